What follows belongs to an exercise in optimizing a design on an open flow for small area, a short achievable clock period and few clock cycles per item; a production flow would make more cautious choices. Where RTL was checked, it was by simulation tests only, not by an equivalence proof against the original. Runs are listed by start time; runs that overlapped did not see each other's results, and the first one shown may already differ from the original design. Some runs may be left out. An edit can pass the tests and still lose a function that they never use. Only the layout flow was run in runs 15, 16, 32 and 35; the RTL was not checked for function there.

==> design/flow/design.v <==
module hacodec (
    input  wire       clk,
    input  wire       rst,
    input  wire       in_valid,
    output wire       in_ready,
    input  wire [7:0] in_data,
    input  wire       in_last,
    output wire       out_valid,
    input  wire       out_ready,
    output wire [7:0] out_data,
    output wire       out_last
);
    localparam [7:0] MAXLEN = 8'd10;
    localparam [2:0] S_OK     = 3'd0;
    localparam [2:0] S_CONFIG = 3'd1;
    localparam [2:0] S_TOOBIG = 3'd2;
    localparam [2:0] S_BADBCD = 3'd3;
    localparam [2:0] S_BADLEN = 3'd4;
    localparam [2:0] S_RANGE  = 3'd5;
    localparam [2:0] S_ILLEGAL= 3'd6;
    localparam [2:0] S_HALTED = 3'd7;
    localparam [7:0] OP_BCDDEC = 8'h00;
    localparam [7:0] OP_BCDENC = 8'h01;
    localparam [7:0] OP_ADRENC = 8'h10;
    localparam [7:0] OP_ADRDEC = 8'h11;
    localparam [7:0] OP_CMDENC = 8'h20;
    localparam [7:0] OP_CMDDEC = 8'h21;
    localparam [7:0] OP_FBUILD = 8'h30;
    localparam [7:0] OP_FLOAD  = 8'h31;
    localparam [7:0] OP_FPARSE = 8'h32;
    localparam [7:0] OP_FREAD  = 8'h33;
    localparam [7:0] OP_FCLR   = 8'h34;
    localparam [7:0] OP_TSENC  = 8'h40;
    localparam [7:0] OP_TSDEC  = 8'h41;
    localparam [7:0] OP_V16ENC = 8'h42;
    localparam [7:0] OP_V16DEC = 8'h43;
    localparam [7:0] OP_TSPUT  = 8'h44;
    localparam [7:0] OP_TSGET  = 8'h45;
    localparam [7:0] OP_V16PUT = 8'h46;
    localparam [7:0] OP_V16GET = 8'h47;
    localparam [7:0] OP_STATUS = 8'hF0;
    localparam [1:0] ST_RX   = 2'd0;
    localparam [1:0] ST_EXEC = 2'd1;
    localparam [1:0] ST_TX   = 2'd2;
    function [7:0] bcd_dec;            
        input [7:0] b;
        bcd_dec = b[7:4] * 8'd10 + {4'd0, b[3:0]};
    endfunction
    function bcd_ok;
        input [7:0] b;
        bcd_ok = (b[7:4] <= 4'd9) && (b[3:0] <= 4'd9);
    endfunction
    function [7:0] bcd_enc;            
        input [7:0] v;
        reg [7:0] tens, units;
        begin
            tens    = v / 8'd10;
            units   = v % 8'd10;
            bcd_enc = {tens[3:0], units[3:0]};
        end
    endfunction
    function [15:0] comb16;            
        input [7:0] hi;
        input [7:0] lo;
        comb16 = {8'd0, bcd_dec(hi)} * 16'd100 + {8'd0, bcd_dec(lo)};
    endfunction
    function [15:0] enc16;             
        input [15:0] v;
        reg [15:0] h, l;
        begin
            h     = v / 16'd100;
            l     = v % 16'd100;
            enc16 = {bcd_enc(h[7:0]), bcd_enc(l[7:0])};
        end
    endfunction
    reg [7:0] fbuf [0:9];              
    reg [3:0] flen;                    
    reg       st_fatal;                
    reg [2:0] st_err;                  
    reg [1:0] state;
    reg [8:0] rcnt;                    
    reg [7:0] opsel;
    reg [7:0] rb [1:11];               
    reg [7:0] ob [0:11];
    reg [3:0] olen;                    
    reg [3:0] optr;
    assign in_ready  = (state == ST_RX);
    assign out_valid = (state == ST_TX);
    assign out_data  = ob[optr];
    assign out_last  = (optr == olen - 4'd1);
    wire [8:0] rlen = rcnt;            
    reg        known;
    reg [8:0]  exp_len;
    reg [2:0]  status;
    reg [7:0]  res [0:11];
    reg [3:0]  res_len;
    reg        wr_frame;               
    reg [7:0]  nf [0:9];
    reg [3:0]  nflen;
    reg        wr_err;
    reg        set_fatal;
    reg [15:0] v16, y16;
    reg        rng_bad;
    integer    k;
    always @(*) begin
        known   = 1'b1;
        exp_len = 9'd1;
        case (opsel)
            OP_FPARSE, OP_FREAD, OP_FCLR, OP_TSGET, OP_V16GET, OP_STATUS:
                exp_len = 9'd1;
            OP_BCDDEC, OP_BCDENC, OP_ADRDEC, OP_CMDDEC:
                exp_len = 9'd2;
            OP_ADRENC, OP_V16ENC, OP_V16DEC:
                exp_len = 9'd3;
            OP_CMDENC, OP_V16PUT:
                exp_len = 9'd4;
            OP_TSENC, OP_TSDEC:
                exp_len = 9'd7;
            OP_TSPUT:
                exp_len = 9'd8;
            OP_FLOAD:
                exp_len = 9'd2 + {1'b0, rb[1]};
            OP_FBUILD:
                exp_len = 9'd3 + {1'b0, rb[2]};
            default:
                known = 1'b0;
        endcase
        status    = S_OK;
        res_len   = 4'd1;
        wr_frame  = 1'b0;
        wr_err    = (opsel != OP_STATUS);
        set_fatal = 1'b0;
        nflen     = 4'd0;
        v16       = 16'd0;
        y16       = 16'd0;
        rng_bad   = 1'b0;
        for (k = 0; k < 12; k = k + 1) res[k] = 8'h00;
        for (k = 0; k < 10; k = k + 1) nf[k] = 8'h00;
        if (st_fatal && opsel != OP_STATUS) begin
            status = S_HALTED;
            wr_err = 1'b0;
        end else if (!known) begin
            status = S_ILLEGAL;
        end else if ((opsel == OP_FLOAD && rlen < 9'd2) ||
                     (opsel == OP_FBUILD && rlen < 9'd3) ||
                     rlen != exp_len) begin
            status = S_ILLEGAL;
        end else if (opsel == OP_CMDENC && (rb[1] > 8'd1 || rb[2] > 8'd1)) begin
            status = S_ILLEGAL;
        end else begin
            case (opsel)
                OP_BCDDEC: begin
                    status  = bcd_ok(rb[1]) ? S_OK : S_BADBCD;
                    res[1]  = bcd_dec(rb[1]);
                    res_len = 4'd2;
                end
                OP_BCDENC: begin
                    if (rb[1] > 8'd99) status = S_RANGE;
                    else begin
                        res[1]  = bcd_enc(rb[1]);
                        res_len = 4'd2;
                    end
                end
                OP_ADRENC: begin
                    if (rb[1] > 8'd15 || rb[2] > 8'd15) begin
                        status    = S_CONFIG;
                        set_fatal = 1'b1;
                    end else begin
                        res[1]  = {rb[1][3:0], rb[2][3:0]};
                        res_len = 4'd2;
                    end
                end
                OP_ADRDEC: begin
                    res[1]  = {4'd0, rb[1][7:4]};
                    res[2]  = {4'd0, rb[1][3:0]};
                    res_len = 4'd3;
                end
                OP_CMDENC: begin
                    if (rb[3] > 8'd63) begin
                        status    = S_CONFIG;
                        set_fatal = 1'b1;
                    end else begin
                        res[1]  = {rb[1][0], rb[2][0], rb[3][5:0]};
                        res_len = 4'd2;
                    end
                end
                OP_CMDDEC: begin
                    res[1]  = {7'd0, rb[1][7]};
                    res[2]  = {7'd0, rb[1][6]};
                    res[3]  = {2'd0, rb[1][5:0]};
                    res_len = 4'd4;
                end
                OP_FBUILD: begin
                    if (rb[2] > MAXLEN - 8'd1) status = S_TOOBIG;
                    else begin
                        wr_frame = 1'b1;
                        nf[0]    = rb[1];
                        for (k = 1; k < 10; k = k + 1)
                            if (k <= rb[2]) nf[k] = rb[k + 2];
                        nflen = rb[2][3:0] + 4'd1;
                    end
                end
                OP_FLOAD: begin
                    if (rb[1] == 8'd0 || rb[1] > MAXLEN) status = S_BADLEN;
                    else begin
                        wr_frame = 1'b1;
                        for (k = 0; k < 10; k = k + 1)
                            if (k < rb[1]) nf[k] = rb[k + 2];
                        nflen = rb[1][3:0];
                    end
                end
                OP_FPARSE: begin
                    if (flen == 4'd0) status = S_BADLEN;
                    else begin
                        res[1] = fbuf[0];
                        res[2] = {4'd0, flen - 4'd1};
                        for (k = 1; k < 10; k = k + 1) res[k + 2] = fbuf[k];
                        res_len = flen + 4'd2;
                    end
                end
                OP_FREAD: begin
                    res[1] = {4'd0, flen};
                    for (k = 0; k < 10; k = k + 1) res[k + 2] = fbuf[k];
                    res_len = flen + 4'd2;
                end
                OP_FCLR: begin
                    wr_frame = 1'b1;
                    nflen    = 4'd0;
                end
                OP_TSENC: begin
                    y16 = {rb[1], rb[2]};
                    rng_bad = (y16 > 16'd9999) || (rb[3] > 8'd99) || (rb[4] > 8'd99) ||
                              (rb[5] > 8'd99) || (rb[6] > 8'd99);
                    if (rng_bad) status = S_RANGE;
                    else begin
                        {res[1], res[2]} = enc16(y16);
                        res[3]  = bcd_enc(rb[3]);
                        res[4]  = bcd_enc(rb[4]);
                        res[5]  = bcd_enc(rb[5]);
                        res[6]  = bcd_enc(rb[6]);
                        res_len = 4'd7;
                    end
                end
                OP_TSDEC: begin
                    status = (bcd_ok(rb[1]) && bcd_ok(rb[2]) && bcd_ok(rb[3]) &&
                              bcd_ok(rb[4]) && bcd_ok(rb[5]) && bcd_ok(rb[6])) ? S_OK : S_BADBCD;
                    y16 = comb16(rb[1], rb[2]);
                    res[1]  = y16[15:8];
                    res[2]  = y16[7:0];
                    res[3]  = bcd_dec(rb[3]);
                    res[4]  = bcd_dec(rb[4]);
                    res[5]  = bcd_dec(rb[5]);
                    res[6]  = bcd_dec(rb[6]);
                    res_len = 4'd7;
                end
                OP_V16ENC: begin
                    v16 = {rb[1], rb[2]};
                    if (v16 > 16'd9999) status = S_RANGE;
                    else begin
                        {res[1], res[2]} = enc16(v16);
                        res_len = 4'd3;
                    end
                end
                OP_V16DEC: begin
                    status  = (bcd_ok(rb[1]) && bcd_ok(rb[2])) ? S_OK : S_BADBCD;
                    v16     = comb16(rb[1], rb[2]);
                    res[1]  = v16[15:8];
                    res[2]  = v16[7:0];
                    res_len = 4'd3;
                end
                OP_TSPUT: begin
                    y16 = {rb[2], rb[3]};
                    rng_bad = (y16 > 16'd9999) || (rb[4] > 8'd99) || (rb[5] > 8'd99) ||
                              (rb[6] > 8'd99) || (rb[7] > 8'd99);
                    if (rng_bad) status = S_RANGE;
                    else begin
                        wr_frame = 1'b1;
                        nf[0] = rb[1];
                        {nf[1], nf[2]} = enc16(y16);
                        nf[3] = bcd_enc(rb[4]);
                        nf[4] = bcd_enc(rb[5]);
                        nf[5] = bcd_enc(rb[6]);
                        nf[6] = bcd_enc(rb[7]);
                        nflen = 4'd7;
                    end
                end
                OP_TSGET: begin
                    if (flen < 4'd7) status = S_BADLEN;
                    else begin
                        status = (bcd_ok(fbuf[1]) && bcd_ok(fbuf[2]) && bcd_ok(fbuf[3]) &&
                                  bcd_ok(fbuf[4]) && bcd_ok(fbuf[5]) && bcd_ok(fbuf[6])) ? S_OK : S_BADBCD;
                        y16 = comb16(fbuf[1], fbuf[2]);
                        res[1]  = y16[15:8];
                        res[2]  = y16[7:0];
                        res[3]  = bcd_dec(fbuf[3]);
                        res[4]  = bcd_dec(fbuf[4]);
                        res[5]  = bcd_dec(fbuf[5]);
                        res[6]  = bcd_dec(fbuf[6]);
                        res_len = 4'd7;
                    end
                end
                OP_V16PUT: begin
                    v16 = {rb[2], rb[3]};
                    if (v16 > 16'd9999) status = S_RANGE;
                    else begin
                        wr_frame = 1'b1;
                        nf[0] = rb[1];
                        {nf[1], nf[2]} = enc16(v16);
                        nflen = 4'd3;
                    end
                end
                OP_V16GET: begin
                    if (flen < 4'd3) status = S_BADLEN;
                    else begin
                        status  = (bcd_ok(fbuf[1]) && bcd_ok(fbuf[2])) ? S_OK : S_BADBCD;
                        v16     = comb16(fbuf[1], fbuf[2]);
                        res[1]  = v16[15:8];
                        res[2]  = v16[7:0];
                        res_len = 4'd3;
                    end
                end
                OP_STATUS: begin
                    res[1]  = {st_fatal, 4'd0, st_err};
                    res[2]  = MAXLEN;
                    res_len = 4'd3;
                end
                default: ;
            endcase
        end
        if (status != S_OK && status != S_BADBCD) res_len = 4'd1;
        res[0] = {5'd0, status};
    end
    always @(posedge clk) begin
        if (rst) begin
            state    <= ST_RX;
            rcnt     <= 9'd0;
            optr     <= 4'd0;
            olen     <= 4'd1;
            flen     <= 4'd0;
            st_fatal <= 1'b0;
            st_err   <= 3'd0;
            for (k = 0; k < 10; k = k + 1) fbuf[k] <= 8'h00;
        end else begin
            case (state)
                ST_RX: begin
                    if (in_valid) begin
                        if (rcnt == 9'd0) opsel <= in_data;
                        else if (rcnt <= 9'd11) rb[rcnt[3:0]] <= in_data;
                        if (rcnt != 9'h1FF) rcnt <= rcnt + 9'd1;
                        if (in_last) state <= ST_EXEC;
                    end
                end
                ST_EXEC: begin
                    for (k = 0; k < 12; k = k + 1) ob[k] <= res[k];
                    olen <= res_len;
                    optr <= 4'd0;
                    if (wr_err) st_err <= status;
                    if (set_fatal) st_fatal <= 1'b1;
                    if (wr_frame) begin
                        for (k = 0; k < 10; k = k + 1) fbuf[k] <= nf[k];
                        flen <= nflen;
                    end
                    state <= ST_TX;
                end
                default: begin  
                    if (out_ready) begin
                        if (optr == olen - 4'd1) begin
                            state <= ST_RX;
                            rcnt  <= 9'd0;
                        end else begin
                            optr <= optr + 4'd1;
                        end
                    end
                end
            endcase
        end
    end
endmodule
==> design/flow/run.sh <==
#!/bin/bash
# synth_recipe.tcl (not shown) runs the flow's synth.tcl, then flattens the netlist and writes it again
# the make line also repeats each setting of config.mk as NAME=value (left out here)
make -C /OpenROAD-flow-scripts/flow DESIGN_CONFIG=/design/flow/config.mk WORK_HOME=/design/flow/orfs CLKGATE_MAP_FILE= SYNTH_SCRIPT=/design/flow/synth_recipe.tcl finish
==> design/flow/config.mk <==
export PLATFORM = sky130hd
export DESIGN_NAME = hacodec
export DESIGN_NICKNAME = hacodec
export VERILOG_FILES = /design/flow/design.v
export SDC_FILE = /design/flow/constraint.sdc
export NUM_CORES = 4
export LEC_CHECK = 0
export CAP_MARGIN = 20
export CORE_MARGIN = 2
export CORE_UTILIZATION = 40
export SLEW_MARGIN = 20
==> design/flow/constraint.sdc <==
create_clock -name core_clock -period 10.0 [get_ports {clk}]
set_input_delay 2.0000 -clock core_clock [delete_from_list [all_inputs] [get_ports {clk}]]
set_output_delay 2.0000 -clock core_clock [all_outputs]
set_load 0.01 [all_outputs]
==> results.txt, run 1 <==
The run finished with no timing, DRC or antenna violations. The startpoint class of the critical path is a flop. The cell count of the worst reg-to-reg path came out at 29.

The minimum period implied by the final worst setup slack came out at 8.94 ns. The endpoint type of the worst setup path is a flop. The clock slew seen by the registers of the worst setup and hold paths is 0.06 ns. Entering global routing, the biggest net connects 81 pins. The slowest stage of the critical path belongs to the cell a31oi_1. The number of buffers inserted by port buffering is 23.

The distinct cell type count of the synthesized netlist is 122. The root buffer cell chosen for the clock tree is clkbuf_16. Detailed placement finished with a half-perimeter wire length of 68.3 mm.

The most critical setup path has its startpoint at rb[1][3]. The number of H-tree levels is 2. The number of placement rows is 96.

The detailed-route via count came out at 25.9k. The aggregate routed wire length came out at 92.8 mm. The category of the critical setup timing path is reg2reg. The max-slew violation total from the final report came out at 0. The total CTS buffers came out at 35. After synthesis the cells add up to roughly 0.028 sq mm.

The post-CTS resize count came out at 0. Dividing the detail-routed wire length by the instance count gives 22.4 um. Compared with the post-synthesis result, the final layout area differs by 7.45%.

In this run the critical register-to-register path is launched from rb[1][3]. Dividing the detail-routed via count by the number of cells gives 6.24. The critical register-to-register path endpoint is ob[2][3]. After the flow finishes, the layout carries non-filler instances totaling 4,141.

The violation count after the first detailed-route iteration came out at between 3k and 4k. The first-pass iteration count of the detailed router came out at 9. The maximum count of clock buffers along a single path is 3.

With fillers left out, the area of the finished cells amounts to 0.0296 sq mm. In this run the worst setup path terminates at ob[2][3]. The starting density of the core came out at a little over 40%.

At the later pin of the worst-skew pair, clock insertion delay measures 0.56 ns. On the worst path, the slowest cell contributes a delay of between 0.7 and 0.8 ns. The share of cells above drive strength 1 came out at approximately 5.8%. Data on the critical path is required at its endpoint by approximately 10 ns. The initial antenna violation count was 3.

The type of the worst min-delay path is reg2reg. The number of global-route vias before repair came out at 23.8k. On the final layout, the worst clock skew is ~0.022 ns. The count of hold buffers inserted by post-cts repair came out at 0.

The global-route wire length before repair is 143 mm. For the worst setup path, the data arrival time is 9.34 ns. The count of maximum capacitance violations is 0.

The count of yosys warnings during synthesis is 5. Yosys mapped a number of flops with a built-in enable equal to around 190. Measured along the x axis, the die boundary spans 266 um. The cell total after placement came out at 4,077. The DRC violation count after routing is 0. After the last flow step, the layout net total stands at around 3.5k. The floorplan die area came out at 0.0709 sq mm. Of all nets on the critical path, the largest fanout is 31. The tree built by TritonCTS fans out to 294 sinks. The fraction of registers with async set/reset is 0%. The average footprint of a synthesized cell came out at 8.24 sq um. The setup check on the worst reg-to-reg path leaves a slack of between 1 and 1.5 ns. The final hold violation count is 0. The core area is slightly below 0.07 sq mm. Setup repair after global routing left no endpoint under its margin.

At the end of routability-driven placement, the weighted congestion stood at 0.958. The detail route stage leaves a number of antenna-violating nets equal to 0. The worst-margin pin slew is 1.16 ns. Among all flip-flop cells after synthesis, the most frequent one is edfxtp_1.

The boundary pin count came out at 24. For the final routed database, the setup TNS stands at 0 ns. From bottom edge to top edge, the die measures 266 um. Leaving out fill and tap cells, the most frequent cell in the layout is nand2_1.

In this run the tightest slew margin relative to its limit is 22.2%. The setup fix buffers added after clock tree synthesis is 0. The post-route clock period utilization came out at 89.4%.

The count of final setup violators came out at 0. Cells fill between 40% and 50% of the core in the end. After global routing the overflow that remains totals 0. The total routing usage reported by global routing came out at 25.6%. Synthesis produced a netlist whose cell count is about 3.3k. The library cells used most frequently in the layout, excluding fill and tap cells, are 317 x nand2_1, 311 x nor2_1, 263 x a21oi_1, 194 x o21ai_0, 191 x ha_1. Summing all placed instances gives a cell area of around 0.028 sq mm.

In this run, synthesis produced a sequential element count of 294. Of the synthesized area, sequential elements account for 28.2%. TritonCTS built the clock tree. The upper clock frequency limit came out at 112 MHz.
registers in the layout (all words and copies together), names as in the netlist, 4 cells and up:
name	cells
fbuf	80
opsel	8
rb	88
optr	4
flen	4
ob	91
olen	4
rcnt	9
cell families (layout without fill, tap and decap cells):
| family | Yosys count | in the layout | synth area share [%] |
|---|---|---|---|
| flops | 294 | 294 | 28.2 |
| other cells | 0 | 1 | 0 |
| xor+xnor | 212 | 212 | 6.78 |
| compound gates | 1083 | 1083 | 27.0 |
| buf+inv | 298 | 219 | 4.38 |
| mux | 51 | 51 | 1.99 |
| fa+ha+maj | 232 | 232 | 11.3 |
| simple gates | 1167 | 1167 | 20.3 |
stage by stage:
stage	hold WS (ns)	setup slack, ns
detailed placement	0.439	1.12
global placement	0.435	1.34
finish	0.446	1.06
CTS	0.447	1.11
floorplan	0.427	2.85
global route	0.465	0.264
worst min path at each step:
stage / depth (start not counted) / from / end / slack (ns)
finish: 2 / fbuf[7][0] / fbuf[7][0] / 0.45
global route: 2 / fbuf[7][7] / fbuf[7][7] / 0.46
CTS: 2 / fbuf[8][1] / fbuf[8][1] / 0.45
detailed placement: 2 / fbuf[8][1] / fbuf[8][1] / 0.44
global placement: 2 / fbuf[8][3] / fbuf[8][3] / 0.44
floorplan: 2 / fbuf[7][0] / fbuf[7][0] / 0.43
area by class of cell:
| cell class | instances | area [sq um] |
|---|---|---|
| antenna | 1 | 2.50 |
| inverter | 81 | 309 |
| tap | 882 | 1100 |
| sequential | 294 | 7760 |
| clock inverter | 12 | 151 |
| timing repair buffer | 75 | 613 |
| multi-input combinational | 2745 | 18600 |
| fill | 6776 | 38800 |
| clock buffer | 51 | 1030 |
worst max-delay path, delay by kind of cell, from the launching register on:
kind | cells | cell delay, ns
compound gates | 19 | 5.22
xor+xnor | 1 | 0.19
fa+ha+maj | 1 | 0.22
buf+inv | 2 | 0.22
flops | 1 | 0.76
mux | 1 | 0.41
simple gates | 5 | 1.74
Yosys cell counts, types with 51 or more instances:
cell type	number	area [sq um]
nor2_1	313	1170
xnor2_1	168	1470
a21oi_1	263	1320
inv_1	68	255
nand2_1	317	1190
ha_1	191	2390
a21o_1	51	383
nand3_1	111	556
o21ai_0	194	971
edfxtp_1	187	5620
a222oi_1	53	531
clkbuf_1	161	604
nor3_1	96	480
dfxtp_1	107	2140
and2_1	72	450
a22oi_1	64	480
per-layer routing:
layer  share of wire [%]  up-vias  global-route usage, %
li1                    -    12400                      -
met1                  44    12300                   35.6
met2                  44     1007                   39.6
met3                 7.2      182                   3.80
met4                 4.2        4                   10.5
met5               0.026        -                      0
Testbench counts, summed over its fixed seeds: cycles 265,792, requests 32,000.
Power of run 1 is not shown: the default activity estimate is doubtful for this run.
==> run 2: changes to the inputs <==
==> design/flow/design.v (replaced) <==
module hacodec (
    input  wire       clk,
    input  wire       rst,
    input  wire       in_valid,
    output wire       in_ready,
    input  wire [7:0] in_data,
    input  wire       in_last,
    output wire       out_valid,
    input  wire       out_ready,
    output wire [7:0] out_data,
    output wire       out_last
);
    function [7:0] bdec;               
        input [7:0] b;
        bdec = {1'b0, b[7:4], 3'b000} + {3'b000, b[7:4], 1'b0} + {4'd0, b[3:0]};
    endfunction
    function bok;
        input [7:0] b;
        bok = (b[7:4] <= 4'd9) && (b[3:0] <= 4'd9);
    endfunction
    function [7:0] benc;               
        input [7:0] v;
        reg [6:0] t;
        begin
            t    = v[6:0];
            benc[7:4] = t / 7'd10;
            benc[3:0] = t % 7'd10;
        end
    endfunction
    function [15:0] dstep;
        input [7:0] a;                 
        input [7:0] q;
        reg [7:0] a2;
        reg       ge;
        begin
            a2 = {a[6:0], q[7]};
            ge = (a2 >= 8'd100);
            dstep = {ge ? a2 - 8'd100 : a2, q[6:0], ge};
        end
    endfunction
    reg [7:0] F [0:9];                 
    reg [3:0] flen;
    reg       fbin;                    
    reg       fatal;
    reg [2:0] err;
    reg [7:0] S [0:9];                 
    reg       tx;                      
    reg       ov, ol;
    reg [7:0] od;
    reg [1:0] hp;                      
    reg [3:0] wp;                      
    reg [7:0] rem;                     
    reg [7:0] op;
    reg       bad, oe, eq39;
    reg [3:0] nlen;
    reg       nfb;
    reg       cpend;
    reg [2:0] dc;                      
    assign in_ready  = ~tx;
    assign out_valid = ov;
    assign out_data  = od;
    assign out_last  = ol;
    wire o_bcddec = (op == 8'h00);
    wire o_bcdenc = (op == 8'h01);
    wire o_adrenc = (op == 8'h10);
    wire o_adrdec = (op == 8'h11);
    wire o_cmdenc = (op == 8'h20);
    wire o_cmddec = (op == 8'h21);
    wire o_fbuild = (op == 8'h30);
    wire o_fload  = (op == 8'h31);
    wire o_tsenc  = (op == 8'h40);
    wire o_tsdec  = (op == 8'h41);
    wire o_v16enc = (op == 8'h42);
    wire o_v16dec = (op == 8'h43);
    wire o_tsput  = (op == 8'h44);
    wire o_v16put = (op == 8'h46);
    wire o_enc16  = o_tsenc | o_v16enc | o_tsput | o_v16put;
    wire o_put    = o_tsput | o_v16put;
    wire o_dec2   = o_tsdec | o_v16dec;
    wire i_fparse = (in_data == 8'h32);
    wire i_fread  = (in_data == 8'h33);
    wire i_fclr   = (in_data == 8'h34);
    wire i_tsget  = (in_data == 8'h45);
    wire i_v16get = (in_data == 8'h47);
    wire i_status = (in_data == 8'hF0);
    wire i_len1   = i_fparse | i_fread | i_fclr | i_tsget | i_v16get | i_status;
    reg  [7:0] i_rem;                  
    always @(*) begin
        case (in_data)
            8'h00, 8'h01, 8'h11, 8'h21, 8'h31: i_rem = 8'd1;
            8'h10, 8'h42, 8'h43, 8'h30:        i_rem = 8'd2;
            8'h20, 8'h46:                      i_rem = 8'd3;
            8'h40, 8'h41:                      i_rem = 8'd6;
            8'h44:                             i_rem = 8'd7;
            default:                           i_rem = 8'd0;
        endcase
    end
    reg i_known;
    always @(*) begin
        case (in_data)
            8'h00, 8'h01, 8'h10, 8'h11, 8'h20, 8'h21, 8'h30, 8'h31, 8'h32, 8'h33,
            8'h34, 8'h40, 8'h41, 8'h42, 8'h43, 8'h44, 8'h45, 8'h46, 8'h47, 8'hF0:
                i_known = 1'b1;
            default: i_known = 1'b0;
        endcase
    end
    wire okF2 = fbin | (bok(F[1]) & bok(F[2]));
    wire okF6 = fbin | (bok(F[1]) & bok(F[2]) & bok(F[3]) & bok(F[4]) & bok(F[5]) & bok(F[6]));
    wire first  = (hp == 2'd0);
    wire b_gt99 = (in_data > 8'd99);
    wire b_gt39 = (in_data > 8'd39);
    wire b_gt15 = (in_data > 8'd15);
    wire b_nok  = ~bok(in_data);
    wire hdr    = (o_fload & hp == 2'd1) | (o_fbuild & hp == 2'd2);
    reg chk_oe;
    always @(*) begin
        chk_oe = 1'b0;
        if (o_bcddec | o_dec2)              chk_oe = b_nok;
        if (o_bcdenc)                       chk_oe = b_gt99;
        if (o_adrenc)                       chk_oe = b_gt15;
        if (o_cmdenc)                       chk_oe = (wp == 4'd2) & (in_data > 8'd63);
        if (o_fbuild)                       chk_oe = (hp == 2'd2) & (in_data > 8'd9);
        if (o_fload)                        chk_oe = (hp == 2'd1) & ((in_data == 8'd0) | (in_data > 8'd10));
        if (o_tsenc | o_v16enc)
            chk_oe = (wp == 4'd0) ? b_gt39 : (wp == 4'd1) ? (eq39 & b_gt15) : b_gt99;
        if (o_tsput | o_v16put)
            chk_oe = (wp == 4'd0) ? 1'b0 : (wp == 4'd1) ? b_gt39 :
                     (wp == 4'd2) ? (eq39 & b_gt15) : b_gt99;
    end
    wire chk_bad = o_cmdenc & (wp < 4'd2) & (in_data > 8'd1);
    reg [2:0] code;                    
    always @(*) begin
        code = 3'd5;
        if (o_bcddec | o_dec2)  code = 3'd3;
        if (o_adrenc | o_cmdenc) code = 3'd1;
        if (o_fbuild)           code = 3'd2;
        if (o_fload)            code = 3'd4;
    end
    wire       n_bad = bad | chk_bad | (hdr ? (in_data != 8'd0) : (rem != 8'd1));
    wire       n_oe  = oe | chk_oe;
    wire [2:0] st_n  = (fatal & op != 8'hF0) ? 3'd7 : n_bad ? 3'd6 : n_oe ? code : 3'd0;
    reg [2:0] st_1;
    always @(*) begin
        if (fatal & ~i_status)              st_1 = 3'd7;
        else if (~i_len1)                   st_1 = 3'd6;
        else if (i_fparse)                  st_1 = (flen == 4'd0) ? 3'd4 : 3'd0;
        else if (i_tsget)                   st_1 = (flen < 4'd7) ? 3'd4 : okF6 ? 3'd0 : 3'd3;
        else if (i_v16get)                  st_1 = (flen < 4'd3) ? 3'd4 : okF2 ? 3'd0 : 3'd3;
        else                                st_1 = 3'd0;
    end
    wire [2:0] status = first ? st_1 : st_n;
    wire       res_ok = (status == 3'd0) | (status == 3'd3);
    reg [7:0] rl_n, rl_1;
    always @(*) begin
        rl_n = 8'd0;
        if (o_bcddec | o_bcdenc | o_adrenc | o_cmdenc) rl_n = 8'd1;
        if (o_adrdec | o_v16enc | o_v16dec)            rl_n = 8'd2;
        if (o_cmddec)                                  rl_n = 8'd3;
        if (o_tsenc | o_tsdec)                         rl_n = 8'd6;
        rl_1 = 8'd0;
        if (i_fparse | i_fread) rl_1 = {4'd0, flen} + 8'd1;
        if (i_tsget)            rl_1 = 8'd6;
        if (i_v16get | i_status) rl_1 = 8'd2;
    end
    wire [7:0] rl = res_ok ? (first ? rl_1 : rl_n) : 8'd0;
    wire [3:0] bp0 = first ? ((i_fparse | i_fread) ? 4'd15 : (i_tsget | i_v16get) ? 4'd1 : 4'd0) : 4'd0;
    wire [7:0]  py   = first ? (fbin ? F[2] : F[1]) : S[0];
    wire [7:0]  pyd  = (first & fbin) ? py : bdec(py);
    wire [15:0] pval = {8'd0, pyd} * 16'd100;
    reg        r_get;                  
    reg        r_fr;                   
    always @(*) begin
        r_get = (op == 8'h45) | (op == 8'h47);
        r_fr  = (op == 8'h32) | (op == 8'h33);
    end
    wire [3:0] sidx = (o_tsenc | o_v16enc) & (wp[3:1] == 3'd0) ? {3'd0, ~wp[0]} : wp;
    wire [3:0] fidx = (fbin & (wp == 4'd1 | wp == 4'd2)) ? {2'd0, wp[1:0] ^ 2'b11} : wp;
    wire [7:0] xs = S[sidx];
    wire [7:0] xf = F[fidx];
    wire [7:0] xr = r_get ? (fbin ? F[1] : F[2]) : S[1];
    wire [7:0] xrd = (r_get & fbin) ? xr : bdec(xr);
    wire [15:0] rv = {S[8], S[9]} + {8'd0, xrd};
    reg [7:0] nb;                      
    always @(*) begin
        nb = 8'h00;
        case (op)
            8'h00: nb = bdec(xs);
            8'h01, 8'h40, 8'h42: nb = benc(xs);
            8'h10: nb = {S[0][3:0], S[1][3:0]};
            8'h11: nb = (wp == 4'd0) ? {4'd0, S[0][7:4]} : {4'd0, S[0][3:0]};
            8'h20: nb = {S[0][0], S[1][0], S[2][5:0]};
            8'h21: nb = (wp == 4'd0) ? {7'd0, S[0][7]} : (wp == 4'd1) ? {7'd0, S[0][6]} :
                        {2'd0, S[0][5:0]};
            8'h41: nb = (wp == 4'd0) ? rv[15:8] : (wp == 4'd1) ? rv[7:0] : bdec(xs);
            8'h43: nb = (wp == 4'd0) ? rv[15:8] : rv[7:0];
            8'h45: nb = (wp == 4'd1) ? rv[15:8] : (wp == 4'd2) ? rv[7:0] :
                        (fbin ? xf : bdec(xf));
            8'h47: nb = (wp == 4'd1) ? rv[15:8] : rv[7:0];
            8'h33: nb = (wp == 4'd15) ? {4'd0, flen} :
                        (fbin & wp != 4'd0) ? benc(xf) : xf;
            8'h32: nb = (wp == 4'd15) ? F[0] : (wp == 4'd0) ? {4'd0, flen - 4'd1} :
                        fbin ? benc(xf) : xf;
            8'hF0: nb = (wp == 4'd0) ? {fatal, 4'd0, err} : 8'h0A;
            default: nb = 8'h00;
        endcase
    end
    wire        dh  = o_put;
    wire [7:0]  da  = dh ? S[1] : S[0];
    wire [7:0]  dq  = dh ? S[2] : S[1];
    wire [15:0] d1  = dstep(da, dq);
    wire [15:0] d2  = dstep(d1[15:8], d1[7:0]);
    wire acc  = in_valid & ~tx;
    wire last = acc & in_last;
    wire xfer = ov & out_ready;
    wire dgo  = acc & ~first & o_enc16 & (wp == (dh ? 4'd2 : 4'd1));
    wire dact = (dc != 3'd0);
    wire [2:0] dc_n = first & acc ? 3'd0 : dgo ? 3'd4 : dact ? dc - 3'd1 : 3'd0;
    integer k;
    always @(posedge clk) begin
        if (acc & ~first & ~hdr & (wp < 4'd10))
            S[wp] <= in_data;
        if (dact) begin
            if (dh) begin S[1] <= d2[15:8]; S[2] <= d2[7:0]; end
            else    begin S[0] <= d2[15:8]; S[1] <= d2[7:0]; end
        end
        if (~tx & (first | (o_dec2 & wp == 4'd1)))
            {S[8], S[9]} <= pval;
        if (rst) begin
            tx    <= 1'b0;
            ov    <= 1'b0;
            hp    <= 2'd0;
            dc    <= 3'd0;
            cpend <= 1'b0;
            flen  <= 4'd0;
            fbin  <= 1'b0;
            fatal <= 1'b0;
            err   <= 3'd0;
        end else begin
            dc <= dc_n;
            if (cpend & ~dact) begin
                for (k = 0; k < 10; k = k + 1) F[k] <= S[k];
                flen  <= nlen;
                fbin  <= nfb;
                cpend <= 1'b0;
            end
            if (acc) begin
                eq39 <= (in_data == 8'd39);
                if (first) begin
                    op  <= in_data;
                    hp  <= 2'd1;
                    wp  <= 4'd0;
                    bad <= ~i_known;
                    oe  <= 1'b0;
                    rem <= i_rem;
                end else begin
                    if (hp != 2'd3) hp <= hp + 2'd1;
                    if (~hdr & (wp != 4'd15)) wp <= wp + 4'd1;
                    bad <= bad | chk_bad | (rem == 8'd0);
                    oe  <= oe | chk_oe;
                    rem <= hdr ? in_data : rem - 8'd1;
                    if (o_fload & hp == 2'd1)  nlen <= in_data[3:0];
                    if (o_fbuild & hp == 2'd2) nlen <= in_data[3:0] + 4'd1;
                end
            end
            if (last) begin
                tx  <= 1'b1;
                ov  <= (dc_n == 3'd0);
                od  <= {5'd0, status};
                ol  <= (rl == 8'd0);
                rem <= rl;
                wp  <= bp0;
                if (first) op <= in_data;
                if (first ? ~i_status : (op != 8'hF0)) begin
                    if (status != 3'd7) err <= status;
                    if (status == 3'd1) fatal <= 1'b1;
                end
                if (first) begin
                    if (i_fclr & status == 3'd0) begin
                        cpend <= 1'b0;
                        flen  <= 4'd0;
                    end
                end else if (status == 3'd0 & (o_fload | o_fbuild | o_put)) begin
                    cpend <= 1'b1;
                    nfb   <= o_put;
                    if (o_tsput)  nlen <= 4'd7;
                    if (o_v16put) nlen <= 4'd3;
                end
            end else if (tx) begin
                if (~ov) begin
                    if (dc_n == 3'd0) ov <= 1'b1;
                end else if (out_ready) begin
                    if (ol) begin
                        tx <= 1'b0;
                        ov <= 1'b0;
                        hp <= 2'd0;
                    end else begin
                        od  <= nb;
                        wp  <= wp + 4'd1;
                        rem <= rem - 8'd1;
                        ol  <= (rem == 8'd1);
                    end
                end
            end
        end
    end
endmodule
==> results.txt, run 2 <==
The area share of the largest cell type after synthesis was 40.4% (+20 points). Setup repair after global routing left no endpoint under its margin. The worst-case clock skew came to 0.0158 ns (-0.00638 ns). The total half-perimeter wirelength after legalization and detailed placement is 49.4 mm (-28%).

The top cell types in the final layout, fill and taps aside, are 242 x edfxtp_1, 165 x nand2_1, 148 x a21oi_1, 134 x nor2_1, 119 x o21ai_0. The area of the mapped netlist was 0.0180 sq mm (-35%). The post-layout net count is 1,972 (-43%). The starting density of the core came out at 40.5% (+0.30 points).

The root buffer cell chosen for the clock tree is clkbuf_16. Among the stages of the critical path, the cell type that occurs most often is inv_1. The average footprint of a synthesized cell is 9.84 sq um (+19%).

The total CTS buffers is 29 (-17%). The number of global-route vias before repair came out at 15.0k (-37%). The worst-margin pin slew came out at 1.21 ns (+0.0507 ns).

The accumulated negative setup slack came out at 0 ns (unchanged). The worst max-slew margin expressed relative to the limit came out at 19.0% (-3.1 points). The required time reported for the critical path endpoint came out at 10.33 ns (-0.07 ns).

The proportion of synthesized chip area in sequential cells was 42.7% (+14 points). The slowest stage of the critical path belongs to the cell buf_4. The count of mapped cells out of synthesis was 1,827 (-45%).

The maximum count of clock buffers along a single path came out at 3 (unchanged). The final hold violation count came out at 0 (unchanged). The minimum period implied by the final worst setup slack is 7.21 ns (-1.73 ns). Ranked by flip-flop count, first place goes to S. The number of flip-flops under the largest register name came to 128 (+41%). The DRC violation count after routing came out at 0 (unchanged). The count of yosys warnings during synthesis is 2 (-3).

The fraction of registers with async set/reset came out at 0% (unchanged). The count of final setup violators is 0 (unchanged). The floorplan die area is 0.0466 sq mm (-34%). The max-slew violation total from the final report came out at 0 (unchanged). Yosys attributes the largest share of cell area to edfxtp_1 40%, ha_1 6.5%, a21oi_1 4.1%. The detailed-route via count came out at 15.7k (-39%). In this run the worst hold path is classified as reg2reg. The count of maximum capacitance violations was 0 (unchanged). The total number of clock tree sinks is 262 (-11%). The total grt overflow is 0 (unchanged). The number of flip-flops and latches in the synthesized netlist is 262 (-11%). The most frequent cell after synthesis is edfxtp_1. The distinct cell type count of the synthesized netlist came out at 97 (-20%). The global-route wire length before repair is 99.4 mm (-30%). TritonCTS built the clock tree. The core area is 0.0443 sq mm (-35%). The initial antenna violation count came out at 3 (unchanged). The post-CTS resize count came out at 0 (unchanged). Summed over all instances, the cell type with the most area after synthesis is edfxtp_1. The via-per-instance ratio came out at 6.35 (+1.7%). The share of cells above drive strength 1 came to 9.01% (+3.2 points). The first-pass iteration count of the detailed router was 8 (-1). The height of the chip came to 216 um (-19%). STA classifies the critical path startpoint as a flop. The clock slew seen by the registers of the worst setup and hold paths came out at 0.06 ns (about the same). The count of hold buffers inserted by post-cts repair is 0 (unchanged). The pin count of the biggest net entering global routing is 66 (-19%). The number of buffers inserted by port buffering is 23 (unchanged).

The number of synthesized flops with an enable pin was 242 (+29%). The biggest fanout along the worst timing path is 55 (+77%). The total routing usage reported by global routing is 28.5% (+2.9 points). The number of H-tree levels is 1 (-1). The flow ran to the end and the layout has no timing, DRC or antenna violations. The die outline width is 216 um (-19%).

The worst endpoint data arrival time is 7.54 ns (-1.80 ns). The remaining antenna violation count after routing came out at 0 (unchanged). The worst setup path is captured at a flop. The area added between synthesis and finish came out at 10.8%. In the synthesized netlist the dominant register cell turns out to be edfxtp_1. Leaving out fill and tap cells, the most frequent cell in the layout is edfxtp_1. The violation count after the first detailed-route iteration is 2,202 (-29%). The aggregate routed wire length came to 67.0 mm (-28%). The clock insertion delay at the later pin of the skew report came out at 0.59 ns (+0.03 ns). The hold slack came out at 0.446 ns (+0.0000100 ns). The share of the core filled with cells in the final layout is 44.9% (+1.7 points). The category of the critical setup timing path is reg2reg. After synthesis, the most frequently instantiated cells are 242 x edfxtp_1, 165 x nand2_1, 148 x a21oi_1.

The number of placement rows came out at 77 (-20%). The reg-to-reg setup timing slack is 2.79 ns (+1.73 ns). The upper clock frequency limit is 139 MHz (+24%). The routed wirelength normalized by instance count is 27.1 um (+21%). The setup fix buffers added after clock tree synthesis came out at 0 (unchanged).

The boundary pin count came out at 24 (unchanged). The weighted congestion at the end of routability-driven global placement was 1.01 (+5.2%). The number of fill cells came to 4,245 (-37%).

The maximum cell stage delay along the critical path is 0.52 ns (-0.27 ns). The post-route clock period utilization came out at 72.1% (-17 points).
-- run 2: cells by family after synthesis --
family,Yosys count,synth area share (%)
simple gates,561,15.2
compound gates,537,19.7
flops,262,42.7
buf+inv,182,4.01
mux,115,7.39
fa+ha+maj,107,7.94
xor+xnor,62,3.02
other cells,1,0.0209
-- run 2: final cells by class --
cell class	count	area [sq um]	area share (%)
flip-flops and latches	262	7670	38.5
well taps	592	741	3.72
inverters	81	304	1.53
diodes	1	2.50	0.0126
clock buffers	33	741	3.72
repair buffers	65	546	2.74
multi-input cells	1414	9740	48.9
clock inverters	21	175	0.880
-- run 2: path summary, 6_finish.rpt --
| path | to | depth (start not counted) | from |
|---|---|---|---|
| setup / recovery | od[4] | 28 | wp[1] |
| hold reg to reg | F[7][0] | 0 | S[7][0] |
| setup reg to reg | od[4] | 28 | wp[1] |
| hold / removal | F[7][0] | 0 | S[7][0] |
-- run 2: layer usage --
layer  up-vias  routed length (um)  track usage (%)
li1       6959                   -                -
met4         0                2630             10.4
met1      7616               27600             39.6
met5         -                   0                0
met3       154                7350             5.53
met2       942               29400             44.1
-- run 2: stage by stage --
| stage | area, sq um | instances | setup slack, ns |
|---|---|---|---|
| CTS | 19900 | 2468 | 2.92 |
| finish | 19900 | 2469 | 2.79 |
| floorplan | 18100 | 1858 | 3.70 |
| global route | 19900 | 2468 | 2.19 |
| detailed placement | 19000 | 2414 | 2.97 |
| global placement | 19000 | 2414 | 3.21 |
-- run 2: worst max-delay path: cells and delay by family, from the launching register on --
kind,cells,cell delay (ns)
simple gates,7,1.48
compound gates,9,2.24
xor+xnor,1,0.26
flops,1,0.33
buf+inv,7,1.60
fa+ha+maj,4,1.01
Testbench counts for the RTL of run 2, summed over its fixed seeds: cycles 246,222, requests 32,000.
Power of run 2 is not shown: the default activity estimate is doubtful for this run.
==> run 3: changes to the inputs <==
--- a/design/flow/design.v
+++ b/design/flow/design.v
@@ -38,12 +38,12 @@
             dstep = {ge ? a2 - 8'd100 : a2, q[6:0], ge};
         end
     endfunction
-    reg [7:0] F [0:9];                 
+    reg [79:0] Fv;                     
     reg [3:0] flen;
     reg       fbin;                    
     reg       fatal;
     reg [2:0] err;
-    reg [7:0] S [0:9];                 
+    reg [79:0] Sv;                     
     reg       tx;                      
     reg       ov, ol;
     reg [7:0] od;
@@ -56,6 +56,13 @@
     reg       nfb;
     reg       cpend;
     reg [2:0] dc;                      
+    wire [7:0] F [0:9];
+    wire [7:0] S [0:9];
+    genvar g;
+    generate for (g = 0; g < 10; g = g + 1) begin : bytes
+        assign F[g] = Fv[8*g +: 8];
+        assign S[g] = Sv[8*g +: 8];
+    end endgenerate
     assign in_ready  = ~tx;
     assign out_valid = ov;
     assign out_data  = od;
@@ -164,42 +171,45 @@
     end
     wire [7:0] rl = res_ok ? (first ? rl_1 : rl_n) : 8'd0;
     wire [3:0] bp0 = first ? ((i_fparse | i_fread) ? 4'd15 : (i_tsget | i_v16get) ? 4'd1 : 4'd0) : 4'd0;
-    wire [7:0]  py   = first ? (fbin ? F[2] : F[1]) : S[0];
-    wire [7:0]  pyd  = (first & fbin) ? py : bdec(py);
-    wire [15:0] pval = {8'd0, pyd} * 16'd100;
-    reg        r_get;                  
-    reg        r_fr;                   
-    always @(*) begin
-        r_get = (op == 8'h45) | (op == 8'h47);
-        r_fr  = (op == 8'h32) | (op == 8'h33);
-    end
-    wire [3:0] sidx = (o_tsenc | o_v16enc) & (wp[3:1] == 3'd0) ? {3'd0, ~wp[0]} : wp;
-    wire [3:0] fidx = (fbin & (wp == 4'd1 | wp == 4'd2)) ? {2'd0, wp[1:0] ^ 2'b11} : wp;
-    wire [7:0] xs = S[sidx];
-    wire [7:0] xf = F[fidx];
-    wire [7:0] xr = r_get ? (fbin ? F[1] : F[2]) : S[1];
-    wire [7:0] xrd = (r_get & fbin) ? xr : bdec(xr);
-    wire [15:0] rv = {S[8], S[9]} + {8'd0, xrd};
+    wire r_get = (op == 8'h45) | (op == 8'h47);
+    wire r_fr  = (op == 8'h32) | (op == 8'h33);
+    wire r_fop = r_get | r_fr;
+    reg  [3:0] sidx, fidx;
+    always @(*) begin
+        sidx = wp;
+        if (~tx)                               sidx = 4'd0;
+        else if ((o_dec2 | o_tsenc | o_v16enc) & (wp[3:1] == 3'd0))
+            sidx = o_dec2 ? 4'd1 : {3'd0, ~wp[0]};
+        fidx = wp;
+        if (~tx)                               fidx = fbin ? 4'd2 : 4'd1;
+        else if (r_get & (wp == 4'd1 | wp == 4'd2)) fidx = fbin ? 4'd1 : 4'd2;
+        else if (r_fr & wp == 4'd15)           fidx = 4'd0;
+        else if (fbin & (wp == 4'd1 | wp == 4'd2)) fidx = {2'd0, wp[1:0] ^ 2'b11};
+    end
+    wire        xsel_f = tx ? r_fop : first;
+    wire [7:0]  X   = xsel_f ? F[fidx] : S[sidx];
+    wire [7:0]  dX  = (xsel_f & fbin) ? X : bdec(X);
+    wire [7:0]  eX  = benc(X);
+    wire [15:0] pval = {8'd0, dX} * 16'd100;
+    wire [15:0] rv  = {S[8], S[9]} + {8'd0, dX};
+    wire        rhi = r_get ? (wp == 4'd1) : (wp == 4'd0);
+    wire [7:0]  rb  = rhi ? rv[15:8] : rv[7:0];
     reg [7:0] nb;                      
     always @(*) begin
         nb = 8'h00;
         case (op)
-            8'h00: nb = bdec(xs);
-            8'h01, 8'h40, 8'h42: nb = benc(xs);
+            8'h00: nb = dX;
+            8'h01, 8'h40, 8'h42: nb = eX;
             8'h10: nb = {S[0][3:0], S[1][3:0]};
             8'h11: nb = (wp == 4'd0) ? {4'd0, S[0][7:4]} : {4'd0, S[0][3:0]};
             8'h20: nb = {S[0][0], S[1][0], S[2][5:0]};
             8'h21: nb = (wp == 4'd0) ? {7'd0, S[0][7]} : (wp == 4'd1) ? {7'd0, S[0][6]} :
                         {2'd0, S[0][5:0]};
-            8'h41: nb = (wp == 4'd0) ? rv[15:8] : (wp == 4'd1) ? rv[7:0] : bdec(xs);
-            8'h43: nb = (wp == 4'd0) ? rv[15:8] : rv[7:0];
-            8'h45: nb = (wp == 4'd1) ? rv[15:8] : (wp == 4'd2) ? rv[7:0] :
-                        (fbin ? xf : bdec(xf));
-            8'h47: nb = (wp == 4'd1) ? rv[15:8] : rv[7:0];
-            8'h33: nb = (wp == 4'd15) ? {4'd0, flen} :
-                        (fbin & wp != 4'd0) ? benc(xf) : xf;
-            8'h32: nb = (wp == 4'd15) ? F[0] : (wp == 4'd0) ? {4'd0, flen - 4'd1} :
-                        fbin ? benc(xf) : xf;
+            8'h41: nb = (wp[3:1] == 3'd0) ? rb : dX;
+            8'h43, 8'h47: nb = rb;
+            8'h45: nb = (wp < 4'd3) ? rb : dX;
+            8'h33: nb = (wp == 4'd15) ? {4'd0, flen} : (fbin & wp != 4'd0) ? eX : X;
+            8'h32: nb = (wp == 4'd0) ? {4'd0, flen - 4'd1} : (fbin & wp != 4'd15) ? eX : X;
             8'hF0: nb = (wp == 4'd0) ? {fatal, 4'd0, err} : 8'h0A;
             default: nb = 8'h00;
         endcase
@@ -217,14 +227,15 @@
     wire [2:0] dc_n = first & acc ? 3'd0 : dgo ? 3'd4 : dact ? dc - 3'd1 : 3'd0;
     integer k;
     always @(posedge clk) begin
-        if (acc & ~first & ~hdr & (wp < 4'd10))
-            S[wp] <= in_data;
+        for (k = 0; k < 10; k = k + 1)
+            if (acc & ~first & ~hdr & (wp == k))
+                Sv[8*k +: 8] <= in_data;
         if (dact) begin
-            if (dh) begin S[1] <= d2[15:8]; S[2] <= d2[7:0]; end
-            else    begin S[0] <= d2[15:8]; S[1] <= d2[7:0]; end
+            if (dh) begin Sv[15:8] <= d2[15:8]; Sv[23:16] <= d2[7:0]; end
+            else    begin Sv[7:0]  <= d2[15:8]; Sv[15:8]  <= d2[7:0]; end
         end
         if (~tx & (first | (o_dec2 & wp == 4'd1)))
-            {S[8], S[9]} <= pval;
+            {Sv[71:64], Sv[79:72]} <= pval;
         if (rst) begin
             tx    <= 1'b0;
             ov    <= 1'b0;
@@ -238,7 +249,7 @@
         end else begin
             dc <= dc_n;
             if (cpend & ~dact) begin
-                for (k = 0; k < 10; k = k + 1) F[k] <= S[k];
+                Fv <= Sv;
                 flen  <= nlen;
                 fbin  <= nfb;
                 cpend <= 1'b0;
==> results.txt, run 3 <==
The run finished with no timing, DRC or antenna violations. The most numerous cell type found on the critical path is ha_1. The fraction of met2 tracks used by global routing came to 47.9% (+3.8 points). The fraction of registers with async set/reset came out at 0% (unchanged). The average footprint of a synthesized cell is 9.33 sq um (-5.1%). The height of the chip is 194 um (-10%). The post-route clock period utilization came out at 89.2% (+17 points).

The cell count of the worst reg-to-reg path came out at 27 (-3.6%). The required time reported for the critical path endpoint is 10.29 ns (-0.04 ns). The first-pass iteration count of the detailed router is 6 (-2). The launch point of the worst reg-to-reg path is wp[0].

The number of flip-flops and latches in the synthesized netlist came out at 214 (-18%). The library cell used most frequently in the layout, excluding fill and tap cells, is edfxtp_1. The upper clock frequency limit is 112 MHz (-19%).

The number of H-tree levels came out at 1 (unchanged). The total grt overflow is 0 (unchanged). The worst setup path is captured at a flop.

The remaining antenna violation count after routing came out at 0 (unchanged). The count of final setup violators came out at 0 (unchanged). The setup fix buffers added after clock tree synthesis is 0 (unchanged). The number of buffers inserted by port buffering is 23 (unchanged). The met1 usage came to 40.4% (+0.79 points).

The clock insertion delay at the later pin of the skew report came to 0.58 ns (about the same). The count of maximum capacitance violations came to 0 (unchanged). The worst endpoint data arrival time came out at 9.21 ns (+1.67 ns). The total number of clock tree sinks came to 214 (-18%). The total routing usage reported by global routing is 29.8% (+1.3 points). The critical path launch point is wp[0].

The top cell types in the final layout, fill and taps aside, are 179 x edfxtp_1, 174 x nand2_1, 116 x nor2_1, 115 x a21oi_1, 113 x o21ai_0. TritonCTS built the clock tree. The number of fill cells came out at 3,511 (-17%). The total CTS buffers came out at 26 (-10%).

The category of the critical setup timing path is reg2reg. The largest individual stage delay along the critical path comes from the cell edfxtp_1. The proportion of synthesized chip area in sequential cells is 41.9% (-0.79 points). The distinct cell type count of the synthesized netlist came to 101 (+4.1%). The starting density of the core is 40.7% (+0.14 points).

The pin count of the biggest net entering global routing is 81 (+23%). The number of placement rows came to 69 (-10%). The initial antenna violation count is 2 (-1).

The area share of the largest cell type after synthesis is 37.0% (-3.4 points). The final hold violation count is 0 (unchanged). The path class of the tightest hold or removal check is reg2reg.

The reg-to-reg setup timing slack is 1.08 ns (-1.71 ns). The number of synthesized flops with an enable pin came out at 179 (-26%). The DRC violation count after routing came out at 0 (unchanged). The core area is 0.0357 sq mm (-20%). The worst max-slew margin expressed relative to the limit came out at 25.9% (+6.9 points).

The worst register-to-register path ends at Sv[70]. The most used flip-flop cell after synthesis is edfxtp_1. The accumulated negative setup slack came out at 0 ns (unchanged). The weighted congestion at the end of routability-driven global placement was 0.985 (-2.3%). The total half-perimeter wirelength after legalization and detailed placement came out at 42.3 mm (-14%).

The worst-margin pin slew came to 1.08 ns (-0.131 ns). The number of global-route vias before repair was 12.7k (-15%). The via-per-instance ratio is 6.48 (+2.1%). The boundary pin count came to 24 (unchanged). The global-route wire length before repair was 83.9 mm (-16%). The most used routing layer in global routing is met2. The routed wirelength normalized by instance count is 28.0 um (+3.1%).

The floorplan die area is 0.0378 sq mm (-19%). The tree is rooted in a clkbuf_16. The maximum count of clock buffers along a single path is 3 (unchanged). The worst-case clock skew came to 0.0301 ns (+0.0143 ns). The count of yosys warnings during synthesis is 1 (-1). The aggregate routed wire length came out at 56.9 mm (-15%). The count of mapped cells out of synthesis was 1,555 (-15%). The share of cells above drive strength 1 was 8.45% (-0.56 points). The startpoint identified for the worst hold timing path is Sv[35].

The met3 routing resource usage after global routing came out at 5.66% (+0.13 points). The violation count after the first detailed-route iteration came to 1,523 (-31%). The count of hold buffers inserted by post-cts repair is 0 (unchanged). Setup repair after global routing left no endpoint under its margin. In the post-synthesis netlist, the cell with the most instances is edfxtp_1. The die outline width was 194 um (-10%). The maximum cell stage delay along the critical path is 0.78 ns (+0.26 ns).

The top cell type by total area after synthesis is edfxtp_1. The area of the mapped netlist came to 0.0145 sq mm (-19%). The startpoint class of the critical path is a flop.

The post-layout net count is 1,642 (-17%). The capturing instance or port of the critical path is Sv[70]. The detailed-route via count came out at 13.2k (-16%). The commonest cells after synthesis are 179 x edfxtp_1, 174 x nand2_1, 117 x nor2_1.

The biggest fanout along the worst timing path was 17 (-69%). The minimum period implied by the final worst setup slack came out at 8.92 ns (+1.71 ns). The clock slew seen by the registers of the worst setup and hold paths is 0.06 ns (about the same).

The max-slew violation total from the final report came out at 0 (unchanged). The area added between synthesis and finish came out at 10.8% (about the same). Yosys attributes the largest share of cell area to edfxtp_1 37%, ha_1 5.8%, dfxtp_1 4.8%. The post-CTS resize count was 0 (unchanged).
run 3: changes by cell type after synthesis, sizes merged, moves of 11 or more:
cell | previous run | this run
edfxtp | 242 | 179
mux2i | 72 | 34
a21oi | 149 | 119
inv | 80 | 52
ha | 94 | 67
mux2 | 32 | 8
a22oi | 16 | 37
nor2 | 137 | 118
dfxtp | 20 | 35
nand2b | 23 | 11
mux4 | 11 | 0
run 3: layout make-up:
type / count / area [sq um] / share of cell area [%]
multi-input cells: 1198 / 7870 / 49.0
well taps: 461 / 577 / 3.59
diodes: 1 / 2.50 / 0.0156
clock inverters: 10 / 88.8 / 0.553
clock buffers: 36 / 729 / 4.54
flip-flops and latches: 214 / 6080 / 37.8
repair buffers: 61 / 519 / 3.23
inverters: 55 / 208 / 1.29
run 3: logic make-up after synthesis:
| group | Yosys count | synth area share, % |
|---|---|---|
| and+or+nand+nor | 525 | 17.6 |
| AOI/OAI and AO/OA | 508 | 23.7 |
| DFF | 214 | 41.9 |
| buffers and inverters | 143 | 4.09 |
| adders and majority gates | 74 | 6.67 |
| xor gates and xnor gates | 49 | 3.01 |
| muxes | 42 | 2.99 |
run 3: critical path: cells and delay by family (launching register included):
kind	cells	cell delay (ns)
adders and majority gates	7	2.83
AOI/OAI and AO/OA	9	2.15
and+or+nand+nor	6	1.50
DFF	1	0.78
buffers and inverters	2	0.65
muxes	1	0.39
xor gates and xnor gates	2	0.31
run 3: through the flow:
stage / instance area (sq um) / util, % / setup WS, ns / hold slack, ns / instances
6_report: 16100 / 45.1 / 1.08 / 0.448 / 2036
2_1_floorplan: 14500 / - / 2.92 / 0.420 / 1555
4_1_cts: 16000 / 45.0 / 1.23 / 0.447 / 2034
3_3_place_gp: 15200 / 42.7 / 1.38 / 0.431 / 1988
3_5_place_dp: 15200 / 42.7 / 1.26 / 0.435 / 1988
5_1_grt: 16100 / 45.1 / 0.389 / 0.454 / 2035
run 3: metal layers:
layer | vias up | wire (um)
met5 | - | 12
met4 | 2 | 2030
met3 | 132 | 4900
met2 | 610 | 25800
met1 | 6512 | 24200
li1 | 5937 | -
run 3: worst min-delay path by stage:
stage | to | slack [ns] | depth (start not counted)
2_1_floorplan | Fv[29] | 0.42 | 0
3_5_place_dp | Fv[35] | 0.44 | 0
4_1_cts | Fv[43] | 0.45 | 0
6_report | Fv[35] | 0.45 | 0
3_3_place_gp | Fv[37] | 0.43 | 0
5_1_grt | Fv[43] | 0.45 | 0
Testbench counts for the RTL of run 3, summed over its fixed seeds: cycles 246,222, requests 32,000.
Power of run 3 is not shown: the default activity estimate is doubtful for this run.
==> run 4: changes to the inputs <==
--- a/design/flow/design.v
+++ b/design/flow/design.v
@@ -22,11 +22,15 @@
         input [7:0] v;
         reg [6:0] t;
         begin
-            t    = v[6:0];
+            t         = v[6:0];
             benc[7:4] = t / 7'd10;
             benc[3:0] = t % 7'd10;
         end
     endfunction
+    function [15:0] hund;
+        input [7:0] y;
+        hund = {12'd0, y[7:4]} * 16'd1000 + {12'd0, y[3:0]} * 16'd100;
+    endfunction
     function [15:0] dstep;
         input [7:0] a;                 
         input [7:0] q;
@@ -39,23 +43,25 @@
         end
     endfunction
     reg [79:0] Fv;                     
-    reg [3:0] flen;
-    reg       fbin;                    
-    reg       fatal;
-    reg [2:0] err;
+    reg [3:0]  flen;
+    reg        fbin;                   
+    reg        fatal;
+    reg [2:0]  err;
     reg [79:0] Sv;                     
-    reg       tx;                      
-    reg       ov, ol;
-    reg [7:0] od;
-    reg [1:0] hp;                      
-    reg [3:0] wp;                      
-    reg [7:0] rem;                     
-    reg [7:0] op;
-    reg       bad, oe, eq39;
-    reg [3:0] nlen;
-    reg       nfb;
-    reg       cpend;
-    reg [2:0] dc;                      
+    reg        tx;                     
+    reg        ov, ol;
+    reg [7:0]  od;
+    reg [7:0]  X;                      
+    reg [1:0]  hp;                     
+    reg [3:0]  wp;                     
+    reg [7:0]  rem;                    
+    reg [7:0]  op;
+    reg        bad, oe, eq39;
+    reg [3:0]  nlen;
+    reg        nfb;
+    reg        cpend;
+    reg        dec1;                   
+    reg [2:0]  dc;                     
     wire [7:0] F [0:9];
     wire [7:0] S [0:9];
     genvar g;
@@ -75,15 +81,23 @@
     wire o_cmddec = (op == 8'h21);
     wire o_fbuild = (op == 8'h30);
     wire o_fload  = (op == 8'h31);
+    wire o_fparse = (op == 8'h32);
+    wire o_fread  = (op == 8'h33);
     wire o_tsenc  = (op == 8'h40);
     wire o_tsdec  = (op == 8'h41);
     wire o_v16enc = (op == 8'h42);
     wire o_v16dec = (op == 8'h43);
     wire o_tsput  = (op == 8'h44);
+    wire o_tsget  = (op == 8'h45);
     wire o_v16put = (op == 8'h46);
-    wire o_enc16  = o_tsenc | o_v16enc | o_tsput | o_v16put;
+    wire o_v16get = (op == 8'h47);
+    wire o_status = (op == 8'hF0);
+    wire o_enc    = o_tsenc | o_v16enc;
+    wire o_enc16  = o_enc | o_tsput | o_v16put;
     wire o_put    = o_tsput | o_v16put;
     wire o_dec2   = o_tsdec | o_v16dec;
+    wire o_get    = o_tsget | o_v16get;
+    wire o_fr     = o_fparse | o_fread;
     wire i_fparse = (in_data == 8'h32);
     wire i_fread  = (in_data == 8'h33);
     wire i_fclr   = (in_data == 8'h34);
@@ -91,6 +105,7 @@
     wire i_v16get = (in_data == 8'h47);
     wire i_status = (in_data == 8'hF0);
     wire i_len1   = i_fparse | i_fread | i_fclr | i_tsget | i_v16get | i_status;
+    wire i_enc    = (in_data == 8'h40) | (in_data == 8'h42);
     reg  [7:0] i_rem;                  
     always @(*) begin
         case (in_data)
@@ -128,9 +143,7 @@
         if (o_cmdenc)                       chk_oe = (wp == 4'd2) & (in_data > 8'd63);
         if (o_fbuild)                       chk_oe = (hp == 2'd2) & (in_data > 8'd9);
         if (o_fload)                        chk_oe = (hp == 2'd1) & ((in_data == 8'd0) | (in_data > 8'd10));
-        if (o_tsenc | o_v16enc)
-            chk_oe = (wp == 4'd0) ? b_gt39 : (wp == 4'd1) ? (eq39 & b_gt15) : b_gt99;
-        if (o_tsput | o_v16put)
+        if (o_enc16)
             chk_oe = (wp == 4'd0) ? 1'b0 : (wp == 4'd1) ? b_gt39 :
                      (wp == 4'd2) ? (eq39 & b_gt15) : b_gt99;
     end
@@ -145,7 +158,7 @@
     end
     wire       n_bad = bad | chk_bad | (hdr ? (in_data != 8'd0) : (rem != 8'd1));
     wire       n_oe  = oe | chk_oe;
-    wire [2:0] st_n  = (fatal & op != 8'hF0) ? 3'd7 : n_bad ? 3'd6 : n_oe ? code : 3'd0;
+    wire [2:0] st_n  = (fatal & ~o_status) ? 3'd7 : n_bad ? 3'd6 : n_oe ? code : 3'd0;
     reg [2:0] st_1;
     always @(*) begin
         if (fatal & ~i_status)              st_1 = 3'd7;
@@ -170,30 +183,21 @@
         if (i_v16get | i_status) rl_1 = 8'd2;
     end
     wire [7:0] rl = res_ok ? (first ? rl_1 : rl_n) : 8'd0;
-    wire [3:0] bp0 = first ? ((i_fparse | i_fread) ? 4'd15 : (i_tsget | i_v16get) ? 4'd1 : 4'd0) : 4'd0;
-    wire r_get = (op == 8'h45) | (op == 8'h47);
-    wire r_fr  = (op == 8'h32) | (op == 8'h33);
-    wire r_fop = r_get | r_fr;
-    reg  [3:0] sidx, fidx;
-    always @(*) begin
-        sidx = wp;
-        if (~tx)                               sidx = 4'd0;
-        else if ((o_dec2 | o_tsenc | o_v16enc) & (wp[3:1] == 3'd0))
-            sidx = o_dec2 ? 4'd1 : {3'd0, ~wp[0]};
-        fidx = wp;
-        if (~tx)                               fidx = fbin ? 4'd2 : 4'd1;
-        else if (r_get & (wp == 4'd1 | wp == 4'd2)) fidx = fbin ? 4'd1 : 4'd2;
-        else if (r_fr & wp == 4'd15)           fidx = 4'd0;
-        else if (fbin & (wp == 4'd1 | wp == 4'd2)) fidx = {2'd0, wp[1:0] ^ 2'b11};
-    end
-    wire        xsel_f = tx ? r_fop : first;
-    wire [7:0]  X   = xsel_f ? F[fidx] : S[sidx];
-    wire [7:0]  dX  = (xsel_f & fbin) ? X : bdec(X);
-    wire [7:0]  eX  = benc(X);
-    wire [15:0] pval = {8'd0, dX} * 16'd100;
-    wire [15:0] rv  = {S[8], S[9]} + {8'd0, dX};
-    wire        rhi = r_get ? (wp == 4'd1) : (wp == 4'd0);
-    wire [7:0]  rb  = rhi ? rv[15:8] : rv[7:0];
+    wire [3:0] bp0 = first ? ((i_fparse | i_fread) ? 4'd0 : (i_tsget | i_v16get) ? 4'd2 : 4'd1)
+                           : (o_enc ? 4'd2 : 4'd1);
+    wire       i_frb = fbin & (i_fparse | i_fread);
+    wire [7:0]  pa   = first ? F[1] : S[0];
+    wire [15:0] pval = hund(pa);
+    wire [7:0]  fbd  = fbin ? F[2] : bdec(F[2]);
+    wire [15:0] rv   = (o_get & fbin) ? {F[1], F[2]} : {S[8], S[9]} + {8'd0, S[1]};
+    wire        rhi  = o_get ? (wp == 4'd2) : (wp == 4'd1);
+    wire [7:0]  rb   = rhi ? rv[15:8] : rv[7:0];
+    wire       xsf = (o_fr | o_get) & ~(o_fr & fbin & (wp == 4'd1 | wp == 4'd2));
+    wire [7:0] xn  = xsf ? F[wp] : S[wp];
+    wire       sdir = ~(o_fr | o_get) & (wp == (o_enc ? 4'd2 : 4'd1));
+    wire [7:0] Y  = sdir ? (o_enc ? S[1] : S[0]) : X;
+    wire [7:0] dX = bdec(Y);
+    wire [7:0] eX = benc(Y);
     reg [7:0] nb;                      
     always @(*) begin
         nb = 8'h00;
@@ -201,41 +205,43 @@
             8'h00: nb = dX;
             8'h01, 8'h40, 8'h42: nb = eX;
             8'h10: nb = {S[0][3:0], S[1][3:0]};
-            8'h11: nb = (wp == 4'd0) ? {4'd0, S[0][7:4]} : {4'd0, S[0][3:0]};
+            8'h11: nb = (wp == 4'd1) ? {4'd0, S[0][7:4]} : {4'd0, S[0][3:0]};
             8'h20: nb = {S[0][0], S[1][0], S[2][5:0]};
-            8'h21: nb = (wp == 4'd0) ? {7'd0, S[0][7]} : (wp == 4'd1) ? {7'd0, S[0][6]} :
+            8'h21: nb = (wp == 4'd1) ? {7'd0, S[0][7]} : (wp == 4'd2) ? {7'd0, S[0][6]} :
                         {2'd0, S[0][5:0]};
-            8'h41: nb = (wp[3:1] == 3'd0) ? rb : dX;
+            8'h41: nb = (wp < 4'd3) ? rb : dX;
             8'h43, 8'h47: nb = rb;
-            8'h45: nb = (wp < 4'd3) ? rb : dX;
-            8'h33: nb = (wp == 4'd15) ? {4'd0, flen} : (fbin & wp != 4'd0) ? eX : X;
-            8'h32: nb = (wp == 4'd0) ? {4'd0, flen - 4'd1} : (fbin & wp != 4'd15) ? eX : X;
-            8'hF0: nb = (wp == 4'd0) ? {fatal, 4'd0, err} : 8'h0A;
+            8'h45: nb = (wp < 4'd4) ? rb : fbin ? X : dX;
+            8'h33: nb = (wp == 4'd0) ? {4'd0, flen} : (fbin & wp != 4'd1) ? eX : X;
+            8'h32: nb = (wp == 4'd0) ? F[0] : (wp == 4'd1) ? {4'd0, flen - 4'd1} :
+                        fbin ? eX : X;
+            8'hF0: nb = (wp == 4'd1) ? {fatal, 4'd0, err} : 8'h0A;
             default: nb = 8'h00;
         endcase
     end
-    wire        dh  = o_put;
-    wire [7:0]  da  = dh ? S[1] : S[0];
-    wire [7:0]  dq  = dh ? S[2] : S[1];
-    wire [15:0] d1  = dstep(da, dq);
-    wire [15:0] d2  = dstep(d1[15:8], d1[7:0]);
+    wire [15:0] d1 = dstep(S[2], S[1]);
+    wire [15:0] d2 = dstep(d1[15:8], d1[7:0]);
     wire acc  = in_valid & ~tx;
     wire last = acc & in_last;
-    wire xfer = ov & out_ready;
-    wire dgo  = acc & ~first & o_enc16 & (wp == (dh ? 4'd2 : 4'd1));
+    wire dgo  = acc & (first ? i_frb : o_enc & (wp == 4'd2));
     wire dact = (dc != 3'd0);
-    wire [2:0] dc_n = first & acc ? 3'd0 : dgo ? 3'd4 : dact ? dc - 3'd1 : 3'd0;
+    wire [2:0] dc_n = dgo ? 3'd4 : first & acc ? 3'd0 : dact ? dc - 3'd1 : 3'd0;
+    wire [3:0] wi = (o_enc & (wp == 4'd1 | wp == 4'd2)) ? {2'd0, wp[1:0] ^ 2'b11} : wp;
+    wire dec1_n = acc & ~first & o_dec2 & (wp == 4'd1);
     integer k;
     always @(posedge clk) begin
         for (k = 0; k < 10; k = k + 1)
-            if (acc & ~first & ~hdr & (wp == k))
+            if (acc & ~first & ~hdr & (wi == k))
                 Sv[8*k +: 8] <= in_data;
-        if (dact) begin
-            if (dh) begin Sv[15:8] <= d2[15:8]; Sv[23:16] <= d2[7:0]; end
-            else    begin Sv[7:0]  <= d2[15:8]; Sv[15:8]  <= d2[7:0]; end
-        end
+        if (dact)
+            Sv[23:8] <= d2;
+        if (dec1)
+            Sv[15:8] <= bdec(S[1]);
+        if (~tx & first)
+            Sv[23:8] <= {F[1], fbd};
         if (~tx & (first | (o_dec2 & wp == 4'd1)))
             {Sv[71:64], Sv[79:72]} <= pval;
+        dec1 <= dec1_n;
         if (rst) begin
             tx    <= 1'b0;
             ov    <= 1'b0;
@@ -249,7 +255,7 @@
         end else begin
             dc <= dc_n;
             if (cpend & ~dact) begin
-                Fv <= Sv;
+                Fv    <= Sv;
                 flen  <= nlen;
                 fbin  <= nfb;
                 cpend <= 1'b0;
@@ -259,7 +265,7 @@
                 if (first) begin
                     op  <= in_data;
                     hp  <= 2'd1;
-                    wp  <= 4'd0;
+                    wp  <= {3'd0, i_enc};
                     bad <= ~i_known;
                     oe  <= 1'b0;
                     rem <= i_rem;
@@ -275,21 +281,19 @@
             end
             if (last) begin
                 tx  <= 1'b1;
-                ov  <= (dc_n == 3'd0);
+                ov  <= (dc_n == 3'd0) & ~dec1_n;
                 od  <= {5'd0, status};
                 ol  <= (rl == 8'd0);
                 rem <= rl;
                 wp  <= bp0;
                 if (first) op <= in_data;
-                if (first ? ~i_status : (op != 8'hF0)) begin
+                if (first ? ~i_status : ~o_status) begin
                     if (status != 3'd7) err <= status;
                     if (status == 3'd1) fatal <= 1'b1;
                 end
                 if (first) begin
-                    if (i_fclr & status == 3'd0) begin
-                        cpend <= 1'b0;
-                        flen  <= 4'd0;
-                    end
+                    if (i_fclr & status == 3'd0)
+                        flen <= 4'd0;
                 end else if (status == 3'd0 & (o_fload | o_fbuild | o_put)) begin
                     cpend <= 1'b1;
                     nfb   <= o_put;
@@ -298,7 +302,7 @@
                 end
             end else if (tx) begin
                 if (~ov) begin
-                    if (dc_n == 3'd0) ov <= 1'b1;
+                    if (o_fr ? (dc_n[2:1] == 2'd0) : (dc_n == 3'd0)) ov <= 1'b1;
                 end else if (out_ready) begin
                     if (ol) begin
                         tx <= 1'b0;
@@ -306,6 +310,7 @@
                         hp <= 2'd0;
                     end else begin
                         od  <= nb;
+                        X   <= xn;
                         wp  <= wp + 4'd1;
                         rem <= rem - 8'd1;
                         ol  <= (rem == 8'd1);
==> results.txt, run 4 <==
The number of global-route vias before repair came to 13.5k (+5.9%). The number of flip-flops and latches in the synthesized netlist is 223 (+4.2%). After synthesis, the cell types taking the most area are edfxtp_1 39%, ha_1 6.7%, nand2_1 5.0%. The total routing usage reported by global routing is 29.5% (-0.26 points). The worst endpoint data arrival time is 6.94 ns (-2.27 ns). The detailed-route via count came to 14.2k (+7.8%). The fraction of registers with async set/reset came to 0% (unchanged). The minimum period implied by the final worst setup slack came to 6.62 ns (-2.30 ns). The total CTS buffers is 26 (unchanged). The clock insertion delay at the later pin of the skew report came out at 0.58 ns (about the same). The proportion of synthesized chip area in sequential cells came to 41.3% (-0.61 points). TritonCTS built the clock tree. The core area is 0.0388 sq mm (+8.9%). The total grt overflow came out at 0 (unchanged). The number of H-tree levels came out at 1 (unchanged). The clock slew seen by the registers of the worst setup and hold paths is 0.06 ns (about the same). The violation count after the first detailed-route iteration is 2,081 (+37%). The max-slew violation total from the final report came out at 0 (unchanged). Leaving out fill and tap cells, the most frequent cells in the layout are 211 x nand2_1, 205 x edfxtp_1, 133 x nor2_1, 117 x a21oi_1, 116 x o21ai_0. The number of buffers inserted by port buffering was 23 (unchanged).

The routed wirelength normalized by instance count came out at 27.5 um (-1.7%). The count of maximum capacitance violations came out at 0 (unchanged). The required time reported for the critical path endpoint is 10.32 ns (+0.03 ns). The area added between synthesis and finish came out at 11.0%. The maximum count of clock buffers along a single path came out at 3 (unchanged). The area of the mapped netlist was 0.0158 sq mm (+8.8%).

The cell count of the worst reg-to-reg path is 20 (-26%). The aggregate routed wire length was 61.2 mm (+7.5%). The worst hold path stage count is 0 (unchanged).

Clock tree synthesis selected as its root buffer the cell clkbuf_16. The worst setup path is launched from a flop. The dominant synthesized flop cell is edfxtp_1.

The total half-perimeter wirelength after legalization and detailed placement came out at 45.4 mm (+7.5%). The path class of the tightest hold or removal check is reg2reg. The count of yosys warnings during synthesis is 1 (unchanged). The post-layout net count came out at 1,801 (+9.7%). The worst-case clock skew came out at 0.0138 ns (-0.0163 ns). The upper clock frequency limit came to 151 MHz (+35%). The die outline width came to 203 um (+4.2%). The floorplan die area is 0.0411 sq mm (+8.7%). The setup fix buffers added after clock tree synthesis is 0 (unchanged). The count of mapped cells out of synthesis came out at 1,696 (+9.1%).

The number of placement rows came to 72 (+4.3%). The average footprint of a synthesized cell is 9.31 sq um (-0.21%). The accumulated negative setup slack was 0 ns (unchanged). The distinct cell type count of the synthesized netlist is 92 (-8.9%). The worst max-slew margin expressed relative to the limit is 31.9% (+6.0 points).

The largest total area in the synthesized netlist belongs to edfxtp_1. The number of fill cells is 3,700 (+5.4%). The biggest fanout along the worst timing path was 19 (+2). The count of final setup violators is 0 (unchanged).

The area share of the largest cell type after synthesis was 39.0% (+1.9 points). The weighted congestion at the end of routability-driven global placement came out at 0.971 (-1.5%). The post-CTS resize count was 0 (unchanged). The endpoint type of the worst setup path is a flop. The post-route clock period utilization is 66.2% (-23 points). The flow ran to the end and the layout has no timing, DRC or antenna violations. The number of synthesized flops with an enable pin came to 205 (+15%). Leaving out fill and tap cells, the most frequent cell in the layout is nand2_1. The global-route wire length before repair was 90.0 mm (+7.3%). The count of hold buffers inserted by post-cts repair came to 0 (unchanged). The final hold violation count came out at 0 (unchanged). The critical path in this run is classified as reg2reg. The commonest cells after synthesis are 211 x nand2_1, 205 x edfxtp_1, 134 x nor2_1. Setup repair after global routing left no endpoint under its margin.

The height of the chip is 203 um (+4.2%). The via-per-instance ratio is 6.39 (-1.4%). The first-pass iteration count of the detailed router came out at 6 (unchanged). The most common cell in the synthesized netlist is nand2_1.

The reg-to-reg setup timing slack came out at 3.38 ns (+2.30 ns). The worst-margin pin slew came out at 1.02 ns (-0.0654 ns). The initial antenna violation count came out at 0 (-2). The starting density of the core was 40.7% (about the same).

The total number of clock tree sinks came out at 223 (+4.2%). The remaining antenna violation count after routing is 0 (unchanged). The share of cells above drive strength 1 is 6.62% (-1.8 points). The boundary pin count is 24 (unchanged). The DRC violation count after routing came to 0 (unchanged). The pin count of the biggest net entering global routing is 47 (-42%).
[run 4: cell families (layout without fill, tap and decap cells)]
logic type / Yosys count / count (layout) / share of synthesized area [%]
flops: 223 / 223 / 41.3
xor+xnor: 57 / 57 / 3.16
simple gates: 581 / 581 / 17.4
mux: 49 / 49 / 3.24
buf+inv: 167 / 177 / 4.15
compound gates: 517 / 517 / 21.9
fa+ha+maj: 102 / 102 / 8.83
other cells: 0 / 1 / 0
[run 4: per-layer routing]
layer / global-route usage, % / share of wire (%)
met5: 0 / 0
met4: 10.6 / 3.9
met3: 4.67 / 8.7
met2: 46.4 / 45
met1: 41.2 / 43
[run 4: per-stage QoR]
| stage | std cells | utilization (%) | setup WS, ns | hold WS (ns) | instance area, sq um |
|---|---|---|---|---|---|
| final | 2225 | 45.1 | 3.38 | 0.449 | 17500 |
| after global routing | 2224 | 45.1 | 2.95 | 0.456 | 17500 |
| after global placement | 2174 | 42.6 | 3.73 | 0.431 | 16500 |
| after floorplan | 1696 | - | 3.73 | 0.424 | 15800 |
| after detailed placement | 2175 | 42.7 | 3.54 | 0.434 | 16600 |
| after CTS | 2222 | 45.0 | 3.49 | 0.449 | 17500 |
[run 4: path summary, 6_finish.rpt]
kind              endpoint    from
setup / recovery     od[2]   op[5]
hold / removal      Fv[52]  Sv[52]
setup reg to reg     od[2]   op[5]
hold reg to reg     Fv[52]  Sv[52]
[run 4: cell type report]
type | count | area [sq um] | share of cell area [%]
Multi-Input combinational cell | 1306 | 8640 | 49.3
Clock inverter | 18 | 248 | 1.41
Tap cell | 518 | 648 | 3.70
Timing Repair Buffer | 61 | 548 | 3.13
Antenna cell | 1 | 2.50 | 0.0143
Sequential cell | 223 | 6520 | 37.2
Clock buffer | 29 | 662 | 3.78
Inverter | 69 | 259 | 1.48
[run 4: critical path, stage by stage (launching register included)]
cell and delay [ns]:
edfxtp_1 0.63, nor4b_2 0.29, buf_4 0.23, and4b_1 0.59
a2111o_1 0.56, o21ai_0 0.42, ha_1 0.31, nor2_1 0.11
o221ai_2 0.17, a311oi_2 0.35, o21a_1 0.25, xnor2_1 0.26
ha_1 0.27, o221ai_1 0.15, and2_1 0.24, o311a_1 0.42
xnor2_1 0.20, ha_1 0.27, o211ai_4 0.26, o311ai_1 0.13
a211o_1 0.24
Testbench counts for the RTL of run 4, summed over its fixed seeds: cycles 245,825, requests 32,000.
Power of run 4 is not shown: the default activity estimate is doubtful for this run.
==> run 5: changes to the inputs <==
--- a/design/flow/config.mk
+++ b/design/flow/config.mk
@@ -5,7 +5,9 @@
 export SDC_FILE = /design/flow/constraint.sdc
 export NUM_CORES = 4
 export LEC_CHECK = 0
+export ABC_CLOCK_PERIOD_IN_PS = 4000
 export CAP_MARGIN = 20
 export CORE_MARGIN = 2
 export CORE_UTILIZATION = 40
+export SETUP_SLACK_MARGIN = 5
 export SLEW_MARGIN = 20
==> results.txt, run 5 <==
The max-slew violation total from the final report came out at 0 (unchanged). The final standard cell count with taps included and fillers excluded is 2,298 (+3.3%). The pin count of the biggest net entering global routing came out at 81 (+72%). The total grt overflow is 0 (unchanged). After synthesis, the cell types taking the most area are edfxtp_1 39%, ha_1 6.7%, nand2_1 5.0%. The commonest cells after synthesis are 211 x nand2_1, 205 x edfxtp_1, 134 x nor2_1.

The accumulated negative setup slack was 0 ns (unchanged). The clock insertion delay at the later pin of the skew report came to 0.58 ns (about the same). The routed wirelength normalized by instance count came out at 27.0 um (-1.9%). The number of H-tree levels is 1 (unchanged). The die outline width came to 203 um (unchanged). The number of placement rows was 72 (unchanged).

After synthesis, the largest family of logic cells by area is compound AO/OA/AOI/OAI gates. The remaining antenna violation count after routing came to 0 (unchanged). The post-layout net count came out at 1,874 (+4.1%).

The multiplexer fraction of the synthesized cell area came out at 3.24% (unchanged). The number of synthesized flops with an enable pin is 205 (unchanged). The number of buffers inserted by port buffering is 23 (unchanged). The total number of clock tree sinks was 223 (unchanged). The initial antenna violation count is 1 (+1). The upper clock frequency limit came to 201 MHz (+33%). The library cell used most frequently in the layout, excluding fill and tap cells, is nand2_1. The required time reported for the critical path endpoint is 10.29 ns (-0.03 ns).

The worst setup path is of the in2reg kind. The total half-perimeter wirelength after legalization and detailed placement is 44.3 mm (-2.5%). The distinct cell type count of the synthesized netlist is 92 (unchanged). The most critical setup path has its startpoint at in_data[7]. The CTS tree is done. The core area is 0.0388 sq mm (unchanged). The worst endpoint data arrival time came to 5.25 ns (-1.69 ns). The maximum count of clock buffers along a single path is 3 (unchanged). Setup repair after global routing could not meet its margin everywhere. The final hold violation count came out at 0 (unchanged). The biggest fanout along the worst timing path is 18 (-1).

The fraction of registers with async set/reset was 0% (unchanged). The share of cells above drive strength 1 came out at 13.4% (+6.7 points). The worst max-slew margin expressed relative to the limit came to 25.0% (-6.9 points).

The worst-case clock skew came out at 0.0191 ns (+0.00530 ns). The via-per-instance ratio is 6.37 (-0.26%). The cell total after placement came out at 2,172 (-0.14%). The first-pass iteration count of the detailed router came to 5 (-1). The type of the worst min-delay path is reg2reg.

The clock slew seen by the registers of the worst setup and hold paths came out at 0.06 ns (about the same). The floorplan die area is 0.0411 sq mm (unchanged). The xor and xnor fraction of the mapped netlist area came out at 3.16% (unchanged).

The signal on the critical path passes through clkdlybuf4s50_1 > buf_4 > or4b_4 > nor3b_4 > nand2_2 > maj3_1 > o22ai_1 > nor3b_1 > a22oi_1 > nand2_2 > nor3b_4 > and4_4 > mux2i_1. The count of final setup violators is 0 (unchanged). The number of global-route vias before repair came out at 13.9k (+3.1%).

The boundary pin count is 24 (unchanged). The area added between synthesis and finish came out at 16.7%. The flow ran to the end and the layout has no timing, DRC or antenna violations. The global-route wire length before repair is 90.9 mm (+1.0%).

The maximum cell stage delay along the critical path was 0.55 ns (-0.08 ns). The post-route clock period utilization is 49.6% (-17 points). The aggregate routed wire length is 62.0 mm (+1.3%). The height of the chip is 203 um (unchanged). The proportion of synthesized chip area in sequential cells came out at 41.3% (unchanged). The dominant synthesized flop cell is edfxtp_1. The count of yosys warnings during synthesis is 1 (unchanged). In this run the critical register-to-register path is launched from op[4]. The area of the mapped netlist is 0.0158 sq mm (unchanged). The basic-gate share of the synthesized area counting and, or, nand and nor cells came out at 17.4% (unchanged). The worst-margin pin slew is 1.12 ns (+0.0982 ns). The count of mapped cells out of synthesis came out at 1,696 (unchanged). edfxtp_1 takes more of the synthesized area than any other cell. The count of maximum capacitance violations came to 0 (unchanged). The weighted congestion at the end of routability-driven global placement came out at 0.987 (+1.7%). The total CTS buffers is 26 (unchanged).

The cell chosen for the clock root is clkbuf_16. The adder and majority cell fraction of the synthesized area is 8.83% (unchanged). The starting density of the core came to 40.7% (unchanged). The most frequent cell after synthesis is nand2_1.

The count of antenna diodes in the layout came out at 0 (-1). The number of flip-flops and latches in the synthesized netlist is 223 (unchanged). The compound-cell area share of the yosys netlist came to 21.9% (unchanged). The startpoint of the most critical hold path is Sv[52]. The violation count after the first detailed-route iteration came out at 1,959 (-5.9%). The DRC violation count after routing came to 0 (unchanged). STA classifies the critical path endpoint as a flop. The minimum period implied by the final worst setup slack came out at 4.96 ns (-1.66 ns).

The largest individual stage delay along the critical path comes from the cell or4b_4. The average footprint of a synthesized cell came out at 9.31 sq um (unchanged). The area share of the largest cell type after synthesis came out at 39.0% (unchanged). The detailed-route via count came to 14.6k (+3.0%). The total routing usage reported by global routing is 29.7% (+0.20 points). The startpoint class of the critical path is a primary input. The library cells used most frequently in the layout, excluding fill and tap cells, are 208 x nand2_1, 205 x edfxtp_1, 130 x nor2_1, 117 x a21oi_1, 113 x o21ai_0.
-- run 5: cell counts after synthesis --
No cell type changed its count.
-- run 5: what timing repair did --
action	4_1_cts	5_1_grt
hold buffers	0	0
cloned	0	1
setup buffers	54	21
pin swaps	18	29
setup endpoints to repair	24	20
endpoints found under the hold margin	0	0
gates resized for setup	42	54
-- run 5: worst paths after layout --
path	to	cells after the start	slack, ns
hold reg to reg	Fv[52]	0	0.45
setup / recovery	nlen[2]	13	5.04
hold / removal	Fv[52]	0	0.45
setup reg to reg	od[2]	21	5.07
-- run 5: metrics by stage --
stage	util, %	instance area, sq um	hold WS (ns)	worst slack, ns
global placement	42.6	16600	0.434	3.91
finish	47.5	18400	0.449	5.04
global route	47.5	18400	0.454	4.88
floorplan	-	15800	0.424	4.89
detailed placement	42.7	16600	0.436	3.76
CTS	46.2	17900	0.450	4.99
-- run 5: area by class of cell --
class,count,area [sq um]
clock buffer,38,726
tap,518,648
inverter,69,263
timing repair buffer,134,1200
sequential,223,6520
fill,3661,20400
clock inverter,10,91.3
multi-input combinational,1306,8990
-- run 5: worst max-delay path, delay by kind of cell --
family,cells,cell delay [ns]
and+or+nand+nor,7,1.77
buffers and inverters,2,0.61
AOI/OAI and AO/OA,2,0.40
adders and majority gates,1,0.37
muxes,1,0.09
-- run 5: logic make-up (layout without fill, tap and decap cells) --
logic type      Yosys count  in the layout
compound gates          517            517
xor+xnor                 57             57
fa+ha+maj               102            102
buf+inv                 167            251
flops                   223            223
mux                      49             49
simple gates            581            581
-- run 5: metal layers --
metal  up-vias  part of all wire (%)  GRT usage, %
met1      7125                    41          40.7
met4         2                   4.8          13.1
met5         -                 0.021             0
met2       859                    44          45.6
met3       174                    10          5.78
li1       6489                     -             -
Power of run 5 is not shown: the default activity estimate is doubtful for this run.
==> run 6: changes to the inputs <==
--- a/design/flow/config.mk
+++ b/design/flow/config.mk
@@ -5,7 +5,7 @@
 export SDC_FILE = /design/flow/constraint.sdc
 export NUM_CORES = 4
 export LEC_CHECK = 0
-export ABC_CLOCK_PERIOD_IN_PS = 4000
+export ABC_AREA = 1
 export CAP_MARGIN = 20
 export CORE_MARGIN = 2
 export CORE_UTILIZATION = 40
==> results.txt, run 6 <==
The upper clock frequency limit is 207 MHz (+3.0%). The clock insertion delay at the later pin of the skew report is 0.58 ns (about the same). The detailed-route via count came to 14.9k (+1.6%).

The count of final setup violators came out at 0 (unchanged). The total number of clock tree sinks is 223 (unchanged). The final hold violation count came out at 0 (unchanged). The signal on the critical path passes through inv_2 > nand2_2 > nor2_8 > nand2_8 > nand2_8 > buf_4 > nand2_1 > o21ai_1 > nand2_4 > nand2_4 > inv_8 > buf_4 > fa_1 > inv_1 > fa_1 > nor2_1 > a211oi_1 > o21ai_0 > a2111oi_0 > o21ai_1 > nor2_1 > a21oi_1. The boundary pin count came to 24 (unchanged). The clock slew seen by the registers of the worst setup and hold paths came out at 0.06 ns (about the same). The number of synthesized flops with an enable pin came out at 205 (unchanged).

By area the synthesized netlist is led by edfxtp_1 39%, nand2_1 9.3%, inv_1 7.0%. The floorplan die area came to 0.0410 sq mm (-0.16%). The post-layout net count is 2,176 (+16%).

The count of yosys warnings during synthesis came out at 1 (unchanged). The run finished with no timing, DRC or antenna violations. The number of buffers inserted by port buffering is 23 (unchanged). The count of mapped cells out of synthesis came to 1,943 (+15%). The count of antenna diodes in the layout is 0 (unchanged). The post-detailed-placement cell area came out at 0.0167 sq mm (+1.0%). The total half-perimeter wirelength after legalization and detailed placement is 45.0 mm (+1.5%). The type of the worst min-delay path is reg2reg. The routed wirelength normalized by instance count is 23.2 um (-14%). The number of global-route vias before repair came out at 14.5k (+4.2%). The dominant synthesized flop cell is edfxtp_1. The aggregate routed wire length was 60.2 mm (-2.9%). The DRC violation count after routing is 0 (unchanged).

The area share of the largest cell type after synthesis came out at 39.0% (+0.065 points). The family of cells with the greatest summed delay on the critical path is compound AO/OA/AOI/OAI gates. The area added between synthesis and finish came out at 18.7%. TritonCTS built the clock tree. The worst-case clock skew came out at 0.0289 ns (+0.00980 ns).

The number of buffers and inverters on the critical path came out at 5 (+3). The accumulated negative setup slack is 0 ns (unchanged). The starting density of the core came out at 40.7% (about the same). Of all cell types, the one taking the most synthesized area is edfxtp_1. The distinct cell type count of the synthesized netlist came out at 61 (-34%). The worst endpoint data arrival time is 5.13 ns (-0.12 ns).

Leaving out fill and tap cells, the most frequent cell in the layout is nand2_1. The maximum cell stage delay along the critical path is 0.81 ns (+0.26 ns). The worst-margin pin slew is 1.10 ns (-0.0177 ns). The number of flip-flops and latches in the synthesized netlist is 223 (unchanged). By count the netlist is led by 391 x nand2_1, 292 x inv_1, 205 x edfxtp_1. The core area is 0.0387 sq mm (-0.23%). The critical path in this run is classified as reg2reg. The initial antenna violation count was 0 (-1).

The count of maximum capacitance violations came out at 0 (unchanged). The weighted congestion at the end of routability-driven global placement is 0.977 (-1.0%). The maximum count of clock buffers along a single path was 3 (unchanged). For this design, the slowest cell found on the critical path is a2111oi_0.

The total grt overflow is 0 (unchanged). The first-pass iteration count of the detailed router is 6 (+1). The area of the mapped netlist was 0.0158 sq mm (-0.17%).

The share of cells above drive strength 1 is 15.1% (+1.7 points). The minimum period implied by the final worst setup slack came to 4.82 ns (-0.143 ns). The remaining antenna violation count after routing came out at 0 (unchanged).

The fraction of registers with async set/reset is 0% (unchanged). The number of placement rows is 72 (unchanged). The via-per-instance ratio came out at 5.72 (-10%). The worst setup path is launched from a flop. The worst setup path is captured at a flop. In the post-synthesis netlist, the cell with the most instances is nand2_1. The final non-filler cell area came out at 0.0187 sq mm (+1.5%). Setup repair after global routing could not meet its margin everywhere. The number of H-tree levels is 1 (unchanged).

The global-route wire length before repair is 89.3 mm (-1.8%). In this run the clock root is driven by a clkbuf_16. The height of the chip came out at 203 um (about the same).

The top cell types in the final layout, fill and taps aside, are 361 x nand2_1, 276 x inv_1, 205 x edfxtp_1, 177 x nor2_1, 159 x o21ai_0. The worst max-slew margin expressed relative to the limit is 26.2% (+1.2 points). The max-slew violation total from the final report came out at 0 (unchanged).

The total CTS buffers came to 27 (+3.8%). The total routing usage reported by global routing is 28.8% (-0.85 points). The average footprint of a synthesized cell came out at 8.11 sq um (-13%). The proportion of synthesized chip area in sequential cells was 41.3% (+0.069 points). The required time reported for the critical path endpoint is 10.31 ns (+0.02 ns). The biggest fanout along the worst timing path came to 7 (-11). The die outline width was 203 um (about the same). The post-route clock period utilization came to 48.2% (-1.4 points).

The violation count after the first detailed-route iteration came out at 1,695 (-13%). The pin count of the biggest net entering global routing came to 76 (-6.2%).
==> run 6: cell types whose count changed after synthesis, moves of 39 or more <==
cell,change
inv_1,+223
nand2_1,+180
nor2_1,+64
a22oi_1,-53
mux2i_1,-44
o21ai_0,+44
clkbuf_1,-39
==> run 6: worst paths after layout <==
path | startpoint | endpoint | slack, ns | depth (start not counted)
worst max-delay path | op[7] | od[3] | 5.18 | 22
worst min-delay path | Sv[53] | Fv[53] | 0.44 | 0
worst max register to register | op[7] | od[3] | 5.18 | 22
worst min register to register | Sv[53] | Fv[53] | 0.44 | 0
==> run 6: repair_timing <==
action / 4_1_cts / 5_1_grt
setup buffers: 30 / 46
hold buffers: 0 / 0
pin swaps: 15 / 53
resized for setup: 34 / 123
setup endpoints to repair: 36 / 31
gates cloned: 1 / 2
==> run 6: routing by layer <==
metal  routed length (um)  part of all wire [%]  GRT usage (%)  vias up
met5                    0                     0              0        -
met4                 2780                   4.6           12.7        0
met3                 5080                   8.4           4.27      129
met2                26900                    45           45.1      663
met1                25500                    42           39.8     7151
li1                     -                     -              -     6935
==> run 6: cells by family (layout without fill, tap and decap cells) <==
kind of cell | count (synthesis) | in the layout | share of synthesized area, %
AO/OA/AOI/OAI | 466 | 466 | 18.4
XOR/XNOR | 39 | 39 | 2.17
adder cells (fa/ha/maj) | 101 | 101 | 8.78
buffers and inverters | 356 | 493 | 8.56
flip-flops | 223 | 223 | 41.3
AND/OR/NAND/NOR | 758 | 760 | 20.8
==> run 6: through the flow <==
step                      hold WS [ns]  cells  setup slack, ns  utilization (%)
after global routing             0.458   2600             4.86             48.3
after floorplan                  0.426   1943             5.08                -
final                            0.442   2600             5.18             48.3
after global placement           0.430   2471             3.93             43.2
after CTS                        0.445   2552             5.00             46.2
after detailed placement         0.432   2472             3.84             43.2
==> run 6: final cells by class <==
type	count	area, sq um
clock buffers	37	744
repair buffers	136	1110
inverters	308	1180
multi-input cells	1366	8430
clock inverters	12	76.3
fillers	3793	20000
flip-flops and latches	223	6520
well taps	518	648
Power of run 6 is not shown: the default activity estimate is doubtful for this run.
==> run 7: changes to the inputs <==
==> design/flow/flow/run.sh (new file) <==
#!/bin/bash
set -euo pipefail
bash standard.sh SETUP_SLACK_MARGIN=6 finish > flow_standard.log 2>&1
==> design/flow/standard.sh (new file) <==
#!/bin/bash
# synth_recipe.tcl (not shown) runs the flow's synth.tcl, then flattens the netlist and writes it again
# the make line also repeats each setting of config.mk as NAME=value (left out here)
make -C /OpenROAD-flow-scripts/flow DESIGN_CONFIG=/design/flow/config.mk WORK_HOME=/design/flow/orfs CLKGATE_MAP_FILE= SYNTH_SCRIPT=/design/flow/synth_recipe.tcl "${@:-finish}"
--- a/design/flow/config.mk
+++ b/design/flow/config.mk
@@ -5,7 +5,7 @@
 export SDC_FILE = /design/flow/constraint.sdc
 export NUM_CORES = 4
 export LEC_CHECK = 0
-export ABC_AREA = 1
+export ABC_CLOCK_PERIOD_IN_PS = 4000
 export CAP_MARGIN = 20
 export CORE_MARGIN = 2
 export CORE_UTILIZATION = 40
removed: design/flow/run.sh
==> results.txt, run 7 <==
The most numerous cell type found on the critical path is o221ai_2. Leaving out fill and tap cells, the most frequent cell in the layout is edfxtp_1. The total CTS buffers came out at 26 (-3.7%). The final non-filler cell area came out at 0.0194 sq mm (+3.8%). The final standard cell count with taps included and fillers excluded came out at 2,360 (-9.2%). The run finished with no timing, DRC or antenna violations. Among all stages on the critical path, the largest delay is contributed by or4b_4.

The count of final setup violators came out at 0 (unchanged). The via-per-instance ratio is 6.38 (+12%). The total grt overflow is 0 (unchanged).

The distinct cell type count of the synthesized netlist is 92 (+51%). The floorplan die area came out at 0.0411 sq mm (+0.16%). In the post-synthesis netlist, the biggest area contributors are edfxtp_1 39%, ha_1 6.7%, nand2_1 5.0%. The aggregate routed wire length was 64.6 mm (+7.3%). The count of antenna diodes in the layout was 0 (unchanged). The reg-to-reg setup timing slack is 5.01 ns (-0.17 ns). The most frequent cell after synthesis is nand2_1. The dominant synthesized flop cell is edfxtp_1. CTS placed an instance of clkbuf_16 at the clock tree root.

The clock slew seen by the registers of the worst setup and hold paths came to 0.06 ns (about the same). The largest total area in the synthesized netlist belongs to edfxtp_1. The routed wirelength normalized by instance count is 27.4 um (+18%). The worst endpoint data arrival time is 5.30 ns (+0.17 ns). The total half-perimeter wirelength after legalization and detailed placement came to 44.6 mm (-0.90%). The post-layout net count was 1,936 (-11%). The violation count after the first detailed-route iteration is 1,976 (+17%).

The startpoint class of the critical path is a flop. The area added between synthesis and finish came out at 23.0%. The share of cells above drive strength 1 came to 21.1% (+6.0 points). The fraction of registers with async set/reset was 0% (unchanged).

The accumulated negative setup slack was 0 ns (unchanged). The area of the mapped netlist is 0.0158 sq mm (+0.17%). Walking the worst path, the cells encountered are or4b_4 > nor4_2 > buf_4 > mux2i_4 > o21ai_4 > ha_4 > nor2_4 > o221ai_2 > a311oi_2 > o21a_1 > xnor2_2 > ha_2 > o221ai_2 > and2_4 > o311a_4 > mux2_4 > o211ai_4 > o311ai_1 > a211o_1. The average footprint of a synthesized cell is 9.31 sq um (+15%). The boundary pin count came out at 24 (unchanged). The number of fill cells came out at 3,562 (-6.1%). The final hold violation count came to 0 (unchanged). The number of global-route vias before repair is 14.3k (-1.3%).

The first-pass iteration count of the detailed router came to 6 (unchanged). The worst max-slew margin expressed relative to the limit came out at 25.9% (-0.30 points). The worst setup path is of the reg2reg kind.

The worst-margin pin slew is 1.11 ns (+0.0129 ns). The count of hold buffers inserted by post-cts repair came out at 0 (unchanged). The count of mapped cells out of synthesis came to 1,696 (-13%).

The number of H-tree levels is 1 (unchanged). The cell total after placement came out at 2,173 (-12%). The starting density of the core is 40.7% (about the same). In the synthesized netlist, the cells that appear most often are 211 x nand2_1, 205 x edfxtp_1, 134 x nor2_1. The upper clock frequency limit is 200 MHz (-3.4%).

The core area came to 0.0388 sq mm (+0.23%). The proportion of synthesized chip area in sequential cells came out at 41.3% (-0.069 points). The pin count of the biggest net entering global routing is 78 (+2.6%). The worst slack at placement is 3.95 ns (+0.111 ns). The setup slack after layout came out at 5.01 ns (-0.172 ns).

The total number of clock tree sinks came to 223 (unchanged). The die outline width is 203 um (about the same). The total routing usage reported by global routing is 30.9% (+2.0 points). The clock insertion delay at the later pin of the skew report was 0.57 ns (about the same). TritonCTS built the clock tree. The biggest fanout along the worst timing path came out at 6 (-1).

The count of maximum capacitance violations was 0 (unchanged). The DRC violation count after routing is 0 (unchanged). The maximum count of clock buffers along a single path came out at 3 (unchanged).

The endpoint type of the worst setup path is a flop. The height of the chip came out at 203 um (about the same). The post-detailed-placement cell area is 0.0167 sq mm (-0.26%). Setup repair after global routing could not meet its margin everywhere. The remaining antenna violation count after routing is 0 (unchanged). The worst-case clock skew came out at 0.0141 ns (-0.0148 ns). The post-route clock period utilization is 49.9% (+1.7 points). The required time reported for the critical path endpoint is 10.31 ns (about the same). The global-route wire length before repair is 94.2 mm (+5.5%).

The max-slew violation total from the final report came to 0 (unchanged). The number of buffers inserted by port buffering is 23 (unchanged). The detailed-route via count is 15.1k (+1.2%). The number of placement rows was 72 (unchanged).

The weighted congestion at the end of routability-driven global placement is 0.980 (+0.31%). In the layout the commonest cells are 205 x edfxtp_1, 195 x nand2_1, 149 x buf_4, 124 x nor2_1, 104 x o21ai_0. The count of yosys warnings during synthesis was 1 (unchanged). The maximum cell stage delay along the critical path is 0.64 ns (-0.17 ns). The number of synthesized flops with an enable pin is 205 (unchanged). The initial antenna violation count came to 0 (unchanged). The worst hold path belongs to the class reg2reg. The minimum period implied by the final worst setup slack is 4.99 ns (+0.172 ns). The number of flip-flops and latches in the synthesized netlist came out at 223 (unchanged). The area share of the largest cell type after synthesis came to 39.0% (-0.065 points).
-- run 7: cell count changes in the layout (fill, tap and decap cells not counted), moves of 20 or more --
cell     previous run  this run
inv_1             276        55
nand2_1           361       195
o21ai_0           159       104
a22oi_1             0        53
nor2_1            177       124
buf_4             106       149
mux2i_1             0        41
nor2b_1             0        23
a21o_1              0        20
-- run 7: worst paths after layout --
kind,startpoint,end,cells past startpoint
setup / recovery,op[5],od[2],19
hold / removal,Sv[39],Fv[39],0
setup reg to reg,op[5],od[2],19
hold reg to reg,Sv[39],Fv[39],0
-- run 7: per-layer routing --
layer	routed length, um	vias up	global-route usage (%)
met4	3620	0	15.3
met3	6490	170	5.89
met2	28300	884	47.0
met1	26200	7391	42.2
li1	-	6617	-
met5	0	-	0
-- run 7: cell families (layout without fill, tap and decap cells) --
| family | count (synthesis) | in the layout | share of synthesized area, % |
|---|---|---|---|
| and+or+nand+nor | 581 | 582 | 17.4 |
| muxes | 49 | 49 | 3.24 |
| xor gates and xnor gates | 57 | 57 | 3.16 |
| DFF | 223 | 223 | 41.3 |
| adders and majority gates | 102 | 102 | 8.83 |
| buffers and inverters | 167 | 312 | 4.15 |
| AOI/OAI and AO/OA | 517 | 517 | 21.9 |
-- run 7: critical path: cells and delay by family (launching register included) --
kind	cells	cell delay, ns
AO/OA/AOI/OAI	9	1.83
AND/OR/NAND/NOR	4	1.06
multiplexers	2	0.59
flip-flops	1	0.47
adder cells (fa/ha/maj)	2	0.41
buffers and inverters	1	0.21
XOR/XNOR	1	0.16
-- run 7: final cells by class --
cell class                 instances  area, sq um  share of cell area [%]
clock buffer                      36          718                    3.70
clock inverter                    12          119                   0.612
inverter                          69          278                    1.43
multi-input combinational       1307         9420                    48.5
sequential                       223         6520                    33.6
tap                              518          648                    3.34
timing repair buffer             195         1720                    8.83
-- run 7: stage by stage --
| stage | hold slack, ns | utilization (%) |
|---|---|---|
| after detailed placement | 0.435 | 43.0 |
| after global placement | 0.431 | 42.9 |
| after floorplan | 0.424 | - |
| final | 0.446 | 50.0 |
| after global routing | 0.451 | 50.0 |
| after CTS | 0.450 | 48.3 |
-- run 7: repair_timing --
action,in CTS,in global routing
pin swaps,51,73
setup endpoints to repair,65,56
gates resized for setup,147,80
setup buffers,94,42
gates cloned,3,0
Power of run 7 is not shown: the default activity estimate is doubtful for this run.
==> run 8: changes to the inputs <==
==> design/flow/design.v (replaced) <==
module hacodec (
    input  wire       clk,
    input  wire       rst,
    input  wire       in_valid,
    output wire       in_ready,
    input  wire [7:0] in_data,
    input  wire       in_last,
    output wire       out_valid,
    input  wire       out_ready,
    output wire [7:0] out_data,
    output wire       out_last
);
    function [7:0] bdec;               
        input [7:0] b;
        bdec = {1'b0, b[7:4], 3'b000} + {3'b000, b[7:4], 1'b0} + {4'd0, b[3:0]};
    endfunction
    function bok;
        input [7:0] b;
        bok = (b[7:4] <= 4'd9) && (b[3:0] <= 4'd9);
    endfunction
    function [7:0] benc;               
        input [7:0] v;
        case (v[6:0])
            7'd0 : benc = 8'h00;
            7'd1 : benc = 8'h01;
            7'd2 : benc = 8'h02;
            7'd3 : benc = 8'h03;
            7'd4 : benc = 8'h04;
            7'd5 : benc = 8'h05;
            7'd6 : benc = 8'h06;
            7'd7 : benc = 8'h07;
            7'd8 : benc = 8'h08;
            7'd9 : benc = 8'h09;
            7'd10: benc = 8'h10;
            7'd11: benc = 8'h11;
            7'd12: benc = 8'h12;
            7'd13: benc = 8'h13;
            7'd14: benc = 8'h14;
            7'd15: benc = 8'h15;
            7'd16: benc = 8'h16;
            7'd17: benc = 8'h17;
            7'd18: benc = 8'h18;
            7'd19: benc = 8'h19;
            7'd20: benc = 8'h20;
            7'd21: benc = 8'h21;
            7'd22: benc = 8'h22;
            7'd23: benc = 8'h23;
            7'd24: benc = 8'h24;
            7'd25: benc = 8'h25;
            7'd26: benc = 8'h26;
            7'd27: benc = 8'h27;
            7'd28: benc = 8'h28;
            7'd29: benc = 8'h29;
            7'd30: benc = 8'h30;
            7'd31: benc = 8'h31;
            7'd32: benc = 8'h32;
            7'd33: benc = 8'h33;
            7'd34: benc = 8'h34;
            7'd35: benc = 8'h35;
            7'd36: benc = 8'h36;
            7'd37: benc = 8'h37;
            7'd38: benc = 8'h38;
            7'd39: benc = 8'h39;
            7'd40: benc = 8'h40;
            7'd41: benc = 8'h41;
            7'd42: benc = 8'h42;
            7'd43: benc = 8'h43;
            7'd44: benc = 8'h44;
            7'd45: benc = 8'h45;
            7'd46: benc = 8'h46;
            7'd47: benc = 8'h47;
            7'd48: benc = 8'h48;
            7'd49: benc = 8'h49;
            7'd50: benc = 8'h50;
            7'd51: benc = 8'h51;
            7'd52: benc = 8'h52;
            7'd53: benc = 8'h53;
            7'd54: benc = 8'h54;
            7'd55: benc = 8'h55;
            7'd56: benc = 8'h56;
            7'd57: benc = 8'h57;
            7'd58: benc = 8'h58;
            7'd59: benc = 8'h59;
            7'd60: benc = 8'h60;
            7'd61: benc = 8'h61;
            7'd62: benc = 8'h62;
            7'd63: benc = 8'h63;
            7'd64: benc = 8'h64;
            7'd65: benc = 8'h65;
            7'd66: benc = 8'h66;
            7'd67: benc = 8'h67;
            7'd68: benc = 8'h68;
            7'd69: benc = 8'h69;
            7'd70: benc = 8'h70;
            7'd71: benc = 8'h71;
            7'd72: benc = 8'h72;
            7'd73: benc = 8'h73;
            7'd74: benc = 8'h74;
            7'd75: benc = 8'h75;
            7'd76: benc = 8'h76;
            7'd77: benc = 8'h77;
            7'd78: benc = 8'h78;
            7'd79: benc = 8'h79;
            7'd80: benc = 8'h80;
            7'd81: benc = 8'h81;
            7'd82: benc = 8'h82;
            7'd83: benc = 8'h83;
            7'd84: benc = 8'h84;
            7'd85: benc = 8'h85;
            7'd86: benc = 8'h86;
            7'd87: benc = 8'h87;
            7'd88: benc = 8'h88;
            7'd89: benc = 8'h89;
            7'd90: benc = 8'h90;
            7'd91: benc = 8'h91;
            7'd92: benc = 8'h92;
            7'd93: benc = 8'h93;
            7'd94: benc = 8'h94;
            7'd95: benc = 8'h95;
            7'd96: benc = 8'h96;
            7'd97: benc = 8'h97;
            7'd98: benc = 8'h98;
            7'd99: benc = 8'h99;
            default: benc = 8'hxx;
        endcase
    endfunction
    function [15:0] hund;
        input [7:0] y;
        hund = {1'b0, {9'd0, y[7:4]} * 13'd250 + {9'd0, y[3:0]} * 13'd25, 2'd0};
    endfunction
    function [15:0] dstep;
        input [7:0] a;                 
        input [7:0] q;
        reg [7:0] a2;
        reg       ge;
        begin
            a2 = {a[6:0], q[7]};
            ge = (a2 >= 8'd100);
            dstep = {ge ? a2 - 8'd100 : a2, q[6:0], ge};
        end
    endfunction
    reg [79:0] Fv;                     
    reg [3:0]  flen;
    reg        fbin;                   
    reg        fatal;
    reg [2:0]  err;
    reg [79:0] Sv;                     
    reg        tx;                     
    reg        ov, ol;
    reg [7:0]  od;
    reg [7:0]  X;                      
    reg        sd;                     
    reg [1:0]  hp;                     
    reg [3:0]  wp;                     
    reg [7:0]  rem;                    
    reg [2:0]  oph, opl;               
    reg        opf0;                   
    reg        bad, oe, eq39;
    reg [3:0]  nlen;
    reg        nfb;
    reg        cpend;                  
    reg        wst;                    
    reg        dec1;                   
    reg [2:0]  dc;                     
    wire [7:0] F [0:9];
    wire [7:0] S [0:9];
    genvar g;
    generate for (g = 0; g < 10; g = g + 1) begin : bytes
        assign F[g] = Fv[8*g +: 8];
        assign S[g] = Sv[8*g +: 8];
    end endgenerate
    assign in_ready  = ~tx;
    assign out_valid = ov;
    assign out_data  = od;
    assign out_last  = ol;
    wire g0 = (oph == 3'd0);           
    wire g1 = (oph == 3'd1);           
    wire g2 = (oph == 3'd2);           
    wire g3 = (oph == 3'd3);           
    wire g4 = (oph == 3'd4);           
    wire o_bcddec = g0 & ~opl[0];
    wire o_bcdenc = g0 &  opl[0];
    wire o_adrenc = g1 & ~opl[0];
    wire o_adrdec = g1 &  opl[0];
    wire o_cmdenc = g2 & ~opl[0];
    wire o_cmddec = g2 &  opl[0];
    wire o_fbuild = g3 & (opl == 3'd0);
    wire o_fload  = g3 & (opl == 3'd1);
    wire o_enc    = g4 & ~opl[2] & ~opl[0];    
    wire o_dec2   = g4 & ~opl[2] &  opl[0];    
    wire o_put    = g4 &  opl[2] & ~opl[0];    
    wire o_get    = g4 &  opl[2] &  opl[0];    
    wire o_ts     = ~opl[1];                   
    wire o_enc16  = g4 & ~opl[0];
    reg i_known;
    always @(*) begin
        case (in_data)
            8'h00, 8'h01, 8'h10, 8'h11, 8'h20, 8'h21, 8'h30, 8'h31, 8'h32, 8'h33,
            8'h34, 8'h40, 8'h41, 8'h42, 8'h43, 8'h44, 8'h45, 8'h46, 8'h47, 8'hF0:
                i_known = 1'b1;
            default: i_known = 1'b0;
        endcase
    end
    wire [2:0] ih = in_data[6:4];
    wire [2:0] il = in_data[2:0];
    wire i_f0     = (in_data == 8'hF0);
    wire i_fparse = (ih == 3'd3) & (il == 3'd2);
    wire i_fread  = (ih == 3'd3) & (il == 3'd3);
    wire i_fclr   = (ih == 3'd3) & il[2];
    wire i_get    = (ih == 3'd4) & il[2] & il[0];
    wire i_tsget  = i_get & ~il[1];
    wire i_v16get = i_get &  il[1];
    wire i_len1   = (ih == 3'd3) & (il[2] | il[1]) | i_get | (ih == 3'd7);
    wire i_enc    = (ih == 3'd4) & ~il[2] & ~il[0];
    reg [7:0] i_rem;                   
    always @(*) begin
        case (ih)
            3'd0:             i_rem = 8'd1;
            3'd1:             i_rem = il[0] ? 8'd1 : 8'd2;
            3'd2:             i_rem = il[0] ? 8'd1 : 8'd3;
            3'd3:             i_rem = il[2] | il[1] ? 8'd0 : il[0] ? 8'd1 : 8'd2;
            3'd4:             i_rem = il[2] ? (il[0] ? 8'd0 : il[1] ? 8'd3 : 8'd7)
                                            : (il[1] ? 8'd2 : 8'd6);
            default:          i_rem = 8'd0;
        endcase
    end
    wire ok12 = bok(F[1]) & bok(F[2]);
    wire okF2 = fbin | ok12;
    wire okF6 = fbin | (ok12 & bok(F[3]) & bok(F[4]) & bok(F[5]) & bok(F[6]));
    wire first  = (hp == 2'd0);
    wire hdr    = (o_fload & hp == 2'd1) | (o_fbuild & hp == 2'd2);
    wire s_nok = o_bcddec | o_dec2;
    wire s_99  = o_bcdenc | (o_enc16 & wp[3:2] != 2'd0) | (o_enc16 & wp == 4'd3);
    wire s_39  = o_enc16 & (wp == 4'd1);
    wire s_15  = o_adrenc | (o_enc16 & (wp == 4'd2) & eq39);
    wire s_63  = o_cmdenc & (wp == 4'd2);
    wire s_9   = o_fbuild & (hp == 2'd2);
    wire s_fl  = o_fload & (hp == 2'd1);
    wire s_1   = o_cmdenc & ~wp[1];
    wire chk_oe = (s_nok & ~bok(in_data)) | (s_99 & (in_data > 8'd99)) |
                  (s_39 & (in_data > 8'd39)) | (s_15 & (in_data > 8'd15)) |
                  (s_63 & (in_data > 8'd63)) | (s_9 & (in_data > 8'd9)) |
                  (s_fl & ((in_data == 8'd0) | (in_data > 8'd10)));
    wire chk_bad = s_1 & (in_data > 8'd1);
    reg [2:0] code;                    
    always @(*) begin
        case (oph)
            3'd0:    code = opl[0] ? 3'd5 : 3'd3;
            3'd3:    code = opl[0] ? 3'd4 : 3'd2;
            3'd4:    code = (opl[0] & ~opl[2]) ? 3'd3 : 3'd5;
            default: code = 3'd1;
        endcase
    end
    wire       k7    = fatal & ~opf0;
    wire       badr  = bad | (~hdr & (rem != 8'd1));
    wire       n_bad = badr | chk_bad | (hdr & (in_data != 8'd0));
    wire       n_oe  = oe | chk_oe;
    wire [2:0] st_n  = k7 ? 3'd7 : n_bad ? 3'd6 : n_oe ? code : 3'd0;
    reg [2:0] st_1;
    always @(*) begin
        if (fatal & ~i_f0)                  st_1 = 3'd7;
        else if (~i_known | ~i_len1)        st_1 = 3'd6;
        else if (i_fparse)                  st_1 = (flen == 4'd0) ? 3'd4 : 3'd0;
        else if (i_tsget)                   st_1 = (flen < 4'd7) ? 3'd4 : okF6 ? 3'd0 : 3'd3;
        else if (i_v16get)                  st_1 = (flen < 4'd3) ? 3'd4 : okF2 ? 3'd0 : 3'd3;
        else                                st_1 = 3'd0;
    end
    wire [2:0] status = first ? st_1 : st_n;
    wire       res_ok = ~status[2] & (status[1] == status[0]);    
    reg [3:0] rl_n, rl_1;
    always @(*) begin
        case (oph)
            3'd0:    rl_n = 4'd1;
            3'd1:    rl_n = opl[0] ? 4'd2 : 4'd1;
            3'd2:    rl_n = opl[0] ? 4'd3 : 4'd1;
            3'd4:    rl_n = o_put ? 4'd0 : opl[1] ? 4'd2 : 4'd6;
            default: rl_n = 4'd0;
        endcase
        rl_1 = 4'd0;
        if (i_fparse | i_fread) rl_1 = flen + 4'd1;
        if (i_tsget)            rl_1 = 4'd6;
        if (i_v16get | (ih == 3'd7)) rl_1 = 4'd2;
    end
    wire [3:0] rl = first ? rl_1 : rl_n;
    wire [3:0] bp0 = first ? ((ih == 3'd3) ? 4'd0 : i_get ? 4'd2 : 4'd1)
                           : (o_enc ? 4'd2 : 4'd1);
    wire       i_frb = fbin & (i_fparse | i_fread);
    wire [7:0]  pa   = first ? F[1] : S[0];
    wire [15:0] pval = hund(pa);
    wire [7:0]  fbd  = fbin ? F[2] : bdec(F[2]);
    wire [15:0] rv   = (o_get & fbin) ? {F[1], F[2]} : {S[8], S[9]} + {8'd0, S[1]};
    wire        rhi  = opl[2] ? (wp == 4'd2) : (wp == 4'd1);
    wire [7:0]  rb   = rhi ? rv[15:8] : rv[7:0];
    wire       xsf = (g3 & ~(fbin & (wp == 4'd1 | wp == 4'd2))) | o_get;
    wire [7:0] xn  = xsf ? F[wp] : S[wp];
    wire [7:0] Y  = sd ? (o_enc ? S[1] : S[0]) : X;
    wire [7:0] dX = bdec(Y);
    wire [7:0] eX = benc(Y);
    reg [7:0] nb;                      
    always @(*) begin
        case (oph)
            3'd0: nb = opl[0] ? eX : dX;
            3'd1: nb = ~opl[0] ? {S[0][3:0], S[1][3:0]} :
                       (wp == 4'd1) ? {4'd0, S[0][7:4]} : {4'd0, S[0][3:0]};
            3'd2: nb = ~opl[0] ? {S[0][0], S[1][0], S[2][5:0]} :
                       (wp == 4'd1) ? {7'd0, S[0][7]} : (wp == 4'd2) ? {7'd0, S[0][6]} :
                       {2'd0, S[0][5:0]};
            3'd3: nb = opl[0] ? ((wp == 4'd0) ? {4'd0, flen} : (fbin & wp != 4'd1) ? eX : X)
                              : ((wp == 4'd0) ? F[0] : (wp == 4'd1) ? {4'd0, flen - 4'd1} :
                                 fbin ? eX : X);
            3'd4: nb = ~opl[0] ? eX :
                       opl[2] ? ((wp < 4'd4) ? rb : fbin ? X : dX)
                              : ((wp < 4'd3) ? rb : dX);
            default: nb = (wp == 4'd1) ? {fatal, 4'd0, err} : 8'h0A;
        endcase
    end
    wire [15:0] d1 = dstep(S[2], S[1]);
    wire [15:0] d2 = dstep(d1[15:8], d1[7:0]);
    wire acc  = in_valid & ~tx;
    wire last = acc & in_last;
    wire dgo  = acc & (first ? i_frb : o_enc & (wp == 4'd2));
    wire dact = (dc != 3'd0);
    wire [2:0] dc_n = dgo ? 3'd4 : first & acc ? 3'd0 : dact ? dc - 3'd1 : 3'd0;
    wire dec1_n = acc & ~first & o_dec2 & (wp == 4'd1);
    wire [3:0] wi = (o_enc & (wp == 4'd1 | wp == 4'd2)) ? {2'd0, wp[1:0] ^ 2'b11} : wp;
    integer k;
    always @(posedge clk) begin
        for (k = 0; k < 10; k = k + 1)
            if (acc & ~first & ~hdr & (wi == k))
                Sv[8*k +: 8] <= in_data;
        if (dact)
            Sv[23:8] <= d2;
        if (dec1)
            Sv[15:8] <= bdec(S[1]);
        if (~tx & first)
            Sv[23:8] <= {F[1], fbd};
        if (~tx & (first | (o_dec2 & wp == 4'd1)))
            {Sv[71:64], Sv[79:72]} <= pval;
        dec1 <= dec1_n;
        if (rst) begin
            tx    <= 1'b0;
            ov    <= 1'b0;
            hp    <= 2'd0;
            dc    <= 3'd0;
            cpend <= 1'b0;
            wst   <= 1'b0;
            flen  <= 4'd0;
            fbin  <= 1'b0;
            fatal <= 1'b0;
            err   <= 3'd0;
        end else begin
            dc <= dc_n;
            wst   <= 1'b0;
            cpend <= 1'b0;
            if (wst) begin
                if (od[2:0] != 3'd7) err <= od[2:0];
                if (od[2:0] == 3'd1) fatal <= 1'b1;
            end
            if (cpend & (od[2:0] == 3'd0)) begin
                Fv   <= Sv;
                flen <= nlen;
                fbin <= nfb;
            end
            if (acc) begin
                eq39 <= (in_data == 8'd39);
                if (first) begin
                    oph  <= ih;
                    opl  <= il;
                    opf0 <= i_f0;
                    hp   <= 2'd1;
                    wp   <= {3'd0, i_enc};
                    bad  <= ~i_known;
                    oe   <= 1'b0;
                    rem  <= i_rem;
                end else begin
                    if (hp != 2'd3) hp <= hp + 2'd1;
                    if (~hdr & (wp != 4'd15)) wp <= wp + 4'd1;
                    bad <= bad | chk_bad | (rem == 8'd0);
                    oe  <= n_oe;
                    rem <= hdr ? in_data : rem - 8'd1;
                    if (s_fl) nlen <= in_data[3:0];
                    if (s_9)  nlen <= in_data[3:0] + 4'd1;
                end
            end
            if (last) begin
                tx  <= 1'b1;
                ov  <= (dc_n == 3'd0) & ~dec1_n;
                od  <= {5'd0, status};
                ol  <= ~res_ok | (rl == 4'd0);
                rem <= {4'd0, rl};
                wp  <= bp0;
                sd  <= 1'b1;
                wst <= first ? ~i_f0 : ~opf0;
                if (first) begin
                    cpend <= i_fclr;
                    nlen  <= 4'd0;
                end else begin
                    cpend <= o_fload | o_fbuild | o_put;
                    nfb   <= o_put;
                    if (o_put) nlen <= o_ts ? 4'd7 : 4'd3;
                end
            end else if (tx) begin
                if (~ov) begin
                    if (g3 ? (dc_n[2:1] == 2'd0) : (dc_n == 3'd0)) ov <= 1'b1;
                end else if (out_ready) begin
                    if (ol) begin
                        tx <= 1'b0;
                        ov <= 1'b0;
                        hp <= 2'd0;
                    end else begin
                        od  <= nb;
                        X   <= xn;
                        sd  <= 1'b0;
                        wp  <= wp + 4'd1;
                        rem <= rem - 8'd1;
                        ol  <= (rem == 8'd1);
                    end
                end
            end
        end
    end
endmodule
==> design/flow/run.sh (new file) <==
#!/bin/bash
# synth_recipe.tcl (not shown) runs the flow's synth.tcl, then flattens the netlist and writes it again
# the make line also repeats each setting of config.mk as NAME=value (left out here)
make -C /OpenROAD-flow-scripts/flow DESIGN_CONFIG=/design/flow/config.mk WORK_HOME=/design/flow/orfs CLKGATE_MAP_FILE= SYNTH_SCRIPT=/design/flow/synth_recipe.tcl finish
removed: design/flow/flow/run.sh
removed: design/flow/standard.sh
==> results.txt, run 8 <==
The hold slack came out at 0.445 ns (-0.000846 ns). The total CTS buffers came out at 26 (unchanged). The number of placement rows came to 71 (-1.4%). STA classifies the critical path endpoint as a flop. The maximum count of clock buffers along a single path is 3 (unchanged).

The count of final setup violators came to 0 (unchanged). The proportion of synthesized chip area in sequential cells came out at 42.2% (+0.96 points). In this design, the largest share of critical-path delay is due to compound AO/OA/AOI/OAI gates. The worst hold path stage count is 0 (unchanged). The number of buffers inserted by port buffering came out at 23 (unchanged). Summed over all instances, the cell type with the most area after synthesis is edfxtp_1. The worst setup path is of the in2reg kind. The detailed-route via count came to 13.8k (-8.3%). The routed wirelength normalized by instance count came to 26.7 um (-2.5%). The share of cells above drive strength 1 is 8.10% (-13 points).

The post-route clock period utilization is 47.7% (-2.2 points). The path class of the tightest hold or removal check is reg2reg. The biggest fanout along the worst timing path came out at 20 (+14). The area of the mapped netlist was 0.0154 sq mm (-2.4%). The final non-filler cell area is 0.0172 sq mm (-12%). The library cells used most frequently in the layout, excluding fill and tap cells, are 202 x edfxtp_1, 173 x nand2_1, 142 x nor2_1, 117 x o21ai_0, 117 x a21oi_1. The first-pass iteration count of the detailed router came out at 7 (+1). The count of hold buffers inserted by post-cts repair came out at 0 (unchanged). The run finished with no timing, DRC or antenna violations.

The average footprint of a synthesized cell came out at 9.48 sq um (+1.8%). The count of yosys warnings during synthesis is 1 (unchanged). The largest individual stage delay along the critical path comes from the cell clkdlybuf4s50_1.

The pin count of the biggest net entering global routing came to 81 (+3.8%). The cell chosen for the clock root is clkbuf_16. The height of the chip is 200 um (-1.2%). The worst register-to-register path begins at oph[1]. Leaving out fill and tap cells, the most frequent cell in the layout is edfxtp_1. The remaining antenna violation count after routing came out at 0 (unchanged). The number of H-tree levels came out at 1 (unchanged). The worst max-slew margin expressed relative to the limit came out at 22.5% (-3.4 points). The worst-margin pin slew came out at 1.16 ns (+0.0465 ns). The minimum period implied by the final worst setup slack came out at 4.77 ns (-0.223 ns). The fraction of registers with async set/reset came out at 0% (unchanged). The core area is 0.0378 sq mm (-2.5%). The dominant synthesized flop cell is edfxtp_1. The boundary pin count was 24 (unchanged). The critical register-to-register path endpoint is od[4]. Walking the worst path, the cells encountered are clkdlybuf4s50_1 > nor2b_2 > nand2_2 > inv_2 > a21oi_1 > o221ai_1 > a31o_2 > a311oi_1 > and3_1 > nand2_1 > o21ai_0 > nor3_1. The CTS tree is done. STA classifies the critical path startpoint as a primary input. Setup repair after global routing left no endpoint under its margin. The floorplan die area is 0.0401 sq mm (-2.4%). The number of global-route vias before repair came out at 12.9k (-9.5%). The reg-to-reg setup timing slack is 5.23 ns (+0.22 ns). The area added between synthesis and finish came out at 11.3%. The total half-perimeter wirelength after legalization and detailed placement is 41.2 mm (-7.7%). The maximum cell stage delay along the critical path is 0.47 ns (-0.17 ns). The final hold violation count came to 0 (unchanged). The worst-case clock skew came out at 0.0171 ns (+0.00304 ns). The total grt overflow is 0 (unchanged). The post-detailed-placement cell area came out at 0.0161 sq mm (-3.7%). The total routing usage reported by global routing is 27.9% (-3.0 points). The share of the core filled with cells in the final layout came out at 45.3% (-4.7 points).

The area share of the largest cell type after synthesis came to 39.4% (+0.38 points). The number of synthesized flops with an enable pin is 202 (-1.5%). The clock insertion delay at the later pin of the skew report is 0.55 ns (-0.02 ns). The total stage count of the critical path came out at 12 (-7). The global-route wire length before repair came out at 85.2 mm (-9.5%). The total number of clock tree sinks came to 224 (+0.45%). The distinct cell type count of the synthesized netlist is 91 (-1.1%). The die outline width is 200 um (-1.2%). The post-layout net count came out at 1,741 (-10%). The initial antenna violation count came out at 0 (unchanged). The number of buffers and inverters on the critical path is 2 (+1).

The via-per-instance ratio is 6.42 (+0.53%). The required time reported for the critical path endpoint came out at 10.28 ns (-0.03 ns). The upper clock frequency limit is 210 MHz (+4.7%).

The max-slew violation total from the final report came to 0 (unchanged). The clock slew seen by the registers of the worst setup and hold paths is 0.06 ns (about the same). The worst endpoint data arrival time is 5.05 ns (-0.25 ns). Among all cell types in the netlist, the one instantiated most often is edfxtp_1.

The aggregate routed wire length came out at 57.5 mm (-11%). The violation count after the first detailed-route iteration came out at 2,018 (+2.1%). The count of mapped cells out of synthesis came out at 1,626 (-4.1%). Sorting the synthesized cells by area gives the leading types as edfxtp_1 39%, ha_1 7.1%, nand2_1 4.3%. The endpoint of the worst hold path is Fv[59]. The number of flip-flops and latches in the synthesized netlist came out at 224 (+0.45%). The DRC violation count after routing came out at 0 (unchanged). The starting density of the core is 40.7% (+0.045 points). The cell count of the worst reg-to-reg path came out at 16 (-3). The count of maximum capacitance violations came to 0 (unchanged).

The startpoint of the most critical hold path is Sv[59]. The weighted congestion at the end of routability-driven global placement came out at 1.03 (+5.0%). The accumulated negative setup slack is 0 ns (unchanged).

By count the netlist is led by 202 x edfxtp_1, 176 x nand2_1, 143 x nor2_1.
## run 8: cell count changes after synthesis, moves of 8 or more
cell / before / now
nor2_1: 134 / 143
nand3_1: 57 / 45
a222oi_1: 5 / 17
mux2i_1: 44 / 34
nand2_1: 211 / 176
inv_1: 69 / 54
a32oi_1: 11 / 3
## run 8: repair_timing
action,in CTS,in global routing
resized for setup,7,13
gates cloned,2,0
pin swaps,2,5
endpoints found under the hold margin,0,0
endpoints found under the setup margin,9,10
setup buffers,8,11
## run 8: per-layer routing
layer,track usage (%),vias up,routed length [um]
met2,43.2,803,25500
met3,5.22,122,5770
met4,9.84,0,2240
met1,39.0,6770,24000
met5,0,-,0
li1,-,6119,-
## run 8: layout make-up
class	count	area (sq um)
Antenna cell	1	2.50
Clock buffer	32	673
Clock inverter	14	173
Fill cell	3686	20700
Inverter	57	218
Multi-Input combinational cell	1245	8360
Sequential cell	224	6510
Tap cell	511	639
Timing Repair Buffer	69	578
## run 8: cell families (layout without fill, tap and decap cells)
| family | after synthesis | after routing | synth area share, % |
|---|---|---|---|
| AND/OR/NAND/NOR | 529 | 531 | 16.2 |
| AO/OA/AOI/OAI | 514 | 514 | 22.2 |
| flip-flops | 224 | 224 | 42.2 |
| buffers and inverters | 159 | 172 | 4.22 |
| adder cells (fa/ha/maj) | 106 | 106 | 9.42 |
| XOR/XNOR | 57 | 57 | 3.24 |
| multiplexers | 37 | 37 | 2.43 |
| other | 0 | 1 | 0 |
## run 8: worst max path at each step
stage | start | to
2_1_floorplan | hp[0] | Sv[69]
3_3_place_gp | in_valid | od[4]
3_5_place_dp | oph[2] | od[4]
4_1_cts | hp[1] | Sv[69]
5_1_grt | in_valid | od[1]
6_report | in_valid | od[1]
## run 8: worst register-to-register path: cells and delay by family (launching register included)
| kind | cells | cell delay [ns] |
|---|---|---|
| flip-flops | 1 | 0.69 |
| XOR/XNOR | 1 | 0.30 |
| buffers and inverters | 1 | 0.21 |
| adder cells (fa/ha/maj) | 3 | 1.09 |
| AND/OR/NAND/NOR | 3 | 0.54 |
| AO/OA/AOI/OAI | 8 | 1.71 |
## run 8: metrics by stage
stage / cells / worst slack (ns)
3_5_place_dp: 2085 / 4.43
3_3_place_gp: 2085 / 4.54
6_report: 2153 / 5.23
5_1_grt: 2152 / 5.01
4_1_cts: 2141 / 5.01
2_1_floorplan: 1626 / 5.01
Testbench counts for the RTL of run 8, summed over its fixed seeds: cycles 245,796, requests 32,000.
Power of run 8 is not shown: the default activity estimate is doubtful for this run.
==> run 9: changes to the inputs <==
--- a/design/flow/design.v
+++ b/design/flow/design.v
@@ -124,10 +124,6 @@
             default: benc = 8'hxx;
         endcase
     endfunction
-    function [15:0] hund;
-        input [7:0] y;
-        hund = {1'b0, {9'd0, y[7:4]} * 13'd250 + {9'd0, y[3:0]} * 13'd25, 2'd0};
-    endfunction
     function [15:0] dstep;
         input [7:0] a;                 
         input [7:0] q;
@@ -160,7 +156,7 @@
     reg        nfb;
     reg        cpend;                  
     reg        wst;                    
-    reg        dec1;                   
+    reg [1:0]  hc;                     
     reg [2:0]  dc;                     
     wire [7:0] F [0:9];
     wire [7:0] S [0:9];
@@ -285,15 +281,18 @@
     wire [3:0] bp0 = first ? ((ih == 3'd3) ? 4'd0 : i_get ? 4'd2 : 4'd1)
                            : (o_enc ? 4'd2 : 4'd1);
     wire       i_frb = fbin & (i_fparse | i_fread);
-    wire [7:0]  pa   = first ? F[1] : S[0];
-    wire [15:0] pval = hund(pa);
-    wire [7:0]  fbd  = fbin ? F[2] : bdec(F[2]);
-    wire [15:0] rv   = (o_get & fbin) ? {F[1], F[2]} : {S[8], S[9]} + {8'd0, S[1]};
+    wire [7:0]  ha   = first ? F[1] : S[0];
+    wire [7:0]  hb   = g3 | ~opl[2] ? S[1] : F[2];
+    wire [15:0] hx   = {S[8], S[9]};
+    wire [15:0] hn   = {hx[12:0], 3'd0} + {hx[14:0], 1'b0} +
+                       {12'd0, (hc == 2'd2) ? hb[7:4] : hb[3:0]};
+    wire        h0   = ~tx & (first | (o_dec2 & wp == 4'd1));
+    wire [15:0] rv   = (o_get & fbin) ? {F[1], F[2]} : hx;
     wire        rhi  = opl[2] ? (wp == 4'd2) : (wp == 4'd1);
     wire [7:0]  rb   = rhi ? rv[15:8] : rv[7:0];
     wire       xsf = (g3 & ~(fbin & (wp == 4'd1 | wp == 4'd2))) | o_get;
-    wire [7:0] xn  = xsf ? F[wp] : S[wp];
-    wire [7:0] Y  = sd ? (o_enc ? S[1] : S[0]) : X;
+    wire [7:0] xn  = xsf ? F[wp] : S[(g3 & wp == 4'd1) ? 4'd0 : wp];
+    wire [7:0] Y  = sd ? S[0] : X;
     wire [7:0] dX = bdec(Y);
     wire [7:0] eX = benc(Y);
     reg [7:0] nb;                      
@@ -314,34 +313,35 @@
             default: nb = (wp == 4'd1) ? {fatal, 4'd0, err} : 8'h0A;
         endcase
     end
-    wire [15:0] d1 = dstep(S[2], S[1]);
+    wire [15:0] d1 = dstep(S[2], S[0]);
     wire [15:0] d2 = dstep(d1[15:8], d1[7:0]);
     wire acc  = in_valid & ~tx;
     wire last = acc & in_last;
     wire dgo  = acc & (first ? i_frb : o_enc & (wp == 4'd2));
     wire dact = (dc != 3'd0);
     wire [2:0] dc_n = dgo ? 3'd4 : first & acc ? 3'd0 : dact ? dc - 3'd1 : 3'd0;
-    wire dec1_n = acc & ~first & o_dec2 & (wp == 4'd1);
-    wire [3:0] wi = (o_enc & (wp == 4'd1 | wp == 4'd2)) ? {2'd0, wp[1:0] ^ 2'b11} : wp;
+    wire hwait = first ? ((ih == 3'd4) & il[2] & il[0] & ~fbin) : o_dec2;
+    wire [1:0] hc_n = h0 ? 2'd2 : (hc != 2'd0) ? hc - 2'd1 : 2'd0;
+    wire [3:0] wi = (o_enc & wp == 4'd1) ? 4'd2 : (o_enc & wp == 4'd2) ? 4'd0 : wp;
     integer k;
     always @(posedge clk) begin
         for (k = 0; k < 10; k = k + 1)
             if (acc & ~first & ~hdr & (wi == k))
                 Sv[8*k +: 8] <= in_data;
         if (dact)
-            Sv[23:8] <= d2;
-        if (dec1)
-            Sv[15:8] <= bdec(S[1]);
+            {Sv[23:16], Sv[7:0]} <= d2;
         if (~tx & first)
-            Sv[23:8] <= {F[1], fbd};
-        if (~tx & (first | (o_dec2 & wp == 4'd1)))
-            {Sv[71:64], Sv[79:72]} <= pval;
-        dec1 <= dec1_n;
+            {Sv[23:16], Sv[7:0]} <= {F[1], F[2]};
+        if (h0)
+            {Sv[71:64], Sv[79:72]} <= {8'd0, bdec(ha)};
+        else if (hc != 2'd0)
+            {Sv[71:64], Sv[79:72]} <= hn;
         if (rst) begin
             tx    <= 1'b0;
             ov    <= 1'b0;
             hp    <= 2'd0;
             dc    <= 3'd0;
+            hc    <= 2'd0;
             cpend <= 1'b0;
             wst   <= 1'b0;
             flen  <= 4'd0;
@@ -350,6 +350,7 @@
             err   <= 3'd0;
         end else begin
             dc <= dc_n;
+            hc <= hc_n;
             wst   <= 1'b0;
             cpend <= 1'b0;
             if (wst) begin
@@ -361,6 +362,10 @@
                 flen <= nlen;
                 fbin <= nfb;
             end
+            if (~tx) begin
+                od <= {5'd0, status};
+                ol <= ~res_ok | (rl == 4'd0);
+            end
             if (acc) begin
                 eq39 <= (in_data == 8'd39);
                 if (first) begin
@@ -384,9 +389,7 @@
             end
             if (last) begin
                 tx  <= 1'b1;
-                ov  <= (dc_n == 3'd0) & ~dec1_n;
-                od  <= {5'd0, status};
-                ol  <= ~res_ok | (rl == 4'd0);
+                ov  <= (dc_n == 3'd0) & ~hwait;
                 rem <= {4'd0, rl};
                 wp  <= bp0;
                 sd  <= 1'b1;
@@ -401,7 +404,7 @@
                 end
             end else if (tx) begin
                 if (~ov) begin
-                    if (g3 ? (dc_n[2:1] == 2'd0) : (dc_n == 3'd0)) ov <= 1'b1;
+                    if (g3 ? (dc_n[2:1] == 2'd0) : (dc_n == 3'd0) & (hc_n == 2'd0)) ov <= 1'b1;
                 end else if (out_ready) begin
                     if (ol) begin
                         tx <= 1'b0;
==> results.txt, run 9 <==
The area added between synthesis and finish is 11.9%. The required time reported for the critical path endpoint came out at 10.45 ns (+0.17 ns). The minimum period implied by the final worst setup slack came out at 4.76 ns (-0.0130 ns). The startpoint of the most critical hold path is Sv[32]. The largest total area in the synthesized netlist belongs to edfxtp_1. The root buffer cell chosen for the clock tree is clkbuf_16. The routed wirelength normalized by instance count is 28.1 um (+5.4%). The worst endpoint data arrival time is 5.21 ns (+0.16 ns). The worst setup path is of the reg2reg kind. The post-CTS resize count is 0 (-7). The area of all sequential standard cells came out at 0.00648 sq mm (-0.50%).

The count of final setup violators came out at 0 (unchanged). The remaining antenna violation count after routing is 0 (unchanged). The count of antenna diodes in the layout is 0 (-1). The max-slew violation total from the final report came out at 0 (unchanged).

The post-detailed-placement cell area came out at 0.0155 sq mm (-3.7%). The count of maximum capacitance violations is 0 (unchanged). The most frequent cell after synthesis is edfxtp_1. Yosys attributes the largest share of cell area to edfxtp_1 40%, ha_1 5.6%, a21oi_1 3.8%.

The floorplan die area came out at 0.0383 sq mm (-4.4%). The final hold violation count is 0 (unchanged). The clock insertion delay at the later pin of the skew report came out at 0.58 ns (+0.03 ns).

Setup repair after global routing left no endpoint under its margin. The endpoint of the worst hold path is Fv[32]. The average footprint of a synthesized cell came out at 9.80 sq um (+3.4%).

The DRC violation count after routing was 0 (unchanged). The path class of the tightest hold or removal check is reg2reg. The dominant synthesized flop cell is edfxtp_1. The reg-to-reg setup timing slack came out at 5.24 ns (about the same). The area share of the largest cell type after synthesis came out at 40.2% (+0.84 points). The number of placement rows was 70 (-1.4%).

The distinct cell type count of the synthesized netlist is 90 (-1.1%). The global-route wire length before repair is 82.8 mm (-2.9%). The boundary pin count came out at 24 (unchanged). The post-layout net count is 1,591 (-8.6%). The count of yosys warnings during synthesis came out at 1 (unchanged). The accumulated negative setup slack came to 0 ns (unchanged).

The number of global-route vias before repair came out at 12.8k (-1.3%). The clock slew seen by the registers of the worst setup and hold paths came to 0.06 ns (about the same). The number of H-tree levels is 1 (unchanged). The count of hold buffers inserted by post-cts repair came out at 0 (unchanged). The worst register-to-register path begins at oph[1].

The cell count of the worst reg-to-reg path came out at 15 (-1). The total grt overflow was 0 (unchanged). The area of the mapped netlist came to 0.0147 sq mm (-4.5%).

The starting density of the core came out at 40.4% (-0.33 points). The critical path goes through nand2_1 > nand2_1 > mux4_2 > inv_1 > fa_1 > inv_1 > fa_1 > a21o_1 > a21oi_1 > nand2b_1 > a211oi_1 > o31a_1 > o21ai_0 > a21oi_1 > a2111oi_0. The number of synthesized flops with an enable pin is 197 (-2.5%). The combined area of the multi-input logic cells is 0.00769 sq mm (-7.9%). The core area is 0.0364 sq mm (-3.7%).

The post-route clock period utilization was 47.6% (-0.13 points). The violation count after the first detailed-route iteration came out at 2,021 (+0.15%). The weighted congestion at the end of routability-driven global placement was 0.960 (-6.7%).

The worst-case clock skew came out at 0.0348 ns (+0.0177 ns). The total routing usage reported by global routing came to 28.8% (+0.94 points). The flow ran to the end and the layout has no timing, DRC or antenna violations. The fraction of registers with async set/reset came to 0% (unchanged).

The number of flip-flops and latches in the synthesized netlist was 225 (+0.45%). The detailed-route via count was 13.4k (-3.3%). The setup fix buffers added after clock tree synthesis is 0 (-8). The initial antenna violation count came to 2 (+2).

On the critical path, the stage with the largest delay is an instance of edfxtp_1. The biggest fanout along the worst timing path came out at 18 (-10%). The via-per-instance ratio is 6.70 (+4.4%).

The endpoint identified for the worst register-to-register timing path is Sv[70]. The worst hold path stage count came to 0 (unchanged). The first-pass iteration count of the detailed router came out at 7 (unchanged).

The number of buffers inserted by port buffering came out at 23 (unchanged). The proportion of synthesized chip area in sequential cells is 44.0% (+1.8 points). The commonest cells after synthesis are 197 x edfxtp_1, 135 x nand2_1, 135 x nor2_1. TritonCTS built the clock tree.

The number of buffers and inverters on the critical path was 2 (unchanged). The endpoint type of the worst setup path is a flop. The worst max-slew margin expressed relative to the limit is 30.1% (+7.6 points).

The upper clock frequency limit came out at 210 MHz (+0.27%). The aggregate routed wire length is 56.1 mm (-2.4%). The height of the chip is 196 um (-2.2%). The library cells used most frequently in the layout, excluding fill and tap cells, are 197 x edfxtp_1, 135 x nand2_1, 133 x nor2_1, 112 x a21oi_1, 88 x o21ai_0.

In this design, the largest share of critical-path delay is due to compound AO/OA/AOI/OAI gates. The final non-filler cell area is 0.0165 sq mm (-4.0%). The share of cells above drive strength 1 came to 9.90% (+1.8 points).

The total half-perimeter wirelength after legalization and detailed placement came to 40.0 mm (-2.7%). The die outline width is 196 um (-2.2%). The startpoint class of the critical path is a flop. The number of fill cells was 3,477 (-5.7%). The pin count of the biggest net entering global routing is 81 (unchanged). The maximum count of clock buffers along a single path is 3 (unchanged).

The total CTS buffers came to 26 (unchanged). The total number of clock tree sinks is 225 (+0.45%). The count of mapped cells out of synthesis is 1,502 (-7.6%). The worst-margin pin slew was 1.05 ns (-0.113 ns).

The maximum cell stage delay along the critical path is 0.81 ns (+0.34 ns). The library cell used most frequently in the layout, excluding fill and tap cells, is edfxtp_1.
-- run 9: worst max-delay path by stage --
stage | endpoint | cells after the start | from | slack, ns
finish | Sv[70] | 15 | oph[1] | 5.24
CTS | Sv[70] | 16 | oph[2] | 5.21
global placement | ol | 12 | in_data[1] | 4.88
detailed placement | ol | 12 | in_data[1] | 4.79
global route | Sv[70] | 15 | oph[1] | 5.06
floorplan | Fv[0] | 2 | rst | 5.03
-- run 9: logic make-up after synthesis --
kind of cell,after synthesis,synth area share [%]
AO/OA/AOI/OAI,479,21.8
XOR/XNOR,33,1.96
adder cells (fa/ha/maj),73,6.50
buffers and inverters,144,3.94
flip-flops,225,44.0
multiplexers,75,5.96
AND/OR/NAND/NOR,473,15.8
-- run 9: area by class of cell --
type / count / area share (%)
multi-input combinational: 1133 / 46.7
clock inverter: 11 / 0.980
tap: 468 / 3.56
sequential: 225 / 39.3
clock buffer: 37 / 4.63
timing repair buffer: 70 / 3.62
inverter: 50 / 1.14
-- run 9: metrics by stage --
stage / cells / utilization [%] / hold slack [ns] / setup WS (ns)
2_1_floorplan: 1502 / - / 0.424 / 5.03
5_1_grt: 1994 / 45.2 / 0.461 / 5.06
3_3_place_gp: 1941 / 42.4 / 0.428 / 4.88
3_5_place_dp: 1941 / 42.4 / 0.434 / 4.79
4_1_cts: 1989 / 45.0 / 0.447 / 5.21
6_report: 1994 / 45.2 / 0.447 / 5.24
-- run 9: per-layer routing --
layer | vias up | wire length (um) | GRT usage (%) | share of wire [%]
li1 | 5808 | - | - | -
met1 | 6442 | 22500 | 39.7 | 40
met2 | 910 | 24700 | 45.3 | 44
met3 | 197 | 6570 | 5.67 | 12
met4 | 2 | 2340 | 10.4 | 4.2
met5 | - | 16 | 0 | 0.029
-- run 9: worst register-to-register path: cells and delay by family, from the launching register on --
kind,cells,cell delay (ns)
multiplexers,1,0.32
flip-flops,1,0.81
AO/OA/AOI/OAI,7,1.46
AND/OR/NAND/NOR,3,1.03
adder cells (fa/ha/maj),2,0.93
buffers and inverters,2,0.13
Testbench counts for the RTL of run 9, summed over its fixed seeds: cycles 252,879, requests 32,000.
Power of run 9 is not shown: the default activity estimate is doubtful for this run.
==> run 10: changes to the inputs <==
==> design/flow/flow/run.sh (new file) <==
#!/bin/bash
set -euo pipefail
bash standard.sh SETUP_SLACK_MARGIN=6 finish > flow_standard.log 2>&1
==> design/flow/standard.sh (new file) <==
#!/bin/bash
# synth_recipe.tcl (not shown) runs the flow's synth.tcl, then flattens the netlist and writes it again
# the make line also repeats each setting of config.mk as NAME=value (left out here)
make -C /OpenROAD-flow-scripts/flow DESIGN_CONFIG=/design/flow/config.mk WORK_HOME=/design/flow/orfs CLKGATE_MAP_FILE= SYNTH_SCRIPT=/design/flow/synth_recipe.tcl "${@:-finish}"
removed: design/flow/run.sh
==> results.txt, run 10 <==
TritonCTS built the clock tree. The required time reported for the critical path endpoint is 8.00 ns (-2.45 ns). edfxtp_1 takes more of the synthesized area than any other cell. The tightest min-delay check is of the reg2reg type. The total routing usage reported by global routing is 29.3% (+0.48 points). The core area is 0.0364 sq mm (unchanged). The run finished with no timing, DRC or antenna violations. The minimum period implied by the final worst setup slack came to 3.99 ns (-0.766 ns). The boundary pin count is 24 (unchanged). The number of placement rows came out at 70 (unchanged).

STA classifies the critical path endpoint as an output pin. The height of the chip is 196 um (unchanged). The count of yosys warnings during synthesis came out at 1 (unchanged). The routed wirelength normalized by instance count came out at 28.6 um (+1.5%). The weighted congestion at the end of routability-driven global placement came out at 0.965 (+0.57%). The fraction of registers with async set/reset came out at 0% (unchanged). The cell count of the worst reg-to-reg path came out at 16 (+1). The count of final setup violators came out at 0 (unchanged). Among all flip-flop cells after synthesis, the most frequent one is edfxtp_1. The total grt overflow is 0 (unchanged).

The tree is rooted in a clkbuf_16. The share of the core filled with cells in the final layout came out at 47.1% (+1.9 points). The combined area of the multi-input logic cells is 0.00798 sq mm (+3.7%). The area share of the largest cell type after synthesis came to 40.2% (unchanged). The global-route wire length before repair is 84.3 mm (+1.8%). The accumulated negative setup slack came to 0 ns (unchanged). The total half-perimeter wirelength after legalization and detailed placement is 39.6 mm (-1.1%).

The clock slew seen by the registers of the worst setup and hold paths is 0.06 ns (about the same). The post-layout net count is 1,628 (+2.3%). Sorting the synthesized cells by area gives the leading types as edfxtp_1 40%, ha_1 5.6%, a21oi_1 3.8%. The total number of clock tree sinks is 225 (unchanged). The critical path in this run is classified as reg2out. The worst endpoint data arrival time is 1.99 ns (-3.22 ns). The number of global-route vias before repair came to 12.9k (+1.4%). The DRC violation count after routing is 0 (unchanged).

The number of buffers inserted by port buffering came out at 23 (unchanged). The worst-margin pin slew is 1.10 ns (+0.0530 ns). The floorplan die area is 0.0383 sq mm (unchanged). The max-slew violation total from the final report is 0 (unchanged). Setup repair after global routing could not meet its margin everywhere. The violation count after the first detailed-route iteration is 2,161 (+6.9%). The total CTS buffers is 27 (+3.8%). The count of antenna diodes in the layout came out at 0 (unchanged). Leaving out fill and tap cells, the most frequent cells in the layout are 197 x edfxtp_1, 131 x nand2_1, 130 x nor2_1, 108 x a21oi_1, 86 x o21ai_0.

The worst hold path stage count is 0 (unchanged). The pin count of the biggest net entering global routing came out at 81 (unchanged). The number of H-tree levels came out at 1 (unchanged).

The initial antenna violation count is 2 (unchanged). The post-detailed-placement cell area is 0.0155 sq mm (+0.24%). The starting density of the core came to 40.4% (unchanged). The number of fill cells was 3,438 (-1.1%). The maximum count of clock buffers along a single path was 3 (unchanged). The upper clock frequency limit is 251 MHz (+19%). The worst setup path is launched from a flop. The count of mapped cells out of synthesis came out at 1,502 (unchanged). The number of flip-flops and latches in the synthesized netlist is 225 (unchanged). In the post-synthesis netlist, the cell with the most instances is edfxtp_1. The final non-filler cell area is 0.0171 sq mm (+4.1%). The number of synthesized flops with an enable pin is 197 (unchanged). The clock insertion delay at the later pin of the skew report came out at 0.58 ns (about the same). The aggregate routed wire length came out at 58.0 mm (+3.3%). The post-route clock period utilization is 39.9% (-7.7 points).

The distinct cell type count of the synthesized netlist is 90 (unchanged). The detailed-route via count is 13.6k (+1.8%). The final hold violation count came out at 0 (unchanged). The first-pass iteration count of the detailed router is 8 (+1). The count of maximum capacitance violations is 0 (unchanged). The commonest cells after synthesis are 197 x edfxtp_1, 135 x nand2_1, 135 x nor2_1. The worst max-slew margin expressed relative to the limit is 26.8% (-3.3 points). The proportion of synthesized chip area in sequential cells was 44.0% (unchanged). The area of all sequential standard cells came out at 0.00648 sq mm (unchanged). The remaining antenna violation count after routing was 0 (unchanged). The via-per-instance ratio is 6.70 (about the same). Leaving out fill and tap cells, the most frequent cell in the layout is edfxtp_1. The worst-case clock skew is 0.0105 ns (-0.0243 ns). The biggest fanout along the worst timing path was 14 (-4). The share of cells above drive strength 1 came out at 14.7% (+4.8 points). Relative to the synthesized area, the layout overhead comes to 16.5%. The die outline width is 196 um (unchanged).

The area of the mapped netlist is 0.0147 sq mm (unchanged). The average footprint of a synthesized cell is 9.80 sq um (unchanged).
==> run 10: cell counts after synthesis <==
Identical to the previous run, type by type.
==> run 10: logic make-up after synthesis <==
group / Yosys count / synth area share [%]
compound gates: 479 / 21.8
xor+xnor: 33 / 1.96
fa+ha+maj: 73 / 6.50
buf+inv: 144 / 3.94
flops: 225 / 44.0
mux: 75 / 5.96
simple gates: 473 / 15.8
==> run 10: final cells by class <==
cell class | count | area share [%]
Clock buffer | 35 | 4.17
Clock inverter | 12 | 0.452
Inverter | 50 | 1.23
Multi-Input combinational cell | 1133 | 46.5
Sequential cell | 225 | 37.8
Tap cell | 468 | 3.42
Timing Repair Buffer | 106 | 6.44
==> run 10: final timing paths <==
path                             start        to  slack, ns
worst max-delay path                tx  in_ready       6.01
worst min-delay path            Sv[41]    Fv[41]       0.45
worst max register to register  oph[0]    Sv[70]       6.02
worst min register to register  Sv[41]    Fv[41]       0.45
==> run 10: repair_timing <==
item,in CTS,in global routing
resized for setup,50,48
hold endpoints to repair,0,0
hold buffers,0,0
setup buffers,18,11
cloned,2,4
pin swaps,7,16
setup endpoints to repair,76,42
==> run 10: stage by stage <==
step / hold WS (ns) / instances / worst slack (ns)
after global routing: 0.453 / 2029 / 5.88
after detailed placement: 0.435 / 1945 / 4.96
after global placement: 0.432 / 1945 / 5.04
after floorplan: 0.424 / 1502 / 5.97
final: 0.449 / 2029 / 6.01
after CTS: 0.447 / 2012 / 5.79
==> run 10: critical path, cell delays in order, from the launching register on <==
cell and delay (ns):
dfxtp_1 0.29, buf_4 0.20, inv_1 0.31, clkdlybuf4s50_1 0.61
==> run 10: per-layer routing <==
| metal | vias up | wire length, um | global-route usage [%] |
|---|---|---|---|
| met5 | - | 28 | 0 |
| met4 | 2 | 2490 | 11.2 |
| li1 | 5896 | - | - |
| met3 | 191 | 6860 | 7.05 |
| met1 | 6575 | 22800 | 39.5 |
| met2 | 931 | 25800 | 45.8 |
Power of run 10 is not shown: the default activity estimate is doubtful for this run.
==> run 11: changes to the inputs <==
--- a/design/flow/design.v
+++ b/design/flow/design.v
@@ -142,6 +142,7 @@
     reg [2:0]  err;
     reg [79:0] Sv;                     
     reg        tx;                     
+    reg        rdy;                    
     reg        ov, ol;
     reg [7:0]  od;
     reg [7:0]  X;                      
@@ -165,7 +166,7 @@
         assign F[g] = Fv[8*g +: 8];
         assign S[g] = Sv[8*g +: 8];
     end endgenerate
-    assign in_ready  = ~tx;
+    assign in_ready  = rdy;
     assign out_valid = ov;
     assign out_data  = od;
     assign out_last  = ol;
@@ -320,8 +321,8 @@
     wire dgo  = acc & (first ? i_frb : o_enc & (wp == 4'd2));
     wire dact = (dc != 3'd0);
     wire [2:0] dc_n = dgo ? 3'd4 : first & acc ? 3'd0 : dact ? dc - 3'd1 : 3'd0;
-    wire hwait = first ? ((ih == 3'd4) & il[2] & il[0] & ~fbin) : o_dec2;
     wire [1:0] hc_n = h0 ? 2'd2 : (hc != 2'd0) ? hc - 2'd1 : 2'd0;
+    wire hwait = first ? ((ih == 3'd4) & il[2] & il[0] & ~fbin) : o_dec2 & (hc_n != 2'd0);
     wire [3:0] wi = (o_enc & wp == 4'd1) ? 4'd2 : (o_enc & wp == 4'd2) ? 4'd0 : wp;
     integer k;
     always @(posedge clk) begin
@@ -338,6 +339,7 @@
             {Sv[71:64], Sv[79:72]} <= hn;
         if (rst) begin
             tx    <= 1'b0;
+            rdy   <= 1'b1;
             ov    <= 1'b0;
             hp    <= 2'd0;
             dc    <= 3'd0;
@@ -389,6 +391,7 @@
             end
             if (last) begin
                 tx  <= 1'b1;
+                rdy <= 1'b0;
                 ov  <= (dc_n == 3'd0) & ~hwait;
                 rem <= {4'd0, rl};
                 wp  <= bp0;
@@ -408,6 +411,7 @@
                 end else if (out_ready) begin
                     if (ol) begin
                         tx <= 1'b0;
+                        rdy <= 1'b1;
                         ov <= 1'b0;
                         hp <= 2'd0;
                     end else begin
==> results.txt, run 11 <==
The flow ran to the end and the layout has no timing, DRC or antenna violations. The via-per-instance ratio is 6.60 (-1.5%). The count of mapped cells out of synthesis came out at 1,582 (+5.3%). The biggest fanout along the worst timing path came out at 18 (+4). By instance count, the leading cell after synthesis is edfxtp_1.

The initial antenna violation count was 4 (+2). The DRC violation count after routing is 0 (unchanged). The worst max-slew margin expressed relative to the limit is 31.8% (+5.0 points). The biggest area contributor in the post-synthesis netlist is edfxtp_1. The count of maximum capacitance violations came out at 0 (unchanged). The number of buffers inserted by port buffering came to 23 (unchanged). The number of H-tree levels is 1 (unchanged).

The reg-to-reg setup timing slack is 6.12 ns (+0.10 ns). The count of yosys warnings during synthesis came out at 1 (unchanged). The number of synthesized flops with an enable pin is 197 (unchanged).

The worst-case clock skew was 0.0165 ns (+0.00597 ns). The pin count of the biggest net entering global routing came out at 81 (unchanged). The clock insertion delay at the later pin of the skew report came out at 0.58 ns (about the same).

The accumulated negative setup slack came to 0 ns (unchanged). The first-pass iteration count of the detailed router came out at 6 (-2). The setup path with the least slack is of type in2reg. The minimum period implied by the final worst setup slack came out at 3.91 ns (-0.0779 ns).

The worst slack at placement came out at 4.86 ns (-0.105 ns). The total grt overflow is 0 (unchanged). The number of placement rows came out at 71 (+1.4%). The violation count after the first detailed-route iteration came out at 2,036 (-5.8%). The worst-margin pin slew came out at 1.01 ns (-0.0842 ns). The setup slack after layout was 6.09 ns (+0.0779 ns). The worst endpoint data arrival time is 4.23 ns (+2.24 ns). The number of global-route vias before repair is 13.2k (+2.4%). The detailed-route via count was 14.2k (+4.6%). The cell chosen for the clock root is clkbuf_16. The fraction of registers with async set/reset is 0% (unchanged).

The die outline width is 199 um (+1.7%). In the post-synthesis netlist, the biggest area contributors are edfxtp_1 39%, ha_1 5.5%, mux2i_1 4.0%. The final hold violation count came to 0 (unchanged). The aggregate routed wire length came out at 61.3 mm (+5.7%). The clock slew seen by the registers of the worst setup and hold paths came to 0.06 ns (about the same). The most frequent standard cell in the layout excluding fill and tap cells is edfxtp_1. The worst setup path is launched from a primary input. Setup repair after global routing could not meet its margin everywhere. The total number of clock tree sinks is 226 (+0.44%). The total CTS buffers came to 27 (unchanged).

The core area is 0.0376 sq mm (+3.1%). The total routing usage reported by global routing is 30.3% (+0.98 points). The weighted congestion at the end of routability-driven global placement is 0.981 (+1.7%). The final non-filler cell area is 0.0178 sq mm (+4.0%). The post-route clock period utilization is 39.1% (-0.78 points). The remaining antenna violation count after routing came out at 0 (unchanged). The share of the core filled with cells in the final layout came to 47.4% (+0.38 points).

The number of flip-flops and latches in the synthesized netlist is 226 (+0.44%). The proportion of synthesized chip area in sequential cells came out at 42.6% (-1.4 points). The share of cells above drive strength 1 came to 14.9% (+0.19 points). The count of final setup violators came out at 0 (unchanged). The total half-perimeter wirelength after legalization and detailed placement is 41.1 mm (+3.8%).

The post-detailed-placement cell area is 0.0160 sq mm (+3.3%). The post-layout net count is 1,707 (+4.9%). The boundary pin count is 24 (unchanged). The max-slew violation total from the final report is 0 (unchanged). The average footprint of a synthesized cell is 9.63 sq um (-1.7%).

The worst setup path is captured at a flop. The distinct cell type count of the synthesized netlist is 90 (unchanged). The area of the mapped netlist was 0.0152 sq mm (+3.6%). The height of the chip is 199 um (+1.7%). Compared with the post-synthesis result, the final layout area differs by 17.0%.

In the layout the commonest cells are 197 x edfxtp_1, 153 x nor2_1, 120 x nand2_1, 111 x a21oi_1, 107 x o21ai_0. The CTS tree is done. The maximum count of clock buffers along a single path is 3 (unchanged). The tightest min-delay check is of the reg2reg type. The upper clock frequency limit came to 256 MHz (+2.0%).

The area share of the largest cell type after synthesis is 38.8% (-1.4 points). The routed wirelength normalized by instance count came out at 28.4 um (-0.55%). The global-route wire length before repair is 88.5 mm (+5.0%).

The floorplan die area is 0.0397 sq mm (+3.5%). By count the netlist is led by 197 x edfxtp_1, 158 x nor2_1, 122 x nand2_1. The required time reported for the critical path endpoint came to 10.31 ns (+2.31 ns). The dominant synthesized flop cell is edfxtp_1. The starting density of the core came out at 40.6% (+0.17 points).
run 11: changes by cell type in the layout (fill, tap and decap cells not counted), sizes merged, moves of 8 or more:
cell and change:
or3 +9, mux2i +10, nand2 -12, buf +11, o21ai +16, nor2 +20, nor3 -10, o22ai -9
nand3 +8
run 11: routing by layer:
layer	vias to the layer above	GRT usage, %	share of wire [%]
met5	-	0	0.013
met1	6953	41.8	41
met4	2	12.9	5.2
met2	912	45.7	43
met3	202	6.55	11
li1	6156	-	-
run 11: repair_timing:
item | in CTS | in global routing
setup endpoints to repair | 72 | 74
pin swaps | 13 | 17
resized for setup | 68 | 41
setup buffers | 21 | 24
hold buffers | 0 | 0
cloned | 4 | 3
run 11: cells by family after synthesis:
kind of cell	count (synthesis)	share of synthesized area [%]
AND/OR/NAND/NOR	504	16.4
buffers and inverters	158	4.20
multiplexers	89	6.71
AO/OA/AOI/OAI	499	21.9
XOR/XNOR	32	1.84
adder cells (fa/ha/maj)	74	6.36
flip-flops	226	42.6
run 11: final timing paths:
kind | start | end | cells after the start
worst max-delay path | out_ready | od[1] | 7
worst min-delay path | Sv[59] | Fv[59] | 0
worst max register to register | wp[1] | od[0] | 9
worst min register to register | Sv[59] | Fv[59] | 0
run 11: layout make-up:
class	count	area [sq um]
fillers	3527	19800
multi-input cells	1199	8410
flip-flops and latches	226	6500
repair buffers	114	1160
clock buffers	38	747
well taps	511	639
inverters	53	229
clock inverters	12	139
diodes	3	7.51
run 11: per-stage QoR:
step | hold WS (ns) | std cells
after global routing | 0.453 | 2153
after global placement | 0.426 | 2050
after CTS | 0.445 | 2125
after detailed placement | 0.432 | 2050
final | 0.442 | 2156
after floorplan | 0.420 | 1582
run 11: critical path: stages:
cell	delay (ns)
clkdlybuf4s50_1	0.54
and4b_4	0.47
o41ai_1	0.13
a221o_1	0.31
a2111o_1	0.30
o31ai_1	0.35
a21oi_1	0.12
Testbench counts for the RTL of run 11, summed over its fixed seeds: cycles 251,380, requests 32,000.
Power of run 11 is not shown: the default activity estimate is doubtful for this run.
==> run 12: changes to the inputs <==
==> design/flow/flow/run.sh (replaced) <==
#!/bin/bash
set -euo pipefail
bash standard.sh SETUP_SLACK_MARGIN=7 finish > flow_standard.log 2>&1
==> results.txt, run 12 <==
The flow ran to the end and the layout has no timing, DRC or antenna violations. The minimum period implied by the final worst setup slack came out at 3.69 ns (-0.221 ns). The starting density of the core was 40.6% (unchanged). The count of antenna diodes in the layout came out at 0 (-3). The DRC violation count after routing is 0 (unchanged). The area added between synthesis and finish came out at 27.8%. The proportion of synthesized chip area in sequential cells came to 42.6% (unchanged). Of all cell types, the one taking the most synthesized area is edfxtp_1. The fraction of registers with async set/reset came out at 0% (unchanged).

The count of final setup violators was 0 (unchanged). The floorplan die area is 0.0397 sq mm (unchanged). Setup repair after global routing could not meet its margin everywhere. The aggregate routed wire length is 65.1 mm (+6.2%). The maximum count of clock buffers along a single path is 3 (unchanged). The number of fill cells is 3,311 (-6.1%). The CTS tree is done. The count of yosys warnings during synthesis is 1 (unchanged). The number of global-route vias before repair is 14.0k (+5.6%). CTS placed an instance of clkbuf_16 at the clock tree root. The boundary pin count is 24 (unchanged). After synthesis, the cell types taking the most area are edfxtp_1 39%, ha_1 5.5%, mux2i_1 4.0%. The total half-perimeter wirelength after legalization and detailed placement came out at 41.5 mm (+0.99%).

The first-pass iteration count of the detailed router came to 6 (unchanged). The number of placement rows is 71 (unchanged). The most frequent cell after synthesis is edfxtp_1.

The worst hold path stage count was 0 (unchanged). The core area came out at 0.0376 sq mm (unchanged). STA classifies the critical path endpoint as a flop. The pin count of the biggest net entering global routing came to 50 (-38%). Leaving out fill and tap cells, the most frequent cell in the layout is edfxtp_1. The commonest cells after synthesis are 197 x edfxtp_1, 158 x nor2_1, 122 x nand2_1. The accumulated negative setup slack came out at 0 ns (unchanged). The worst max-slew margin expressed relative to the limit is 25.4% (-6.4 points).

The die outline width is 199 um (unchanged). The average footprint of a synthesized cell is 9.63 sq um (unchanged). The worst slack at placement is 4.86 ns (+0.00376 ns). The number of flip-flops and latches in the synthesized netlist came out at 226 (unchanged).

The weighted congestion at the end of routability-driven global placement came out at 0.968 (-1.4%). The clock insertion delay at the later pin of the skew report came to 0.58 ns (about the same). The tightest min-delay check is of the reg2reg type. The post-detailed-placement cell area is 0.0163 sq mm (+1.9%). The initial antenna violation count is 0 (-4). The distinct cell type count of the synthesized netlist came out at 90 (unchanged).

The remaining antenna violation count after routing came out at 0 (unchanged). The worst endpoint data arrival time came out at 4.11 ns (-0.12 ns). The worst setup path is of the in2reg kind. The routed wirelength normalized by instance count came to 29.0 um (+2.1%). The post-layout net count came out at 1,798 (+5.3%). In this run the most critical hold path is launched from Sv[56].

The critical path launch point is in_data[1]. The height of the chip is 199 um (unchanged). The startpoint identified for the worst register-to-register timing path is oph[2].

The cell with the largest stage delay on the worst path is o32a_1. The post-route clock period utilization was 36.9% (-2.2 points). The total grt overflow came out at 0 (unchanged). The number of H-tree levels came out at 1 (unchanged). The upper clock frequency limit came out at 271 MHz (+6.0%). The via-per-instance ratio came to 6.63 (+0.50%).

The global-route wire length before repair is 94.7 mm (+7.1%). The dominant synthesized flop cell is edfxtp_1. In the layout the commonest cells are 197 x edfxtp_1, 142 x nor2_1, 133 x buf_4, 116 x nand2_1, 98 x a21oi_1. The cell count of the worst reg-to-reg path was 16 (+7). The worst-case clock skew came to 0.0213 ns (+0.00483 ns). The count of mapped cells out of synthesis came to 1,582 (unchanged). The violation count after the first detailed-route iteration is 2,154 (+5.8%). The final hold violation count is 0 (unchanged). The biggest fanout along the worst timing path is 5 (-13).

Traced cell by cell, the critical path runs through buf_6 > buf_12 > clkinv_8 > ha_4 > nor2_4 > o31a_1 > o32a_1 > a211o_1 > a2bb2oi_2 > or3_1 > a31oi_1. The total routing usage reported by global routing came out at 32.5% (+2.2 points). The max-slew violation total from the final report came out at 0 (unchanged).

The maximum cell stage delay along the critical path is 0.38 ns (-0.16 ns). The area share of the largest cell type after synthesis came out at 38.8% (unchanged). The setup slack after layout came out at 6.31 ns (+0.221 ns).

The worst setup path is launched from a primary input. The total CTS buffers came to 26 (-3.7%). The share of cells above drive strength 1 came to 26.6% (+12 points). The clock slew seen by the registers of the worst setup and hold paths was 0.06 ns (about the same).

The worst-margin pin slew came to 1.11 ns (+0.0947 ns). The number of synthesized flops with an enable pin was 197 (unchanged). The total number of clock tree sinks came to 226 (unchanged).

The detailed-route via count is 14.9k (+4.5%). The final non-filler cell area is 0.0195 sq mm (+9.3%). The required time reported for the critical path endpoint is 10.42 ns (+0.11 ns). The number of buffers inserted by port buffering came out at 23 (unchanged).

The area of the mapped netlist came out at 0.0152 sq mm (unchanged). The count of maximum capacitance violations came to 0 (unchanged).
==> run 12: cell count changes in the layout (fill, tap and decap cells not counted), moves of 8 or more <==
cell,delta
ha_1,-11
buf_6,+21
nor2_1,-11
clkdlybuf4s50_1,-14
ha_4,+8
buf_2,+8
o21ai_1,+12
buf_4,+59
a21oi_1,-13
o21ai_0,-15
and2_4,+10
a21oi_2,+11
==> run 12: stage by stage <==
stage                     utilization [%]  instances  hold WS [ns]
after floorplan                         -       1582         0.420
after global placement               43.4       2046         0.427
after detailed placement             43.4       2046         0.431
after CTS                            50.2       2205         0.445
after global routing                 51.8       2242         0.454
final                                51.8       2242         0.446
==> run 12: area by class of cell <==
class	instances	area, sq um	area share [%]
multi-input cells	1207	9180	47.1
flip-flops and latches	226	6500	33.4
repair buffers	197	1940	9.95
clock buffers	31	689	3.54
well taps	511	639	3.28
clock inverters	16	267	1.37
inverters	53	254	1.30
repair inverters	1	7.51	0.0385
==> run 12: path summary, 6_finish.rpt <==
check | end | slack (ns)
worst max-delay path | ol | 6.31
worst min-delay path | Fv[56] | 0.45
worst max register to register | Sv[79] | 6.51
worst min register to register | Fv[56] | 0.45
==> run 12: worst max-delay path, delay by kind of cell <==
kind                     cells  cell delay (ns)
AND/OR/NAND/NOR              2             0.36
buffers and inverters        3             0.30
AO/OA/AOI/OAI                5             1.27
adder cells (fa/ha/maj)      1             0.18
==> run 12: cells by family after synthesis <==
logic type | Yosys count | share of synthesized area, %
compound gates | 499 | 21.9
xor+xnor | 32 | 1.84
fa+ha+maj | 74 | 6.36
buf+inv | 158 | 4.20
flops | 226 | 42.6
mux | 89 | 6.71
simple gates | 504 | 16.4
==> run 12: repair_timing <==
action | CTS | global route
resized for setup | 225 | 82
setup buffers | 98 | 35
pin swaps | 57 | 60
endpoints found under the setup margin | 273 | 199
hold buffers | 0 | 0
gates cloned | 14 | 2
==> run 12: per-layer routing <==
| layer | GRT usage, % | vias to the layer above | routed length, um |
|---|---|---|---|
| met2 | 48.8 | 1057 | 28100 |
| met5 | 0 | - | 0 |
| met4 | 15.5 | 0 | 3460 |
| met3 | 7.70 | 227 | 7930 |
| li1 | - | 6356 | - |
| met1 | 44.2 | 7227 | 25500 |
Power of run 12 is not shown: the default activity estimate is doubtful for this run.
==> run 13: changes to the inputs <==
==> design/flow/flow/run.sh (replaced) <==
#!/bin/bash
set -euo pipefail
bash standard.sh SETUP_SLACK_MARGIN=7 MATCH_CELL_FOOTPRINT=0 \
  "BUFFER_PORTS_ARGS=-buffer_cell sky130_fd_sc_hd__buf_4" finish > flow_standard.log 2>&1
==> results.txt, run 13 <==
The commonest cells after synthesis are 197 x edfxtp_1, 158 x nor2_1, 122 x nand2_1. The floorplan die area came to 0.0397 sq mm (unchanged). The DRC violation count after routing came to 0 (unchanged).

The biggest fanout along the worst timing path was 23 (+18). The count of antenna diodes in the layout came to 0 (unchanged). The top cell types in the final layout, fill and taps aside, are 197 x edfxtp_1, 142 x nor2_1, 118 x buf_4, 116 x nand2_1, 102 x a21oi_1.

In this run the worst hold path is classified as reg2reg. The met3 routing resource usage after global routing came out at 8.08% (+0.39 points). The required time reported for the critical path endpoint is 10.30 ns (-0.12 ns). The number of flip-flops and latches in the synthesized netlist came out at 226 (unchanged). The fraction of registers with async set/reset came out at 0% (unchanged).

The total routing usage reported by global routing came to 31.1% (-1.4 points). The distinct cell type count of the synthesized netlist came out at 90 (unchanged). The starting density of the core is 40.6% (unchanged). The upper clock frequency limit came out at 283 MHz (+4.6%). By instance count, the leading cell after synthesis is edfxtp_1. The biggest area contributor in the post-synthesis netlist is edfxtp_1. The worst setup path is launched from a primary input. The total number of clock tree sinks came out at 226 (unchanged).

The critical path is of the in2reg type. The met1 usage came out at 42.3% (-1.9 points). The area growth from synthesis to layout is 24.1%. The worst-margin pin slew was 1.16 ns (+0.0486 ns). The die outline width came to 199 um (unchanged). The proportion of synthesized chip area in sequential cells came out at 42.6% (unchanged).

TritonCTS built the clock tree. In the post-synthesis netlist, the biggest area contributors are edfxtp_1 39%, ha_1 5.5%, mux2i_1 4.0%. The number of buffers inserted by port buffering came out at 23 (unchanged). The count of yosys warnings during synthesis is 1 (unchanged).

The count of hold buffers inserted by post-cts repair came out at 0 (unchanged). The hold slack came out at 0.446 ns (-0.000385 ns). The fraction of met2 tracks used by global routing came out at 46.9% (-1.9 points). The worst-case clock skew is 0.0312 ns (+0.00991 ns). Among all flip-flop cells after synthesis, the most frequent one is edfxtp_1. The clock insertion delay at the later pin of the skew report is 0.58 ns (about the same).

The total grt overflow is 0 (unchanged). The max-slew violation total from the final report came out at 0 (unchanged). The weighted congestion at the end of routability-driven global placement was 0.982 (+1.4%). Setup repair after global routing could not meet its margin everywhere.

The post-layout net count was 1,751 (-2.6%). The violation count after the first detailed-route iteration is 2,285 (+6.1%). The clock slew seen by the registers of the worst setup and hold paths is 0.06 ns (about the same). The total half-perimeter wirelength after legalization and detailed placement came out at 40.9 mm (-1.5%).

The aggregate routed wire length came out at 62.0 mm (-4.8%). The pin count of the biggest net entering global routing came to 69 (+38%). The count of maximum capacitance violations came out at 0 (unchanged). The accumulated negative setup slack came out at 0 ns (unchanged). The worst setup path is captured at a flop.

The routed wirelength normalized by instance count came to 28.2 um (-2.8%). The total CTS buffers came to 26 (unchanged). The post-route clock period utilization is 35.3% (-1.6 points). The root buffer cell chosen for the clock tree is clkbuf_16. The worst endpoint data arrival time came to 3.83 ns (-0.28 ns).

The core area is 0.0376 sq mm (unchanged). The count of final setup violators came out at 0 (unchanged). The count of mapped cells out of synthesis is 1,582 (unchanged). The most frequent standard cell in the layout excluding fill and tap cells is edfxtp_1. The maximum count of clock buffers along a single path is 3 (unchanged).

The height of the chip is 199 um (unchanged). The cell total after placement came out at 2,039 (-0.34%). The first-pass iteration count of the detailed router came out at 9 (+3). The global-route wire length before repair came to 90.3 mm (-4.7%).

The number of global-route vias before repair is 13.5k (-3.6%). The final hold violation count came out at 0 (unchanged). The area of the mapped netlist came out at 0.0152 sq mm (unchanged). The boundary pin count is 24 (unchanged).

The number of placement rows is 71 (unchanged). The initial antenna violation count came out at 0 (unchanged). The number of H-tree levels is 1 (unchanged).

The run finished with no timing, DRC or antenna violations. The via-per-instance ratio is 6.57 (-0.96%). The area share of the largest cell type after synthesis came out at 38.8% (unchanged). The detailed-route via count came out at 14.4k (-3.0%).

The number of synthesized flops with an enable pin is 197 (unchanged). The final standard cell count with taps included and fillers excluded came out at 2,196 (-2.1%). The average footprint of a synthesized cell came out at 9.63 sq um (unchanged).

The remaining antenna violation count after routing came to 0 (unchanged). The worst max-slew margin expressed relative to the limit is 22.1% (-3.3 points). The share of cells above drive strength 1 is 23.4% (-3.1 points). The minimum period implied by the final worst setup slack is 3.53 ns (-0.163 ns). After global routing, the most crowded layer is met2.
## run 13: cell count changes in the layout (fill, tap and decap cells not counted), sizes merged
cell / delta
buf: -33
clkbuf: +10
and2: -9
bufbuf: -6
bufinv: -2
dlygate4sd2: -2
clkdlybuf4s50: -1
clkinv: -1
clkinvlp: -1
inv: -1
## run 13: final timing paths
check                           slack (ns)  cells after the start  startpoint     end
worst max-delay path                  6.47                      9  in_data[3]      ol
worst min-delay path                  0.45                      0      Sv[25]  Fv[25]
worst max register to register        6.53                     17      oph[2]  Sv[67]
worst min register to register        0.45                      0      Sv[25]  Fv[25]
## run 13: worst max-delay path: stages
cell and delay (ns):
buf_6 0.17, or3_4 0.39, a31oi_2 0.21, o22ai_2 0.11, buf_4 0.16, o41ai_2 0.37
a2bb2oi_2 0.13, a211oi_2 0.16, a31oi_1 0.10
## run 13: cells by family after synthesis
kind of cell | Yosys count | share of synthesized area, %
AND/OR/NAND/NOR | 504 | 16.4
adder cells (fa/ha/maj) | 74 | 6.36
XOR/XNOR | 32 | 1.84
AO/OA/AOI/OAI | 499 | 21.9
multiplexers | 89 | 6.71
buffers and inverters | 158 | 4.20
flip-flops | 226 | 42.6
## run 13: stage by stage
| stage | util, % | worst slack (ns) | instance area (sq um) |
|---|---|---|---|
| floorplan | - | 6.07 | 15800 |
| global placement | 43.0 | 5.61 | 16200 |
| detailed placement | 43.1 | 5.53 | 16200 |
| CTS | 49.0 | 6.48 | 18400 |
| global route | 50.3 | 6.42 | 18900 |
| finish | 50.3 | 6.47 | 18900 |
## run 13: per-layer routing
metal / share of wire, % / wire, um
met4: 5.1 / 3180
met1: 40 / 24900
met5: 0 / 0
met2: 43 / 26700
met3: 12 / 7230
## run 13: what timing repair did
item	CTS	global route
pin swaps	43	38
resized for setup	138	61
gates cloned	6	0
endpoints found under the setup margin	221	154
setup buffers	78	25
## run 13: final cells by class
class	instances	area, sq um
tap	511	639
clock buffer	37	713
timing repair inverter	1	7.51
sequential	226	6500
clock inverter	11	180
fill	3462	18700
timing repair buffer	159	1570
inverter	53	255
multi-input combinational	1198	9040
Power of run 13 is not shown: the default activity estimate is doubtful for this run.
==> run 14: changes to the inputs <==
==> design/flow/flow/run.sh (replaced) <==
#!/bin/bash
set -euo pipefail
bash standard.sh SETUP_SLACK_MARGIN=6 MATCH_CELL_FOOTPRINT=0 \
  "BUFFER_PORTS_ARGS=-buffer_cell sky130_fd_sc_hd__buf_4" finish > flow_standard.log 2>&1
==> results.txt, run 14 <==
The weighted congestion at the end of routability-driven global placement came out at 1.03 (+5.1%). The total grt overflow was 0 (unchanged). The worst endpoint data arrival time is 4.20 ns (+0.37 ns).

The pin count of the biggest net entering global routing came out at 77 (+12%). The number of fill cells came out at 3,628 (+4.8%). The number of buffers inserted by port buffering is 23 (unchanged). The total number of clock tree sinks is 226 (unchanged).

The number of flip-flops and latches in the synthesized netlist came out at 226 (unchanged). The required time reported for the critical path endpoint is 10.30 ns (about the same). The final standard cell count with taps included and fillers excluded is 2,100 (-4.4%). Of all cell types, the one taking the most synthesized area is edfxtp_1. The global-route wire length before repair is 85.6 mm (-5.1%).

The boundary pin count came out at 24 (unchanged). The area of the mapped netlist came out at 0.0152 sq mm (unchanged). The upper clock frequency limit came out at 257 MHz (-9.5%). The floorplan die area is 0.0397 sq mm (unchanged). Walking the worst path, the cells encountered are buf_4 > mux2_4 > clkinv_2 > fa_1 > inv_1 > fa_1 > xor2_1 > a221o_1 > a221o_1 > o311ai_0 > nand2_1. The accumulated negative setup slack is 0 ns (unchanged). TritonCTS built the clock tree. Leaving out fill and tap cells, the most frequent cells in the layout are 197 x edfxtp_1, 156 x nor2_1, 120 x nand2_1, 114 x a21oi_1, 109 x o21ai_0. The count of final setup violators came out at 0 (unchanged). The fraction of registers with async set/reset came out at 0% (unchanged). The most frequent cell after synthesis is edfxtp_1. The clock slew seen by the registers of the worst setup and hold paths is 0.06 ns (about the same).

Setup repair after global routing could not meet its margin everywhere. The starting density of the core was 40.6% (unchanged). The average footprint of a synthesized cell was 9.63 sq um (unchanged). The routed wirelength normalized by instance count is 28.0 um (-0.59%).

The violation count after the first detailed-route iteration is 1,926 (-16%). The number of buffers and inverters on the critical path is 3 (+1). The area added between synthesis and finish is 11.0%. The distinct cell type count of the synthesized netlist came out at 90 (unchanged). The most used flip-flop cell after synthesis is edfxtp_1. The core area came out at 0.0376 sq mm (unchanged).

The clock insertion delay at the later pin of the skew report was 0.57 ns (about the same). The detailed-route via count came to 13.9k (-3.7%). The number of H-tree levels came to 1 (unchanged). The worst setup path is captured at a flop.

The cell total after placement came to 2,037 (-0.098%). The number of synthesized flops with an enable pin is 197 (unchanged). The number of placement rows was 71 (unchanged).

The proportion of synthesized chip area in sequential cells is 42.6% (unchanged). The count of antenna diodes in the layout came to 0 (unchanged). The die outline width came to 199 um (unchanged). The type of the worst min-delay path is reg2reg. The total stage count of the critical path is 11 (+2). The cell count of the worst reg-to-reg path came out at 11 (-6).

The worst max-slew margin expressed relative to the limit is 27.8% (+5.7 points). The area share of the largest cell type after synthesis was 38.8% (unchanged). The worst-margin pin slew came out at 1.08 ns (-0.0788 ns).

The first-pass iteration count of the detailed router is 7 (-2). The post-route clock period utilization is 39.0% (+3.7 points). The maximum count of clock buffers along a single path is 3 (unchanged). The worst hold path stage count came out at 0 (unchanged). The share of cells above drive strength 1 came out at 11.6% (-12 points). The count of mapped cells out of synthesis came out at 1,582 (unchanged). The total half-perimeter wirelength after legalization and detailed placement is 40.8 mm (-0.22%).

The cell chosen for the clock root is clkbuf_16. The via-per-instance ratio came out at 6.61 (+0.71%). The count of yosys warnings during synthesis came to 1 (unchanged).

The library cell used most frequently in the layout, excluding fill and tap cells, is edfxtp_1. The final hold violation count is 0 (unchanged). The number of global-route vias before repair is 12.9k (-4.4%). The remaining antenna violation count after routing was 0 (unchanged). The aggregate routed wire length came out at 58.9 mm (-4.9%).

The DRC violation count after routing came out at 0 (unchanged). The family of cells with the greatest summed delay on the critical path is adder cells. The category of the critical setup timing path is reg2reg. Sorting the synthesized cells by area gives the leading types as edfxtp_1 39%, ha_1 5.5%, mux2i_1 4.0%. The count of maximum capacitance violations is 0 (unchanged). The height of the chip is 199 um (unchanged). The post-layout net count came out at 1,655 (-5.5%). The biggest fanout along the worst timing path came out at 14 (-39%). STA classifies the critical path startpoint as a flop. For this design, the slowest cell found on the critical path is fa_1. The reg-to-reg setup timing slack is 6.10 ns (-0.43 ns). The total CTS buffers is 26 (unchanged).

The run finished with no timing, DRC or antenna violations. The maximum cell stage delay along the critical path came out at 0.55 ns (+0.16 ns). The total routing usage reported by global routing came to 29.3% (-1.8 points). After synthesis, the most frequently instantiated cells are 197 x edfxtp_1, 158 x nor2_1, 122 x nand2_1. The max-slew violation total from the final report is 0 (unchanged). The worst-case clock skew came out at 0.0171 ns (-0.0140 ns). The minimum period implied by the final worst setup slack is 3.90 ns (+0.369 ns). The initial antenna violation count came out at 2 (+2).
[run 14: cell counts after synthesis]
Identical to the previous run, type by type.
[run 14: layout make-up]
class / instances / area, sq um / area share [%]
Multi-Input combinational cell: 1198 / 8280 / 49.0
Clock inverter: 16 / 109 / 0.644
Clock buffer: 32 / 683 / 4.04
Inverter: 53 / 215 / 1.27
Sequential cell: 226 / 6500 / 38.4
Timing Repair Buffer: 64 / 484 / 2.86
Tap cell: 511 / 639 / 3.78
[run 14: what timing repair did]
action / in CTS / in global routing
hold endpoints to repair: 0 / 0
setup buffers: 8 / 7
hold buffers: 0 / 0
resized for setup: 7 / 21
endpoints found under the setup margin: 29 / 32
[run 14: final timing paths]
check,start,to
setup / recovery,sd,od[4]
hold / removal,Sv[25],Fv[25]
setup reg to reg,sd,od[4]
hold reg to reg,Sv[25],Fv[25]
[run 14: stage by stage]
step	area (sq um)	setup WS [ns]	util, %	hold slack, ns
floorplan	15300	6.00	-	0.420
global placement	15900	5.42	42.2	0.425
detailed placement	15900	5.29	42.2	0.434
CTS	16700	6.02	44.5	0.448
global route	16900	5.89	45.0	0.451
finish	16900	6.10	45.0	0.447
[run 14: metal layers]
| metal | share of wire [%] | GRT usage, % | vias up |
|---|---|---|---|
| li1 | - | - | 6059 |
| met1 | 40 | 39.6 | 6731 |
| met2 | 44 | 44.5 | 922 |
| met3 | 11 | 6.84 | 175 |
| met4 | 5.0 | 13.4 | 2 |
| met5 | 0.024 | 0 | - |
[run 14: cell families after synthesis]
family / after synthesis / synth area share, %
AO/OA/AOI/OAI: 499 / 21.9
XOR/XNOR: 32 / 1.84
adder cells (fa/ha/maj): 74 / 6.36
buffers and inverters: 158 / 4.20
flip-flops: 226 / 42.6
multiplexers: 89 / 6.71
AND/OR/NAND/NOR: 504 / 16.4
Power of run 14 is not shown: the default activity estimate is doubtful for this run.
==> run 15: changes to the inputs <==
--- a/design/flow/design.v
+++ b/design/flow/design.v
@@ -327,7 +327,7 @@
     integer k;
     always @(posedge clk) begin
         for (k = 0; k < 10; k = k + 1)
-            if (acc & ~first & ~hdr & (wi == k))
+            if (~tx & ~first & ~hdr & (wi == k))
                 Sv[8*k +: 8] <= in_data;
         if (dact)
             {Sv[23:16], Sv[7:0]} <= d2;
==> design/flow/flow/run.sh (replaced) <==
#!/bin/bash
set -euo pipefail
bash standard.sh SETUP_SLACK_MARGIN=7 MATCH_CELL_FOOTPRINT=0 \
  "BUFFER_PORTS_ARGS=-buffer_cell sky130_fd_sc_hd__buf_4" finish > flow_standard.log 2>&1
==> results.txt, run 15 <==
In the synthesized netlist, the cells that appear most often are 197 x edfxtp_1, 138 x nor2_1, 129 x nand2_1. The post-layout net count came out at 1,735 (+4.8%). The minimum period implied by the final worst setup slack was 3.61 ns (-0.288 ns). The via-per-instance ratio was 6.75 (+2.1%). The count of hold buffers inserted by post-cts repair is 0 (unchanged).

The fraction of registers with async set/reset is 0% (unchanged). The biggest fanout along the worst timing path came out at 2 (-12). The worst endpoint data arrival time is 4.06 ns (-0.14 ns).

The max-slew violation total from the final report is 0 (unchanged). The CTS tree is done. The routed wirelength normalized by instance count is 29.4 um (+5.0%). The number of H-tree levels was 1 (unchanged). Among all flip-flop cells after synthesis, the most frequent one is edfxtp_1. The proportion of synthesized chip area in sequential cells came out at 43.4% (+0.76 points).

The count of antenna diodes in the layout is 0 (unchanged). The first-pass iteration count of the detailed router came out at 6 (-1). The number of flip-flops and latches in the synthesized netlist came out at 226 (unchanged). The critical path is of the reg2reg type. The global-route wire length before repair came out at 90.2 mm (+5.4%). The floorplan die area came out at 0.0390 sq mm (-1.7%).

The count of mapped cells out of synthesis came out at 1,547 (-2.2%). The maximum cell stage delay along the critical path came out at 0.57 ns (+0.02 ns). The final hold violation count came out at 0 (unchanged). The maximum count of clock buffers along a single path was 3 (unchanged). The total half-perimeter wirelength after legalization and detailed placement is 42.0 mm (+2.7%).

The height of the chip came to 197 um (-0.86%). The upper clock frequency limit is 277 MHz (+8.0%). The clock insertion delay at the later pin of the skew report came to 0.57 ns (about the same). In this design, the critical path's most frequently occurring cell is inv_2. The run finished with no timing, DRC or antenna violations. The total routing usage reported by global routing is 31.4% (+2.1 points). The post-route clock period utilization is 36.1% (-2.9 points).

Leaving out fill and tap cells, the most frequent cell in the layout is edfxtp_1. The number of placement rows came out at 70 (-1.4%). The aggregate routed wire length is 62.9 mm (+6.8%). The DRC violation count after routing came out at 0 (unchanged). The initial antenna violation count is 1 (-1). STA classifies the critical path endpoint as a flop. The worst max-slew margin expressed relative to the limit came to 30.8% (+3.0 points).

The worst-case clock skew was 0.0174 ns (+0.000225 ns). The total number of clock tree sinks came out at 226 (unchanged). The number of buffers inserted by port buffering came out at 23 (unchanged). Setup repair after global routing could not meet its margin everywhere. The count of yosys warnings during synthesis is 1 (unchanged).

For this design, the slowest cell found on the critical path is mux4_2. In the layout the commonest cells are 197 x edfxtp_1, 129 x buf_4, 120 x nor2_1, 120 x nand2_1, 86 x a21oi_1. The average footprint of a synthesized cell is 9.68 sq um (+0.47%). The count of maximum capacitance violations came out at 0 (unchanged). The distinct cell type count of the synthesized netlist is 84 (-6.7%).

The share of cells above drive strength 1 came out at 25.1% (+14 points). The number of buffers and inverters on the critical path is 3 (unchanged). The number of global-route vias before repair is 13.5k (+4.6%).

The area added between synthesis and finish is 24.5%. In this run the clock root is driven by a clkbuf_16. The number of synthesized flops with an enable pin was 197 (unchanged). The die outline width was 197 um (-0.86%). The worst-margin pin slew is 1.02 ns (-0.0550 ns). edfxtp_1 is the most common cell in the netlist. The total CTS buffers came out at 25 (-3.8%). The total grt overflow is 0 (unchanged).

The accumulated negative setup slack is 0 ns (unchanged). The critical path goes through inv_4 > nand3_4 > nand2_4 > mux4_2 > inv_2 > fa_1 > inv_2 > ha_4 > a21o_1 > a211o_1 > o221ai_2 > o21ai_2 > o41a_1 > xnor2_1 > a21oi_1. The core area was 0.0367 sq mm (-2.3%).

The required time reported for the critical path endpoint came out at 10.45 ns (+0.15 ns). The worst hold path belongs to the class reg2reg. The boundary pin count came out at 24 (unchanged). The startpoint class of the critical path is a flop. The area share of the largest cell type after synthesis came out at 39.5% (+0.69 points). The clock slew seen by the registers of the worst setup and hold paths came out at 0.06 ns (about the same). The pin count of the biggest net entering global routing was 41 (-47%). The detailed-route via count came out at 14.4k (+3.8%). The count of final setup violators came out at 0 (unchanged). The remaining antenna violation count after routing came out at 0 (unchanged).

The starting density of the core is 40.8% (+0.25 points). The family of cells with the greatest summed delay on the critical path is compound AO/OA/AOI/OAI gates. The weighted congestion at the end of routability-driven global placement is 0.993 (-3.8%). The violation count after the first detailed-route iteration came to 2,194 (+14%). The area of the mapped netlist came out at 0.0150 sq mm (-1.7%). Ranked by total cell area, the synthesized netlist is headed by edfxtp_1 40%, ha_1 5.5%, dfxtp_1 3.9%. The biggest area contributor in the post-synthesis netlist is edfxtp_1.
-- run 15: final timing paths --
kind | startpoint | end | slack (ns) | cells past startpoint
min reg2reg | Sv[61] | Fv[61] | 0.45 | 0
min | Sv[61] | Fv[61] | 0.45 | 0
max reg2reg | oph[2] | Sv[71] | 6.39 | 15
max | oph[2] | Sv[71] | 6.39 | 15
-- run 15: metrics by stage --
stage / hold WS [ns] / util [%] / cell area (sq um) / setup WS, ns / cells
finish: 0.446 / 50.8 / 18600 / 6.39 / 2136
global route: 0.456 / 50.8 / 18600 / 6.29 / 2136
CTS: 0.447 / 48.9 / 18000 / 6.36 / 2097
detailed placement: 0.435 / 43.1 / 15800 / 5.45 / 1970
global placement: 0.432 / 43.1 / 15800 / 5.59 / 1970
floorplan: 0.420 / - / 15400 / 6.04 / 1547
-- run 15: per-layer routing --
layer | track usage (%) | routed length, um
met2 | 48.1 | 27500
met5 | 0 | 18
met3 | 6.39 | 7190
met1 | 42.6 | 24700
met4 | 14.4 | 3390
-- run 15: cell families (layout without fill, tap and decap cells) --
group | count (synthesis) | in the layout | synth area share [%]
AO/OA/AOI/OAI | 492 | 492 | 22.4
XOR/XNOR | 33 | 33 | 1.93
adder cells (fa/ha/maj) | 73 | 73 | 6.38
buffers and inverters | 155 | 274 | 4.01
flip-flops | 226 | 226 | 43.4
multiplexers | 73 | 73 | 5.61
AND/OR/NAND/NOR | 495 | 497 | 16.2
-- run 15: final cells by class --
type | count | area (sq um)
fillers | 3308 | 18100
inverters | 52 | 225
well taps | 468 | 586
repair buffers | 177 | 1740
clock buffers | 34 | 691
flip-flops and latches | 226 | 6500
multi-input cells | 1168 | 8810
clock inverters | 11 | 92.6
-- run 15: what timing repair did --
action | in CTS | in global routing
setup buffers | 77 | 36
hold endpoints to repair | 0 | 0
resized for setup | 148 | 89
gates cloned | 5 | 3
pin swaps | 53 | 70
endpoints found under the setup margin | 195 | 116
Power of run 15 is not shown: the default activity estimate is doubtful for this run.
==> run 16: changes to the inputs <==
--- a/design/flow/config.mk
+++ b/design/flow/config.mk
@@ -9,5 +9,6 @@
 export CAP_MARGIN = 20
 export CORE_MARGIN = 2
 export CORE_UTILIZATION = 40
+export CTS_BUF_LIST = sky130_fd_sc_hd__clkbuf_4 sky130_fd_sc_hd__clkbuf_8
 export SETUP_SLACK_MARGIN = 5
 export SLEW_MARGIN = 20
==> results.txt, run 16 <==
The number of synthesized flops with an enable pin is 197 (unchanged). The final hold violation count was 0 (unchanged). The aggregate routed wire length is 63.2 mm (+0.53%). The remaining antenna violation count after routing came to 0 (unchanged).

The number of buffers inserted by port buffering came out at 23 (unchanged). The count of yosys warnings during synthesis is 1 (unchanged). The biggest fanout along the worst timing path came out at 2 (unchanged). The number of fill cells came out at 3,314 (+0.18%). The required time reported for the critical path endpoint is 10.47 ns (+0.02 ns). The worst endpoint data arrival time came out at 4.09 ns (+0.03 ns). The fraction of registers with async set/reset is 0% (unchanged). The core area came out at 0.0367 sq mm (unchanged). The floorplan die area was 0.0390 sq mm (unchanged). The met1 usage is 42.1% (-0.50 points). The total number of clock tree sinks is 226 (unchanged).

The maximum cell stage delay along the critical path is 0.57 ns (about the same). The starting density of the core came to 40.8% (unchanged). TritonCTS built the clock tree. Leaving out fill and tap cells, the most frequent cell in the layout is edfxtp_1. The accumulated negative setup slack came out at 0 ns (unchanged). By instance count, the leading cell after synthesis is edfxtp_1. The average footprint of a synthesized cell is 9.68 sq um (unchanged).

The post-layout net count came to 1,752 (+0.98%). The proportion of synthesized chip area in sequential cells is 43.4% (unchanged). The weighted congestion at the end of routability-driven global placement is 0.993 (unchanged). The cell repeated most along the worst path is inv_2. Ranked by total cell area, the synthesized netlist is headed by edfxtp_1 40%, ha_1 5.5%, dfxtp_1 3.9%. The height of the chip came to 197 um (unchanged). The distinct cell type count of the synthesized netlist is 84 (unchanged). The worst max-slew margin expressed relative to the limit is 37.4% (+6.6 points).

The detailed-route via count came out at 14.5k (+0.46%). The maximum count of clock buffers along a single path is 3 (unchanged). The via-per-instance ratio is 6.70 (-0.80%).

The share of cells above drive strength 1 came out at 26.0% (+0.84 points). The pin count of the biggest net entering global routing is 41 (unchanged). The setup slack after layout came out at 6.37 ns (-0.0184 ns).

The die outline width is 197 um (unchanged). The clock slew seen by the registers of the worst setup and hold paths is 0.06 ns (about the same). The upper clock frequency limit is 276 MHz (-0.51%). The violation count after the first detailed-route iteration came out at 2,202 (+0.36%). The count of mapped cells out of synthesis came out at 1,547 (unchanged). Leaving out fill and tap cells, the most frequent cells in the layout are 197 x edfxtp_1, 133 x buf_4, 122 x nor2_1, 119 x nand2_1, 87 x a21oi_1. The total routing usage reported by global routing is 31.4% (about the same). The met3 routing resource usage after global routing came out at 7.43% (+1.0 points). The number of global-route vias before repair is 13.6k (+0.74%).

The count of final setup violators came out at 0 (unchanged). The area share of the largest cell type after synthesis is 39.5% (unchanged). The global-route wire length before repair was 90.0 mm (-0.22%). Among all flip-flop cells after synthesis, the most frequent one is edfxtp_1.

The count of antenna diodes in the layout is 0 (unchanged). The post-detailed-placement cell area came out at 0.0158 sq mm (unchanged). The number of H-tree levels came out at 2 (+1).

The area added between synthesis and finish came out at 25.0%. The initial antenna violation count is 0 (-1). The count of maximum capacitance violations was 0 (unchanged). The clock insertion delay at the later pin of the skew report is 0.60 ns (+0.03 ns). The biggest area contributor in the post-synthesis netlist is edfxtp_1. The area of all sequential standard cells came out at 0.00650 sq mm (unchanged). Walking the worst path, the cells encountered are inv_4 > nand3_4 > nand2_4 > mux4_2 > inv_2 > fa_1 > inv_2 > ha_4 > a21o_1 > a211o_1 > o221ai_2 > o21ai_2 > o41a_1 > xnor2_1 > a21oi_1. The number of flip-flops and latches in the synthesized netlist is 226 (unchanged).

The startpoint class of the critical path is a flop. The fraction of met2 tracks used by global routing is 47.8% (-0.35 points). The type of the worst min-delay path is reg2reg. The final non-filler cell area is 0.0187 sq mm (+0.39%). The worst slack at placement is 5.45 ns (unchanged). The area of the mapped netlist is 0.0150 sq mm (unchanged). The commonest cells after synthesis are 197 x edfxtp_1, 138 x nor2_1, 129 x nand2_1. The flow ran to the end and the layout has no timing, DRC or antenna violations. The first-pass iteration count of the detailed router is 6 (unchanged).

The routed wirelength normalized by instance count is 29.2 um (-0.73%). The worst-margin pin slew came to 0.935 ns (-0.0885 ns). The total CTS buffers came out at 40 (+60%). The cell chosen for the clock root is clkbuf_8.

The boundary pin count is 24 (unchanged). The number of placement rows is 70 (unchanged). STA classifies the critical path endpoint as a flop. The minimum period implied by the final worst setup slack was 3.63 ns (+0.0184 ns). After global routing, the most crowded layer is met2. The post-route clock period utilization is 36.3% (+0.18 points).

The worst-case clock skew came out at 0.0370 ns (+0.0196 ns). The critical path in this run is classified as reg2reg. The total grt overflow came out at 0 (unchanged). The DRC violation count after routing came out at 0 (unchanged). The total half-perimeter wirelength after legalization and detailed placement came out at 42.0 mm (unchanged). Setup repair after global routing could not meet its margin everywhere. The max-slew violation total from the final report came out at 0 (unchanged). The cell with the largest stage delay on the worst path is mux4_2. The combined area of the multi-input logic cells is 0.00882 sq mm (+0.11%). The hold slack is 0.442 ns (-0.00462 ns).
## run 16: cell counts after synthesis
Identical to the previous run, type by type.
## run 16: final timing paths
kind / to / start / depth (start not counted) / slack [ns]
max: Sv[71] / oph[2] / 15 / 6.37
min: Fv[60] / Sv[60] / 0 / 0.44
max reg2reg: Sv[71] / oph[2] / 15 / 6.37
min reg2reg: Fv[60] / Sv[60] / 0 / 0.44
## run 16: logic make-up after synthesis
logic type               Yosys count  synth area share (%)
XOR/XNOR                          33                  1.93
AND/OR/NAND/NOR                  495                  16.2
AO/OA/AOI/OAI                    492                  22.4
adder cells (fa/ha/maj)           73                  6.38
buffers and inverters            155                  4.01
multiplexers                      73                  5.61
flip-flops                       226                  43.4
## run 16: cell type report
| class | instances | share of cell area [%] |
|---|---|---|
| inverters | 52 | 1.25 |
| repair buffers | 180 | 9.47 |
| well taps | 468 | 3.13 |
| clock inverters | 16 | 0.756 |
| flip-flops and latches | 226 | 34.7 |
| clock buffers | 54 | 3.54 |
| multi-input cells | 1167 | 47.1 |
## run 16: stage by stage
stage / std cells / utilization, %
3_5_place_dp: 1970 / 43.1
5_1_grt: 2163 / 51.0
4_1_cts: 2113 / 48.6
6_report: 2163 / 51.0
3_3_place_gp: 1970 / 43.1
2_1_floorplan: 1547 / -
## run 16: timing repair
action | CTS | global route
setup endpoints to repair | 194 | 95
pin swaps | 34 | 71
setup buffers | 69 | 46
gates cloned | 4 | 4
hold buffers | 0 | 0
hold endpoints to repair | 0 | 0
resized for setup | 139 | 92
## run 16: layer usage
metal,vias to the layer above,routed length [um]
li1,6223,-
met1,7029,24900
met2,1020,27800
met3,215,7310
met4,0,3260
met5,-,0
## run 16: critical path: cells and delay by family, from the launching register on
| kind | cells | cell delay (ns) |
|---|---|---|
| DFF | 1 | 0.44 |
| muxes | 1 | 0.57 |
| xor gates and xnor gates | 1 | 0.16 |
| adders and majority gates | 2 | 0.65 |
| buffers and inverters | 3 | 0.28 |
| AOI/OAI and AO/OA | 6 | 1.21 |
| and+or+nand+nor | 2 | 0.20 |
Power of run 16 is not shown: the default activity estimate is doubtful for this run.
==> run 17: changes to the inputs <==
--- a/design/flow/design.v
+++ b/design/flow/design.v
@@ -158,6 +158,8 @@
     reg        cpend;                  
     reg        wst;                    
     reg [1:0]  hc;                     
+    reg        hf;                     
+    reg        rok;                    
     reg [2:0]  dc;                     
     wire [7:0] F [0:9];
     wire [7:0] S [0:9];
@@ -282,12 +284,15 @@
     wire [3:0] bp0 = first ? ((ih == 3'd3) ? 4'd0 : i_get ? 4'd2 : 4'd1)
                            : (o_enc ? 4'd2 : 4'd1);
     wire       i_frb = fbin & (i_fparse | i_fread);
-    wire [7:0]  ha   = first ? F[1] : S[0];
-    wire [7:0]  hb   = g3 | ~opl[2] ? S[1] : F[2];
+    wire        hd   = ~tx & ~first & o_dec2 & (wp == 4'd1);
+    wire        hg   = ~tx & first & in_valid & (ih == 3'd4) & il[2] & il[0] & ~fbin & ~rok;
+    wire        hbg  = tx & ~o_dec2 & ~o_get & ~cpend & ~rok & ~fbin & (hc == 2'd0);
+    wire        h0   = hd | hg | hbg;
+    wire [7:0]  ha   = hd ? S[0] : F[1];
+    wire [7:0]  hb   = hf ? F[2] : S[1];
     wire [15:0] hx   = {S[8], S[9]};
     wire [15:0] hn   = {hx[12:0], 3'd0} + {hx[14:0], 1'b0} +
                        {12'd0, (hc == 2'd2) ? hb[7:4] : hb[3:0]};
-    wire        h0   = ~tx & (first | (o_dec2 & wp == 4'd1));
     wire [15:0] rv   = (o_get & fbin) ? {F[1], F[2]} : hx;
     wire        rhi  = opl[2] ? (wp == 4'd2) : (wp == 4'd1);
     wire [7:0]  rb   = rhi ? rv[15:8] : rv[7:0];
@@ -322,7 +327,7 @@
     wire dact = (dc != 3'd0);
     wire [2:0] dc_n = dgo ? 3'd4 : first & acc ? 3'd0 : dact ? dc - 3'd1 : 3'd0;
     wire [1:0] hc_n = h0 ? 2'd2 : (hc != 2'd0) ? hc - 2'd1 : 2'd0;
-    wire hwait = first ? ((ih == 3'd4) & il[2] & il[0] & ~fbin) : o_dec2 & (hc_n != 2'd0);
+    wire hwait = first ? hg : o_dec2 & (hc_n != 2'd0);
     wire [3:0] wi = (o_enc & wp == 4'd1) ? 4'd2 : (o_enc & wp == 4'd2) ? 4'd0 : wp;
     integer k;
     always @(posedge clk) begin
@@ -344,6 +349,7 @@
             hp    <= 2'd0;
             dc    <= 3'd0;
             hc    <= 2'd0;
+            rok   <= 1'b0;
             cpend <= 1'b0;
             wst   <= 1'b0;
             flen  <= 4'd0;
@@ -353,6 +359,12 @@
         end else begin
             dc <= dc_n;
             hc <= hc_n;
+            if (h0) hf <= ~hd;
+            if ((cpend & (od[2:0] == 3'd0)) | hd |
+                (~tx & ~first & ~hdr & (wi[3:1] == 3'd4)))
+                rok <= 1'b0;
+            else if (hf & (hc == 2'd1))
+                rok <= 1'b1;
             wst   <= 1'b0;
             cpend <= 1'b0;
             if (wst) begin
==> design/flow/flow/run.sh (replaced) <==
#!/bin/bash
set -euo pipefail
bash standard.sh SETUP_SLACK_MARGIN=6 MATCH_CELL_FOOTPRINT=0 \
  "BUFFER_PORTS_ARGS=-buffer_cell sky130_fd_sc_hd__buf_4" finish > flow_standard.log 2>&1
--- a/design/flow/config.mk
+++ b/design/flow/config.mk
@@ -9,6 +9,5 @@
 export CAP_MARGIN = 20
 export CORE_MARGIN = 2
 export CORE_UTILIZATION = 40
-export CTS_BUF_LIST = sky130_fd_sc_hd__clkbuf_4 sky130_fd_sc_hd__clkbuf_8
 export SETUP_SLACK_MARGIN = 5
 export SLEW_MARGIN = 20
==> results.txt, run 17 <==
The commonest cells after synthesis are 198 x edfxtp_1, 165 x nor2_1, 139 x nand2_1. The count of mapped cells out of synthesis is 1,558 (+0.71%). The total CTS buffers is 25 (-38%). The max-slew violation total from the final report was 0 (unchanged). The number of fill cells is 3,606 (+8.8%).

The remaining antenna violation count after routing is 0 (unchanged). The total routing usage reported by global routing came out at 29.5% (-1.9 points). The height of the chip is 198 um (+0.20%). For this run, the leading register cell type out of synthesis is edfxtp_1. The number of global-route vias before repair came out at 12.9k (-5.4%). The area share of the largest cell type after synthesis came out at 39.6% (about the same). The floorplan die area is 0.0392 sq mm (+0.41%). The initial antenna violation count is 1 (+1). The cell chosen for the clock root is clkbuf_16. The post-layout net count came out at 1,666 (-4.9%). The total number of clock tree sinks is 228 (+0.88%).

The CTS tree is done. The aggregate routed wire length was 58.3 mm (-7.7%). The total half-perimeter wirelength after legalization and detailed placement came out at 42.0 mm (+0.10%). The maximum count of clock buffers along a single path came out at 3 (unchanged). The via-per-instance ratio is 6.66 (-0.55%). The number of buffers and inverters on the critical path is 1 (-2).

The core area is 0.0373 sq mm (+1.7%). The boundary pin count is 24 (unchanged). The basic-gate share of the synthesized area counting and, or, nand and nor cells is 15.6% (-0.62 points).

The adder and majority cell fraction of the synthesized area is 6.44% (+0.057 points). The DRC violation count after routing came out at 0 (unchanged). The upper clock frequency limit came out at 253 MHz (-8.2%).

The setup path with the least slack is of type in2reg. The most frequent standard cell in the layout excluding fill and tap cells is edfxtp_1. The hold slack is 0.439 ns (-0.00257 ns). The count of final setup violators is 0 (unchanged). Ranked by total cell area, the synthesized netlist is headed by edfxtp_1 40%, ha_1 5.6%, nor2_1 4.1%. The proportion of synthesized chip area in sequential cells came out at 43.5% (+0.16 points). The slowest stage of the critical path belongs to the cell a2111oi_1.

Walking the worst path, the cells encountered are buf_4 > nor3b_1 > nand3_1 > a2111oi_1 > or3_1 > o31ai_4 > a222oi_1. The clock slew seen by the registers of the worst setup and hold paths is 0.06 ns (about the same). Leaving out fill and tap cells, the most frequent cells in the layout are 198 x edfxtp_1, 162 x nor2_1, 138 x nand2_1, 115 x a21oi_1, 108 x o21ai_0. The total grt overflow was 0 (unchanged). The first-pass iteration count of the detailed router came out at 9 (+3). The weighted congestion at the end of routability-driven global placement came out at 0.957 (-3.6%). The die outline width is 198 um (+0.20%). The accumulated negative setup slack is 0 ns (unchanged). The cell total after placement is 2,000 (+1.5%). The final standard cell count with taps included and fillers excluded is 2,070 (-4.3%).

The worst-case clock skew came out at 0.0143 ns (-0.0227 ns). The routed wirelength normalized by instance count is 28.2 um (-3.6%). The maximum cell stage delay along the critical path is 0.67 ns (+0.10 ns). The area of the mapped netlist was 0.0150 sq mm (+0.41%).

In this run the worst hold path is classified as reg2reg. The final hold violation count was 0 (unchanged). The global-route wire length before repair is 85.7 mm (-4.8%). The startpoint identified for the worst hold timing path is Sv[48]. The clock insertion delay at the later pin of the skew report came to 0.57 ns (-0.03 ns).

By area, the combinational part of the netlist is dominated by compound AO/OA/AOI/OAI gates. The starting density of the core is 40.3% (-0.51 points). The worst-margin pin slew came out at 1.12 ns (+0.187 ns). The worst slack at placement is 5.17 ns (-0.279 ns). The worst endpoint data arrival time is 4.31 ns (+0.22 ns). The count of maximum capacitance violations is 0 (unchanged). The number of buffers inserted by port buffering is 23 (unchanged).

The number of flip-flops and latches in the synthesized netlist came out at 228 (+0.88%). The distinct cell type count of the synthesized netlist came out at 88 (+4.8%). The worst max-slew margin expressed relative to the limit came to 25.2% (-12 points).

The count of yosys warnings during synthesis came out at 1 (unchanged). The violation count after the first detailed-route iteration is 2,115 (-4.0%). The biggest fanout along the worst timing path was 26 (+24).

The flow ran to the end and the layout has no timing, DRC or antenna violations. The most frequent cell after synthesis is edfxtp_1. The number of synthesized flops with an enable pin was 198 (+0.51%). The critical path starts at in_data[5]. The number of placement rows came out at 71 (+1.4%).

The average footprint of a synthesized cell was 9.65 sq um (-0.30%). edfxtp_1 takes more of the synthesized area than any other cell. The family of cells with the greatest summed delay on the critical path is compound AO/OA/AOI/OAI gates. In this run the critical register-to-register path is launched from opl[0].

The setup slack after layout is 6.05 ns (-0.322 ns). The fraction of registers with async set/reset came to 0% (unchanged). Setup repair after global routing could not meet its margin everywhere. The combined area of the multi-input logic cells came out at 0.00815 sq mm (-7.6%). The area of all sequential standard cells is 0.00655 sq mm (+0.71%). The startpoint class of the critical path is a primary input. The detailed-route via count came out at 13.8k (-4.8%). The pin count of the biggest net entering global routing came out at 81 (+98%). The post-route clock period utilization is 39.5% (+3.2 points).

STA classifies the critical path endpoint as a flop. The minimum period implied by the final worst setup slack came out at 3.95 ns (+0.322 ns). The multiplexer fraction of the synthesized cell area is 6.70% (+1.1 points). The count of antenna diodes in the layout was 0 (unchanged). The area added between synthesis and finish is 12.6%.

The xor and xnor fraction of the mapped netlist area came out at 2.04% (+0.11 points). The compound-cell area share of the yosys netlist came to 22.0% (-0.42 points). The required time reported for the critical path endpoint is 10.36 ns (-0.11 ns). The number of H-tree levels is 1 (-1). The share of cells above drive strength 1 was 12.6% (-13 points).
==> run 17: cell count changes in the layout (fill, tap and decap cells not counted), sizes merged, moves of 12 or more <==
cell / delta
clkbuf: -33
nor3: -12
a21oi: +14
o21ai: +23
nor2: +27
a22oi: -22
nand3: -14
buf: -83
==> run 17: cells by family (layout without fill, tap and decap cells) <==
kind of cell | count (synthesis) | after routing
multiplexers | 89 | 89
AO/OA/AOI/OAI | 496 | 496
XOR/XNOR | 35 | 35
adder cells (fa/ha/maj) | 74 | 74
AND/OR/NAND/NOR | 492 | 492
flip-flops | 228 | 228
buffers and inverters | 144 | 182
==> run 17: final timing paths <==
kind	to	cells after the start	slack, ns
worst max-delay path	od[1]	7	6.05
worst min register to register	Fv[48]	0	0.44
worst max register to register	Sv[64]	9	6.13
worst min-delay path	Fv[48]	0	0.44
==> run 17: cell type report <==
type,instances,area share [%]
clock inverters,13,0.569
clock buffers,30,3.86
flip-flops and latches,228,38.7
well taps,474,3.50
multi-input cells,1186,48.1
inverters,51,1.23
repair buffers,88,4.03
==> run 17: timing repair <==
item / in CTS / in global routing
setup endpoints to repair: 18 / 16
cloned: 0 / 0
pin swaps: 1 / 4
setup buffers: 13 / 14
gates resized for setup: 24 / 20
hold buffers: 0 / 0
==> run 17: per-layer routing <==
layer  global-route usage [%]  wire, um
met1                     41.5     24000
met4                     10.6      2350
met3                     5.21      6390
met5                        0        11
met2                     45.4     25600
==> run 17: per-stage QoR <==
stage	instance area [sq um]	util, %
5_1_grt	16900	45.4
4_1_cts	16700	44.9
3_5_place_dp	15800	42.3
2_1_floorplan	15100	-
6_report	16900	45.4
3_3_place_gp	15800	42.3
Testbench counts for the RTL of run 17, summed over its fixed seeds: cycles 248,721, requests 32,000.
Power of run 17 is not shown: the default activity estimate is doubtful for this run.
==> run 18: changes to the inputs <==
--- a/design/flow/config.mk
+++ b/design/flow/config.mk
@@ -8,6 +8,6 @@
 export ABC_CLOCK_PERIOD_IN_PS = 4000
 export CAP_MARGIN = 20
 export CORE_MARGIN = 2
-export CORE_UTILIZATION = 40
+export CORE_UTILIZATION = 60
 export SETUP_SLACK_MARGIN = 5
 export SLEW_MARGIN = 20
==> results.txt, run 18 <==
The run finished with no timing, DRC or antenna violations. The accumulated negative setup slack came to 0 ns (unchanged). The worst setup path is launched from a flop.

The count of mapped cells out of synthesis is 1,558 (unchanged). The number of buffers and inverters on the critical path is 1 (unchanged). The total routing usage reported by global routing is 42.0% (+13 points). The total CTS buffers is 26 (+4.0%). The fraction of registers with async set/reset is 0% (unchanged). The count of final setup violators is 0 (unchanged).

The routed wirelength normalized by instance count is 29.3 um (+4.0%). The initial antenna violation count came to 1 (unchanged). The tree is rooted in a clkbuf_16. The floorplan die area is 0.0263 sq mm (-33%). Setup repair after global routing could not meet its margin everywhere. The total half-perimeter wirelength after legalization and detailed placement is 39.6 mm (-5.8%).

The pin count of the biggest net entering global routing is 81 (unchanged). The area share of the largest cell type after synthesis is 39.6% (unchanged). The final hold violation count is 0 (unchanged).

The count of hold buffers inserted by post-cts repair was 0 (unchanged). The total stage count of the critical path is 11 (+4). The total number of clock tree sinks is 228 (unchanged).

The height of the chip is 162 um (-18%). The maximum cell stage delay along the critical path is 0.69 ns (+0.02 ns). The cell count of the worst reg-to-reg path is 11 (+2).

The post-route clock period utilization is 39.6% (+0.098 points). The aggregate routed wire length is 56.4 mm (-3.3%). The proportion of synthesized chip area in sequential cells is 43.5% (unchanged). The count of yosys warnings during synthesis came out at 1 (unchanged). The boundary pin count is 24 (unchanged). The violation count after the first detailed-route iteration came to 2,604 (+23%).

The distinct cell type count of the synthesized netlist was 88 (unchanged). The via-per-instance ratio came out at 7.37 (+11%). The area of all sequential standard cells is 0.00655 sq mm (unchanged).

The number of H-tree levels came out at 1 (unchanged). The number of synthesized flops with an enable pin came out at 198 (unchanged). The required time reported for the critical path endpoint was 10.28 ns (-0.08 ns). The total grt overflow came out at 0 (unchanged). The first-pass iteration count of the detailed router came out at 8 (-1). The clock insertion delay at the later pin of the skew report came out at 0.58 ns (about the same). The area of the mapped netlist was 0.0150 sq mm (unchanged). edfxtp_1 takes more of the synthesized area than any other cell. The weighted congestion at the end of routability-driven global placement came out at 1.05 (+9.3%). The min-delay analysis places its worst path in the category reg2reg. The clock slew seen by the registers of the worst setup and hold paths came to 0.07 ns (about the same). The post-layout net count was 1,664 (-0.12%).

After synthesis, the cell types taking the most area are edfxtp_1 40%, ha_1 5.6%, nor2_1 4.1%. The worst-case clock skew is 0.0346 ns (+0.0203 ns). The upper clock frequency limit is 252 MHz (-0.25%).

The commonest cells after synthesis are 198 x edfxtp_1, 165 x nor2_1, 139 x nand2_1. For this design, the slowest cell found on the critical path is edfxtp_1. The category of the critical setup timing path is reg2reg. The average footprint of a synthesized cell came out at 9.65 sq um (unchanged). The maximum count of clock buffers along a single path was 3 (unchanged). The cell family contributing the most delay on the critical path is compound AO/OA/AOI/OAI gates.

The global-route wire length before repair is 82.4 mm (-3.8%). The worst endpoint data arrival time was 4.24 ns (-0.07 ns). Among all flip-flop cells after synthesis, the most frequent one is edfxtp_1.

The number of flip-flops and latches in the synthesized netlist came to 228 (unchanged). The number of fill cells is 1,942 (-46%). Leaving out fill and tap cells, the most frequent cells in the layout are 198 x edfxtp_1, 163 x nor2_1, 138 x nand2_1, 114 x a21oi_1, 110 x o21ai_0. The count of maximum capacitance violations came out at 0 (unchanged). The worst-margin pin slew came out at 1.06 ns (-0.0638 ns). The number of global-route vias before repair came out at 13.0k (+0.99%).

The detailed-route via count was 14.2k (+2.9%). TritonCTS built the clock tree. The biggest fanout along the worst timing path came out at 8 (-69%).

The core area is 0.0245 sq mm (-34%). The number of placement rows is 57 (-20%). The signal on the critical path passes through mux2i_2 > fa_1 > inv_1 > ha_1 > a21o_1 > a21oi_1 > xnor2_1 > a222oi_1 > and2_1 > a211oi_1 > o311a_1. The DRC violation count after routing came to 0 (unchanged). The combined area of the multi-input logic cells is 0.00811 sq mm (-0.48%). The die outline width is 162 um (-18%). The minimum period implied by the final worst setup slack was 3.96 ns (+0.00979 ns). The share of cells above drive strength 1 came out at 12.6% (+0.047 points). The number of buffers inserted by port buffering came out at 23 (unchanged). The endpoint type of the worst setup path is a flop. The most frequent standard cell in the layout excluding fill and tap cells is edfxtp_1. The worst max-slew margin expressed relative to the limit is 29.3% (+4.1 points). The area added between synthesis and finish is 11.6%.

The worst hold path stage count came out at 0 (unchanged). The remaining antenna violation count after routing came to 0 (unchanged). The max-slew violation total from the final report was 0 (unchanged). The starting density of the core came out at 61.5% (+21 points). Yosys instantiated no cell more often than edfxtp_1.
[run 18: worst paths after layout]
path               start     end  slack [ns]
hold / removal    Sv[40]  Fv[40]        0.43
setup / recovery   Sv[6]   od[5]        6.04
setup reg to reg   Sv[6]   od[5]        6.04
hold reg to reg   Sv[40]  Fv[40]        0.43
[run 18: logic make-up after synthesis]
| kind of cell | share of synthesized area (%) |
|---|---|
| fa+ha+maj | 6.44 |
| flops | 43.5 |
| mux | 6.70 |
| simple gates | 15.6 |
| xor+xnor | 2.04 |
| buf+inv | 3.65 |
| compound gates | 22.0 |
[run 18: layout make-up]
class / instances / area share, %
Multi-Input combinational cell: 1186 / 48.4
Clock buffer: 32 / 4.13
Inverter: 51 / 1.21
Sequential cell: 228 / 39.0
Clock inverter: 16 / 0.739
Tap cell: 324 / 2.42
Antenna cell: 2 / 0.0298
Timing Repair Buffer: 85 / 4.06
[run 18: stage by stage]
| step | setup WS (ns) | hold slack, ns | util (%) | std cells | cell area, sq um |
|---|---|---|---|---|---|
| 2_1_floorplan | 5.95 | 0.424 | - | 1558 | 15100 |
| 3_3_place_gp | 5.28 | 0.429 | 63.6 | 1845 | 15600 |
| 3_5_place_dp | 5.18 | 0.434 | 63.6 | 1845 | 15600 |
| 4_1_cts | 5.98 | 0.434 | 67.7 | 1908 | 16600 |
| 5_1_grt | 5.93 | 0.444 | 68.5 | 1922 | 16800 |
| 6_report | 6.04 | 0.435 | 68.6 | 1924 | 16800 |
[run 18: repair_timing]
action,in CTS,in global routing
setup buffers,15,13
setup endpoints to repair,17,18
pin swaps,1,2
resized for setup,16,17
[run 18: per-layer routing]
| metal | vias up | part of all wire, % | wire (um) | GRT usage [%] |
|---|---|---|---|---|
| li1 | 6022 | - | - | - |
| met1 | 6705 | 38 | 21300 | 59.0 |
| met2 | 1231 | 42 | 23600 | 60.4 |
| met3 | 224 | 16 | 8920 | 13.7 |
| met4 | 0 | 4.7 | 2630 | 16.3 |
| met5 | - | 0 | 0 | 0 |
Power of run 18 is not shown: the default activity estimate is doubtful for this run.
==> run 19: changes to the inputs <==
--- a/design/flow/config.mk
+++ b/design/flow/config.mk
@@ -8,6 +8,8 @@
 export ABC_CLOCK_PERIOD_IN_PS = 4000
 export CAP_MARGIN = 20
 export CORE_MARGIN = 2
-export CORE_UTILIZATION = 60
+export CORE_UTILIZATION = 40
+export CTS_CLUSTER_DIAMETER = 100
+export CTS_CLUSTER_SIZE = 20
 export SETUP_SLACK_MARGIN = 5
 export SLEW_MARGIN = 20
==> results.txt, run 19 <==
The number of global-route vias before repair came out at 12.7k (-2.5%). The maximum count of clock buffers along a single path was 3 (unchanged). The worst-margin pin slew came out at 0.957 ns (-0.102 ns). The area of the mapped netlist is 0.0150 sq mm (unchanged). The floorplan die area is 0.0392 sq mm (+49%).

The combined area of the multi-input logic cells is 0.00819 sq mm (+0.91%). In this run the critical register-to-register path is launched from opl[0]. The number of flip-flops and latches in the synthesized netlist was 228 (unchanged). The cell total after placement came out at 2,000 (+8.4%). The post-layout net count came to 1,658 (-0.36%). The count of maximum capacitance violations is 0 (unchanged). The number of fill cells came out at 3,633 (+87%).

The routed wirelength normalized by instance count came to 28.4 um (-3.2%). In this run the most critical hold path is launched from Sv[26]. Among all cell types in the netlist, the one instantiated most often is edfxtp_1. The global-route wire length before repair came to 85.5 mm (+3.7%). The worst hold path stage count was 0 (unchanged). The min-delay analysis places its worst path in the category reg2reg. The remaining antenna violation count after routing is 0 (unchanged). The distinct cell type count of the synthesized netlist is 88 (unchanged).

The boundary pin count is 24 (unchanged). The total routing usage reported by global routing came to 29.4% (-13 points). The reg-to-reg setup timing slack is 6.10 ns (+0.06 ns). The total CTS buffers came out at 15 (-42%). The accumulated negative setup slack is 0 ns (unchanged). The height of the chip came out at 198 um (+22%). The clock insertion delay at the later pin of the skew report is 0.52 ns (-0.06 ns).

The proportion of synthesized chip area in sequential cells is 43.5% (unchanged). The minimum period implied by the final worst setup slack came out at 3.90 ns (-0.0644 ns). The count of mapped cells out of synthesis is 1,558 (unchanged). The area share of the largest cell type after synthesis is 39.6% (unchanged). Ranked by total cell area, the synthesized netlist is headed by edfxtp_1 40%, ha_1 5.6%, nor2_1 4.1%. Sorting the synthesized cells by how often they occur yields 198 x edfxtp_1, 165 x nor2_1, 139 x nand2_1.

The clock slew seen by the registers of the worst setup and hold paths came out at 0.09 ns (+0.02 ns). The number of buffers and inverters on the critical path is 3 (+2). The worst-case clock skew is 0.0152 ns (-0.0194 ns). The post-route clock period utilization came to 39.0% (-0.64 points). The count of final setup violators came out at 0 (unchanged).

The cell with the largest stage delay on the worst path is or4_1. The final hold violation count is 0 (unchanged). The starting density of the core is 40.3% (-21 points). The total number of clock tree sinks came out at 228 (unchanged). The worst endpoint data arrival time is 4.22 ns (-0.02 ns).

The detailed-route via count is 13.8k (-3.0%). The signal on the critical path passes through buf_8 > clkinvlp_4 > buf_4 > ha_1 > or4_1 > o211ai_1 > o2111ai_2 > nand2_2 > or3_1 > o31ai_4 > a222oi_1. The most frequent standard cell in the layout excluding fill and tap cells is edfxtp_1. The share of cells above drive strength 1 is 12.3% (-0.31 points). The total grt overflow came to 0 (unchanged).

The number of buffers inserted by port buffering came out at 23 (unchanged). The cell count of the worst reg-to-reg path came out at 9 (-2). The number of placement rows is 71 (+25%).

The biggest fanout along the worst timing path is 20 (+12). The cell chosen for the clock root is clkbuf_16. The count of yosys warnings during synthesis was 1 (unchanged). The max-slew violation total from the final report came to 0 (unchanged). The via-per-instance ratio is 6.69 (-9.2%). The area added between synthesis and finish came out at 11.1%.

The aggregate routed wire length came out at 58.3 mm (+3.5%). The upper clock frequency limit came to 257 MHz (+1.7%). The DRC violation count after routing came out at 0 (unchanged). STA classifies the critical path startpoint as a primary input. Grouping stages by cell kind, the critical path spends the most delay in compound AO/OA/AOI/OAI gates.

The number of H-tree levels is 1 (unchanged). By startpoint and endpoint, the worst setup path is classified as in2reg. The number of synthesized flops with an enable pin is 198 (unchanged). In the synthesized netlist the dominant register cell turns out to be edfxtp_1. The worst slack at placement came out at 5.17 ns (-0.0128 ns). In this run the critical register-to-register path is captured at Sv[64]. The worst max-slew margin expressed relative to the limit is 34.6% (+5.3 points). The initial antenna violation count came to 1 (unchanged). The die outline width came out at 198 um (+22%).

In the layout the commonest cells are 198 x edfxtp_1, 161 x nor2_1, 137 x nand2_1, 115 x a21oi_1, 108 x o21ai_0. The average footprint of a synthesized cell is 9.65 sq um (unchanged). The worst setup path is captured at a flop.

The core area is 0.0373 sq mm (+53%). The final standard cell count with taps included and fillers excluded is 2,056 (+6.9%). The flow ran to the end and the layout has no timing, DRC or antenna violations. The required time reported for the critical path endpoint came out at 10.32 ns (+0.04 ns).

The first-pass iteration count of the detailed router is 7 (-1). edfxtp_1 takes more of the synthesized area than any other cell. TritonCTS built the clock tree. The pin count of the biggest net entering global routing came out at 81 (unchanged). The weighted congestion at the end of routability-driven global placement came out at 0.957 (-8.5%). The critical path launch point is in_data[0].

For hold timing, the worst endpoint is Fv[26]. The fraction of registers with async set/reset is 0% (unchanged). The violation count after the first detailed-route iteration came out at 2,119 (-19%). The maximum cell stage delay along the critical path came to 0.40 ns (-0.29 ns).

The setup slack after layout is 6.10 ns (+0.0644 ns). Setup repair after global routing left no endpoint under its margin. The total half-perimeter wirelength after legalization and detailed placement was 42.0 mm (+6.1%).

The area of all sequential standard cells is 0.00655 sq mm (unchanged).
==> run 19: worst max path at each step <==
stage	endpoint	slack, ns	cells past startpoint
2_1_floorplan	ol	5.95	9
3_3_place_gp	ol	5.25	11
3_5_place_dp	Sv[78]	5.17	11
4_1_cts	Sv[78]	5.96	12
5_1_grt	od[3]	5.99	13
6_report	od[1]	6.10	11
==> run 19: stage by stage <==
step	hold WS, ns	cell area, sq um	utilization, %
after global routing	0.461	16700	44.8
final	0.451	16700	44.8
after global placement	0.427	15800	42.3
after floorplan	0.424	15100	-
after CTS	0.452	16500	44.1
after detailed placement	0.433	15800	42.3
==> run 19: final cells by class <==
class / count / share of cell area (%)
Multi-Input combinational cell: 1186 / 49.0
Sequential cell: 228 / 39.2
Timing Repair Buffer: 90 / 4.37
Tap cell: 474 / 3.55
Clock buffer: 22 / 2.46
Inverter: 51 / 1.25
Clock inverter: 4 / 0.142
Antenna cell: 1 / 0.0150
==> run 19: timing repair <==
| action | 4_1_cts | 5_1_grt |
|---|---|---|
| endpoints found under the hold margin | 0 | 0 |
| pin swaps | 1 | 7 |
| resized for setup | 29 | 25 |
| hold buffers | 0 | 0 |
| setup buffers | 12 | 16 |
| endpoints found under the setup margin | 18 | 15 |
==> run 19: routing by layer <==
layer  track usage [%]  vias to the layer above  share of wire (%)
met3              4.39                      139                 10
met4              10.4                        0                3.9
met2              44.9                      826                 44
met1              42.5                     6794                 42
li1                  -                     5995                  -
met5                 0                        -                  0
==> run 19: kinds of logic (layout without fill, tap and decap cells) <==
family | count (synthesis) | in the layout | synth area share, %
AOI/OAI and AO/OA | 496 | 496 | 22.0
xor gates and xnor gates | 35 | 35 | 2.04
adders and majority gates | 74 | 74 | 6.44
buffers and inverters | 144 | 167 | 3.65
DFF | 228 | 228 | 43.5
muxes | 89 | 89 | 6.70
other | 0 | 1 | 0
and+or+nand+nor | 492 | 492 | 15.6
==> run 19: worst reg2reg max path, stage by stage, from the launching register on <==
cell and delay [ns]:
edfxtp_1 0.44, buf_4 0.27, nor4b_4 0.79, nand2_1 0.29, nor2_1 0.25, o22a_1 0.22
nand4_1 0.61, nor2_1 0.61, a21oi_1 0.08, a211oi_1 0.24
Power of run 19 is not shown: the default activity estimate is doubtful for this run.
==> run 20: changes to the inputs <==
--- a/design/flow/design.v
+++ b/design/flow/design.v
@@ -160,6 +160,8 @@
     reg [1:0]  hc;                     
     reg        hf;                     
     reg        rok;                    
+    reg        hd;                     
+    reg        hbg;                    
     reg [2:0]  dc;                     
     wire [7:0] F [0:9];
     wire [7:0] S [0:9];
@@ -284,9 +286,7 @@
     wire [3:0] bp0 = first ? ((ih == 3'd3) ? 4'd0 : i_get ? 4'd2 : 4'd1)
                            : (o_enc ? 4'd2 : 4'd1);
     wire       i_frb = fbin & (i_fparse | i_fread);
-    wire        hd   = ~tx & ~first & o_dec2 & (wp == 4'd1);
     wire        hg   = ~tx & first & in_valid & (ih == 3'd4) & il[2] & il[0] & ~fbin & ~rok;
-    wire        hbg  = tx & ~o_dec2 & ~o_get & ~cpend & ~rok & ~fbin & (hc == 2'd0);
     wire        h0   = hd | hg | hbg;
     wire [7:0]  ha   = hd ? S[0] : F[1];
     wire [7:0]  hb   = hf ? F[2] : S[1];
@@ -297,7 +297,18 @@
     wire        rhi  = opl[2] ? (wp == 4'd2) : (wp == 4'd1);
     wire [7:0]  rb   = rhi ? rv[15:8] : rv[7:0];
     wire       xsf = (g3 & ~(fbin & (wp == 4'd1 | wp == 4'd2))) | o_get;
-    wire [7:0] xn  = xsf ? F[wp] : S[(g3 & wp == 4'd1) ? 4'd0 : wp];
+    reg  [7:0] xs;
+    always @(*) begin
+        case (wp)
+            4'd1:    xs = S[0];
+            4'd3:    xs = S[3];
+            4'd4:    xs = S[4];
+            4'd5:    xs = S[5];
+            4'd6:    xs = S[6];
+            default: xs = S[2];
+        endcase
+    end
+    wire [7:0] xn  = xsf ? F[wp] : xs;
     wire [7:0] Y  = sd ? S[0] : X;
     wire [7:0] dX = bdec(Y);
     wire [7:0] eX = benc(Y);
@@ -349,6 +360,8 @@
             hp    <= 2'd0;
             dc    <= 3'd0;
             hc    <= 2'd0;
+            hd    <= 1'b0;
+            hbg   <= 1'b0;
             rok   <= 1'b0;
             cpend <= 1'b0;
             wst   <= 1'b0;
@@ -359,8 +372,11 @@
         end else begin
             dc <= dc_n;
             hc <= hc_n;
+            hbg <= tx & ~o_dec2 & ~o_get & ~cpend & ~rok & ~fbin & (hc_n == 2'd0) &
+                   ~(hf & (hc == 2'd1));
+            if (acc) hd <= ~first & o_dec2 & (wp == 4'd0) & ~in_last;
             if (h0) hf <= ~hd;
-            if ((cpend & (od[2:0] == 3'd0)) | hd |
+            if ((cpend & (od[2:0] == 3'd0)) | h0 |
                 (~tx & ~first & ~hdr & (wi[3:1] == 3'd4)))
                 rok <= 1'b0;
             else if (hf & (hc == 2'd1))
@@ -404,7 +420,9 @@
             if (last) begin
                 tx  <= 1'b1;
                 rdy <= 1'b0;
-                ov  <= (dc_n == 3'd0) & ~hwait;
+                ov  <= first ? ~(i_frb | hg)
+                             : ~(o_enc & wp == 4'd2) & (dc[2:1] == 2'd0) &
+                               ~(o_dec2 & (wp == 4'd1 | hc[1]));
                 rem <= {4'd0, rl};
                 wp  <= bp0;
                 sd  <= 1'b1;
--- a/design/flow/config.mk
+++ b/design/flow/config.mk
@@ -9,7 +9,5 @@
 export CAP_MARGIN = 20
 export CORE_MARGIN = 2
 export CORE_UTILIZATION = 40
-export CTS_CLUSTER_DIAMETER = 100
-export CTS_CLUSTER_SIZE = 20
 export SETUP_SLACK_MARGIN = 5
 export SLEW_MARGIN = 20
==> results.txt, run 20 <==
The clock slew seen by the registers of the worst setup and hold paths is 0.06 ns (-0.03 ns). The count of yosys warnings during synthesis came out at 1 (unchanged). The accumulated negative setup slack is 0 ns (unchanged).

The final hold violation count is 0 (unchanged). Compared with the post-synthesis result, the final layout area differs by 12.3%. The post-detailed-placement cell area came out at 0.0155 sq mm (-1.8%).

The post-layout net count is 1,571 (-5.2%). The area of all sequential standard cells came out at 0.00659 sq mm (+0.61%). The top cell type by total area after synthesis is edfxtp_1. The remaining antenna violation count after routing came to 0 (unchanged). The die outline width came out at 197 um (-0.68%).

The violation count after the first detailed-route iteration came out at 1,832 (-14%). The count of maximum capacitance violations is 0 (unchanged). The number of placement rows is 70 (-1.4%). STA classifies the critical path endpoint as a flop. The max-slew violation total from the final report is 0 (unchanged). The distinct cell type count of the synthesized netlist came out at 93 (+5.7%). The worst hold path belongs to the class reg2reg.

The number of global-route vias before repair was 12.5k (-1.3%). The category of the critical setup timing path is in2reg. The worst-margin pin slew is 1.11 ns (+0.158 ns). TritonCTS built the clock tree. The area share of the largest cell type after synthesis is 40.1% (+0.55 points).

The weighted congestion at the end of routability-driven global placement was 0.988 (+3.3%). The average footprint of a synthesized cell was 9.98 sq um (+3.5%). The multiplexer fraction of the synthesized cell area is 5.81% (-0.89 points). The worst endpoint data arrival time came out at 4.29 ns (+0.07 ns).

The boundary pin count is 24 (unchanged). The minimum period implied by the final worst setup slack is 3.99 ns (+0.0888 ns). The total half-perimeter wirelength after legalization and detailed placement is 39.9 mm (-5.0%). The number of fill cells is 3,409 (-6.2%). The area of the mapped netlist is 0.0148 sq mm (-1.4%).

The detailed-route via count was 13.3k (-3.0%). The worst register-to-register path ends at Sv[46]. The starting density of the core is 40.6% (+0.30 points).

The core area came out at 0.0365 sq mm (-2.1%). The share of the core filled with cells in the final layout is 45.6% (+0.82 points). The startpoint identified for the worst hold timing path is Sv[62]. The run finished with no timing, DRC or antenna violations. The cell total after placement is 1,914 (-4.3%). The clock insertion delay at the later pin of the skew report came out at 0.57 ns (+0.05 ns). The DRC violation count after routing came out at 0 (unchanged). The total routing usage reported by global routing is 29.0% (-0.38 points). The upper clock frequency limit came out at 251 MHz (-2.2%).

STA classifies the critical path startpoint as a primary input. The launch point of the worst reg-to-reg path is wp[1]. The worst hold path stage count came out at 0 (unchanged). The number of flip-flops and latches in the synthesized netlist is 230 (+0.88%). The xor and xnor fraction of the mapped netlist area came out at 1.89% (-0.15 points). The initial antenna violation count is 3 (+2). The total number of clock tree sinks is 230 (+0.88%). The reg-to-reg setup timing slack came out at 6.03 ns (-0.07 ns). The fraction of registers with async set/reset is 0% (unchanged). The count of final setup violators came out at 0 (unchanged). The total grt overflow came out at 0 (unchanged). The tree is rooted in a clkbuf_16. The compound-cell area share of the yosys netlist was 22.1% (+0.096 points). The commonest cells after synthesis are 198 x edfxtp_1, 119 x nor2_1, 109 x nand2_1. The floorplan die area is 0.0386 sq mm (-1.3%). The count of mapped cells out of synthesis came out at 1,485 (-4.7%). The worst max-slew margin expressed relative to the limit is 25.4% (-9.1 points). After synthesis, the largest family of logic cells by area is compound AO/OA/AOI/OAI gates. The required time reported for the critical path endpoint is 10.30 ns (-0.02 ns). The total CTS buffers came out at 27 (+12).

The via-per-instance ratio is 6.75 (+0.89%). The number of buffers inserted by port buffering is 23 (unchanged). The number of H-tree levels is 1 (unchanged).

The proportion of synthesized chip area in sequential cells came to 44.4% (+0.88 points). The routed wirelength normalized by instance count came out at 28.6 um (+0.93%). Leaving out fill and tap cells, the most frequent cell in the layout is edfxtp_1.

The combined area of the multi-input logic cells came out at 0.00779 sq mm (-4.8%). The number of synthesized flops with an enable pin came out at 198 (unchanged). The pin count of the biggest net entering global routing is 81 (unchanged). In the layout the commonest cells are 198 x edfxtp_1, 118 x nor2_1, 109 x nand2_1, 100 x a21oi_1, 97 x o21ai_0.

The basic-gate share of the synthesized area counting and, or, nand and nor cells came out at 15.3% (-0.27 points). Yosys instantiated no cell more often than edfxtp_1. The first-pass iteration count of the detailed router is 6 (-1). The global-route wire length before repair is 83.9 mm (-1.8%). The cell count of the worst reg-to-reg path is 7 (-2). The final non-filler cell area came out at 0.0166 sq mm (-0.33%). Setup repair after global routing could not meet its margin everywhere.

For hold timing, the worst endpoint is Fv[62]. Ranked by total cell area, the synthesized netlist is headed by edfxtp_1 40%, ha_1 5.6%, dfxtp_1 4.3%. The adder and majority cell fraction of the synthesized area is 6.45% (about the same). Among all flip-flop cells after synthesis, the most frequent one is edfxtp_1. The maximum count of clock buffers along a single path is 3 (unchanged).

The share of cells above drive strength 1 came out at 12.9% (+0.61 points). The worst-case clock skew is 0.0176 ns (+0.00245 ns). The aggregate routed wire length came out at 56.6 mm (-3.0%). The post-route clock period utilization is 39.9% (+0.89 points). The height of the chip came to 197 um (-0.68%). The biggest fanout along the worst timing path was 24 (+20%). The final standard cell count with taps included and fillers excluded was 1,976 (-3.9%).
[run 20: cell count changes in the layout (fill, tap and decap cells not counted), sizes merged, moves of 16 or more]
cell   before  now
buf        90   68
nand2     139  110
nand3      32   51
nor2      166  119
o21ai     116  100
[run 20: metal layers]
layer  track usage (%)  vias up  share of wire, %  wire, um
met4              10.8        0               4.2      2400
met3              4.86      161                11      6120
met2              44.8      889                44     24900
li1                  -     5788                 -         -
met5                 0        -                 0         0
met1              41.0     6499                41     23100
[run 20: through the flow]
step / setup slack (ns) / hold WS (ns)
detailed placement: 5.26 / 0.405
global route: 5.93 / 0.422
floorplan: 5.93 / 0.400
finish: 6.01 / 0.414
global placement: 5.29 / 0.401
CTS: 5.93 / 0.417
[run 20: logic make-up (layout without fill, tap and decap cells)]
family,after synthesis,count (layout)
xor gates and xnor gates,32,32
muxes,71,71
other,0,1
and+or+nand+nor,451,451
buffers and inverters,150,172
DFF,230,230
AOI/OAI and AO/OA,478,478
adders and majority gates,73,73
[run 20: timing repair]
item,4_1_cts,5_1_grt
setup buffers,3,8
hold buffers,0,0
pin swaps,0,2
endpoints found under the setup margin,18,23
resized for setup,6,18
endpoints found under the hold margin,0,0
[run 20: cell type report]
cell class | instances | share of cell area (%)
clock buffer | 34 | 4.28
sequential | 230 | 39.6
antenna | 1 | 0.0150
clock inverter | 16 | 1.44
tap | 468 | 3.52
multi-input combinational | 1105 | 46.8
timing repair buffer | 68 | 3.09
inverter | 54 | 1.26
[run 20: how the worst max path moves through the flow]
stage                     from     end  slack, ns  depth (start not counted)
finish              in_data[6]      ol       6.01                          8
global route        in_data[2]  Sv[69]       5.93                          8
CTS                      hc[1]  Sv[69]       5.93                         11
detailed placement  in_data[2]  Sv[69]       5.26                          8
global placement    in_data[6]  Sv[69]       5.29                          8
floorplan           in_data[5]  Sv[72]       5.93                          7
[run 20: critical path, stage by stage]
cell and delay (ns):
buf_4 0.29, or3b_4 0.46, a2111oi_0 0.58, a211oi_2 0.12, a211o_1 0.29, a2bb2oi_2 0.18
a21bo_2 0.22, a41oi_2 0.11
Testbench counts for the RTL of run 20, summed over its fixed seeds: cycles 248,807, requests 32,000.
Power of run 20 is not shown: the default activity estimate is doubtful for this run.
==> run 21: changes to the inputs <==
==> design/flow/flow/run.sh (replaced) <==
#!/bin/bash
set -euo pipefail
bash standard.sh SETUP_SLACK_MARGIN=7 MATCH_CELL_FOOTPRINT=0 \
  "BUFFER_PORTS_ARGS=-buffer_cell sky130_fd_sc_hd__buf_4" finish > flow_standard.log 2>&1
==> results.txt, run 21 <==
In the synthesized netlist, the cells that appear most often are 198 x edfxtp_1, 119 x nor2_1, 109 x nand2_1. The distinct cell type count of the synthesized netlist came out at 93 (unchanged). The starting density of the core is 40.6% (unchanged). The DRC violation count after routing is 0 (unchanged). The upper clock frequency limit is 276 MHz (+10%). The multiplexer fraction of the synthesized cell area is 5.81% (unchanged). The routed wirelength normalized by instance count is 29.3 um (+2.2%). The detailed-route via count is 14.0k (+5.3%). Summed over all instances, the cell type with the most area after synthesis is edfxtp_1. The remaining antenna violation count after routing is 0 (unchanged). The startpoint identified for the worst register-to-register timing path is opl[2]. The clock insertion delay at the later pin of the skew report is 0.57 ns (about the same). The worst-case clock skew came to 0.0313 ns (+0.0137 ns).

The basic-gate share of the synthesized area counting and, or, nand and nor cells came to 15.3% (unchanged). The count of final setup violators came out at 0 (unchanged). The cell count of the worst reg-to-reg path came to 7 (unchanged).

The adder and majority cell fraction of the synthesized area is 6.45% (unchanged). The global-route wire length before repair is 87.9 mm (+4.8%). The aggregate routed wire length was 60.6 mm (+7.1%). The count of antenna diodes in the layout is 0 (-1). The met1 usage was 42.9% (+1.8 points). The area growth from synthesis to layout is 25.7%.

The number of H-tree levels is 1 (unchanged). The share of the core filled with cells in the final layout came to 51.0% (+5.4 points). The final hold violation count came out at 0 (unchanged). The clock slew seen by the registers of the worst setup and hold paths came to 0.06 ns (about the same). The area share of the largest cell type after synthesis came out at 40.1% (unchanged). The signal on the critical path passes through buf_16 > or3b_4 > a2111oi_2 > a211oi_2 > a211o_1 > a2bb2oi_2 > a21bo_2 > a41oi_2. The dominant synthesized flop cell is edfxtp_1. The reg-to-reg setup timing slack came to 6.54 ns (+0.51 ns). The area of all sequential standard cells came out at 0.00660 sq mm (+0.13%). The top cell types in the final layout, fill and taps aside, are 198 x edfxtp_1, 122 x buf_4, 106 x nor2_1, 101 x nand2_1, 86 x a21oi_1. The number of flip-flops and latches in the synthesized netlist is 230 (unchanged). The number of buffers inserted by port buffering came to 23 (unchanged). The floorplan die area came out at 0.0386 sq mm (unchanged). Leaving out fill and tap cells, the most frequent cell in the layout is edfxtp_1. The biggest fanout along the worst timing path came out at 4 (-83%). The pin count of the biggest net entering global routing was 40 (-51%). TritonCTS built the clock tree. The total CTS buffers is 26 (-3.7%). The average footprint of a synthesized cell was 9.98 sq um (unchanged). The minimum period implied by the final worst setup slack came out at 3.62 ns (-0.363 ns).

The number of synthesized flops with an enable pin came out at 198 (unchanged). The critical path in this run is classified as in2reg. The fraction of registers with async set/reset came out at 0% (unchanged). The max-slew violation total from the final report came out at 0 (unchanged).

The share of cells above drive strength 1 is 26.5% (+14 points). The count of maximum capacitance violations is 0 (unchanged). The first-pass iteration count of the detailed router came out at 8 (+2).

STA classifies the critical path startpoint as a primary input. The total routing usage reported by global routing came out at 30.7% (+1.7 points). The compound-cell area share of the yosys netlist was 22.1% (unchanged). In the post-synthesis netlist, the cell with the most instances is edfxtp_1. On the critical path the largest part of the delay comes from compound AO/OA/AOI/OAI gates.

The accumulated negative setup slack came out at 0 ns (unchanged). The count of hold buffers inserted by post-cts repair is 0 (unchanged). The total stage count of the critical path is 8 (unchanged).

The total half-perimeter wirelength after legalization and detailed placement came to 39.8 mm (-0.27%). The proportion of synthesized chip area in sequential cells came out at 44.4% (unchanged). The worst-margin pin slew came out at 1.28 ns (+0.170 ns).

The boundary pin count came out at 24 (unchanged). The total grt overflow is 0 (unchanged). The worst register-to-register path ends at od[1]. The core area is 0.0365 sq mm (unchanged). The combined area of the multi-input logic cells is 0.00870 sq mm (+12%). The number of fill cells is 3,268 (-4.1%). The maximum cell stage delay along the critical path is 0.42 ns (-0.16 ns). The flow ran to the end and the layout has no timing, DRC or antenna violations. The min-delay analysis places its worst path in the category reg2reg. The number of buffers and inverters on the critical path is 1 (unchanged). The cell with the largest stage delay on the worst path is or3b_4. By area the synthesized netlist is led by edfxtp_1 40%, ha_1 5.6%, dfxtp_1 4.3%. The met3 routing resource usage after global routing is 6.86% (+2.0 points). The weighted congestion at the end of routability-driven global placement is 0.985 (-0.33%).

The die outline width is 197 um (unchanged). The count of yosys warnings during synthesis came out at 1 (unchanged). The initial antenna violation count came to 0 (-3).

The height of the chip came out at 197 um (unchanged). The area of the mapped netlist came out at 0.0148 sq mm (unchanged). The worst max-slew margin expressed relative to the limit came out at 13.6% (-12 points). The number of global-route vias before repair is 13.2k (+5.4%). The post-route clock period utilization came to 36.2% (-3.6 points).

The maximum count of clock buffers along a single path was 3 (unchanged). The total number of clock tree sinks was 230 (unchanged). The fraction of met2 tracks used by global routing is 45.5% (+0.74 points). The worst endpoint data arrival time came to 3.90 ns (-0.39 ns). The critical path ends at ol. The post-layout net count came to 1,670 (+6.3%).

Setup repair after global routing could not meet its margin everywhere. The via-per-instance ratio came out at 6.78 (+0.48%). The count of mapped cells out of synthesis is 1,485 (unchanged). After synthesis, the largest family of logic cells by area is compound AO/OA/AOI/OAI gates. The xor and xnor fraction of the mapped netlist area is 1.89% (unchanged). The required time reported for the critical path endpoint is 10.28 ns (-0.02 ns).

The critical path starts at in_data[5]. In this run the most used layer during global routing was met2. The endpoint type of the worst setup path is a flop. CTS placed an instance of clkbuf_16 at the clock tree root. The violation count after the first detailed-route iteration is 2,124 (+16%).

The number of placement rows came out at 70 (unchanged).
## run 21: cell counts after synthesis
No cell type changed its count.
## run 21: stage by stage
step                      instances  setup slack (ns)  cell area, sq um  hold slack [ns]
final                          2070              6.38             18600            0.417
after global routing           2070              6.34             18600            0.424
after CTS                      2042              6.48             18100            0.419
after detailed placement       1909              5.07             15800            0.405
after global placement         1909              5.13             15800            0.402
after floorplan                1485              5.93             15300            0.400
## run 21: cell type report
class,count,share of cell area [%]
sequential,230,35.4
timing repair buffer,164,8.70
inverter,54,1.34
clock buffer,31,3.59
tap,468,3.14
clock inverter,14,1.12
multi-input combinational,1109,46.7
## run 21: logic make-up after synthesis
group	after synthesis
mux	71
simple gates	451
flops	230
fa+ha+maj	73
compound gates	478
xor+xnor	32
buf+inv	150
## run 21: what timing repair did
| action | 4_1_cts | 5_1_grt |
|---|---|---|
| pin swaps | 66 | 42 |
| setup buffers | 79 | 26 |
| cloned | 9 | 2 |
| gates resized for setup | 153 | 75 |
| endpoints found under the setup margin | 218 | 155 |
## run 21: worst min-delay path by stage
stage	from	endpoint	slack (ns)	depth (start not counted)
floorplan	Sv[56]	Fv[56]	0.40	0
global placement	Sv[58]	Fv[58]	0.40	0
detailed placement	Sv[56]	Fv[56]	0.40	0
CTS	Sv[62]	Fv[62]	0.42	0
global route	Sv[57]	Fv[57]	0.42	0
finish	Sv[56]	Fv[56]	0.42	0
## run 21: metal layers
layer,routed length [um],part of all wire [%]
met1,24700,41
met3,7050,12
met5,0,0
met2,25600,42
met4,3290,5.4
## run 21: worst reg2reg max path, stage by stage, from the launching register on
cell,delay [ns]
edfxtp_1,0.89
mux2_2,0.43
nand2_2,0.23
mux4_2,0.63
a222oi_1,0.36
o211ai_1,0.16
a21oi_1,0.30
o311ai_0,0.17
Power of run 21 is not shown: the default activity estimate is doubtful for this run.
==> run 22: changes to the inputs <==
--- a/design/flow/design.v
+++ b/design/flow/design.v
@@ -286,7 +286,7 @@
     wire [3:0] bp0 = first ? ((ih == 3'd3) ? 4'd0 : i_get ? 4'd2 : 4'd1)
                            : (o_enc ? 4'd2 : 4'd1);
     wire       i_frb = fbin & (i_fparse | i_fread);
-    wire        hg   = ~tx & first & in_valid & (ih == 3'd4) & il[2] & il[0] & ~fbin & ~rok;
+    wire        hg   = ~tx & first & ~fbin & ~rok;
     wire        h0   = hd | hg | hbg;
     wire [7:0]  ha   = hd ? S[0] : F[1];
     wire [7:0]  hb   = hf ? F[2] : S[1];
@@ -338,7 +338,6 @@
     wire dact = (dc != 3'd0);
     wire [2:0] dc_n = dgo ? 3'd4 : first & acc ? 3'd0 : dact ? dc - 3'd1 : 3'd0;
     wire [1:0] hc_n = h0 ? 2'd2 : (hc != 2'd0) ? hc - 2'd1 : 2'd0;
-    wire hwait = first ? hg : o_dec2 & (hc_n != 2'd0);
     wire [3:0] wi = (o_enc & wp == 4'd1) ? 4'd2 : (o_enc & wp == 4'd2) ? 4'd0 : wp;
     integer k;
     always @(posedge clk) begin
@@ -420,7 +419,7 @@
             if (last) begin
                 tx  <= 1'b1;
                 rdy <= 1'b0;
-                ov  <= first ? ~(i_frb | hg)
+                ov  <= first ? ~(i_frb | (i_get & ~fbin & ~rok))
                              : ~(o_enc & wp == 4'd2) & (dc[2:1] == 2'd0) &
                                ~(o_dec2 & (wp == 4'd1 | hc[1]));
                 rem <= {4'd0, rl};
==> design/flow/flow/run.sh (replaced) <==
#!/bin/bash
set -euo pipefail
bash standard.sh SETUP_SLACK_MARGIN=6 MATCH_CELL_FOOTPRINT=0 \
  "BUFFER_PORTS_ARGS=-buffer_cell sky130_fd_sc_hd__buf_4" finish > flow_standard.log 2>&1
--- a/design/flow/config.mk
+++ b/design/flow/config.mk
@@ -9,5 +9,7 @@
 export CAP_MARGIN = 20
 export CORE_MARGIN = 2
 export CORE_UTILIZATION = 40
+export CTS_CLUSTER_DIAMETER = 100
+export CTS_CLUSTER_SIZE = 20
 export SETUP_SLACK_MARGIN = 5
 export SLEW_MARGIN = 20
==> results.txt, run 22 <==
The compound-cell area share of the yosys netlist was 21.6% (-0.54 points). The total half-perimeter wirelength after legalization and detailed placement came out at 38.7 mm (-2.7%). The floorplan die area came to 0.0386 sq mm (about the same). The most common cell in the synthesized netlist is edfxtp_1. The total routing usage reported by global routing was 27.9% (-2.8 points). The CTS tree is done. The count of mapped cells out of synthesis came out at 1,493 (+0.54%).

The largest family of logic cells by synthesized area is compound AO/OA/AOI/OAI gates. The clock slew seen by the registers of the worst setup and hold paths is 0.10 ns (+0.04 ns). The max-slew violation total from the final report came out at 0 (unchanged). The core area came to 0.0365 sq mm (unchanged). The number of global-route vias before repair came to 12.2k (-7.5%). The xor and xnor fraction of the mapped netlist area is 2.07% (+0.18 points). The startpoint of the most critical hold path is Sv[59]. The category of the critical setup timing path is in2reg. The worst max-slew margin expressed relative to the limit was 25.8% (+12 points). The starting density of the core came out at 40.6% (about the same).

The number of H-tree levels came out at 1 (unchanged). The number of fill cells was 3,491 (+6.8%). The number of synthesized flops with an enable pin was 198 (unchanged).

The remaining antenna violation count after routing is 0 (unchanged). The upper clock frequency limit is 258 MHz (-6.4%). The total number of clock tree sinks came out at 230 (unchanged).

After synthesis, the most frequently instantiated cells are 198 x edfxtp_1, 140 x nor2_1, 127 x nand2_1. The maximum count of clock buffers along a single path came to 3 (unchanged). edfxtp_1 takes more of the synthesized area than any other cell.

The count of final setup violators is 0 (unchanged). The count of hold buffers inserted by post-cts repair came to 0 (unchanged). The number of flip-flops and latches in the synthesized netlist came out at 230 (unchanged). The required time reported for the critical path endpoint came out at 10.26 ns (-0.02 ns). The endpoint type of the worst setup path is a flop. The basic-gate share of the synthesized area counting and, or, nand and nor cells is 15.3% (about the same). The worst endpoint data arrival time came out at 4.13 ns (+0.23 ns).

The weighted congestion at the end of routability-driven global placement came out at 0.981 (-0.39%). The DRC violation count after routing came out at 0 (unchanged). The violation count after the first detailed-route iteration came out at 1,803 (-15%).

The first-pass iteration count of the detailed router is 6 (-2). The aggregate routed wire length was 54.2 mm (-11%). The detailed-route via count is 12.9k (-8.4%). The boundary pin count came to 24 (unchanged). The share of cells above drive strength 1 is 11.4% (-15 points). CTS placed an instance of clkbuf_16 at the clock tree root. The via-per-instance ratio came out at 6.56 (-3.2%).

The startpoint identified for the worst register-to-register timing path is hc[1]. The worst setup path is launched from a primary input. The number of buffers inserted by port buffering is 23 (unchanged). In this run the worst setup path begins at in_data[6]. The height of the chip was 197 um (about the same).

The run finished with no timing, DRC or antenna violations. The worst-case clock skew came out at 0.0260 ns (-0.00531 ns). Relative to the synthesized area, the layout overhead comes to 8.68%. The worst-margin pin slew is 1.11 ns (-0.171 ns). The most frequent standard cell in the layout excluding fill and tap cells is edfxtp_1. The clock insertion delay at the later pin of the skew report is 0.52 ns (-0.05 ns). The global-route wire length before repair came out at 80.5 mm (-8.4%). The initial antenna violation count came out at 0 (unchanged). The minimum period implied by the final worst setup slack was 3.87 ns (+0.249 ns). The area of all sequential standard cells is 0.00659 sq mm (about the same). The fraction of registers with async set/reset came to 0% (unchanged). The path class of the tightest hold or removal check is reg2reg. The combined area of the multi-input logic cells came out at 0.00773 sq mm (-11%). The dominant synthesized flop cell is edfxtp_1. The total CTS buffers is 16 (-38%).

The pin count of the biggest net entering global routing came to 81 (+100%). The count of yosys warnings during synthesis is 1 (unchanged). The count of antenna diodes in the layout is 0 (unchanged).

The routed wirelength normalized by instance count came out at 27.7 um (-5.4%). The biggest fanout along the worst timing path was 24 (+20). The accumulated negative setup slack was 0 ns (unchanged). The number of placement rows came out at 70 (unchanged).

The average footprint of a synthesized cell came out at 9.93 sq um (-0.55%). The die outline width is 197 um (about the same). The post-layout net count is 1,566 (-6.2%). In the post-synthesis netlist, the biggest area contributors are edfxtp_1 40%, ha_1 5.6%, dfxtp_1 4.3%.

The post-route clock period utilization came to 38.7% (+2.5 points). The adder and majority cell fraction of the synthesized area came to 6.45% (about the same). Leaving out fill and tap cells, the most frequent cells in the layout are 198 x edfxtp_1, 138 x nor2_1, 126 x nand2_1, 105 x a21oi_1, 95 x o21ai_0. Setup repair after global routing could not meet its margin everywhere. The count of maximum capacitance violations is 0 (unchanged).

The total grt overflow came out at 0 (unchanged). The proportion of synthesized chip area in sequential cells came out at 44.4% (about the same). The distinct cell type count of the synthesized netlist is 98 (+5.4%). The multiplexer fraction of the synthesized cell area came out at 5.97% (+0.16 points). The final hold violation count was 0 (unchanged).

The area of the mapped netlist is 0.0148 sq mm (about the same). The area share of the largest cell type after synthesis is 40.1% (about the same).
==> run 22: changes by cell type after synthesis, sizes merged, moves of 7 or more <==
cell | before | now
o211ai | 26 | 16
a222oi | 14 | 7
a21oi | 101 | 108
a211oi | 22 | 29
nand3 | 51 | 37
o31ai | 12 | 5
nor3 | 39 | 31
nand2 | 110 | 128
and3 | 19 | 10
nor2 | 119 | 143
==> run 22: cell families (layout without fill, tap and decap cells) <==
group | count (synthesis) | in the layout
AO/OA/AOI/OAI | 477 | 477
XOR/XNOR | 35 | 35
adder cells (fa/ha/maj) | 73 | 73
buffers and inverters | 150 | 148
flip-flops | 230 | 230
multiplexers | 72 | 72
AND/OR/NAND/NOR | 456 | 456
==> run 22: per-layer routing <==
layer	share of wire (%)	vias up	routed length [um]	track usage (%)
li1	-	5677	-	-
met2	44	762	24000	43.2
met1	43	6297	23100	39.8
met5	0	-	0	0
met4	3.3	0	1780	8.53
met3	9.9	120	5350	5.05
==> run 22: layout make-up <==
class | count | area share (%)
multi-input cells | 1113 | 48.0
flip-flops and latches | 230 | 40.9
well taps | 468 | 3.63
repair buffers | 70 | 3.31
clock buffers | 23 | 2.65
inverters | 50 | 1.16
clock inverters | 5 | 0.334
==> run 22: critical path, stage by stage <==
cell       delay [ns]
buf_4            0.31
or3b_1           0.48
or2_1            0.32
a2111oi_4        0.35
o21ai_1          0.16
a2bb2oi_2        0.20
xor2_1           0.18
a31oi_1          0.11
==> run 22: worst paths after layout <==
| check | endpoint | slack, ns | depth (start not counted) |
|---|---|---|---|
| setup / recovery | ol | 6.13 | 8 |
| hold / removal | Fv[59] | 0.41 | 0 |
| setup reg to reg | Sv[70] | 6.13 | 13 |
| hold reg to reg | Fv[59] | 0.41 | 0 |
==> run 22: metrics by stage <==
step	instance area (sq um)	setup WS, ns	utilization (%)	std cells	hold WS, ns
6_report	16100	6.13	44.1	1959	0.412
5_1_grt	16100	5.88	44.1	1959	0.425
4_1_cts	15900	6.02	43.7	1948	0.416
3_5_place_dp	15400	5.55	42.2	1915	0.405
3_3_place_gp	15400	5.60	42.2	1915	0.402
2_1_floorplan	14800	5.98	-	1493	0.400
==> run 22: timing repair <==
action | in CTS | in global routing
gates resized for setup | 7 | 18
setup buffers | 5 | 11
endpoints found under the setup margin | 11 | 8
gates cloned | 0 | 0
pin swaps | 0 | 6
Testbench counts for the RTL of run 22, summed over its fixed seeds: cycles 248,529, requests 32,000.
Power of run 22 is not shown: the default activity estimate is doubtful for this run.
==> run 23: changes to the inputs <==
==> design/flow/flow/run.sh (replaced) <==
#!/bin/bash
set -euo pipefail
bash standard.sh SETUP_SLACK_MARGIN=6.5 MATCH_CELL_FOOTPRINT=0 \
  "BUFFER_PORTS_ARGS=-buffer_cell sky130_fd_sc_hd__buf_4" finish > flow_standard.log 2>&1
==> results.txt, run 23 <==
The final hold violation count came out at 0 (unchanged). TritonCTS built the clock tree. The total half-perimeter wirelength after legalization and detailed placement was 38.7 mm (about the same). The share of the core filled with cells in the final layout came out at 47.4% (+3.3 points). The setup path with the least slack is of type in2reg. The number of flip-flops and latches in the synthesized netlist came to 230 (unchanged). The required time reported for the critical path endpoint is 10.23 ns (-0.03 ns). The number of buffers and inverters on the critical path came out at 9 (+8). The count of maximum capacitance violations came to 0 (unchanged). The setup slack after layout came out at 6.31 ns (+0.177 ns). The biggest area contributor in the post-synthesis netlist is edfxtp_1. In the synthesized netlist the dominant register cell turns out to be edfxtp_1. The starting density of the core is 40.6% (unchanged). The post-layout net count was 1,639 (+4.7%). The distinct cell type count of the synthesized netlist was 98 (unchanged). The biggest fanout along the worst timing path is 4 (-83%). The core area came out at 0.0365 sq mm (unchanged).

The clock insertion delay at the later pin of the skew report came out at 0.51 ns (about the same). The count of final setup violators is 0 (unchanged). The worst slack at placement came out at 5.52 ns (-0.0308 ns). The die outline width was 197 um (unchanged). The library cell used most frequently in the layout, excluding fill and tap cells, is edfxtp_1. The initial antenna violation count is 0 (unchanged). The area of the mapped netlist came out at 0.0148 sq mm (unchanged). By area the synthesized netlist is led by edfxtp_1 40%, ha_1 5.6%, dfxtp_1 4.3%. The detailed-route via count came to 13.4k (+4.0%). The upper clock frequency limit came out at 271 MHz (+4.8%).

The count of hold buffers inserted by post-cts repair came out at 0 (unchanged). The run finished with no timing, DRC or antenna violations. The critical path goes through buf_16 > nor4_4 > or4b_4 > a31oi_4 > buf_6 > buf_6 > buf_6 > buf_6 > buf_6 > buf_6 > buf_6 > buf_6 > a31oi_1. Broken down by cell family, the worst path's largest delay share belongs to simple AND/OR/NAND/NOR gates.

The remaining antenna violation count after routing was 0 (unchanged). The most frequent cell after synthesis is edfxtp_1. The post-route clock period utilization came out at 36.9% (-1.8 points).

The boundary pin count is 24 (unchanged). The library cells used most frequently in the layout, excluding fill and tap cells, are 198 x edfxtp_1, 127 x nor2_1, 124 x nand2_1, 107 x buf_4, 101 x a21oi_1. The pin count of the biggest net entering global routing came to 41 (-49%). The maximum cell stage delay along the critical path came out at 0.52 ns (+0.04 ns).

The first-pass iteration count of the detailed router is 6 (unchanged). The DRC violation count after routing was 0 (unchanged). The global-route wire length before repair came out at 83.5 mm (+3.7%). The proportion of synthesized chip area in sequential cells is 44.4% (unchanged).

The worst-case clock skew came out at 0.0208 ns (-0.00521 ns). The height of the chip is 197 um (unchanged). The area share of the largest cell type after synthesis is 40.1% (unchanged). The worst setup path is launched from a primary input.

The fraction of registers with async set/reset came out at 0% (unchanged). The number of buffers inserted by port buffering came to 23 (unchanged). The cell with the largest stage delay on the worst path is or4b_4. Setup repair after global routing could not meet its margin everywhere.

The total grt overflow is 0 (unchanged). The final standard cell count with taps included and fillers excluded is 2,032 (+3.7%). The number of global-route vias before repair was 12.4k (+1.5%). The floorplan die area came to 0.0386 sq mm (unchanged).

The share of cells above drive strength 1 came out at 19.4% (+8.0 points). The max-slew violation total from the final report came out at 0 (unchanged). The clock slew seen by the registers of the worst setup and hold paths came to 0.09 ns (about the same).

The aggregate routed wire length came out at 57.4 mm (+5.9%). The total routing usage reported by global routing is 29.2% (+1.3 points). The total CTS buffers is 15 (-1). The tree is rooted in a clkbuf_16. The total number of clock tree sinks came to 230 (unchanged). The via-per-instance ratio came out at 6.58 (+0.28%). The worst-margin pin slew is 1.12 ns (+0.00697 ns). The maximum count of clock buffers along a single path is 3 (unchanged). The accumulated negative setup slack is 0 ns (unchanged). The worst max-slew margin expressed relative to the limit is 24.3% (-1.5 points).

The worst setup path is captured at a flop. The worst endpoint data arrival time came to 3.93 ns (-0.20 ns). The count of mapped cells out of synthesis came out at 1,493 (unchanged). The cell repeated most along the worst path is buf_6.

The weighted congestion at the end of routability-driven global placement came out at 1.01 (+3.1%). The number of placement rows is 70 (unchanged). The minimum period implied by the final worst setup slack was 3.69 ns (-0.177 ns). By count the netlist is led by 198 x edfxtp_1, 140 x nor2_1, 127 x nand2_1. The violation count after the first detailed-route iteration came out at 1,745 (-3.2%). Relative to the synthesized area, the layout overhead comes to 16.9%. The routed wirelength normalized by instance count is 28.3 um (+2.1%). The cell total after placement was 1,914 (-0.052%). The count of yosys warnings during synthesis is 1 (unchanged). The average footprint of a synthesized cell is 9.93 sq um (unchanged). The number of synthesized flops with an enable pin was 198 (unchanged).

The number of H-tree levels is 1 (unchanged). The min-delay analysis places its worst path in the category reg2reg.
[run 23: cell types whose count changed in the layout (fill, tap and decap cells not counted), sizes merged]
| cell | before | now |
|---|---|---|
| clkinvlp | 0 | 2 |
| clkbuf | 23 | 26 |
| buf | 70 | 139 |
| and2 | 12 | 13 |
| inv | 50 | 46 |
| diode | 0 | 1 |
| clkinv | 5 | 6 |
[run 23: cell families after synthesis]
logic type                 after synthesis  share of synthesized area, %
AOI/OAI and AO/OA                      477                          21.6
and+or+nand+nor                        456                          15.3
DFF                                    230                          44.4
buffers and inverters                  150                          4.18
adders and majority gates               73                          6.45
muxes                                   72                          5.97
xor gates and xnor gates                35                          2.07
[run 23: through the flow]
stage / cell area [sq um] / hold WS [ns]
global route: 17300 / 0.430
detailed placement: 15500 / 0.405
finish: 17300 / 0.421
global placement: 15500 / 0.402
CTS: 16800 / 0.424
floorplan: 15000 / 0.400
[run 23: area by class of cell]
cell class | instances | area [sq um]
tap | 468 | 586
sequential | 230 | 6590
fill | 3361 | 19200
multi-input combinational | 1114 | 8140
clock inverter | 3 | 22.5
inverter | 50 | 231
timing repair inverter | 1 | 5.00
clock buffer | 23 | 405
timing repair buffer | 142 | 1340
antenna | 1 | 2.50
[run 23: what timing repair did]
action                                  in CTS  in global routing
gates cloned                                 4                  1
setup buffers                               62                 24
pin swaps                                   38                 46
endpoints found under the setup margin     152                121
resized for setup                           81                 76
[run 23: worst paths after layout]
check                  start      to  slack [ns]  cells after the start
setup reg to reg       wp[0]      ol        6.45                     10
hold reg to reg       Sv[61]  Fv[61]        0.42                      0
setup / recovery  in_data[5]     bad        6.31                     13
hold / removal        Sv[61]  Fv[61]        0.42                      0
[run 23: worst register-to-register path, cell delays in order, from the launching register on]
cell and delay (ns):
edfxtp_1 0.58, inv_1 0.17, ha_1 0.36, nor3b_2 0.87, nand3_1 0.17, a21oi_1 0.29
a2111oi_4 0.11, a211oi_2 0.30, a2bb2oi_2 0.19, xor2_1 0.16, a31oi_1 0.09
[run 23: metal layers]
layer	GRT usage (%)	vias up	wire [um]
li1	-	5836	-
met1	41.0	6513	23700
met2	45.5	893	25300
met3	5.25	130	6040
met4	9.76	0	2330
met5	0.511	-	0
Power of run 23 is not shown: the default activity estimate is doubtful for this run.
==> run 24: changes to the inputs <==
--- a/design/flow/design.v
+++ b/design/flow/design.v
@@ -146,7 +146,7 @@
     reg        ov, ol;
     reg [7:0]  od;
     reg [7:0]  X;                      
-    reg        sd;                     
+    reg        sd0, sd1;               
     reg [1:0]  hp;                     
     reg [3:0]  wp;                     
     reg [7:0]  rem;                    
@@ -192,7 +192,6 @@
     wire o_put    = g4 &  opl[2] & ~opl[0];    
     wire o_get    = g4 &  opl[2] &  opl[0];    
     wire o_ts     = ~opl[1];                   
-    wire o_enc16  = g4 & ~opl[0];
     reg i_known;
     always @(*) begin
         case (in_data)
@@ -212,7 +211,6 @@
     wire i_tsget  = i_get & ~il[1];
     wire i_v16get = i_get &  il[1];
     wire i_len1   = (ih == 3'd3) & (il[2] | il[1]) | i_get | (ih == 3'd7);
-    wire i_enc    = (ih == 3'd4) & ~il[2] & ~il[0];
     reg [7:0] i_rem;                   
     always @(*) begin
         case (ih)
@@ -231,9 +229,9 @@
     wire first  = (hp == 2'd0);
     wire hdr    = (o_fload & hp == 2'd1) | (o_fbuild & hp == 2'd2);
     wire s_nok = o_bcddec | o_dec2;
-    wire s_99  = o_bcdenc | (o_enc16 & wp[3:2] != 2'd0) | (o_enc16 & wp == 4'd3);
-    wire s_39  = o_enc16 & (wp == 4'd1);
-    wire s_15  = o_adrenc | (o_enc16 & (wp == 4'd2) & eq39);
+    wire s_99  = o_bcdenc | (o_enc & wp[3:1] != 3'd0) | (o_put & (wp[3:2] != 2'd0 | wp == 4'd3));
+    wire s_39  = (o_enc & wp == 4'd0) | (o_put & wp == 4'd1);
+    wire s_15  = o_adrenc | (((o_enc & wp == 4'd1) | (o_put & wp == 4'd2)) & eq39);
     wire s_63  = o_cmdenc & (wp == 4'd2);
     wire s_9   = o_fbuild & (hp == 2'd2);
     wire s_fl  = o_fload & (hp == 2'd1);
@@ -283,8 +281,7 @@
         if (i_v16get | (ih == 3'd7)) rl_1 = 4'd2;
     end
     wire [3:0] rl = first ? rl_1 : rl_n;
-    wire [3:0] bp0 = first ? ((ih == 3'd3) ? 4'd0 : i_get ? 4'd2 : 4'd1)
-                           : (o_enc ? 4'd2 : 4'd1);
+    wire [3:0] bp0 = first ? ((ih == 3'd3) ? 4'd0 : i_get ? 4'd2 : 4'd1) : 4'd1;
     wire       i_frb = fbin & (i_fparse | i_fread);
     wire        hg   = ~tx & first & ~fbin & ~rok;
     wire        h0   = hd | hg | hbg;
@@ -300,16 +297,15 @@
     reg  [7:0] xs;
     always @(*) begin
         case (wp)
-            4'd1:    xs = S[0];
+            4'd1:    xs = g3 ? S[1] : S[0];
+            4'd2:    xs = g3 ? S[0] : S[2];
             4'd3:    xs = S[3];
             4'd4:    xs = S[4];
-            4'd5:    xs = S[5];
-            4'd6:    xs = S[6];
-            default: xs = S[2];
+            default: xs = S[5];
         endcase
     end
     wire [7:0] xn  = xsf ? F[wp] : xs;
-    wire [7:0] Y  = sd ? S[0] : X;
+    wire [7:0] Y  = sd0 ? S[0] : sd1 ? S[1] : X;
     wire [7:0] dX = bdec(Y);
     wire [7:0] eX = benc(Y);
     reg [7:0] nb;                      
@@ -330,24 +326,24 @@
             default: nb = (wp == 4'd1) ? {fatal, 4'd0, err} : 8'h0A;
         endcase
     end
-    wire [15:0] d1 = dstep(S[2], S[0]);
+    wire [15:0] d1 = dstep(S[0], S[1]);
     wire [15:0] d2 = dstep(d1[15:8], d1[7:0]);
     wire acc  = in_valid & ~tx;
     wire last = acc & in_last;
-    wire dgo  = acc & (first ? i_frb : o_enc & (wp == 4'd2));
+    wire dgo  = acc & (first ? i_frb : o_enc & (wp == 4'd1));
     wire dact = (dc != 3'd0);
     wire [2:0] dc_n = dgo ? 3'd4 : first & acc ? 3'd0 : dact ? dc - 3'd1 : 3'd0;
     wire [1:0] hc_n = h0 ? 2'd2 : (hc != 2'd0) ? hc - 2'd1 : 2'd0;
-    wire [3:0] wi = (o_enc & wp == 4'd1) ? 4'd2 : (o_enc & wp == 4'd2) ? 4'd0 : wp;
+    wire [3:0] wi = wp;
     integer k;
     always @(posedge clk) begin
         for (k = 0; k < 10; k = k + 1)
             if (~tx & ~first & ~hdr & (wi == k))
                 Sv[8*k +: 8] <= in_data;
         if (dact)
-            {Sv[23:16], Sv[7:0]} <= d2;
+            Sv[15:0] <= {d2[7:0], d2[15:8]};
         if (~tx & first)
-            {Sv[23:16], Sv[7:0]} <= {F[1], F[2]};
+            Sv[15:0] <= {F[2], F[1]};
         if (h0)
             {Sv[71:64], Sv[79:72]} <= {8'd0, bdec(ha)};
         else if (hc != 2'd0)
@@ -402,7 +398,7 @@
                     opl  <= il;
                     opf0 <= i_f0;
                     hp   <= 2'd1;
-                    wp   <= {3'd0, i_enc};
+                    wp   <= 4'd0;
                     bad  <= ~i_known;
                     oe   <= 1'b0;
                     rem  <= i_rem;
@@ -420,11 +416,12 @@
                 tx  <= 1'b1;
                 rdy <= 1'b0;
                 ov  <= first ? ~(i_frb | (i_get & ~fbin & ~rok))
-                             : ~(o_enc & wp == 4'd2) & (dc[2:1] == 2'd0) &
+                             : ~(o_enc & wp == 4'd1) & (dc[2:1] == 2'd0) &
                                ~(o_dec2 & (wp == 4'd1 | hc[1]));
                 rem <= {4'd0, rl};
                 wp  <= bp0;
-                sd  <= 1'b1;
+                sd0 <= ~o_enc;
+                sd1 <= o_enc;
                 wst <= first ? ~i_f0 : ~opf0;
                 if (first) begin
                     cpend <= i_fclr;
@@ -446,7 +443,8 @@
                     end else begin
                         od  <= nb;
                         X   <= xn;
-                        sd  <= 1'b0;
+                        sd0 <= 1'b0;
+                        sd1 <= 1'b0;
                         wp  <= wp + 4'd1;
                         rem <= rem - 8'd1;
                         ol  <= (rem == 8'd1);
==> design/flow/flow/run.sh (replaced) <==
#!/bin/bash
set -euo pipefail
bash standard.sh SETUP_SLACK_MARGIN=6 MATCH_CELL_FOOTPRINT=0 \
  "BUFFER_PORTS_ARGS=-buffer_cell sky130_fd_sc_hd__buf_4" finish > flow_standard.log 2>&1
==> results.txt, run 24 <==
The total number of clock tree sinks came out at 231 (+0.43%). The clock slew seen by the registers of the worst setup and hold paths came out at 0.08 ns (about the same). The minimum period implied by the final worst setup slack came out at 3.91 ns (+0.213 ns).

From synthesis to final layout, the design area changed by 9.29%. The count of maximum capacitance violations came out at 0 (unchanged). The routed wirelength normalized by instance count is 27.9 um (-1.5%). The distinct cell type count of the synthesized netlist is 103 (+5.1%). The count of final setup violators is 0 (unchanged). Among all flip-flop cells after synthesis, the most frequent one is edfxtp_1.

The setup slack after layout came out at 6.09 ns (-0.213 ns). The total routing usage reported by global routing came out at 28.3% (-0.93 points). The startpoint of the most critical hold path is Sv[51]. The fraction of registers with async set/reset came to 0% (unchanged). The number of global-route vias before repair came out at 12.2k (-1.2%). The critical path launch point is in_data[0]. The number of placement rows is 70 (unchanged). The final standard cell count with taps included and fillers excluded was 1,980 (-2.6%). The weighted congestion at the end of routability-driven global placement is 1.02 (+0.61%).

The maximum cell stage delay along the critical path came to 0.37 ns (-0.15 ns). The worst-case clock skew was 0.0321 ns (+0.0112 ns). The global-route wire length before repair is 81.9 mm (-2.0%). The worst hold path stage count was 0 (unchanged). The most frequent standard cell in the layout excluding fill and tap cells is edfxtp_1. The number of synthesized flops with an enable pin was 199 (+0.51%). The worst setup path is of the in2reg kind.

The detailed-route via count was 13.0k (-3.1%). The upper clock frequency limit was 256 MHz (-5.4%). The average footprint of a synthesized cell is 9.98 sq um (+0.48%). The total half-perimeter wirelength after legalization and detailed placement came to 39.5 mm (+1.9%). The cell count of the worst reg-to-reg path came out at 12 (+2).

The count of yosys warnings during synthesis came out at 1 (unchanged). The number of buffers inserted by port buffering was 23 (unchanged). The initial antenna violation count came to 2 (+2). The pin count of the biggest net entering global routing was 81 (+98%).

The number of buffers and inverters on the critical path is 2 (-7). The die outline width is 197 um (+0.50%). The cell sitting at the root of the clock tree is a clkbuf_16. Ranked by instance count, the synthesized netlist is headed by 199 x edfxtp_1, 135 x nand2_1, 117 x nor2_1. The area share of the largest cell type after synthesis is 39.9% (-0.20 points). The height of the chip came out at 197 um (+0.50%). The post-layout net count was 1,587 (-3.2%). The remaining antenna violation count after routing came out at 0 (unchanged). The worst max-slew margin expressed relative to the limit is 28.0% (+3.7 points). The type of the worst min-delay path is reg2reg. The total grt overflow came to 0 (unchanged). The biggest fanout along the worst timing path is 16 (+12). The clock insertion delay at the later pin of the skew report is 0.53 ns (+0.02 ns). The aggregate routed wire length came out at 55.1 mm (-4.0%).

The total CTS buffers came out at 16 (+1). The slowest stage of the critical path belongs to the cell a221oi_2. The required time reported for the critical path endpoint came out at 10.35 ns (+0.12 ns). The worst slack at placement came out at 5.38 ns (-0.141 ns). The number of fill cells came to 3,429 (+2.0%).

The cell total after placement is 1,911 (-0.16%). The worst-margin pin slew is 1.08 ns (-0.0448 ns). The worst setup path is launched from a primary input. The most frequent cell after synthesis is edfxtp_1. The CTS tree is done. The max-slew violation total from the final report came to 0 (unchanged). The post-route clock period utilization came out at 39.1% (+2.1 points). In this run the critical register-to-register path is launched from Sv[14]. The DRC violation count after routing is 0 (unchanged).

The core area is 0.0367 sq mm (+0.48%). The area of the mapped netlist came to 0.0150 sq mm (+1.0%). The endpoint type of the worst setup path is a flop. The accumulated negative setup slack is 0 ns (unchanged). The first-pass iteration count of the detailed router came to 8 (+2). The number of H-tree levels is 1 (unchanged). The total stage count of the critical path came to 11 (-2). Yosys attributes the largest share of cell area to edfxtp_1 40%, ha_1 5.5%, mux2i_1 4.7%. The floorplan die area came out at 0.0390 sq mm (+1.0%). Of all cell types, the one taking the most synthesized area is edfxtp_1. The signal on the critical path passes through buf_4 > clkinvlp_4 > ha_1 > nor2_1 > o21bai_1 > a221oi_2 > o22ai_1 > and2b_1 > a2111oi_4 > a211oi_1 > o21ai_1. The run finished with no timing, DRC or antenna violations. The final hold violation count is 0 (unchanged). The count of antenna diodes in the layout came out at 0 (-1). The boundary pin count came out at 24 (unchanged). The number of flip-flops and latches in the synthesized netlist is 231 (+0.43%). The count of mapped cells out of synthesis is 1,501 (+0.54%). The worst endpoint data arrival time came out at 4.26 ns (+0.33 ns). The maximum count of clock buffers along a single path is 3 (unchanged).

The violation count after the first detailed-route iteration came out at 1,795 (+2.9%). The share of cells above drive strength 1 is 12.8% (-6.7 points). The via-per-instance ratio came out at 6.54 (-0.56%).

The library cells used most frequently in the layout, excluding fill and tap cells, are 199 x edfxtp_1, 135 x nand2_1, 117 x nor2_1, 106 x o21ai_0, 101 x a21oi_1. The family of cells with the greatest summed delay on the critical path is compound AO/OA/AOI/OAI gates. The proportion of synthesized chip area in sequential cells came to 44.2% (-0.25 points).

Setup repair after global routing left no endpoint under its margin. The starting density of the core was 40.8% (+0.22 points).
-- run 24: cell count changes in the layout (fill, tap and decap cells not counted), sizes merged, moves of 8 or more --
| cell | previous run | this run |
|---|---|---|
| nor2 | 143 | 126 |
| xnor2 | 19 | 28 |
| a22oi | 38 | 27 |
| nand2 | 128 | 136 |
| buf | 139 | 88 |
| o211ai | 16 | 25 |
| mux2i | 47 | 73 |
-- run 24: kinds of logic (layout without fill, tap and decap cells) --
group / Yosys count / count (layout) / synth area share (%)
and+or+nand+nor: 460 / 460 / 15.5
adders and majority gates: 73 / 73 / 6.38
xor gates and xnor gates: 37 / 37 / 2.21
muxes: 96 / 96 / 7.19
AOI/OAI and AO/OA: 456 / 456 / 20.2
DFF: 231 / 231 / 44.2
buffers and inverters: 148 / 159 / 4.31
-- run 24: per-layer routing --
| metal | vias up | track usage (%) | wire [um] |
|---|---|---|---|
| li1 | 5723 | - | - |
| met1 | 6293 | 39.4 | 22700 |
| met2 | 804 | 43.9 | 24600 |
| met3 | 135 | 4.52 | 5440 |
| met4 | 2 | 11.5 | 2330 |
| met5 | - | 0 | 12 |
-- run 24: cell type report --
type	count	area, sq um	share of cell area [%]
Sequential cell	231	6620	40.4
Multi-Input combinational cell	1122	7820	47.8
Clock buffer	22	423	2.58
Inverter	42	171	1.05
Timing Repair Buffer	89	692	4.23
Clock inverter	6	57.6	0.352
Tap cell	468	586	3.58
-- run 24: per-stage QoR --
step                util [%]  hold WS, ns  cell area [sq um]
detailed placement      42.1        0.405              15400
global route            44.6        0.426              16400
floorplan                  -        0.400              15000
finish                  44.6        0.418              16400
global placement        42.0        0.402              15400
CTS                     43.6        0.420              16000
-- run 24: repair_timing --
item / CTS / global route
pin swaps: 0 / 4
endpoints found under the setup margin: 5 / 9
cloned: 0 / 0
gates resized for setup: 5 / 20
setup buffers: 8 / 32
hold buffers: 0 / 0
-- run 24: final timing paths --
| path | endpoint | slack, ns |
|---|---|---|
| min reg2reg | Fv[51] | 0.42 |
| max | od[1] | 6.09 |
| min | Fv[51] | 0.42 |
| max reg2reg | Sv[70] | 6.15 |
Testbench counts for the RTL of run 24, summed over its fixed seeds: cycles 248,529, requests 32,000.
Power of run 24 is not shown: the default activity estimate is doubtful for this run.
==> run 25: changes to the inputs <==
==> design/flow/design.v: back to that of run 22 <==
--- a/design/flow/config.mk
+++ b/design/flow/config.mk
@@ -9,7 +9,7 @@
 export CAP_MARGIN = 20
 export CORE_MARGIN = 2
 export CORE_UTILIZATION = 40
-export CTS_CLUSTER_DIAMETER = 100
-export CTS_CLUSTER_SIZE = 20
+export CTS_CLUSTER_DIAMETER = 120
+export CTS_CLUSTER_SIZE = 25
 export SETUP_SLACK_MARGIN = 5
 export SLEW_MARGIN = 20
==> results.txt, run 25 <==
The fraction of registers with async set/reset is 0% (unchanged). The distinct cell type count of the synthesized netlist came out at 98 (-4.9%). The maximum count of clock buffers along a single path came out at 3 (unchanged). The post-route clock period utilization is 38.7% (-0.31 points). The die outline width came out at 197 um (-0.50%). In this run the critical register-to-register path is captured at od[3]. The number of buffers and inverters on the critical path came out at 2 (unchanged). The final standard cell count with taps included and fillers excluded is 1,955 (-1.3%). The count of yosys warnings during synthesis came out at 1 (unchanged). The height of the chip is 197 um (-0.50%). The first-pass iteration count of the detailed router came out at 8 (unchanged). The post-layout net count is 1,563 (-1.5%). The accumulated negative setup slack came to 0 ns (unchanged). The starting density of the core is 40.6% (-0.22 points). The boundary pin count came out at 24 (unchanged).

The maximum cell stage delay along the critical path is 0.65 ns (+0.28 ns). Yosys attributes the largest share of cell area to edfxtp_1 40%, ha_1 5.6%, dfxtp_1 4.3%. The setup slack after layout came out at 6.13 ns (+0.0309 ns). The proportion of synthesized chip area in sequential cells is 44.4% (+0.25 points). The DRC violation count after routing came out at 0 (unchanged). The global-route wire length before repair is 80.6 mm (-1.6%). The number of flip-flops and latches in the synthesized netlist is 230 (-0.43%). The cell count of the worst reg-to-reg path was 10 (-2). The number of H-tree levels is 1 (unchanged).

The most frequent standard cell in the layout excluding fill and tap cells is edfxtp_1. The number of buffers inserted by port buffering was 23 (unchanged). The startpoint of the most critical hold path is Sv[62]. The commonest cells after synthesis are 198 x edfxtp_1, 140 x nor2_1, 127 x nand2_1.

The number of synthesized flops with an enable pin came out at 198 (-0.50%). The pin count of the biggest net entering global routing was 81 (unchanged). The top cell type by total area after synthesis is edfxtp_1. The violation count after the first detailed-route iteration came to 1,789 (-0.33%).

The count of maximum capacitance violations came out at 0 (unchanged). The tree is rooted in a clkbuf_16. The minimum period implied by the final worst setup slack is 3.87 ns (-0.0309 ns). The total routing usage reported by global routing came out at 27.9% (-0.36 points).

The number of placement rows is 70 (unchanged). The type of the worst min-delay path is reg2reg. The worst max-slew margin expressed relative to the limit is 25.2% (-2.8 points).

The biggest fanout along the worst timing path came out at 16 (unchanged). The max-slew violation total from the final report was 0 (unchanged). The number of global-route vias before repair is 12.1k (-0.80%). The count of mapped cells out of synthesis is 1,493 (-0.53%).

Among all stages on the critical path, the largest delay is contributed by and2_1. Traced cell by cell, the critical path runs through inv_1 > ha_1 > and2_1 > buf_4 > nor2_1 > a21oi_1 > o211ai_1 > a221oi_1 > o21ai_0 > or3_1. The initial antenna violation count is 0 (-2).

The aggregate routed wire length came to 54.2 mm (-1.7%). The area of the mapped netlist is 0.0148 sq mm (-1.0%). The number of fill cells is 3,482 (+1.5%). The worst hold path stage count came out at 0 (unchanged). The clock insertion delay at the later pin of the skew report came to 0.52 ns (about the same).

The dominant synthesized flop cell is edfxtp_1. The cell family contributing the most delay on the critical path is simple AND/OR/NAND/NOR gates. The remaining antenna violation count after routing came out at 0 (unchanged).

The count of final setup violators is 0 (unchanged). The average footprint of a synthesized cell came out at 9.93 sq um (-0.48%). The cell total after placement is 1,915 (+0.21%).

The final hold violation count came out at 0 (unchanged). The worst endpoint data arrival time was 4.13 ns (-0.13 ns). The total number of clock tree sinks is 230 (-0.43%). The worst-case clock skew is 0.0254 ns (-0.00660 ns). TritonCTS built the clock tree. The worst-margin pin slew is 1.12 ns (+0.0471 ns). The count of hold buffers inserted by post-cts repair came out at 0 (unchanged). The critical path is of the reg2reg type. Setup repair after global routing could not meet its margin everywhere.

The run finished with no timing, DRC or antenna violations. For hold timing, the worst endpoint is Fv[62]. The total CTS buffers came out at 14 (-2). The routed wirelength normalized by instance count is 27.7 um (-0.44%). The worst slack at placement is 5.55 ns (+0.172 ns).

In the layout the commonest cells are 198 x edfxtp_1, 138 x nor2_1, 126 x nand2_1, 105 x a21oi_1, 95 x o21ai_0. The area share of the largest cell type after synthesis was 40.1% (+0.20 points). The total grt overflow is 0 (unchanged). The total half-perimeter wirelength after legalization and detailed placement is 38.7 mm (-1.9%). The share of cells above drive strength 1 is 11.3% (-1.5 points). The most frequent cell after synthesis is edfxtp_1. STA classifies the critical path startpoint as a flop. The required time reported for the critical path endpoint is 10.25 ns (-0.10 ns). The upper clock frequency limit is 258 MHz (+0.80%). The clock slew seen by the registers of the worst setup and hold paths came out at 0.10 ns (+0.02 ns). The core area came to 0.0365 sq mm (-0.48%). The via-per-instance ratio is 6.60 (+0.89%). The reg-to-reg setup timing slack is 6.13 ns (-0.02 ns).

In this run the critical register-to-register path is launched from wp[1]. STA classifies the critical path endpoint as a flop. The floorplan die area is 0.0386 sq mm (-0.99%). The area added between synthesis and finish is 8.48%. The share of the core filled with cells in the final layout came to 44.0% (-0.57 points). The detailed-route via count came out at 12.9k (-0.39%).

The weighted congestion at the end of routability-driven global placement came to 0.981 (-3.6%).
## run 25: cell types whose count changed in the layout (fill, tap and decap cells not counted), sizes merged, moves of 11 or more
cell   delta
a22oi    +11
mux2i    -26
inv      +11
nor2     +17
buf      -19
## run 25: how the worst max path moves through the flow
stage,to,depth (start not counted),startpoint
6_report,od[3],10,wp[1]
5_1_grt,Sv[70],13,hc[1]
4_1_cts,od[7],12,Sv[6]
3_5_place_dp,Sv[71],13,hc[1]
3_3_place_gp,ol,11,in_data[1]
2_1_floorplan,ol,11,in_data[1]
## run 25: kinds of logic after synthesis
logic type               count (synthesis)  synth area share (%)
multiplexers                            72                  5.97
AO/OA/AOI/OAI                          477                  21.6
XOR/XNOR                                35                  2.07
flip-flops                             230                  44.4
adder cells (fa/ha/maj)                 73                  6.45
AND/OR/NAND/NOR                        456                  15.3
buffers and inverters                  150                  4.18
## run 25: layout make-up
cell class              instances  area (sq um)  area share (%)
clock inverters                 4          63.8           0.397
multi-input cells            1113          7740            48.2
clock buffers                  20           383            2.38
diodes                          1          2.50          0.0156
repair buffers                 69           526            3.27
flip-flops and latches        230          6590            41.0
inverters                      50           188            1.17
well taps                     468           586            3.64
## run 25: metal layers
metal  share of wire, %  global-route usage, %  vias up
met5                  0                      0        -
met1                 42                   39.9     6338
li1                   -                      -     5672
met4                3.5                   8.67        0
met2                 44                   43.1      769
met3                 10                   5.00      128
## run 25: timing repair
item | CTS | global route
pin swaps | 0 | 7
setup buffers | 5 | 10
gates resized for setup | 7 | 19
endpoints found under the setup margin | 11 | 7
## run 25: stage by stage
| step | hold WS (ns) | instance area (sq um) |
|---|---|---|
| floorplan | 0.400 | 14800 |
| finish | 0.425 | 16100 |
| CTS | 0.428 | 15900 |
| detailed placement | 0.405 | 15400 |
| global placement | 0.402 | 15400 |
| global route | 0.436 | 16100 |
Testbench counts for the RTL of run 25, summed over its fixed seeds: cycles 248,529, requests 32,000.
Power of run 25 is not shown: the default activity estimate is doubtful for this run.
==> run 26: changes to the inputs <==
==> design/flow/flow/run.sh (replaced) <==
#!/bin/bash
set -euo pipefail
bash standard.sh SYNTH_SCRIPT="$PWD/flow/synth_abc.tcl" SETUP_SLACK_MARGIN=6 MATCH_CELL_FOOTPRINT=0 \
  "BUFFER_PORTS_ARGS=-buffer_cell sky130_fd_sc_hd__buf_4" finish > flow_standard.log 2>&1
==> design/flow/flow/abc_area_nf.script (new file) <==
strash
ifraig
scorr
dc2
strash
&get -n
&dch -f
&nf
&put
==> design/flow/flow/synth_abc.tcl (new file) <==
# synth_recipe.tcl (the standard synthesis) with one change: the technology mapping of the
# combinational logic uses flow/abc_area_nf.script (an area-oriented ABC script)
# instead of ORFS's abc_speed.script. Flip-flops are mapped before ABC and are not touched.
set ::abc_area_script [file join [file dirname [file normalize [info script]]] abc_area_nf.script]
proc synth {args} { yosys synth -nofsm -noshare {*}$args }
proc abc {args} {
  set i [lsearch -exact $args -script]
  if {$i >= 0 && [string match *abc_speed.script [lindex $args [expr {$i + 1}]]]} {
    set args [lreplace $args $i [expr {$i + 1}] -script $::abc_area_script]
  }
  yosys abc {*}$args
}
source $::env(SCRIPTS_DIR)/synth.tcl
# left out here: clear keep_hierarchy, flatten, clean up, hide names made inside functions, write 1_2_yosys.v
--- a/design/flow/config.mk
+++ b/design/flow/config.mk
@@ -9,7 +9,7 @@
 export CAP_MARGIN = 20
 export CORE_MARGIN = 2
 export CORE_UTILIZATION = 40
-export CTS_CLUSTER_DIAMETER = 120
-export CTS_CLUSTER_SIZE = 25
+export CTS_CLUSTER_DIAMETER = 100
+export CTS_CLUSTER_SIZE = 20
 export SETUP_SLACK_MARGIN = 5
 export SLEW_MARGIN = 20
==> results.txt, run 26 <==
The flow ran to the end and the layout has no timing, DRC or antenna violations. The share of cells above drive strength 1 was 9.92% (-1.4 points). In the layout the commonest cells are 198 x edfxtp_1, 133 x nor2_1, 130 x nand2_1, 104 x o21ai_0, 98 x a21oi_1.

The global-route wire length before repair is 71.7 mm (-11%). The weighted congestion at the end of routability-driven global placement came out at 0.963 (-1.8%). The number of placement rows is 66 (-5.7%). The number of fill cells came out at 3,107 (-11%). The violation count after the first detailed-route iteration came out at 1,990 (+11%).

The count of antenna diodes in the layout came out at 0 (-1). The initial antenna violation count is 0 (unchanged). The count of final setup violators was 0 (unchanged).

The met3 routing resource usage after global routing came out at 4.72% (-0.28 points). The number of H-tree levels came out at 1 (unchanged). The cell repeated most along the worst path is a21oi_2.

The cell with the largest stage delay on the worst path is mux4_2. The aggregate routed wire length came out at 48.4 mm (-11%). In this run the worst hold path is classified as reg2reg.

The fraction of registers with async set/reset came out at 0% (unchanged). The tree is rooted in a clkbuf_16. The average footprint of a synthesized cell was 10.3 sq um (+3.2%). By area the synthesized netlist is led by edfxtp_1 45%, ha_1 6.2%, dfxtp_1 4.8%. The routed wirelength normalized by instance count came out at 26.2 um (-5.3%).

The distinct cell type count of the synthesized netlist is 61 (-38%). The core area came to 0.0327 sq mm (-10%). Setup repair after global routing could not meet its margin everywhere.

The starting density of the core is 40.8% (+0.23 points). Traced cell by cell, the critical path runs through nor2b_4 > mux4_2 > ha_1 > ha_1 > fa_2 > a21o_1 > a21oi_2 > o21bai_1 > a21oi_2 > o21bai_1 > a21oi_2 > nor2b_1 > o21a_1 > o21ai_1 > nand2b_1 > a21oi_1 > xnor2_1 > a22oi_1 > a21oi_1. The number of synthesized flops with an enable pin is 198 (unchanged). The count of yosys warnings during synthesis is 1 (unchanged). The total half-perimeter wirelength after legalization and detailed placement came out at 35.5 mm (-8.4%). The total grt overflow is 0 (unchanged).

The worst setup path is captured at a flop. The DRC violation count after routing is 0 (unchanged). The most frequent cell after synthesis is edfxtp_1. The area added between synthesis and finish is 13.4%.

The pin count of the biggest net entering global routing came out at 81 (unchanged). The multiplexer fraction of the synthesized cell area came out at 2.49% (-3.5 points). The fraction of met2 tracks used by global routing is 40.3% (-2.8 points). The total number of clock tree sinks is 230 (unchanged). The post-route clock period utilization came to 40.4% (+1.6 points). The clock slew seen by the registers of the worst setup and hold paths came out at 0.09 ns (about the same). The count of maximum capacitance violations came out at 0 (unchanged). The top cell type by total area after synthesis is edfxtp_1. The area of the mapped netlist came out at 0.0133 sq mm (-10%). The die outline width was 187 um (-5.0%). The minimum period implied by the final worst setup slack came out at 4.04 ns (+0.161 ns). The required time reported for the critical path endpoint came to 10.36 ns (+0.11 ns).

The adder and majority cell fraction of the synthesized area came out at 7.09% (+0.64 points). The worst-margin pin slew came out at 1.13 ns (+0.00627 ns). The compound-cell area share of the yosys netlist came to 22.2% (+0.60 points). The critical path in this run is classified as reg2reg. The accumulated negative setup slack is 0 ns (unchanged). The final hold violation count is 0 (unchanged).

Leaving out fill and tap cells, the most frequent cell in the layout is edfxtp_1. The floorplan die area is 0.0348 sq mm (-9.8%). The boundary pin count is 24 (unchanged). The met1 usage came out at 40.4% (+0.54 points).

The number of flip-flops and latches in the synthesized netlist is 230 (unchanged). The worst max-slew margin expressed relative to the limit came out at 24.7% (-0.42 points). The detailed-route via count came out at 11.9k (-7.8%). The total routing usage reported by global routing came to 27.1% (-0.80 points). The largest family of logic cells by synthesized area is compound AO/OA/AOI/OAI gates. The biggest fanout along the worst timing path came out at 7 (-9). The startpoint class of the critical path is a flop. The maximum count of clock buffers along a single path is 3 (unchanged).

The maximum cell stage delay along the critical path is 0.55 ns (-0.10 ns). The reg-to-reg setup timing slack came out at 5.96 ns (-0.16 ns). The height of the chip was 187 um (-5.0%). The max-slew violation total from the final report came out at 0 (unchanged). The dominant synthesized flop cell is edfxtp_1.

The first-pass iteration count of the detailed router is 9 (+1). The remaining antenna violation count after routing is 0 (unchanged). The area share of the largest cell type after synthesis was 44.5% (+4.4 points). The xor and xnor fraction of the mapped netlist area came to 2.17% (+0.097 points). The total CTS buffers came out at 15 (+1). The worst-case clock skew is 0.0263 ns (+0.000840 ns).

The count of mapped cells out of synthesis is 1,302 (-13%). TritonCTS built the clock tree. The number of global-route vias before repair came out at 10.9k (-11%). The proportion of synthesized chip area in sequential cells came out at 49.3% (+4.9 points). The clock insertion delay at the later pin of the skew report came out at 0.51 ns (about the same). The number of buffers inserted by port buffering came out at 23 (unchanged). The worst endpoint data arrival time is 4.39 ns (+0.26 ns). The most used routing layer in global routing is met1. Counting instances in the post-synthesis netlist gives the leading cell types as 198 x edfxtp_1, 137 x nor2_1, 130 x nand2_1. The basic-gate share of the synthesized area counting and, or, nand and nor cells is 15.3% (-0.029 points). The via-per-instance ratio came to 6.46 (-2.2%). The post-layout net count is 1,478 (-5.4%). The upper clock frequency limit is 248 MHz (-4.0%).
## run 26: per-layer routing
metal,vias up,wire (um)
li1,5297,-
met1,5729,20700
met2,786,20700
met3,88,5490
met4,0,1500
met5,-,0
## run 26: repair_timing
item / 4_1_cts / 5_1_grt
endpoints found under the setup margin: 55 / 44
gates resized for setup: 35 / 23
setup buffers: 13 / 13
hold buffers: 0 / 0
pin swaps: 8 / 11
## run 26: final timing paths
kind          start     end  cells after the start
max           hc[0]  Sv[70]                     19
min reg2reg  Sv[56]  Fv[56]                      0
max reg2reg   hc[0]  Sv[70]                     19
min          Sv[56]  Fv[56]                      0
## run 26: cells by family (layout without fill, tap and decap cells)
kind of cell	after synthesis	in the layout
AND/OR/NAND/NOR	442	442
AO/OA/AOI/OAI	448	448
adder cells (fa/ha/maj)	72	72
flip-flops	230	230
XOR/XNOR	33	33
buffers and inverters	51	150
multiplexers	26	26
## run 26: worst max-delay path: cells and delay by family, from the launching register on
family / cells / cell delay, ns
flops: 1 / 0.39
simple gates: 3 / 0.32
xor+xnor: 1 / 0.08
compound gates: 11 / 1.64
mux: 1 / 0.55
fa+ha+maj: 3 / 0.89
## run 26: final cells by class
cell class / instances / area [sq um] / share of cell area [%]
multi-input combinational: 1021 / 6760 / 44.7
sequential: 230 / 6590 / 43.6
timing repair buffer: 74 / 593 / 3.92
tap: 442 / 553 / 3.65
clock buffer: 23 / 405 / 2.68
inverter: 51 / 210 / 1.39
clock inverter: 2 / 20.0 / 0.132
## run 26: through the flow
| stage | util [%] | std cells | cell area [sq um] | hold WS [ns] | setup WS, ns |
|---|---|---|---|---|---|
| 2_1_floorplan | - | 1302 | 13400 | 0.400 | 5.97 |
| 3_3_place_gp | 43.7 | 1792 | 14300 | 0.401 | 5.34 |
| 3_5_place_dp | 43.7 | 1792 | 14300 | 0.405 | 5.28 |
| 4_1_cts | 45.7 | 1830 | 15000 | 0.423 | 5.85 |
| 5_1_grt | 46.3 | 1843 | 15100 | 0.427 | 5.76 |
| 6_report | 46.3 | 1843 | 15100 | 0.420 | 5.96 |
Power of run 26 is not shown: the default activity estimate is doubtful for this run.
==> run 27: changes to the inputs <==
==> design/flow/flow/run.sh (replaced) <==
#!/bin/bash
set -euo pipefail
bash standard.sh SYNTH_SCRIPT="$PWD/flow/synth_abc.tcl" SETUP_SLACK_MARGIN=6.5 MATCH_CELL_FOOTPRINT=0 \
  "BUFFER_PORTS_ARGS=-buffer_cell sky130_fd_sc_hd__buf_4" finish > flow_standard.log 2>&1
==> results.txt, run 27 <==
The flow ran to the end and the layout has no timing, DRC or antenna violations. The count of yosys warnings during synthesis came out at 1 (unchanged). In this run the most critical hold path is launched from Sv[60].

Among all stages on the critical path, the largest delay is contributed by edfxtp_1. The DRC violation count after routing came to 0 (unchanged). The worst setup path is launched from a flop. The count of maximum capacitance violations is 0 (unchanged). The worst setup path is captured at a flop. The detailed-route via count came out at 12.4k (+4.5%).

The number of flip-flops and latches in the synthesized netlist came out at 230 (unchanged). The remaining antenna violation count after routing is 0 (unchanged). The worst-case clock skew came out at 0.0273 ns (+0.00105 ns). The accumulated negative setup slack is 0 ns (unchanged).

The aggregate routed wire length is 51.9 mm (+7.4%). Walking the worst path, the cells encountered are mux4_2 > fa_2 > fa_2 > a21o_1 > a21oi_2 > o21bai_1 > a21oi_2 > o21bai_1 > a21oi_2 > nor2b_1 > o21a_1 > o21ai_2 > nand2b_1 > a21oi_2 > xnor2_1 > a22oi_1 > a21oi_1. The launch point of the worst reg-to-reg path is Sv[11]. The share of cells above drive strength 1 is 16.8% (+6.9 points). The starting density of the core came out at 40.8% (unchanged). The worst-margin pin slew came to 1.17 ns (+0.0436 ns).

The number of H-tree levels came out at 1 (unchanged). The total grt overflow came to 0 (unchanged). The height of the chip is 187 um (unchanged). The post-route clock period utilization was 40.1% (-0.25 points). The boundary pin count came out at 24 (unchanged).

Ranked by total cell area, the synthesized netlist is headed by edfxtp_1 45%, ha_1 6.2%, dfxtp_1 4.8%. The commonest cells after synthesis are 198 x edfxtp_1, 137 x nor2_1, 130 x nand2_1. The area share of the largest cell type after synthesis is 44.5% (unchanged). The maximum count of clock buffers along a single path came out at 3 (unchanged). The total half-perimeter wirelength after legalization and detailed placement came out at 35.7 mm (+0.52%).

The number of buffers inserted by port buffering is 23 (unchanged). The initial antenna violation count is 0 (unchanged). The count of hold buffers inserted by post-cts repair came out at 0 (unchanged).

Setup repair after global routing could not meet its margin everywhere. The number of fill cells is 3,038 (-2.2%). The max-slew violation total from the final report came out at 0 (unchanged). The number of placement rows is 66 (unchanged). By startpoint and endpoint, the worst setup path is classified as reg2reg. The worst endpoint data arrival time came out at 4.37 ns (-0.02 ns). The minimum period implied by the final worst setup slack was 4.01 ns (-0.0246 ns). The count of mapped cells out of synthesis is 1,302 (unchanged).

The violation count after the first detailed-route iteration came out at 2,177 (+9.4%). The required time reported for the critical path endpoint came out at 10.36 ns (about the same). The biggest fanout along the worst timing path came out at 3 (-4). The upper clock frequency limit was 249 MHz (+0.61%). In the layout the commonest cells are 198 x edfxtp_1, 129 x nor2_1, 127 x nand2_1, 102 x buf_4, 99 x o21ai_0. The area of the mapped netlist is 0.0133 sq mm (unchanged). For this run, the leading register cell type out of synthesis is edfxtp_1. The via-per-instance ratio is 6.58 (+1.9%). The post-layout net count came out at 1,524 (+3.1%). TritonCTS built the clock tree.

The area added between synthesis and finish came out at 20.1%. The distinct cell type count of the synthesized netlist is 61 (unchanged). The routed wirelength normalized by instance count is 27.5 um (+4.7%). The pin count of the biggest net entering global routing came to 81 (unchanged). The number of buffers and inverters on the critical path is 0 (unchanged). The top cell type by total area after synthesis is edfxtp_1. The final hold violation count is 0 (unchanged). The first-pass iteration count of the detailed router is 7 (-2).

The cell that appears most often on the critical path is a21oi_2. The weighted congestion at the end of routability-driven global placement is 0.983 (+2.1%). Broken down by cell family, the worst path's largest delay share belongs to compound AO/OA/AOI/OAI gates. The clock slew seen by the registers of the worst setup and hold paths is 0.09 ns (about the same). The average footprint of a synthesized cell is 10.3 sq um (unchanged). The total CTS buffers came out at 15 (unchanged). The total routing usage reported by global routing came out at 28.3% (+1.2 points). The reg-to-reg setup timing slack is 5.99 ns (+0.02 ns).

The most frequent standard cell in the layout excluding fill and tap cells is edfxtp_1. The number of synthesized flops with an enable pin came out at 198 (unchanged). The worst max-slew margin expressed relative to the limit is 21.5% (-3.2 points).

The proportion of synthesized chip area in sequential cells came to 49.3% (unchanged). The die outline width is 187 um (unchanged). The total number of clock tree sinks came out at 230 (unchanged). The fraction of registers with async set/reset was 0% (unchanged). The clock insertion delay at the later pin of the skew report came out at 0.51 ns (about the same).

The global-route wire length before repair came to 74.5 mm (+3.9%). The floorplan die area was 0.0348 sq mm (unchanged). The count of final setup violators is 0 (unchanged). The min-delay analysis places its worst path in the category reg2reg. The maximum cell stage delay along the critical path is 0.56 ns (about the same). The core area is 0.0327 sq mm (unchanged). The count of antenna diodes in the layout came out at 0 (unchanged).

In the post-synthesis netlist, the cell with the most instances is edfxtp_1. The number of global-route vias before repair came out at 11.4k (+5.2%). In this run the worst setup path begins at Sv[11]. The tree is rooted in a clkbuf_16.
[run 27: cell counts after synthesis]
Identical to the previous run, type by type.
[run 27: metal layers]
metal | track usage [%] | wire length, um
met1 | 39.9 | 20900
met2 | 42.5 | 22700
met3 | 7.33 | 6490
met4 | 9.52 | 1870
met5 | 0 | 0
[run 27: layout make-up]
cell class | instances | area (sq um) | share of cell area [%]
well taps | 442 | 553 | 3.45
repair buffers | 119 | 1110 | 6.93
clock inverters | 2 | 20.0 | 0.125
inverters | 51 | 214 | 1.34
flip-flops and latches | 230 | 6590 | 41.1
repair inverters | 1 | 5.00 | 0.0312
clock buffers | 24 | 409 | 2.55
multi-input cells | 1021 | 7120 | 44.4
[run 27: logic make-up (layout without fill, tap and decap cells)]
group           Yosys count  after routing  share of synthesized area (%)
compound gates          448            448                           22.2
simple gates            442            442                           15.3
flops                   230            230                           49.3
fa+ha+maj                72             72                           7.09
buf+inv                  51            197                           1.43
xor+xnor                 33             33                           2.17
mux                      26             26                           2.49
[run 27: repair_timing]
item / 4_1_cts / 5_1_grt
pin swaps: 23 / 46
gates resized for setup: 70 / 73
gates cloned: 4 / 1
setup buffers: 32 / 39
setup endpoints to repair: 152 / 44
[run 27: final timing paths]
check                              end  depth (start not counted)
worst min register to register  Fv[60]                          0
worst min-delay path            Fv[60]                          0
worst max register to register  Sv[70]                         17
worst max-delay path            Sv[70]                         17
[run 27: metrics by stage]
stage / setup slack, ns / utilization [%] / instance area, sq um / hold slack (ns) / instances
6_report: 5.99 / 49.0 / 16000 / 0.422 / 1890
5_1_grt: 5.75 / 49.0 / 16000 / 0.432 / 1890
4_1_cts: 5.95 / 47.0 / 15400 / 0.424 / 1850
3_5_place_dp: 5.42 / 43.8 / 14300 / 0.405 / 1788
3_3_place_gp: 5.47 / 43.8 / 14300 / 0.401 / 1788
2_1_floorplan: 6.07 / - / 13400 / 0.400 / 1302
Power of run 27 is not shown: the default activity estimate is doubtful for this run.
==> run 28: changes to the inputs <==
==> design/flow/flow/run.sh (replaced) <==
#!/bin/bash
set -euo pipefail
bash standard.sh SYNTH_SCRIPT="$PWD/flow/synth_abc.tcl" SETUP_SLACK_MARGIN=6 MATCH_CELL_FOOTPRINT=0 \
  "BUFFER_PORTS_ARGS=-buffer_cell sky130_fd_sc_hd__buf_4" finish > flow_standard.log 2>&1
==> design/flow/flow/synth_abc.tcl (replaced) <==
# synth_recipe.tcl (the standard synthesis) with one change: the technology mapping of the
# combinational logic uses ABC's default script for a liberty mapping (abc -liberty ... -D)
# instead of ORFS's abc_speed.script. Flip-flops are mapped before ABC and are not touched.
proc synth {args} { yosys synth -nofsm -noshare {*}$args }
proc abc {args} {
  set i [lsearch -exact $args -script]
  if {$i >= 0 && [string match *abc_speed.script [lindex $args [expr {$i + 1}]]]} {
    set args [lreplace $args $i [expr {$i + 1}]]
  }
  yosys abc {*}$args
}
source $::env(SCRIPTS_DIR)/synth.tcl
# left out here: clear keep_hierarchy, flatten, clean up, hide names made inside functions, write 1_2_yosys.v
removed: design/flow/flow/abc_area_nf.script
==> results.txt, run 28 <==
The count of mapped cells out of synthesis is 1,374 (+5.5%). The count of yosys warnings during synthesis is 1 (unchanged). The first-pass iteration count of the detailed router came out at 7 (unchanged). Signal routing reaches up to met4. The dominant synthesized flop cell is edfxtp_1. The area share of the largest cell type after synthesis came to 43.7% (-0.88 points). The total CTS buffers is 16 (+1).

The compound-cell area share of the yosys netlist came out at 21.7% (-0.44 points). The number of H-tree levels came out at 1 (unchanged). The total number of clock tree sinks is 230 (unchanged). The pin count of the biggest net entering global routing is 81 (unchanged). The multiplexer fraction of the synthesized cell area is 2.44% (-0.049 points). Leaving out fill and tap cells, the most frequent cell in the layout is edfxtp_1. The post-layout net count came out at 1,476 (-3.1%). The cell chosen for the clock root is clkbuf_16.

The count of final setup violators came out at 0 (unchanged). The count of maximum capacitance violations was 0 (unchanged). The remaining antenna violation count after routing came out at 0 (unchanged). The top cell types in the final layout, fill and taps aside, are 198 x edfxtp_1, 133 x nor2_1, 130 x nand2_1, 104 x o21ai_0, 97 x a21oi_1. The biggest fanout along the worst timing path is 3 (unchanged). The basic-gate share of the synthesized area counting and, or, nand and nor cells is 15.0% (-0.30 points).

The number of buffers inserted by port buffering came out at 23 (unchanged). The required time reported for the critical path endpoint is 10.35 ns (about the same). The run finished with no timing, DRC or antenna violations. The adder and majority cell fraction of the synthesized area is 6.95% (-0.14 points). The area of all sequential standard cells was 0.00659 sq mm (unchanged).

The clock insertion delay at the later pin of the skew report is 0.53 ns (+0.02 ns). The area of the mapped netlist was 0.0136 sq mm (+2.0%). The maximum count of clock buffers along a single path came to 3 (unchanged). The min-delay analysis places its worst path in the category reg2reg. The worst-margin pin slew is 1.09 ns (-0.0850 ns).

The length of routed wiring on met1 came out at 21.3 mm (+1.7%). The core area came to 0.0335 sq mm (+2.5%). The distinct cell type count of the synthesized netlist is 65 (+6.6%). The global-route wire length before repair is 74.5 mm (about the same).

The critical path in this run is classified as reg2reg. The xor and xnor fraction of the mapped netlist area is 2.12% (-0.043 points). The accumulated negative setup slack came out at 0 ns (unchanged). The final hold violation count is 0 (unchanged). The weighted congestion at the end of routability-driven global placement is 0.977 (-0.69%). The detailed-route via count was 12.1k (-2.7%). The amount of wire on met3 after detailed routing came out at 5.48 mm (-16%).

The average footprint of a synthesized cell is 9.91 sq um (-3.3%). The floorplan die area is 0.0355 sq mm (+2.0%). STA classifies the critical path endpoint as a flop.

The CTS tree is done. The routed wirelength normalized by instance count is 27.5 um (about the same). The worst endpoint data arrival time is 4.37 ns (about the same).

Counting instances in the post-synthesis netlist gives the leading cell types as 198 x edfxtp_1, 137 x nor2_1, 130 x nand2_1. The clock slew seen by the registers of the worst setup and hold paths is 0.09 ns (about the same). The max-slew violation total from the final report is 0 (unchanged). The die outline width came out at 189 um (+0.99%). The met2 wirelength from detailed routing came out at 22.3 mm (-1.5%). The share of the core filled with cells in the final layout came out at 45.5% (-3.5 points). The number of placement rows is 67 (+1.5%). The violation count after the first detailed-route iteration is 1,826 (-16%). The via-per-instance ratio came to 6.54 (-0.64%). Setup repair after global routing could not meet its margin everywhere.

The post-route clock period utilization was 40.2% (+0.074 points). The upper clock frequency limit came to 249 MHz (-0.18%). The height of the chip was 189 um (+0.99%).

The minimum period implied by the final worst setup slack is 4.02 ns (+0.00741 ns). The number of global-route vias before repair came out at 11.2k (-2.0%). edfxtp_1 takes more of the synthesized area than any other cell. The worst max-slew margin expressed relative to the limit is 27.2% (+5.6 points). The total grt overflow was 0 (unchanged). The number of fill cells is 3,193 (+5.1%). The total half-perimeter wirelength after legalization and detailed placement came to 37.1 mm (+4.1%). The count of hold buffers inserted by post-cts repair is 0 (unchanged). The largest family of logic cells by synthesized area is compound AO/OA/AOI/OAI gates. The number of flip-flops and latches in the synthesized netlist came out at 230 (unchanged).

The starting density of the core came out at 40.6% (-0.21 points). The DRC violation count after routing is 0 (unchanged). The most frequent cell after synthesis is edfxtp_1.

The boundary pin count came out at 24 (unchanged). The aggregate routed wire length is 50.9 mm (-2.0%). The number of synthesized flops with an enable pin came out at 198 (unchanged). The startpoint class of the critical path is a flop. From synthesis to final layout, the design area changed by 12.0%. The share of cells above drive strength 1 is 10.8% (-6.0 points). The total routing usage reported by global routing was 28.1% (-0.26 points).

The initial antenna violation count came to 1 (+1). The reg-to-reg setup timing slack came out at 5.98 ns (about the same). The proportion of synthesized chip area in sequential cells is 48.4% (-0.98 points). The worst-case clock skew came out at 0.0308 ns (+0.00347 ns). The fraction of registers with async set/reset is 0% (unchanged). The combined area of the multi-input logic cells is 0.00676 sq mm (-5.1%). Sorting the synthesized cells by area gives the leading types as edfxtp_1 44%, ha_1 6.1%, dfxtp_1 4.7%.
-- run 28: cell count changes after synthesis, sizes merged --
cell and change:
clkbuf +70, inv +50, clkinv -50, buf +2
-- run 28: final timing paths --
kind	start	to	cells past startpoint
hold / removal	Sv[58]	Fv[58]	0
setup reg to reg	hc[1]	Sv[70]	21
setup / recovery	hc[1]	Sv[70]	21
hold reg to reg	Sv[58]	Fv[58]	0
-- run 28: stage by stage --
step                instances  setup WS, ns  instance area [sq um]  hold WS [ns]
floorplan                1374          5.94                  13700         0.400
global placement         1794          5.46                  14300         0.403
detailed placement       1794          5.37                  14300         0.407
CTS                      1829          5.82                  14900         0.417
global route             1849          5.81                  15200         0.417
finish                   1850          5.98                  15200         0.408
-- run 28: metal layers --
metal | track usage (%) | up-vias
li1 | - | 5299
met1 | 40.1 | 5886
met2 | 43.4 | 790
met3 | 5.38 | 122
met4 | 7.99 | 0
met5 | 0 | -
-- run 28: layout make-up --
cell class	count	share of cell area (%)
antenna	1	0.0164
clock buffer	23	2.80
clock inverter	5	0.353
inverter	51	1.30
multi-input combinational	1021	44.3
sequential	230	43.2
tap	448	3.68
timing repair buffer	71	4.30
-- run 28: kinds of logic (layout without fill, tap and decap cells) --
group | count (synthesis) | in the layout
other | 0 | 1
AND/OR/NAND/NOR | 442 | 442
XOR/XNOR | 33 | 33
buffers and inverters | 123 | 150
multiplexers | 26 | 26
adder cells (fa/ha/maj) | 72 | 72
flip-flops | 230 | 230
AO/OA/AOI/OAI | 448 | 448
-- run 28: worst max-delay path, stage by stage, from the launching register on --
cell and delay, ns:
dfxtp_4 0.37, nor2b_4 0.19, buf_4 0.13, buf_4 0.11, mux4_2 0.51, ha_1 0.20
ha_2 0.19, fa_2 0.40, a21o_1 0.17, a21oi_2 0.16, o21bai_1 0.10, a21oi_2 0.18
o21bai_1 0.10, a21oi_2 0.16, nor2b_1 0.07, o21a_1 0.18, o21ai_2 0.13, nand2b_1 0.08
a21oi_2 0.13, xnor2_1 0.07, a22oi_1 0.14, a21oi_1 0.09
-- run 28: repair_timing --
item	CTS	global route
setup endpoints to repair	10	11
cloned	0	2
gates resized for setup	24	37
setup buffers	7	16
pin swaps	5	21
Power of run 28 is not shown: the default activity estimate is doubtful for this run.
==> run 29: changes to the inputs <==
--- a/design/flow/design.v
+++ b/design/flow/design.v
@@ -291,8 +291,15 @@
     wire [7:0]  ha   = hd ? S[0] : F[1];
     wire [7:0]  hb   = hf ? F[2] : S[1];
     wire [15:0] hx   = {S[8], S[9]};
-    wire [15:0] hn   = {hx[12:0], 3'd0} + {hx[14:0], 1'b0} +
-                       {12'd0, (hc == 2'd2) ? hb[7:4] : hb[3:0]};
+    wire [14:0] ha1  = {hx[11:0], 3'd0};
+    wire [14:0] ha2  = {hx[13:0], 1'b0};
+    wire [14:0] ha3  = {11'd0, (hc == 2'd2) ? hb[7:4] : hb[3:0]};
+    wire [14:0] hs   = ha1 ^ ha2 ^ ha3;
+    wire [14:0] hcy  = {(ha1[13:0] & ha2[13:0]) | (ha1[13:0] & ha3[13:0]) | (ha2[13:0] & ha3[13:0]), 1'b0};
+    wire [8:0]  hlo  = {1'b0, hs[7:0]} + {1'b0, hcy[7:0]};
+    wire [6:0]  hhi0 = hs[14:8] + hcy[14:8];
+    wire [6:0]  hhi1 = hs[14:8] + hcy[14:8] + 7'd1;
+    wire [15:0] hn   = {1'b0, hlo[8] ? hhi1 : hhi0, hlo[7:0]};
     wire [15:0] rv   = (o_get & fbin) ? {F[1], F[2]} : hx;
     wire        rhi  = opl[2] ? (wp == 4'd2) : (wp == 4'd1);
     wire [7:0]  rb   = rhi ? rv[15:8] : rv[7:0];
==> results.txt, run 29 <==
The run finished with no timing, DRC or antenna violations. The number of buffers and inverters on the critical path is 1 (-1). The number of placement rows came out at 67 (unchanged). The core area is 0.0336 sq mm (+0.25%).

The distinct cell type count of the synthesized netlist came out at 66 (+1.5%). The cell count of the worst reg-to-reg path is 7 (-67%). The number of flip-flops and latches in the synthesized netlist was 230 (unchanged). The aggregate routed wire length came out at 49.6 mm (-2.6%). The accumulated negative setup slack came out at 0 ns (unchanged). The detailed-route via count was 11.9k (-1.7%). The family of cells with the greatest summed delay on the critical path is compound AO/OA/AOI/OAI gates. The count of yosys warnings during synthesis was 1 (unchanged). The adder and majority cell fraction of the synthesized area was 6.98% (+0.033 points). The via-per-instance ratio is 6.54 (about the same). The area share of the largest cell type after synthesis came out at 43.5% (-0.14 points). The worst-margin pin slew came out at 1.09 ns (+0.00305 ns). The total number of clock tree sinks came to 230 (unchanged).

The max-slew violation total from the final report came out at 0 (unchanged). The minimum period implied by the final worst setup slack is 3.93 ns (-0.0912 ns). The library cell used most frequently in the layout, excluding fill and tap cells, is edfxtp_1.

The total CTS buffers is 16 (unchanged). The worst endpoint data arrival time is 4.19 ns (-0.18 ns). The critical path launch point is in_data[4]. The clock insertion delay at the later pin of the skew report is 0.52 ns (about the same). The DRC violation count after routing is 0 (unchanged). The upper clock frequency limit came out at 255 MHz (+2.3%). The worst setup path is of the in2reg kind.

The initial antenna violation count is 1 (unchanged). The worst setup path is captured at a flop. The remaining antenna violation count after routing came to 0 (unchanged). The count of final setup violators came to 0 (unchanged). The cell chosen for the clock root is clkbuf_16. The fraction of registers with async set/reset is 0% (unchanged). The largest total area in the synthesized netlist belongs to edfxtp_1.

The area of the mapped netlist came to 0.0137 sq mm (+0.31%). The global-route wire length before repair came out at 73.2 mm (-1.7%). The starting density of the core is 40.6% (about the same). The number of global-route vias before repair came out at 11.1k (-0.47%). The height of the chip was 189 um (+0.15%).

The compound-cell area share of the yosys netlist came to 22.1% (+0.35 points). The post-layout net count came out at 1,445 (-2.1%). The first-pass iteration count of the detailed router came to 8 (+1). Counting instances in the post-synthesis netlist gives the leading cell types as 198 x edfxtp_1, 136 x nor2_1, 120 x nand2_1.

The most used flip-flop cell after synthesis is edfxtp_1. The violation count after the first detailed-route iteration is 1,922 (+5.3%). The average footprint of a synthesized cell came out at 10.0 sq um (+1.2%). In this run the worst hold path is classified as reg2reg. The xor and xnor fraction of the mapped netlist area is 2.18% (+0.058 points).

The reg-to-reg setup timing slack was 6.08 ns (+0.10 ns). The number of H-tree levels is 1 (unchanged). The routed wirelength normalized by instance count was 27.3 um (-0.86%). The CTS tree is done. The worst-case clock skew was 0.0329 ns (+0.00206 ns). The multiplexer fraction of the synthesized cell area came out at 3.09% (+0.64 points). By area the synthesized netlist is led by edfxtp_1 44%, ha_1 6.0%, dfxtp_1 4.7%. The launch point of the worst reg-to-reg path is oph[1]. The proportion of synthesized chip area in sequential cells came to 48.2% (-0.15 points). The critical register-to-register path endpoint is Sv[4]. The basic-gate share of the synthesized area counting and, or, nand and nor cells came out at 14.1% (-0.93 points).

The area added between synthesis and finish came out at 9.77%. The biggest fanout along the worst timing path came out at 19 (+16). The cell repeated most along the worst path is nor2_1.

The share of cells above drive strength 1 came out at 9.64% (-1.1 points). Walking the worst path, the cells encountered are buf_4 > or3b_4 > a21oi_2 > nor2_1 > o31ai_2 > o31a_1 > nand3_1 > a311oi_2 > a22oi_1 > nor2_1 > a31oi_1. The startpoint class of the critical path is a primary input. The maximum count of clock buffers along a single path is 3 (unchanged). The largest family of logic cells by synthesized area is compound AO/OA/AOI/OAI gates. The count of hold buffers inserted by post-cts repair is 0 (unchanged).

Following the worst setup path forward leads to its endpoint at ol. The number of fill cells came out at 3,209 (+0.50%). The floorplan die area came to 0.0356 sq mm (+0.30%). The worst max-slew margin expressed relative to the limit is 27.0% (-0.20 points). The weighted congestion at the end of routability-driven global placement is 0.966 (-1.1%).

The post-route clock period utilization came out at 39.3% (-0.91 points). The count of antenna diodes in the layout is 0 (-1). The top cell types in the final layout, fill and taps aside, are 198 x edfxtp_1, 135 x nor2_1, 120 x nand2_1, 111 x a21oi_1, 101 x o21ai_0. The required time reported for the critical path endpoint came to 10.26 ns (-0.09 ns). The total grt overflow came out at 0 (unchanged).

The count of mapped cells out of synthesis is 1,362 (-0.87%). Setup repair after global routing could not meet its margin everywhere. The maximum cell stage delay along the critical path came out at 0.47 ns (-0.04 ns). The final hold violation count came to 0 (unchanged). The total stage count of the critical path came out at 11 (-48%). The cell with the largest stage delay on the worst path is or3b_4. The boundary pin count is 24 (unchanged). The clock slew seen by the registers of the worst setup and hold paths is 0.09 ns (about the same). The total half-perimeter wirelength after legalization and detailed placement is 36.4 mm (-1.9%). The total routing usage reported by global routing came out at 27.5% (-0.58 points). The count of maximum capacitance violations was 0 (unchanged).

The pin count of the biggest net entering global routing came out at 81 (unchanged). The die outline width came out at 189 um (+0.15%). The number of buffers inserted by port buffering came to 23 (unchanged).

The number of synthesized flops with an enable pin came out at 198 (unchanged). The most frequent cell after synthesis is edfxtp_1.
## run 29: what timing repair did
action / 4_1_cts / 5_1_grt
pin swaps: 0 / 4
setup buffers: 1 / 5
cloned: 0 / 0
resized for setup: 15 / 12
setup endpoints to repair: 30 / 24
## run 29: worst min-delay path by stage
stage / start / endpoint / cells past startpoint
after global placement: Sv[60] / Fv[60] / 0
after floorplan: Sv[56] / Fv[56] / 0
after CTS: Sv[62] / Fv[62] / 0
after global routing: Sv[62] / Fv[62] / 0
final: Sv[62] / Fv[62] / 0
after detailed placement: Sv[56] / Fv[56] / 0
## run 29: metal layers
layer  vias to the layer above  track usage, %  share of wire (%)
li1                       5243               -                  -
met1                      5820            38.4                 42
met2                       716            42.2                 44
met3                       112            6.26                 10
met4                         2            8.65                3.5
met5                         -            1.79               0.17
## run 29: logic make-up after synthesis
kind of cell	count (synthesis)
AOI/OAI and AO/OA	457
and+or+nand+nor	415
DFF	230
buffers and inverters	123
adders and majority gates	72
xor gates and xnor gates	34
muxes	31
## run 29: area by class of cell
type / count / area [sq um] / share of cell area (%)
Clock inverter: 4 / 56.3 / 0.375
Timing Repair Buffer: 52 / 410 / 2.74
Tap cell: 448 / 561 / 3.74
Inverter: 51 / 198 / 1.32
Multi-Input combinational cell: 1009 / 6750 / 45.0
Sequential cell: 230 / 6590 / 43.9
Clock buffer: 24 / 430 / 2.87
## run 29: worst register-to-register path, stage by stage (launching register included)
cell	delay, ns
edfxtp_1	0.54
nor3b_2	0.55
nand2_1	0.31
nor2_1	0.30
nand2_1	0.27
a22oi_1	0.48
nand2b_1	0.20
o211ai_1	0.90
## run 29: through the flow
step	instances	utilization (%)	worst slack [ns]	instance area, sq um	hold WS [ns]
finish	1818	44.6	6.07	15000	0.417
global route	1818	44.6	5.99	15000	0.428
CTS	1813	44.3	6.00	14900	0.420
detailed placement	1784	42.7	5.33	14300	0.405
global placement	1784	42.7	5.44	14300	0.401
floorplan	1362	-	5.59	13700	0.400
Testbench counts for the RTL of run 29, summed over its fixed seeds: cycles 248,529, requests 32,000.
Power of run 29 is not shown: the default activity estimate is doubtful for this run.
==> run 30: changes to the inputs <==
--- a/design/flow/design.v
+++ b/design/flow/design.v
@@ -256,7 +256,6 @@
     wire       badr  = bad | (~hdr & (rem != 8'd1));
     wire       n_bad = badr | chk_bad | (hdr & (in_data != 8'd0));
     wire       n_oe  = oe | chk_oe;
-    wire [2:0] st_n  = k7 ? 3'd7 : n_bad ? 3'd6 : n_oe ? code : 3'd0;
     reg [2:0] st_1;
     always @(*) begin
         if (fatal & ~i_f0)                  st_1 = 3'd7;
@@ -266,8 +265,6 @@
         else if (i_v16get)                  st_1 = (flen < 4'd3) ? 3'd4 : okF2 ? 3'd0 : 3'd3;
         else                                st_1 = 3'd0;
     end
-    wire [2:0] status = first ? st_1 : st_n;
-    wire       res_ok = ~status[2] & (status[1] == status[0]);    
     reg [3:0] rl_n, rl_1;
     always @(*) begin
         case (oph)
@@ -283,6 +280,18 @@
         if (i_v16get | (ih == 3'd7)) rl_1 = 4'd2;
     end
     wire [3:0] rl = first ? rl_1 : rl_n;
+    wire [6:0] oesel = {s_nok, s_99, s_39, s_15, s_63, s_9, s_fl};
+    wire [6:0] oecmp = {~bok(in_data), in_data > 8'd99, in_data > 8'd39, in_data > 8'd15,
+                        in_data > 8'd63, in_data > 8'd9, (in_data == 8'd0) | (in_data > 8'd10)};
+    wire       chkb  = (s_1 & (in_data > 8'd1)) | (hdr & (in_data != 8'd0));
+    wire       cn3   = (code != 3'd3);
+    wire       zl_n  = (rl_n == 4'd0);
+    wire [2:0] od_n;
+    assign od_n[2] = k7 | badr | (oe & code[2]) | chkb | (|(oesel & oecmp & {7{code[2]}}));
+    assign od_n[1] = k7 | badr | (oe & code[1]) | chkb | (|(oesel & oecmp & {7{code[1]}}));
+    assign od_n[0] = k7 | (~badr & ~chkb & code[0] & (oe | (|(oesel & oecmp))));
+    wire       ol_n  = zl_n | k7 | badr | (oe & cn3) | chkb | (|(oesel & oecmp & {7{cn3}}));
+    wire       ol_1  = ~(~st_1[2] & (st_1[1] == st_1[0])) | (rl_1 == 4'd0);
     wire [3:0] bp0 = first ? ((ih == 3'd3) ? 4'd0 : i_get ? 4'd2 : 4'd1)
                            : (o_enc ? 4'd2 : 4'd1);
     wire       i_frb = fbin & (i_fparse | i_fread);
@@ -399,8 +408,8 @@
                 fbin <= nfb;
             end
             if (~tx) begin
-                od <= {5'd0, status};
-                ol <= ~res_ok | (rl == 4'd0);
+                od <= {5'd0, first ? st_1 : od_n};
+                ol <= first ? ol_1 : ol_n;
             end
             if (acc) begin
                 eq39 <= (in_data == 8'd39);
==> design/flow/flow/abc_area_nf.script (new file) <==
strash
ifraig
scorr
dc2
strash
&get -n
&dch -f
&nf
&put
==> design/flow/flow/synth_abc.tcl (replaced) <==
# synth_recipe.tcl (the standard synthesis) with one change: the technology mapping of the
# combinational logic uses flow/abc_area_nf.script (an area-oriented ABC script)
# instead of ORFS's abc_speed.script. Flip-flops are mapped before ABC and are not touched.
set ::abc_area_script [file join [file dirname [file normalize [info script]]] abc_area_nf.script]
proc synth {args} { yosys synth -nofsm -noshare {*}$args }
proc abc {args} {
  set i [lsearch -exact $args -script]
  if {$i >= 0 && [string match *abc_speed.script [lindex $args [expr {$i + 1}]]]} {
    set args [lreplace $args $i [expr {$i + 1}] -script $::abc_area_script]
  }
  yosys abc {*}$args
}
source $::env(SCRIPTS_DIR)/synth.tcl
# left out here: clear keep_hierarchy, flatten, clean up, hide names made inside functions, write 1_2_yosys.v
==> results.txt, run 30 <==
The required time reported for the critical path endpoint came out at 10.27 ns (about the same). The upper clock frequency limit is 256 MHz (+0.34%). The boundary pin count is 24 (unchanged). The weighted congestion at the end of routability-driven global placement came to 0.976 (+1.1%). The CTS tree is done. The cell that appears most often on the critical path is nand2_1. The number of placement rows is 67 (unchanged).

The share of cells above drive strength 1 is 8.41% (-1.2 points). The count of hold buffers inserted by post-cts repair came out at 0 (unchanged). The worst endpoint data arrival time came out at 4.19 ns (about the same). The remaining antenna violation count after routing was 0 (unchanged). The tree is rooted in a clkbuf_16. By area the synthesized netlist is led by edfxtp_1 44%, ha_1 6.0%, dfxtp_1 4.7%. The via-per-instance ratio is 6.49 (-0.77%). The area share of the largest cell type after synthesis is 44.0% (+0.49 points). STA classifies the critical path endpoint as a flop. The number of buffers inserted by port buffering came out at 23 (unchanged).

The number of synthesized flops with an enable pin came out at 198 (unchanged). The total grt overflow is 0 (unchanged). The reg-to-reg setup timing slack is 6.10 ns (+0.02 ns). The signal on the critical path passes through buf_4 > clkinv_1 > ha_2 > nor2_1 > and3b_1 > nand2_1 > a31oi_1 > nand2_1 > o41a_1 > or3_1. Tracing the worst setup path back leads to its startpoint at in_data[0]. The post-route clock period utilization was 39.1% (-0.13 points).

The worst hold path begins at Sv[62]. The pin count of the biggest net entering global routing is 81 (unchanged). The accumulated negative setup slack is 0 ns (unchanged). The most frequent standard cell in the layout excluding fill and tap cells is edfxtp_1.

The run finished with no timing, DRC or antenna violations. The initial antenna violation count was 0 (-1). The endpoint of the worst hold path is Fv[62].

The global-route wire length before repair came out at 74.6 mm (+1.9%). The DRC violation count after routing is 0 (unchanged). The average footprint of a synthesized cell was 10.2 sq um (+1.6%).

The category of the critical setup timing path is in2reg. The biggest fanout along the worst timing path came out at 19 (unchanged). In the synthesized netlist the dominant register cell turns out to be edfxtp_1. The detailed-route via count came to 12.1k (+1.7%). The proportion of synthesized chip area in sequential cells is 48.8% (+0.54 points). The cell count of the worst reg-to-reg path came out at 10 (+3). The total number of clock tree sinks is 230 (unchanged).

The share of the core filled with cells in the final layout came out at 45.6% (+1.0 points). The worst-case clock skew was 0.0318 ns (-0.00107 ns). The area of the mapped netlist came out at 0.0135 sq mm (-1.1%). Relative to the synthesized area, the layout overhead comes to 12.7%.

STA classifies the critical path startpoint as a primary input. edfxtp_1 is the most common cell in the netlist. The routed wirelength normalized by instance count was 27.1 um (-0.66%).

The final hold violation count is 0 (unchanged). The count of yosys warnings during synthesis was 1 (unchanged). The total half-perimeter wirelength after legalization and detailed placement was 36.8 mm (+1.1%).

The worst-margin pin slew came out at 1.17 ns (+0.0763 ns). The first-pass iteration count of the detailed router is 6 (-2). The maximum count of clock buffers along a single path came out at 3 (unchanged). The number of fill cells is 3,262 (+1.7%). The starting density of the core is 40.5% (-0.15 points). The number of global-route vias before repair came out at 11.4k (+2.7%). The floorplan die area was 0.0353 sq mm (-1.1%). The max-slew violation total from the final report is 0 (unchanged).

The total CTS buffers came to 16 (unchanged). The worst max-slew margin expressed relative to the limit is 22.2% (-4.8 points). The clock slew seen by the registers of the worst setup and hold paths came to 0.10 ns (about the same). The violation count after the first detailed-route iteration is 1,747 (-9.1%). The minimum period implied by the final worst setup slack is 3.91 ns (-0.0135 ns). The commonest cells after synthesis are 198 x edfxtp_1, 144 x nor2_1, 127 x nand2_1. The launch point of the worst reg-to-reg path is wp[1]. The core area is 0.0334 sq mm (-0.75%). The distinct cell type count of the synthesized netlist was 61 (-7.6%).

Setup repair after global routing left no endpoint under its margin. Of all cell types, the one taking the most synthesized area is edfxtp_1. The count of antenna diodes in the layout came out at 0 (unchanged).

Leaving out fill and tap cells, the most frequent cells in the layout are 198 x edfxtp_1, 140 x nor2_1, 127 x nand2_1, 120 x a21oi_1, 108 x o21ai_0. The clock insertion delay at the later pin of the skew report is 0.52 ns (about the same). The worst hold path stage count is 0 (unchanged). The post-layout net count came to 1,490 (+3.1%).

The number of H-tree levels is 1 (unchanged). The die outline width is 188 um (-0.55%). The height of the chip came out at 188 um (-0.55%). The number of flip-flops and latches in the synthesized netlist is 230 (unchanged). The tightest min-delay check is of the reg2reg type.

The count of maximum capacitance violations is 0 (unchanged). The worst register-to-register path ends at od[2]. The total routing usage reported by global routing came to 28.2% (+0.71 points). The count of mapped cells out of synthesis came to 1,325 (-2.7%).

The maximum cell stage delay along the critical path came out at 0.43 ns (-0.04 ns). The fraction of registers with async set/reset came out at 0% (unchanged). The count of final setup violators is 0 (unchanged). The slowest stage of the critical path belongs to the cell o41a_1. The aggregate routed wire length came to 50.5 mm (+1.8%).
run 30: cell count changes in the layout (fill, tap and decap cells not counted), moves of 7 or more:
cell and delta:
a21oi_1 +9, and2_0 +22, and2_1 -18, buf_4 +8
clkinv_1 +45, inv_1 -48, mux2_1 +8, mux2_2 -8
nand2_1 +7, nor3_1 +14, o21ai_0 +7
run 30: cell families after synthesis:
family / count (synthesis) / synth area share [%]
compound gates: 450 / 21.6
flops: 230 / 48.8
fa+ha+maj: 72 / 7.06
mux: 35 / 3.42
simple gates: 455 / 15.5
buf+inv: 48 / 1.33
xor+xnor: 35 / 2.27
run 30: metal layers:
metal	global-route usage (%)	up-vias	routed length, um
li1	-	5350	-
met1	40.4	5939	21000
met2	43.6	694	22300
met3	4.12	111	5220
met4	10.0	0	2040
met5	0	-	0
run 30: how the worst max path moves through the flow:
| stage | to | cells past startpoint |
|---|---|---|
| after floorplan | Fv[0] | 1 |
| after global placement | od[0] | 11 |
| after detailed placement | od[0] | 11 |
| after CTS | od[6] | 13 |
| after global routing | od[6] | 14 |
| final | od[2] | 10 |
run 30: repair_timing:
item / CTS / global route
setup buffers: 4 / 11
hold endpoints to repair: 0 / 0
pin swaps: 0 / 3
endpoints found under the setup margin: 22 / 55
resized for setup: 8 / 29
run 30: area by class of cell:
cell class,instances,area [sq um],area share (%)
Inverter,48,191,1.26
Clock inverter,3,48.8,0.320
Multi-Input combinational cell,1047,6900,45.3
Sequential cell,230,6590,43.3
Timing Repair Buffer,62,499,3.28
Tap cell,448,561,3.68
Clock buffer,25,434,2.85
run 30: per-stage QoR:
step                      std cells  hold WS (ns)  area (sq um)  setup WS, ns
after floorplan                1325         0.400         13500          5.59
after global placement         1817         0.402         14400          5.39
after detailed placement       1818         0.405         14400          5.38
after CTS                      1850         0.424         15000          5.87
after global routing           1863         0.446         15200          6.01
final                          1863         0.425         15200          6.09
run 30: critical path, delay by kind of cell:
family	cells	cell delay, ns
compound gates	2	0.70
buf+inv	2	0.31
fa+ha+maj	1	0.26
simple gates	5	0.91
Testbench counts for the RTL of run 30, summed over its fixed seeds: cycles 248,529, requests 32,000.
Power of run 30 is not shown: the default activity estimate is doubtful for this run.
==> run 31: changes to the inputs <==
--- a/design/flow/design.v
+++ b/design/flow/design.v
@@ -256,6 +256,7 @@
     wire       badr  = bad | (~hdr & (rem != 8'd1));
     wire       n_bad = badr | chk_bad | (hdr & (in_data != 8'd0));
     wire       n_oe  = oe | chk_oe;
+    wire [2:0] st_n  = k7 ? 3'd7 : n_bad ? 3'd6 : n_oe ? code : 3'd0;
     reg [2:0] st_1;
     always @(*) begin
         if (fatal & ~i_f0)                  st_1 = 3'd7;
@@ -265,6 +266,8 @@
         else if (i_v16get)                  st_1 = (flen < 4'd3) ? 3'd4 : okF2 ? 3'd0 : 3'd3;
         else                                st_1 = 3'd0;
     end
+    wire [2:0] status = first ? st_1 : st_n;
+    wire       res_ok = ~status[2] & (status[1] == status[0]);    
     reg [3:0] rl_n, rl_1;
     always @(*) begin
         case (oph)
@@ -280,18 +283,6 @@
         if (i_v16get | (ih == 3'd7)) rl_1 = 4'd2;
     end
     wire [3:0] rl = first ? rl_1 : rl_n;
-    wire [6:0] oesel = {s_nok, s_99, s_39, s_15, s_63, s_9, s_fl};
-    wire [6:0] oecmp = {~bok(in_data), in_data > 8'd99, in_data > 8'd39, in_data > 8'd15,
-                        in_data > 8'd63, in_data > 8'd9, (in_data == 8'd0) | (in_data > 8'd10)};
-    wire       chkb  = (s_1 & (in_data > 8'd1)) | (hdr & (in_data != 8'd0));
-    wire       cn3   = (code != 3'd3);
-    wire       zl_n  = (rl_n == 4'd0);
-    wire [2:0] od_n;
-    assign od_n[2] = k7 | badr | (oe & code[2]) | chkb | (|(oesel & oecmp & {7{code[2]}}));
-    assign od_n[1] = k7 | badr | (oe & code[1]) | chkb | (|(oesel & oecmp & {7{code[1]}}));
-    assign od_n[0] = k7 | (~badr & ~chkb & code[0] & (oe | (|(oesel & oecmp))));
-    wire       ol_n  = zl_n | k7 | badr | (oe & cn3) | chkb | (|(oesel & oecmp & {7{cn3}}));
-    wire       ol_1  = ~(~st_1[2] & (st_1[1] == st_1[0])) | (rl_1 == 4'd0);
     wire [3:0] bp0 = first ? ((ih == 3'd3) ? 4'd0 : i_get ? 4'd2 : 4'd1)
                            : (o_enc ? 4'd2 : 4'd1);
     wire       i_frb = fbin & (i_fparse | i_fread);
@@ -408,8 +399,8 @@
                 fbin <= nfb;
             end
             if (~tx) begin
-                od <= {5'd0, first ? st_1 : od_n};
-                ol <= first ? ol_1 : ol_n;
+                od <= {5'd0, status};
+                ol <= ~res_ok | (rl == 4'd0);
             end
             if (acc) begin
                 eq39 <= (in_data == 8'd39);
==> results.txt, run 31 <==
The flow ran to the end and the layout has no timing, DRC or antenna violations. The endpoint type of the worst setup path is a flop. The count of maximum capacitance violations is 0 (unchanged).

The biggest fanout along the worst timing path was 10 (-9). The average footprint of a synthesized cell is 10.4 sq um (+1.8%). The maximum count of clock buffers along a single path is 3 (unchanged).

The via-per-instance ratio is 6.55 (+0.92%). The top cell type by total area after synthesis is edfxtp_1. The initial antenna violation count came to 0 (unchanged).

The fraction of registers with async set/reset is 0% (unchanged). The number of global-route vias before repair is 11.2k (-2.4%). The number of flip-flops and latches in the synthesized netlist is 230 (unchanged). The worst max-slew margin expressed relative to the limit came out at 27.6% (+5.4 points). The upper clock frequency limit is 256 MHz (about the same). The count of final setup violators came out at 0 (unchanged). The cell chosen for the clock root is clkbuf_16. The first-pass iteration count of the detailed router came out at 9 (+3). The die outline width came out at 187 um (-0.43%).

The worst hold path stage count is 0 (unchanged). The height of the chip came to 187 um (-0.43%). The count of mapped cells out of synthesis is 1,290 (-2.6%).

The total half-perimeter wirelength after legalization and detailed placement is 35.6 mm (-3.4%). The number of synthesized flops with an enable pin is 198 (unchanged). The count of yosys warnings during synthesis is 1 (unchanged). The total number of clock tree sinks came out at 230 (unchanged). The post-route clock period utilization came to 39.1% (about the same). The critical path in this run is classified as reg2reg.

The share of cells above drive strength 1 was 8.34% (-0.071 points). The maximum cell stage delay along the critical path is 0.84 ns (+0.41 ns). The max-slew violation total from the final report came to 0 (unchanged).

The accumulated negative setup slack came to 0 ns (unchanged). The aggregate routed wire length came out at 49.3 mm (-2.4%). The detailed-route via count is 12.0k (-0.98%).

The area of the mapped netlist is 0.0134 sq mm (-0.87%). The required time reported for the critical path endpoint came out at 10.13 ns (-0.14 ns). The CTS tree is done.

The area share of the largest cell type after synthesis came out at 44.4% (+0.39 points). Setup repair after global routing could not meet its margin everywhere. The global-route wire length before repair came out at 72.0 mm (-3.4%).

The number of placement rows came out at 67 (unchanged). The worst-case clock skew is 0.0245 ns (-0.00730 ns). The final hold violation count is 0 (unchanged). For this run, the leading register cell type out of synthesis is edfxtp_1.

The starting density of the core came out at 40.2% (-0.25 points). The cell count of the worst reg-to-reg path came to 8 (-2). The distinct cell type count of the synthesized netlist is 63 (+3.3%).

The total routing usage reported by global routing was 27.3% (-0.94 points). The violation count after the first detailed-route iteration is 1,742 (-0.29%). Among all stages on the critical path, the largest delay is contributed by nor2_1. The clock slew seen by the registers of the worst setup and hold paths came out at 0.08 ns (-0.02 ns). The total grt overflow is 0 (unchanged). The proportion of synthesized chip area in sequential cells came out at 49.2% (+0.43 points).

The post-layout net count was 1,455 (-2.3%). The library cell used most frequently in the layout, excluding fill and tap cells, is edfxtp_1. The startpoint class of the critical path is a flop. The pin count of the biggest net entering global routing came out at 80 (-1.2%). The routed wirelength normalized by instance count came to 27.0 um (-0.48%).

The DRC violation count after routing came to 0 (unchanged). The worst endpoint data arrival time came out at 4.04 ns (-0.15 ns). The number of buffers and inverters on the critical path was 1 (-1). The number of buffers inserted by port buffering was 23 (unchanged).

The total CTS buffers is 15 (-1). The signal on the critical path passes through nand3b_1 > nor2_1 > buf_4 > nand4b_1 > nand2_1 > nor3_2 > nand2_1 > nor2_1. The weighted congestion at the end of routability-driven global placement came out at 0.968 (-0.83%). Sorting the synthesized cells by area gives the leading types as edfxtp_1 44%, ha_1 6.1%, dfxtp_1 4.8%. Leaving out fill and tap cells, the most frequent cells in the layout are 198 x edfxtp_1, 134 x nor2_1, 120 x nand2_1, 113 x a21oi_1, 101 x o21ai_0.

The floorplan die area is 0.0350 sq mm (-0.85%). The number of H-tree levels is 1 (unchanged). The core area is 0.0333 sq mm (-0.25%). The type of the worst min-delay path is reg2reg.

The remaining antenna violation count after routing came out at 0 (unchanged). The number of fill cells is 3,216 (-1.4%). The boundary pin count is 24 (unchanged). The clock insertion delay at the later pin of the skew report is 0.51 ns (about the same). The minimum period implied by the final worst setup slack is 3.91 ns (-0.00175 ns). In this design, the largest share of critical-path delay is due to simple AND/OR/NAND/NOR gates. The worst-margin pin slew was 1.09 ns (-0.0801 ns).

Ranked by instance count, the synthesized netlist is headed by 198 x edfxtp_1, 136 x nor2_1, 120 x nand2_1. The total stage count of the critical path came to 8 (-2). Among all cell types in the netlist, the one instantiated most often is edfxtp_1. Compared with the post-synthesis result, the final layout area differs by 12.2%.
-- run 31: changes by cell type in the layout (fill, tap and decap cells not counted), moves of 4 or more --
| cell | previous run | this run |
|---|---|---|
| o211ai_1 | 9 | 13 |
| a211oi_1 | 16 | 21 |
| nand2_1 | 127 | 120 |
| nor2_1 | 140 | 134 |
| o21ai_0 | 108 | 101 |
| a21oi_1 | 120 | 113 |
| a222oi_1 | 23 | 29 |
| nand3_1 | 32 | 26 |
| nor4_1 | 6 | 12 |
| nor3_1 | 39 | 24 |
-- run 31: cell families after synthesis --
group | Yosys count | synth area share (%)
multiplexers | 31 | 3.15
XOR/XNOR | 34 | 2.22
AO/OA/AOI/OAI | 457 | 22.5
buffers and inverters | 51 | 1.43
adder cells (fa/ha/maj) | 72 | 7.12
AND/OR/NAND/NOR | 415 | 14.4
flip-flops | 230 | 49.2
-- run 31: path summary, 6_finish.rpt --
| check | from | end | slack (ns) |
|---|---|---|---|
| hold / removal | Sv[62] | Fv[62] | 0.42 |
| hold reg to reg | Sv[62] | Fv[62] | 0.42 |
| setup reg to reg | oph[0] | Sv[40] | 6.09 |
| setup / recovery | oph[0] | Sv[40] | 6.09 |
-- run 31: what timing repair did --
item                                    4_1_cts  5_1_grt
resized for setup                            11       20
hold buffers                                  0        0
setup buffers                                 3        7
pin swaps                                     0        2
endpoints found under the setup margin       50       29
-- run 31: worst register-to-register path, stage by stage, from the launching register on --
cell and delay [ns]:
edfxtp_1 0.53, nand3b_1 0.45, nor2_1 0.08, buf_4 0.23, nand4b_1 0.40, nand2_1 0.23
nor3_2 0.57, nand2_1 0.21, nor2_1 0.84
-- run 31: cell type report --
class / instances / area, sq um / area share (%)
repair buffers: 63 / 504 / 3.36
inverters: 51 / 203 / 1.35
multi-input cells: 1009 / 6740 / 44.9
clock inverters: 3 / 22.5 / 0.150
diodes: 1 / 2.50 / 0.0167
clock buffers: 23 / 405 / 2.70
well taps: 448 / 561 / 3.73
flip-flops and latches: 230 / 6590 / 43.8
-- run 31: through the flow --
step | cell area, sq um | hold WS (ns) | cells | util, % | worst slack [ns]
4_1_cts | 14900 | 0.424 | 1820 | 44.7 | 5.94
3_3_place_gp | 14400 | 0.401 | 1791 | 43.2 | 5.45
5_1_grt | 15000 | 0.446 | 1827 | 45.1 | 5.90
6_report | 15000 | 0.423 | 1828 | 45.1 | 6.09
3_5_place_dp | 14400 | 0.407 | 1791 | 43.2 | 5.35
2_1_floorplan | 13400 | 0.400 | 1290 | - | 5.59
-- run 31: per-layer routing --
metal | share of wire, % | wire length [um] | up-vias | track usage (%)
li1 | - | - | 5274 | -
met1 | 42 | 20700 | 5843 | 39.0
met2 | 44 | 21800 | 734 | 41.7
met3 | 9.5 | 4670 | 125 | 3.94
met4 | 4.3 | 2100 | 0 | 11.0
met5 | 0 | 0 | - | 0
Testbench counts for the RTL of run 31, summed over its fixed seeds: cycles 248,529, requests 32,000.
Power of run 31 is not shown: the default activity estimate is doubtful for this run.
==> run 32: changes to the inputs <==
--- a/design/flow/design.v
+++ b/design/flow/design.v
@@ -146,7 +146,7 @@
     reg        ov, ol;
     reg [7:0]  od;
     reg [7:0]  X;                      
-    reg        sd;                     
+    reg        sd0, sd1;               
     reg [1:0]  hp;                     
     reg [3:0]  wp;                     
     reg [7:0]  rem;                    
@@ -192,7 +192,6 @@
     wire o_put    = g4 &  opl[2] & ~opl[0];    
     wire o_get    = g4 &  opl[2] &  opl[0];    
     wire o_ts     = ~opl[1];                   
-    wire o_enc16  = g4 & ~opl[0];
     reg i_known;
     always @(*) begin
         case (in_data)
@@ -212,7 +211,6 @@
     wire i_tsget  = i_get & ~il[1];
     wire i_v16get = i_get &  il[1];
     wire i_len1   = (ih == 3'd3) & (il[2] | il[1]) | i_get | (ih == 3'd7);
-    wire i_enc    = (ih == 3'd4) & ~il[2] & ~il[0];
     reg [7:0] i_rem;                   
     always @(*) begin
         case (ih)
@@ -231,9 +229,9 @@
     wire first  = (hp == 2'd0);
     wire hdr    = (o_fload & hp == 2'd1) | (o_fbuild & hp == 2'd2);
     wire s_nok = o_bcddec | o_dec2;
-    wire s_99  = o_bcdenc | (o_enc16 & wp[3:2] != 2'd0) | (o_enc16 & wp == 4'd3);
-    wire s_39  = o_enc16 & (wp == 4'd1);
-    wire s_15  = o_adrenc | (o_enc16 & (wp == 4'd2) & eq39);
+    wire s_99  = o_bcdenc | (o_enc & wp[3:1] != 3'd0) | (o_put & (wp[3:2] != 2'd0 | wp == 4'd3));
+    wire s_39  = (o_enc & wp == 4'd0) | (o_put & wp == 4'd1);
+    wire s_15  = o_adrenc | (((o_enc & wp == 4'd1) | (o_put & wp == 4'd2)) & eq39);
     wire s_63  = o_cmdenc & (wp == 4'd2);
     wire s_9   = o_fbuild & (hp == 2'd2);
     wire s_fl  = o_fload & (hp == 2'd1);
@@ -256,7 +254,6 @@
     wire       badr  = bad | (~hdr & (rem != 8'd1));
     wire       n_bad = badr | chk_bad | (hdr & (in_data != 8'd0));
     wire       n_oe  = oe | chk_oe;
-    wire [2:0] st_n  = k7 ? 3'd7 : n_bad ? 3'd6 : n_oe ? code : 3'd0;
     reg [2:0] st_1;
     always @(*) begin
         if (fatal & ~i_f0)                  st_1 = 3'd7;
@@ -266,8 +263,6 @@
         else if (i_v16get)                  st_1 = (flen < 4'd3) ? 3'd4 : okF2 ? 3'd0 : 3'd3;
         else                                st_1 = 3'd0;
     end
-    wire [2:0] status = first ? st_1 : st_n;
-    wire       res_ok = ~status[2] & (status[1] == status[0]);    
     reg [3:0] rl_n, rl_1;
     always @(*) begin
         case (oph)
@@ -283,8 +278,19 @@
         if (i_v16get | (ih == 3'd7)) rl_1 = 4'd2;
     end
     wire [3:0] rl = first ? rl_1 : rl_n;
-    wire [3:0] bp0 = first ? ((ih == 3'd3) ? 4'd0 : i_get ? 4'd2 : 4'd1)
-                           : (o_enc ? 4'd2 : 4'd1);
+    wire [6:0] oesel = {s_nok, s_99, s_39, s_15, s_63, s_9, s_fl};
+    wire [6:0] oecmp = {~bok(in_data), in_data > 8'd99, in_data > 8'd39, in_data > 8'd15,
+                        in_data > 8'd63, in_data > 8'd9, (in_data == 8'd0) | (in_data > 8'd10)};
+    wire       chkb  = (s_1 & (in_data > 8'd1)) | (hdr & (in_data != 8'd0));
+    wire       cn3   = (code != 3'd3);
+    wire       zl_n  = (rl_n == 4'd0);
+    wire [2:0] od_n;
+    assign od_n[2] = k7 | badr | (oe & code[2]) | chkb | (|(oesel & oecmp & {7{code[2]}}));
+    assign od_n[1] = k7 | badr | (oe & code[1]) | chkb | (|(oesel & oecmp & {7{code[1]}}));
+    assign od_n[0] = k7 | (~badr & ~chkb & code[0] & (oe | (|(oesel & oecmp))));
+    wire       ol_n  = zl_n | k7 | badr | (oe & cn3) | chkb | (|(oesel & oecmp & {7{cn3}}));
+    wire       ol_1  = ~(~st_1[2] & (st_1[1] == st_1[0])) | (rl_1 == 4'd0);
+    wire [3:0] bp0 = first ? ((ih == 3'd3) ? 4'd0 : i_get ? 4'd2 : 4'd1) : 4'd1;
     wire       i_frb = fbin & (i_fparse | i_fread);
     wire        hg   = ~tx & first & ~fbin & ~rok;
     wire        h0   = hd | hg | hbg;
@@ -307,16 +313,15 @@
     reg  [7:0] xs;
     always @(*) begin
         case (wp)
-            4'd1:    xs = S[0];
+            4'd1:    xs = g3 ? S[1] : S[0];
+            4'd2:    xs = g3 ? S[0] : S[2];
             4'd3:    xs = S[3];
             4'd4:    xs = S[4];
-            4'd5:    xs = S[5];
-            4'd6:    xs = S[6];
-            default: xs = S[2];
+            default: xs = S[5];
         endcase
     end
     wire [7:0] xn  = xsf ? F[wp] : xs;
-    wire [7:0] Y  = sd ? S[0] : X;
+    wire [7:0] Y  = sd0 ? S[0] : sd1 ? S[1] : X;
     wire [7:0] dX = bdec(Y);
     wire [7:0] eX = benc(Y);
     reg [7:0] nb;                      
@@ -337,24 +342,24 @@
             default: nb = (wp == 4'd1) ? {fatal, 4'd0, err} : 8'h0A;
         endcase
     end
-    wire [15:0] d1 = dstep(S[2], S[0]);
+    wire [15:0] d1 = dstep(S[0], S[1]);
     wire [15:0] d2 = dstep(d1[15:8], d1[7:0]);
     wire acc  = in_valid & ~tx;
     wire last = acc & in_last;
-    wire dgo  = acc & (first ? i_frb : o_enc & (wp == 4'd2));
+    wire dgo  = acc & (first ? i_frb : o_enc & (wp == 4'd1));
     wire dact = (dc != 3'd0);
     wire [2:0] dc_n = dgo ? 3'd4 : first & acc ? 3'd0 : dact ? dc - 3'd1 : 3'd0;
     wire [1:0] hc_n = h0 ? 2'd2 : (hc != 2'd0) ? hc - 2'd1 : 2'd0;
-    wire [3:0] wi = (o_enc & wp == 4'd1) ? 4'd2 : (o_enc & wp == 4'd2) ? 4'd0 : wp;
+    wire [3:0] wi = wp;
     integer k;
     always @(posedge clk) begin
         for (k = 0; k < 10; k = k + 1)
             if (~tx & ~first & ~hdr & (wi == k))
                 Sv[8*k +: 8] <= in_data;
         if (dact)
-            {Sv[23:16], Sv[7:0]} <= d2;
+            Sv[15:0] <= {d2[7:0], d2[15:8]};
         if (~tx & first)
-            {Sv[23:16], Sv[7:0]} <= {F[1], F[2]};
+            Sv[15:0] <= {F[2], F[1]};
         if (h0)
             {Sv[71:64], Sv[79:72]} <= {8'd0, bdec(ha)};
         else if (hc != 2'd0)
@@ -399,8 +404,8 @@
                 fbin <= nfb;
             end
             if (~tx) begin
-                od <= {5'd0, status};
-                ol <= ~res_ok | (rl == 4'd0);
+                od <= {5'd0, first ? st_1 : od_n};
+                ol <= first ? ol_1 : ol_n;
             end
             if (acc) begin
                 eq39 <= (in_data == 8'd39);
@@ -409,7 +414,7 @@
                     opl  <= il;
                     opf0 <= i_f0;
                     hp   <= 2'd1;
-                    wp   <= {3'd0, i_enc};
+                    wp   <= 4'd0;
                     bad  <= ~i_known;
                     oe   <= 1'b0;
                     rem  <= i_rem;
@@ -427,11 +432,12 @@
                 tx  <= 1'b1;
                 rdy <= 1'b0;
                 ov  <= first ? ~(i_frb | (i_get & ~fbin & ~rok))
-                             : ~(o_enc & wp == 4'd2) & (dc[2:1] == 2'd0) &
+                             : ~(o_enc & wp == 4'd1) & (dc[2:1] == 2'd0) &
                                ~(o_dec2 & (wp == 4'd1 | hc[1]));
                 rem <= {4'd0, rl};
                 wp  <= bp0;
-                sd  <= 1'b1;
+                sd0 <= ~o_enc;
+                sd1 <= o_enc;
                 wst <= first ? ~i_f0 : ~opf0;
                 if (first) begin
                     cpend <= i_fclr;
@@ -453,7 +459,8 @@
                     end else begin
                         od  <= nb;
                         X   <= xn;
-                        sd  <= 1'b0;
+                        sd0 <= 1'b0;
+                        sd1 <= 1'b0;
                         wp  <= wp + 4'd1;
                         rem <= rem - 8'd1;
                         ol  <= (rem == 8'd1);
==> results.txt, run 32 <==
The maximum count of clock buffers along a single path came out at 3 (unchanged). The remaining antenna violation count after routing was 0 (unchanged). The library cell used most frequently in the layout, excluding fill and tap cells, is edfxtp_1. The worst setup path is captured at a flop. Sorting the synthesized cells by how often they occur yields 199 x edfxtp_1, 126 x nand2_1, 123 x a21oi_1.

The worst max-slew margin expressed relative to the limit is 25.2% (-2.4 points). The count of antenna diodes in the layout came to 0 (-1). The clock insertion delay at the later pin of the skew report was 0.52 ns (about the same).

The total half-perimeter wirelength after legalization and detailed placement came to 37.8 mm (+6.2%). The average footprint of a synthesized cell came out at 10.2 sq um (-1.5%). The max-slew violation total from the final report is 0 (unchanged).

The count of final setup violators is 0 (unchanged). The adder and majority cell fraction of the synthesized area came out at 6.80% (-0.32 points). The startpoint identified for the worst register-to-register timing path is hc[1]. The total CTS buffers was 15 (unchanged).

The worst endpoint data arrival time came out at 4.11 ns (+0.07 ns). The weighted congestion at the end of routability-driven global placement is 0.979 (+1.1%). The detailed-route via count is 12.7k (+6.4%). The compound-cell area share of the yosys netlist came to 23.9% (+1.4 points).

The count of maximum capacitance violations is 0 (unchanged). In the post-synthesis netlist, the biggest area contributors are edfxtp_1 43%, ha_1 5.8%, dfxtp_1 4.6%. The tree is rooted in a clkbuf_16. The number of fill cells came out at 3,258 (+1.3%). The hold slack came out at 0.422 ns (-0.000103 ns). The basic-gate share of the synthesized area counting and, or, nand and nor cells was 14.6% (+0.28 points). The starting density of the core came to 40.3% (+0.092 points). The path with the worst hold slack has its endpoint at Fv[51].

The largest total area in the synthesized netlist belongs to edfxtp_1. The worst slack at placement is 5.55 ns (+0.204 ns). The minimum period implied by the final worst setup slack is 3.85 ns (-0.0590 ns). The worst hold path belongs to the class reg2reg.

The number of placement rows is 68 (+1.5%). The area of the mapped netlist was 0.0138 sq mm (+3.3%). The final hold violation count came to 0 (unchanged). Setup repair after global routing could not meet its margin everywhere.

The initial antenna violation count is 0 (unchanged). The global-route wire length before repair is 78.2 mm (+8.5%). The cell count of the worst reg-to-reg path is 13 (+5). The distinct cell type count of the synthesized netlist came out at 66 (+4.8%). The total routing usage reported by global routing came out at 28.9% (+1.7 points).

The number of synthesized flops with an enable pin was 199 (+0.51%). The post-route clock period utilization is 38.5% (-0.59 points). The floorplan die area came to 0.0361 sq mm (+3.2%).

The height of the chip came out at 190 um (+1.6%). In the layout the commonest cells are 199 x edfxtp_1, 126 x nand2_1, 122 x a21oi_1, 117 x nor2_1, 102 x o21ai_0. The worst-margin pin slew came to 1.12 ns (+0.0353 ns).

The count of hold buffers inserted by post-cts repair came out at 0 (unchanged). The clock slew seen by the registers of the worst setup and hold paths is 0.09 ns (about the same). The core area was 0.0343 sq mm (+3.0%). The pin count of the biggest net entering global routing is 81 (+1.3%).

TritonCTS built the clock tree. The area added between synthesis and finish is 11.4%. The aggregate routed wire length came out at 52.8 mm (+7.1%).

The count of mapped cells out of synthesis came out at 1,352 (+4.8%). The combined area of the multi-input logic cells is 0.00709 sq mm (+5.3%). In this run the critical register-to-register path is captured at Sv[70]. The share of cells above drive strength 1 is 7.48% (-0.86 points). The number of global-route vias before repair came out at 11.9k (+6.6%). The worst hold path stage count came out at 0 (unchanged). The flow ran to the end and the layout has no timing, DRC or antenna violations. The proportion of synthesized chip area in sequential cells came out at 47.9% (-1.3 points). edfxtp_1 is the most common cell in the netlist.

The number of flip-flops and latches in the synthesized netlist came out at 231 (+0.43%). The DRC violation count after routing came to 0 (unchanged). The worst hold path begins at Sv[51]. The startpoint class of the critical path is a primary input. The number of buffers inserted by port buffering is 23 (unchanged). The fraction of registers with async set/reset is 0% (unchanged). The number of H-tree levels is 1 (unchanged). The violation count after the first detailed-route iteration came out at 2,136 (+23%). The total number of clock tree sinks came out at 231 (+0.43%). The accumulated negative setup slack is 0 ns (unchanged). The area of all sequential standard cells is 0.00662 sq mm (+0.46%). The reg-to-reg setup timing slack came out at 6.18 ns (+0.09 ns). The setup slack after layout came to 6.15 ns (+0.0590 ns). The xor and xnor fraction of the mapped netlist area is 2.34% (+0.12 points). The multiplexer fraction of the synthesized cell area is 2.96% (-0.19 points).

The post-layout net count is 1,519 (+4.4%). The upper clock frequency limit came out at 260 MHz (+1.5%). The worst-case clock skew is 0.0249 ns (+0.000400 ns). The biggest fanout along the worst timing path came to 17 (+7). The first-pass iteration count of the detailed router is 6 (-3). By area, the combinational part of the netlist is dominated by compound AO/OA/AOI/OAI gates. The category of the critical setup timing path is in2reg. The routed wirelength normalized by instance count came out at 27.8 um (+3.1%). The via-per-instance ratio was 6.71 (+2.4%). The boundary pin count came out at 24 (unchanged). The count of yosys warnings during synthesis is 1 (unchanged). The area share of the largest cell type after synthesis is 43.2% (-1.2 points). Among all flip-flop cells after synthesis, the most frequent one is edfxtp_1. The die outline width came to 190 um (+1.6%). The total grt overflow came out at 0 (unchanged). The required time reported for the critical path endpoint was 10.26 ns (+0.13 ns).
[run 32: cell count changes after synthesis, moves of 11 or more]
cell      delta
a221oi_1    +13
a222oi_1    -11
a22oi_1     +14
nand3_1     +14
nor2_1      -18
o211ai_1    +12
o21a_1      +11
[run 32: worst max-delay path, cell delays in order]
cell and delay [ns]:
buf_4 0.11, nand2b_1 0.59, nor2_1 0.26, a21oi_1 0.69, nor3_1 0.07, or3_1 0.38
[run 32: kinds of logic (layout without fill, tap and decap cells)]
group | count (synthesis) | count (layout)
mux | 30 | 30
flops | 231 | 231
xor+xnor | 37 | 37
buf+inv | 54 | 145
simple gates | 429 | 429
compound gates | 500 | 501
fa+ha+maj | 71 | 71
[run 32: cell type report]
type / instances / share of cell area, %
clock buffer: 24 / 2.66
sequential: 231 / 43.0
multi-input combinational: 1068 / 46.0
inverter: 54 / 1.36
clock inverter: 2 / 0.130
tap: 455 / 3.69
timing repair buffer: 65 / 3.17
[run 32: stage by stage]
step	instance area, sq um	util, %	cells
after floorplan	13800	-	1352
after global placement	14700	43.0	1850
after detailed placement	14700	43.0	1850
final	15400	44.9	1899
after CTS	15200	44.4	1880
after global routing	15400	44.9	1899
[run 32: worst max-delay path by stage]
stage,start,to,slack (ns)
final,in_valid,rem[0],6.15
after global routing,in_data[5],od[1],5.97
after CTS,in_data[5],od[1],6.07
after detailed placement,in_data[5],od[1],5.55
after global placement,in_data[5],od[1],5.63
after floorplan,rst,Fv[0],5.59
[run 32: metal layers]
metal	up-vias	GRT usage [%]	share of wire, %
met3	127	4.81	11
met4	0	9.75	3.8
li1	5542	-	-
met2	829	44.0	44
met1	6245	41.8	42
met5	-	0	0
[run 32: timing repair]
action	in CTS	in global routing
gates resized for setup	10	11
endpoints found under the setup margin	18	17
pin swaps	0	2
hold endpoints to repair	0	0
gates cloned	0	1
setup buffers	4	18
Power of run 32 is not shown: the default activity estimate is doubtful for this run.
==> run 33: changes to the inputs <==
==> design/flow/design.v: back to that of run 30 <==
==> design/flow/flow/synth_abc.tcl (replaced) <==
# synth_recipe.tcl (the standard synthesis) with one change: the technology mapping of the
# combinational logic uses ABC's default script for a liberty mapping (abc -liberty ... -D)
# instead of ORFS's abc_speed.script. Flip-flops are mapped before ABC and are not touched.
proc synth {args} { yosys synth -nofsm -noshare {*}$args }
proc abc {args} {
  set i [lsearch -exact $args -script]
  if {$i >= 0 && [string match *abc_speed.script [lindex $args [expr {$i + 1}]]]} {
    set args [lreplace $args $i [expr {$i + 1}]]
  }
  yosys abc {*}$args
}
source $::env(SCRIPTS_DIR)/synth.tcl
# left out here: clear keep_hierarchy, flatten, clean up, hide names made inside functions, write 1_2_yosys.v
removed: design/flow/flow/abc_area_nf.script
==> results.txt, run 33 <==
The flow ran to the end and the layout has no timing, DRC or antenna violations. The required time reported for the critical path endpoint came out at 10.34 ns (+0.08 ns). The via-per-instance ratio is 6.54 (-2.6%). The proportion of synthesized chip area in sequential cells came to 47.9% (about the same). The startpoint identified for the worst register-to-register timing path is Sv[3].

The remaining antenna violation count after routing is 0 (unchanged). The total grt overflow was 0 (unchanged). CTS placed an instance of clkbuf_16 at the clock tree root. The CTS tree is done.

The minimum period implied by the final worst setup slack is 3.87 ns (+0.0129 ns). The clock insertion delay at the later pin of the skew report came to 0.52 ns (about the same). The final standard cell count with taps included and fillers excluded was 1,853 (-2.4%).

The maximum count of clock buffers along a single path is 3 (unchanged). The worst slack at placement is 5.52 ns (-0.0328 ns). The biggest fanout along the worst timing path is 15 (-2). The final hold violation count came out at 0 (unchanged).

The DRC violation count after routing came out at 0 (unchanged). The post-layout net count is 1,481 (-2.5%). The violation count after the first detailed-route iteration came out at 1,769 (-17%).

The core area is 0.0337 sq mm (-1.7%). The number of global-route vias before repair is 11.2k (-6.1%). The aggregate routed wire length was 49.8 mm (-5.6%). The cell count of the worst reg-to-reg path is 11 (-2). The number of placement rows came out at 67 (-1.5%). For this run, the leading register cell type out of synthesis is edfxtp_1. The clock slew seen by the registers of the worst setup and hold paths came to 0.09 ns (about the same). Leaving out fill and tap cells, the most frequent cells in the layout are 198 x edfxtp_1, 142 x nor2_1, 127 x nand2_1, 120 x a21oi_1, 108 x o21ai_0. The routed wirelength normalized by instance count is 26.9 um (-3.3%). The upper clock frequency limit is 259 MHz (-0.33%).

The weighted congestion at the end of routability-driven global placement is 0.952 (-2.7%). The count of final setup violators is 0 (unchanged). The number of H-tree levels came to 1 (unchanged). The endpoint of the worst hold path is Fv[61]. The count of mapped cells out of synthesis came out at 1,392 (+3.0%).

The die outline width is 189 um (-0.24%). The worst hold path begins at Sv[61]. After synthesis, the cell types taking the most area are edfxtp_1 43%, ha_1 5.9%, dfxtp_1 4.7%. The area share of the largest cell type after synthesis is 43.2% (about the same).

The accumulated negative setup slack came out at 0 ns (unchanged). The count of yosys warnings during synthesis came out at 1 (unchanged). The height of the chip came out at 189 um (-0.24%). The fraction of registers with async set/reset came to 0% (unchanged). The count of antenna diodes in the layout came to 0 (unchanged). The startpoint class of the critical path is a flop. The worst hold path stage count came out at 0 (unchanged). The cell total after placement is 1,817 (-1.8%). The number of synthesized flops with an enable pin came to 198 (-0.50%). The worst setup path is of the reg2reg kind. The first-pass iteration count of the detailed router is 8 (+2). The most common cell in the synthesized netlist is edfxtp_1.

The boundary pin count came to 24 (unchanged). Summed over all instances, the cell type with the most area after synthesis is edfxtp_1. The post-route clock period utilization came to 38.7% (+0.13 points). The number of flip-flops and latches in the synthesized netlist was 230 (-0.43%). The average footprint of a synthesized cell came out at 9.88 sq um (-3.3%). The worst hold path belongs to the class reg2reg. The worst max-slew margin expressed relative to the limit came to 24.6% (-0.62 points). The endpoint type of the worst setup path is a flop. The total CTS buffers came to 15 (unchanged).

The worst-case clock skew is 0.0326 ns (+0.00774 ns). Setup repair after global routing left no endpoint under its margin. The most frequent standard cell in the layout excluding fill and tap cells is edfxtp_1. The total half-perimeter wirelength after legalization and detailed placement came to 37.0 mm (-2.0%). The count of maximum capacitance violations came to 0 (unchanged). The global-route wire length before repair came out at 74.3 mm (-4.9%). The worst endpoint data arrival time was 4.21 ns (+0.10 ns). The starting density of the core was 40.8% (+0.50 points). The critical register-to-register path endpoint is od[5]. Compared with the post-synthesis result, the final layout area differs by 9.83%. The area of the mapped netlist came out at 0.0138 sq mm (-0.49%). By count the netlist is led by 198 x edfxtp_1, 144 x nor2_1, 127 x nand2_1. The reg-to-reg setup timing slack came to 6.13 ns (-0.05 ns). The total number of clock tree sinks is 230 (-0.43%). The max-slew violation total from the final report came out at 0 (unchanged). The pin count of the biggest net entering global routing is 81 (unchanged). The distinct cell type count of the synthesized netlist came out at 65 (-1.5%).

The floorplan die area was 0.0359 sq mm (-0.48%). The setup slack after layout came out at 6.13 ns (-0.0129 ns). The detailed-route via count came to 12.1k (-4.9%). The initial antenna violation count was 0 (unchanged). The number of buffers inserted by port buffering is 23 (unchanged). The share of cells above drive strength 1 came out at 8.47% (+0.99 points). The worst-margin pin slew is 1.13 ns (+0.00923 ns). The hold slack is 0.423 ns (+0.000633 ns). The total routing usage reported by global routing came to 27.6% (-1.3 points).
==> run 33: changes by cell type in the layout (fill, tap and decap cells not counted), sizes merged, moves of 12 or more <==
| cell | change |
|---|---|
| a22oi | -12 |
| buf | -12 |
| clkinv | -49 |
| inv | +45 |
| nor2 | +26 |
| o211ai | -16 |
==> run 33: metrics by stage <==
step           instance area (sq um)  util [%]
6_report                       15100      44.8
5_1_grt                        15100      44.8
4_1_cts                        15000      44.4
3_5_place_dp                   14500      43.0
3_3_place_gp                   14500      42.9
2_1_floorplan                  13900         -
==> run 33: area by class of cell <==
class | count | area, sq um
fillers | 3267 | 18600
inverters | 48 | 193
flip-flops and latches | 230 | 6590
repair buffers | 54 | 438
clock buffers | 24 | 409
well taps | 448 | 561
multi-input cells | 1047 | 6900
clock inverters | 2 | 20.0
==> run 33: what timing repair did <==
action                                 4_1_cts  5_1_grt
resized for setup                            7       14
setup buffers                                2        8
pin swaps                                    0        4
hold buffers                                 0        0
cloned                                       0        0
setup endpoints to repair                   13       29
endpoints found under the hold margin        0        0
==> run 33: layer usage <==
layer | wire [um] | up-vias | track usage [%]
met1 | 21800 | 5929 | 40.8
met5 | 0 | - | 0
met2 | 21400 | 764 | 41.6
met3 | 4890 | 97 | 4.41
met4 | 1750 | 0 | 8.29
li1 | - | 5327 | -
==> run 33: cell families after synthesis <==
| logic type | synth area share [%] |
|---|---|
| and+or+nand+nor | 15.3 |
| AOI/OAI and AO/OA | 21.2 |
| DFF | 47.9 |
| buffers and inverters | 3.14 |
| adders and majority gates | 6.93 |
| xor gates and xnor gates | 2.23 |
| muxes | 3.36 |
==> run 33: worst max-delay path by stage <==
stage / start / endpoint / slack (ns) / cells after the start
floorplan: rst / Fv[0] / 5.48 / 2
global placement: in_data[6] / od[0] / 5.54 / 10
detailed placement: sd / od[6] / 5.52 / 13
CTS: oph[0] / Sv[68] / 6.02 / 10
global route: in_data[5] / ol / 6.00 / 11
finish: Sv[3] / od[5] / 6.13 / 11
==> run 33: worst max-delay path, stage by stage (launching register included) <==
cell	delay, ns
edfxtp_1	0.57
mux2_4	0.40
inv_1	0.36
fa_1	0.49
inv_1	0.11
ha_1	0.23
a21o_1	0.17
a21oi_1	0.21
xor2_1	0.14
a2111oi_1	0.68
nor3_1	0.15
a21oi_1	0.17
Testbench counts for the RTL of run 33, summed over its fixed seeds: cycles 248,529, requests 32,000.
Power of run 33 is not shown: the default activity estimate is doubtful for this run.
==> run 34: changes to the inputs <==
==> design/flow/flow/run.sh (replaced) <==
#!/bin/bash
set -euo pipefail
bash standard.sh SYNTH_SCRIPT="$PWD/flow/synth_abc.tcl" SETUP_SLACK_MARGIN=5.5 MATCH_CELL_FOOTPRINT=0 \
  "BUFFER_PORTS_ARGS=-buffer_cell sky130_fd_sc_hd__buf_4" finish > flow_standard.log 2>&1
==> results.txt, run 34 <==
In the post-synthesis netlist, the cell with the most instances is edfxtp_1. The weighted congestion at the end of routability-driven global placement came out at 0.946 (-0.61%). The flow ran to the end and the layout has no timing, DRC or antenna violations. The area of all sequential standard cells is 0.00659 sq mm (about the same). The number of H-tree levels was 1 (unchanged).

The number of placement rows came out at 67 (unchanged). The number of flip-flops and latches in the synthesized netlist is 230 (unchanged). The count of hold buffers inserted by post-cts repair came to 0 (unchanged).

The first-pass iteration count of the detailed router came out at 8 (unchanged). The upper clock frequency limit came out at 234 MHz (-9.4%). The die outline width is 189 um (unchanged). The detailed-route via count is 12.0k (-0.90%). The post-route clock period utilization is 42.7% (+4.0 points).

The total routing usage reported by global routing is 27.2% (-0.40 points). The number of fill cells is 3,269 (+0.061%). The clock slew seen by the registers of the worst setup and hold paths came out at 0.09 ns (about the same).

The post-layout net count is 1,474 (-0.47%). The worst setup path is launched from a flop. The average footprint of a synthesized cell is 9.88 sq um (unchanged).

The worst max-slew margin expressed relative to the limit came to 23.9% (-0.69 points). In the post-synthesis netlist, the biggest area contributors are edfxtp_1 43%, ha_1 5.9%, dfxtp_1 4.7%. The violation count after the first detailed-route iteration is 1,937 (+9.5%).

The starting density of the core came out at 40.8% (unchanged). The number of synthesized flops with an enable pin is 198 (unchanged). The commonest cells after synthesis are 198 x edfxtp_1, 144 x nor2_1, 127 x nand2_1. The worst endpoint data arrival time came out at 4.64 ns (+0.43 ns).

Leaving out fill and tap cells, the most frequent cells in the layout are 198 x edfxtp_1, 144 x nor2_1, 127 x nand2_1, 120 x a21oi_1, 110 x o21ai_0. The required time reported for the critical path endpoint was 10.37 ns (+0.03 ns). The area share of the largest cell type after synthesis was 43.2% (unchanged). The clock insertion delay at the later pin of the skew report is 0.53 ns (about the same). The setup fix buffers added after clock tree synthesis came to 0 (-2). The total half-perimeter wirelength after legalization and detailed placement is 36.0 mm (-2.7%). The area added between synthesis and finish came out at 8.78%. The max-slew violation total from the final report came out at 0 (unchanged). The total CTS buffers is 16 (+1). The largest total area in the synthesized netlist belongs to edfxtp_1. Among all flip-flop cells after synthesis, the most frequent one is edfxtp_1. The count of mapped cells out of synthesis is 1,392 (unchanged). The count of yosys warnings during synthesis is 1 (unchanged).

The biggest fanout along the worst timing path came out at 9 (-6). The final non-filler cell area came out at 0.0150 sq mm (-0.95%). The number of global-route vias before repair came to 11.2k (+0.50%). The category of the critical setup timing path is reg2reg. The DRC violation count after routing is 0 (unchanged).

The combined area of the multi-input logic cells is 0.00679 sq mm (-1.6%). The initial antenna violation count is 0 (unchanged). The height of the chip is 189 um (unchanged). The accumulated negative setup slack came to 0 ns (unchanged). The count of final setup violators is 0 (unchanged).

The aggregate routed wire length is 48.9 mm (-1.9%). The routed wirelength normalized by instance count is 26.5 um (-1.5%). The distinct cell type count of the synthesized netlist is 65 (unchanged). The fraction of registers with async set/reset was 0% (unchanged). The worst-margin pin slew came out at 1.13 ns (+0.00163 ns). The number of buffers inserted by port buffering came out at 23 (unchanged). The worst slack at placement came to 5.33 ns (-0.193 ns). The worst-case clock skew came out at 0.0446 ns (+0.0120 ns). The maximum count of clock buffers along a single path came out at 3 (unchanged). The type of the worst min-delay path is reg2reg. The boundary pin count came out at 24 (unchanged). The count of maximum capacitance violations was 0 (unchanged). The share of cells above drive strength 1 came to 7.01% (-1.5 points). The count of antenna diodes in the layout is 0 (unchanged). In this run the clock root is driven by a clkbuf_16. The minimum period implied by the final worst setup slack came out at 4.27 ns (+0.399 ns). The global-route wire length before repair was 73.5 mm (-1.2%). The proportion of synthesized chip area in sequential cells is 47.9% (unchanged). The post-detailed-placement cell area is 0.0144 sq mm (-0.22%).

The final hold violation count came to 0 (unchanged). The via-per-instance ratio is 6.50 (-0.58%). The total grt overflow is 0 (unchanged). The share of the core filled with cells in the final layout came to 44.4% (-0.43 points). The pin count of the biggest net entering global routing came to 52 (-36%). The remaining antenna violation count after routing is 0 (unchanged). The post-CTS resize count is 0 (-7). The floorplan die area came out at 0.0359 sq mm (unchanged). TritonCTS built the clock tree. The setup slack after layout was 5.73 ns (-0.399 ns). The total number of clock tree sinks came out at 230 (unchanged).

Setup repair after global routing left no endpoint under its margin. The core area is 0.0337 sq mm (unchanged). The area of the mapped netlist came out at 0.0138 sq mm (unchanged). The endpoint type of the worst setup path is a flop. The most frequent standard cell in the layout excluding fill and tap cells is edfxtp_1.
[run 34: cell counts after synthesis]
No cell type changed its count.
[run 34: metal layers]
metal	global-route usage (%)	routed length, um	vias up
met2	41.5	21200	755
met4	9.78	1890	0
met1	39.3	20700	5817
li1	-	-	5328
met3	4.15	5110	108
met5	0	0	-
[run 34: final cells by class]
cell class / count / area share, %
Multi-Input combinational cell: 1047 / 45.4
Sequential cell: 230 / 44.0
Tap cell: 448 / 3.74
Clock buffer: 23 / 2.85
Timing Repair Buffer: 46 / 2.31
Inverter: 48 / 1.20
Clock inverter: 5 / 0.527
[run 34: cell families (layout without fill, tap and decap cells)]
kind of cell             after synthesis  count (layout)  synth area share [%]
AND/OR/NAND/NOR                      455             455                  15.3
AO/OA/AOI/OAI                        450             450                  21.2
flip-flops                           230             230                  47.9
buffers and inverters                115             122                  3.14
adder cells (fa/ha/maj)               72              72                  6.93
XOR/XNOR                              35              35                  2.23
multiplexers                          35              35                  3.36
[run 34: critical path: stages (launching register included)]
cell	delay (ns)
dfxtp_1	0.49
nor2b_1	0.54
mux4_2	0.64
fa_1	0.51
fa_1	0.46
a21oi_1	0.14
nor2_1	0.05
nor2_1	0.18
o21bai_1	0.10
a21o_1	0.23
and3_1	0.20
and3_1	0.22
a21o_1	0.19
nand3_1	0.09
a31oi_1	0.07
[run 34: final timing paths]
path,slack [ns],endpoint,cells past startpoint,start
hold / removal,0.42,Fv[56],0,Sv[56]
setup / recovery,5.73,Sv[70],14,hc[1]
hold reg to reg,0.42,Fv[56],0,Sv[56]
setup reg to reg,5.73,Sv[70],14,hc[1]
[run 34: stage by stage]
| step | instances | hold WS, ns |
|---|---|---|
| after global placement | 1819 | 0.403 |
| after detailed placement | 1819 | 0.406 |
| after floorplan | 1392 | 0.400 |
| final | 1847 | 0.423 |
| after CTS | 1847 | 0.425 |
| after global routing | 1847 | 0.436 |
Power of run 34 is not shown: the default activity estimate is doubtful for this run.
==> run 35: changes to the inputs <==
--- a/design/flow/design.v
+++ b/design/flow/design.v
@@ -14,6 +14,267 @@
         input [7:0] b;
         bdec = {1'b0, b[7:4], 3'b000} + {3'b000, b[7:4], 1'b0} + {4'd0, b[3:0]};
     endfunction
+    function [7:0] bdect;              
+        input [7:0] b;
+        case (b)
+            8'h00: bdect = 8'd0;
+            8'h01: bdect = 8'd1;
+            8'h02: bdect = 8'd2;
+            8'h03: bdect = 8'd3;
+            8'h04: bdect = 8'd4;
+            8'h05: bdect = 8'd5;
+            8'h06: bdect = 8'd6;
+            8'h07: bdect = 8'd7;
+            8'h08: bdect = 8'd8;
+            8'h09: bdect = 8'd9;
+            8'h0a: bdect = 8'd10;
+            8'h0b: bdect = 8'd11;
+            8'h0c: bdect = 8'd12;
+            8'h0d: bdect = 8'd13;
+            8'h0e: bdect = 8'd14;
+            8'h0f: bdect = 8'd15;
+            8'h10: bdect = 8'd10;
+            8'h11: bdect = 8'd11;
+            8'h12: bdect = 8'd12;
+            8'h13: bdect = 8'd13;
+            8'h14: bdect = 8'd14;
+            8'h15: bdect = 8'd15;
+            8'h16: bdect = 8'd16;
+            8'h17: bdect = 8'd17;
+            8'h18: bdect = 8'd18;
+            8'h19: bdect = 8'd19;
+            8'h1a: bdect = 8'd20;
+            8'h1b: bdect = 8'd21;
+            8'h1c: bdect = 8'd22;
+            8'h1d: bdect = 8'd23;
+            8'h1e: bdect = 8'd24;
+            8'h1f: bdect = 8'd25;
+            8'h20: bdect = 8'd20;
+            8'h21: bdect = 8'd21;
+            8'h22: bdect = 8'd22;
+            8'h23: bdect = 8'd23;
+            8'h24: bdect = 8'd24;
+            8'h25: bdect = 8'd25;
+            8'h26: bdect = 8'd26;
+            8'h27: bdect = 8'd27;
+            8'h28: bdect = 8'd28;
+            8'h29: bdect = 8'd29;
+            8'h2a: bdect = 8'd30;
+            8'h2b: bdect = 8'd31;
+            8'h2c: bdect = 8'd32;
+            8'h2d: bdect = 8'd33;
+            8'h2e: bdect = 8'd34;
+            8'h2f: bdect = 8'd35;
+            8'h30: bdect = 8'd30;
+            8'h31: bdect = 8'd31;
+            8'h32: bdect = 8'd32;
+            8'h33: bdect = 8'd33;
+            8'h34: bdect = 8'd34;
+            8'h35: bdect = 8'd35;
+            8'h36: bdect = 8'd36;
+            8'h37: bdect = 8'd37;
+            8'h38: bdect = 8'd38;
+            8'h39: bdect = 8'd39;
+            8'h3a: bdect = 8'd40;
+            8'h3b: bdect = 8'd41;
+            8'h3c: bdect = 8'd42;
+            8'h3d: bdect = 8'd43;
+            8'h3e: bdect = 8'd44;
+            8'h3f: bdect = 8'd45;
+            8'h40: bdect = 8'd40;
+            8'h41: bdect = 8'd41;
+            8'h42: bdect = 8'd42;
+            8'h43: bdect = 8'd43;
+            8'h44: bdect = 8'd44;
+            8'h45: bdect = 8'd45;
+            8'h46: bdect = 8'd46;
+            8'h47: bdect = 8'd47;
+            8'h48: bdect = 8'd48;
+            8'h49: bdect = 8'd49;
+            8'h4a: bdect = 8'd50;
+            8'h4b: bdect = 8'd51;
+            8'h4c: bdect = 8'd52;
+            8'h4d: bdect = 8'd53;
+            8'h4e: bdect = 8'd54;
+            8'h4f: bdect = 8'd55;
+            8'h50: bdect = 8'd50;
+            8'h51: bdect = 8'd51;
+            8'h52: bdect = 8'd52;
+            8'h53: bdect = 8'd53;
+            8'h54: bdect = 8'd54;
+            8'h55: bdect = 8'd55;
+            8'h56: bdect = 8'd56;
+            8'h57: bdect = 8'd57;
+            8'h58: bdect = 8'd58;
+            8'h59: bdect = 8'd59;
+            8'h5a: bdect = 8'd60;
+            8'h5b: bdect = 8'd61;
+            8'h5c: bdect = 8'd62;
+            8'h5d: bdect = 8'd63;
+            8'h5e: bdect = 8'd64;
+            8'h5f: bdect = 8'd65;
+            8'h60: bdect = 8'd60;
+            8'h61: bdect = 8'd61;
+            8'h62: bdect = 8'd62;
+            8'h63: bdect = 8'd63;
+            8'h64: bdect = 8'd64;
+            8'h65: bdect = 8'd65;
+            8'h66: bdect = 8'd66;
+            8'h67: bdect = 8'd67;
+            8'h68: bdect = 8'd68;
+            8'h69: bdect = 8'd69;
+            8'h6a: bdect = 8'd70;
+            8'h6b: bdect = 8'd71;
+            8'h6c: bdect = 8'd72;
+            8'h6d: bdect = 8'd73;
+            8'h6e: bdect = 8'd74;
+            8'h6f: bdect = 8'd75;
+            8'h70: bdect = 8'd70;
+            8'h71: bdect = 8'd71;
+            8'h72: bdect = 8'd72;
+            8'h73: bdect = 8'd73;
+            8'h74: bdect = 8'd74;
+            8'h75: bdect = 8'd75;
+            8'h76: bdect = 8'd76;
+            8'h77: bdect = 8'd77;
+            8'h78: bdect = 8'd78;
+            8'h79: bdect = 8'd79;
+            8'h7a: bdect = 8'd80;
+            8'h7b: bdect = 8'd81;
+            8'h7c: bdect = 8'd82;
+            8'h7d: bdect = 8'd83;
+            8'h7e: bdect = 8'd84;
+            8'h7f: bdect = 8'd85;
+            8'h80: bdect = 8'd80;
+            8'h81: bdect = 8'd81;
+            8'h82: bdect = 8'd82;
+            8'h83: bdect = 8'd83;
+            8'h84: bdect = 8'd84;
+            8'h85: bdect = 8'd85;
+            8'h86: bdect = 8'd86;
+            8'h87: bdect = 8'd87;
+            8'h88: bdect = 8'd88;
+            8'h89: bdect = 8'd89;
+            8'h8a: bdect = 8'd90;
+            8'h8b: bdect = 8'd91;
+            8'h8c: bdect = 8'd92;
+            8'h8d: bdect = 8'd93;
+            8'h8e: bdect = 8'd94;
+            8'h8f: bdect = 8'd95;
+            8'h90: bdect = 8'd90;
+            8'h91: bdect = 8'd91;
+            8'h92: bdect = 8'd92;
+            8'h93: bdect = 8'd93;
+            8'h94: bdect = 8'd94;
+            8'h95: bdect = 8'd95;
+            8'h96: bdect = 8'd96;
+            8'h97: bdect = 8'd97;
+            8'h98: bdect = 8'd98;
+            8'h99: bdect = 8'd99;
+            8'h9a: bdect = 8'd100;
+            8'h9b: bdect = 8'd101;
+            8'h9c: bdect = 8'd102;
+            8'h9d: bdect = 8'd103;
+            8'h9e: bdect = 8'd104;
+            8'h9f: bdect = 8'd105;
+            8'ha0: bdect = 8'd100;
+            8'ha1: bdect = 8'd101;
+            8'ha2: bdect = 8'd102;
+            8'ha3: bdect = 8'd103;
+            8'ha4: bdect = 8'd104;
+            8'ha5: bdect = 8'd105;
+            8'ha6: bdect = 8'd106;
+            8'ha7: bdect = 8'd107;
+            8'ha8: bdect = 8'd108;
+            8'ha9: bdect = 8'd109;
+            8'haa: bdect = 8'd110;
+            8'hab: bdect = 8'd111;
+            8'hac: bdect = 8'd112;
+            8'had: bdect = 8'd113;
+            8'hae: bdect = 8'd114;
+            8'haf: bdect = 8'd115;
+            8'hb0: bdect = 8'd110;
+            8'hb1: bdect = 8'd111;
+            8'hb2: bdect = 8'd112;
+            8'hb3: bdect = 8'd113;
+            8'hb4: bdect = 8'd114;
+            8'hb5: bdect = 8'd115;
+            8'hb6: bdect = 8'd116;
+            8'hb7: bdect = 8'd117;
+            8'hb8: bdect = 8'd118;
+            8'hb9: bdect = 8'd119;
+            8'hba: bdect = 8'd120;
+            8'hbb: bdect = 8'd121;
+            8'hbc: bdect = 8'd122;
+            8'hbd: bdect = 8'd123;
+            8'hbe: bdect = 8'd124;
+            8'hbf: bdect = 8'd125;
+            8'hc0: bdect = 8'd120;
+            8'hc1: bdect = 8'd121;
+            8'hc2: bdect = 8'd122;
+            8'hc3: bdect = 8'd123;
+            8'hc4: bdect = 8'd124;
+            8'hc5: bdect = 8'd125;
+            8'hc6: bdect = 8'd126;
+            8'hc7: bdect = 8'd127;
+            8'hc8: bdect = 8'd128;
+            8'hc9: bdect = 8'd129;
+            8'hca: bdect = 8'd130;
+            8'hcb: bdect = 8'd131;
+            8'hcc: bdect = 8'd132;
+            8'hcd: bdect = 8'd133;
+            8'hce: bdect = 8'd134;
+            8'hcf: bdect = 8'd135;
+            8'hd0: bdect = 8'd130;
+            8'hd1: bdect = 8'd131;
+            8'hd2: bdect = 8'd132;
+            8'hd3: bdect = 8'd133;
+            8'hd4: bdect = 8'd134;
+            8'hd5: bdect = 8'd135;
+            8'hd6: bdect = 8'd136;
+            8'hd7: bdect = 8'd137;
+            8'hd8: bdect = 8'd138;
+            8'hd9: bdect = 8'd139;
+            8'hda: bdect = 8'd140;
+            8'hdb: bdect = 8'd141;
+            8'hdc: bdect = 8'd142;
+            8'hdd: bdect = 8'd143;
+            8'hde: bdect = 8'd144;
+            8'hdf: bdect = 8'd145;
+            8'he0: bdect = 8'd140;
+            8'he1: bdect = 8'd141;
+            8'he2: bdect = 8'd142;
+            8'he3: bdect = 8'd143;
+            8'he4: bdect = 8'd144;
+            8'he5: bdect = 8'd145;
+            8'he6: bdect = 8'd146;
+            8'he7: bdect = 8'd147;
+            8'he8: bdect = 8'd148;
+            8'he9: bdect = 8'd149;
+            8'hea: bdect = 8'd150;
+            8'heb: bdect = 8'd151;
+            8'hec: bdect = 8'd152;
+            8'hed: bdect = 8'd153;
+            8'hee: bdect = 8'd154;
+            8'hef: bdect = 8'd155;
+            8'hf0: bdect = 8'd150;
+            8'hf1: bdect = 8'd151;
+            8'hf2: bdect = 8'd152;
+            8'hf3: bdect = 8'd153;
+            8'hf4: bdect = 8'd154;
+            8'hf5: bdect = 8'd155;
+            8'hf6: bdect = 8'd156;
+            8'hf7: bdect = 8'd157;
+            8'hf8: bdect = 8'd158;
+            8'hf9: bdect = 8'd159;
+            8'hfa: bdect = 8'd160;
+            8'hfb: bdect = 8'd161;
+            8'hfc: bdect = 8'd162;
+            8'hfd: bdect = 8'd163;
+            8'hfe: bdect = 8'd164;
+            8'hff: bdect = 8'd165;
+        endcase
+    endfunction
     function bok;
         input [7:0] b;
         bok = (b[7:4] <= 4'd9) && (b[3:0] <= 4'd9);
@@ -326,7 +587,7 @@
     end
     wire [7:0] xn  = xsf ? F[wp] : xs;
     wire [7:0] Y  = sd ? S[0] : X;
-    wire [7:0] dX = bdec(Y);
+    wire [7:0] dX = bdect(Y);
     wire [7:0] eX = benc(Y);
     reg [7:0] nb;                      
     always @(*) begin
==> design/flow/flow/run.sh (replaced) <==
#!/bin/bash
set -euo pipefail
bash standard.sh SYNTH_SCRIPT="$PWD/flow/synth_abc.tcl" SETUP_SLACK_MARGIN=6 MATCH_CELL_FOOTPRINT=0 \
  "BUFFER_PORTS_ARGS=-buffer_cell sky130_fd_sc_hd__buf_4" finish > flow_standard.log 2>&1
==> results.txt, run 35 <==
In the post-synthesis netlist, the biggest area contributors are edfxtp_1 43%, ha_1 5.6%, a21oi_1 4.9%. The number of synthesized flops with an enable pin came out at 198 (unchanged). The maximum count of clock buffers along a single path is 3 (unchanged). TritonCTS built the clock tree. The count of antenna diodes in the layout came out at 0 (unchanged).

The number of H-tree levels came out at 1 (unchanged). The number of buffers inserted by port buffering came to 23 (unchanged). The setup slack after layout came out at 6.04 ns (+0.310 ns). The share of cells above drive strength 1 came out at 8.93% (+1.9 points). The count of hold buffers inserted by post-cts repair is 0 (unchanged). The final hold violation count was 0 (unchanged). The floorplan die area came out at 0.0362 sq mm (+0.79%). The worst-margin pin slew came out at 1.03 ns (-0.108 ns).

The total half-perimeter wirelength after legalization and detailed placement came out at 37.7 mm (+4.5%). The proportion of synthesized chip area in sequential cells came to 47.5% (-0.38 points). The clock slew seen by the registers of the worst setup and hold paths came out at 0.10 ns (about the same). The aggregate routed wire length was 52.2 mm (+6.6%). The upper clock frequency limit came out at 253 MHz (+7.8%). Counting instances in the post-synthesis netlist gives the leading cell types as 198 x edfxtp_1, 146 x nor2_1, 138 x nand2_1.

The boundary pin count is 24 (unchanged). The count of yosys warnings during synthesis came out at 1 (unchanged). The core area came out at 0.0344 sq mm (+2.0%). Setup repair after global routing left no endpoint under its margin.

The post-layout net count came out at 1,515 (+2.8%). The fraction of registers with async set/reset is 0% (unchanged). The count of final setup violators came out at 0 (unchanged). The library cells used most frequently in the layout, excluding fill and tap cells, are 198 x edfxtp_1, 144 x nor2_1, 138 x nand2_1, 135 x a21oi_1, 110 x o21ai_0. The max-slew violation total from the final report was 0 (unchanged). The worst endpoint data arrival time came to 4.22 ns (-0.42 ns). The hold slack is 0.422 ns (-0.00115 ns). The length of routed wiring on met1 is 21.4 mm (+3.2%).

The library cell used most frequently in the layout, excluding fill and tap cells, is edfxtp_1. The initial antenna violation count was 0 (unchanged). The total routing usage reported by global routing is 28.4% (+1.2 points). In this run the worst setup path terminates at ol. The startpoint class of the critical path is a primary input. The most common cell in the synthesized netlist is edfxtp_1.

The critical path launch point is in_data[0]. The DRC violation count after routing was 0 (unchanged). The starting density of the core came out at 40.4% (-0.48 points). The height of the chip is 190 um (+0.39%). The remaining antenna violation count after routing is 0 (unchanged).

The minimum period implied by the final worst setup slack is 3.96 ns (-0.310 ns). The synthesized design spends more area on one cell type than any other, namely edfxtp_1. The first-pass iteration count of the detailed router came out at 10 (+2). The count of maximum capacitance violations came out at 0 (unchanged). The worst-case clock skew came out at 0.0236 ns (-0.0210 ns). The area added between synthesis and finish is 9.75%. The min-delay analysis places its worst path in the category reg2reg. The biggest fanout along the worst timing path is 19 (+10). The required time reported for the critical path endpoint is 10.26 ns (-0.11 ns). The worst max-slew margin expressed relative to the limit came out at 29.7% (+5.8 points).

The violation count after the first detailed-route iteration is 1,951 (+0.72%). The number of flip-flops and latches in the synthesized netlist is 230 (unchanged). The post-route clock period utilization came to 39.6% (-3.1 points). The worst slack at placement came out at 5.38 ns (+0.0567 ns). The area of the mapped netlist came to 0.0139 sq mm (+0.81%).

The met2 wirelength from detailed routing came out at 22.9 mm (+8.0%). The count of mapped cells out of synthesis is 1,431 (+2.8%). The total grt overflow came to 0 (unchanged). The amount of wire on met3 after detailed routing came to 5.59 mm (+9.3%). The accumulated negative setup slack is 0 ns (unchanged). The weighted congestion at the end of routability-driven global placement was 0.972 (+2.7%).

The distinct cell type count of the synthesized netlist came out at 68 (+4.6%). The critical register-to-register path endpoint is Sv[69]. The number of placement rows is 68 (+1.5%). The global-route wire length before repair is 76.7 mm (+4.4%). Clock tree synthesis selected as its root buffer the cell clkbuf_16. The average footprint of a synthesized cell came out at 9.69 sq um (-1.9%). The startpoint identified for the worst register-to-register timing path is hc[1]. The total CTS buffers came out at 16 (unchanged). The via-per-instance ratio came out at 6.60 (+1.5%). The area share of the largest cell type after synthesis is 42.9% (-0.35 points). The cell count of the worst reg-to-reg path came out at 15 (+1). The number of global-route vias before repair was 11.7k (+3.9%). The run finished with no timing, DRC or antenna violations.

The category of the critical setup timing path is in2reg. The detailed-route via count came out at 12.5k (+4.4%). The clock insertion delay at the later pin of the skew report came out at 0.52 ns (about the same). The pin count of the biggest net entering global routing is 80 (+54%). Signal routing reaches up to met4. The die outline width is 190 um (+0.39%). The endpoint type of the worst setup path is a flop. Among all flip-flop cells after synthesis, the most frequent one is edfxtp_1. The routed wirelength normalized by instance count came out at 27.5 um (+3.7%). The reg-to-reg setup timing slack came to 6.18 ns (+0.45 ns). The total number of clock tree sinks is 230 (unchanged).
==> run 35: logic make-up after synthesis <==
family                     count (synthesis)  share of synthesized area (%)
AOI/OAI and AO/OA                        487                           22.7
buffers and inverters                    118                           3.19
and+or+nand+nor                          461                           15.2
xor gates and xnor gates                  34                           2.15
muxes                                     34                           2.91
adders and majority gates                 67                           6.31
DFF                                      230                           47.5
==> run 35: routing by layer <==
metal,vias to the layer above,GRT usage [%]
li1,5489,-
met5,-,0
met2,859,43.8
met1,6069,39.8
met3,117,5.08
met4,0,10.9
==> run 35: worst min path at each step <==
stage / to / slack, ns / startpoint / cells past startpoint
2_1_floorplan: hbg / 0.40 / cpend / 1
3_3_place_gp: Fv[61] / 0.40 / Sv[61] / 0
3_5_place_dp: Fv[57] / 0.40 / Sv[57] / 0
4_1_cts: Fv[63] / 0.43 / Sv[63] / 0
5_1_grt: Fv[56] / 0.43 / Sv[56] / 0
6_report: Fv[62] / 0.42 / Sv[62] / 0
==> run 35: through the flow <==
stage                     util (%)  instance area (sq um)  std cells
after floorplan                  -                  13900       1431
after global placement        42.3                  14500       1859
after detailed placement      42.3                  14500       1859
after CTS                     43.9                  15100       1891
after global routing          44.3                  15200       1900
final                         44.3                  15200       1900
==> run 35: final cells by class <==
type,instances,area [sq um]
clock buffers,23,427
clock inverters,5,52.6
fillers,3265,19100
inverters,43,161
multi-input cells,1083,6950
flip-flops and latches,230,6590
well taps,455,569
repair buffers,61,478
==> run 35: critical path: stages <==
cell and delay [ns]:
buf_4 0.22, inv_2 0.16, ha_1 0.23, nor2b_4 0.20, or3b_2 0.13, a31oi_1 0.10, a211oi_1 0.25, nand3b_1 0.14
a221oi_1 0.23, nand2_1 0.09, a211oi_1 0.31, o21ai_0 0.15
==> run 35: timing repair <==
| action | 4_1_cts | 5_1_grt |
|---|---|---|
| setup buffers | 4 | 8 |
| resized for setup | 7 | 14 |
| pin swaps | 2 | 0 |
| setup endpoints to repair | 26 | 25 |
Power of run 35 is not shown: the default activity estimate is doubtful for this run.
==> run 36: changes to the inputs <==
==> design/flow/design.v: back to that of run 30 <==
--- a/design/flow/config.mk
+++ b/design/flow/config.mk
@@ -6,10 +6,10 @@
 export NUM_CORES = 4
 export LEC_CHECK = 0
 export ABC_CLOCK_PERIOD_IN_PS = 4000
-export CAP_MARGIN = 20
+export CAP_MARGIN = 5
 export CORE_MARGIN = 2
 export CORE_UTILIZATION = 40
 export CTS_CLUSTER_DIAMETER = 100
 export CTS_CLUSTER_SIZE = 20
 export SETUP_SLACK_MARGIN = 5
-export SLEW_MARGIN = 20
+export SLEW_MARGIN = 5
==> results.txt, run 36 <==
The flow ran to the end and the layout has no timing, DRC or antenna violations. The aggregate routed wire length is 49.9 mm (-4.4%). Leaving out fill and tap cells, the most frequent cells in the layout are 198 x edfxtp_1, 141 x nor2_1, 127 x nand2_1, 120 x a21oi_1, 108 x o21ai_0. The average footprint of a synthesized cell is 9.88 sq um (+2.0%). The count of final setup violators is 0 (unchanged).

The fraction of registers with async set/reset came out at 0% (unchanged). The fraction of met2 tracks used by global routing is 41.2% (-2.5 points). The remaining antenna violation count after routing is 0 (unchanged). In the synthesized netlist the dominant register cell turns out to be edfxtp_1.

The total grt overflow is 0 (unchanged). The area added between synthesis and finish was 9.80% (about the same). The first-pass iteration count of the detailed router is 7 (-3). The worst-case clock skew came out at 0.0219 ns (-0.00165 ns). The clock slew seen by the registers of the worst setup and hold paths is 0.10 ns (about the same). The count of antenna diodes in the layout is 0 (unchanged). The worst setup path is launched from a flop. The count of mapped cells out of synthesis came out at 1,392 (-2.7%). The share of the core filled with cells in the final layout came out at 44.8% (+0.54 points). The total CTS buffers is 15 (-1). The required time reported for the critical path endpoint came out at 10.30 ns (+0.04 ns). The share of cells above drive strength 1 came out at 8.53% (-0.40 points).

The count of yosys warnings during synthesis came out at 1 (unchanged). The total number of clock tree sinks is 230 (unchanged). The endpoint type of the worst setup path is a flop.

The number of fill cells came to 3,231 (-1.0%). The core area came out at 0.0337 sq mm (-2.0%). The weighted congestion at the end of routability-driven global placement is 0.952 (-2.0%).

The die outline width came out at 189 um (-0.39%). By area the synthesized netlist is led by edfxtp_1 43%, ha_1 5.9%, dfxtp_1 4.7%. The top cell type by total area after synthesis is edfxtp_1. After global routing, the most crowded layer is met2. The most frequent cell after synthesis is edfxtp_1.

The worst max-slew margin expressed relative to the limit is 18.8% (-11 points). The detailed-route via count was 12.1k (-3.7%). The worst endpoint data arrival time is 4.20 ns (-0.02 ns). The count of hold buffers inserted by post-cts repair is 0 (unchanged). The number of synthesized flops with an enable pin is 198 (unchanged). The violation count after the first detailed-route iteration was 1,820 (-6.7%).

The biggest fanout along the worst timing path is 17 (-2). The starting density of the core came out at 40.8% (+0.48 points). The type of the worst min-delay path is reg2reg. The number of global-route vias before repair is 11.0k (-5.9%). The library cell used most frequently in the layout, excluding fill and tap cells, is edfxtp_1. The via-per-instance ratio was 6.50 (-1.4%). The clock insertion delay at the later pin of the skew report is 0.52 ns (about the same).

The met3 routing resource usage after global routing came out at 4.91% (-0.17 points). The number of flip-flops and latches in the synthesized netlist came to 230 (unchanged). The area of the mapped netlist is 0.0138 sq mm (-0.80%). The area share of the largest cell type after synthesis is 43.2% (+0.35 points). TritonCTS built the clock tree. The proportion of synthesized chip area in sequential cells is 47.9% (+0.38 points).

Setup repair after global routing could not meet its margin everywhere. The maximum count of clock buffers along a single path is 3 (unchanged). The worst-margin pin slew came to 1.21 ns (+0.181 ns).

The routed wirelength normalized by instance count came to 26.9 um (-2.1%). The floorplan die area is 0.0359 sq mm (-0.78%). The DRC violation count after routing was 0 (unchanged). The global-route wire length before repair came to 73.4 mm (-4.4%).

The met1 usage came out at 40.1% (+0.29 points). The number of H-tree levels came out at 1 (unchanged). The number of buffers inserted by port buffering came to 23 (unchanged). The minimum period implied by the final worst setup slack is 3.90 ns (-0.0576 ns). The final hold violation count came to 0 (unchanged). The total routing usage reported by global routing came to 27.3% (-1.1 points). The number of placement rows is 67 (-1.5%). The boundary pin count is 24 (unchanged). The height of the chip is 189 um (-0.39%). The post-route clock period utilization came to 39.0% (-0.58 points). The count of maximum capacitance violations is 0 (unchanged). The total half-perimeter wirelength after legalization and detailed placement came to 36.9 mm (-2.0%). The commonest cells after synthesis are 198 x edfxtp_1, 144 x nor2_1, 127 x nand2_1.

The distinct cell type count of the synthesized netlist came out at 65 (-4.4%). The post-layout net count is 1,483 (-2.1%). The max-slew violation total from the final report came to 0 (unchanged). The accumulated negative setup slack came out at 0 ns (unchanged). The cell chosen for the clock root is clkbuf_16. The pin count of the biggest net entering global routing is 81 (+1.3%). The initial antenna violation count came to 0 (unchanged). The category of the critical setup timing path is reg2reg.

The upper clock frequency limit came out at 257 MHz (+1.5%).
-- run 36: per-stage QoR --
step           cell area (sq um)  hold WS (ns)  setup WS (ns)  instances
6_report                   15100         0.421           6.10       1855
5_1_grt                    15100         0.431           5.88       1855
4_1_cts                    15000         0.424           6.02       1843
3_5_place_dp               14500         0.405           5.51       1815
3_3_place_gp               14500         0.401           5.54       1815
2_1_floorplan              13900         0.400           5.48       1392
-- run 36: layer usage --
layer	share of wire, %	routed length [um]	vias to the layer above
met5	0	0	-
met4	2.9	1460	0
met3	11	5550	92
met2	44	21700	818
met1	42	21100	5833
li1	-	-	5321
-- run 36: worst max-delay path, cell delays in order, from the launching register on --
cell and delay [ns]:
edfxtp_1 0.63, inv_1 0.20, ha_1 0.30, and2_1 0.43, a2111oi_1 0.50, buf_4 0.26, nand2_1 0.06, nor3_1 0.80
a211oi_1 0.18, a31oi_1 0.32
-- run 36: kinds of logic after synthesis --
kind of cell / Yosys count / synth area share (%)
and+or+nand+nor: 455 / 15.3
DFF: 230 / 47.9
muxes: 35 / 3.36
xor gates and xnor gates: 35 / 2.23
buffers and inverters: 115 / 3.14
AOI/OAI and AO/OA: 450 / 21.2
adders and majority gates: 72 / 6.93
-- run 36: path summary, 6_finish.rpt --
| kind | to | start | depth (start not counted) | slack [ns] |
|---|---|---|---|---|
| max | X[3] | wp[0] | 9 | 6.10 |
| min | Fv[63] | Sv[63] | 0 | 0.42 |
| max reg2reg | X[3] | wp[0] | 9 | 6.10 |
| min reg2reg | Fv[63] | Sv[63] | 0 | 0.42 |
-- run 36: cell type report --
class / count / area [sq um] / share of cell area (%)
inverters: 48 / 196 / 1.30
clock buffers: 24 / 409 / 2.71
repair buffers: 56 / 453 / 3.00
multi-input cells: 1047 / 6880 / 45.5
flip-flops and latches: 230 / 6590 / 43.6
well taps: 448 / 561 / 3.71
clock inverters: 2 / 20.0 / 0.133
-- run 36: what timing repair did --
| item | CTS | global route |
|---|---|---|
| setup buffers | 2 | 11 |
| endpoints found under the setup margin | 13 | 29 |
| hold endpoints to repair | 0 | 0 |
| gates resized for setup | 7 | 14 |
| pin swaps | 0 | 5 |
| cloned | 0 | 0 |
Testbench counts for the RTL of run 36, summed over its fixed seeds: cycles 248,529, requests 32,000.
Power of run 36 is not shown: the default activity estimate is doubtful for this run.
==> run 37: changes to the inputs <==
==> design/flow/flow/run.sh (replaced) <==
#!/bin/bash
set -euo pipefail
bash standard.sh SYNTH_SCRIPT="$PWD/flow/synth_abc.tcl" ADDER_MAP_FILE= SETUP_SLACK_MARGIN=6 MATCH_CELL_FOOTPRINT=0 \
  "BUFFER_PORTS_ARGS=-buffer_cell sky130_fd_sc_hd__buf_4" finish > flow_standard.log 2>&1
==> design/flow/flow/abc_area_nf.script (new file) <==
strash
ifraig
scorr
dc2
strash
&get -n
&dch -f
&nf
&put
==> design/flow/flow/synth_abc.tcl (replaced) <==
# synth_recipe.tcl (the standard synthesis) with one change: the technology mapping of the
# combinational logic uses flow/abc_area_nf.script (an area-oriented ABC script)
# instead of ORFS's abc_speed.script. Flip-flops are mapped before ABC and are not touched.
set ::abc_area_script [file join [file dirname [file normalize [info script]]] abc_area_nf.script]
proc synth {args} { yosys synth -nofsm -noshare {*}$args }
proc abc {args} {
  set i [lsearch -exact $args -script]
  if {$i >= 0 && [string match *abc_speed.script [lindex $args [expr {$i + 1}]]]} {
    set args [lreplace $args $i [expr {$i + 1}] -script $::abc_area_script]
  }
  yosys abc {*}$args
}
source $::env(SCRIPTS_DIR)/synth.tcl
# left out here: clear keep_hierarchy, flatten, clean up, hide names made inside functions, write 1_2_yosys.v
--- a/design/flow/config.mk
+++ b/design/flow/config.mk
@@ -6,10 +6,10 @@
 export NUM_CORES = 4
 export LEC_CHECK = 0
 export ABC_CLOCK_PERIOD_IN_PS = 4000
-export CAP_MARGIN = 5
+export CAP_MARGIN = 20
 export CORE_MARGIN = 2
 export CORE_UTILIZATION = 40
 export CTS_CLUSTER_DIAMETER = 100
 export CTS_CLUSTER_SIZE = 20
 export SETUP_SLACK_MARGIN = 5
-export SLEW_MARGIN = 5
+export SLEW_MARGIN = 20
==> results.txt, run 37 <==
The number of global-route vias before repair came out at 11.0k (+0.72%). The die outline width is 183 um (-3.4%). The commonest cells after synthesis are 198 x edfxtp_1, 168 x nor2_1, 156 x nand2_1. The clock slew seen by the registers of the worst setup and hold paths is 0.09 ns (about the same). The total routing usage reported by global routing is 29.2% (+1.8 points). The number of buffers and inverters on the critical path is 1 (-1).

Of all cell types, the one taking the most synthesized area is edfxtp_1. The total CTS buffers is 16 (+1). The fraction of registers with async set/reset is 0% (unchanged). TritonCTS built the clock tree.

The maximum cell stage delay along the critical path came out at 0.56 ns (-0.24 ns). The count of yosys warnings during synthesis came out at 1 (unchanged). The required time reported for the critical path endpoint is 10.26 ns (-0.04 ns). The post-route clock period utilization is 39.3% (+0.36 points). The total number of clock tree sinks came to 230 (unchanged).

The total half-perimeter wirelength after legalization and detailed placement came out at 35.3 mm (-4.4%). The most critical setup path has its startpoint at in_data[7]. The total grt overflow was 0 (unchanged). By area the synthesized netlist is led by edfxtp_1 46%, a21oi_1 5.1%, dfxtp_1 5.0%. The number of synthesized flops with an enable pin is 198 (unchanged). The worst max-slew margin expressed relative to the limit was 24.1% (+5.3 points). The count of hold buffers inserted by post-cts repair is 0 (unchanged). The run finished with no timing, DRC or antenna violations.

The count of antenna diodes in the layout was 0 (unchanged). The max-slew violation total from the final report came out at 0 (unchanged). The pin count of the biggest net entering global routing is 53 (-35%). The worst register-to-register path begins at Sv[6]. The endpoint type of the worst setup path is a flop. In the post-synthesis netlist, the cell with the most instances is edfxtp_1. The clock insertion delay at the later pin of the skew report came to 0.52 ns (about the same).

The global-route wire length before repair is 72.9 mm (-0.67%). The cell with the largest stage delay on the worst path is or4_4. The count of final setup violators was 0 (unchanged). The final hold violation count was 0 (unchanged). The startpoint of the most critical hold path is Sv[59]. The count of maximum capacitance violations came out at 0 (unchanged).

The worst hold path belongs to the class reg2reg. The starting density of the core is 40.7% (-0.18 points). The number of H-tree levels came out at 1 (unchanged). The distinct cell type count of the synthesized netlist came out at 59 (-9.2%).

The proportion of synthesized chip area in sequential cells is 51.3% (+3.5 points). The endpoint identified for the worst register-to-register timing path is od[5]. The floorplan die area came out at 0.0335 sq mm (-6.6%).

The family of cells with the greatest summed delay on the critical path is compound AO/OA/AOI/OAI gates. The height of the chip came out at 183 um (-3.4%). The routed wirelength normalized by instance count came out at 27.2 um (+1.1%). The cell count of the worst reg-to-reg path is 12 (+3). The violation count after the first detailed-route iteration came out at 1,782 (-2.1%). The DRC violation count after routing was 0 (unchanged).

The average footprint of a synthesized cell is 9.82 sq um (-0.70%). The via-per-instance ratio came out at 6.60 (+1.5%). The reg-to-reg setup timing slack came out at 6.17 ns (+0.07 ns). The remaining antenna violation count after routing was 0 (unchanged). The initial antenna violation count came out at 0 (unchanged). The biggest fanout along the worst timing path came to 19 (+2). The area added between synthesis and finish came out at 12.8%. The worst setup path is launched from a primary input. The first-pass iteration count of the detailed router was 8 (+1). The accumulated negative setup slack is 0 ns (unchanged). The upper clock frequency limit is 254 MHz (-0.91%). The number of placement rows is 65 (-3.0%). The number of buffers inserted by port buffering is 23 (unchanged). For this run, the leading register cell type out of synthesis is edfxtp_1. The library cells used most frequently in the layout, excluding fill and tap cells, are 198 x edfxtp_1, 167 x nor2_1, 156 x nand2_1, 131 x a21oi_1, 107 x o21ai_0. The worst-margin pin slew is 1.13 ns (-0.0748 ns). The signal on the critical path passes through buf_4 > nor4_4 > o21ai_1 > o21bai_1 > o211ai_1 > or4_4 > a2111o_1 > a21oi_1 > nand2_1. The total stage count of the critical path is 9 (unchanged). The worst-case clock skew is 0.0404 ns (+0.0184 ns).

The count of mapped cells out of synthesis is 1,307 (-6.1%). The share of cells above drive strength 1 came to 8.20% (-0.33 points). The minimum period implied by the final worst setup slack came out at 3.93 ns (+0.0357 ns). The number of fill cells came out at 3,001 (-7.1%).

The area share of the largest cell type after synthesis came out at 46.3% (+3.1 points). The area of the mapped netlist is 0.0128 sq mm (-6.8%). The setup path with the least slack is of type in2reg. The worst endpoint data arrival time is 4.20 ns (about the same). The most frequent standard cell in the layout excluding fill and tap cells is edfxtp_1.

Setup repair after global routing left no endpoint under its margin. The detailed-route via count came out at 11.9k (-1.3%). The aggregate routed wire length came out at 49.0 mm (-1.7%). The boundary pin count came out at 24 (unchanged).

In this run the clock root is driven by a clkbuf_16. The number of flip-flops and latches in the synthesized netlist came out at 230 (unchanged). The core area came out at 0.0316 sq mm (-6.4%). The most critical setup path has its endpoint at ol. The weighted congestion at the end of routability-driven global placement came out at 0.967 (+1.6%). The maximum count of clock buffers along a single path came out at 3 (unchanged).

The share of the core filled with cells in the final layout is 45.9% (+1.0 points). The post-layout net count came out at 1,405 (-5.3%).
run 37: changes by cell type in the layout (fill, tap and decap cells not counted), sizes merged, moves of 9 or more:
cell,before,now
clkinv,2,16
nand2,127,156
buf,56,67
inv,47,0
ha,65,0
a21oi,120,132
and2,25,10
nor2,144,168
xnor2,24,41
a31oi,35,26
a22oi,22,36
xor2,11,23
run 37: cells by family after synthesis:
kind of cell / Yosys count / share of synthesized area [%]
xor+xnor: 65 / 4.54
compound gates: 451 / 22.4
buf+inv: 12 / 0.351
simple gates: 516 / 18.1
fa+ha+maj: 4 / 0.312
mux: 29 / 2.91
flops: 230 / 51.3
run 37: worst min-delay path by stage:
stage,to,slack (ns),depth (start not counted)
floorplan,Fv[56],0.40,0
global placement,Fv[60],0.40,0
detailed placement,Fv[56],0.40,0
CTS,Fv[59],0.42,0
global route,Fv[56],0.43,0
finish,Fv[59],0.42,0
run 37: final cells by class:
cell class,instances,area [sq um],area share [%]
Clock buffer,24,432,2.98
Multi-Input combinational cell,1065,6340,43.8
Tap cell,402,503,3.47
Inverter,12,45.0,0.311
Clock inverter,4,57.6,0.398
Timing Repair Buffer,67,507,3.50
Sequential cell,230,6590,45.5
run 37: per-stage QoR:
| step | cell area (sq um) | setup slack [ns] | hold slack (ns) | std cells |
|---|---|---|---|---|
| after floorplan | 12900 | 5.59 | 0.400 | 1307 |
| after global placement | 13800 | 5.52 | 0.401 | 1765 |
| after detailed placement | 13800 | 5.51 | 0.405 | 1765 |
| after CTS | 14400 | 5.93 | 0.423 | 1799 |
| after global routing | 14500 | 5.99 | 0.433 | 1804 |
| final | 14500 | 6.07 | 0.421 | 1804 |
run 37: metal layers:
layer	global-route usage [%]	part of all wire, %
met4	11.2	4.0
met3	3.38	9.2
met5	0	0
met2	44.0	44
met1	43.0	43
run 37: timing repair:
item,4_1_cts,5_1_grt
setup buffers,6,5
setup endpoints to repair,8,9
resized for setup,5,15
pin swaps,0,2
Power of run 37 is not shown: the default activity estimate is doubtful for this run.
==> run 38: changes to the inputs <==
==> design/flow/flow/synth_abc.tcl (replaced) <==
# synth_recipe.tcl (the standard synthesis) with one change: the technology mapping of the
# combinational logic uses ABC's default script for a liberty mapping (abc -liberty ... -D)
# instead of ORFS's abc_speed.script. Flip-flops are mapped before ABC and are not touched.
proc synth {args} { yosys synth -nofsm -noshare {*}$args }
proc abc {args} {
  set i [lsearch -exact $args -script]
  if {$i >= 0 && [string match *abc_speed.script [lindex $args [expr {$i + 1}]]]} {
    set args [lreplace $args $i [expr {$i + 1}]]
  }
  yosys abc {*}$args
}
source $::env(SCRIPTS_DIR)/synth.tcl
# left out here: clear keep_hierarchy, flatten, clean up, hide names made inside functions, write 1_2_yosys.v
removed: design/flow/flow/abc_area_nf.script
==> results.txt, run 38 <==
The flow ran to the end and the layout has no timing, DRC or antenna violations. The die outline width was 185 um (+1.0%). The post-route clock period utilization was 38.5% (-0.82 points). The distinct cell type count of the synthesized netlist is 63 (+6.8%).

The minimum period implied by the final worst setup slack is 3.85 ns (-0.0824 ns). The clock slew seen by the registers of the worst setup and hold paths came out at 0.09 ns (about the same). The number of fill cells is 3,150 (+5.0%). The area of the mapped netlist came out at 0.0131 sq mm (+2.1%). The critical path goes through buf_4 > nor4_4 > o21ai_0 > o21bai_1 > o211ai_1 > or4_1 > a2111o_1 > a21oi_1 > nand2_1. The count of maximum capacitance violations is 0 (unchanged). The final hold violation count came out at 0 (unchanged).

The total grt overflow was 0 (unchanged). The area share of the largest cell type after synthesis is 45.4% (-0.96 points). The first-pass iteration count of the detailed router came out at 7 (-1). The via-per-instance ratio came out at 6.47 (-2.0%). The biggest fanout along the worst timing path was 18 (-1). The total half-perimeter wirelength after legalization and detailed placement is 34.8 mm (-1.5%). The fraction of registers with async set/reset is 0% (unchanged). The accumulated negative setup slack is 0 ns (unchanged). The largest total area in the synthesized netlist belongs to edfxtp_1. Clock tree synthesis selected as its root buffer the cell clkbuf_16. The count of hold buffers inserted by post-cts repair is 0 (unchanged). In the synthesized netlist the dominant register cell turns out to be edfxtp_1. The global-route wire length before repair came to 71.3 mm (-2.2%). Setup repair after global routing could not meet its margin everywhere. The remaining antenna violation count after routing is 0 (unchanged). The boundary pin count is 24 (unchanged). TritonCTS built the clock tree. The count of yosys warnings during synthesis came out at 1 (unchanged). The total routing usage reported by global routing came to 28.1% (-1.0 points). The area added between synthesis and finish is 9.98%. The violation count after the first detailed-route iteration came out at 1,850 (+3.8%). The core area is 0.0324 sq mm (+2.6%).

The floorplan die area came out at 0.0342 sq mm (+2.1%). The aggregate routed wire length is 47.9 mm (-2.2%). The initial antenna violation count came out at 0 (unchanged). The number of buffers inserted by port buffering is 23 (unchanged). The worst endpoint data arrival time came out at 4.11 ns (-0.09 ns). The required time reported for the critical path endpoint is 10.26 ns (about the same). The endpoint type of the worst setup path is a flop.

The clock insertion delay at the later pin of the skew report came out at 0.51 ns (about the same). Sorting the synthesized cells by how often they occur yields 198 x edfxtp_1, 168 x nor2_1, 156 x nand2_1. The setup path with the least slack is of type in2reg.

Leaving out fill and tap cells, the most frequent cell in the layout is edfxtp_1. The reg-to-reg setup timing slack is 6.20 ns (+0.03 ns). The proportion of synthesized chip area in sequential cells was 50.3% (-1.1 points). Ranked by total cell area, the synthesized netlist is headed by edfxtp_1 45%, a21oi_1 5.0%, dfxtp_1 4.9%. The post-layout net count came out at 1,395 (-0.71%). The pin count of the biggest net entering global routing came out at 51 (-3.8%).

The worst setup path is launched from a primary input. The share of cells above drive strength 1 is 8.70% (+0.50 points). The total number of clock tree sinks is 230 (unchanged). The max-slew violation total from the final report came out at 0 (unchanged). The routed wirelength normalized by instance count is 26.1 um (-3.8%). The starting density of the core came out at 40.5% (-0.19 points). The maximum cell stage delay along the critical path is 0.47 ns (-0.09 ns). The number of flip-flops and latches in the synthesized netlist came out at 230 (unchanged). The worst max-slew margin expressed relative to the limit came out at 29.1% (+4.9 points). The average footprint of a synthesized cell came out at 9.50 sq um (-3.2%).

The worst-margin pin slew came out at 1.06 ns (-0.0720 ns). The most frequent cell after synthesis is edfxtp_1. The height of the chip came out at 185 um (+1.0%).

The upper clock frequency limit came out at 260 MHz (+2.1%). The tightest min-delay check is of the reg2reg type. The number of synthesized flops with an enable pin is 198 (unchanged). The number of global-route vias before repair is 10.9k (-1.3%). The DRC violation count after routing was 0 (unchanged). The worst-case clock skew was 0.0170 ns (-0.0233 ns). For this design, the slowest cell found on the critical path is or4_1.

The count of mapped cells out of synthesis was 1,379 (+5.5%). The number of H-tree levels is 1 (unchanged). The detailed-route via count came out at 11.9k (-0.35%). The number of placement rows came out at 66 (+1.5%).

The total CTS buffers came to 15 (-1). The weighted congestion at the end of routability-driven global placement is 0.988 (+2.2%). The maximum count of clock buffers along a single path is 3 (unchanged).

In the layout the commonest cells are 198 x edfxtp_1, 167 x nor2_1, 156 x nand2_1, 131 x a21oi_1, 108 x o21ai_0. The count of final setup violators is 0 (unchanged).
run 38: layout make-up:
type	instances	area [sq um]	share of cell area, %
multi-input cells	1065	6340	44.0
inverters	12	45.0	0.313
clock inverters	2	20.0	0.139
diodes	1	2.50	0.0174
well taps	442	553	3.84
flip-flops and latches	230	6590	45.7
repair buffers	58	448	3.11
clock buffers	24	409	2.84
run 38: what timing repair did:
item                                    CTS  global route
resized for setup                         4            10
pin swaps                                 0             2
setup buffers                             3             4
endpoints found under the setup margin    8             8
run 38: cell families after synthesis:
| logic type | count (synthesis) | synth area share, % |
|---|---|---|
| XOR/XNOR | 65 | 4.45 |
| AO/OA/AOI/OAI | 451 | 22.0 |
| buffers and inverters | 84 | 2.41 |
| flip-flops | 230 | 50.3 |
| multiplexers | 29 | 2.85 |
| adder cells (fa/ha/maj) | 4 | 0.306 |
| AND/OR/NAND/NOR | 516 | 17.7 |
run 38: worst paths after layout:
check / startpoint / end / depth (start not counted)
worst max register to register: hc[1] / Sv[70] / 12
worst max-delay path: in_data[4] / ol / 9
worst min-delay path: Sv[59] / Fv[59] / 0
worst min register to register: Sv[59] / Fv[59] / 0
run 38: worst max-delay path: cells and delay by family:
kind | cells | cell delay (ns)
compound gates | 5 | 0.99
simple gates | 3 | 0.90
buf+inv | 1 | 0.20
run 38: stage by stage:
stage	std cells	hold slack, ns	setup WS (ns)	util, %	cell area [sq um]
2_1_floorplan	1379	0.400	5.59	-	13100
3_3_place_gp	1800	0.401	5.69	42.7	13800
3_5_place_dp	1800	0.405	5.59	42.7	13800
4_1_cts	1829	0.424	6.00	44.2	14300
5_1_grt	1833	0.428	6.00	44.5	14400
6_report	1834	0.421	6.15	44.5	14400
run 38: layer usage:
layer | vias to the layer above | share of wire [%] | track usage (%) | wire (um)
met5 | - | 0 | 0 | 0
met4 | 0 | 4.4 | 10.8 | 2120
met3 | 123 | 11 | 5.92 | 5300
met2 | 727 | 43 | 42.0 | 20500
met1 | 5734 | 42 | 40.0 | 20000
li1 | 5284 | - | - | -
Power of run 38 is not shown: the default activity estimate is doubtful for this run.
==> run 39: changes to the inputs <==
--- a/design/flow/design.v
+++ b/design/flow/design.v
@@ -256,6 +256,7 @@
     wire       badr  = bad | (~hdr & (rem != 8'd1));
     wire       n_bad = badr | chk_bad | (hdr & (in_data != 8'd0));
     wire       n_oe  = oe | chk_oe;
+    wire [2:0] st_n  = k7 ? 3'd7 : n_bad ? 3'd6 : n_oe ? code : 3'd0;
     reg [2:0] st_1;
     always @(*) begin
         if (fatal & ~i_f0)                  st_1 = 3'd7;
@@ -265,6 +266,8 @@
         else if (i_v16get)                  st_1 = (flen < 4'd3) ? 3'd4 : okF2 ? 3'd0 : 3'd3;
         else                                st_1 = 3'd0;
     end
+    wire [2:0] status = first ? st_1 : st_n;
+    wire       res_ok = ~status[2] & (status[1] == status[0]);    
     reg [3:0] rl_n, rl_1;
     always @(*) begin
         case (oph)
@@ -280,18 +283,6 @@
         if (i_v16get | (ih == 3'd7)) rl_1 = 4'd2;
     end
     wire [3:0] rl = first ? rl_1 : rl_n;
-    wire [6:0] oesel = {s_nok, s_99, s_39, s_15, s_63, s_9, s_fl};
-    wire [6:0] oecmp = {~bok(in_data), in_data > 8'd99, in_data > 8'd39, in_data > 8'd15,
-                        in_data > 8'd63, in_data > 8'd9, (in_data == 8'd0) | (in_data > 8'd10)};
-    wire       chkb  = (s_1 & (in_data > 8'd1)) | (hdr & (in_data != 8'd0));
-    wire       cn3   = (code != 3'd3);
-    wire       zl_n  = (rl_n == 4'd0);
-    wire [2:0] od_n;
-    assign od_n[2] = k7 | badr | (oe & code[2]) | chkb | (|(oesel & oecmp & {7{code[2]}}));
-    assign od_n[1] = k7 | badr | (oe & code[1]) | chkb | (|(oesel & oecmp & {7{code[1]}}));
-    assign od_n[0] = k7 | (~badr & ~chkb & code[0] & (oe | (|(oesel & oecmp))));
-    wire       ol_n  = zl_n | k7 | badr | (oe & cn3) | chkb | (|(oesel & oecmp & {7{cn3}}));
-    wire       ol_1  = ~(~st_1[2] & (st_1[1] == st_1[0])) | (rl_1 == 4'd0);
     wire [3:0] bp0 = first ? ((ih == 3'd3) ? 4'd0 : i_get ? 4'd2 : 4'd1)
                            : (o_enc ? 4'd2 : 4'd1);
     wire       i_frb = fbin & (i_fparse | i_fread);
@@ -408,8 +399,8 @@
                 fbin <= nfb;
             end
             if (~tx) begin
-                od <= {5'd0, first ? st_1 : od_n};
-                ol <= first ? ol_1 : ol_n;
+                od <= {5'd0, status};
+                ol <= ~res_ok | (rl == 4'd0);
             end
             if (acc) begin
                 eq39 <= (in_data == 8'd39);
==> results.txt, run 39 <==
The run finished with no timing, DRC or antenna violations. The DRC violation count after routing came out at 0 (unchanged). The number of global-route vias before repair is 10.8k (-0.54%). The worst-case clock skew came out at 0.0168 ns (-0.000207 ns). The total routing usage reported by global routing is 27.9% (-0.19 points). The worst-margin pin slew is 1.09 ns (+0.0289 ns). Ranked by total cell area, the synthesized netlist is headed by edfxtp_1 46%, nor2_1 4.9%, dfxtp_1 4.9%. The clock insertion delay at the later pin of the skew report was 0.51 ns (about the same). The worst setup path is of the reg2reg kind. The average footprint of a synthesized cell came to 9.51 sq um (+0.16%). The multiplexer fraction of the synthesized cell area came out at 2.48% (-0.37 points). The number of synthesized flops with an enable pin came to 198 (unchanged). The weighted congestion at the end of routability-driven global placement is 0.974 (-1.4%). The area added between synthesis and finish came out at 9.99% (about the same). The detailed-route via count came out at 11.8k (-0.18%). The largest family of logic cells by synthesized area is compound AO/OA/AOI/OAI gates. The cell sitting at the root of the clock tree is a clkbuf_16. The global-route wire length before repair came to 70.1 mm (-1.7%). The count of antenna diodes in the layout came to 0 (-1). The required time reported for the critical path endpoint is 10.41 ns (+0.15 ns). Setup repair after global routing left no endpoint under its margin. The height of the chip is 184 um (-0.45%).

The boundary pin count came out at 24 (unchanged). The clock slew seen by the registers of the worst setup and hold paths was 0.09 ns (about the same). The startpoint class of the critical path is a flop. The accumulated negative setup slack came out at 0 ns (unchanged).

The biggest fanout along the worst timing path came out at 10 (-8). The post-route clock period utilization is 38.6% (+0.066 points). edfxtp_1 is the most common cell in the netlist. The max-slew violation total from the final report came out at 0 (unchanged).

The routed wirelength normalized by instance count is 26.9 um (+2.7%). The proportion of synthesized chip area in sequential cells is 50.8% (+0.47 points). The worst endpoint data arrival time is 4.27 ns (+0.16 ns).

The worst max-slew margin expressed relative to the limit is 27.2% (-1.9 points). The count of mapped cells out of synthesis came out at 1,364 (-1.1%). The violation count after the first detailed-route iteration is 1,446 (-22%).

The minimum period implied by the final worst setup slack came to 3.86 ns (+0.00658 ns). The distinct cell type count of the synthesized netlist came out at 65 (+3.2%). Leaving out fill and tap cells, the most frequent cells in the layout are 198 x edfxtp_1, 168 x nor2_1, 151 x nand2_1, 123 x o21ai_0, 109 x a21oi_1. The core area came out at 0.0317 sq mm (-2.0%). The compound-cell area share of the yosys netlist came out at 22.3% (+0.38 points). The die outline width is 184 um (-0.45%). The area of the mapped netlist came out at 0.0130 sq mm (-0.93%). The number of buffers inserted by port buffering is 23 (unchanged). The basic-gate share of the synthesized area counting and, or, nand and nor cells is 17.4% (-0.32 points).

The worst setup path is captured at a flop. The count of final setup violators came out at 0 (unchanged). The first-pass iteration count of the detailed router is 6 (-1). The number of placement rows is 65 (-1.5%). The number of H-tree levels came out at 1 (unchanged).

The dominant synthesized flop cell is edfxtp_1. The count of maximum capacitance violations came out at 0 (unchanged). The xor and xnor fraction of the mapped netlist area was 4.05% (-0.40 points). The total number of clock tree sinks is 230 (unchanged).

The biggest area contributor in the post-synthesis netlist is edfxtp_1. The total half-perimeter wirelength after legalization and detailed placement came out at 34.0 mm (-2.2%). The share of cells above drive strength 1 is 8.67% (-0.025 points). The maximum count of clock buffers along a single path came to 3 (unchanged). Leaving out fill and tap cells, the most frequent cell in the layout is edfxtp_1.

The starting density of the core came out at 40.9% (+0.45 points). The remaining antenna violation count after routing is 0 (unchanged). The area share of the largest cell type after synthesis came out at 45.8% (+0.42 points).

The total CTS buffers is 15 (unchanged). The total grt overflow is 0 (unchanged). The count of yosys warnings during synthesis came out at 1 (unchanged). The floorplan die area came to 0.0339 sq mm (-0.91%). The post-layout net count came out at 1,376 (-1.4%). The pin count of the biggest net entering global routing came out at 81 (+59%).

The count of hold buffers inserted by post-cts repair is 0 (unchanged). The initial antenna violation count was 0 (unchanged). The tightest min-delay check is of the reg2reg type. The aggregate routed wire length came to 47.6 mm (-0.63%).

The upper clock frequency limit was 259 MHz (-0.17%). The fraction of registers with async set/reset came out at 0% (unchanged). Ranked by instance count, the synthesized netlist is headed by 198 x edfxtp_1, 171 x nor2_1, 153 x nand2_1.

TritonCTS built the clock tree. The number of flip-flops and latches in the synthesized netlist came out at 230 (unchanged). The final hold violation count is 0 (unchanged). The via-per-instance ratio is 6.68 (+3.2%).

The adder and majority cell fraction of the synthesized area is 0.309% (+0.0029 points).
[run 39: logic make-up (layout without fill, tap and decap cells)]
logic type	count (synthesis)	after routing
AOI/OAI and AO/OA	449	449
xor gates and xnor gates	60	60
DFF	230	230
buffers and inverters	91	99
and+or+nand+nor	502	502
muxes	28	28
adders and majority gates	4	4
[run 39: worst max-delay path: stages (launching register included)]
cell and delay (ns):
dfxtp_2 0.45, nor2b_2 0.26, mux4_2 0.57, maj3_1 0.41
xnor2_1 0.16, a211o_1 0.28, a21oi_2 0.22, o211ai_1 0.21
a2111oi_4 0.56, nand4_1 0.21, xnor2_1 0.20, nand2_1 0.07
a31oi_1 0.18
[run 39: layer usage]
| layer | share of wire, % | track usage, % | wire length [um] | up-vias |
|---|---|---|---|---|
| li1 | - | - | - | 5212 |
| met1 | 41 | 38.3 | 19700 | 5821 |
| met2 | 43 | 41.8 | 20500 | 702 |
| met3 | 11 | 6.99 | 5110 | 112 |
| met4 | 4.8 | 12.4 | 2300 | 0 |
| met5 | 0 | 0 | 0 | - |
[run 39: what timing repair did]
item | 4_1_cts | 5_1_grt
setup endpoints to repair | 7 | 14
pin swaps | 0 | 3
resized for setup | 4 | 16
setup buffers | 0 | 8
[run 39: per-stage QoR]
stage	hold WS, ns	utilization, %	cell area [sq um]	setup WS (ns)	cells
after floorplan	0.400	-	13000	5.48	1364
after global placement	0.401	42.9	13600	5.51	1739
after detailed placement	0.406	42.9	13600	5.48	1739
after CTS	0.423	44.5	14100	6.00	1765
after global routing	0.428	45.0	14300	6.01	1774
final	0.420	45.0	14300	6.14	1774
[run 39: cell type report]
cell class / instances / area (sq um)
Fill cell: 2977 / 17400
Sequential cell: 230 / 6590
Multi-Input combinational cell: 1043 / 6200
Tap cell: 402 / 503
Clock buffer: 25 / 464
Timing Repair Buffer: 56 / 448
Inverter: 17 / 63.8
Clock inverter: 1 / 8.76
[run 39: final timing paths]
| path | from | endpoint | slack [ns] | depth (start not counted) |
|---|---|---|---|---|
| setup reg to reg | hc[1] | Sv[70] | 6.14 | 12 |
| hold / removal | Sv[63] | Fv[63] | 0.42 | 0 |
| hold reg to reg | Sv[63] | Fv[63] | 0.42 | 0 |
| setup / recovery | hc[1] | Sv[70] | 6.14 | 12 |
Testbench counts for the RTL of run 39, summed over its fixed seeds: cycles 248,529, requests 32,000.
Power of run 39 is not shown: the default activity estimate is doubtful for this run.
==> run 40: changes to the inputs <==
--- a/design/flow/design.v
+++ b/design/flow/design.v
@@ -256,7 +256,6 @@
     wire       badr  = bad | (~hdr & (rem != 8'd1));
     wire       n_bad = badr | chk_bad | (hdr & (in_data != 8'd0));
     wire       n_oe  = oe | chk_oe;
-    wire [2:0] st_n  = k7 ? 3'd7 : n_bad ? 3'd6 : n_oe ? code : 3'd0;
     reg [2:0] st_1;
     always @(*) begin
         if (fatal & ~i_f0)                  st_1 = 3'd7;
@@ -266,8 +265,6 @@
         else if (i_v16get)                  st_1 = (flen < 4'd3) ? 3'd4 : okF2 ? 3'd0 : 3'd3;
         else                                st_1 = 3'd0;
     end
-    wire [2:0] status = first ? st_1 : st_n;
-    wire       res_ok = ~status[2] & (status[1] == status[0]);    
     reg [3:0] rl_n, rl_1;
     always @(*) begin
         case (oph)
@@ -283,6 +280,18 @@
         if (i_v16get | (ih == 3'd7)) rl_1 = 4'd2;
     end
     wire [3:0] rl = first ? rl_1 : rl_n;
+    wire [6:0] oesel = {s_nok, s_99, s_39, s_15, s_63, s_9, s_fl};
+    wire [6:0] oecmp = {~bok(in_data), in_data > 8'd99, in_data > 8'd39, in_data > 8'd15,
+                        in_data > 8'd63, in_data > 8'd9, (in_data == 8'd0) | (in_data > 8'd10)};
+    wire       chkb  = (s_1 & (in_data > 8'd1)) | (hdr & (in_data != 8'd0));
+    wire       cn3   = (code != 3'd3);
+    wire       zl_n  = (rl_n == 4'd0);
+    wire [2:0] od_n;
+    assign od_n[2] = k7 | badr | (oe & code[2]) | chkb | (|(oesel & oecmp & {7{code[2]}}));
+    assign od_n[1] = k7 | badr | (oe & code[1]) | chkb | (|(oesel & oecmp & {7{code[1]}}));
+    assign od_n[0] = k7 | (~badr & ~chkb & code[0] & (oe | (|(oesel & oecmp))));
+    wire       ol_n  = zl_n | k7 | badr | (oe & cn3) | chkb | (|(oesel & oecmp & {7{cn3}}));
+    wire       ol_1  = ~(~st_1[2] & (st_1[1] == st_1[0])) | (rl_1 == 4'd0);
     wire [3:0] bp0 = first ? ((ih == 3'd3) ? 4'd0 : i_get ? 4'd2 : 4'd1)
                            : (o_enc ? 4'd2 : 4'd1);
     wire       i_frb = fbin & (i_fparse | i_fread);
@@ -399,8 +408,8 @@
                 fbin <= nfb;
             end
             if (~tx) begin
-                od <= {5'd0, status};
-                ol <= ~res_ok | (rl == 4'd0);
+                od <= {5'd0, first ? st_1 : od_n};
+                ol <= first ? ol_1 : ol_n;
             end
             if (acc) begin
                 eq39 <= (in_data == 8'd39);
==> design/flow/flow/run.sh (replaced) <==
#!/bin/bash
set -euo pipefail
bash standard.sh SYNTH_SCRIPT="$PWD/flow/synth_abc.tcl" ADDER_MAP_FILE= SETUP_SLACK_MARGIN=6.5 MATCH_CELL_FOOTPRINT=0 \
  "BUFFER_PORTS_ARGS=-buffer_cell sky130_fd_sc_hd__buf_4" finish > flow_standard.log 2>&1
==> results.txt, run 40 <==
The run finished with no timing, DRC or antenna violations. The weighted congestion at the end of routability-driven global placement is 0.940 (-3.5%). STA classifies the critical path startpoint as a primary input.

The maximum count of clock buffers along a single path was 3 (unchanged). Setup repair after global routing could not meet its margin everywhere. The total routing usage reported by global routing is 28.9% (+0.94 points).

The count of maximum capacitance violations came out at 0 (unchanged). The floorplan die area was 0.0342 sq mm (+0.91%). The initial antenna violation count is 0 (unchanged). The critical path starts at in_data[4].

The total number of clock tree sinks is 230 (unchanged). The endpoint type of the worst setup path is a flop. By area the synthesized netlist is led by edfxtp_1 45%, a21oi_1 5.0%, dfxtp_1 4.9%.

The first-pass iteration count of the detailed router came out at 8 (+2). The number of flip-flops and latches in the synthesized netlist came out at 230 (unchanged). The distinct cell type count of the synthesized netlist came out at 63 (-3.1%). The share of the core filled with cells in the final layout is 46.6% (+1.6 points). The fraction of met2 tracks used by global routing came to 44.4% (+2.6 points).

The area share of the largest cell type after synthesis is 45.4% (-0.42 points). The via-per-instance ratio came out at 6.51 (-2.5%). The proportion of synthesized chip area in sequential cells is 50.3% (-0.47 points). The total CTS buffers came out at 15 (unchanged). The top cell type by total area after synthesis is edfxtp_1. The number of fill cells is 3,135 (+5.3%).

The pin count of the biggest net entering global routing came out at 81 (unchanged). The worst register-to-register path begins at hc[1]. The final hold violation count is 0 (unchanged). The count of antenna diodes in the layout is 0 (unchanged). The cell total after placement was 1,795 (+3.2%). In this run the most used layer during global routing was met2. The area of the mapped netlist is 0.0131 sq mm (+0.94%). The number of H-tree levels came to 1 (unchanged). The worst max-slew margin expressed relative to the limit is 26.0% (-1.2 points). The path class of the tightest hold or removal check is reg2reg. The share of cells above drive strength 1 came to 14.4% (+5.7 points).

The total half-perimeter wirelength after legalization and detailed placement was 35.1 mm (+3.1%). The number of placement rows was 66 (+1.5%). The upper clock frequency limit came out at 279 MHz (+7.5%). From synthesis to final layout, the design area changed by 15.2%.

The most frequent cell after synthesis is edfxtp_1. The final standard cell count with taps included and fillers excluded came to 1,872 (+5.5%). The starting density of the core came out at 40.5% (-0.45 points).

The worst-margin pin slew is 1.11 ns (+0.0219 ns). The aggregate routed wire length is 49.7 mm (+4.4%). The remaining antenna violation count after routing is 0 (unchanged). The post-layout net count came out at 1,434 (+4.2%).

The met1 usage is 40.5% (+2.2 points). The startpoint identified for the worst hold timing path is Sv[60]. The accumulated negative setup slack came out at 0 ns (unchanged).

The critical path in this run is classified as in2reg. In the layout the commonest cells are 198 x edfxtp_1, 162 x nor2_1, 147 x nand2_1, 129 x a21oi_1, 101 x o21ai_0. The clock slew seen by the registers of the worst setup and hold paths came out at 0.09 ns (about the same). The worst endpoint data arrival time came out at 3.85 ns (-0.42 ns). The die outline width is 185 um (+0.46%).

The setup slack after layout is 6.41 ns (+0.268 ns). The boundary pin count came to 24 (unchanged). The core area came out at 0.0324 sq mm (+2.1%). The number of synthesized flops with an enable pin came to 198 (unchanged). The routed wirelength normalized by instance count came out at 26.6 um (-1.1%).

The root buffer cell chosen for the clock tree is clkbuf_16. The worst slack at placement is 5.71 ns (+0.235 ns). The max-slew violation total from the final report came out at 0 (unchanged). The count of yosys warnings during synthesis came out at 1 (unchanged). The clock insertion delay at the later pin of the skew report is 0.53 ns (+0.02 ns).

The count of final setup violators came out at 0 (unchanged). The worst-case clock skew was 0.0273 ns (+0.0104 ns). The average footprint of a synthesized cell was 9.50 sq um (-0.16%). The violation count after the first detailed-route iteration came to 1,614 (+12%). The fraction of registers with async set/reset is 0% (unchanged). The CTS tree is done. The minimum period implied by the final worst setup slack came out at 3.59 ns (-0.268 ns). The number of buffers inserted by port buffering is 23 (unchanged).

For this run, the leading register cell type out of synthesis is edfxtp_1. The required time reported for the critical path endpoint is 10.26 ns (-0.15 ns). The count of mapped cells out of synthesis came out at 1,379 (+1.1%). The detailed-route via count came to 12.2k (+2.9%). The most frequent standard cell in the layout excluding fill and tap cells is edfxtp_1. The global-route wire length before repair was 73.0 mm (+4.2%).

The met3 routing resource usage after global routing came out at 5.07% (-1.9 points). The post-route clock period utilization is 35.9% (-2.7 points). By count the netlist is led by 198 x edfxtp_1, 168 x nor2_1, 156 x nand2_1.

The biggest fanout along the worst timing path came to 5 (-5). The DRC violation count after routing is 0 (unchanged). The total grt overflow is 0 (unchanged). The height of the chip came to 185 um (+0.46%). The number of global-route vias before repair came out at 11.1k (+2.0%).
[run 40: critical path, cell delays in order]
cell      delay [ns]
buf_16          0.12
nor4_4          0.31
o21ai_1         0.11
o21bai_1        0.13
o211ai_1        0.14
or4_4           0.44
a2111o_1        0.41
a21oi_2         0.12
nand2_1         0.07
[run 40: timing repair]
| action | in CTS | in global routing |
|---|---|---|
| hold buffers | 0 | 0 |
| setup endpoints to repair | 40 | 60 |
| gates cloned | 2 | 0 |
| setup buffers | 22 | 27 |
| gates resized for setup | 42 | 44 |
| pin swaps | 12 | 16 |
[run 40: per-stage QoR]
step / hold slack (ns) / cell area (sq um)
6_report: 0.420 / 15100
4_1_cts: 0.423 / 14700
3_3_place_gp: 0.401 / 13900
2_1_floorplan: 0.400 / 13200
5_1_grt: 0.434 / 15100
3_5_place_dp: 0.405 / 13900
[run 40: path summary, 6_finish.rpt]
kind | to | slack, ns | depth (start not counted)
max reg2reg | Sv[70] | 6.55 | 12
min | Fv[60] | 0.42 | 0
max | ol | 6.41 | 9
min reg2reg | Fv[60] | 0.42 | 0
[run 40: cell families (layout without fill, tap and decap cells)]
group / Yosys count / after routing / synth area share (%)
fa+ha+maj: 4 / 4 / 0.306
mux: 29 / 29 / 2.85
xor+xnor: 65 / 65 / 4.45
flops: 230 / 230 / 50.3
compound gates: 451 / 451 / 22.0
buf+inv: 84 / 135 / 2.41
simple gates: 516 / 516 / 17.7
[run 40: area by class of cell]
class / instances / area [sq um] / share of cell area (%)
inverters: 12 / 45.0 / 0.298
repair buffers: 97 / 883 / 5.85
multi-input cells: 1065 / 6590 / 43.7
flip-flops and latches: 230 / 6590 / 43.7
clock inverters: 2 / 20.0 / 0.133
clock buffers: 24 / 409 / 2.71
well taps: 442 / 553 / 3.66
[run 40: per-layer routing]
layer | wire length, um | vias to the layer above
li1 | - | 5358
met4 | 2060 | 0
met1 | 20000 | 5968
met5 | 0 | -
met2 | 22500 | 754
met3 | 5170 | 112
Testbench counts for the RTL of run 40, summed over its fixed seeds: cycles 248,529, requests 32,000.
Power of run 40 is not shown: the default activity estimate is doubtful for this run.
==> run 41: changes to the inputs <==
==> design/flow/flow/run.sh (replaced) <==
#!/bin/bash
set -euo pipefail
bash standard.sh SYNTH_SCRIPT="$PWD/flow/synth_abc.tcl" ADDER_MAP_FILE= SETUP_SLACK_MARGIN=7 MATCH_CELL_FOOTPRINT=0 \
  "BUFFER_PORTS_ARGS=-buffer_cell sky130_fd_sc_hd__buf_4" finish > flow_standard.log 2>&1
==> results.txt, run 41 <==
The floorplan die area came out at 0.0342 sq mm (unchanged). The number of flip-flops and latches in the synthesized netlist came to 230 (unchanged). The clock slew seen by the registers of the worst setup and hold paths came out at 0.09 ns (about the same). In this run the most critical hold path is launched from Sv[61]. The upper clock frequency limit is 284 MHz (+1.8%).

The number of buffers inserted by port buffering was 23 (unchanged). The height of the chip came out at 185 um (unchanged). The worst endpoint data arrival time came out at 3.79 ns (-0.06 ns). Among all flip-flop cells after synthesis, the most frequent one is edfxtp_1. TritonCTS built the clock tree. The critical path is of the in2reg type. The clock insertion delay at the later pin of the skew report is 0.52 ns (about the same).

The count of hold buffers inserted by post-cts repair is 0 (unchanged). The maximum count of clock buffers along a single path came out at 3 (unchanged). The total half-perimeter wirelength after legalization and detailed placement is 36.1 mm (+2.9%).

The flow ran to the end and the layout has no timing, DRC or antenna violations. The post-route clock period utilization was 35.3% (-0.65 points). The launch point of the worst reg-to-reg path is sd. The final hold violation count is 0 (unchanged).

The worst-margin pin slew is 1.11 ns (-0.00503 ns). The first-pass iteration count of the detailed router came to 9 (+1). The count of mapped cells out of synthesis came out at 1,379 (unchanged).

The number of fill cells came out at 3,067 (-2.2%). The max-slew violation total from the final report came out at 0 (unchanged). The accumulated negative setup slack was 0 ns (unchanged). The area share of the largest cell type after synthesis is 45.4% (unchanged). The global-route wire length before repair came out at 76.9 mm (+5.3%). The share of cells above drive strength 1 came out at 21.0% (+6.6 points).

The die outline width is 185 um (unchanged). The proportion of synthesized chip area in sequential cells is 50.3% (unchanged). The pin count of the biggest net entering global routing is 79 (-2.5%). The most used routing layer in global routing is met2. The total CTS buffers was 15 (unchanged). The worst max-slew margin expressed relative to the limit is 26.0% (+0.063 points). The required time reported for the critical path endpoint came out at 10.26 ns (about the same).

The top cell types in the final layout, fill and taps aside, are 198 x edfxtp_1, 150 x nor2_1, 144 x nand2_1, 129 x a21oi_1, 128 x buf_4. The most frequent cell after synthesis is edfxtp_1. The biggest fanout along the worst timing path is 5 (unchanged). The starting density of the core came to 40.5% (unchanged).

After synthesis, the most frequently instantiated cells are 198 x edfxtp_1, 168 x nor2_1, 156 x nand2_1. The aggregate routed wire length was 52.4 mm (+5.3%). The count of final setup violators is 0 (unchanged). By area the synthesized netlist is led by edfxtp_1 45%, a21oi_1 5.0%, dfxtp_1 4.9%. The count of maximum capacitance violations is 0 (unchanged). The fraction of met2 tracks used by global routing came to 45.2% (+0.79 points). The area growth from synthesis to layout is 22.5%.

The via-per-instance ratio was 6.48 (-0.51%). The area of the mapped netlist came out at 0.0131 sq mm (unchanged). The number of placement rows came out at 66 (unchanged). The weighted congestion at the end of routability-driven global placement was 0.962 (+2.3%).

The combined area of the multi-input logic cells came out at 0.00686 sq mm (+4.1%). The violation count after the first detailed-route iteration was 1,849 (+15%). The distinct cell type count of the synthesized netlist is 63 (unchanged). The met1 usage came out at 43.0% (+2.5 points). The minimum period implied by the final worst setup slack is 3.53 ns (-0.0648 ns). The number of H-tree levels came out at 1 (unchanged). The detailed-route via count came out at 12.6k (+3.1%). The count of antenna diodes in the layout is 0 (unchanged). The worst-case clock skew is 0.0244 ns (-0.00288 ns). The area of all sequential standard cells is 0.00660 sq mm (about the same). The biggest area contributor in the post-synthesis netlist is edfxtp_1. Tracing the worst setup path back leads to its startpoint at in_data[4]. The total grt overflow is 0 (unchanged).

Leaving out fill and tap cells, the most frequent cell in the layout is edfxtp_1. The fraction of registers with async set/reset came out at 0% (unchanged). The routed wirelength normalized by instance count is 27.0 um (+1.6%).

The met3 routing resource usage after global routing came to 6.47% (+1.4 points). The total number of clock tree sinks came to 230 (unchanged). The number of global-route vias before repair was 11.8k (+7.0%).

The total routing usage reported by global routing is 30.5% (+1.6 points). The DRC violation count after routing is 0 (unchanged). The worst hold path stage count came to 0 (unchanged). The startpoint class of the critical path is a primary input. The cell count of the worst reg-to-reg path was 14 (+2). The average footprint of a synthesized cell came out at 9.50 sq um (unchanged). The core area came out at 0.0324 sq mm (unchanged). The boundary pin count came out at 24 (unchanged). The type of the worst min-delay path is reg2reg.

The post-layout net count is 1,502 (+4.7%). CTS placed an instance of clkbuf_16 at the clock tree root. The remaining antenna violation count after routing came out at 0 (unchanged). Setup repair after global routing could not meet its margin everywhere. The initial antenna violation count is 1 (+1). STA classifies the critical path endpoint as a flop. The number of synthesized flops with an enable pin was 198 (unchanged). The count of yosys warnings during synthesis is 1 (unchanged).
[run 41: timing repair]
item / in CTS / in global routing
resized for setup: 97 / 46
setup buffers: 76 / 34
cloned: 5 / 0
endpoints found under the setup margin: 268 / 87
pin swaps: 21 / 30
[run 41: cells by family after synthesis]
kind of cell,Yosys count,synth area share (%)
XOR/XNOR,65,4.45
multiplexers,29,2.85
AO/OA/AOI/OAI,451,22.0
flip-flops,230,50.3
adder cells (fa/ha/maj),4,0.306
AND/OR/NAND/NOR,516,17.7
buffers and inverters,84,2.41
[run 41: cell type report]
| type | instances | area share [%] |
|---|---|---|
| timing repair buffer | 164 | 9.64 |
| sequential | 230 | 41.1 |
| multi-input combinational | 1065 | 42.8 |
| tap | 442 | 3.45 |
| clock buffer | 24 | 2.55 |
| clock inverter | 2 | 0.125 |
| timing repair inverter | 1 | 0.0468 |
| inverter | 12 | 0.304 |
[run 41: final timing paths]
path | slack (ns) | endpoint
setup / recovery | 6.47 | od[2]
hold / removal | 0.41 | Fv[61]
setup reg to reg | 6.60 | od[5]
hold reg to reg | 0.41 | Fv[61]
[run 41: critical path, cell delays in order]
cell	delay (ns)
buf_16	0.12
nor4_4	0.31
o21ai_1	0.10
o21bai_1	0.14
o211ai_1	0.15
buf_4	0.17
buf_4	0.12
buf_4	0.12
buf_4	0.12
buf_4	0.12
o31ai_2	0.20
nand3_1	0.11
[run 41: stage by stage]
step	cells	setup WS [ns]	utilization, %	area (sq um)	hold WS (ns)
CTS	1906	6.50	48.2	15600	0.418
finish	1940	6.47	49.6	16000	0.415
global route	1940	6.38	49.6	16000	0.429
global placement	1799	5.73	43.5	14100	0.401
floorplan	1379	5.59	-	13500	0.400
detailed placement	1799	5.72	43.5	14100	0.405
[run 41: metal layers]
| metal | routed length (um) | up-vias |
|---|---|---|
| met5 | 12 | - |
| met4 | 2830 | 2 |
| met3 | 6090 | 170 |
| met2 | 22200 | 852 |
| met1 | 21200 | 6036 |
| li1 | - | 5510 |
Power of run 41 is not shown: the default activity estimate is doubtful for this run.
==> run 42: changes to the inputs <==
==> design/flow/flow/run.sh (replaced) <==
#!/bin/bash
set -euo pipefail
bash standard.sh SYNTH_SCRIPT="$PWD/flow/synth_abc.tcl" ADDER_MAP_FILE= SETUP_SLACK_MARGIN=6.75 MATCH_CELL_FOOTPRINT=0 \
  "BUFFER_PORTS_ARGS=-buffer_cell sky130_fd_sc_hd__buf_4" finish > flow_standard.log 2>&1
==> results.txt, run 42 <==
The number of H-tree levels came out at 1 (unchanged). The count of yosys warnings during synthesis came out at 1 (unchanged). The maximum cell stage delay along the critical path is 0.49 ns (+0.18 ns). The share of cells above drive strength 1 came out at 17.4% (-3.6 points). The maximum count of clock buffers along a single path is 3 (unchanged). The height of the chip came out at 185 um (unchanged). The count of hold buffers inserted by post-cts repair is 0 (unchanged). In the post-synthesis netlist, the biggest area contributors are edfxtp_1 45%, a21oi_1 5.0%, dfxtp_1 4.9%. In the layout the commonest cells are 198 x edfxtp_1, 155 x nor2_1, 147 x nand2_1, 130 x a21oi_1, 116 x buf_4. The CTS tree is done.

After synthesis, the most frequently instantiated cells are 198 x edfxtp_1, 168 x nor2_1, 156 x nand2_1. The upper clock frequency limit came out at 275 MHz (-3.1%). The die outline width was 185 um (unchanged). The flow ran to the end and the layout has no timing, DRC or antenna violations.

The distinct cell type count of the synthesized netlist came to 63 (unchanged). The total grt overflow is 0 (unchanged). The first-pass iteration count of the detailed router is 6 (-3). The weighted congestion at the end of routability-driven global placement was 0.962 (about the same). The worst max-slew margin expressed relative to the limit came out at 26.3% (+0.32 points). The floorplan die area is 0.0342 sq mm (unchanged). The remaining antenna violation count after routing came out at 0 (unchanged). The average footprint of a synthesized cell is 9.50 sq um (unchanged).

The type of the worst min-delay path is reg2reg. From synthesis to final layout, the design area changed by 19.2%. The initial antenna violation count is 0 (-1). The boundary pin count is 24 (unchanged).

The count of antenna diodes in the layout is 0 (unchanged). The area share of the largest cell type after synthesis came out at 45.4% (unchanged). The number of global-route vias before repair came out at 11.4k (-3.5%). The top cell type by total area after synthesis is edfxtp_1. The DRC violation count after routing is 0 (unchanged). The clock insertion delay at the later pin of the skew report is 0.52 ns (about the same).

The startpoint class of the critical path is a primary input. The final hold violation count is 0 (unchanged). The proportion of synthesized chip area in sequential cells is 50.3% (unchanged). The routed wirelength normalized by instance count came out at 27.0 um (+0.13%). Among all flip-flop cells after synthesis, the most frequent one is edfxtp_1. In this run the clock root is driven by a clkbuf_16. The signal on the critical path passes through buf_16 > nor4_4 > o21ai_1 > o21bai_1 > o211ai_1 > or4_4 > a2111o_1 > a21oi_2 > nand2_1.

The global-route wire length before repair came out at 75.0 mm (-2.5%). The starting density of the core came out at 40.5% (unchanged). The worst-case clock skew came out at 0.0311 ns (+0.00677 ns). The number of synthesized flops with an enable pin came out at 198 (unchanged). The required time reported for the critical path endpoint was 10.27 ns (about the same).

The worst endpoint data arrival time was 3.91 ns (+0.12 ns). The worst setup path is captured at a flop. The post-route clock period utilization is 36.4% (+1.1 points).

The total routing usage reported by global routing came out at 29.7% (-0.78 points). The via-per-instance ratio was 6.55 (+1.1%). The number of fill cells is 3,100 (+1.1%). The number of placement rows is 66 (unchanged). Setup repair after global routing could not meet its margin everywhere. The pin count of the biggest net entering global routing came out at 47 (-41%). The total number of clock tree sinks came to 230 (unchanged).

The category of the critical setup timing path is in2reg. The minimum period implied by the final worst setup slack is 3.64 ns (+0.111 ns). The max-slew violation total from the final report came out at 0 (unchanged). Yosys instantiated no cell more often than edfxtp_1. The number of buffers inserted by port buffering is 23 (unchanged). The total half-perimeter wirelength after legalization and detailed placement was 35.9 mm (-0.47%). The worst-margin pin slew came out at 1.10 ns (-0.00673 ns).

The core area came out at 0.0324 sq mm (unchanged). The number of flip-flops and latches in the synthesized netlist came out at 230 (unchanged). The post-layout net count came to 1,477 (-1.7%).

The clock slew seen by the registers of the worst setup and hold paths came to 0.10 ns (about the same). The accumulated negative setup slack is 0 ns (unchanged). The count of maximum capacitance violations came out at 0 (unchanged).

The total CTS buffers is 15 (unchanged). The biggest fanout along the worst timing path was 8 (+3). The violation count after the first detailed-route iteration is 1,930 (+4.4%).

The aggregate routed wire length came to 51.8 mm (-1.2%). The count of final setup violators is 0 (unchanged). The count of mapped cells out of synthesis is 1,379 (unchanged). The area of the mapped netlist is 0.0131 sq mm (unchanged). The most frequent standard cell in the layout excluding fill and tap cells is edfxtp_1.

On the critical path, the stage with the largest delay is an instance of or4_4. The fraction of registers with async set/reset is 0% (unchanged). The detailed-route via count is 12.5k (-0.25%).
run 42: cell types whose count changed in the layout (fill, tap and decap cells not counted), moves of 5 or more:
cell	delta
buf_6	-10
nor3_1	+5
xnor2_1	+6
buf_4	-12
xnor2_2	-6
o21ai_1	-10
o21ai_0	+10
nor2_1	+5
run 42: layer usage:
metal / vias up / routed length (um) / track usage, %
met4: 0 / 2670 / 11.8
met5: - / 0 / 0
li1: 5451 / - / -
met1: 6088 / 21200 / 42.2
met3: 146 / 5930 / 6.23
met2: 854 / 22000 / 44.3
run 42: area by class of cell:
| class | count | area [sq um] | share of cell area, % |
|---|---|---|---|
| multi-input combinational | 1065 | 6640 | 42.5 |
| clock buffer | 24 | 419 | 2.68 |
| timing repair buffer | 140 | 1340 | 8.59 |
| sequential | 230 | 6590 | 42.2 |
| inverter | 12 | 48.8 | 0.312 |
| tap | 442 | 553 | 3.54 |
| clock inverter | 2 | 17.5 | 0.112 |
run 42: kinds of logic after synthesis:
logic type | after synthesis | share of synthesized area (%)
and+or+nand+nor | 516 | 17.7
AOI/OAI and AO/OA | 451 | 22.0
adders and majority gates | 4 | 0.306
muxes | 29 | 2.85
DFF | 230 | 50.3
xor gates and xnor gates | 65 | 4.45
buffers and inverters | 84 | 2.41
run 42: final timing paths:
check,depth (start not counted),endpoint,startpoint,slack (ns)
worst max-delay path,9,ol,in_data[4],6.36
worst min-delay path,0,Fv[58],Sv[58],0.42
worst max register to register,12,Sv[70],hc[1],6.48
worst min register to register,0,Fv[58],Sv[58],0.42
run 42: what timing repair did:
item / CTS / global route
resized for setup: 61 / 54
setup endpoints to repair: 109 / 80
setup buffers: 41 / 42
endpoints found under the hold margin: 0 / 0
cloned: 3 / 2
pin swaps: 16 / 19
run 42: through the flow:
| stage | instances | utilization (%) | area [sq um] | hold WS [ns] | setup slack, ns |
|---|---|---|---|---|---|
| after floorplan | 1379 | - | 13300 | 0.400 | 5.59 |
| after global placement | 1801 | 43.0 | 13900 | 0.401 | 5.78 |
| after global routing | 1915 | 48.2 | 15600 | 0.429 | 6.28 |
| after CTS | 1871 | 46.4 | 15000 | 0.424 | 6.47 |
| after detailed placement | 1801 | 43.0 | 13900 | 0.405 | 5.73 |
| final | 1915 | 48.2 | 15600 | 0.423 | 6.36 |
run 42: worst max-delay path: cells and delay by family:
kind                   cells  cell delay (ns)
AO/OA/AOI/OAI              5             0.90
buffers and inverters      1             0.12
AND/OR/NAND/NOR            3             0.88
Power of run 42 is not shown: the default activity estimate is doubtful for this run.
==> run 43: changes to the inputs <==
--- a/design/flow/design.v
+++ b/design/flow/design.v
@@ -256,6 +256,7 @@
     wire       badr  = bad | (~hdr & (rem != 8'd1));
     wire       n_bad = badr | chk_bad | (hdr & (in_data != 8'd0));
     wire       n_oe  = oe | chk_oe;
+    wire [2:0] st_n  = k7 ? 3'd7 : n_bad ? 3'd6 : n_oe ? code : 3'd0;
     reg [2:0] st_1;
     always @(*) begin
         if (fatal & ~i_f0)                  st_1 = 3'd7;
@@ -265,6 +266,8 @@
         else if (i_v16get)                  st_1 = (flen < 4'd3) ? 3'd4 : okF2 ? 3'd0 : 3'd3;
         else                                st_1 = 3'd0;
     end
+    wire [2:0] status = first ? st_1 : st_n;
+    wire       res_ok = ~status[2] & (status[1] == status[0]);    
     reg [3:0] rl_n, rl_1;
     always @(*) begin
         case (oph)
@@ -280,18 +283,6 @@
         if (i_v16get | (ih == 3'd7)) rl_1 = 4'd2;
     end
     wire [3:0] rl = first ? rl_1 : rl_n;
-    wire [6:0] oesel = {s_nok, s_99, s_39, s_15, s_63, s_9, s_fl};
-    wire [6:0] oecmp = {~bok(in_data), in_data > 8'd99, in_data > 8'd39, in_data > 8'd15,
-                        in_data > 8'd63, in_data > 8'd9, (in_data == 8'd0) | (in_data > 8'd10)};
-    wire       chkb  = (s_1 & (in_data > 8'd1)) | (hdr & (in_data != 8'd0));
-    wire       cn3   = (code != 3'd3);
-    wire       zl_n  = (rl_n == 4'd0);
-    wire [2:0] od_n;
-    assign od_n[2] = k7 | badr | (oe & code[2]) | chkb | (|(oesel & oecmp & {7{code[2]}}));
-    assign od_n[1] = k7 | badr | (oe & code[1]) | chkb | (|(oesel & oecmp & {7{code[1]}}));
-    assign od_n[0] = k7 | (~badr & ~chkb & code[0] & (oe | (|(oesel & oecmp))));
-    wire       ol_n  = zl_n | k7 | badr | (oe & cn3) | chkb | (|(oesel & oecmp & {7{cn3}}));
-    wire       ol_1  = ~(~st_1[2] & (st_1[1] == st_1[0])) | (rl_1 == 4'd0);
     wire [3:0] bp0 = first ? ((ih == 3'd3) ? 4'd0 : i_get ? 4'd2 : 4'd1)
                            : (o_enc ? 4'd2 : 4'd1);
     wire       i_frb = fbin & (i_fparse | i_fread);
@@ -408,8 +399,8 @@
                 fbin <= nfb;
             end
             if (~tx) begin
-                od <= {5'd0, first ? st_1 : od_n};
-                ol <= first ? ol_1 : ol_n;
+                od <= {5'd0, status};
+                ol <= ~res_ok | (rl == 4'd0);
             end
             if (acc) begin
                 eq39 <= (in_data == 8'd39);
==> design/flow/flow/run.sh (replaced) <==
#!/bin/bash
set -euo pipefail
bash standard.sh SYNTH_SCRIPT="$PWD/flow/synth_abc.tcl" ADDER_MAP_FILE= SETUP_SLACK_MARGIN=6.5 MATCH_CELL_FOOTPRINT=0 \
  "BUFFER_PORTS_ARGS=-buffer_cell sky130_fd_sc_hd__buf_4" finish > flow_standard.log 2>&1
==> results.txt, run 43 <==
The total grt overflow is 0 (unchanged). The pin count of the biggest net entering global routing is 73 (+55%). In this run the worst hold path is classified as reg2reg.

The number of H-tree levels is 1 (unchanged). The tree is rooted in a clkbuf_16. The area added between synthesis and finish is 14.5%. The upper clock frequency limit was 280 MHz (+2.0%).

The worst endpoint data arrival time is 3.81 ns (-0.10 ns). The post-layout net count is 1,411 (-4.5%). The boundary pin count came out at 24 (unchanged). The height of the chip was 184 um (-0.45%). The number of flip-flops and latches in the synthesized netlist came out at 230 (unchanged). TritonCTS built the clock tree. The proportion of synthesized chip area in sequential cells came out at 50.8% (+0.47 points). The required time reported for the critical path endpoint was 10.24 ns (-0.03 ns). The startpoint identified for the worst hold timing path is Sv[61]. The DRC violation count after routing is 0 (unchanged). The area share of the largest cell type after synthesis came out at 45.8% (+0.42 points). The total half-perimeter wirelength after legalization and detailed placement was 34.4 mm (-4.2%).

The number of synthesized flops with an enable pin came out at 198 (unchanged). The total number of clock tree sinks is 230 (unchanged). The weighted congestion at the end of routability-driven global placement is 0.979 (+1.8%). The starting density of the core came out at 40.9% (+0.45 points). The first-pass iteration count of the detailed router came to 6 (unchanged). Setup repair after global routing could not meet its margin everywhere.

The total routing usage reported by global routing was 28.7% (-1.0 points). The worst setup path is captured at a flop. The launch point of the worst reg-to-reg path is oph[1]. The worst max-slew margin expressed relative to the limit came to 18.7% (-7.7 points).

The number of buffers inserted by port buffering is 23 (unchanged). The via-per-instance ratio is 6.64 (+1.4%). The number of placement rows came to 65 (-1.5%). The worst-margin pin slew is 1.21 ns (+0.110 ns).

The total CTS buffers came out at 15 (unchanged). The floorplan die area is 0.0339 sq mm (-0.91%). Sorting the synthesized cells by how often they occur yields 198 x edfxtp_1, 171 x nor2_1, 153 x nand2_1.

The share of cells above drive strength 1 was 13.2% (-4.2 points). The fraction of registers with async set/reset is 0% (unchanged). The clock slew seen by the registers of the worst setup and hold paths came out at 0.09 ns (about the same). The average footprint of a synthesized cell came out at 9.51 sq um (+0.16%). The number of fill cells came to 3,040 (-1.9%).

The max-slew violation total from the final report came out at 0 (unchanged). The category of the critical setup timing path is in2reg. The startpoint class of the critical path is a primary input. The clock insertion delay at the later pin of the skew report is 0.51 ns (about the same). The count of final setup violators came to 0 (unchanged).

The initial antenna violation count came out at 0 (unchanged). The most frequent standard cell in the layout excluding fill and tap cells is edfxtp_1. The cell count of the worst reg-to-reg path came out at 10 (-2). The aggregate routed wire length came out at 49.2 mm (-5.0%). The distinct cell type count of the synthesized netlist came to 65 (+3.2%). The count of mapped cells out of synthesis is 1,364 (-1.1%). The count of antenna diodes in the layout is 0 (unchanged). The maximum count of clock buffers along a single path came out at 3 (unchanged). The biggest fanout along the worst timing path was 25 (+17). The worst hold path stage count came out at 0 (unchanged). The reg-to-reg setup timing slack came out at 6.53 ns (+0.05 ns). Leaving out fill and tap cells, the most frequent cells in the layout are 198 x edfxtp_1, 164 x nor2_1, 147 x nand2_1, 116 x o21ai_0, 106 x a21oi_1. The area of the mapped netlist came out at 0.0130 sq mm (-0.93%). The most used flip-flop cell after synthesis is edfxtp_1. The detailed-route via count is 12.0k (-4.2%). The endpoint of the worst hold path is Fv[61].

Among all cell types in the netlist, the one instantiated most often is edfxtp_1. The global-route wire length before repair is 72.8 mm (-3.0%). The number of global-route vias before repair is 11.2k (-1.8%).

By area the synthesized netlist is led by edfxtp_1 46%, nor2_1 4.9%, dfxtp_1 4.9%. The core area is 0.0317 sq mm (-2.0%). The count of maximum capacitance violations was 0 (unchanged). The count of yosys warnings during synthesis came out at 1 (unchanged). The top cell type by total area after synthesis is edfxtp_1. The minimum period implied by the final worst setup slack is 3.57 ns (-0.0704 ns). The violation count after the first detailed-route iteration came out at 2,068 (+7.2%). The post-route clock period utilization is 35.7% (-0.70 points). The worst-case clock skew is 0.0286 ns (-0.00257 ns). The final hold violation count is 0 (unchanged). The flow ran to the end and the layout has no timing, DRC or antenna violations. The accumulated negative setup slack is 0 ns (unchanged). The routed wirelength normalized by instance count came out at 27.2 um (+0.61%).

In this run the critical register-to-register path is captured at Sv[64]. The remaining antenna violation count after routing is 0 (unchanged). The die outline width was 184 um (-0.45%).
-- run 43: changes by cell type after synthesis, sizes merged, moves of 4 or more --
cell    previous run  this run
a221oi             6        13
inv               11        17
o31ai              6        11
o21ai            109       126
mux2i             17        22
nor2b             13         5
a22oi             36        26
nand3             40        33
a31oi             26        31
o22ai             16        11
nor4              14        10
a21oi            132       110
nand2b             8        14
-- run 43: worst max-delay path: stages --
cell	delay, ns
buf_12	0.14
nor4_4	0.30
nand3_2	0.14
a221oi_2	0.30
nand2_1	0.17
a211oi_2	0.25
o211ai_1	0.16
a21oi_2	0.22
a31oi_1	0.11
-- run 43: logic make-up after synthesis --
family                   share of synthesized area, %
adder cells (fa/ha/maj)                         0.309
AO/OA/AOI/OAI                                    22.3
buffers and inverters                            2.64
AND/OR/NAND/NOR                                  17.4
flip-flops                                       50.8
XOR/XNOR                                         4.05
multiplexers                                     2.48
-- run 43: per-layer routing --
layer / global-route usage (%) / vias up / part of all wire (%)
li1: - / 5311 / -
met1: 40.9 / 5810 / 42
met2: 43.5 / 771 / 44
met3: 4.60 / 121 / 10
met4: 12.0 / 0 / 4.4
met5: 0 / - / 0
-- run 43: repair_timing --
action | 4_1_cts | 5_1_grt
setup buffers | 21 | 20
cloned | 1 | 1
setup endpoints to repair | 103 | 22
hold endpoints to repair | 0 | 0
hold buffers | 0 | 0
resized for setup | 37 | 50
pin swaps | 19 | 21
-- run 43: how the worst max path moves through the flow --
stage | endpoint | from
CTS | ol | in_data[7]
finish | ol | in_data[1]
global placement | ol | in_data[5]
floorplan | Fv[0] | rst
global route | Sv[70] | hc[1]
detailed placement | ol | in_data[6]
-- run 43: area by class of cell --
type                            count  area, sq um  area share (%)
Multi-Input combinational cell   1043         6400            43.1
Sequential cell                   230         6590            44.4
Timing Repair Buffer               91          866            5.83
Clock buffer                       23          405            2.73
Tap cell                          402          503            3.39
Inverter                           17         63.8           0.430
Clock inverter                      3         22.5           0.152
-- run 43: per-stage QoR --
stage | hold WS (ns) | instances | utilization, % | setup WS [ns] | instance area [sq um]
3_5_place_dp | 0.405 | 1740 | 43.2 | 5.62 | 13700
5_1_grt | 0.435 | 1809 | 46.8 | 6.33 | 14900
3_3_place_gp | 0.401 | 1740 | 43.2 | 5.65 | 13700
4_1_cts | 0.424 | 1788 | 45.6 | 6.46 | 14500
6_report | 0.421 | 1809 | 46.8 | 6.43 | 14900
2_1_floorplan | 0.400 | 1364 | - | 5.48 | 13100
Testbench counts for the RTL of run 43, summed over its fixed seeds: cycles 248,529, requests 32,000.
Power of run 43 is not shown: the default activity estimate is doubtful for this run.

-- static timing again, ports no longer ideal --
How much do the figures lean on ideal ports? The routed layouts below were timed once more, with nothing changed but the port constraints.
Step 1, drivers: a clkbuf_16 drives clk and a buf_2 each remaining input, both assumed.
Step 2 moves the port delays by t, midway between the first and last clock arrival at a register: inputs arrive t later, outputs are due t later. That takes back most of the time a late clock gives input paths.
a / b / c = no drivers / after step 1 / after step 2; a / b = the first two.
| run | shift t [ns] | slack for setup (ns) | hold slack, ns | worst setup path after step 2 | slew at the worst register clock pin (ns) |
|---|---|---|---|---|---|
| run 1 | 0.613 | 1.061 / 1.061 / 1.061 | 0.446 / 0.446 / 0.446 | register to register | 0.06 / 0.06 |
| run 2 | 0.631 | 2.789 / 2.789 / 2.789 | 0.446 / 0.446 / 0.446 | register to register | 0.07 / 0.07 |
| run 3 | 0.626 | 1.082 / 1.082 / 1.082 | 0.448 / 0.448 / 0.448 | register to register | 0.06 / 0.06 |
| run 4 | 0.621 | 3.378 / 3.378 / 3.378 | 0.449 / 0.449 / 0.449 | register to register | 0.07 / 0.07 |
| run 5 | 0.625 | 5.036 / 5.065 / 4.443 | 0.449 / 0.449 / 0.449 | input to register | 0.07 / 0.07 |
| run 6 | 0.621 | 5.179 / 5.179 / 4.606 | 0.442 / 0.442 / 0.442 | input to register | 0.07 / 0.07 |
| run 7 | 0.618 | 5.006 / 5.006 / 4.924 | 0.446 / 0.446 / 0.446 | input to register | 0.07 / 0.07 |
| run 8 | 0.596 | 5.229 / 5.232 / 4.663 | 0.445 / 0.445 / 0.445 | input to register | 0.06 / 0.06 |
| run 9 | 0.619 | 5.243 / 5.243 / 4.698 | 0.447 / 0.447 / 0.447 | input to register | 0.07 / 0.07 |
| run 10 | 0.625 | 6.009 / 5.953 / 5.464 | 0.449 / 0.449 / 0.449 | input to register | 0.07 / 0.07 |
| run 11 | 0.625 | 6.087 / 6.114 / 5.489 | 0.442 / 0.442 / 0.442 | input to register | 0.08 / 0.08 |
| run 12 | 0.621 | 6.308 / 6.322 / 5.701 | 0.446 / 0.446 / 0.446 | input to register | 0.07 / 0.07 |
| run 13 | 0.619 | 6.471 / 6.424 / 5.805 | 0.446 / 0.446 / 0.446 | input to register | 0.07 / 0.07 |
| run 14 | 0.617 | 6.102 / 6.102 / 5.532 | 0.447 / 0.447 / 0.447 | input to register | 0.07 / 0.07 |
| run 15 | 0.612 | 6.390 / 6.350 / 5.738 | 0.446 / 0.446 / 0.446 | input to register | 0.07 / 0.07 |
| run 16 | 0.637 | 6.371 / 6.343 / 5.707 | 0.442 / 0.442 / 0.442 | input to register | 0.07 / 0.07 |
| run 17 | 0.605 | 6.049 / 6.074 / 5.469 | 0.439 / 0.439 / 0.439 | input to register | 0.07 / 0.07 |
| run 18 | 0.613 | 6.039 / 6.039 / 5.467 | 0.435 / 0.435 / 0.435 | input to register | 0.07 / 0.07 |
| run 19 | 0.562 | 6.104 / 6.101 / 5.539 | 0.451 / 0.451 / 0.451 | input to register | 0.10 / 0.10 |
| run 20 | 0.613 | 6.015 / 6.026 / 5.430 | 0.414 / 0.414 / 0.414 | input to register | 0.07 / 0.07 |
| run 21 | 0.604 | 6.378 / 6.250 / 5.646 | 0.417 / 0.417 / 0.417 | input to register | 0.07 / 0.07 |
| run 22 | 0.561 | 6.130 / 6.130 / 5.597 | 0.412 / 0.412 / 0.412 | input to register | 0.10 / 0.10 |
| run 23 | 0.556 | 6.307 / 6.254 / 5.698 | 0.421 / 0.421 / 0.421 | input to register | 0.10 / 0.10 |
| run 24 | 0.560 | 6.094 / 6.106 / 5.546 | 0.418 / 0.418 / 0.418 | input to register | 0.09 / 0.09 |
| run 25 | 0.560 | 6.125 / 6.125 / 5.616 | 0.425 / 0.425 / 0.425 | input to register | 0.11 / 0.11 |
| run 26 | 0.547 | 5.964 / 5.964 / 5.559 | 0.420 / 0.420 / 0.420 | input to register | 0.09 / 0.09 |
| run 27 | 0.552 | 5.989 / 5.989 / 5.521 | 0.422 / 0.422 / 0.422 | input to register | 0.10 / 0.10 |
| run 28 | 0.574 | 5.982 / 5.982 / 5.467 | 0.408 / 0.408 / 0.408 | input to register | 0.10 / 0.10 |
| run 29 | 0.558 | 6.073 / 6.080 / 5.542 | 0.417 / 0.417 / 0.417 | input to register | 0.09 / 0.09 |
| run 30 | 0.555 | 6.086 / 6.098 / 5.562 | 0.425 / 0.425 / 0.425 | input to register | 0.10 / 0.10 |
| run 31 | 0.559 | 6.088 / 6.088 / 5.566 | 0.423 / 0.423 / 0.423 | input to register | 0.10 / 0.10 |
| run 32 | 0.564 | 6.147 / 6.179 / 5.615 | 0.422 / 0.422 / 0.422 | input to register | 0.10 / 0.10 |
| run 33 | 0.551 | 6.134 / 6.134 / 5.629 | 0.423 / 0.423 / 0.423 | input to register | 0.10 / 0.10 |
| run 34 | 0.558 | 5.735 / 5.735 / 5.261 | 0.423 / 0.423 / 0.423 | input to register | 0.10 / 0.10 |
| run 35 | 0.561 | 6.045 / 6.072 / 5.511 | 0.422 / 0.422 / 0.422 | input to register | 0.10 / 0.10 |
| run 36 | 0.555 | 6.102 / 6.102 / 5.652 | 0.421 / 0.421 / 0.421 | input to register | 0.10 / 0.10 |
| run 37 | 0.558 | 6.066 / 6.101 / 5.542 | 0.421 / 0.421 / 0.421 | input to register | 0.09 / 0.09 |
| run 38 | 0.552 | 6.149 / 6.183 / 5.631 | 0.421 / 0.421 / 0.421 | input to register | 0.09 / 0.09 |
| run 39 | 0.552 | 6.142 / 6.142 / 5.648 | 0.420 / 0.420 / 0.420 | input to register | 0.10 / 0.10 |
| run 40 | 0.568 | 6.410 / 6.363 / 5.795 | 0.420 / 0.420 / 0.420 | input to register | 0.10 / 0.10 |
| run 41 | 0.557 | 6.475 / 6.414 / 5.857 | 0.415 / 0.415 / 0.415 | input to register | 0.10 / 0.10 |
| run 42 | 0.559 | 6.364 / 6.296 / 5.737 | 0.423 / 0.423 / 0.423 | input to register | 0.10 / 0.10 |
| run 43 | 0.548 | 6.434 / 6.371 / 5.823 | 0.421 / 0.421 / 0.421 | input to register | 0.10 / 0.10 |
After both steps every run listed still meets setup and hold. For run 21, which loses most, drivers alone change the setup slack by -0.128 ns; drivers and shift together by -0.732 ns.
